This is an optimization exercise on Yosys and OpenROAD, whose aim is small area and a short achievable clock period, not a production implementation.
At most, simulation tests tie the RTL to the original design; equivalence was not proved.
Order is by start time. A run may have started before the one above it ended, and the first run may already hold edits.
Not every run is shown, and edits may drop behaviour that the tests do not exercise.
Only the layout flow was run in runs 2 to 8, 12 to 15, 18, 19, 21, 24, 27 to 30, 37, 40 and 41; the RTL was not checked for function there.
Power and IR drop assume default switching activity.

### design/flow/config.mk
export PLATFORM = sky130hd
export DESIGN_NAME = frame_detect
export DESIGN_NICKNAME = frame_detect
export VERILOG_FILES = /design/flow/design.v
export SDC_FILE = /design/flow/constraint.sdc
export NUM_CORES = 4
export LEC_CHECK = 0
export CAP_MARGIN = 20
export CORE_MARGIN = 2
export CORE_UTILIZATION = 40
export SLEW_MARGIN = 20
### design/flow/constraint.sdc
create_clock -name core_clock -period 10.0 [get_ports {clk}]
set_input_delay 2.0000 -clock core_clock [delete_from_list [all_inputs] [get_ports {clk}]]
set_output_delay 2.0000 -clock core_clock [all_outputs]
set_load 0.01 [all_outputs]
### design/flow/design.v
module frame_detect (
    input  wire         clk,
    input  wire         rst,           
    input  wire         in_valid,
    input  wire [15:0]  in_mag,
    output reg          msg_valid,
    output reg          msg_long,
    output wire [111:0] msg_data
);
    reg         rst_q;           
    reg         ev;              
    reg  [15:0] x;               
    always @(posedge clk) begin
        rst_q <= rst;
        ev    <= in_valid & ~rst;
        x     <= in_mag;
    end
    reg [15:0] w1, w2, w3, w4, w5, w6, w7, w8, w9;
    always @(posedge clk) begin
        if (ev) begin
            w1 <= x;  w2 <= w1; w3 <= w2; w4 <= w3; w5 <= w4;
            w6 <= w5; w7 <= w6; w8 <= w7; w9 <= w8;
        end
    end
    wire g1 = w1 > x;            
    wire g2 = w2 > x;
    wire g3 = w3 > x;
    wire g4 = w4 > x;
    wire g5 = w5 > x;
    wire g6 = w6 > x;
    wire l1 = w1 < x;            
    reg q1, q2, q3, q4, q5;
    always @(posedge clk) begin
        if (ev) begin
            q1 <= g1;
            q2 <= q1 & g2;
            q3 <= q2 & g3;
            q4 <= q3 & g4;
            q5 <= q4 & g5;
        end
    end
    wire [17:0] peak_sum  = w9 + w7 + w2 + x;
    wire [15:0] mean_high = peak_sum[17:2];
    wire [17:0] mean3     = 3 * mean_high;
    wire quiet = (mean_high != 16'd0) &&
                 ({2'b00, w9} < mean3) && ({2'b00, w7} < mean3) &&
                 ({2'b00, w2} < mean3) && ({2'b00, x}  < mean3);
    reg        seen;             
    reg [14:1] pv;
    wire       verdict = pv[14] & q5 & g6;      
    always @(posedge clk) begin
        if (rst_q) begin
            seen <= 1'b0;
            pv   <= 14'd0;
        end else if (ev) begin
            seen   <= 1'b1;
            pv[1]  <= seen & g1;                 
            pv[2]  <= pv[1] & l1;                
            pv[3]  <= pv[2];
            pv[4]  <= pv[3];
            pv[5]  <= pv[4];
            pv[6]  <= pv[5] & q3 & g4;           
            pv[7]  <= pv[6] & l1;                
            pv[8]  <= pv[7] & g1;                
            pv[9]  <= pv[8] & l1 & quiet;        
            pv[10] <= pv[9];
            pv[11] <= pv[10];
            pv[12] <= pv[11];
            pv[13] <= pv[12];
            pv[14] <= pv[13];
        end
    end
    reg        act;              
    reg        cur_long;
    reg  [7:0] fc;
    reg        pend;
    reg  [6:0] pc;
    reg [55:0] p, q;
    reg        stg;              
    wire odd     = fc[0];
    wire col     = act & odd & (fc <= (cur_long ? 8'd223 : 8'd111));
    wire col_lo  = col & (fc <= 8'd111);         
    wire col_hi  = col & (fc >  8'd111);         
    wire to_q    = col_lo & (pend | stg);
    wire to_p    = col_lo & ~(pend | stg);
    wire skip_end = act & (fc == (cur_long ? 8'd238 : 8'd126));
    wire pres_long  = act & cur_long & (fc == 8'd223);
    wire pres_short = pend & (pc == 7'd96);
    wire move    = stg & ~pend & ~col;
    always @(posedge clk) begin
        if (rst_q) begin
            act  <= 1'b0;
            pend <= 1'b0;
            stg  <= 1'b0;
        end else if (ev) begin
            if (act) begin
                fc <= fc + 8'd1;
                if (fc == 8'd1) begin
                    cur_long <= g1;
                    stg      <= pend;
                end
                if (skip_end) begin
                    act <= 1'b0;
                    if (!cur_long) begin
                        pend <= 1'b1;
                        pc   <= 7'd0;
                    end
                end
            end else if (verdict) begin
                act <= 1'b1;
                fc  <= 8'd0;
            end
            if (pend) begin
                pc <= pc + 7'd1;
                if (pres_short)
                    pend <= 1'b0;
            end
            if (move)
                stg <= 1'b0;
        end
    end
    always @(posedge clk) begin
        if (ev) begin
            if (to_p)
                p <= {p[54:0], g1};
            else if (move)
                p <= q;
            if (to_q | col_hi)
                q <= {q[54:0], g1};
        end
    end
    always @(posedge clk) begin
        msg_valid <= ev & ~rst & (pres_long | pres_short);
        if (ev & (pres_long | pres_short))
            msg_long <= pres_long;
    end
    assign msg_data = {p, q & {56{msg_long}}};
endmodule
### design/flow/run.sh
#!/bin/bash
# synth_recipe.tcl (not shown) runs the flow's synth.tcl, then flattens the netlist and writes it again
# the make line also repeats each setting of config.mk as NAME=value (left out here)
make -C /OpenROAD-flow-scripts/flow DESIGN_CONFIG=/design/flow/config.mk WORK_HOME=/design/flow/orfs CLKGATE_MAP_FILE= SYNTH_SCRIPT=/design/flow/synth_recipe.tcl finish
==> summary.md, run 1 <==
| Metric | Value |
|---|---|
| Antenna Nets Post-Route | 0 |
| Most Frequent Cell on Critical Path | fa_1 |
| Chip Width | 210 um |
| Number of synthesized flops with an enable pin | 278 |
| Clock Sink Count | 315 |
| GRT Util Overall | 0.170 |
| Max cap viols | 0 |
| Lkg Pwr | 7.69 nW |
| RePlAce Congestion | 0.864 |
| Internal power | 3.22 mW |
| Largest net degree at the start of global routing | 81 |
| Synthesized Nets | 1531 |
| IO Pins | 133 |
| Synth top cells by count | 278 x edfxtp_1, 194 x ha_1, 70 x inv_1, 63 x a21oi_1, 63 x and2_1 |
| Global-route wire length before repair | 58700 um |
| Combinational power share | 0.429 |
| Buffers on Ports | 132 |
| Area contributors post-synth | edfxtp_1 49%, ha_1 14%, dfxtp_1 4.4%, fa_1 3.9%, mux2_2 3.7% |
| CTS tree | built |
| WHS | 415 ps |
| CTS Root Cell | clkbuf_16 |
| P_sw | 1.83 mW |
| Post-synth design cell area | 17000 um^2 |
| Antenna violations before repair | 0 |
| PostCTS Resize Cnt | 0 |
| Fill cell count | 3695 |
| Routed wire length | 37200 um |
| DRT iter0 DRCs | 591 |
| Mean number of vias per cell | 5.33 |
| Data arrival time of the critical path | 7350 ps |
| Slew Viols, Final | 0 |
| Fmax | 145 MHz |
| H-Tree Depth | 2 |
| Area of the multi-input gates | 7550 um^2 |
| Class of the worst hold path | reg2reg |
| Final hold viol count | 0 |
| Die area | 44100 um^2 |
| Layout cell share with drive strength beyond 1 | 0.0993 |
| Synthesis warning total | 1 |
| Clock skew | 24.9 ps |
| FF+latch count, synth | 315 |
| Pwr/cell area | 249 nW/um^2 |
| Worst skew pair latency | 550 ps |
| Worst Tran Pin Value | 1040 ps |
| Share of the synthesized area in the top cell type | 0.492 |
| Syn avg cell area | 13.2 um^2 |
| Async SR Flop Fraction | 0 |
| Synth-to-layout area growth | 19.3% |
| Clock-pin slew on the worst setup and hold paths | 60 ps |
| Core ar. | 41900 um^2 |
| Fin Setup TNS | 0 ps |
| Register Area | 9090 um^2 |
| Vias in the first global route | 10853 |
| CTS buffer count | 38 |
| Max clock buf depth | 3 |
| Critical path fanouts, max | 7 |
| Drt pass-1 iters | 5 |
| Tmin final | 6880 ps |
| Chip Height | 210 um |
| DRC Markers | 0 |
| Number of antenna diodes | 0 |
| Worst setup SP type | flip-flop |
| Worst slew margin | 0.305 |
| Sequential area share after synthesis | 0.535 |
| Clock Power Share | 0.278 |
| Max IR drop VDD | 0.133 mV |
| Nets@finish | 1687 |
| Final worst path period share | 0.688 |
| Overall Power | 5.05 mW |
| Grt total ovfl | 0 |
| Largest regs | p: 56 flops, q: 56 flops |
| Initial Util | 0.405 |
| Prevailing post-synth register cell | edfxtp_1 |
| CP required | 10480 ps |
| Most common cell in the synthesized netlist | edfxtp_1 |
| Number of setup buffers added after CTS | 0 |
| Worst Setup Path Type | reg2reg |
| Number of hold buffers added after cts | 0 |
| Critical Path Sink Type | flip-flop |
| Post-DP HPWL | 27700 um |
| Sw frac | 0.362 |
| Dominant cell type by area after synthesis | edfxtp_1 |
| Mapped Cells | 1285 |
| Vias | 10705 |
| Unique cell type count in the Yosys netlist | 84 |
| Final setup viols | 0 |
| Rows | 75 |
| Place WS | 3180 ps |
| RSZ-0062 raised after global routing | no |
| WL/cell | 18.5 um |
| Fin worst setup slack | 3120 ps |
| Slowest stage delay, CP | 630 ps |
| Critical path's slowest cell | fa_1 |
| Status | no timing/DRC/antenna violations |
| Sequential share of power | 0.293 |
placed cells by master (no fill, tap or decap), types with 4 or more instances in the layout:
cell type,instances
or3_1,7
buf_4,6
bufinv_16,4
o31ai_1,6
clkinv_1,6
or2_2,4
o21ai_0,44
clkbuf_16,39
inv_1,70
mux2i_1,9
clkbuf_1,7
a21oi_1,63
nor2b_1,21
o21ai_1,5
nand2_1,24
nand2b_1,26
o211ai_1,7
mux2_2,56
dfxtp_1,36
xnor2_1,24
nor2_1,50
clkdlybuf4s50_1,132
ha_1,194
a2111oi_0,4
edfxtp_1,278
a31oi_1,4
fa_1,33
nand4_1,29
and3_1,5
nand3_1,22
xor2_1,12
and2_1,63
a211o_1,4
nor3_1,14
a211oi_1,6
o21a_1,25
clkinv_2,4
clkbuf_8,4
a21o_1,34
power groups by stage:
stage                     Sequential [mW]  Clock, mW  Combinational, mW
after floorplan                      1.51          0               1.62
after global placement               1.51          0               2.11
after detailed placement             1.51          0               2.16
after CTS                            1.48       1.44               2.17
after global routing                 1.49       1.49               2.45
final                                1.48       1.40               2.17
final cells by class:
cell class                      count  area share
Multi-Input combinational cell    875       0.373
Sequential cell                   315       0.449
Inverter                           73      0.0137
Timing Repair Buffer              138      0.0675
Clock buffer                       50      0.0522
Clock inverter                     19      0.0112
Tap cell                          539      0.0333
worst paths after layout:
kind	startpoint	to	slack (ps)	depth (start not counted)
worst min register to register	w8[7]$_DFFE_PP_	w9[7]$_DFFE_PP_	410	0
worst max register to register	x[1]$_DFF_P_	pv[9]$_SDFFE_PP0P_	3120	28
worst min-delay path	w8[7]$_DFFE_PP_	w9[7]$_DFFE_PP_	410	0
worst max-delay path	x[1]$_DFF_P_	pv[9]$_SDFFE_PP0P_	3120	28
routing by layer:
metal | up-vias | routed length [um] | GRT usage
li1 | 5176 | - | -
met1 | 5251 | 18000 | 0.238
met2 | 239 | 16900 | 0.275
met3 | 39 | 1750 | 0.0338
met4 | 0 | 550 | 0.0389
met5 | - | 0 | 0
logic make-up (layout without fill, tap and decap cells):
| logic type | count (synthesis) | in the layout | share of synthesized area |
|---|---|---|---|
| and+or+nand+nor | 295 | 295 | 0.0983 |
| DFF | 315 | 315 | 0.535 |
| AOI/OAI and AO/OA | 251 | 251 | 0.102 |
| adders and majority gates | 228 | 228 | 0.182 |
| xor gates and xnor gates | 36 | 36 | 0.0186 |
| muxes | 65 | 65 | 0.0425 |
| buffers and inverters | 95 | 280 | 0.0212 |
worst max-delay path, delay by kind of cell, from the launching register on:
kind	cells	cell delay [ps]
simple gates	7	1100
compound gates	12	2420
fa+ha+maj	5	2100
buf+inv	2	250
xor+xnor	2	590
flops	1	350
metrics by stage:
stage | instances | cell area (um^2) | util
2_1_floorplan | 1285 | 17000 | -
3_3_place_gp | 1940 | 19000 | 0.452
3_5_place_dp | 1940 | 19000 | 0.452
4_1_cts | 2009 | 20200 | 0.483
5_1_grt | 2009 | 20200 | 0.483
6_report | 2009 | 20200 | 0.483
==> run 2: changes to the inputs <==
--- a/design/flow/design.v
+++ b/design/flow/design.v
@@ -16,9 +16,9 @@
         x     <= in_mag;
     end
-    reg [15:0] w1, w2, w3, w4, w5, w6, w7, w8, w9;
+    reg [15:0] w1, w2, w3, w4, w5, w6, w7, w8, w9, w10;
     always @(posedge clk) begin
         if (ev) begin
             w1 <= x;  w2 <= w1; w3 <= w2; w4 <= w3; w5 <= w4;
-            w6 <= w5; w7 <= w6; w8 <= w7; w9 <= w8;
+            w6 <= w5; w7 <= w6; w8 <= w7; w9 <= w8; w10 <= w9;
         end
     end
@@ -41,9 +41,12 @@
     end
     wire [17:0] peak_sum  = w9 + w7 + w2 + x;
-    wire [15:0] mean_high = peak_sum[17:2];
-    wire [17:0] mean3     = 3 * mean_high;
-    wire quiet = (mean_high != 16'd0) &&
-                 ({2'b00, w9} < mean3) && ({2'b00, w7} < mean3) &&
-                 ({2'b00, w2} < mean3) && ({2'b00, x}  < mean3);
+    reg  [15:0] mean_q;
+    always @(posedge clk)
+        if (ev)
+            mean_q <= peak_sum[17:2];
+    wire [17:0] mean3     = 3 * mean_q;
+    wire quiet = (mean_q != 16'd0) &&
+                 ({2'b00, w10} < mean3) && ({2'b00, w8} < mean3) &&
+                 ({2'b00, w3}  < mean3) && ({2'b00, w1} < mean3);
     reg        seen;             
     reg [14:1] pv;
@@ -63,6 +66,6 @@
             pv[7]  <= pv[6] & l1;                
             pv[8]  <= pv[7] & g1;                
-            pv[9]  <= pv[8] & l1 & quiet;        
-            pv[10] <= pv[9];
+            pv[9]  <= pv[8] & l1;                
+            pv[10] <= pv[9] & quiet;             
             pv[11] <= pv[10];
             pv[12] <= pv[11];
==> summary.md, run 2 <==
| Metric | Value |
|---|---|
| Sw frac | 0.275 (-0.0866) |
| Sequential area share after synthesis | 0.568 (+0.0331) |
| Buffers on Ports | 132 (unchanged) |
| Unique cell type count in the Yosys netlist | 76 (-9.5%) |
| Commonest cells after routing, fill and taps aside | 310 x edfxtp_1, 195 x ha_1, 132 x clkdlybuf4s50_1 |
| CTS buffer count | 39 (+2.6%) |
| Final setup viols | 0 (unchanged) |
| Drt pass-1 iters | 5 (unchanged) |
| Syn avg cell area | 13.9 um^2 (+5.1%) |
| Mean number of vias per cell | 5.25 (-1.5%) |
| Sequential share of power | 0.411 (+0.118) |
| Max cap viols | 0 (unchanged) |
| Lkg Pwr | 7.98 nW (+3.9%) |
| Status | no timing/DRC/antenna violations |
| Async SR Flop Fraction | 0 (unchanged) |
| Rows | 77 (+2.7%) |
| Area contributors post-synth | edfxtp_1 53%, ha_1 14%, dfxtp_1 4.2%, fa_1 3.7%, mux2_1 2.5% |
| CP Buf/Inv Count | 0 (-2) |
| Number of hold buffers added after cts | 0 (unchanged) |
| Synthesized Nets | 1520 (-0.72%) |
| Max IR drop VDD | 0.123 mV (-7.3%) |
| CTS Root Cell | clkbuf_16 |
| Clock-pin slew on the worst setup and hold paths | 60 ps (about the same) |
| Prevailing post-synth register cell | edfxtp_1 |
| Class of the worst hold path | reg2reg |
| IO Pins | 133 (unchanged) |
| Largest regs | p: 56 flops, q: 56 flops |
| GRT Util Overall | 0.172 (+0.00164) |
| Critical path fanouts, max | 6 (-1) |
| Most Frequent Cell on Critical Path | a21oi_1 |
| H-Tree Depth | 2 (unchanged) |
| Antenna violations before repair | 1 (+1) |
| Tmin final | 4450 ps (-2420 ps) |
| Pwr/cell area | 193 nW/um^2 (-23%) |
| Dominant cell type by area after synthesis | edfxtp_1 |
| CP required | 10460 ps (-20 ps) |
| Clock skew | 11.2 ps (-13.7 ps) |
| Post-synth design cell area | 17700 um^2 (+4.1%) |
| Internal power | 2.95 mW (-8.5%) |
| Antenna Nets Post-Route | 0 (unchanged) |
| Final worst path period share | 0.445 (-0.242) |
| P_sw | 1.12 mW (-39%) |
| RSZ-0062 raised after global routing | no |
| Number of antenna diodes | 0 (unchanged) |
| CTS tree | built |
| Global-route wire length before repair | 62000 um (+5.5%) |
| Reg2reg setup slack | 5550 ps (+2420 ps) |
| Mapped Cells | 1273 (-0.93%) |
| Fmax | 225 MHz (+54%) |
| Number of synthesized flops with an enable pin | 310 (+12%) |
| Crit-path cells | ha_1 -> fa_1 -> a21oi_1 -> o22ai_1 -> o211ai_1 -> a21oi_1 -> a31oi_1 -> xor2_1 -> ha_1 -> and3_1 -> nand2_1 -> and2_1 -> o22ai_1 -> a221o_1 -> a21oi_1 -> o2111ai_1 -> o31ai_2 |
| Slowest stage delay, CP | 480 ps (-150 ps) |
| Initial Util | 0.402 (-0.00229) |
| WL/cell | 19.4 um (+4.6%) |
| Worst Tran Pin Value | 1010 ps (-35.5 ps) |
| Overall Power | 4.07 mW (-19%) |
| Chip Width | 214 um (+2.0%) |
| Synth top cells by count | 310 x edfxtp_1, 195 x ha_1, 66 x inv_1, 62 x and2_1, 54 x a21oi_1 |
| Share of the synthesized area in the top cell type | 0.527 (+0.0348) |
| Fin Setup TNS | 0 ps (unchanged) |
| Synthesis warning total | 1 (unchanged) |
| Worst Setup Path Type | reg2reg |
| Vias in the first global route | 11112 (+2.4%) |
| DRT iter0 DRCs | 612 (+3.6%) |
| Synth-to-layout area growth | 19.2% (about the same) |
| Die area | 45900 um^2 (+4.1%) |
| Routed wire length | 39800 um (+7.0%) |
| Placed cells | 1984 (+2.3%) |
| DRC Markers | 0 (unchanged) |
| Fill cell count | 3848 (+4.1%) |
| Largest net degree at the start of global routing | 79 (-2.5%) |
| PostCTS Resize Cnt | 0 (unchanged) |
| Worst setup SP type | flip-flop |
| Worst slew margin | 0.328 (+0.0237) |
| Combinational power share | 0.214 (-0.215) |
| Vias | 10783 (+0.73%) |
| Clock Sink Count | 347 (+10%) |
| Post-DP HPWL | 29200 um (+5.2%) |
| Delay-heaviest family, CP | compound AO/OA/AOI/OAI gates |
| Most common cell in the synthesized netlist | edfxtp_1 |
| RePlAce Congestion | 0.875 (+1.4%) |
| Number of setup buffers added after CTS | 0 (unchanged) |
| FF+latch count, synth | 347 (+10%) |
| Worst skew pair latency | 540 ps (about the same) |
| Chip Height | 214 um (+2.0%) |
| Clock Power Share | 0.375 (+0.097) |
| Critical Path Sink Type | flip-flop |
| Final hold viol count | 0 (unchanged) |
| Nets@finish | 1680 (-0.41%) |
| Layout cell share with drive strength beyond 1 | 0.0663 (-0.0330) |
| Critical path's slowest cell | edfxtp_1 |
| Grt total ovfl | 0 (unchanged) |
| Core ar. | 43900 um^2 (+4.7%) |
| Non-filler cells, final | 2055 (+2.3%) |
| Commonest non-fill, non-tap cell in the layout | edfxtp_1 |
| Max clock buf depth | 3 (unchanged) |
| Data arrival time of the critical path | 4910 ps (-2440 ps) |
| Slew Viols, Final | 0 (unchanged) |
==> run 2: final timing paths <==
kind	startpoint	endpoint	depth (start not counted)
setup / recovery	mean_q[0]$_DFFE_PP_	pv[10]$_SDFFE_PP0P_	17
hold / removal	w8[1]$_DFFE_PP_	w9[1]$_DFFE_PP_	0
setup reg to reg	mean_q[0]$_DFFE_PP_	pv[10]$_SDFFE_PP0P_	17
hold reg to reg	w8[1]$_DFFE_PP_	w9[1]$_DFFE_PP_	0
==> run 2: layout make-up <==
class | instances | area, um^2 | area share
inverter | 67 | 251 | 0.0119
multi-input combinational | 837 | 7280 | 0.345
tap | 592 | 741 | 0.0352
sequential | 347 | 10100 | 0.477
clock buffer | 60 | 1160 | 0.0550
timing repair buffer | 141 | 1390 | 0.0659
clock inverter | 11 | 203 | 0.00962
==> run 2: cells by family (layout without fill, tap and decap cells) <==
kind of cell	after synthesis	in the layout	synth area share
DFF	347	347	0.568
and+or+nand+nor	283	283	0.0866
adders and majority gates	232	232	0.178
AOI/OAI and AO/OA	223	223	0.0861
buffers and inverters	89	279	0.0212
muxes	63	63	0.0396
xor gates and xnor gates	36	36	0.0205
==> run 2: per-layer routing <==
layer,vias up,routed length (um),global-route usage
li1,5151,-,-
met1,5271,18500,0.237
met2,294,18100,0.273
met3,67,2050,0.0321
met4,0,1190,0.0597
met5,-,0,0
==> run 2: metrics by stage <==
stage,utilization,instance area [um^2],worst slack [ps],hold slack (ps)
after global placement,0.449,19700,5760,432
after global routing,0.480,21100,5200,458
after floorplan,-,17700,2170,426
after CTS,0.480,21100,5620,450
after detailed placement,0.449,19700,5650,436
final,0.480,21100,5550,450
==> run 2: power groups by stage <==
| stage | Sequential, mW | Clock (mW) | Combinational [mW] |
|---|---|---|---|
| after global placement | 1.70 | 0 | 0.822 |
| after global routing | 1.68 | 1.61 | 0.976 |
| after CTS | 1.67 | 1.56 | 0.868 |
| after floorplan | 1.70 | 0 | 0.637 |
| final | 1.67 | 1.53 | 0.870 |
| after detailed placement | 1.70 | 0 | 0.859 |
==> run 3: changes to the inputs <==
--- a/design/flow/design.v
+++ b/design/flow/design.v
@@ -81,60 +81,63 @@
     reg [55:0] p, q;
     reg        stg;              
-    wire odd     = fc[0];
-    wire col     = act & odd & (fc <= (cur_long ? 8'd223 : 8'd111));
-    wire col_lo  = col & (fc <= 8'd111);         
-    wire col_hi  = col & (fc >  8'd111);         
-    wire to_q    = col_lo & (pend | stg);
-    wire to_p    = col_lo & ~(pend | stg);
-    wire skip_end = act & (fc == (cur_long ? 8'd238 : 8'd126));
-    wire pres_long  = act & cur_long & (fc == 8'd223);
-    wire pres_short = pend & (pc == 7'd96);
-    wire move    = stg & ~pend & ~col;
+    reg        e_skip_end;       
+    reg        e_pres_long;      
+    reg        e_pres_short;     
+    reg        e_lo;             
+    reg        e_hi;             
+    reg        e_to_p;           
+    reg        e_to_q;           
+    reg        e_move;           
+    wire       cont   = act & ~e_skip_end;
+    wire       act_n  = cont | (~act & verdict);
+    wire       long_n = (act & (fc == 8'd1)) ? g1 : cur_long;
+    wire       pend_n = (pend & ~e_pres_short) | (e_skip_end & ~cur_long);
+    wire       stg_n  = (stg & ~e_move) | (act & (fc == 8'd1) & pend);
+    wire       lo_n   = cont & ~fc[0] & (fc <= 8'd110);
+    wire       hi_n   = cont & ~fc[0] & (fc >= 8'd112) & (fc <= 8'd222) & long_n;
     always @(posedge clk) begin
         if (rst_q) begin
-            act  <= 1'b0;
-            pend <= 1'b0;
-            stg  <= 1'b0;
+            act          <= 1'b0;
+            pend         <= 1'b0;
+            stg          <= 1'b0;
+            e_skip_end   <= 1'b0;
+            e_pres_long  <= 1'b0;
+            e_pres_short <= 1'b0;
+            e_lo         <= 1'b0;
+            e_hi         <= 1'b0;
+            e_to_p       <= 1'b0;
+            e_to_q       <= 1'b0;
+            e_move       <= 1'b0;
         end else if (ev) begin
-            if (act) begin
-                fc <= fc + 8'd1;
-                if (fc == 8'd1) begin
-                    cur_long <= g1;
-                    stg      <= pend;
-                end
-                if (skip_end) begin
-                    act <= 1'b0;
-                    if (!cur_long) begin
-                        pend <= 1'b1;
-                        pc   <= 7'd0;
-                    end
-                end
-            end else if (verdict) begin
-                act <= 1'b1;
-                fc  <= 8'd0;
-            end
-            if (pend) begin
-                pc <= pc + 7'd1;
-                if (pres_short)
-                    pend <= 1'b0;
-            end
-            if (move)
-                stg <= 1'b0;
+            act      <= act_n;
+            cur_long <= long_n;
+            pend     <= pend_n;
+            stg      <= stg_n;
+            fc       <= act ? fc + 8'd1 : 8'd0;
+            pc       <= pend ? pc + 7'd1 : 7'd0;
+            e_skip_end   <= cont & (fc == (long_n ? 8'd237 : 8'd125));
+            e_pres_long  <= cont & long_n & (fc == 8'd222);
+            e_pres_short <= pend_n & pend & (pc == 7'd95);
+            e_lo         <= lo_n;
+            e_hi         <= hi_n;
+            e_to_p       <= lo_n & ~(pend_n | stg_n);
+            e_to_q       <= (lo_n & (pend_n | stg_n)) | hi_n;
+            e_move       <= stg_n & ~pend_n & ~lo_n & ~hi_n;
         end
     end
     always @(posedge clk) begin
         if (ev) begin
-            if (to_p)
+            if (e_to_p)
                 p <= {p[54:0], g1};
-            else if (move)
+            else if (e_move)
                 p <= q;
-            if (to_q | col_hi)
+            if (e_to_q)
                 q <= {q[54:0], g1};
         end
     end
     always @(posedge clk) begin
-        msg_valid <= ev & ~rst & (pres_long | pres_short);
-        if (ev & (pres_long | pres_short))
-            msg_long <= pres_long;
+        msg_valid <= ev & ~rst & (e_pres_long | e_pres_short);
+        if (ev & (e_pres_long | e_pres_short))
+            msg_long <= e_pres_long;
     end
     assign msg_data = {p, q & {56{msg_long}}};
--- a/design/flow/config.mk
+++ b/design/flow/config.mk
@@ -6,4 +6,5 @@
 export NUM_CORES = 4
 export LEC_CHECK = 0
+export ABC_CLOCK_PERIOD_IN_PS = 2500
 export CAP_MARGIN = 20
 export CORE_MARGIN = 2
==> summary.md, run 3 <==
| Metric | Value |
|---|---|
| Status | no timing/DRC/antenna violations |
| Max cap viols | 0 (unchanged) |
| Tmin final | 4340 ps (-109 ps) |
| M2 GR Usage | 0.273 (-0.000472) |
| Synthesis warning total | 1 (unchanged) |
| Fin worst setup slack | 5660 ps (+109 ps) |
| Synth-to-layout area growth | 18.6% |
| Final hold viol count | 0 (unchanged) |
| Critical path's slowest cell | edfxtp_1 |
| Slowest stage delay, CP | 460 ps (-20 ps) |
| Grt total ovfl | 0 (unchanged) |
| CP required | 10460 ps (about the same) |
| Finished Core Util | 0.480 (+0.000628) |
| Number of setup buffers added after CTS | 0 (unchanged) |
| Class of the worst hold path | reg2reg |
| Synthesized Nets | 1549 (+1.9%) |
| Slew Viols, Final | 0 (unchanged) |
| Worst Setup Path Type | reg2reg |
| Final setup viols | 0 (unchanged) |
| Dominant cell type by area after synthesis | edfxtp_1 |
| Vias in the first global route | 11058 (-0.49%) |
| Fill cell count | 3840 (-0.21%) |
| H-Tree Depth | 2 (unchanged) |
| Post-synth design cell area | 17900 um^2 (+1.3%) |
| GRT Util Overall | 0.168 (-0.00426) |
| Worst skew pair latency | 560 ps (+20 ps) |
| Die area | 46500 um^2 (+1.2%) |
| Buffers on Ports | 132 (unchanged) |
| Overall Power | 4.03 mW (-0.87%) |
| CTS Root Cell | clkbuf_16 |
| Number of hold buffers added after cts | 0 (unchanged) |
| Area contributors post-synth | edfxtp_1 52%, ha_1 13%, dfxtp_1 4.8%, fa_1 3.7%, mux2_2 3.6% |
| Worst Tran Pin Value | 880 ps (-127 ps) |
| Grt peak-use layer | met2 |
| Prevailing post-synth register cell | edfxtp_1 |
| GRT met3 Usage | 0.0352 (+0.00318) |
| Finished Cell Area | 21200 um^2 (+0.79%) |
| Number of antenna diodes | 0 (unchanged) |
| Clock-pin slew on the worst setup and hold paths | 60 ps (about the same) |
| Critical Path Sink Type | flip-flop |
| DRT iter0 DRCs | 811 (+33%) |
| Number of synthesized flops with an enable pin | 310 (unchanged) |
| Clock skew | 18.0 ps (+6.83 ps) |
| Clock Sink Count | 353 (+1.7%) |
| Place WS | 5730 ps (+76.9 ps) |
| Antenna Nets Post-Route | 0 (unchanged) |
| Mapped Cells | 1306 (+2.6%) |
| CTS tree | built |
| Chip Height | 216 um (+0.62%) |
| Area of the multi-input gates | 7380 um^2 (+1.4%) |
| Synth top cells by count | 310 x edfxtp_1, 191 x ha_1, 70 x and2_1, 70 x inv_1 |
| RSZ-0062 raised after global routing | no |
| Sequential area share after synthesis | 0.568 (about the same) |
| Global-route wire length before repair | 61100 um (-1.4%) |
| Final worst path period share | 0.434 (-0.0109) |
| Core ar. | 44200 um^2 (+0.66%) |
| Post-DP HPWL | 28800 um (-1.4%) |
| Worst setup SP type | flip-flop |
| Worst slew margin | 0.413 (+0.0849) |
| Fmax | 230 MHz (+2.5%) |
| Initial Util | 0.405 (+0.00243) |
| RePlAce Congestion | 0.832 (-4.9%) |
| WL/cell | 18.6 um (-3.8%) |
| Commonest cells after routing, fill and taps aside | 310 x edfxtp_1, 191 x ha_1, 132 x clkdlybuf4s50_1 |
| Data arrival time of the critical path | 4810 ps (-100 ps) |
| Antenna violations before repair | 1 (unchanged) |
| Largest regs | p: 56 flops, q: 56 flops |
| Fin Setup TNS | 0 ps (unchanged) |
| Rows | 77 (unchanged) |
| Non-filler cells, final | 2087 (+1.6%) |
| Layout cell share with drive strength beyond 1 | 0.0990 (+0.0327) |
| Placed cells | 2014 (+1.5%) |
| Largest net degree at the start of global routing | 165 (+110%) |
| IO Pins | 133 (unchanged) |
| WHS | 446 ps (-3.99 ps) |
| Syn avg cell area | 13.7 um^2 (-1.3%) |
| Share of the synthesized area in the top cell type | 0.520 (-0.00659) |
| FF+latch count, synth | 353 (+1.7%) |
| Register Area | 10200 um^2 (+1.2%) |
| Critical path fanouts, max | 4 (-2) |
| Max IR drop VDD | 0.0952 mV (-23%) |
| Nets@finish | 1707 (+1.6%) |
| Routed wire length | 38900 um (-2.3%) |
| CTS buffer count | 40 (+2.6%) |
| Lkg Pwr | 7.99 nW (about the same) |
| Unique cell type count in the Yosys netlist | 72 (-5.3%) |
| Mean number of vias per cell | 5.24 (-0.17%) |
| Grt met1 use | 0.230 (-0.00753) |
| Chip Width | 216 um (+0.62%) |
| DRC Markers | 0 (unchanged) |
| Max clock buf depth | 3 (unchanged) |
| PostCTS Resize Cnt | 0 (unchanged) |
| Vias | 10932 (+1.4%) |
| Crit-path cells | ha_1 -> fa_1 -> a21oi_1 -> o22ai_1 -> o211ai_1 -> a21oi_1 -> o211ai_1 -> nand2_1 -> xnor2_1 -> ha_1 -> a22oi_1 -> nand2_1 -> nor4_1 -> o31ai_1 -> nor4b_2 -> o311ai_1 -> o31ai_1 |
| Async SR Flop Fraction | 0 (unchanged) |
| Placed inst area | 19900 um^2 (+1.2%) |
| Pwr/cell area | 190 nW/um^2 (-1.6%) |
| Commonest non-fill, non-tap cell in the layout | edfxtp_1 |
| Most common cell in the synthesized netlist | edfxtp_1 |
| Drt pass-1 iters | 5 (unchanged) |
-- run 3: final timing paths --
kind,startpoint,endpoint,slack [ps],cells past startpoint
hold / removal,w8[11]$_DFFE_PP_,w9[11]$_DFFE_PP_,450,0
hold reg to reg,w8[11]$_DFFE_PP_,w9[11]$_DFFE_PP_,450,0
setup reg to reg,mean_q[1]$_DFFE_PP_,pv[10]$_SDFFE_PP0P_,5660,17
setup / recovery,mean_q[1]$_DFFE_PP_,pv[10]$_SDFFE_PP0P_,5660,17
-- run 3: area by class of cell --
class / instances / area share
flip-flops and latches: 353 / 0.479
inverters: 70 / 0.0124
clock buffers: 52 / 0.0516
clock inverters: 21 / 0.00919
repair buffers: 140 / 0.0656
multi-input cells: 859 / 0.347
well taps: 592 / 0.0349
-- run 3: per-layer routing --
layer | vias up | part of all wire | wire [um]
met5 | - | 0 | 0
met4 | 0 | 0.018 | 716
met3 | 47 | 0.053 | 2080
met2 | 296 | 0.46 | 17900
met1 | 5333 | 0.47 | 18200
li1 | 5256 | - | -
-- run 3: critical path, delay by kind of cell, from the launching register on --
family          cells  cell delay [ps]
compound gates      9             1760
fa+ha+maj           3             1040
simple gates        4              640
flops               1              460
xor+xnor            1              360
-- run 3: logic make-up (layout without fill, tap and decap cells) --
logic type               after synthesis  in the layout  synth area share
AO/OA/AOI/OAI                        232            232            0.0902
XOR/XNOR                              36             36            0.0176
adder cells (fa/ha/maj)              225            225             0.171
buffers and inverters                 94            283            0.0201
flip-flops                           353            353             0.568
multiplexers                          64             64            0.0398
AND/OR/NAND/NOR                      302            302            0.0933
-- run 3: power by group --
group          leakage [nW]  internal, mW  switching (mW)
sequential             3.17          1.66          0.0483
clock                 0.632         0.853           0.590
combinational          4.19         0.365           0.516
==> run 4: changes to the inputs <==
--- a/design/flow/config.mk
+++ b/design/flow/config.mk
@@ -6,5 +6,4 @@
 export NUM_CORES = 4
 export LEC_CHECK = 0
-export ABC_CLOCK_PERIOD_IN_PS = 2500
 export CAP_MARGIN = 20
 export CORE_MARGIN = 2
==> summary.md, run 4 <==
| Metric | Value |
|---|---|
| Tmin final | 4340 ps (unchanged) |
| Initial Util | 0.405 (unchanged) |
| CTS Root Cell | clkbuf_16 |
| Max clock buf depth | 3 (unchanged) |
| Core ar. | 44200 um^2 (unchanged) |
| Final setup viols | 0 (unchanged) |
| Clock skew | 18.0 ps (unchanged) |
| Number of hold buffers added after cts | 0 (unchanged) |
| Worst setup SP type | flip-flop |
| Min-delay src | w8[11]$_DFFE_PP_ |
| DRT iter0 DRCs | 811 (unchanged) |
| H-Tree Depth | 2 (unchanged) |
| RePlAce Congestion | 0.832 (unchanged) |
| Share of the synthesized area in the top cell type | 0.520 (unchanged) |
| Routed wire length | 38900 um (unchanged) |
| Synthesis warning total | 1 (unchanged) |
| Worst slew margin | 0.413 (unchanged) |
| Class of the worst hold path | reg2reg |
| Chip Width | 216 um (unchanged) |
| PostCTS Resize Cnt | 0 (unchanged) |
| Prevailing post-synth register cell | edfxtp_1 |
| WHS | 446 ps (unchanged) |
| Fmax | 230 MHz (unchanged) |
| Critical Path Sink Type | flip-flop |
| Rows | 77 (unchanged) |
| Fill cell count | 3840 (unchanged) |
| Mapped Cells | 1306 (unchanged) |
| Syn avg cell area | 13.7 um^2 (unchanged) |
| Final hold viol count | 0 (unchanged) |
| Antenna violations before repair | 1 (unchanged) |
| Worst Tran Pin Value | 880 ps (unchanged) |
| Number of synthesized flops with an enable pin | 310 (unchanged) |
| Commonest cells after routing, fill and taps aside | 310 x edfxtp_1, 191 x ha_1, 132 x clkdlybuf4s50_1 |
| Most common cell in the synthesized netlist | edfxtp_1 |
| Max IR drop VDD | 0.0952 mV (unchanged) |
| Post-synth design cell area | 17900 um^2 (unchanged) |
| Dominant cell type by area after synthesis | edfxtp_1 |
| CTS buffer count | 40 (unchanged) |
| Pwr/cell area | 190 nW/um^2 (unchanged) |
| Antenna Nets Post-Route | 0 (unchanged) |
| Largest regs | p: 56 flops, q: 56 flops |
| Drt pass-1 iters | 5 (unchanged) |
| Reg-to-reg critical path startpoint | mean_q[1]$_DFFE_PP_ |
| DRC Markers | 0 (unchanged) |
| Data arrival time of the critical path | 4810 ps (about the same) |
| Layout cell share with drive strength beyond 1 | 0.0990 (unchanged) |
| Area contributors post-synth | edfxtp_1 52%, ha_1 13%, dfxtp_1 4.8%, fa_1 3.7%, mux2_2 3.6% |
| Hold path depth | 0 (unchanged) |
| Nets@finish | 1707 (unchanged) |
| R2R cell count | 17 (unchanged) |
| Post-DP HPWL | 28800 um (unchanged) |
| Chip Height | 216 um (unchanged) |
| IO Pins | 133 (unchanged) |
| Reg2reg setup slack | 5660 ps (about the same) |
| CTS tree | built |
| Max cap viols | 0 (unchanged) |
| Final worst path period share | 0.434 (unchanged) |
| FF+latch count, synth | 353 (unchanged) |
| Global-route wire length before repair | 61100 um (unchanged) |
| Lkg Pwr | 7.99 nW (unchanged) |
| Sequential area share after synthesis | 0.568 (unchanged) |
| Vias in the first global route | 11058 (unchanged) |
| Reg2reg end | pv[10]$_SDFFE_PP0P_ |
| Worst skew pair latency | 560 ps (about the same) |
| Worst Setup Path Type | reg2reg |
| Commonest non-fill, non-tap cell in the layout | edfxtp_1 |
| Async SR Flop Fraction | 0 (unchanged) |
| Synth-to-layout area growth | 18.6% (unchanged) |
| Unique cell type count in the Yosys netlist | 72 (unchanged) |
| Vias | 10932 (unchanged) |
| Number of setup buffers added after CTS | 0 (unchanged) |
| Die area | 46500 um^2 (unchanged) |
| Grt total ovfl | 0 (unchanged) |
| Largest net degree at the start of global routing | 165 (unchanged) |
| Slew Viols, Final | 0 (unchanged) |
| Fin Setup TNS | 0 ps (unchanged) |
| GRT Util Overall | 0.168 (unchanged) |
| RSZ-0062 raised after global routing | no |
| Critical path fanouts, max | 4 (unchanged) |
| Synthesized Nets | 1549 (unchanged) |
| Number of antenna diodes | 0 (unchanged) |
| Buffers on Ports | 132 (unchanged) |
| WL/cell | 18.6 um (unchanged) |
| Hold endpoint | w9[11]$_DFFE_PP_ |
| Clock Sink Count | 353 (unchanged) |
| CP required | 10460 ps (about the same) |
| Mean number of vias per cell | 5.24 (unchanged) |
| Synth top cells by count | 310 x edfxtp_1, 191 x ha_1, 70 x and2_1, 70 x inv_1 |
| Status | no timing/DRC/antenna violations |
| Clock-pin slew on the worst setup and hold paths | 60 ps (about the same) |
-- run 4: cell counts in the layout (fill, tap and decap cells not counted) --
Identical to the previous run, type by type.
-- run 4: worst max-delay path by stage --
stage | endpoint | cells past startpoint | from
floorplan | q[0]$_DFFE_PP_ | 3 | ev$_DFF_P_
global placement | pv[10]$_SDFFE_PP0P_ | 17 | mean_q[1]$_DFFE_PP_
detailed placement | pv[10]$_SDFFE_PP0P_ | 17 | mean_q[1]$_DFFE_PP_
CTS | pv[10]$_SDFFE_PP0P_ | 17 | mean_q[1]$_DFFE_PP_
global route | pv[10]$_SDFFE_PP0P_ | 17 | mean_q[1]$_DFFE_PP_
finish | pv[10]$_SDFFE_PP0P_ | 17 | mean_q[1]$_DFFE_PP_
-- run 4: cell type report --
| cell class | count | area [um^2] | share of cell area |
|---|---|---|---|
| Multi-Input combinational cell | 859 | 7380 | 0.347 |
| Clock inverter | 21 | 195 | 0.00919 |
| Tap cell | 592 | 741 | 0.0349 |
| Clock buffer | 52 | 1100 | 0.0516 |
| Timing Repair Buffer | 140 | 1390 | 0.0656 |
| Inverter | 70 | 263 | 0.0124 |
| Sequential cell | 353 | 10200 | 0.479 |
-- run 4: metrics by stage --
step	setup WS, ps	util	area [um^2]	cells	total power [mW]
floorplan	3230	-	17900	1306	2.37
global placement	5800	0.451	19900	2014	2.58
detailed placement	5730	0.451	19900	2014	2.61
CTS	5720	0.480	21200	2087	4.07
global route	5260	0.480	21200	2087	4.25
finish	5660	0.480	21200	2087	4.03
-- run 4: critical path, cell delays in order (launching register included) --
cell,delay (ps)
edfxtp_1,460
ha_1,280
fa_1,410
a21oi_1,270
o22ai_1,170
o211ai_1,320
a21oi_1,150
o211ai_1,210
nand2_1,90
xnor2_1,360
ha_1,350
a22oi_1,200
nand2_1,80
nor4_1,220
o31ai_1,130
nor4b_2,250
o311ai_1,120
o31ai_1,190
-- run 4: routing by layer --
layer,global-route usage,part of all wire,vias up
met5,0,0,-
met4,0.0421,0.018,0
met3,0.0352,0.053,47
met2,0.273,0.46,296
met1,0.230,0.47,5333
li1,-,-,5256
-- run 4: kinds of logic after synthesis --
family | count (synthesis) | share of synthesized area
flops | 353 | 0.568
simple gates | 302 | 0.0933
compound gates | 232 | 0.0902
fa+ha+maj | 225 | 0.171
buf+inv | 94 | 0.0201
mux | 64 | 0.0398
xor+xnor | 36 | 0.0176
-- run 4: power by group --
group | leakage [nW] | internal, mW | switching, mW
Clock | 0.632 | 0.853 | 0.590
Sequential | 3.17 | 1.66 | 0.0483
Combinational | 4.19 | 0.365 | 0.516
==> run 5: changes to the inputs <==
==> design/flow/flow/run.sh (new file) <==
#!/bin/bash
# Standard ORFS layout (standard.sh) with these changes:
#  - ports buffered with buf_2 instead of the resizer's default pick
#  - repair_timing aims for extra setup slack (it only upsizes/rebuffers)
set -euo pipefail
export BUFFER_PORTS_ARGS="-buffer_cell sky130_fd_sc_hd__buf_2"
export SETUP_SLACK_MARGIN=7
export ABC_AREA=1
bash standard.sh > flow.log 2>&1
==> design/flow/standard.sh (new file) <==
#!/bin/bash
# synth_recipe.tcl (not shown) runs the flow's synth.tcl, then flattens the netlist and writes it again
# the make line also repeats each setting of config.mk as NAME=value (left out here)
make -C /OpenROAD-flow-scripts/flow DESIGN_CONFIG=/design/flow/config.mk WORK_HOME=/design/flow/orfs CLKGATE_MAP_FILE= SYNTH_SCRIPT=/design/flow/synth_recipe.tcl "${@:-finish}"
removed: design/flow/run.sh
==> summary.md, run 5 <==
| Metric | Value |
|---|---|
| Lkg Pwr | 9.44 nW (+18%) |
| Chip Width | 215 um (-0.14%) |
| Largest regs | p: 56 flops, q: 56 flops |
| Max cap viols | 0 (unchanged) |
| Commonest non-fill, non-tap cell in the layout | nand2_1 |
| Post-synth design cell area | 17900 um^2 (-0.28%) |
| Number of synthesized flops with an enable pin | 310 (unchanged) |
| Reg2reg setup slack | 6550 ps (+890 ps) |
| Delay-heaviest family, CP | buffers and inverters |
| Worst slew margin | 0.457 (+0.0438) |
| Compound-Gate Fraction of Synth Area | 0.0663 (-0.0239) |
| Prevailing post-synth register cell | edfxtp_1 |
| Reg-to-reg critical path startpoint | mean_q[5]$_DFFE_PP_ |
| Grt peak-use layer | met2 |
| Status | no timing/DRC/antenna violations |
| Synthesis warning total | 1 (unchanged) |
| Crit-path cells | buf_6 -> buf_16 -> nand2_1 -> inv_1 -> buf_2 |
| Mapped Cells | 1601 (+23%) |
| Dominant cell type by area after synthesis | edfxtp_1 |
| Sequential share of power | 0.408 (-0.016) |
| Die area | 46300 um^2 (-0.27%) |
| P_sw | 1.24 mW (+7.5%) |
| Final worst path period share | 0.350 (-0.0841) |
| Non-filler cells, final | 2488 (+19%) |
| Critical Path Sink Type | output pin |
| Critical path's slowest cell | edfxtp_1 |
| Final setup viols | 0 (unchanged) |
| Min-delay src | w5[10]$_DFFE_PP_ |
| Data arrival time of the critical path | 1500 ps (-3310 ps) |
| Fin Setup TNS | 0 ps (unchanged) |
| Xor and xnor area share after synthesis | 0.0132 (-0.00437) |
| Vias | 12307 (+13%) |
| Antenna violations before repair | 0 (-1) |
| Nets@finish | 2108 (+23%) |
| Fmax | 286 MHz (+24%) |
| Global-route wire length before repair | 63700 um (+4.2%) |
| DRC Markers | 0 (unchanged) |
| Largest net degree at the start of global routing | 87 (-47%) |
| Area contributors post-synth | edfxtp_1 52%, ha_1 13%, nand2_1 8.4%, dfxtp_1 4.8%, inv_1 3.9% |
| Clock skew | 31.5 ps (+13.5 ps) |
| RePlAce Congestion | 0.824 (-0.97%) |
| CTS buffer count | 39 (-2.5%) |
| Internal power | 2.95 mW (+2.5%) |
| Max clock buf depth | 3 (unchanged) |
| Class of the worst hold path | reg2reg |
| DRT iter0 DRCs | 866 (+6.8%) |
| R2R cell count | 22 (+5) |
| WL/cell | 16.3 um (-12%) |
| Layout cell share with drive strength beyond 1 | 0.219 (+0.120) |
| Most common cell in the synthesized netlist | nand2_1 |
| Core ar. | 44100 um^2 (-0.22%) |
| Placed inst area | 19300 um^2 (-3.1%) |
| Sw frac | 0.296 (+0.00985) |
| Finished Cell Area | 21900 um^2 (+3.1%) |
| FF+latch count, synth | 353 (unchanged) |
| Main combinational cell family by area after synthesis | adder cells |
| Commonest cells after routing, fill and taps aside | 382 x nand2_1, 310 x edfxtp_1, 179 x inv_1 |
| Unique cell type count in the Yosys netlist | 47 (-35%) |
| Worst Tran Pin Value | 814 ps (-65.7 ps) |
| Tmin final | 3500 ps (-841 ps) |
| Async SR Flop Fraction | 0 (unchanged) |
| Number of antenna diodes | 0 (unchanged) |
| Synth-to-layout area growth | 22.6% |
| Placed cells | 2308 (+15%) |
| Slowest stage delay, CP | 370 ps (-90 ps) |
| Syn avg cell area | 11.2 um^2 (-19%) |
| Worst skew pair latency | 560 ps (about the same) |
| CTS Root Cell | clkbuf_16 |
| Routed wire length | 40600 um (+4.5%) |
| Simple-gate share of the synthesized area | 0.135 (+0.0421) |
| RSZ-0062 raised after global routing | yes |
| GRT Util Overall | 0.173 (+0.00541) |
| Buffers on Ports | 132 (unchanged) |
| CTS tree | built |
| Overall Power | 4.19 mW (+4.0%) |
| Chip Height | 215 um (-0.14%) |
| Max IR drop VDD | 0.127 mV (+33%) |
| Hold endpoint | w6[10]$_DFFE_PP_ |
| Multiplexer share of the synthesized area | 0 (-0.0398) |
| Grt total ovfl | 0 (unchanged) |
| Sequential area share after synthesis | 0.570 (+0.00159) |
| Clock-pin slew on the worst setup and hold paths | 60 ps (about the same) |
| Share of the synthesized area in the top cell type | 0.521 (+0.00146) |
| Synthesized Nets | 1844 (+19%) |
| Finished Core Util | 0.496 (+0.0158) |
| CP Buf/Inv Count | 4 (+4) |
| H-Tree Depth | 2 (unchanged) |
| IO Pins | 133 (unchanged) |
| Post-DP HPWL | 28300 um (-1.6%) |
| Antenna Nets Post-Route | 0 (unchanged) |
| Vias in the first global route | 12292 (+11%) |
| Stages on worst setup path | 5 (-12) |
| Initial Util | 0.405 (about the same) |
| Worst Setup Path Type | reg2out |
| Clock Sink Count | 353 (unchanged) |
| Critical path fanouts, max | 25 (+21) |
| Fill cell count | 3950 (+2.9%) |
| Reg2reg end | pv[10]$_SDFFE_PP0P_ |
| Rows | 77 (unchanged) |
| Pwr/cell area | 191 nW/um^2 (+0.86%) |
| Worst setup SP type | flip-flop |
| GRT met3 Usage | 0.0263 (-0.00891) |
| CP required | 8000 ps (-2460 ps) |
| Hold path depth | 0 (unchanged) |
| M2 GR Usage | 0.292 (+0.0191) |
| Synth top cells by count | 400 x nand2_1, 310 x edfxtp_1, 191 x ha_1, 187 x inv_1, 102 x a21oi_1 |
| Final hold viol count | 0 (unchanged) |
| Number of hold buffers added after cts | 0 (unchanged) |
| Drt pass-1 iters | 4 (-1) |
| Post-synthesis adder-cell area fraction | 0.171 (about the same) |
| Mean number of vias per cell | 4.95 (-5.6%) |
| Combinational power share | 0.259 (+0.041) |
| Clock Power Share | 0.333 (-0.025) |
| Grt met1 use | 0.230 (about the same) |
| Slew Viols, Final | 0 (unchanged) |
run 5: cell types whose count changed in the layout (fill, tap and decap cells not counted), moves of 22 or more:
cell             change
nand2_1            +347
nand2_2             +26
mux2_2              -57
inv_1              +109
and2_1              -69
a21oi_1             +36
a21o_1              -35
buf_4               +90
nor2_1              +34
clkdlybuf4s50_1    -132
nor2b_1             -22
buf_2              +128
run 5: power groups by stage:
stage                     clock, mW  combinational (mW)  sequential [mW]
after floorplan                   0               0.669             1.73
final                          1.40                1.09             1.71
after global routing           1.49                1.23             1.72
after detailed placement          0               0.891             1.74
after global placement            0               0.867             1.74
after CTS                      1.44               0.992             1.71
run 5: worst reg2reg max path, stage by stage, from the launching register on:
cell and delay, ps:
edfxtp_1 410, buf_6 140, ha_4 270, a21oi_2 200, nand2_1 120, nand2_2 90
nand3_2 70, nand2_2 80, nand2_2 70, a21oi_4 170, o21ai_2 90, xnor2_2 180
ha_2 190, or4_4 530, a21oi_2 110, nand3_1 90, a21oi_2 130, nand2_1 60
nor2_1 80, nand2_1 60, nand2_1 80, nand2_2 50, a21oi_2 100
run 5: area by class of cell:
cell class | count | area [um^2] | share of cell area
repair buffers | 247 | 1670 | 0.0761
repair inverters | 1 | 5.00 | 0.000229
flip-flops and latches | 353 | 10200 | 0.465
multi-input cells | 1036 | 7350 | 0.336
well taps | 592 | 741 | 0.0338
inverters | 187 | 709 | 0.0324
clock inverters | 14 | 141 | 0.00646
clock buffers | 58 | 1100 | 0.0502
run 5: timing repair:
item	CTS	global route
pin swaps	37	41
resized for setup	48	57
setup buffers	71	34
cloned	2	1
endpoints found under the setup margin	214	183
run 5: metrics by stage:
| stage | hold slack (ps) | setup slack (ps) |
|---|---|---|
| 3_5_place_dp | 438 | 6330 |
| 5_1_grt | 459 | 6340 |
| 4_1_cts | 452 | 6470 |
| 6_report | 447 | 6500 |
| 3_3_place_gp | 433 | 6460 |
| 2_1_floorplan | 421 | 6580 |
run 5: how the worst max path moves through the flow:
stage | start | to | slack [ps]
global route | mean_q[5]$_DFFE_PP_ | pv[10]$_SDFFE_PP0P_ | 6340
detailed placement | mean_q[0]$_DFFE_PP_ | pv[10]$_SDFFE_PP0P_ | 6330
floorplan | ev$_DFF_P_ | p[0]$_DFFE_PP_ | 6580
global placement | mean_q[0]$_DFFE_PP_ | pv[10]$_SDFFE_PP0P_ | 6460
finish | msg_long$_DFFE_PP_ | msg_data[28] | 6500
CTS | msg_long$_DFFE_PP_ | msg_data[16] | 6470
run 5: cell families after synthesis:
group | after synthesis
AOI/OAI and AO/OA | 204
adders and majority gates | 224
and+or+nand+nor | 581
DFF | 353
buffers and inverters | 212
xor gates and xnor gates | 27
run 5: metal layers:
metal | wire, um | up-vias
li1 | - | 6030
met1 | 18400 | 5911
met2 | 19500 | 302
met3 | 1780 | 64
met4 | 949 | 0
met5 | 0 | -
==> run 6: changes to the inputs <==
--- a/design/flow/flow/run.sh
+++ b/design/flow/flow/run.sh
@@ -6,4 +6,3 @@
 export BUFFER_PORTS_ARGS="-buffer_cell sky130_fd_sc_hd__buf_2"
 export SETUP_SLACK_MARGIN=7
-export ABC_AREA=1
 bash standard.sh > flow.log 2>&1
==> summary.md, run 6 <==
| Metric | Value |
|---|---|
| Status | no timing/DRC/antenna violations |
| Synth-to-layout area growth | 23.4% |
| Unique cell type count in the Yosys netlist | 72 (+53%) |
| CTS tree | built |
| DRT iter0 DRCs | 547 (-37%) |
| Antenna violations before repair | 1 (+1) |
| Clock-pin slew on the worst setup and hold paths | 60 ps (about the same) |
| Fmax | 262 MHz (-8.1%) |
| Slew Viols, Final | 0 (unchanged) |
| Synth top cells by count | 310 x edfxtp_1, 191 x ha_1, 70 x and2_1, 70 x inv_1 |
| Sequential area share after synthesis | 0.568 (-0.00159) |
| Fin Setup TNS | 0 ps (unchanged) |
| IO Pins | 133 (unchanged) |
| Max clock buf depth | 3 (unchanged) |
| Worst Tran Pin Value | 962 ps (+148 ps) |
| Share of the synthesized area in the top cell type | 0.520 (-0.00146) |
| Final setup viols | 0 (unchanged) |
| RePlAce Congestion | 0.849 (+3.0%) |
| Number of hold buffers added after cts | 0 (unchanged) |
| Pwr/cell area | 188 nW/um^2 (-2.0%) |
| DRC Markers | 0 (unchanged) |
| Core ar. | 44200 um^2 (+0.22%) |
| Drt pass-1 iters | 5 (+1) |
| Class of the worst hold path | reg2reg |
| Commonest non-fill, non-tap cell in the layout | edfxtp_1 |
| Final hold viol count | 0 (unchanged) |
| Dominant cell type by area after synthesis | edfxtp_1 |
| H-Tree Depth | 2 (unchanged) |
| Worst slew margin | 0.358 (-0.0988) |
| Routed wire length | 41600 um (+2.5%) |
| Reg-to-reg critical path startpoint | mean_q[1]$_DFFE_PP_ |
| Overall Power | 4.14 mW (-1.1%) |
| CTS Root Cell | clkbuf_16 |
| CP required | 10470 ps (+2470 ps) |
| Die area | 46500 um^2 (+0.27%) |
| Commonest cells after routing, fill and taps aside | 310 x edfxtp_1, 184 x ha_1, 72 x buf_2 |
| Critical Path Sink Type | flip-flop |
| RSZ-0062 raised after global routing | yes |
| Tmin final | 3810 ps (+310 ps) |
| Number of antenna diodes | 0 (unchanged) |
| Buffers on Ports | 132 (unchanged) |
| Critical path fanouts, max | 4 (-84%) |
| WHS | 454 ps (+6.51 ps) |
| Data arrival time of the critical path | 4280 ps (+2780 ps) |
| Largest regs | p: 56 flops, q: 56 flops |
| Clock skew | 22.7 ps (-8.79 ps) |
| Chip Width | 216 um (+0.14%) |
| Most common cell in the synthesized netlist | edfxtp_1 |
| Global-route wire length before repair | 63700 um (about the same) |
| Mapped Cells | 1306 (-18%) |
| Post-synth design cell area | 17900 um^2 (+0.28%) |
| Chip Height | 216 um (+0.14%) |
| WL/cell | 19.4 um (+19%) |
| Number of synthesized flops with an enable pin | 310 (unchanged) |
| Clock Sink Count | 353 (unchanged) |
| Post-DP HPWL | 28700 um (+1.5%) |
| Non-filler cells, final | 2150 (-14%) |
| Synthesized Nets | 1549 (-16%) |
| Rows | 77 (unchanged) |
| Prevailing post-synth register cell | edfxtp_1 |
| Fill cell count | 3733 (-5.5%) |
| Vias | 11324 (-8.0%) |
| Layout cell share with drive strength beyond 1 | 0.284 (+0.0655) |
| Max cap viols | 0 (unchanged) |
| Worst Setup Path Type | reg2reg |
| FF+latch count, synth | 353 (unchanged) |
| Crit. Startpoint | mean_q[1]$_DFFE_PP_ |
| Largest net degree at the start of global routing | 80 (-8.0%) |
| Worst setup SP type | flip-flop |
| Lkg Pwr | 8.65 nW (-8.4%) |
| Grt total ovfl | 0 (unchanged) |
| CTS buffer count | 40 (+2.6%) |
| Mean number of vias per cell | 5.27 (+6.5%) |
| Area contributors post-synth | edfxtp_1 52%, ha_1 13%, dfxtp_1 4.8%, fa_1 3.7%, mux2_2 3.6% |
| Synthesis warning total | 1 (unchanged) |
| Min-delay src | w5[12]$_DFFE_PP_ |
| Initial Util | 0.405 (about the same) |
| Syn avg cell area | 13.7 um^2 (+23%) |
| Antenna Nets Post-Route | 0 (unchanged) |
| GRT Util Overall | 0.176 (+0.00304) |
| Vias in the first global route | 11511 (-6.4%) |
| Placed cells | 2011 (-13%) |
| Worst skew pair latency | 560 ps (about the same) |
| Nets@finish | 1771 (-16%) |
| Final worst path period share | 0.381 (+0.0310) |
| Async SR Flop Fraction | 0 (unchanged) |
| Max IR drop VDD | 0.108 mV (-15%) |
## run 6: cell count changes after synthesis, sizes merged, moves of 15 or more
cell / previous run / this run
o21a: 10 / 26
a21oi: 107 / 57
mux2: 0 / 57
xnor2: 8 / 24
a21o: 3 / 38
nor2b: 0 / 22
nor2: 83 / 44
o21ai: 47 / 29
and2: 0 / 70
inv: 187 / 70
nand2b: 0 / 15
nand2: 414 / 35
## run 6: through the flow
step           worst slack (ps)  utilization  area, um^2
2_1_floorplan              6560            -       18000
3_3_place_gp               6100        0.437       19300
3_5_place_dp               5930        0.437       19300
4_1_cts                    6160        0.489       21600
5_1_grt                    5960        0.500       22100
6_report                   6190        0.500       22100
## run 6: routing by layer
layer | up-vias | wire length, um | global-route usage
met5 | - | 0 | 0
met4 | 0 | 1150 | 0.0556
met3 | 68 | 1660 | 0.0271
met2 | 272 | 19500 | 0.292
met1 | 5605 | 19300 | 0.238
li1 | 5379 | - | -
## run 6: cell families (layout without fill, tap and decap cells)
logic type                 after synthesis  after routing  synth area share
AOI/OAI and AO/OA                      232            232            0.0902
and+or+nand+nor                        302            302            0.0933
xor gates and xnor gates                36             36            0.0176
muxes                                   64             64            0.0398
DFF                                    353            353             0.568
buffers and inverters                   94            346            0.0201
adders and majority gates              225            225             0.171
## run 6: final timing paths
kind                         endpoint  slack, ps  depth (start not counted)
setup / recovery  pv[10]$_SDFFE_PP0P_       6190                         18
hold / removal       w6[12]$_DFFE_PP_        450                          0
setup reg to reg  pv[10]$_SDFFE_PP0P_       6190                         18
hold reg to reg      w6[12]$_DFFE_PP_        450                          0
## run 6: what timing repair did
action,in CTS,in global routing
pin swaps,49,11
resized for setup,105,76
setup endpoints to repair,202,201
gates cloned,7,0
setup buffers,42,18
endpoints found under the hold margin,0,0
## run 6: worst max-delay path, stage by stage, from the launching register on
cell	delay, ps
edfxtp_1	440
ha_4	200
fa_2	420
a21oi_4	180
o22ai_2	100
o211ai_1	250
a21oi_2	110
o211ai_1	200
nand2_1	130
xnor2_2	150
buf_6	150
ha_4	160
nor4_4	270
nand4_1	140
nor4_2	160
o31ai_1	130
nor4b_2	240
o311ai_1	130
o31ai_1	190
## run 6: layout make-up
class / count / area [um^2] / area share
Inverter: 70 / 263 / 0.0119
Timing Repair Buffer: 204 / 1800 / 0.0813
Clock inverter: 20 / 191 / 0.00867
Sequential cell: 353 / 10200 / 0.461
Tap cell: 592 / 741 / 0.0335
Clock buffer: 52 / 1090 / 0.0492
Multi-Input combinational cell: 859 / 7840 / 0.355
## run 6: power by group
part	switching, mW	total [mW]	internal [mW]
Clock	0.589	1.43	0.845
Combinational	0.558	0.999	0.442
Sequential	0.0507	1.71	1.66
Total	1.20	4.14	2.95
==> run 7: changes to the inputs <==
--- a/design/flow/design.v
+++ b/design/flow/design.v
@@ -136,9 +136,14 @@
         end
     end
+    reg [3:0] lng;
     always @(posedge clk) begin
         msg_valid <= ev & ~rst & (e_pres_long | e_pres_short);
         if (ev & (e_pres_long | e_pres_short))
             msg_long <= e_pres_long;
+        lng[0] <= e_pres_long;
+        lng[1] <= e_pres_long & ev;
+        lng[2] <= e_pres_long & ~e_pres_short;
+        lng[3] <= e_pres_long & ~rst;
     end
-    assign msg_data = {p, q & {56{msg_long}}};
+    assign msg_data = {p, q & {{14{lng[3]}}, {14{lng[2]}}, {14{lng[1]}}, {14{lng[0]}}}};
 endmodule
==> design/flow/flow/run.sh (replaced) <==
#!/bin/bash
set -euo pipefail
export BUFFER_PORTS_ARGS="-buffer_cell sky130_fd_sc_hd__buf_2"
export SETUP_SLACK_MARGIN=7
bash standard.sh > flow.log 2>&1
--- a/design/flow/config.mk
+++ b/design/flow/config.mk
@@ -6,6 +6,9 @@
 export NUM_CORES = 4
 export LEC_CHECK = 0
+export ABC_AREA = 1
 export CAP_MARGIN = 20
 export CORE_MARGIN = 2
 export CORE_UTILIZATION = 40
+export CTS_BUF_LIST = sky130_fd_sc_hd__clkbuf_8
+export CTS_CLUSTER_SIZE = 30
 export SLEW_MARGIN = 20
==> summary.md, run 7 <==
| Metric | Value |
|---|---|
| Metal3 WL | 2160 um (+30%) |
| Placed inst area | 19500 um^2 (+0.80%) |
| Critical path fanouts, max | 4 (unchanged) |
| Data arrival time of the critical path | 4010 ps (-270 ps) |
| CTS tree | built |
| Dominant cell type by area after synthesis | edfxtp_1 |
| Core ar. | 44400 um^2 (+0.44%) |
| Place WS | 6410 ps (+477 ps) |
| RSZ-0062 raised after global routing | yes |
| Clock skew | 16.9 ps (-5.86 ps) |
| CP required | 10570 ps (+100 ps) |
| Most common cell in the synthesized netlist | nand2_1 |
| CTS Root Cell | clkbuf_8 |
| Number of antenna diodes | 0 (unchanged) |
| DR top layer | met4 |
| Largest regs | p: 56 flops, q: 56 flops |
| Chip Width | 216 um (+0.39%) |
| IO Pins | 133 (unchanged) |
| GRT Util Overall | 0.175 (-0.00171) |
| Routed wire length | 41800 um (+0.29%) |
| Max cap viols | 0 (unchanged) |
| Synthesized Nets | 1856 (+20%) |
| Overall Power | 4.04 mW (-2.4%) |
| Syn avg cell area | 11.2 um^2 (-18%) |
| Crit-path cells | ha_2 -> fa_2 -> a31oi_4 -> o21ai_4 -> a31oi_4 -> xor2_4 -> buf_4 -> ha_1 -> nand2_1 -> o21ai_0 -> nor2_1 -> nand3_1 -> nand2_1 -> nand3b_1 -> nand2_1 -> a21oi_1 -> nor2_1 -> nand2_1 -> nand2_1 -> nand2_1 -> a21oi_2 |
| Area contributors post-synth | edfxtp_1 52%, ha_1 13%, nand2_1 8.4%, dfxtp_1 5.2%, inv_1 3.9% |
| Slew Viols, Final | 0 (unchanged) |
| Fin worst setup slack | 6570 ps (+377 ps) |
| Hold path depth | 0 (unchanged) |
| Worst Tran Pin Value | 1010 ps (+49.4 ps) |
| Final hold viol count | 0 (unchanged) |
| CTS buffer count | 61 (+53%) |
| Clock-pin slew on the worst setup and hold paths | 60 ps (about the same) |
| Slowest stage delay, CP | 400 ps (-40 ps) |
| Synth-to-layout area growth | 24.4% |
| Worst setup SP type | flip-flop |
| Buffers on Ports | 132 (unchanged) |
| Post-DP HPWL | 28600 um (-0.30%) |
| Global-route wire length before repair | 64800 um (+1.7%) |
| Drt pass-1 iters | 5 (unchanged) |
| Layout cell share with drive strength beyond 1 | 0.261 (-0.0237) |
| Vias | 12553 (+11%) |
| Largest net degree at the start of global routing | 181 (+130%) |
| Post-synth design cell area | 18000 um^2 (+0.79%) |
| Stages on worst setup path | 21 (+3) |
| FF+latch count, synth | 357 (+1.1%) |
| Placed cells | 2320 (+15%) |
| WL/cell | 16.4 um (-15%) |
| Fin Setup TNS | 0 ps (unchanged) |
| Non-filler cells, final | 2541 (+18%) |
| Finished Core Util | 0.505 (+0.00569) |
| DRC Markers | 0 (unchanged) |
| Mean number of vias per cell | 4.94 (-6.2%) |
| Met1 WL | 18900 um (-2.1%) |
| Mapped Cells | 1613 (+24%) |
| Fmax | 291 MHz (+11%) |
| WHS | 410 ps (-43.1 ps) |
| Vias in the first global route | 12648 (+9.9%) |
| Rows | 77 (unchanged) |
| Synth top cells by count | 404 x nand2_1, 310 x edfxtp_1, 191 x ha_1, 186 x inv_1, 96 x a21oi_1 |
| Fill cell count | 3831 (+2.6%) |
| Sequential area share after synthesis | 0.568 (about the same) |
| Nets@finish | 2140 (+21%) |
| CP Buf/Inv Count | 1 (unchanged) |
| Prevailing post-synth register cell | edfxtp_1 |
| Antenna violations before repair | 0 (-1) |
| Tmin final | 3430 ps (-377 ps) |
| Die area | 46800 um^2 (+0.78%) |
| Finished Cell Area | 22400 um^2 (+1.6%) |
| Commonest cells after routing, fill and taps aside | 348 x nand2_1, 310 x edfxtp_1, 181 x ha_1 |
| Status | no timing/DRC/antenna violations |
| Commonest non-fill, non-tap cell in the layout | nand2_1 |
| Unique cell type count in the Yosys netlist | 52 (-28%) |
| RePlAce Congestion | 0.824 (-2.9%) |
| Antenna Nets Post-Route | 0 (unchanged) |
| Share of the synthesized area in the top cell type | 0.516 (-0.00407) |
| Critical Path Sink Type | flip-flop |
| Max IR drop VDD | 0.0870 mV (-19%) |
| Final setup viols | 0 (unchanged) |
| Most Frequent Cell on Critical Path | nand2_1 |
| Worst Setup Path Type | reg2reg |
| DR WL met2 | 19800 um (+1.5%) |
| R2R cell count | 21 (+3) |
| Delay-heaviest family, CP | simple AND/OR/NAND/NOR gates |
| Synthesis warning total | 1 (unchanged) |
| Grt total ovfl | 0 (unchanged) |
| Final worst path period share | 0.343 (-0.0377) |
| Lkg Pwr | 9.89 nW (+14%) |
| Clock Sink Count | 357 (+1.1%) |
| Async SR Flop Fraction | 0 (unchanged) |
| Critical path's slowest cell | edfxtp_1 |
| Pwr/cell area | 180 nW/um^2 (-4.0%) |
| Class of the worst hold path | reg2reg |
| Worst slew margin | 0.325 (-0.0329) |
| Max clock buf depth | 3 (unchanged) |
| Chip Height | 216 um (+0.39%) |
| DRT iter0 DRCs | 753 (+38%) |
| Initial Util | 0.406 (+0.00143) |
| H-Tree Depth | 2 (unchanged) |
| Number of synthesized flops with an enable pin | 310 (unchanged) |
| Worst skew pair latency | 660 ps (+100 ps) |
[run 7: changes by cell type after synthesis, sizes merged, moves of 36 or more]
cell | before | now
nand2 | 35 | 418
a21o | 38 | 2
nor2 | 44 | 87
and2 | 70 | 0
mux2 | 57 | 0
inv | 70 | 189
a21oi | 57 | 99
[run 7: cell families (layout without fill, tap and decap cells)]
group	Yosys count	count (layout)	share of synthesized area
AO/OA/AOI/OAI	192	192	0.0625
XOR/XNOR	27	27	0.0131
adder cells (fa/ha/maj)	224	224	0.169
buffers and inverters	213	549	0.0464
flip-flops	357	357	0.568
AND/OR/NAND/NOR	600	600	0.141
[run 7: path summary, 6_finish.rpt]
kind	start	endpoint	slack, ps
worst min register to register	e_pres_long$_SDFFE_PP0P_	lng[0]$_DFF_P_	410
worst max-delay path	mean_q[1]$_DFFE_PP_	pv[10]$_SDFFE_PP0P_	6570
worst min-delay path	e_pres_long$_SDFFE_PP0P_	lng[0]$_DFF_P_	410
worst max register to register	mean_q[1]$_DFFE_PP_	pv[10]$_SDFFE_PP0P_	6570
[run 7: power breakdown]
group | switching (mW) | internal, mW | total, mW
Sequential | 0.0465 | 1.68 | 1.73
Combinational | 0.611 | 0.440 | 1.05
Clock | 0.597 | 0.670 | 1.27
[run 7: area by class of cell]
type,instances,area [um^2],area share
Sequential cell,357,10300,0.458
Multi-Input combinational cell,1043,7570,0.337
Timing Repair Buffer,244,1960,0.0872
Clock buffer,68,936,0.0417
Tap cell,592,741,0.0330
Inverter,190,724,0.0323
Clock inverter,47,239,0.0106
[run 7: repair_timing]
| item | in CTS | in global routing |
|---|---|---|
| gates cloned | 0 | 0 |
| pin swaps | 31 | 60 |
| resized for setup | 76 | 188 |
| hold buffers | 0 | 0 |
| setup endpoints to repair | 121 | 126 |
| setup buffers | 67 | 39 |
[run 7: per-layer routing]
metal / GRT usage / vias up
met2: 0.286 / 341
met1: 0.233 / 6024
met5: 0 / -
met4: 0.0525 / 0
met3: 0.0369 / 65
li1: - / 6123
==> run 8: changes to the inputs <==
--- a/design/flow/config.mk
+++ b/design/flow/config.mk
@@ -10,5 +10,3 @@
 export CORE_MARGIN = 2
 export CORE_UTILIZATION = 40
-export CTS_BUF_LIST = sky130_fd_sc_hd__clkbuf_8
-export CTS_CLUSTER_SIZE = 30
 export SLEW_MARGIN = 20
==> summary.md, run 8 <==
| Metric | Value |
|---|---|
| Initial Util | 0.406 (unchanged) |
| Routed wire length | 42200 um (+1.1%) |
| Synthesized Nets | 1856 (unchanged) |
| Synthesis warning total | 1 (unchanged) |
| Dominant cell type by area after synthesis | edfxtp_1 |
| Async SR Flop Fraction | 0 (unchanged) |
| H-Tree Depth | 2 (unchanged) |
| Clock Power Share | 0.340 (+0.027) |
| Post-synth design cell area | 18000 um^2 (unchanged) |
| CP required | 10470 ps (-100 ps) |
| Tmin final | 3450 ps (+14.5 ps) |
| Fmax | 290 MHz (-0.42%) |
| IO Pins | 133 (unchanged) |
| Register Area | 10300 um^2 (unchanged) |
| DRC Markers | 0 (unchanged) |
| Core ar. | 44400 um^2 (unchanged) |
| Commonest non-fill, non-tap cell in the layout | nand2_1 |
| Layout cell share with drive strength beyond 1 | 0.270 (+0.00938) |
| Sequential share of power | 0.410 (-0.017) |
| Fill cell count | 3718 (-2.9%) |
| Synth top cells by count | 404 x nand2_1, 310 x edfxtp_1, 191 x ha_1, 186 x inv_1, 96 x a21oi_1 |
| Synth-to-layout area growth | 26.5% |
| Sequential area share after synthesis | 0.568 (unchanged) |
| Status | no timing/DRC/antenna violations |
| Critical path fanouts, max | 5 (+1) |
| Vias | 12504 (-0.39%) |
| WL/cell | 16.8 um (+2.2%) |
| Chip Width | 216 um (unchanged) |
| CTS tree | built |
| Fin worst setup slack | 6550 ps (-14.5 ps) |
| Lkg Pwr | 10.0 nW (+1.5%) |
| Grt total ovfl | 0 (unchanged) |
| Antenna Nets Post-Route | 0 (unchanged) |
| Final worst path period share | 0.345 (+0.00145) |
| Max IR drop VDD | 0.103 mV (+19%) |
| Internal power | 2.96 mW (+6.2%) |
| Area contributors post-synth | edfxtp_1 52%, ha_1 13%, nand2_1 8.4%, dfxtp_1 5.2%, inv_1 3.9% |
| GRT Util Overall | 0.176 (+0.00112) |
| Mean number of vias per cell | 4.97 (+0.64%) |
| Final hold viol count | 0 (unchanged) |
| Most common cell in the synthesized netlist | nand2_1 |
| RSZ-0062 raised after global routing | yes |
| Die area | 46800 um^2 (unchanged) |
| Worst Setup Path Type | reg2reg |
| WHS | 406 ps (-4.20 ps) |
| Worst slew margin | 0.327 (+0.00194) |
| Clock-pin slew on the worst setup and hold paths | 60 ps (about the same) |
| Rows | 77 (unchanged) |
| Finished Core Util | 0.514 (+0.00862) |
| Number of hold buffers added after cts | 0 (unchanged) |
| Post-DP HPWL | 28600 um (unchanged) |
| Share of the synthesized area in the top cell type | 0.516 (unchanged) |
| Combinational power share | 0.250 (-0.010) |
| Fin Setup TNS | 0 ps (unchanged) |
| Mapped Cells | 1613 (unchanged) |
| Worst Tran Pin Value | 1010 ps (-2.91 ps) |
| P_sw | 1.24 mW (-1.1%) |
| Nets@finish | 2135 (-0.23%) |
| DRT iter0 DRCs | 890 (+18%) |
| Pwr/cell area | 184 nW/um^2 (+2.2%) |
| Overall Power | 4.20 mW (+4.0%) |
| Drt pass-1 iters | 6 (+1) |
| CTS Root Cell | clkbuf_16 |
| Buffers on Ports | 132 (unchanged) |
| Chip Height | 216 um (unchanged) |
| Global-route wire length before repair | 65300 um (+0.88%) |
| Area of the multi-input gates | 7690 um^2 (+1.6%) |
| Vias in the first global route | 12606 (-0.33%) |
| Slew Viols, Final | 0 (unchanged) |
| Unique cell type count in the Yosys netlist | 52 (unchanged) |
| RePlAce Congestion | 0.824 (unchanged) |
| Prevailing post-synth register cell | edfxtp_1 |
| Class of the worst hold path | reg2reg |
| Critical Path Sink Type | flip-flop |
| Largest net degree at the start of global routing | 181 (unchanged) |
| Clock Sink Count | 357 (unchanged) |
| Max clock buf depth | 3 (unchanged) |
| Antenna violations before repair | 0 (unchanged) |
| Worst setup SP type | flip-flop |
| Number of synthesized flops with an enable pin | 310 (unchanged) |
| Commonest cells after routing, fill and taps aside | 340 x nand2_1, 310 x edfxtp_1, 181 x ha_1 |
| Final setup viols | 0 (unchanged) |
| FF+latch count, synth | 357 (unchanged) |
| Syn avg cell area | 11.2 um^2 (unchanged) |
| Largest regs | p: 56 flops, q: 56 flops |
| Max cap viols | 0 (unchanged) |
| CTS buffer count | 40 (-34%) |
| Sw frac | 0.295 (-0.0151) |
| Data arrival time of the critical path | 3920 ps (-90 ps) |
| Worst skew pair latency | 550 ps (-110 ps) |
| Clock skew | 24.5 ps (+7.62 ps) |
| Place WS | 6410 ps (unchanged) |
-- run 8: per-layer routing --
metal	share of wire	routed length [um]	vias to the layer above	GRT usage
li1	-	-	6103	-
met1	0.45	19100	6026	0.235
met2	0.48	20300	305	0.295
met3	0.040	1710	70	0.0244
met4	0.026	1100	0	0.0578
met5	0	0	-	0
-- run 8: worst paths after layout --
path,cells past startpoint,to,startpoint,slack [ps]
max,21,pv[10]$_SDFFE_PP0P_,mean_q[4]$_DFFE_PP_,6550
max reg2reg,21,pv[10]$_SDFFE_PP0P_,mean_q[4]$_DFFE_PP_,6550
min,0,lng[0]$_DFF_P_,e_pres_long$_SDFFE_PP0P_,410
min reg2reg,0,lng[0]$_DFF_P_,e_pres_long$_SDFFE_PP0P_,410
-- run 8: critical path, cell delays in order, from the launching register on --
cell and delay [ps]:
edfxtp_1 410, inv_1 60, ha_1 380, nand2_2 150
inv_1 50, nand2_1 70, nand2_1 50, nand2_1 160
nand3_2 120, a21oi_1 200, o21bai_2 100, a21boi_2 180
xor2_1 150, ha_1 210, or4_1 500, nor2_1 120
nand2_1 70, nor2_1 90, nand2_1 60, nand2_1 60
nand2_1 60, a21oi_2 100
-- run 8: cell type report --
class | instances | area share
clock buffer | 58 | 0.0504
timing repair buffer | 260 | 0.0934
tap | 592 | 0.0325
sequential | 357 | 0.450
antenna | 1 | 0.000110
inverter | 190 | 0.0316
clock inverter | 14 | 0.00510
multi-input combinational | 1043 | 0.337
-- run 8: power groups by stage --
stage	sequential, mW	combinational [mW]	clock (mW)
floorplan	1.75	0.682	0
global placement	1.75	0.882	0
detailed placement	1.76	0.911	0
CTS	1.72	0.988	1.46
global route	1.73	1.20	1.51
finish	1.72	1.05	1.43
-- run 8: logic make-up (layout without fill, tap and decap cells) --
family	Yosys count	in the layout	share of synthesized area
AO/OA/AOI/OAI	192	192	0.0625
AND/OR/NAND/NOR	600	600	0.141
flip-flops	357	357	0.568
adder cells (fa/ha/maj)	224	224	0.169
other	0	1	0
XOR/XNOR	27	27	0.0131
buffers and inverters	213	522	0.0464
-- run 8: what timing repair did --
action | CTS | global route
setup endpoints to repair | 121 | 126
pin swaps | 66 | 34
hold endpoints to repair | 0 | 0
setup buffers | 83 | 39
gates resized for setup | 162 | 149
-- run 8: through the flow --
stage,cells,cell area (um^2)
global placement,2320,19500
detailed placement,2320,19500
CTS,2475,21900
floorplan,1613,18200
global route,2514,22800
finish,2515,22800
==> run 9: changes to the inputs <==
--- a/design/flow/design.v
+++ b/design/flow/design.v
@@ -16,9 +16,10 @@
         x     <= in_mag;
     end
-    reg [15:0] w1, w2, w3, w4, w5, w6, w7, w8, w9, w10;
+    reg [15:0] w1, w2, w3, w4, w5, w6, w7, w8, w9, w10, w11;
     always @(posedge clk) begin
         if (ev) begin
             w1 <= x;  w2 <= w1; w3 <= w2; w4 <= w3; w5 <= w4;
             w6 <= w5; w7 <= w6; w8 <= w7; w9 <= w8; w10 <= w9;
+            w11 <= w10;
         end
     end
@@ -40,13 +41,19 @@
         end
     end
-    wire [17:0] peak_sum  = w9 + w7 + w2 + x;
+    reg  [17:0] part_q;
     reg  [15:0] mean_q;
+    reg  [17:0] mean3_q;
+    reg         mean_nz;
+    wire [17:0] peak_sum = part_q + x;
     always @(posedge clk)
-        if (ev)
-            mean_q <= peak_sum[17:2];
-    wire [17:0] mean3     = 3 * mean_q;
-    wire quiet = (mean_q != 16'd0) &&
-                 ({2'b00, w10} < mean3) && ({2'b00, w8} < mean3) &&
-                 ({2'b00, w3}  < mean3) && ({2'b00, w1} < mean3);
+        if (ev) begin
+            part_q  <= w8 + w6 + w1;
+            mean_q  <= peak_sum[17:2];
+            mean3_q <= 3 * mean_q;
+            mean_nz <= mean_q != 16'd0;
+        end
+    wire quiet = mean_nz &&
+                 ({2'b00, w11} < mean3_q) && ({2'b00, w9} < mean3_q) &&
+                 ({2'b00, w4}  < mean3_q) && ({2'b00, w2} < mean3_q);
     reg        seen;             
     reg [14:1] pv;
@@ -67,6 +74,6 @@
             pv[8]  <= pv[7] & g1;                
             pv[9]  <= pv[8] & l1;                
-            pv[10] <= pv[9] & quiet;             
-            pv[11] <= pv[10];
+            pv[10] <= pv[9];
+            pv[11] <= pv[10] & quiet;            
             pv[12] <= pv[11];
             pv[13] <= pv[12];
--- a/design/flow/config.mk
+++ b/design/flow/config.mk
@@ -10,3 +10,5 @@
 export CORE_MARGIN = 2
 export CORE_UTILIZATION = 40
+export CTS_BUF_LIST = sky130_fd_sc_hd__clkbuf_8
+export CTS_CLUSTER_SIZE = 30
 export SLEW_MARGIN = 20
==> summary.md, run 9 <==
| Metric | Value |
|---|---|
| Final setup viols | 0 (unchanged) |
| Fmax | 295 MHz (+1.9%) |
| Final hold viol count | 0 (unchanged) |
| DRC Markers | 0 (unchanged) |
| Antenna Nets Post-Route | 0 (unchanged) |
| Max cap viols | 0 (unchanged) |
| RSZ-0062 raised after global routing | yes |
| Nets@finish | 2342 (+9.7%) |
| Drt pass-1 iters | 4 (-2) |
| RePlAce Congestion | 0.907 (+10%) |
| Sequential area share after synthesis | 0.585 (+0.0173) |
| Min-delay src | w7[10]$_DFFE_PP_ |
| Clock-pin slew on the worst setup and hold paths | 70 ps (about the same) |
| Post-DP HPWL | 32800 um (+14%) |
| Routed wire length | 46400 um (+9.8%) |
| Core ar. | 50100 um^2 (+13%) |
| Share of the synthesized area in the top cell type | 0.539 (+0.0230) |
| GRT Util Overall | 0.177 (+0.00131) |
| FF+latch count, synth | 410 (+15%) |
| Layout cell share with drive strength beyond 1 | 0.190 (-0.0805) |
| Mapped Cells | 1815 (+13%) |
| IO Pins | 133 (unchanged) |
| Chip Width | 229 um (+5.8%) |
| Data arrival time of the critical path | 1390 ps (-2530 ps) |
| Reg-to-reg critical path startpoint | w1[3]$_DFFE_PP_ |
| Non-filler cells, final | 2819 (+12%) |
| Mean number of vias per cell | 4.92 (-1.0%) |
| Synthesized Nets | 2067 (+11%) |
| Status | no timing/DRC/antenna violations |
| Tmin final | 3390 ps (-62.7 ps) |
| H-Tree Depth | 3 (+1) |
| Reg2reg end | part_q[12]$_DFFE_PP_ |
| Number of hold buffers added after cts | 0 (unchanged) |
| Area contributors post-synth | edfxtp_1 54%, ha_1 13%, nand2_1 8.3%, dfxtp_1 4.7%, inv_1 4.0% |
| Most common cell in the synthesized netlist | nand2_1 |
| Antenna violations before repair | 0 (unchanged) |
| CP required | 8000 ps (-2470 ps) |
| Worst Setup Path Type | reg2out |
| Hold path depth | 0 (unchanged) |
| Placed inst area | 21700 um^2 (+12%) |
| Class of the worst hold path | reg2reg |
| Max clock buf depth | 3 (unchanged) |
| Prevailing post-synth register cell | edfxtp_1 |
| Place WS | 7040 ps (+627 ps) |
| Dominant cell type by area after synthesis | edfxtp_1 |
| Post-synth design cell area | 20200 um^2 (+12%) |
| Final worst path period share | 0.339 (-0.00627) |
| WL/cell | 16.5 um (-2.0%) |
| Grt total ovfl | 0 (unchanged) |
| Global-route wire length before repair | 73200 um (+12%) |
| Reg2reg setup slack | 7290 ps (+740 ps) |
| Worst slew margin | 0.258 (-0.0695) |
| Clock Sink Count | 410 (+15%) |
| Synthesis warning total | 1 (unchanged) |
| Async SR Flop Fraction | 0 (unchanged) |
| Syn avg cell area | 11.1 um^2 (-0.37%) |
| Commonest non-fill, non-tap cell in the layout | nand2_1 |
| CTS Root Cell | clkbuf_8 |
| Vias in the first global route | 14007 (+11%) |
| Pwr/cell area | 168 nW/um^2 (-9.0%) |
| Rows | 82 (+6.5%) |
| Unique cell type count in the Yosys netlist | 49 (-5.8%) |
| Critical path fanouts, max | 7 (+2) |
| Initial Util | 0.404 (-0.00225) |
| Chip Height | 229 um (+5.8%) |
| CTS tree | built |
| R2R cell count | 9 (-57%) |
| Synth top cells by count | 448 x nand2_1, 363 x edfxtp_1, 215 x ha_1, 213 x inv_1, 121 x a21oi_1 |
| Finished Cell Area | 24100 um^2 (+5.5%) |
| Clock skew | 20.8 ps (-3.69 ps) |
| Largest net degree at the start of global routing | 191 (+5.5%) |
| Worst skew pair latency | 640 ps (+90 ps) |
| Number of synthesized flops with an enable pin | 363 (+17%) |
| CTS buffer count | 73 (+83%) |
| Synth-to-layout area growth | 19.0% |
| Number of antenna diodes | 0 (-1) |
| Critical Path Sink Type | output pin |
| Hold endpoint | w8[10]$_DFFE_PP_ |
| Fin worst setup slack | 6610 ps (+62.7 ps) |
| Worst setup SP type | flip-flop |
| Commonest cells after routing, fill and taps aside | 421 x nand2_1, 363 x edfxtp_1, 220 x inv_1 |
| DRT iter0 DRCs | 921 (+3.5%) |
| Max IR drop VDD | 0.101 mV (-1.8%) |
| Slew Viols, Final | 0 (unchanged) |
| Worst Tran Pin Value | 1110 ps (+104 ps) |
| Lkg Pwr | 10.6 nW (+5.9%) |
| Fin Setup TNS | 0 ps (unchanged) |
| Placed cells | 2604 (+12%) |
| Buffers on Ports | 132 (unchanged) |
| Vias | 13869 (+11%) |
| Die area | 52400 um^2 (+12%) |
| Largest regs | p: 56 flops, q: 56 flops |
==> run 9: cell count changes after synthesis, sizes merged, moves of 15 or more <==
cell and delta:
fa -15, a21oi +28, o21ai +20, nor2 +16, edfxtp +53, nand2 +34, ha +24, inv +26
==> run 9: area by class of cell <==
type	instances	area, um^2
Inverter	215	811
Clock buffer	83	1140
Multi-Input combinational cell	1167	7570
Tap cell	672	841
Timing Repair Buffer	223	1590
Fill cell	4554	26000
Sequential cell	410	11900
Clock inverter	49	248
==> run 9: what timing repair did <==
item / 4_1_cts / 5_1_grt
endpoints found under the setup margin: 114 / 114
setup buffers: 56 / 27
pin swaps: 0 / 13
gates resized for setup: 10 / 87
==> run 9: how the worst max path moves through the flow <==
| stage | startpoint | to | slack, ps | cells after the start |
|---|---|---|---|---|
| after floorplan | ev$_DFF_P_ | p[0]$_DFFE_PP_ | 6160 | 4 |
| after global placement | lng[0]$_DFF_P_ | msg_data[6] | 7080 | 3 |
| after detailed placement | lng[0]$_DFF_P_ | msg_data[0] | 7040 | 3 |
| after CTS | q[0]$_DFFE_PP_ | msg_data[0] | 6590 | 3 |
| after global routing | lng[1]$_DFF_P_ | msg_data[26] | 6540 | 4 |
| final | lng[1]$_DFF_P_ | msg_data[26] | 6610 | 4 |
==> run 9: metal layers <==
layer,vias to the layer above,GRT usage,share of wire
met5,-,0,0
met3,97,0.0353,0.048
li1,6813,-,-
met2,368,0.293,0.47
met4,0,0.0670,0.029
met1,6591,0.229,0.45
==> run 9: logic make-up after synthesis <==
group,after synthesis,synth area share
AOI/OAI and AO/OA,239,0.0690
xor gates and xnor gates,42,0.0182
adders and majority gates,233,0.151
buffers and inverters,238,0.0442
DFF,410,0.585
and+or+nand+nor,653,0.132
==> run 9: worst max-delay path: stages (launching register included) <==
cell and delay [ps]:
dfxtp_4 390, buf_8 140, nand2_2 60, inv_2 50
buf_6 90
==> run 9: report_power, final <==
part	switching, mW	internal [mW]	leakage, nW	total (mW)
logic	0.343	0.195	6.11	0.539
clock network	0.709	0.788	0.810	1.50
registers	0.0463	1.95	3.71	2.00
total	1.10	2.94	10.6	4.04
==> run 9: through the flow <==
step | hold WS (ps) | util | power (mW)
floorplan | 385 | - | 2.41
global placement | 401 | 0.434 | 2.55
detailed placement | 405 | 0.434 | 2.57
CTS | 412 | 0.471 | 4.08
global route | 430 | 0.481 | 4.24
finish | 417 | 0.481 | 4.04
==> run 10: changes to the inputs <==
--- a/design/flow/config.mk
+++ b/design/flow/config.mk
@@ -10,5 +10,6 @@
 export CORE_MARGIN = 2
 export CORE_UTILIZATION = 40
-export CTS_BUF_LIST = sky130_fd_sc_hd__clkbuf_8
+export CTS_BUF_LIST = sky130_fd_sc_hd__clkbuf_16
+export CTS_CLUSTER_DIAMETER = 80
 export CTS_CLUSTER_SIZE = 30
 export SLEW_MARGIN = 20
==> summary.md, run 10 <==
| Metric | Value |
|---|---|
| Reg-to-reg critical path startpoint | w1[3]$_DFFE_PP_ |
| Final worst path period share | 0.332 (-0.00669) |
| Synth top cells by count | 448 x nand2_1, 363 x edfxtp_1, 215 x ha_1, 213 x inv_1, 121 x a21oi_1 |
| WL/cell | 16.5 um (+0.46%) |
| M2 GR Usage | 0.292 (-0.000760) |
| Grt met1 use | 0.229 (-0.000437) |
| Sequential area share after synthesis | 0.585 (unchanged) |
| Drt pass-1 iters | 5 (+1) |
| Largest net degree at the start of global routing | 191 (unchanged) |
| Sequential share of power | 0.532 (+0.036) |
| Worst Setup Path Type | reg2out |
| Syn avg cell area | 11.1 um^2 (unchanged) |
| RSZ-0062 raised after global routing | yes |
| Vias in the first global route | 13501 (-3.6%) |
| Slew Viols, Final | 0 (unchanged) |
| Mean number of vias per cell | 4.97 (+1.1%) |
| Routed wire length | 45200 um (-2.5%) |
| Tmin final | 3320 ps (-66.9 ps) |
| Global-route wire length before repair | 71300 um (-2.6%) |
| Reg2reg end | part_q[12]$_DFFE_PP_ |
| Max clock buf depth | 3 (unchanged) |
| Grt peak-use layer | met2 |
| Min-delay src | w10[7]$_DFFE_PP_ |
| Status | no timing/DRC/antenna violations |
| Most common cell in the synthesized netlist | nand2_1 |
| Largest regs | p: 56 flops, q: 56 flops |
| Area contributors post-synth | edfxtp_1 54%, ha_1 13%, nand2_1 8.3%, dfxtp_1 4.7%, inv_1 4.0% |
| GRT met3 Usage | 0.0187 (-0.0166) |
| P_sw | 1.08 mW (-1.4%) |
| Critical Path Sink Type | output pin |
| Antenna violations before repair | 0 (unchanged) |
| FF+latch count, synth | 410 (unchanged) |
| GRT Util Overall | 0.170 (-0.00681) |
| Data arrival time of the critical path | 1320 ps (-70 ps) |
| Clock Sink Count | 410 (unchanged) |
| CTS tree | built |
| Critical path fanouts, max | 7 (unchanged) |
| Rows | 82 (unchanged) |
| RePlAce Congestion | 0.907 (unchanged) |
| IO Pins | 133 (unchanged) |
| Worst Tran Pin Value | 1110 ps (-0.429 ps) |
| Clock skew | 36.9 ps (+16.1 ps) |
| Worst skew pair latency | 610 ps (-30 ps) |
| Layout cell share with drive strength beyond 1 | 0.175 (-0.0151) |
| Commonest non-fill, non-tap cell in the layout | nand2_1 |
| Final setup viols | 0 (unchanged) |
| Post-synth design cell area | 20200 um^2 (unchanged) |
| Synthesized Nets | 2067 (unchanged) |
| Internal power | 2.67 mW (-9.1%) |
| Initial Util | 0.404 (unchanged) |
| Fin Setup TNS | 0 ps (unchanged) |
| Combinational power share | 0.143 (+0.010) |
| Unique cell type count in the Yosys netlist | 49 (unchanged) |
| Fill cell count | 4548 (-0.13%) |
| Mapped Cells | 1815 (unchanged) |
| Number of synthesized flops with an enable pin | 363 (unchanged) |
| H-Tree Depth | 1 (-2) |
| Hold endpoint | w11[7]$_DFFE_PP_ |
| Nets@finish | 2296 (-2.0%) |
| CP required | 8000 ps (about the same) |
| R2R cell count | 9 (unchanged) |
| CTS buffer count | 25 (-66%) |
| Dominant cell type by area after synthesis | edfxtp_1 |
| Overall Power | 3.75 mW (-7.0%) |
| Class of the worst hold path | reg2reg |
| DRC Markers | 0 (unchanged) |
| Worst setup SP type | flip-flop |
| Die area | 52400 um^2 (unchanged) |
| Chip Width | 229 um (unchanged) |
| Final hold viol count | 0 (unchanged) |
| CTS Root Cell | clkbuf_16 |
| Post-DP HPWL | 32800 um (unchanged) |
| Pwr/cell area | 159 nW/um^2 (-5.2%) |
| Core ar. | 50100 um^2 (unchanged) |
| Grt total ovfl | 0 (unchanged) |
| Chip Height | 229 um (unchanged) |
| Vias | 13606 (-1.9%) |
| Worst slew margin | 0.258 (+0.000286) |
| Synthesis warning total | 1 (unchanged) |
| Clock Power Share | 0.325 (-0.046) |
| Lkg Pwr | 10.3 nW (-3.2%) |
| Antenna Nets Post-Route | 0 (unchanged) |
| Max IR drop VDD | 0.138 mV (+36%) |
| Reg2reg setup slack | 7280 ps (about the same) |
| Sw frac | 0.289 (+0.0164) |
| Max cap viols | 0 (unchanged) |
| Fmax | 301 MHz (+2.0%) |
| Async SR Flop Fraction | 0 (unchanged) |
| Number of antenna diodes | 0 (unchanged) |
| Hold path depth | 0 (unchanged) |
| Prevailing post-synth register cell | edfxtp_1 |
| Clock-pin slew on the worst setup and hold paths | 120 ps (+50 ps) |
| Share of the synthesized area in the top cell type | 0.539 (unchanged) |
| Commonest cells after routing, fill and taps aside | 420 x nand2_1, 363 x edfxtp_1, 215 x ha_1 |
| Buffers on Ports | 132 (unchanged) |
| DRT iter0 DRCs | 1018 (+11%) |
| Synth-to-layout area growth | 16.7% |
## run 10: worst max path at each step
stage                           to  cells past startpoint            from
detailed placement     msg_data[0]                      3  lng[0]$_DFF_P_
floorplan           p[0]$_DFFE_PP_                      4      ev$_DFF_P_
finish                msg_data[22]                      4  lng[1]$_DFF_P_
global route           msg_data[0]                      4  lng[0]$_DFF_P_
CTS                    msg_data[0]                      3  q[0]$_DFFE_PP_
global placement       msg_data[6]                      3  lng[0]$_DFF_P_
## run 10: per-layer routing
metal,up-vias,part of all wire
met3,57,0.038
met5,-,0
li1,6698,-
met1,6522,0.45
met4,0,0.026
met2,329,0.48
## run 10: area by class of cell
class	count	area (um^2)	share of cell area
sequential	410	11900	0.502
multi-input combinational	1167	7580	0.321
timing repair buffer	225	1570	0.0665
tap	672	841	0.0356
inverter	215	811	0.0343
clock buffer	25	626	0.0265
clock inverter	21	323	0.0137
## run 10: what timing repair did
| item | CTS | global route |
|---|---|---|
| setup buffers | 56 | 29 |
| cloned | 0 | 0 |
| endpoints found under the setup margin | 114 | 114 |
| pin swaps | 0 | 9 |
| hold buffers | 0 | 0 |
| endpoints found under the hold margin | 0 | 0 |
| resized for setup | 10 | 89 |
## run 10: logic make-up (layout without fill, tap and decap cells)
family | after synthesis | count (layout) | synth area share
AND/OR/NAND/NOR | 653 | 653 | 0.132
flip-flops | 410 | 410 | 0.585
AO/OA/AOI/OAI | 239 | 239 | 0.0690
adder cells (fa/ha/maj) | 233 | 233 | 0.151
XOR/XNOR | 42 | 42 | 0.0182
buffers and inverters | 238 | 486 | 0.0442
## run 10: per-stage QoR
| step | setup WS [ps] | hold slack, ps | util | cell area [um^2] | std cells |
|---|---|---|---|---|---|
| after floorplan | 6160 | 385 | - | 20300 | 1815 |
| after global placement | 7080 | 401 | 0.434 | 21700 | 2604 |
| after detailed placement | 7040 | 405 | 0.434 | 21700 | 2604 |
| after CTS | 6670 | 419 | 0.462 | 23100 | 2706 |
| after global routing | 6620 | 421 | 0.472 | 23600 | 2735 |
| final | 6680 | 405 | 0.472 | 23600 | 2735 |
## run 10: critical path, stage by stage, from the launching register on
cell,delay [ps]
dfxtp_4,390
buf_8,140
nand2_2,60
inv_2,50
buf_6,90
## run 10: power by group through the flow
stage          clock network, mW  logic (mW)  registers [mW]
2_1_floorplan                  0       0.376            2.03
3_3_place_gp                   0       0.520            2.03
3_5_place_dp                   0       0.535            2.04
4_1_cts                     1.26       0.542            2.00
5_1_grt                     1.31       0.616            2.01
6_report                    1.22       0.538            2.00
==> run 11: changes to the inputs <==
==> design/flow/flow/run.sh (replaced) <==
#!/bin/bash
set -euo pipefail
export BUFFER_PORTS_ARGS="-buffer_cell sky130_fd_sc_hd__buf_2"
export SETUP_SLACK_MARGIN=6.6
bash standard.sh > flow.log 2>&1
==> summary.md, run 11 <==
| Metric | Value |
|---|---|
| Status | no timing/DRC/antenna violations |
| Fin Setup TNS | 0 ps (unchanged) |
| Overall Power | 3.65 mW (-2.7%) |
| Area contributors post-synth | edfxtp_1 54%, ha_1 13%, nand2_1 8.3%, dfxtp_1 4.7%, inv_1 4.0% |
| H-Tree Depth | 1 (unchanged) |
| Fmax | 303 MHz (+0.74%) |
| Worst Setup Path Type | reg2out |
| WHS | 404 ps (-0.965 ps) |
| Antenna Nets Post-Route | 0 (unchanged) |
| Layout cell share with drive strength beyond 1 | 0.112 (-0.0620) |
| Max cap viols | 0 (unchanged) |
| Hold path depth | 0 (unchanged) |
| Die area | 52400 um^2 (unchanged) |
| Xor and xnor area share after synthesis | 0.0182 (unchanged) |
| Reg2reg setup slack | 7190 ps (-90 ps) |
| Finished Cell Area | 22600 um^2 (-4.4%) |
| Largest regs | p: 56 flops, q: 56 flops |
| Final worst path period share | 0.330 (-0.00243) |
| Final hold viol count | 0 (unchanged) |
| Largest net degree at the start of global routing | 80 (-58%) |
| Routed wire length | 43500 um (-3.7%) |
| Post-synthesis adder-cell area fraction | 0.151 (unchanged) |
| Chip Width | 229 um (unchanged) |
| Mapped Cells | 1815 (unchanged) |
| Hold endpoint | w11[14]$_DFFE_PP_ |
| Worst skew pair latency | 580 ps (-30 ps) |
| Data arrival time of the critical path | 1300 ps (-20 ps) |
| Dominant cell type by area after synthesis | edfxtp_1 |
| Clock skew | 33.5 ps (-3.42 ps) |
| Share of the synthesized area in the top cell type | 0.539 (unchanged) |
| Lkg Pwr | 9.81 nW (-4.6%) |
| Placed inst area | 21700 um^2 (about the same) |
| Synth-to-layout area growth | 11.6% |
| RePlAce Congestion | 0.901 (-0.65%) |
| WL/cell | 16.4 um (-0.50%) |
| Clock Sink Count | 410 (unchanged) |
| Sequential area share after synthesis | 0.585 (unchanged) |
| CTS buffer count | 23 (-8.0%) |
| Tmin final | 3300 ps (-24.3 ps) |
| Mean number of vias per cell | 5.00 (+0.57%) |
| Slew Viols, Final | 0 (unchanged) |
| RSZ-0062 raised after global routing | no |
| CP required | 8000 ps (about the same) |
| Number of hold buffers added after cts | 0 (unchanged) |
| Crit-path cells | nand2_1 -> inv_1 -> buf_2 |
| Number of synthesized flops with an enable pin | 363 (unchanged) |
| Syn avg cell area | 11.1 um^2 (unchanged) |
| Final setup viols | 0 (unchanged) |
| Max IR drop VDD | 0.151 mV (+9.5%) |
| Vias | 13238 (-2.7%) |
| Worst setup SP type | flip-flop |
| Synth top cells by count | 448 x nand2_1, 363 x edfxtp_1, 215 x ha_1, 213 x inv_1, 121 x a21oi_1 |
| Prevailing post-synth register cell | edfxtp_1 |
| CTS tree | built |
| Post-DP HPWL | 32500 um (-0.93%) |
| CTS Root Cell | clkbuf_16 |
| Max clock buf depth | 3 (unchanged) |
| Initial Util | 0.404 (unchanged) |
| Nets@finish | 2209 (-3.8%) |
| Number of antenna diodes | 0 (unchanged) |
| Most common cell in the synthesized netlist | nand2_1 |
| FF+latch count, synth | 410 (unchanged) |
| Global-route wire length before repair | 68700 um (-3.7%) |
| Non-filler cells, final | 2646 (-3.3%) |
| Chip Height | 229 um (unchanged) |
| Crit. Startpoint | q[36]$_DFFE_PP_ |
| Unique cell type count in the Yosys netlist | 49 (unchanged) |
| Number of setup buffers added after CTS | 0 (-100%) |
| Class of the worst hold path | reg2reg |
| Min-delay src | w10[14]$_DFFE_PP_ |
| Compound-Gate Fraction of Synth Area | 0.0690 (unchanged) |
| Commonest non-fill, non-tap cell in the layout | nand2_1 |
| Reg-to-reg critical path startpoint | ev$_DFF_P_ |
| IO Pins | 133 (unchanged) |
| Synthesis warning total | 1 (unchanged) |
| R2R cell count | 2 (-7) |
| Multiplexer share of the synthesized area | 0 (unchanged) |
| DRT iter0 DRCs | 886 (-13%) |
| Buffers on Ports | 132 (unchanged) |
| Pwr/cell area | 162 nW/um^2 (+1.8%) |
| Async SR Flop Fraction | 0 (unchanged) |
| Slowest stage delay, CP | 470 ps (+80 ps) |
| Placed cells | 2604 (unchanged) |
| DRC Markers | 0 (unchanged) |
| Worst Tran Pin Value | 1010 ps (-99.1 ps) |
| Critical Path Sink Type | output pin |
| Grt total ovfl | 0 (unchanged) |
| Antenna violations before repair | 0 (unchanged) |
| Commonest cells after routing, fill and taps aside | 448 x nand2_1, 363 x edfxtp_1, 215 x ha_1 |
| Worst slew margin | 0.324 (+0.0661) |
| Rows | 82 (unchanged) |
| Simple-gate share of the synthesized area | 0.132 (unchanged) |
| Vias in the first global route | 13023 (-3.5%) |
| Critical path fanouts, max | 3 (-4) |
| Reg2reg end | w8[15]$_DFFE_PP_ |
| Main combinational cell family by area after synthesis | adder cells |
| Critical path's slowest cell | edfxtp_1 |
| GRT Util Overall | 0.164 (-0.00596) |
| Post-synth design cell area | 20200 um^2 (unchanged) |
| Drt pass-1 iters | 5 (unchanged) |
| Clock-pin slew on the worst setup and hold paths | 100 ps (-20 ps) |
| Core ar. | 50100 um^2 (unchanged) |
| Synthesized Nets | 2067 (unchanged) |
==> run 11: stage by stage <==
stage / util / worst slack (ps)
detailed placement: 0.434 / 7040
CTS: 0.451 / 6610
finish: 0.451 / 6700
floorplan: - / 6160
global placement: 0.434 / 7080
global route: 0.451 / 6610
==> run 11: critical path: cells and delay by family, from the launching register on <==
| kind | cells | cell delay [ps] |
|---|---|---|
| buffers and inverters | 2 | 150 |
| DFF | 1 | 470 |
| and+or+nand+nor | 1 | 90 |
==> run 11: cells by family after synthesis <==
family,count (synthesis)
simple gates,653
xor+xnor,42
fa+ha+maj,233
compound gates,239
buf+inv,238
flops,410
==> run 11: worst max path at each step <==
stage,endpoint,depth (start not counted),slack (ps)
global route,msg_data[0],3,6610
detailed placement,msg_data[2],3,7040
finish,msg_data[36],3,6700
floorplan,p[0]$_DFFE_PP_,4,6160
CTS,msg_data[27],3,6610
global placement,msg_data[6],3,7080
==> run 11: report_power, final <==
part,internal [mW],switching [mW],total (mW),leakage [nW]
Combinational,0.193,0.341,0.533,5.70
Clock,0.501,0.620,1.12,0.402
Sequential,1.95,0.0488,2.00,3.71
==> run 11: routing by layer <==
layer / vias to the layer above / global-route usage / wire [um]
met5: - / 0 / 0
met4: 0 / 0.0499 / 1310
met3: 70 / 0.0207 / 1770
met2: 333 / 0.274 / 20300
met1: 6325 / 0.224 / 20100
li1: 6510 / - / -
==> run 11: repair_timing <==
| item | in CTS | in global routing |
|---|---|---|
| endpoints found under the setup margin | 56 | 26 |
| gates resized for setup | 5 | 3 |
| hold endpoints to repair | 0 | 0 |
==> run 11: area by class of cell <==
type	count	area, um^2
multi-input combinational	1167	7500
clock buffer	24	601
fill	4606	27500
sequential	410	11900
clock inverter	18	234
timing repair buffer	140	721
tap	672	841
inverter	215	811
==> run 12: changes to the inputs <==
--- a/design/flow/design.v
+++ b/design/flow/design.v
@@ -143,14 +143,11 @@
         end
     end
-    reg [3:0] lng;
+    reg [55:0] lo;
     always @(posedge clk) begin
         msg_valid <= ev & ~rst & (e_pres_long | e_pres_short);
         if (ev & (e_pres_long | e_pres_short))
             msg_long <= e_pres_long;
-        lng[0] <= e_pres_long;
-        lng[1] <= e_pres_long & ev;
-        lng[2] <= e_pres_long & ~e_pres_short;
-        lng[3] <= e_pres_long & ~rst;
+        lo <= {q[54:0], g1} & {56{ev & e_pres_long}};
     end
-    assign msg_data = {p, q & {{14{lng[3]}}, {14{lng[2]}}, {14{lng[1]}}, {14{lng[0]}}}};
+    assign msg_data = {p, lo};
 endmodule
==> summary.md, run 12 <==
| Metric | Value |
|---|---|
| Status | no timing/DRC/antenna violations |
| H-Tree Depth | 1 (unchanged) |
| Synth-to-layout area growth | 11.9% |
| Multiplexer share of the synthesized area | 0 (unchanged) |
| Xor and xnor area share after synthesis | 0.0170 (-0.00122) |
| Lkg Pwr | 9.93 nW (+1.2%) |
| Slew Viols, Final | 0 (unchanged) |
| Global-route wire length before repair | 68900 um (+0.36%) |
| Synthesized Nets | 2070 (+0.15%) |
| Grt total ovfl | 0 (unchanged) |
| Reg-to-reg critical path startpoint | ev$_DFF_P_ |
| Max cap viols | 0 (unchanged) |
| Data arrival time of the critical path | 1210 ps (-90 ps) |
| CTS Root Cell | clkbuf_16 |
| Fin Setup TNS | 0 ps (unchanged) |
| CTS tree | built |
| Synth top cells by count | 363 x edfxtp_1, 285 x nand2_1, 215 x ha_1, 211 x inv_1, 150 x nor2_1 |
| Share of the synthesized area in the top cell type | 0.515 (-0.0239) |
| Worst setup SP type | flip-flop |
| Die area | 54800 um^2 (+4.6%) |
| Mapped Cells | 1818 (+0.17%) |
| Layout cell share with drive strength beyond 1 | 0.114 (+0.00162) |
| IO Pins | 133 (unchanged) |
| Dominant cell type by area after synthesis | edfxtp_1 |
| DRC Markers | 0 (unchanged) |
| Place WS | 6890 ps (-156 ps) |
| Buffers on Ports | 132 (unchanged) |
| Drt pass-1 iters | 5 (unchanged) |
| Nets@finish | 2212 (+0.14%) |
| Worst Setup Path Type | reg2out |
| Min-delay src | w7[14]$_DFFE_PP_ |
| Most common cell in the synthesized netlist | edfxtp_1 |
| R2R cell count | 4 (+2) |
| Hold endpoint | w8[14]$_DFFE_PP_ |
| Crit-path cells | buf_2 |
| Area contributors post-synth | edfxtp_1 51%, ha_1 13%, dfxtp_1 9.4%, nand2_1 5.1%, inv_1 3.7% |
| Fmax | 311 MHz (+2.6%) |
| Vias in the first global route | 13139 (+0.89%) |
| Post-synthesis adder-cell area fraction | 0.144 (-0.00668) |
| Compound-Gate Fraction of Synth Area | 0.0794 (+0.0105) |
| Clock-pin slew on the worst setup and hold paths | 110 ps (about the same) |
| Sequential area share after synthesis | 0.609 (+0.0233) |
| GRT Util Overall | 0.161 (-0.00331) |
| Worst slew margin | 0.330 (+0.00568) |
| Number of synthesized flops with an enable pin | 363 (unchanged) |
| Final setup viols | 0 (unchanged) |
| Critical Path Sink Type | output pin |
| Final worst path period share | 0.321 (-0.00840) |
| Critical path fanouts, max | 1 (-2) |
| Max clock buf depth | 3 (unchanged) |
| DRT iter0 DRCs | 829 (-6.4%) |
| Mean number of vias per cell | 5.01 (+0.16%) |
| RSZ-0062 raised after global routing | no |
| Main combinational cell family by area after synthesis | adder cells |
| Post-DP HPWL | 32800 um (+1.1%) |
| Clock Sink Count | 462 (+13%) |
| Final hold viol count | 0 (unchanged) |
| Chip Height | 234 um (+2.3%) |
| Clock skew | 29.6 ps (-3.84 ps) |
| Routed wire length | 44500 um (+2.3%) |
| Synthesis warning total | 1 (unchanged) |
| Pwr/cell area | 172 nW/um^2 (+6.1%) |
| Unique cell type count in the Yosys netlist | 50 (+2.0%) |
| RePlAce Congestion | 0.860 (-4.5%) |
| Simple-gate share of the synthesized area | 0.107 (-0.0251) |
| WL/cell | 16.7 um (+1.5%) |
| Delay-heaviest family, CP | flip-flops |
| Largest net degree at the start of global routing | 112 (+40%) |
| Reg2reg setup slack | 6970 ps (-220 ps) |
| Core ar. | 52400 um^2 (+4.7%) |
| Largest regs | lo: 56 flops, p: 56 flops, q: 56 flops |
| Async SR Flop Fraction | 0 (unchanged) |
| PostCTS Resize Cnt | 0 (-5) |
| Number of hold buffers added after cts | 0 (unchanged) |
| Commonest non-fill, non-tap cell in the layout | edfxtp_1 |
| Commonest cells after routing, fill and taps aside | 363 x edfxtp_1, 284 x nand2_1, 215 x ha_1 |
| Tmin final | 3210 ps (-84.0 ps) |
| Fill cell count | 4819 (+4.6%) |
| CP required | 8000 ps (about the same) |
| Vias | 13375 (+1.0%) |
| Syn avg cell area | 11.6 um^2 (+4.5%) |
| Post-synth design cell area | 21200 um^2 (+4.6%) |
| Slowest stage delay, CP | 450 ps (-20 ps) |
| Rows | 84 (+2.4%) |
| Fin worst setup slack | 6790 ps (+84.0 ps) |
| Critical path's slowest cell | edfxtp_1 |
| Hold path depth | 0 (unchanged) |
| Number of antenna diodes | 0 (unchanged) |
| FF+latch count, synth | 462 (+13%) |
| CTS buffer count | 27 (+17%) |
| Number of setup buffers added after CTS | 0 (unchanged) |
| Worst skew pair latency | 600 ps (+20 ps) |
| Initial Util | 0.404 (-0.000446) |
| CP Buf/Inv Count | 1 (-1) |
| Prevailing post-synth register cell | edfxtp_1 |
| Class of the worst hold path | reg2reg |
| Max IR drop VDD | 0.141 mV (-6.6%) |
| Worst Tran Pin Value | 1010 ps (-8.52 ps) |
| Chip Width | 234 um (+2.3%) |
| Reg2reg end | pv[11]$_SDFFE_PP0P_ |
| Antenna violations before repair | 0 (unchanged) |
| Antenna Nets Post-Route | 0 (unchanged) |
## run 12: changes by cell type after synthesis, moves of 4 or more
| cell | before | now |
|---|---|---|
| nand4_1 | 18 | 22 |
| o21ai_0 | 48 | 108 |
| o21a_1 | 7 | 3 |
| inv_2 | 2 | 7 |
| o211ai_1 | 10 | 6 |
| nand2_1 | 448 | 285 |
| nor2_1 | 99 | 150 |
| nor4_1 | 4 | 9 |
| clkbuf_1 | 17 | 22 |
| dfxtp_1 | 47 | 99 |
## run 12: cell type report
class,count,area [um^2],share of cell area
Clock buffer,27,676,0.0285
Multi-Input combinational cell,1111,7380,0.312
Clock inverter,23,317,0.0134
Tap cell,688,861,0.0364
Sequential cell,462,12900,0.544
Timing Repair Buffer,138,718,0.0303
Inverter,220,835,0.0352
## run 12: worst reg2reg max path, stage by stage (launching register included)
cell	delay, ps
dfxtp_4	780
buf_4	880
buf_4	910
nand4_1	210
a21oi_1	170
## run 12: how the worst max path moves through the flow
stage	from	endpoint	cells after the start
2_1_floorplan	ev$_DFF_P_	p[0]$_DFFE_PP_	4
3_3_place_gp	ev$_DFF_P_	pv[11]$_SDFFE_PP0P_	4
3_5_place_dp	ev$_DFF_P_	pv[11]$_SDFFE_PP0P_	4
4_1_cts	p[8]$_DFFE_PP_	msg_data[64]	1
5_1_grt	ev$_DFF_P_	pv[11]$_SDFFE_PP0P_	4
6_report	msg_long$_DFFE_PP_	msg_long	1
## run 12: where the power goes
group / total (mW) / switching, mW / internal, mW
Combinational: 0.535 / 0.339 / 0.196
Sequential: 2.21 / 0.0513 / 2.16
Clock: 1.32 / 0.740 / 0.580
Total: 4.06 / 1.13 / 2.93
## run 12: through the flow
step	cell area (um^2)	hold WS [ps]	power (mW)	utilization	instances
global placement	22700	400	2.77	0.432	2618
CTS	23700	420	4.11	0.451	2669
global route	23700	435	4.25	0.451	2669
detailed placement	22700	405	2.79	0.433	2619
finish	23700	425	4.06	0.451	2669
floorplan	21200	400	2.63	-	1818
## run 12: logic make-up after synthesis
group | Yosys count
xor+xnor | 41
fa+ha+maj | 233
simple gates | 543
compound gates | 294
buf+inv | 245
flops | 462
## run 12: metal layers
| layer | wire [um] | vias to the layer above | track usage | share of wire |
|---|---|---|---|---|
| li1 | - | 6586 | - | - |
| met1 | 20800 | 6415 | 0.220 | 0.47 |
| met2 | 20400 | 302 | 0.267 | 0.46 |
| met3 | 1860 | 72 | 0.0195 | 0.042 |
| met4 | 1460 | 0 | 0.0514 | 0.033 |
| met5 | 0 | - | 0 | 0 |
==> run 13: changes to the inputs <==
--- a/design/flow/design.v
+++ b/design/flow/design.v
@@ -10,13 +10,15 @@
     reg         rst_q;           
     reg         ev;              
+    reg         ev_w;            
     reg  [15:0] x;               
     always @(posedge clk) begin
         rst_q <= rst;
         ev    <= in_valid & ~rst;
+        ev_w  <= in_valid;
         x     <= in_mag;
     end
     reg [15:0] w1, w2, w3, w4, w5, w6, w7, w8, w9, w10, w11;
     always @(posedge clk) begin
-        if (ev) begin
+        if (ev_w) begin
             w1 <= x;  w2 <= w1; w3 <= w2; w4 <= w3; w5 <= w4;
             w6 <= w5; w7 <= w6; w8 <= w7; w9 <= w8; w10 <= w9;
@@ -24,11 +26,28 @@
         end
     end
-    wire g1 = w1 > x;            
-    wire g2 = w2 > x;
-    wire g3 = w3 > x;
-    wire g4 = w4 > x;
-    wire g5 = w5 > x;
-    wire g6 = w6 > x;
-    wire l1 = w1 < x;            
+    function gt;
+        input [17:0] a, b;
+        reg   [31:0] g, e;   
+        integer i, st;
+        begin
+            g = 32'd0;
+            e = 32'hffffffff;
+            g[17:0] = a & ~b;
+            e[17:0] = a | ~b;
+            for (st = 1; st < 32; st = st * 2)
+                for (i = 0; i < 32; i = i + 2 * st) begin
+                    g[i] = g[i + st] | (e[i + st] & g[i]);
+                    e[i] = e[i + st] & e[i];
+                end
+            gt = g[0];
+        end
+    endfunction
+    wire g1 = gt({2'b00, w1}, {2'b00, x});   
+    wire g2 = gt({2'b00, w2}, {2'b00, x});
+    wire g3 = gt({2'b00, w3}, {2'b00, x});
+    wire g4 = gt({2'b00, w4}, {2'b00, x});
+    wire g5 = gt({2'b00, w5}, {2'b00, x});
+    wire g6 = gt({2'b00, w6}, {2'b00, x});
+    wire l1 = gt({2'b00, x}, {2'b00, w1});   
     reg q1, q2, q3, q4, q5;
     always @(posedge clk) begin
@@ -47,5 +66,5 @@
     wire [17:0] peak_sum = part_q + x;
     always @(posedge clk)
-        if (ev) begin
+        if (ev_w) begin
             part_q  <= w8 + w6 + w1;
             mean_q  <= peak_sum[17:2];
@@ -54,6 +73,6 @@
         end
     wire quiet = mean_nz &&
-                 ({2'b00, w11} < mean3_q) && ({2'b00, w9} < mean3_q) &&
-                 ({2'b00, w4}  < mean3_q) && ({2'b00, w2} < mean3_q);
+                 gt(mean3_q, {2'b00, w11}) && gt(mean3_q, {2'b00, w9}) &&
+                 gt(mean3_q, {2'b00, w4})  && gt(mean3_q, {2'b00, w2});
     reg        seen;             
     reg [14:1] pv;
==> summary.md, run 13 <==
| Metric | Value |
|---|---|
| Critical path fanouts, max | 2 (+1) |
| Vias | 13626 (+1.9%) |
| Final worst path period share | 0.323 (+0.00217) |
| RSZ-0062 raised after global routing | no |
| Fin Setup TNS | 0 ps (unchanged) |
| Number of setup buffers added after CTS | 0 (unchanged) |
| Most common cell in the synthesized netlist | nand2_1 |
| Drt pass-1 iters | 5 (unchanged) |
| Nets@finish | 2125 (-3.9%) |
| Area contributors post-synth | edfxtp_1 54%, dfxtp_1 9.9%, nand2_1 7.0%, inv_1 4.3%, ha_1 3.6% |
| Post-DP HPWL | 31100 um (-5.3%) |
| Core ar. | 50100 um^2 (-4.5%) |
| Non-filler cells, final | 2723 (+2.0%) |
| H-Tree Depth | 1 (unchanged) |
| Max IR drop VDD | 0.150 mV (+6.2%) |
| Synth-to-layout area growth | 12.4% |
| PostCTS Resize Cnt | 0 (unchanged) |
| Worst skew pair latency | 610 ps (about the same) |
| Data arrival time of the critical path | 1230 ps (+20 ps) |
| Synthesized Nets | 1993 (-3.7%) |
| Fmax | 309 MHz (-0.67%) |
| Place WS | 6730 ps (-153 ps) |
| Met1 WL | 20200 um (-2.9%) |
| WL/cell | 16.0 um (-4.3%) |
| Placed cells | 2671 (+2.0%) |
| Slowest stage delay, CP | 450 ps (about the same) |
| Mean number of vias per cell | 5.00 (-0.14%) |
| CTS Root Cell | clkbuf_16 |
| Worst Setup Path Type | reg2out |
| Post-synth design cell area | 20300 um^2 (-4.3%) |
| Overall Power | 4.81 mW (+18%) |
| Worst slew margin | 0.324 (-0.00591) |
| Commonest cells after routing, fill and taps aside | 378 x nand2_1, 363 x edfxtp_1, 233 x inv_1 |
| Global-route wire length before repair | 69600 um (+0.98%) |
| Number of antenna diodes | 0 (unchanged) |
| Dominant cell type by area after synthesis | edfxtp_1 |
| Synth top cells by count | 379 x nand2_1, 363 x edfxtp_1, 232 x inv_1, 180 x nor2_1, 130 x o21ai_0 |
| Delay-heaviest family, CP | flip-flops |
| Tmin final | 3230 ps (+21.7 ps) |
| DRC Markers | 0 (unchanged) |
| Sequential area share after synthesis | 0.637 (+0.0284) |
| Class of the worst hold path | reg2reg |
| Max clock buf depth | 3 (unchanged) |
| Worst Tran Pin Value | 1010 ps (+8.87 ps) |
| Clock Sink Count | 463 (+0.22%) |
| Die area | 52500 um^2 (-4.2%) |
| IO Pins | 133 (unchanged) |
| CTS buffer count | 28 (+3.7%) |
| Slew Viols, Final | 0 (unchanged) |
| Routed wire length | 43500 um (-2.3%) |
| Pwr/cell area | 211 nW/um^2 (+23%) |
| Initial Util | 0.405 (+0.000970) |
| Fin worst setup slack | 6770 ps (-21.7 ps) |
| Buffers on Ports | 132 (unchanged) |
| Largest regs | lo: 56 flops, p: 56 flops, q: 56 flops |
| Unique cell type count in the Yosys netlist | 52 (+4.0%) |
| Antenna violations before repair | 0 (unchanged) |
| WHS | 423 ps (-1.76 ps) |
| CP Buf/Inv Count | 1 (unchanged) |
| Antenna Nets Post-Route | 0 (unchanged) |
| Commonest non-fill, non-tap cell in the layout | nand2_1 |
| Max cap viols | 0 (unchanged) |
| Lkg Pwr | 9.25 nW (-6.9%) |
| Share of the synthesized area in the top cell type | 0.538 (+0.0232) |
| GRT Util Overall | 0.164 (+0.00361) |
| Layout cell share with drive strength beyond 1 | 0.121 (+0.00732) |
| Clock-pin slew on the worst setup and hold paths | 110 ps (about the same) |
| Async SR Flop Fraction | 0 (unchanged) |
| Mapped Cells | 1897 (+4.3%) |
| Grt total ovfl | 0 (unchanged) |
| Synthesis warning total | 1 (unchanged) |
| Metal3 WL | 2600 um (+40%) |
| Largest net degree at the start of global routing | 114 (+1.8%) |
| DR WL met2 | 19600 um (-3.6%) |
| Final hold viol count | 0 (unchanged) |
| FF+latch count, synth | 463 (+0.22%) |
| CTS tree | built |
| CP required | 8000 ps (about the same) |
| Vias in the first global route | 13065 (-0.56%) |
| Worst setup SP type | flip-flop |
| Clock skew | 23.3 ps (-6.31 ps) |
| Prevailing post-synth register cell | edfxtp_1 |
| Final setup viols | 0 (unchanged) |
| Status | no timing/DRC/antenna violations |
| Crit-path cells | buf_2 |
| RePlAce Congestion | 0.935 (+8.7%) |
| Number of synthesized flops with an enable pin | 363 (unchanged) |
| Critical path's slowest cell | edfxtp_1 |
| Chip Height | 229 um (-2.1%) |
| Syn avg cell area | 10.7 um^2 (-8.3%) |
| Critical Path Sink Type | output pin |
| Number of hold buffers added after cts | 0 (unchanged) |
| DR top layer | met4 |
| Chip Width | 229 um (-2.1%) |
| DRT iter0 DRCs | 1032 (+24%) |
| Rows | 82 (-2.4%) |
## run 13: cell count changes after synthesis, moves of 7 or more
cell / previous run / this run
a21o_1: 10 / 3
a21oi_1: 119 / 108
ha_1: 215 / 59
inv_1: 211 / 232
nand2_1: 285 / 379
nand3_1: 49 / 61
nand4_1: 22 / 9
nor2_1: 150 / 180
nor4_1: 9 / 2
o21ai_0: 108 / 130
o21ai_1: 8 / 19
o22ai_1: 1 / 27
or2_2: 1 / 16
## run 13: cell families after synthesis
| logic type | count (synthesis) | share of synthesized area |
|---|---|---|
| flip-flops | 463 | 0.637 |
| AO/OA/AOI/OAI | 343 | 0.0953 |
| adder cells (fa/ha/maj) | 78 | 0.0547 |
| XOR/XNOR | 43 | 0.0186 |
| multiplexers | 1 | 0.000556 |
| AND/OR/NAND/NOR | 686 | 0.140 |
| buffers and inverters | 283 | 0.0540 |
## run 13: cell type report
cell class / instances / area [um^2]
Inverter: 247 / 932
Clock inverter: 24 / 405
Timing Repair Buffer: 138 / 709
Tap cell: 672 / 841
Fill cell: 4673 / 27300
Multi-Input combinational cell: 1151 / 6270
Clock buffer: 28 / 701
Sequential cell: 463 / 12900
## run 13: report_power, final
| group | leakage [nW] | internal (mW) | switching (mW) | total, mW |
|---|---|---|---|---|
| Sequential | 4.23 | 2.27 | 0.137 | 2.41 |
| Combinational | 4.49 | 0.380 | 0.656 | 1.04 |
| Clock | 0.530 | 0.609 | 0.758 | 1.37 |
| Total | 9.25 | 3.26 | 1.55 | 4.81 |
## run 13: per-stage QoR
| stage | instance area, um^2 | util |
|---|---|---|
| after CTS | 22800 | 0.455 |
| after detailed placement | 21700 | 0.433 |
| after global placement | 21700 | 0.433 |
| final | 22800 | 0.455 |
| after floorplan | 20300 | - |
| after global routing | 22800 | 0.455 |
## run 13: worst register-to-register path, delay by kind of cell (launching register included)
family / cells / cell delay (ps)
buffers and inverters: 2 / 1570
flip-flops: 1 / 970
## run 13: path summary, 6_finish.rpt
check,cells past startpoint,end,start,slack (ps)
hold reg to reg,0,w8[7]$_DFFE_PP_,w7[7]$_DFFE_PP_,420
setup / recovery,1,msg_data[66],p[10]$_DFFE_PP_,6770
setup reg to reg,2,w11[5]$_DFFE_PP_,ev_w$_DFF_P_,6990
hold / removal,0,w8[7]$_DFFE_PP_,w7[7]$_DFFE_PP_,420
## run 13: per-layer routing
metal | vias up | GRT usage
met4 | 0 | 0.0469
met1 | 6488 | 0.236
li1 | 6684 | -
met5 | - | 0
met3 | 60 | 0.0203
met2 | 394 | 0.263
==> run 14: changes to the inputs <==
--- a/design/flow/design.v
+++ b/design/flow/design.v
@@ -162,11 +162,14 @@
         end
     end
-    reg [55:0] lo;
+    reg [3:0] lng;
     always @(posedge clk) begin
         msg_valid <= ev & ~rst & (e_pres_long | e_pres_short);
         if (ev & (e_pres_long | e_pres_short))
             msg_long <= e_pres_long;
-        lo <= {q[54:0], g1} & {56{ev & e_pres_long}};
+        lng[0] <= e_pres_long;
+        lng[1] <= e_pres_long & ev;
+        lng[2] <= e_pres_long & ~e_pres_short;
+        lng[3] <= e_pres_long & ~rst;
     end
-    assign msg_data = {p, lo};
+    assign msg_data = {p, q & {{14{lng[3]}}, {14{lng[2]}}, {14{lng[1]}}, {14{lng[0]}}}};
 endmodule
==> summary.md, run 14 <==
| Metric | Value |
|---|---|
| Max cap viols | 0 (unchanged) |
| Vias in the first global route | 12534 (-4.1%) |
| Lkg Pwr | 9.35 nW (+1.1%) |
| Critical path fanouts, max | 14 (+12) |
| Number of antenna diodes | 0 (unchanged) |
| Nets@finish | 2123 (-0.094%) |
| Global-route wire length before repair | 67600 um (-2.9%) |
| Largest net degree at the start of global routing | 175 (+54%) |
| CTS Root Cell | clkbuf_16 |
| Chip Height | 224 um (-2.2%) |
| RePlAce Congestion | 0.873 (-6.5%) |
| Antenna Nets Post-Route | 0 (unchanged) |
| Routed wire length | 43300 um (-0.49%) |
| Synth-to-layout area growth | 11.8% |
| Fmax | 302 MHz (-2.5%) |
| Vias | 13476 (-1.1%) |
| Sequential area share after synthesis | 0.612 (-0.0245) |
| Synth top cells by count | 538 x nand2_1, 363 x edfxtp_1, 219 x inv_1, 136 x nor2_1, 96 x a21oi_1 |
| Initial Util | 0.406 (+0.00107) |
| Mapped Cells | 1897 (unchanged) |
| Finished Cell Area | 21700 um^2 (-4.9%) |
| Commonest cells after routing, fill and taps aside | 538 x nand2_1, 363 x edfxtp_1, 218 x inv_1 |
| Prevailing post-synth register cell | edfxtp_1 |
| Worst Tran Pin Value | 1080 ps (+67.2 ps) |
| Die area | 50200 um^2 (-4.3%) |
| Synthesized Nets | 1993 (unchanged) |
| Post-DP HPWL | 31300 um (+0.57%) |
| WL/cell | 16.3 um (+1.9%) |
| CP required | 8000 ps (about the same) |
| Number of synthesized flops with an enable pin | 363 (unchanged) |
| Chip Width | 224 um (-2.2%) |
| FF+latch count, synth | 411 (-11%) |
| Final setup viols | 0 (unchanged) |
| GRT Util Overall | 0.169 (+0.00484) |
| Area contributors post-synth | edfxtp_1 56%, nand2_1 10%, dfxtp_1 5.0%, inv_1 4.2%, ha_1 3.8% |
| Worst setup SP type | flip-flop |
| Delay-heaviest family, CP | flip-flops |
| Commonest non-fill, non-tap cell in the layout | nand2_1 |
| Fill cell count | 4444 (-4.9%) |
| Rows | 80 (-2.4%) |
| DRC Markers | 0 (unchanged) |
| Clock-pin slew on the worst setup and hold paths | 110 ps (about the same) |
| Status | no timing/DRC/antenna violations |
| Fin Setup TNS | 0 ps (unchanged) |
| Slew Viols, Final | 0 (unchanged) |
| Largest regs | p: 56 flops, q: 56 flops |
| Most common cell in the synthesized netlist | nand2_1 |
| Class of the worst hold path | reg2reg |
| H-Tree Depth | 1 (unchanged) |
| CTS buffer count | 25 (-11%) |
| Syn avg cell area | 10.2 um^2 (-4.4%) |
| Crit-path cells | nand2_1 -> inv_1 -> buf_2 |
| Max IR drop VDD | 0.153 mV (+2.0%) |
| Antenna violations before repair | 0 (unchanged) |
| Data arrival time of the critical path | 1320 ps (+90 ps) |
| Dominant cell type by area after synthesis | edfxtp_1 |
| DRT iter0 DRCs | 986 (-4.5%) |
| Clock Sink Count | 411 (-11%) |
| Core ar. | 47700 um^2 (-4.6%) |
| Critical path's slowest cell | dfxtp_4 |
| Drt pass-1 iters | 5 (unchanged) |
| Max clock buf depth | 3 (unchanged) |
| Clock skew | 18.3 ps (-5.01 ps) |
| Mean number of vias per cell | 5.07 (+1.2%) |
| IO Pins | 133 (unchanged) |
| Async SR Flop Fraction | 0 (unchanged) |
| Final worst path period share | 0.332 (+0.00832) |
| Overall Power | 4.48 mW (-6.8%) |
| RSZ-0062 raised after global routing | no |
| Worst slew margin | 0.279 (-0.0448) |
| Fin worst setup slack | 6680 ps (-83.2 ps) |
| Slowest stage delay, CP | 470 ps (+20 ps) |
| Tmin final | 3320 ps (+83.2 ps) |
| Worst Setup Path Type | reg2out |
| Worst skew pair latency | 570 ps (-40 ps) |
| Unique cell type count in the Yosys netlist | 52 (unchanged) |
| Post-synth design cell area | 19400 um^2 (-4.4%) |
| Critical Path Sink Type | output pin |
| CTS tree | built |
| CP Buf/Inv Count | 2 (+1) |
| Grt total ovfl | 0 (unchanged) |
| Share of the synthesized area in the top cell type | 0.563 (+0.0247) |
| Buffers on Ports | 132 (unchanged) |
| Pwr/cell area | 207 nW/um^2 (-2.1%) |
| Final hold viol count | 0 (unchanged) |
| Placed inst area | 20700 um^2 (-4.3%) |
| Place WS | 7000 ps (+265 ps) |
| Synthesis warning total | 1 (unchanged) |
| Layout cell share with drive strength beyond 1 | 0.123 (+0.00182) |
-- run 14: kinds of logic after synthesis --
family / Yosys count / synth area share
AO/OA/AOI/OAI: 285 / 0.0831
AND/OR/NAND/NOR: 805 / 0.172
buffers and inverters: 273 / 0.0545
adder cells (fa/ha/maj): 78 / 0.0572
flip-flops: 411 / 0.612
XOR/XNOR: 45 / 0.0211
-- run 14: area by class of cell --
cell class	instances	area [um^2]	area share
clock inverters	20	295	0.0136
multi-input cells	1213	6460	0.298
clock buffers	25	626	0.0289
inverters	238	910	0.0420
repair buffers	138	718	0.0332
well taps	615	769	0.0355
flip-flops and latches	411	11900	0.548
-- run 14: through the flow --
| stage | hold WS (ps) | instances | util |
|---|---|---|---|
| global placement | 400 | 2615 | 0.434 |
| floorplan | 385 | 1897 | - |
| detailed placement | 405 | 2615 | 0.434 |
| finish | 412 | 2660 | 0.454 |
| CTS | 418 | 2660 | 0.454 |
| global route | 419 | 2660 | 0.454 |
-- run 14: final timing paths --
path | slack (ps) | depth (start not counted) | endpoint | from
worst max-delay path | 6680 | 3 | msg_data[4] | lng[0]$_DFF_P_
worst min-delay path | 410 | 0 | w8[12]$_DFFE_PP_ | w7[12]$_DFFE_PP_
worst max register to register | 7020 | 3 | p[48]$_DFFE_PP_ | ev$_DFF_P_
worst min register to register | 410 | 0 | w8[12]$_DFFE_PP_ | w7[12]$_DFFE_PP_
-- run 14: timing repair --
action                     in CTS  in global routing
setup endpoints to repair      56                  2
hold buffers                    0                  0
setup buffers                   0                  0
resized for setup               6                  1
gates cloned                    0                  0
-- run 14: worst register-to-register path: cells and delay by family, from the launching register on --
kind | cells | cell delay (ps)
buffers and inverters | 2 | 1310
flip-flops | 1 | 970
AO/OA/AOI/OAI | 1 | 280
-- run 14: metal layers --
layer,share of wire,track usage
met1,0.47,0.244
met2,0.45,0.274
met3,0.063,0.0192
met4,0.018,0.0398
met5,0,0
-- run 14: where the power goes --
part / internal [mW] / switching, mW / leakage, nW
registers: 2.07 / 0.139 / 3.82
clock network: 0.524 / 0.684 / 0.446
logic: 0.392 / 0.676 / 5.09
total: 2.98 / 1.50 / 9.35
==> run 15: changes to the inputs <==
==> design/flow/flow/run.sh (replaced) <==
#!/bin/bash
set -euo pipefail
export BUFFER_PORTS_ARGS="-buffer_cell sky130_fd_sc_hd__buf_2"
export SETUP_SLACK_MARGIN=6.8
bash standard.sh > flow.log 2>&1
==> summary.md, run 15 <==
| Metric | Value |
|---|---|
| Max IR drop VDD | 0.152 mV (-0.52%) |
| Die area | 50200 um^2 (unchanged) |
| Lkg Pwr | 9.61 nW (+2.8%) |
| Share of the synthesized area in the top cell type | 0.563 (unchanged) |
| Unique cell type count in the Yosys netlist | 52 (unchanged) |
| Final hold viol count | 0 (unchanged) |
| Clock Power Share | 0.269 (about the same) |
| DRT iter0 DRCs | 1030 (+4.5%) |
| Grt total ovfl | 0 (unchanged) |
| Critical path fanouts, max | 7 (-7) |
| Chip Width | 224 um (unchanged) |
| Layout cell share with drive strength beyond 1 | 0.152 (+0.0288) |
| Slew Viols, Final | 0 (unchanged) |
| Core ar. | 47700 um^2 (unchanged) |
| Data arrival time of the critical path | 1330 ps (about the same) |
| Pwr/cell area | 202 nW/um^2 (-2.2%) |
| FF+latch count, synth | 411 (unchanged) |
| Dominant cell type by area after synthesis | edfxtp_1 |
| Critical Path Sink Type | output pin |
| DRC Markers | 0 (unchanged) |
| Max clock buf depth | 3 (unchanged) |
| Buffers on Ports | 132 (unchanged) |
| Fin Setup TNS | 0 ps (unchanged) |
| Clock skew | 21.0 ps (+2.67 ps) |
| Final worst path period share | 0.333 (+0.00126) |
| Worst skew pair latency | 580 ps (about the same) |
| Synth-to-layout area growth | 14.4% |
| Fill cell count | 4400 (-0.99%) |
| Largest net degree at the start of global routing | 175 (unchanged) |
| Worst slew margin | 0.247 (-0.0319) |
| GRT Util Overall | 0.171 (+0.00124) |
| Final setup viols | 0 (unchanged) |
| Nets@finish | 2176 (+2.5%) |
| Sw frac | 0.335 (about the same) |
| Synthesized Nets | 1993 (unchanged) |
| Class of the worst hold path | reg2reg |
| Mean number of vias per cell | 5.08 (+0.27%) |
| Antenna Nets Post-Route | 0 (unchanged) |
| Tmin final | 3330 ps (+12.6 ps) |
| Most common cell in the synthesized netlist | nand2_1 |
| Rows | 80 (unchanged) |
| Post-DP HPWL | 31300 um (unchanged) |
| Async SR Flop Fraction | 0 (unchanged) |
| Vias in the first global route | 12684 (+1.2%) |
| IO Pins | 133 (unchanged) |
| Number of hold buffers added after cts | 0 (unchanged) |
| Chip Height | 224 um (unchanged) |
| Vias | 13782 (+2.3%) |
| WL/cell | 16.2 um (-0.27%) |
| Antenna violations before repair | 0 (unchanged) |
| Global-route wire length before repair | 68200 um (+0.88%) |
| Fmax | 300 MHz (-0.38%) |
| Worst Setup Path Type | reg2out |
| RSZ-0062 raised after global routing | yes |
| Mapped Cells | 1897 (unchanged) |
| CTS Root Cell | clkbuf_16 |
| Worst Tran Pin Value | 1130 ps (+47.8 ps) |
| Sequential area share after synthesis | 0.612 (unchanged) |
| Drt pass-1 iters | 5 (unchanged) |
| Sequential share of power | 0.492 (about the same) |
| CP required | 8000 ps (about the same) |
| Max cap viols | 0 (unchanged) |
| Slowest stage delay, CP | 390 ps (-80 ps) |
| Clock Sink Count | 411 (unchanged) |
| P_sw | 1.50 mW (about the same) |
| CTS buffer count | 25 (unchanged) |
| Synth top cells by count | 538 x nand2_1, 363 x edfxtp_1, 219 x inv_1, 136 x nor2_1, 96 x a21oi_1 |
| CTS tree | built |
| Critical path's slowest cell | dfxtp_4 |
| Finished Core Util | 0.464 (+0.0105) |
| Number of antenna diodes | 0 (unchanged) |
| Largest regs | p: 56 flops, q: 56 flops |
| Crit-path cells | buf_8 -> nand2_1 -> inv_1 -> buf_2 |
| Commonest cells after routing, fill and taps aside | 530 x nand2_1, 363 x edfxtp_1, 213 x inv_1 |
| Status | no timing/DRC/antenna violations |
| Post-synth design cell area | 19400 um^2 (unchanged) |
| Synthesis warning total | 1 (unchanged) |
| Internal power | 2.98 mW (about the same) |
| Number of synthesized flops with an enable pin | 363 (unchanged) |
| H-Tree Depth | 1 (unchanged) |
| Area contributors post-synth | edfxtp_1 56%, nand2_1 10%, dfxtp_1 5.0%, inv_1 4.2%, ha_1 3.8% |
| RePlAce Congestion | 0.873 (unchanged) |
| Syn avg cell area | 10.2 um^2 (unchanged) |
| Commonest non-fill, non-tap cell in the layout | nand2_1 |
| Combinational power share | 0.239 (about the same) |
| Clock-pin slew on the worst setup and hold paths | 110 ps (about the same) |
| Routed wire length | 44000 um (+1.7%) |
| Initial Util | 0.406 (unchanged) |
| Worst setup SP type | flip-flop |
| Prevailing post-synth register cell | edfxtp_1 |
## run 15: cell types whose count changed in the layout (fill, tap and decap cells not counted), sizes merged
cell / delta
inv: -1
buf: +52
clkinvlp: +2
## run 15: cell families (layout without fill, tap and decap cells)
group	Yosys count	count (layout)	synth area share
buffers and inverters	273	474	0.0545
XOR/XNOR	45	45	0.0211
AO/OA/AOI/OAI	285	285	0.0831
AND/OR/NAND/NOR	805	805	0.172
flip-flops	411	411	0.612
adder cells (fa/ha/maj)	78	78	0.0572
## run 15: metrics by stage
| step | setup slack, ps | power, mW | hold WS (ps) | area [um^2] | std cells |
|---|---|---|---|---|---|
| floorplan | 7060 | 3.00 | 385 | 19400 | 1897 |
| global placement | 7050 | 3.28 | 400 | 20700 | 2615 |
| detailed placement | 7000 | 3.31 | 405 | 20700 | 2615 |
| CTS | 6660 | 4.52 | 418 | 21900 | 2695 |
| global route | 6610 | 4.73 | 419 | 22200 | 2713 |
| finish | 6670 | 4.48 | 411 | 22200 | 2713 |
## run 15: layer usage
| metal | global-route usage | share of wire | wire (um) |
|---|---|---|---|
| met5 | 0 | 0 | 0 |
| met4 | 0.0406 | 0.018 | 793 |
| met3 | 0.0189 | 0.056 | 2490 |
| met2 | 0.277 | 0.45 | 20000 |
| met1 | 0.246 | 0.47 | 20800 |
## run 15: path summary, 6_finish.rpt
path         slack [ps]              endpoint                startpoint  depth (start not counted)
max                6670           msg_data[7]            lng[0]$_DFF_P_                          4
min                 410        lng[0]$_DFF_P_  e_pres_long$_SDFFE_PP0P_                          0
max reg2reg        7150  part_q[11]$_DFFE_PP_           w1[1]$_DFFE_PP_                         11
min reg2reg         410        lng[0]$_DFF_P_  e_pres_long$_SDFFE_PP0P_                          0
## run 15: layout make-up
cell class	instances	area (um^2)	area share
Timing Repair inverter	1	5.00	0.000226
Clock inverter	20	295	0.0133
Inverter	238	913	0.0412
Sequential cell	411	11900	0.536
Clock buffer	25	626	0.0282
Timing Repair Buffer	190	1180	0.0531
Tap cell	615	769	0.0347
Multi-Input combinational cell	1213	6490	0.293
## run 15: power groups by stage
stage	combinational [mW]	clock [mW]	sequential, mW
after floorplan	0.806	0	2.19
after global placement	1.04	0	2.24
after detailed placement	1.07	0	2.24
after global routing	1.20	1.30	2.23
after CTS	1.07	1.25	2.20
final	1.07	1.21	2.20
## run 15: timing repair
| action | 4_1_cts | 5_1_grt |
|---|---|---|
| resized for setup | 8 | 30 |
| pin swaps | 0 | 1 |
| cloned | 0 | 1 |
| setup buffers | 35 | 17 |
| setup endpoints to repair | 66 | 126 |
## run 15: worst max-delay path, delay by kind of cell, from the launching register on
kind	cells	cell delay [ps]
and+or+nand+nor	1	60
buffers and inverters	3	310
DFF	1	390
==> run 16: changes to the inputs <==
--- a/design/flow/design.v
+++ b/design/flow/design.v
@@ -18,10 +18,9 @@
         x     <= in_mag;
     end
-    reg [15:0] w1, w2, w3, w4, w5, w6, w7, w8, w9, w10, w11;
+    reg [15:0] w1, w2, w3, w4, w5, w6, w7, w8, w9, w10;
     always @(posedge clk) begin
         if (ev_w) begin
             w1 <= x;  w2 <= w1; w3 <= w2; w4 <= w3; w5 <= w4;
             w6 <= w5; w7 <= w6; w8 <= w7; w9 <= w8; w10 <= w9;
-            w11 <= w10;
         end
     end
@@ -62,17 +61,14 @@
     reg  [17:0] part_q;
     reg  [15:0] mean_q;
-    reg  [17:0] mean3_q;
-    reg         mean_nz;
     wire [17:0] peak_sum = part_q + x;
+    wire [17:0] mean3    = 3 * mean_q;
     always @(posedge clk)
         if (ev_w) begin
             part_q  <= w8 + w6 + w1;
             mean_q  <= peak_sum[17:2];
-            mean3_q <= 3 * mean_q;
-            mean_nz <= mean_q != 16'd0;
         end
-    wire quiet = mean_nz &&
-                 gt(mean3_q, {2'b00, w11}) && gt(mean3_q, {2'b00, w9}) &&
-                 gt(mean3_q, {2'b00, w4})  && gt(mean3_q, {2'b00, w2});
+    wire quiet = (mean_q != 16'd0) &&
+                 gt(mean3, {2'b00, w10}) && gt(mean3, {2'b00, w8}) &&
+                 gt(mean3, {2'b00, w3})  && gt(mean3, {2'b00, w1});
     reg        seen;             
     reg [14:1] pv;
@@ -93,6 +89,6 @@
             pv[8]  <= pv[7] & g1;                
             pv[9]  <= pv[8] & l1;                
-            pv[10] <= pv[9];
-            pv[11] <= pv[10] & quiet;            
+            pv[10] <= pv[9] & quiet;             
+            pv[11] <= pv[10];
             pv[12] <= pv[11];
             pv[13] <= pv[12];
==> design/flow/flow/run.sh (replaced) <==
#!/bin/bash
set -euo pipefail
export BUFFER_PORTS_ARGS="-buffer_cell sky130_fd_sc_hd__buf_2"
export SETUP_SLACK_MARGIN=5.5
bash standard.sh > flow.log 2>&1
==> summary.md, run 16 <==
| Metric | Value |
|---|---|
| Final setup viols | 0 (unchanged) |
| Worst Setup Path Type | reg2out |
| Placed cells | 2581 (-1.3%) |
| Nets@finish | 2102 (-3.4%) |
| Commonest non-fill, non-tap cell in the layout | nand2_1 |
| Reg2reg setup slack | 6570 ps (-580 ps) |
| CTS Root Cell | clkbuf_16 |
| Unique cell type count in the Yosys netlist | 50 (-3.8%) |
| RePlAce Congestion | 0.853 (-2.4%) |
| IO Pins | 133 (unchanged) |
| Antenna Nets Post-Route | 0 (unchanged) |
| Drt pass-1 iters | 7 (+2) |
| Worst skew pair latency | 590 ps (about the same) |
| Max IR drop VDD | 0.162 mV (+6.8%) |
| Worst slew margin | 0.329 (+0.0821) |
| WHS | 423 ps (+12.0 ps) |
| Largest net degree at the start of global routing | 83 (-53%) |
| Register Area | 10800 um^2 (-9.0%) |
| Pwr/cell area | 230 nW/um^2 (+13%) |
| Sequential area share after synthesis | 0.590 (-0.0224) |
| Reg-to-reg critical path startpoint | w1[1]$_DFFE_PP_ |
| Layout cell share with drive strength beyond 1 | 0.119 (-0.0335) |
| Hold path depth | 0 (unchanged) |
| Mapped Cells | 1870 (-1.4%) |
| Critical path fanouts, max | 14 (+7) |
| R2R cell count | 13 (+2) |
| Vias in the first global route | 12527 (-1.2%) |
| Tmin final | 3610 ps (+277 ps) |
| Clock skew | 32.5 ps (+11.5 ps) |
| Worst setup SP type | flip-flop |
| DR top layer | met4 |
| Post-DP HPWL | 32200 um (+2.9%) |
| Post-synth design cell area | 18300 um^2 (-5.4%) |
| Area of the multi-input gates | 6440 um^2 (-0.77%) |
| Area contributors post-synth | edfxtp_1 54%, nand2_1 11%, dfxtp_1 5.2%, inv_1 5.2%, ha_1 4.0% |
| Routed wire length | 43700 um (-0.79%) |
| Critical Path Sink Type | output pin |
| DRT iter0 DRCs | 1272 (+23%) |
| Fill cell count | 4247 (-3.5%) |
| GRT Util Overall | 0.180 (+0.00958) |
| Reg2reg end | part_q[15]$_DFFE_PP_ |
| Synth-to-layout area growth | 12.4% |
| Commonest cells after routing, fill and taps aside | 559 x nand2_1, 328 x edfxtp_1, 253 x inv_1 |
| H-Tree Depth | 1 (unchanged) |
| Met1 WL | 20500 um (-1.4%) |
| Data arrival time of the critical path | 1610 ps (+280 ps) |
| Number of setup buffers added after CTS | 0 (-100%) |
| Overall Power | 4.73 mW (+5.5%) |
| Die area | 47500 um^2 (-5.3%) |
| Core ar. | 45300 um^2 (-5.2%) |
| Number of hold buffers added after cts | 0 (unchanged) |
| Share of the synthesized area in the top cell type | 0.538 (-0.0252) |
| Non-filler cells, final | 2625 (-3.2%) |
| Synth top cells by count | 559 x nand2_1, 328 x edfxtp_1, 254 x inv_1, 114 x nand3_1, 101 x nor2_1 |
| DR WL met2 | 19700 um (-1.5%) |
| WL/cell | 16.6 um (+2.5%) |
| Status | no timing/DRC/antenna violations |
| Slew Viols, Final | 0 (unchanged) |
| Dominant cell type by area after synthesis | edfxtp_1 |
| Max clock buf depth | 3 (unchanged) |
| CTS buffer count | 24 (-4.0%) |
| Initial Util | 0.405 (-0.00107) |
| Grt total ovfl | 0 (unchanged) |
| PostCTS Resize Cnt | 0 (-8) |
| Global-route wire length before repair | 68200 um (about the same) |
| Final worst path period share | 0.361 (+0.0277) |
| Mean number of vias per cell | 5.11 (+0.66%) |
| Largest regs | p: 56 flops, q: 56 flops, part_q: 18 flops |
| RSZ-0062 raised after global routing | no |
| Chip Height | 218 um (-2.7%) |
| Max cap viols | 0 (unchanged) |
| Fmax | 277 MHz (-7.7%) |
| CP required | 8000 ps (about the same) |
| Chip Width | 218 um (-2.7%) |
| Metal3 WL | 2810 um (+13%) |
| CTS tree | built |
| Prevailing post-synth register cell | edfxtp_1 |
| Fin Setup TNS | 0 ps (unchanged) |
| Hold endpoint | w8[6]$_DFFE_PP_ |
| Lkg Pwr | 9.14 nW (-4.8%) |
| Synthesized Nets | 1965 (-1.4%) |
| Async SR Flop Fraction | 0 (unchanged) |
| Number of synthesized flops with an enable pin | 328 (-9.6%) |
| Vias | 13423 (-2.6%) |
| Final hold viol count | 0 (unchanged) |
| Clock-pin slew on the worst setup and hold paths | 100 ps (about the same) |
| FF+latch count, synth | 376 (-8.5%) |
| Class of the worst hold path | reg2reg |
| Most common cell in the synthesized netlist | nand2_1 |
| Min-delay src | w7[6]$_DFFE_PP_ |
| Rows | 78 (-2.5%) |
| Syn avg cell area | 9.80 um^2 (-4.0%) |
| Worst Tran Pin Value | 1010 ps (-123 ps) |
| DRC Markers | 0 (unchanged) |
| Clock Sink Count | 376 (-8.5%) |
| Buffers on Ports | 132 (unchanged) |
| Synthesis warning total | 1 (unchanged) |
| Antenna violations before repair | 0 (unchanged) |
| Number of antenna diodes | 0 (unchanged) |
## run 16: worst max-delay path by stage
stage	start	endpoint	slack, ps	depth (start not counted)
floorplan	ev$_DFF_P_	p[0]$_DFFE_PP_	6090	2
global placement	w1[1]$_DFFE_PP_	part_q[15]$_DFFE_PP_	6610	13
detailed placement	w1[1]$_DFFE_PP_	part_q[15]$_DFFE_PP_	6570	13
CTS	lng[0]$_DFF_P_	msg_data[4]	6370	3
global route	lng[0]$_DFF_P_	msg_data[12]	6290	3
finish	lng[2]$_DFF_P_	msg_data[37]	6390	3
## run 16: metrics by stage
stage / utilization / area, um^2 / setup WS (ps)
floorplan: - / 18300 / 6090
global placement: 0.435 / 19700 / 6610
detailed placement: 0.435 / 19700 / 6570
CTS: 0.455 / 20600 / 6370
global route: 0.455 / 20600 / 6290
finish: 0.455 / 20600 / 6390
## run 16: power by group
part	switching, mW	internal [mW]	leakage, nW
Sequential	0.0905	1.83	3.48
Clock	0.646	0.504	0.438
Combinational	1.11	0.550	5.23
## run 16: area by class of cell
type / count / share of cell area
clock buffers: 24 / 0.0292
inverters: 260 / 0.0474
clock inverters: 20 / 0.0146
flip-flops and latches: 376 / 0.525
repair buffers: 138 / 0.0343
well taps: 600 / 0.0365
multi-input cells: 1207 / 0.313
## run 16: worst max-delay path, stage by stage (launching register included)
cell and delay [ps]:
dfxtp_1 670, nand2_1 130, inv_1 90, buf_2 130
## run 16: cells by family (layout without fill, tap and decap cells)
logic type | count (synthesis) | in the layout | share of synthesized area
xor gates and xnor gates | 31 | 31 | 0.0148
adders and majority gates | 76 | 76 | 0.0593
DFF | 376 | 376 | 0.590
and+or+nand+nor | 864 | 864 | 0.199
buffers and inverters | 287 | 442 | 0.0590
AOI/OAI and AO/OA | 236 | 236 | 0.0777
## run 16: layer usage
| layer | up-vias | GRT usage |
|---|---|---|
| li1 | 6573 | - |
| met1 | 6390 | 0.263 |
| met2 | 409 | 0.289 |
| met3 | 51 | 0.0208 |
| met4 | 0 | 0.0385 |
| met5 | - | 0 |
==> run 17: changes to the inputs <==
==> design/flow/flow/run.sh (replaced) <==
#!/bin/bash
set -euo pipefail
export BUFFER_PORTS_ARGS="-buffer_cell sky130_fd_sc_hd__buf_2"
export SETUP_SLACK_MARGIN=6.3
bash standard.sh > flow.log 2>&1
==> summary.md, run 17 <==
| Metric | Value |
|---|---|
| Unique cell type count in the Yosys netlist | 50 (unchanged) |
| Antenna Nets Post-Route | 0 (unchanged) |
| Pwr/cell area | 228 nW/um^2 (-0.57%) |
| Sequential area share after synthesis | 0.590 (unchanged) |
| Layout cell share with drive strength beyond 1 | 0.118 (-0.000988) |
| Non-filler cells, final | 2625 (unchanged) |
| Metal3 WL | 2330 um (-17%) |
| Initial Util | 0.405 (unchanged) |
| H-Tree Depth | 1 (unchanged) |
| DR top layer | met4 |
| DR WL met2 | 19000 um (-3.5%) |
| Max clock buf depth | 3 (unchanged) |
| Clock-pin slew on the worst setup and hold paths | 90 ps (about the same) |
| Post-DP HPWL | 32200 um (about the same) |
| Critical path's slowest cell | dfxtp_1 |
| Finished Core Util | 0.454 (-0.00105) |
| CTS tree | built |
| Grt total ovfl | 0 (unchanged) |
| GRT Util Overall | 0.180 (about the same) |
| Synthesized Nets | 1965 (unchanged) |
| Buffers on Ports | 132 (unchanged) |
| RePlAce Congestion | 0.860 (+0.88%) |
| Overall Power | 4.69 mW (-0.80%) |
| Mean number of vias per cell | 5.08 (-0.66%) |
| Slowest stage delay, CP | 660 ps (about the same) |
| Data arrival time of the critical path | 1600 ps (about the same) |
| Worst skew pair latency | 570 ps (-20 ps) |
| Core ar. | 45300 um^2 (unchanged) |
| Max IR drop VDD | 0.126 mV (-22%) |
| Commonest non-fill, non-tap cell in the layout | nand2_1 |
| Clock skew | 32.3 ps (-0.195 ps) |
| FF+latch count, synth | 376 (unchanged) |
| Critical path fanouts, max | 14 (unchanged) |
| Synth top cells by count | 559 x nand2_1, 328 x edfxtp_1, 254 x inv_1, 114 x nand3_1, 101 x nor2_1 |
| Largest regs | p: 56 flops, q: 56 flops, part_q: 18 flops |
| Nets@finish | 2102 (unchanged) |
| Fmax | 278 MHz (+0.25%) |
| Vias | 13335 (-0.66%) |
| CTS Root Cell | clkbuf_16 |
| CTS buffer count | 24 (unchanged) |
| Chip Height | 218 um (unchanged) |
| Final setup viols | 0 (unchanged) |
| Worst Tran Pin Value | 1010 ps (+3.02 ps) |
| WL/cell | 16.6 um (-0.36%) |
| Max cap viols | 0 (unchanged) |
| Antenna violations before repair | 0 (unchanged) |
| Rows | 78 (unchanged) |
| Post-synth design cell area | 18300 um^2 (unchanged) |
| Chip Width | 218 um (unchanged) |
| Worst slew margin | 0.327 (-0.00202) |
| Clock Sink Count | 376 (unchanged) |
| Crit-path cells | nand2_1 -> inv_1 -> buf_2 |
| Dominant cell type by area after synthesis | edfxtp_1 |
| Async SR Flop Fraction | 0 (unchanged) |
| Register Area | 10800 um^2 (about the same) |
| Number of synthesized flops with an enable pin | 328 (unchanged) |
| DRC Markers | 0 (unchanged) |
| DRT iter0 DRCs | 1133 (-11%) |
| Lkg Pwr | 9.13 nW (-0.16%) |
| Prevailing post-synth register cell | edfxtp_1 |
| Global-route wire length before repair | 68000 um (-0.17%) |
| Worst setup SP type | flip-flop |
| Critical Path Sink Type | output pin |
| Slew Viols, Final | 0 (unchanged) |
| IO Pins | 133 (unchanged) |
| Mapped Cells | 1870 (unchanged) |
| Status | no timing/DRC/antenna violations |
| Final worst path period share | 0.360 (-0.000903) |
| Die area | 47500 um^2 (unchanged) |
| Largest net degree at the start of global routing | 79 (-4.8%) |
| Worst Setup Path Type | reg2out |
| Share of the synthesized area in the top cell type | 0.538 (unchanged) |
| Fin Setup TNS | 0 ps (unchanged) |
| RSZ-0062 raised after global routing | no |
| Area contributors post-synth | edfxtp_1 54%, nand2_1 11%, dfxtp_1 5.2%, inv_1 5.2%, ha_1 4.0% |
| Routed wire length | 43500 um (-0.36%) |
| Placed cells | 2581 (unchanged) |
| Drt pass-1 iters | 5 (-2) |
| Met1 WL | 21000 um (+2.5%) |
| CP Buf/Inv Count | 2 (unchanged) |
| Area of the multi-input gates | 6440 um^2 (unchanged) |
| Commonest cells after routing, fill and taps aside | 559 x nand2_1, 328 x edfxtp_1, 256 x inv_1 |
| Synthesis warning total | 1 (unchanged) |
| Fill cell count | 4274 (+0.64%) |
| Vias in the first global route | 12703 (+1.4%) |
| Synth-to-layout area growth | 12.2% |
| Tmin final | 3600 ps (-9.03 ps) |
| Delay-heaviest family, CP | flip-flops |
| Number of antenna diodes | 0 (unchanged) |
| Final hold viol count | 0 (unchanged) |
| CP required | 8000 ps (about the same) |
| Syn avg cell area | 9.80 um^2 (unchanged) |
| Class of the worst hold path | reg2reg |
| Most common cell in the synthesized netlist | nand2_1 |
==> run 17: cell counts after synthesis <==
No cell type changed its count.
==> run 17: layout make-up <==
type                       instances  share of cell area
clock buffer                      25              0.0304
tap                              600              0.0365
sequential                       376               0.527
clock inverter                    19              0.0111
inverter                         260              0.0475
timing repair buffer             138              0.0343
multi-input combinational       1207               0.314
==> run 17: worst reg2reg max path, stage by stage (launching register included) <==
cell and delay [ps]:
edfxtp_1 480, fa_1 560, ha_1 190, inv_1 70
fa_1 440, nand3b_1 170, nand2_1 140, a21oi_1 140
o21ai_2 170, a21oi_1 110, o21bai_1 200, a21boi_1 120
o21ai_0 260, xor2_1 100
==> run 17: metal layers <==
layer	global-route usage	vias to the layer above
li1	-	6574
met1	0.260	6312
met5	0	-
met3	0.0238	64
met4	0.0492	0
met2	0.285	385
==> run 17: final timing paths <==
check | start | end | slack [ps] | cells after the start
setup / recovery | lng[2]$_DFF_P_ | msg_data[41] | 6400 | 3
hold / removal | w7[12]$_DFFE_PP_ | w8[12]$_DFFE_PP_ | 410 | 0
setup reg to reg | w1[1]$_DFFE_PP_ | part_q[15]$_DFFE_PP_ | 6580 | 13
hold reg to reg | w7[12]$_DFFE_PP_ | w8[12]$_DFFE_PP_ | 410 | 0
==> run 17: repair_timing <==
action | in CTS | in global routing
gates resized for setup | 0 | 1
setup buffers | 0 | 0
hold buffers | 0 | 0
endpoints found under the setup margin | 0 | 1
hold endpoints to repair | 0 | 0
==> run 17: kinds of logic (layout without fill, tap and decap cells) <==
logic type	after synthesis	after routing	synth area share
AO/OA/AOI/OAI	236	236	0.0777
XOR/XNOR	31	31	0.0148
AND/OR/NAND/NOR	864	864	0.199
adder cells (fa/ha/maj)	76	76	0.0593
buffers and inverters	287	442	0.0590
flip-flops	376	376	0.590
==> run 17: metrics by stage <==
step | cell area, um^2 | setup slack [ps] | hold slack, ps
2_1_floorplan | 18300 | 6940 | 373
3_3_place_gp | 19700 | 6610 | 386
3_5_place_dp | 19700 | 6570 | 389
4_1_cts | 20500 | 6380 | 412
5_1_grt | 20500 | 6310 | 429
6_report | 20500 | 6400 | 411
==> run 17: power by group <==
group          total, mW  internal [mW]  switching (mW)
logic               1.67          0.550            1.12
clock network       1.10          0.498           0.601
registers           1.92           1.83          0.0908
==> run 18: changes to the inputs <==
--- a/design/flow/design.v
+++ b/design/flow/design.v
@@ -158,5 +158,5 @@
         end
     end
-    reg [3:0] lng;
+    reg [7:0] lng;
     always @(posedge clk) begin
         msg_valid <= ev & ~rst & (e_pres_long | e_pres_short);
@@ -165,7 +165,16 @@
         lng[0] <= e_pres_long;
         lng[1] <= e_pres_long & ev;
-        lng[2] <= e_pres_long & ~e_pres_short;
-        lng[3] <= e_pres_long & ~rst;
+        lng[2] <= e_pres_long & ~rst;
+        lng[3] <= e_pres_long & ev & ~rst;
+        if (ev)
+            lng[4] <= e_pres_long;
+        if (ev | rst)
+            lng[5] <= e_pres_long;
+        if (~rst)
+            lng[6] <= e_pres_long;
+        if (ev & ~rst)
+            lng[7] <= e_pres_long;
     end
-    assign msg_data = {p, q & {{14{lng[3]}}, {14{lng[2]}}, {14{lng[1]}}, {14{lng[0]}}}};
+    assign msg_data = {p, q & {{7{lng[7]}}, {7{lng[6]}}, {7{lng[5]}}, {7{lng[4]}},
+                               {7{lng[3]}}, {7{lng[2]}}, {7{lng[1]}}, {7{lng[0]}}}};
 endmodule
==> design/flow/flow/run.sh (replaced) <==
#!/bin/bash
set -euo pipefail
export BUFFER_PORTS_ARGS="-buffer_cell sky130_fd_sc_hd__buf_2"
export SETUP_SLACK_MARGIN=6.6
bash standard.sh > flow.log 2>&1
--- a/design/flow/config.mk
+++ b/design/flow/config.mk
@@ -9,7 +9,8 @@
 export CAP_MARGIN = 20
 export CORE_MARGIN = 2
-export CORE_UTILIZATION = 40
+export CORE_UTILIZATION = 60
 export CTS_BUF_LIST = sky130_fd_sc_hd__clkbuf_16
 export CTS_CLUSTER_DIAMETER = 80
 export CTS_CLUSTER_SIZE = 30
+export PLACE_DENSITY = 0.7
 export SLEW_MARGIN = 20
==> summary.md, run 18 <==
| Metric | Value |
|---|---|
| Status | no timing/DRC/antenna violations |
| Final setup viols | 0 (unchanged) |
| Number of antenna diodes | 0 (unchanged) |
| Number of synthesized flops with an enable pin | 332 (+1.2%) |
| Post-DP HPWL | 31800 um (-1.2%) |
| Slew Viols, Final | 0 (unchanged) |
| Worst slew margin | 0.392 (+0.0642) |
| Sequential area share after synthesis | 0.591 (about the same) |
| Prevailing post-synth register cell | edfxtp_1 |
| Synthesis warning total | 1 (unchanged) |
| CTS tree | built |
| Synth top cells by count | 560 x nand2_1, 332 x edfxtp_1, 252 x inv_1, 119 x nand3_1, 113 x nor2_1 |
| Most common cell in the synthesized netlist | nand2_1 |
| GRT Util Overall | 0.266 (+0.0859) |
| Register Area | 10900 um^2 (+1.1%) |
| Largest net degree at the start of global routing | 90 (+14%) |
| Data arrival time of the critical path | 1430 ps (-170 ps) |
| Mapped Cells | 1895 (+1.3%) |
| Delay-heaviest family, CP | flip-flops |
| Final worst path period share | 0.343 (-0.0170) |
| IO Pins | 133 (unchanged) |
| DRC Markers | 0 (unchanged) |
| Lkg Pwr | 9.09 nW (-0.45%) |
| Worst setup SP type | flip-flop |
| Max IR drop VDD | 0.168 mV (+33%) |
| Critical Path Sink Type | output pin |
| Max cap viols | 0 (unchanged) |
| Tmin final | 3430 ps (-170 ps) |
| Commonest cells after routing, fill and taps aside | 558 x nand2_1, 332 x edfxtp_1, 250 x inv_1 |
| Nets@finish | 2128 (+1.2%) |
| Rows | 64 (-18%) |
| Unique cell type count in the Yosys netlist | 49 (-2.0%) |
| H-Tree Depth | 1 (unchanged) |
| Worst Setup Path Type | reg2out |
| Chip Width | 180 um (-18%) |
| Clock Sink Count | 380 (+1.1%) |
| Worst skew pair latency | 540 ps (-30 ps) |
| DRT iter0 DRCs | 1274 (+12%) |
| Routed wire length | 43300 um (-0.50%) |
| Die area | 32300 um^2 (-32%) |
| Final hold viol count | 0 (unchanged) |
| CP Buf/Inv Count | 2 (unchanged) |
| Dominant cell type by area after synthesis | edfxtp_1 |
| Placed cells | 2406 (-6.8%) |
| Global-route wire length before repair | 68800 um (+1.1%) |
| Max clock buf depth | 3 (unchanged) |
| Layout cell share with drive strength beyond 1 | 0.114 (-0.00311) |
| Area of the multi-input gates | 6540 um^2 (+1.5%) |
| Vias | 13810 (+3.6%) |
| RSZ-0062 raised after global routing | yes |
| Post-synth design cell area | 18500 um^2 (+1.0%) |
| Async SR Flop Fraction | 0 (unchanged) |
| Vias in the first global route | 12832 (+1.0%) |
| Clock skew | 20.8 ps (-11.5 ps) |
| Drt pass-1 iters | 6 (+1) |
| Synth-to-layout area growth | 9.96% |
| Worst Tran Pin Value | 913 ps (-96.4 ps) |
| WL/cell | 17.7 um (+7.0%) |
| CP required | 8000 ps (about the same) |
| CTS Root Cell | clkbuf_16 |
| Area contributors post-synth | edfxtp_1 54%, nand2_1 11%, dfxtp_1 5.2%, inv_1 5.1%, ha_1 3.9% |
| Fmax | 292 MHz (+5.0%) |
| Non-filler cells, final | 2441 (-7.0%) |
| Clock-pin slew on the worst setup and hold paths | 110 ps (+20 ps) |
| Fill cell count | 2431 (-43%) |
| Slowest stage delay, CP | 540 ps (-120 ps) |
| Class of the worst hold path | reg2reg |
| Antenna violations before repair | 0 (unchanged) |
| Synthesized Nets | 1990 (+1.3%) |
| Syn avg cell area | 9.77 um^2 (-0.31%) |
| Largest regs | p: 56 flops, q: 56 flops, part_q: 18 flops |
| Fin Setup TNS | 0 ps (unchanged) |
| Share of the synthesized area in the top cell type | 0.539 (+0.00104) |
| Buffers on Ports | 132 (unchanged) |
| CTS buffer count | 18 (-25%) |
| Antenna Nets Post-Route | 0 (unchanged) |
| FF+latch count, synth | 380 (+1.1%) |
| Initial Util | 0.607 (+0.202) |
| Commonest non-fill, non-tap cell in the layout | nand2_1 |
| Core ar. | 30500 um^2 (-33%) |
| Grt total ovfl | 0 (unchanged) |
| RePlAce Congestion | 0.999 (+16%) |
| Critical path's slowest cell | edfxtp_1 |
| Chip Height | 180 um (-18%) |
| Mean number of vias per cell | 5.66 (+11%) |
| Pwr/cell area | 225 nW/um^2 (-1.3%) |
| Critical path fanouts, max | 7 (-7) |
| Crit-path cells | nand2_1 -> inv_1 -> buf_2 |
==> run 18: worst reg2reg max path: cells and delay by family, from the launching register on <==
| kind | cells | cell delay (ps) |
|---|---|---|
| adder cells (fa/ha/maj) | 3 | 1210 |
| AND/OR/NAND/NOR | 2 | 340 |
| flip-flops | 1 | 450 |
| XOR/XNOR | 1 | 130 |
| buffers and inverters | 1 | 80 |
| AO/OA/AOI/OAI | 6 | 840 |
==> run 18: what timing repair did <==
action	in CTS	in global routing
endpoints found under the setup margin	8	38
hold buffers	0	0
setup buffers	0	2
gates resized for setup	2	13
hold endpoints to repair	0	0
pin swaps	5	24
==> run 18: power breakdown <==
part / leakage, nW / total, mW / switching [mW] / internal, mW
logic: 5.24 / 1.72 / 1.15 / 0.571
registers: 3.52 / 1.94 / 0.0895 / 1.85
clock network: 0.324 / 0.922 / 0.516 / 0.406
==> run 18: area by class of cell <==
class                           count  share of cell area
Inverter                          259              0.0479
Timing Repair Buffer              141              0.0383
Multi-Input combinational cell   1233               0.321
Clock inverter                     12             0.00627
Tap cell                          396              0.0243
Sequential cell                   380               0.537
Clock buffer                       20              0.0246
==> run 18: logic make-up (layout without fill, tap and decap cells) <==
logic type / after synthesis / after routing / synth area share
adder cells (fa/ha/maj): 76 / 76 / 0.0587
flip-flops: 380 / 380 / 0.591
XOR/XNOR: 33 / 33 / 0.0156
AND/OR/NAND/NOR: 888 / 888 / 0.203
AO/OA/AOI/OAI: 236 / 236 / 0.0748
buffers and inverters: 282 / 432 / 0.0574
==> run 18: path summary, 6_finish.rpt <==
check                                       from                    to  slack, ps  cells past startpoint
worst min-delay path            w7[13]$_DFFE_PP_      w8[13]$_DFFE_PP_        410                      0
worst min register to register  w7[13]$_DFFE_PP_      w8[13]$_DFFE_PP_        410                      0
worst max-delay path            lng[4]$_DFFE_PP_          msg_data[33]       6570                      3
worst max register to register   w1[1]$_DFFE_PP_  part_q[13]$_DFFE_PP_       6700                     13
==> run 18: per-stage QoR <==
step | hold slack (ps) | instance area [um^2] | utilization | power (mW) | setup slack [ps]
2_1_floorplan | 400 | 18500 | - | 3.24 | 6950
5_1_grt | 429 | 20400 | 0.667 | 4.89 | 6490
4_1_cts | 412 | 20300 | 0.664 | 4.58 | 6540
3_3_place_gp | 401 | 19600 | 0.644 | 3.62 | 6670
6_report | 414 | 20400 | 0.667 | 4.58 | 6570
3_5_place_dp | 405 | 19600 | 0.644 | 3.66 | 6600
==> run 18: per-layer routing <==
layer  GRT usage  vias to the layer above  routed length, um
met5           0                        -                  0
met4      0.0715                        0               1180
met3      0.0336                       72               3380
met2       0.400                      577              18900
met1       0.413                     6520              19900
li1            -                     6641                  -
==> run 19: changes to the inputs <==
--- a/design/flow/config.mk
+++ b/design/flow/config.mk
@@ -9,8 +9,7 @@
 export CAP_MARGIN = 20
 export CORE_MARGIN = 2
-export CORE_UTILIZATION = 60
+export CORE_UTILIZATION = 40
 export CTS_BUF_LIST = sky130_fd_sc_hd__clkbuf_16
 export CTS_CLUSTER_DIAMETER = 80
 export CTS_CLUSTER_SIZE = 30
-export PLACE_DENSITY = 0.7
 export SLEW_MARGIN = 20
==> summary.md, run 19 <==
| Metric | Value |
|---|---|
| Status | no timing/DRC/antenna violations |
| Sw frac | 0.384 (+0.000658) |
| CP required | 8000 ps (about the same) |
| Most common cell in the synthesized netlist | nand2_1 |
| Die area | 48000 um^2 (+49%) |
| Synthesis warning total | 1 (unchanged) |
| H-Tree Depth | 1 (unchanged) |
| Synth top cells by count | 560 x nand2_1, 332 x edfxtp_1, 252 x inv_1, 119 x nand3_1, 113 x nor2_1 |
| Clock skew | 35.2 ps (+14.4 ps) |
| Vias | 13793 (-0.12%) |
| Global-route wire length before repair | 69700 um (+1.3%) |
| Slew Viols, Final | 0 (unchanged) |
| Worst setup SP type | flip-flop |
| Worst skew pair latency | 560 ps (+20 ps) |
| DRC Markers | 0 (unchanged) |
| Max cap viols | 0 (unchanged) |
| Sequential area share after synthesis | 0.591 (unchanged) |
| Reg2reg end | part_q[13]$_DFFE_PP_ |
| Commonest cells after routing, fill and taps aside | 560 x nand2_1, 332 x edfxtp_1, 241 x inv_1 |
| Vias in the first global route | 12855 (+0.18%) |
| Max clock buf depth | 3 (unchanged) |
| Nets@finish | 2134 (+0.28%) |
| Fin Setup TNS | 0 ps (unchanged) |
| Met1 WL | 21700 um (+9.0%) |
| Number of synthesized flops with an enable pin | 332 (unchanged) |
| Max IR drop VDD | 0.126 mV (-25%) |
| DR top layer | met4 |
| IO Pins | 133 (unchanged) |
| CTS tree | built |
| Clock Sink Count | 380 (unchanged) |
| Rows | 78 (+22%) |
| Core ar. | 45500 um^2 (+49%) |
| Tmin final | 3390 ps (-38.8 ps) |
| Number of antenna diodes | 0 (unchanged) |
| Sequential share of power | 0.404 (-0.019) |
| GRT Util Overall | 0.183 (-0.0830) |
| Class of the worst hold path | reg2reg |
| Layout cell share with drive strength beyond 1 | 0.122 (+0.00723) |
| RSZ-0062 raised after global routing | yes |
| Clock Power Share | 0.234 (+0.033) |
| Metal3 WL | 2640 um (-22%) |
| RePlAce Congestion | 0.907 (-9.2%) |
| Prevailing post-synth register cell | edfxtp_1 |
| Async SR Flop Fraction | 0 (unchanged) |
| Critical path fanouts, max | 7 (unchanged) |
| Lkg Pwr | 9.18 nW (+0.95%) |
| Dominant cell type by area after synthesis | edfxtp_1 |
| Unique cell type count in the Yosys netlist | 49 (unchanged) |
| Largest net degree at the start of global routing | 81 (-10%) |
| Min-delay src | w7[13]$_DFFE_PP_ |
| Fmax | 295 MHz (+1.1%) |
| Reg2reg setup slack | 6730 ps (+30 ps) |
| Critical path's slowest cell | edfxtp_1 |
| Final setup viols | 0 (unchanged) |
| Data arrival time of the critical path | 1390 ps (-40 ps) |
| Worst Tran Pin Value | 1000 ps (+87.2 ps) |
| Antenna Nets Post-Route | 0 (unchanged) |
| Final worst path period share | 0.339 (-0.00388) |
| Hold endpoint | w8[13]$_DFFE_PP_ |
| Area contributors post-synth | edfxtp_1 54%, nand2_1 11%, dfxtp_1 5.2%, inv_1 5.1%, ha_1 3.9% |
| Hold path depth | 0 (unchanged) |
| Post-synth design cell area | 18500 um^2 (unchanged) |
| Syn avg cell area | 9.77 um^2 (unchanged) |
| Slowest stage delay, CP | 540 ps (about the same) |
| Share of the synthesized area in the top cell type | 0.539 (unchanged) |
| DR WL met2 | 19400 um (+2.8%) |
| Critical Path Sink Type | output pin |
| Worst Setup Path Type | reg2out |
| Drt pass-1 iters | 5 (-1) |
| Combinational power share | 0.362 (-0.014) |
| Commonest non-fill, non-tap cell in the layout | nand2_1 |
| Mapped Cells | 1895 (unchanged) |
| Placed cells | 2611 (+8.5%) |
| DRT iter0 DRCs | 1296 (+1.7%) |
| Buffers on Ports | 132 (unchanged) |
| CTS buffer count | 23 (+5) |
| R2R cell count | 13 (unchanged) |
| CTS Root Cell | clkbuf_16 |
| Routed wire length | 44500 um (+2.9%) |
| P_sw | 1.84 mW (+4.9%) |
| Chip Width | 219 um (+22%) |
| Initial Util | 0.407 (-0.200) |
| Largest regs | p: 56 flops, q: 56 flops, part_q: 18 flops |
| Crit-path cells | nand2_1 -> inv_1 -> buf_2 |
| Synth-to-layout area growth | 12.7% |
| Worst slew margin | 0.334 (-0.0581) |
| Internal power | 2.96 mW (+4.6%) |
| WL/cell | 16.8 um (-5.4%) |
| Synthesized Nets | 1990 (unchanged) |
| Final hold viol count | 0 (unchanged) |
| Antenna violations before repair | 0 (unchanged) |
| Clock-pin slew on the worst setup and hold paths | 100 ps (about the same) |
| Grt total ovfl | 0 (unchanged) |
| Reg-to-reg critical path startpoint | w1[1]$_DFFE_PP_ |
| FF+latch count, synth | 380 (unchanged) |
| Non-filler cells, final | 2655 (+8.8%) |
| Chip Height | 219 um (+22%) |
| Mean number of vias per cell | 5.20 (-8.2%) |
| Pwr/cell area | 230 nW/um^2 (+2.2%) |
| Post-DP HPWL | 33000 um (+3.7%) |
run 19: area by class of cell:
type / instances / area (um^2)
Clock buffer: 23 / 576
Clock inverter: 18 / 285
Fill cell: 4315 / 24600
Inverter: 259 / 972
Multi-Input combinational cell: 1233 / 6530
Sequential cell: 380 / 10900
Tap cell: 600 / 751
Timing Repair Buffer: 142 / 805
run 19: critical path: cells and delay by family, from the launching register on:
kind                   cells  cell delay, ps
buffers and inverters      2             170
DFF                        1             540
and+or+nand+nor            1             120
run 19: metal layers:
metal  track usage  up-vias
met1         0.275     6599
li1              -     6661
met3        0.0194       50
met2         0.284      483
met4        0.0439        0
met5             0        -
run 19: worst max path at each step:
stage | startpoint | to | depth (start not counted)
after floorplan | w1[1]$_DFFE_PP_ | part_q[13]$_DFFE_PP_ | 13
after global placement | w1[1]$_DFFE_PP_ | part_q[13]$_DFFE_PP_ | 13
after detailed placement | w1[1]$_DFFE_PP_ | part_q[13]$_DFFE_PP_ | 13
after CTS | lng[6]$_DFFE_PN_ | msg_data[44] | 3
after global routing | w1[1]$_DFFE_PP_ | part_q[13]$_DFFE_PP_ | 13
final | lng[7]$_DFFE_PP_ | msg_data[54] | 3
run 19: cell families after synthesis:
logic type | count (synthesis) | synth area share
adders and majority gates | 76 | 0.0587
DFF | 380 | 0.591
xor gates and xnor gates | 33 | 0.0156
and+or+nand+nor | 888 | 0.203
buffers and inverters | 282 | 0.0574
AOI/OAI and AO/OA | 236 | 0.0748
run 19: metrics by stage:
step | setup WS, ps | area (um^2) | hold slack (ps) | utilization | power [mW]
global route | 6520 | 20900 | 409 | 0.459 | 5.13
floorplan | 6950 | 18500 | 400 | - | 3.24
CTS | 6560 | 20800 | 415 | 0.457 | 4.81
global placement | 6650 | 19900 | 401 | 0.438 | 3.65
finish | 6610 | 20900 | 414 | 0.459 | 4.80
detailed placement | 6620 | 19900 | 405 | 0.438 | 3.68
run 19: timing repair:
item,4_1_cts,5_1_grt
gates resized for setup,8,19
hold buffers,0,0
pin swaps,14,16
endpoints found under the hold margin,0,0
setup buffers,0,3
setup endpoints to repair,19,42
run 19: power groups by stage:
stage	combinational [mW]	sequential, mW	clock, mW
3_5_place_dp	1.71	1.98	0
4_1_cts	1.71	1.94	1.16
3_3_place_gp	1.68	1.97	0
5_1_grt	1.96	1.96	1.22
6_report	1.74	1.94	1.12
2_1_floorplan	1.29	1.95	0
==> run 20: changes to the inputs <==
--- a/design/flow/design.v
+++ b/design/flow/design.v
@@ -158,5 +158,5 @@
         end
     end
-    reg [7:0] lng;
+    reg [3:0] lng;
     always @(posedge clk) begin
         msg_valid <= ev & ~rst & (e_pres_long | e_pres_short);
@@ -165,16 +165,7 @@
         lng[0] <= e_pres_long;
         lng[1] <= e_pres_long & ev;
-        lng[2] <= e_pres_long & ~rst;
-        lng[3] <= e_pres_long & ev & ~rst;
-        if (ev)
-            lng[4] <= e_pres_long;
-        if (ev | rst)
-            lng[5] <= e_pres_long;
-        if (~rst)
-            lng[6] <= e_pres_long;
-        if (ev & ~rst)
-            lng[7] <= e_pres_long;
+        lng[2] <= e_pres_long & ~e_pres_short;
+        lng[3] <= e_pres_long & ~rst;
     end
-    assign msg_data = {p, q & {{7{lng[7]}}, {7{lng[6]}}, {7{lng[5]}}, {7{lng[4]}},
-                               {7{lng[3]}}, {7{lng[2]}}, {7{lng[1]}}, {7{lng[0]}}}};
+    assign msg_data = {p, q & {{14{lng[3]}}, {14{lng[2]}}, {14{lng[1]}}, {14{lng[0]}}}};
 endmodule
==> summary.md, run 20 <==
| Metric | Value |
|---|---|
| WL/cell | 16.6 um (-1.1%) |
| Commonest cells after routing, fill and taps aside | 558 x nand2_1, 328 x edfxtp_1, 256 x inv_1 |
| Post-synth design cell area | 18300 um^2 (-1.0%) |
| Final hold viol count | 0 (unchanged) |
| Global-route wire length before repair | 68000 um (-2.5%) |
| Rows | 78 (unchanged) |
| Worst skew pair latency | 570 ps (about the same) |
| Pwr/cell area | 228 nW/um^2 (-0.97%) |
| Non-filler cells, final | 2626 (-1.1%) |
| Placed inst area | 19700 um^2 (-1.1%) |
| Prevailing post-synth register cell | edfxtp_1 |
| Sequential area share after synthesis | 0.590 (about the same) |
| Internal power | 2.88 mW (-2.7%) |
| Drt pass-1 iters | 5 (unchanged) |
| Clock skew | 31.1 ps (-4.11 ps) |
| Overall Power | 4.69 mW (-2.2%) |
| Post-DP HPWL | 32200 um (-2.4%) |
| Clock Power Share | 0.234 (about the same) |
| Most common cell in the synthesized netlist | nand2_1 |
| Share of the synthesized area in the top cell type | 0.538 (-0.00104) |
| Max IR drop VDD | 0.126 mV (+0.55%) |
| Final setup viols | 0 (unchanged) |
| Core ar. | 45300 um^2 (-0.43%) |
| WHS | 408 ps (-6.28 ps) |
| Finished Core Util | 0.455 (-0.00396) |
| CTS tree | built |
| Async SR Flop Fraction | 0 (unchanged) |
| Crit. Startpoint | q[51]$_DFFE_PP_ |
| Nets@finish | 2103 (-1.5%) |
| Status | no timing/DRC/antenna violations |
| Grt total ovfl | 0 (unchanged) |
| CP required | 8000 ps (about the same) |
| Routed wire length | 43600 um (-2.2%) |
| Sequential share of power | 0.409 (+0.005) |
| Worst Tran Pin Value | 1000 ps (+3.90 ps) |
| Worst slew margin | 0.331 (-0.00260) |
| Layout cell share with drive strength beyond 1 | 0.122 (+0.000754) |
| Max clock buf depth | 3 (unchanged) |
| Worst Setup Path Type | reg2out |
| Initial Util | 0.405 (-0.00239) |
| DRT iter0 DRCs | 1117 (-14%) |
| Number of synthesized flops with an enable pin | 328 (-1.2%) |
| Chip Width | 218 um (-0.50%) |
| Synthesis warning total | 1 (unchanged) |
| Tmin final | 3320 ps (-72.5 ps) |
| Final worst path period share | 0.332 (-0.00725) |
| Finished Cell Area | 20600 um^2 (-1.3%) |
| Vias in the first global route | 12708 (-1.1%) |
| P_sw | 1.82 mW (-1.5%) |
| Class of the worst hold path | reg2reg |
| Fmax | 302 MHz (+2.2%) |
| Synth top cells by count | 559 x nand2_1, 328 x edfxtp_1, 254 x inv_1, 114 x nand3_1, 101 x nor2_1 |
| Max cap viols | 0 (unchanged) |
| Area contributors post-synth | edfxtp_1 54%, nand2_1 11%, dfxtp_1 5.2%, inv_1 5.2%, ha_1 4.0% |
| Reg-to-reg critical path startpoint | w1[1]$_DFFE_PP_ |
| Placed cells | 2581 (-1.1%) |
| Critical path's slowest cell | edfxtp_1 |
| Data arrival time of the critical path | 1320 ps (-70 ps) |
| Antenna violations before repair | 0 (unchanged) |
| Antenna Nets Post-Route | 0 (unchanged) |
| Chip Height | 218 um (-0.50%) |
| Largest net degree at the start of global routing | 79 (-2.5%) |
| Clock-pin slew on the worst setup and hold paths | 110 ps (about the same) |
| RSZ-0062 raised after global routing | no |
| Critical path fanouts, max | 3 (-4) |
| Dominant cell type by area after synthesis | edfxtp_1 |
| Crit-path cells | nand2_1 -> inv_1 -> buf_2 |
| FF+latch count, synth | 376 (-1.1%) |
| Buffers on Ports | 132 (unchanged) |
| Slowest stage delay, CP | 470 ps (-70 ps) |
| Worst setup SP type | flip-flop |
| Die area | 47500 um^2 (-1.0%) |
| Syn avg cell area | 9.80 um^2 (+0.31%) |
| RePlAce Congestion | 0.860 (-5.2%) |
| Slew Viols, Final | 0 (unchanged) |
| Clock Sink Count | 376 (-1.1%) |
| Number of antenna diodes | 0 (unchanged) |
| DRC Markers | 0 (unchanged) |
| Sw frac | 0.387 (+0.00285) |
| Min-delay src | w7[12]$_DFFE_PP_ |
| Mean number of vias per cell | 5.09 (-2.1%) |
| CTS buffer count | 24 (+4.3%) |
| Synthesized Nets | 1965 (-1.3%) |
| Commonest non-fill, non-tap cell in the layout | nand2_1 |
| Lkg Pwr | 9.14 nW (-0.37%) |
| Critical Path Sink Type | output pin |
| Fin worst setup slack | 6680 ps (+72.5 ps) |
| Vias | 13356 (-3.2%) |
| Place WS | 6570 ps (-41.9 ps) |
| Synth-to-layout area growth | 12.4% |
| Unique cell type count in the Yosys netlist | 50 (+2.0%) |
| GRT Util Overall | 0.180 (-0.00299) |
| Combinational power share | 0.357 (-0.005) |
| Largest regs | p: 56 flops, q: 56 flops, part_q: 18 flops |
| CTS Root Cell | clkbuf_16 |
| IO Pins | 133 (unchanged) |
| Mapped Cells | 1870 (-1.3%) |
| Fin Setup TNS | 0 ps (unchanged) |
| H-Tree Depth | 1 (unchanged) |
## run 20: cell count changes after synthesis, moves of 3 or more
cell      previous run  this run
clkbuf_1            17        21
a21oi_1             68        65
nand3_1            119       114
nor2_1             113       101
a21boi_1             4         1
o221ai_1             4         7
or2_2               16         9
clkinv_1             5         2
o21bai_1             2         6
nand4_1             22        18
a31oi_1              6         3
edfxtp_1           332       328
## run 20: worst paths after layout
path | endpoint | slack, ps | cells past startpoint
setup reg to reg | part_q[15]$_DFFE_PP_ | 6810 | 13
setup / recovery | msg_data[51] | 6680 | 3
hold reg to reg | w8[12]$_DFFE_PP_ | 410 | 0
hold / removal | w8[12]$_DFFE_PP_ | 410 | 0
## run 20: cell families (layout without fill, tap and decap cells)
kind of cell	count (synthesis)	after routing	share of synthesized area
buffers and inverters	287	443	0.0590
XOR/XNOR	31	31	0.0148
flip-flops	376	376	0.590
AO/OA/AOI/OAI	236	236	0.0777
adder cells (fa/ha/maj)	76	76	0.0593
AND/OR/NAND/NOR	864	864	0.199
## run 20: layout make-up
| type | count | area, um^2 |
|---|---|---|
| Clock inverter | 19 | 228 |
| Tap cell | 600 | 751 |
| Timing Repair Buffer | 139 | 713 |
| Multi-Input combinational cell | 1207 | 6460 |
| Inverter | 260 | 976 |
| Clock buffer | 25 | 626 |
| Fill cell | 4272 | 24700 |
| Sequential cell | 376 | 10800 |
## run 20: repair_timing
action | CTS | global route
hold buffers | 0 | 0
resized for setup | 8 | 8
hold endpoints to repair | 0 | 0
endpoints found under the setup margin | 58 | 9
pin swaps | 0 | 3
setup buffers | 0 | 1
## run 20: power by group through the flow
stage | clock [mW] | sequential [mW] | combinational, mW
2_1_floorplan | 0 | 1.93 | 1.25
3_3_place_gp | 0 | 1.95 | 1.62
3_5_place_dp | 0 | 1.96 | 1.66
4_1_cts | 1.14 | 1.92 | 1.67
5_1_grt | 1.19 | 1.93 | 1.91
6_report | 1.10 | 1.92 | 1.68
## run 20: critical path, delay by kind of cell, from the launching register on
family,cells,cell delay (ps)
and+or+nand+nor,1,110
DFF,1,470
buffers and inverters,2,170
## run 20: per-layer routing
metal / wire length [um] / vias to the layer above / track usage
met4: 1170 / 0 / 0.0492
met2: 19000 / 434 / 0.285
met1: 20800 / 6282 / 0.260
met3: 2620 / 62 / 0.0238
met5: 0 / - / 0
li1: - / 6578 / -
==> run 21: changes to the inputs <==
--- a/design/flow/design.v
+++ b/design/flow/design.v
@@ -158,5 +158,5 @@
         end
     end
-    reg [3:0] lng;
+    reg [7:0] lng;
     always @(posedge clk) begin
         msg_valid <= ev & ~rst & (e_pres_long | e_pres_short);
@@ -165,7 +165,12 @@
         lng[0] <= e_pres_long;
         lng[1] <= e_pres_long & ev;
-        lng[2] <= e_pres_long & ~e_pres_short;
-        lng[3] <= e_pres_long & ~rst;
+        lng[2] <= e_pres_long & ~rst;
+        lng[3] <= e_pres_long & ev & ~rst;
+        lng[4] <= e_pres_long & ~e_pres_short;
+        lng[5] <= e_pres_long & ~e_pres_short & ev;
+        lng[6] <= e_pres_long & ~e_pres_short & ~rst;
+        lng[7] <= e_pres_long & ~e_pres_short & ev & ~rst;
     end
-    assign msg_data = {p, q & {{14{lng[3]}}, {14{lng[2]}}, {14{lng[1]}}, {14{lng[0]}}}};
+    assign msg_data = {p, q & {{7{lng[7]}}, {7{lng[6]}}, {7{lng[5]}}, {7{lng[4]}},
+                               {7{lng[3]}}, {7{lng[2]}}, {7{lng[1]}}, {7{lng[0]}}}};
 endmodule
==> summary.md, run 21 <==
| Metric | Value |
|---|---|
| Synth top cells by count | 586 x nand2_1, 328 x edfxtp_1, 270 x inv_1, 110 x nand3_1, 105 x nor2_1 |
| Chip Height | 219 um (+0.31%) |
| RSZ-0062 raised after global routing | yes |
| Synthesis warning total | 1 (unchanged) |
| Data arrival time of the critical path | 1310 ps (about the same) |
| DR top layer | met4 |
| Clock-pin slew on the worst setup and hold paths | 100 ps (about the same) |
| Finished Cell Area | 20900 um^2 (+1.5%) |
| CTS tree | built |
| Status | no timing/DRC/antenna violations |
| Critical path's slowest cell | edfxtp_1 |
| Mapped Cells | 1904 (+1.8%) |
| Worst Tran Pin Value | 1010 ps (+10.5 ps) |
| IO Pins | 133 (unchanged) |
| Min-delay src | e_pres_long$_SDFFE_PP0P_ |
| Tmin final | 3310 ps (-5.52 ps) |
| GRT Util Overall | 0.184 (+0.00352) |
| Grt total ovfl | 0 (unchanged) |
| Mean number of vias per cell | 5.09 (about the same) |
| Worst slew margin | 0.324 (-0.00701) |
| H-Tree Depth | 1 (unchanged) |
| Final worst path period share | 0.331 (-0.000552) |
| Number of synthesized flops with an enable pin | 328 (unchanged) |
| Post-synth design cell area | 18400 um^2 (+0.64%) |
| Clock Sink Count | 380 (+1.1%) |
| Fill cell count | 4329 (+1.3%) |
| Initial Util | 0.405 (+0.000850) |
| Most common cell in the synthesized netlist | nand2_1 |
| CTS buffer count | 26 (+8.3%) |
| Commonest cells after routing, fill and taps aside | 586 x nand2_1, 328 x edfxtp_1, 268 x inv_1 |
| Fin Setup TNS | 0 ps (unchanged) |
| Buffers on Ports | 132 (unchanged) |
| Slowest stage delay, CP | 430 ps (-40 ps) |
| Overall Power | 4.89 mW (+4.1%) |
| Metal3 WL | 2880 um (+9.8%) |
| Drt pass-1 iters | 5 (unchanged) |
| Rows | 78 (unchanged) |
| CTS Root Cell | clkbuf_16 |
| Vias | 13600 (+1.8%) |
| Clock skew | 20.4 ps (-10.7 ps) |
| Antenna violations before repair | 0 (unchanged) |
| Met1 WL | 21600 um (+3.6%) |
| Worst setup SP type | flip-flop |
| Sequential area share after synthesis | 0.591 (about the same) |
| Area contributors post-synth | edfxtp_1 53%, nand2_1 12%, dfxtp_1 5.6%, inv_1 5.5%, ha_1 3.9% |
| Syn avg cell area | 9.68 um^2 (-1.2%) |
| Reg-to-reg critical path startpoint | w1[1]$_DFFE_PP_ |
| Max IR drop VDD | 0.131 mV (+3.6%) |
| DRT iter0 DRCs | 1179 (+5.6%) |
| Share of the synthesized area in the top cell type | 0.534 (-0.00343) |
| Pwr/cell area | 234 nW/um^2 (+2.5%) |
| Critical path fanouts, max | 3 (unchanged) |
| Global-route wire length before repair | 69400 um (+2.0%) |
| Critical Path Sink Type | output pin |
| Max clock buf depth | 3 (unchanged) |
| Stages on worst setup path | 3 (unchanged) |
| Core ar. | 45500 um^2 (+0.43%) |
| Vias in the first global route | 12396 (-2.5%) |
| Die area | 47800 um^2 (+0.63%) |
| Crit-path cells | nand2_1 -> inv_1 -> buf_2 |
| Reg2reg end | part_q[13]$_DFFE_PP_ |
| Largest regs | p: 56 flops, q: 56 flops, part_q: 18 flops |
| WL/cell | 16.8 um (+1.4%) |
| R2R cell count | 15 (+2) |
| Reg2reg setup slack | 6760 ps (-50 ps) |
| Max cap viols | 0 (unchanged) |
| Worst Setup Path Type | reg2out |
| Antenna Nets Post-Route | 0 (unchanged) |
| Commonest non-fill, non-tap cell in the layout | nand2_1 |
| Hold endpoint | lng[0]$_DFF_P_ |
| Class of the worst hold path | reg2reg |
| Placed inst area | 19800 um^2 (+0.73%) |
| Final setup viols | 0 (unchanged) |
| Layout cell share with drive strength beyond 1 | 0.115 (-0.00706) |
| DR WL met2 | 19500 um (+2.5%) |
| DRC Markers | 0 (unchanged) |
| Hold path depth | 0 (unchanged) |
| Largest net degree at the start of global routing | 79 (unchanged) |
| Delay-heaviest family, CP | flip-flops |
| RePlAce Congestion | 0.888 (+3.3%) |
| Fmax | 302 MHz (+0.17%) |
| Synth-to-layout area growth | 13.4% |
| Number of antenna diodes | 0 (unchanged) |
| Post-DP HPWL | 32700 um (+1.7%) |
| Nets@finish | 2147 (+2.1%) |
| Lkg Pwr | 9.37 nW (+2.5%) |
| Chip Width | 219 um (+0.31%) |
| Unique cell type count in the Yosys netlist | 48 (-4.0%) |
| Dominant cell type by area after synthesis | edfxtp_1 |
| Synthesized Nets | 1999 (+1.7%) |
| Async SR Flop Fraction | 0 (unchanged) |
| CP Buf/Inv Count | 2 (unchanged) |
| Worst skew pair latency | 590 ps (+20 ps) |
| Slew Viols, Final | 0 (unchanged) |
| Final hold viol count | 0 (unchanged) |
| Prevailing post-synth register cell | edfxtp_1 |
| FF+latch count, synth | 380 (+1.1%) |
| Routed wire length | 45000 um (+3.1%) |
| CP required | 8000 ps (about the same) |
-- run 21: per-stage QoR --
step / utilization / worst slack [ps] / cells / hold slack (ps)
floorplan: - / 6970 / 1904 / 373
global placement: 0.436 / 6650 / 2620 / 384
detailed placement: 0.436 / 6620 / 2620 / 385
CTS: 0.459 / 6620 / 2668 / 400
global route: 0.460 / 6560 / 2672 / 398
finish: 0.460 / 6690 / 2672 / 394
-- run 21: layer usage --
layer	global-route usage	up-vias
li1	-	6686
met1	0.272	6445
met2	0.283	414
met3	0.0238	55
met4	0.0511	0
met5	0	-
-- run 21: final cells by class --
class	count	area, um^2	share of cell area
clock inverters	21	343	0.0164
flip-flops and latches	380	10900	0.522
multi-input cells	1226	6450	0.309
well taps	600	751	0.0359
inverters	275	1030	0.0494
repair buffers	143	743	0.0356
clock buffers	27	676	0.0323
-- run 21: logic make-up after synthesis --
kind of cell	after synthesis	share of synthesized area
xor+xnor	31	0.0147
fa+ha+maj	76	0.0589
buf+inv	298	0.0607
simple gates	877	0.197
compound gates	242	0.0781
flops	380	0.591
-- run 21: repair_timing --
| item | 4_1_cts | 5_1_grt |
|---|---|---|
| setup buffers | 0 | 4 |
| resized for setup | 4 | 7 |
| endpoints found under the setup margin | 5 | 29 |
| hold buffers | 0 | 0 |
| pin swaps | 0 | 2 |
-- run 21: worst max-delay path by stage --
stage / from / to / slack (ps)
after floorplan: w1[1]$_DFFE_PP_ / part_q[13]$_DFFE_PP_ / 6970
after global placement: w1[1]$_DFFE_PP_ / part_q[13]$_DFFE_PP_ / 6650
after detailed placement: w1[1]$_DFFE_PP_ / part_q[13]$_DFFE_PP_ / 6620
after CTS: lng[1]$_DFF_P_ / msg_data[7] / 6620
after global routing: w1[1]$_DFFE_PP_ / part_q[13]$_DFFE_PP_ / 6560
final: q[44]$_DFFE_PP_ / msg_data[44] / 6690
-- run 21: worst reg2reg max path, stage by stage (launching register included) --
cell	delay, ps
edfxtp_1	470
fa_1	570
ha_1	200
inv_1	80
fa_1	450
inv_1	70
nand3_1	60
nand2_1	140
a31oi_2	160
o21ai_2	200
a21oi_1	80
o21bai_1	190
nand2_1	70
nand2_1	60
a21oi_1	70
xnor2_1	120
-- run 21: power breakdown --
group	internal (mW)	switching (mW)	total [mW]
combinational	0.553	1.14	1.69
sequential	1.85	0.0945	1.94
clock	0.583	0.670	1.25
==> run 22: changes to the inputs <==
--- a/design/flow/design.v
+++ b/design/flow/design.v
@@ -158,5 +158,5 @@
         end
     end
-    reg [7:0] lng;
+    reg [3:0] lng;
     always @(posedge clk) begin
         msg_valid <= ev & ~rst & (e_pres_long | e_pres_short);
@@ -165,12 +165,7 @@
         lng[0] <= e_pres_long;
         lng[1] <= e_pres_long & ev;
-        lng[2] <= e_pres_long & ~rst;
-        lng[3] <= e_pres_long & ev & ~rst;
-        lng[4] <= e_pres_long & ~e_pres_short;
-        lng[5] <= e_pres_long & ~e_pres_short & ev;
-        lng[6] <= e_pres_long & ~e_pres_short & ~rst;
-        lng[7] <= e_pres_long & ~e_pres_short & ev & ~rst;
+        lng[2] <= e_pres_long & ~e_pres_short;
+        lng[3] <= e_pres_long & ~rst;
     end
-    assign msg_data = {p, q & {{7{lng[7]}}, {7{lng[6]}}, {7{lng[5]}}, {7{lng[4]}},
-                               {7{lng[3]}}, {7{lng[2]}}, {7{lng[1]}}, {7{lng[0]}}}};
+    assign msg_data = {p, q & {{14{lng[3]}}, {14{lng[2]}}, {14{lng[1]}}, {14{lng[0]}}}};
 endmodule
--- a/design/flow/config.mk
+++ b/design/flow/config.mk
@@ -11,5 +11,5 @@
 export CORE_UTILIZATION = 40
 export CTS_BUF_LIST = sky130_fd_sc_hd__clkbuf_16
-export CTS_CLUSTER_DIAMETER = 80
-export CTS_CLUSTER_SIZE = 30
+export CTS_CLUSTER_DIAMETER = 50
+export CTS_CLUSTER_SIZE = 20
 export SLEW_MARGIN = 20
==> summary.md, run 22 <==
| Metric | Value |
|---|---|
| FF+latch count, synth | 376 (-1.1%) |
| Worst slew margin | 0.331 (+0.00692) |
| DRC Markers | 0 (unchanged) |
| Largest regs | p: 56 flops, q: 56 flops, part_q: 18 flops |
| Finished Cell Area | 21200 um^2 (+1.6%) |
| Rows | 78 (unchanged) |
| Pwr/cell area | 246 nW/um^2 (+5.2%) |
| Delay-heaviest family, CP | flip-flops |
| GRT Util Overall | 0.184 (about the same) |
| Share of the synthesized area in the top cell type | 0.538 (+0.00343) |
| Place WS | 6570 ps (-48.1 ps) |
| Internal power | 3.27 mW (+9.5%) |
| Critical Path Sink Type | output pin |
| Die area | 47500 um^2 (-0.63%) |
| Largest net degree at the start of global routing | 79 (unchanged) |
| Clock Power Share | 0.312 (+0.055) |
| Sw frac | 0.374 (-0.0148) |
| RSZ-0062 raised after global routing | yes |
| Status | no timing/DRC/antenna violations |
| Critical path fanouts, max | 14 (+11) |
| Final hold viol count | 0 (unchanged) |
| Vias | 13503 (-0.71%) |
| CP required | 8000 ps (about the same) |
| Number of synthesized flops with an enable pin | 328 (unchanged) |
| Combinational power share | 0.320 (-0.026) |
| Worst Tran Pin Value | 1000 ps (-10.4 ps) |
| Sequential share of power | 0.368 (-0.030) |
| Post-DP HPWL | 32200 um (-1.7%) |
| DRT iter0 DRCs | 1169 (-0.85%) |
| Clock skew | 20.5 ps (+0.0705 ps) |
| WL/cell | 16.5 um (-1.7%) |
| Final setup viols | 0 (unchanged) |
| Grt total ovfl | 0 (unchanged) |
| Post-synth design cell area | 18300 um^2 (-0.64%) |
| Async SR Flop Fraction | 0 (unchanged) |
| Fin Setup TNS | 0 ps (unchanged) |
| Layout cell share with drive strength beyond 1 | 0.139 (+0.0234) |
| Max clock buf depth | 3 (unchanged) |
| Worst skew pair latency | 580 ps (about the same) |
| Placed cells | 2581 (-1.5%) |
| Antenna Nets Post-Route | 0 (unchanged) |
| Synthesis warning total | 1 (unchanged) |
| Slowest stage delay, CP | 440 ps (about the same) |
| Unique cell type count in the Yosys netlist | 50 (+4.2%) |
| Data arrival time of the critical path | 1320 ps (about the same) |
| Antenna violations before repair | 0 (unchanged) |
| Number of hold buffers added after cts | 0 (unchanged) |
| CTS buffer count | 43 (+65%) |
| CTS tree | built |
| Fin worst setup slack | 6680 ps (-11.2 ps) |
| Number of antenna diodes | 0 (unchanged) |
| Mapped Cells | 1870 (-1.8%) |
| Commonest cells after routing, fill and taps aside | 558 x nand2_1, 328 x edfxtp_1, 252 x inv_1 |
| Placed inst area | 19700 um^2 (-0.73%) |
| Tmin final | 3320 ps (+11.2 ps) |
| Clock Sink Count | 376 (-1.1%) |
| H-Tree Depth | 2 (+1) |
| Synthesized Nets | 1965 (-1.7%) |
| CTS Root Cell | clkbuf_16 |
| Max cap viols | 0 (unchanged) |
| Sequential area share after synthesis | 0.590 (about the same) |
| Commonest non-fill, non-tap cell in the layout | nand2_1 |
| Syn avg cell area | 9.80 um^2 (+1.2%) |
| Dominant cell type by area after synthesis | edfxtp_1 |
| WHS | 384 ps (-10.1 ps) |
| Drt pass-1 iters | 5 (unchanged) |
| Lkg Pwr | 9.44 nW (+0.74%) |
| Chip Height | 218 um (-0.31%) |
| Buffers on Ports | 132 (unchanged) |
| IO Pins | 133 (unchanged) |
| RePlAce Congestion | 0.860 (-3.2%) |
| Nets@finish | 2122 (-1.2%) |
| Critical path's slowest cell | dfxtp_4 |
| Core ar. | 45300 um^2 (-0.43%) |
| Clock-pin slew on the worst setup and hold paths | 70 ps (-30 ps) |
| Vias in the first global route | 12909 (+4.1%) |
| Max IR drop VDD | 0.123 mV (-5.8%) |
| Class of the worst hold path | reg2reg |
| P_sw | 1.96 mW (+2.8%) |
| Crit-path cells | nand2_1 -> inv_1 -> buf_2 |
| Mean number of vias per cell | 5.07 (-0.34%) |
| Routed wire length | 44000 um (-2.1%) |
| Global-route wire length before repair | 68800 um (-0.80%) |
| Overall Power | 5.22 mW (+6.9%) |
| Initial Util | 0.405 (-0.000850) |
| Most common cell in the synthesized netlist | nand2_1 |
| Area contributors post-synth | edfxtp_1 54%, nand2_1 11%, dfxtp_1 5.2%, inv_1 5.2%, ha_1 4.0% |
| Chip Width | 218 um (-0.31%) |
| Synth-to-layout area growth | 15.9% |
| Final worst path period share | 0.332 (+0.00112) |
| Finished Core Util | 0.469 (+0.00916) |
| Worst setup SP type | flip-flop |
| Prevailing post-synth register cell | edfxtp_1 |
| Slew Viols, Final | 0 (unchanged) |
| CP Buf/Inv Count | 2 (unchanged) |
| Synth top cells by count | 559 x nand2_1, 328 x edfxtp_1, 254 x inv_1, 114 x nand3_1, 101 x nor2_1 |
| Non-filler cells, final | 2662 (-0.37%) |
| Fmax | 301 MHz (-0.34%) |
| Worst Setup Path Type | reg2out |
run 22: cell type report:
cell class | count | area, um^2
inverter | 260 | 976
clock inverter | 36 | 398
tap | 600 | 751
clock buffer | 44 | 1100
fill | 4229 | 24100
timing repair buffer | 139 | 713
multi-input combinational | 1207 | 6460
sequential | 376 | 10800
run 22: what timing repair did:
action | in CTS | in global routing
gates resized for setup | 7 | 8
endpoints found under the setup margin | 58 | 19
setup buffers | 0 | 1
cloned | 0 | 0
pin swaps | 0 | 2
run 22: logic make-up after synthesis:
logic type / count (synthesis) / share of synthesized area
XOR/XNOR: 31 / 0.0148
AND/OR/NAND/NOR: 864 / 0.199
AO/OA/AOI/OAI: 236 / 0.0777
buffers and inverters: 287 / 0.0590
adder cells (fa/ha/maj): 76 / 0.0593
flip-flops: 376 / 0.590
run 22: worst paths after layout:
path	from	endpoint	slack, ps	cells past startpoint
hold reg to reg	e_pres_long$_SDFFE_PP0P_	lng[0]$_DFF_P_	380	0
setup reg to reg	w1[1]$_DFFE_PP_	part_q[15]$_DFFE_PP_	6770	13
setup / recovery	lng[2]$_DFF_P_	msg_data[41]	6680	3
hold / removal	e_pres_long$_SDFFE_PP0P_	lng[0]$_DFF_P_	380	0
run 22: layer usage:
metal  GRT usage  wire length (um)  up-vias
met5           0                 0        -
met4      0.0728              1390        0
met3      0.0264              2550       76
met2       0.284             19100      409
met1       0.261             21000     6379
li1            -                 -     6639
run 22: power by group through the flow:
stage	Sequential [mW]	Combinational, mW	Clock [mW]
3_3_place_gp	1.95	1.62	0
6_report	1.92	1.67	1.63
4_1_cts	1.92	1.67	1.67
2_1_floorplan	1.93	1.25	0
3_5_place_dp	1.96	1.66	0
5_1_grt	1.93	1.91	1.73
==> run 23: changes to the inputs <==
==> design/flow/run.sh (new file) <==
#!/bin/bash
# synth_recipe.tcl (not shown) runs the flow's synth.tcl, then flattens the netlist and writes it again
# the make line also repeats each setting of config.mk as NAME=value (left out here)
make -C /OpenROAD-flow-scripts/flow DESIGN_CONFIG=/design/flow/config.mk WORK_HOME=/design/flow/orfs CLKGATE_MAP_FILE= SYNTH_SCRIPT=/design/flow/synth_recipe.tcl finish
--- a/design/flow/config.mk
+++ b/design/flow/config.mk
@@ -11,5 +11,6 @@
 export CORE_UTILIZATION = 40
 export CTS_BUF_LIST = sky130_fd_sc_hd__clkbuf_16
-export CTS_CLUSTER_DIAMETER = 50
-export CTS_CLUSTER_SIZE = 20
+export CTS_CLUSTER_DIAMETER = 80
+export CTS_CLUSTER_SIZE = 30
+export SETUP_SLACK_MARGIN = 5
 export SLEW_MARGIN = 20
removed: design/flow/flow/run.sh
removed: design/flow/standard.sh
==> summary.md, run 23 <==
| Metric | Value |
|---|---|
| Status | no timing/DRC/antenna violations |
| Tmin final | 4010 ps (+690 ps) |
| Chip Height | 218 um (unchanged) |
| R2R cell count | 13 (unchanged) |
| Sequential area share after synthesis | 0.590 (unchanged) |
| Async SR Flop Fraction | 0 (unchanged) |
| Core ar. | 45300 um^2 (unchanged) |
| Fin worst setup slack | 5990 ps (-690 ps) |
| Clock Sink Count | 376 (unchanged) |
| IO Pins | 133 (unchanged) |
| Worst slew margin | 0.309 (-0.0217) |
| Largest regs | p: 56 flops, q: 56 flops, part_q: 18 flops |
| Min-delay src | e_pres_long$_SDFFE_PP0P_ |
| Fill cell count | 4315 (+2.0%) |
| Slew Viols, Final | 0 (unchanged) |
| Commonest cells after routing, fill and taps aside | 559 x nand2_1, 328 x edfxtp_1, 253 x inv_1 |
| DRT iter0 DRCs | 1131 (-3.3%) |
| Antenna violations before repair | 0 (unchanged) |
| CTS buffer count | 22 (-49%) |
| Clock-pin slew on the worst setup and hold paths | 100 ps (+30 ps) |
| Mapped Cells | 1870 (unchanged) |
| Max clock buf depth | 3 (unchanged) |
| Max IR drop VDD | 0.134 mV (+8.5%) |
| Placed inst area | 20400 um^2 (+3.4%) |
| Area contributors post-synth | edfxtp_1 54%, nand2_1 11%, dfxtp_1 5.2%, inv_1 5.2%, ha_1 4.0% |
| PostCTS Resize Cnt | 0 (-7) |
| Worst Setup Path Type | reg2out |
| Number of antenna diodes | 0 (unchanged) |
| Syn avg cell area | 9.80 um^2 (unchanged) |
| Commonest non-fill, non-tap cell in the layout | nand2_1 |
| Pwr/cell area | 220 nW/um^2 (-10%) |
| Non-filler cells, final | 2621 (-1.5%) |
| Routed wire length | 44000 um (-0.16%) |
| Finished Cell Area | 21200 um^2 (-0.28%) |
| Hold path depth | 0 (unchanged) |
| Worst Tran Pin Value | 1040 ps (+32.5 ps) |
| Data arrival time of the critical path | 2010 ps (+690 ps) |
| DRC Markers | 0 (unchanged) |
| Prevailing post-synth register cell | edfxtp_1 |
| FF+latch count, synth | 376 (unchanged) |
| Worst skew pair latency | 570 ps (about the same) |
| Critical path fanouts, max | 14 (unchanged) |
| Share of the synthesized area in the top cell type | 0.538 (unchanged) |
| Lkg Pwr | 8.98 nW (-4.8%) |
| Layout cell share with drive strength beyond 1 | 0.0515 (-0.0872) |
| RePlAce Congestion | 0.894 (+3.9%) |
| Unique cell type count in the Yosys netlist | 50 (unchanged) |
| Vias | 13421 (-0.61%) |
| Reg2reg end | part_q[15]$_DFFE_PP_ |
| Clock skew | 24.3 ps (+3.80 ps) |
| H-Tree Depth | 1 (-1) |
| Number of setup buffers added after CTS | 0 (unchanged) |
| Nets@finish | 2101 (-0.99%) |
| Reg2reg setup slack | 6580 ps (-190 ps) |
| Overall Power | 4.66 mW (-11%) |
| Number of synthesized flops with an enable pin | 328 (unchanged) |
| Die area | 47500 um^2 (unchanged) |
| Fin Setup TNS | 0 ps (unchanged) |
| GRT Util Overall | 0.182 (-0.00152) |
| Final setup viols | 0 (unchanged) |
| Mean number of vias per cell | 5.12 (+0.95%) |
| Initial Util | 0.405 (unchanged) |
| Synthesis warning total | 1 (unchanged) |
| CTS tree | built |
| Number of hold buffers added after cts | 0 (unchanged) |
| Rows | 78 (unchanged) |
| Final hold viol count | 0 (unchanged) |
| Fmax | 249 MHz (-17%) |
| Worst setup SP type | flip-flop |
| Place WS | 6570 ps (-2.92 ps) |
| Crit. Startpoint | lng[0]$_DFF_P_ |
| Grt total ovfl | 0 (unchanged) |
| Dominant cell type by area after synthesis | edfxtp_1 |
| Buffers on Ports | 132 (unchanged) |
| Post-synth design cell area | 18300 um^2 (unchanged) |
| Synthesized Nets | 1965 (unchanged) |
| Class of the worst hold path | reg2reg |
| Chip Width | 218 um (unchanged) |
| Post-DP HPWL | 32600 um (+1.4%) |
| Hold endpoint | lng[0]$_DFF_P_ |
| Drt pass-1 iters | 5 (unchanged) |
| WL/cell | 16.8 um (+1.4%) |
| Critical Path Sink Type | output pin |
| Max cap viols | 0 (unchanged) |
| Vias in the first global route | 12723 (-1.4%) |
| RSZ-0062 raised after global routing | no |
| Global-route wire length before repair | 68800 um (about the same) |
| CP required | 8000 ps (about the same) |
| Most common cell in the synthesized netlist | nand2_1 |
| Reg-to-reg critical path startpoint | w1[1]$_DFFE_PP_ |
| Placed cells | 2582 (+0.039%) |
| CTS Root Cell | clkbuf_16 |
| Synth top cells by count | 559 x nand2_1, 328 x edfxtp_1, 254 x inv_1, 114 x nand3_1, 101 x nor2_1 |
| Largest net degree at the start of global routing | 80 (+1.3%) |
| Synth-to-layout area growth | 15.6% |
| Final worst path period share | 0.401 (+0.0690) |
| Antenna Nets Post-Route | 0 (unchanged) |
[run 23: cell counts after synthesis]
No cell type changed its count.
[run 23: area by class of cell]
cell class / instances / area (um^2) / share of cell area
Clock buffer: 23 / 576 / 0.0272
Clock inverter: 16 / 238 / 0.0112
Inverter: 260 / 976 / 0.0461
Multi-Input combinational cell: 1207 / 6440 / 0.304
Sequential cell: 376 / 10800 / 0.511
Tap cell: 600 / 751 / 0.0355
Timing Repair Buffer: 139 / 1370 / 0.0649
[run 23: stage by stage]
stage | util | hold WS (ps)
floorplan | - | 373
global placement | 0.450 | 401
detailed placement | 0.450 | 397
CTS | 0.468 | 411
global route | 0.468 | 417
finish | 0.468 | 407
[run 23: worst max-delay path: stages (launching register included)]
cell	delay, ps
dfxtp_1	700
nand2_1	140
inv_1	80
clkdlybuf4s50_1	530
[run 23: cells by family after synthesis]
group / after synthesis / share of synthesized area
buf+inv: 287 / 0.0590
xor+xnor: 31 / 0.0148
fa+ha+maj: 76 / 0.0593
flops: 376 / 0.590
compound gates: 236 / 0.0777
simple gates: 864 / 0.199
[run 23: worst max path at each step]
stage / endpoint / slack, ps / cells past startpoint
4_1_cts: msg_data[4] / 5950 / 3
2_1_floorplan: p[0]$_DFFE_PP_ / 6090 / 2
6_report: msg_data[4] / 5990 / 3
3_5_place_dp: msg_data[4] / 6570 / 3
5_1_grt: msg_data[43] / 5870 / 3
3_3_place_gp: msg_data[46] / 6600 / 3
[run 23: report_power, final]
part	switching (mW)	total, mW	leakage [nW]	internal (mW)
clock network	0.601	1.07	0.395	0.470
logic	1.12	1.67	5.11	0.554
registers	0.0905	1.92	3.48	1.83
[run 23: per-layer routing]
metal,part of all wire,global-route usage,up-vias
met5,0,0,-
met4,0.021,0.0463,0
met3,0.057,0.0201,39
met2,0.45,0.295,402
met1,0.47,0.262,6431
li1,-,-,6549
==> run 24: changes to the inputs <==
--- a/design/flow/design.v
+++ b/design/flow/design.v
@@ -8,18 +8,9 @@
     output wire [111:0] msg_data
 );
-    reg         rst_q;           
-    reg         ev;              
-    reg         ev_w;            
-    reg  [15:0] x;               
-    always @(posedge clk) begin
-        rst_q <= rst;
-        ev    <= in_valid & ~rst;
-        ev_w  <= in_valid;
-        x     <= in_mag;
-    end
+    wire acc = in_valid & ~rst;      
     reg [15:0] w1, w2, w3, w4, w5, w6, w7, w8, w9, w10;
     always @(posedge clk) begin
-        if (ev_w) begin
-            w1 <= x;  w2 <= w1; w3 <= w2; w4 <= w3; w5 <= w4;
+        if (in_valid) begin
+            w1 <= in_mag; w2 <= w1; w3 <= w2; w4 <= w3; w5 <= w4;
             w6 <= w5; w7 <= w6; w8 <= w7; w9 <= w8; w10 <= w9;
         end
@@ -42,14 +33,14 @@
         end
     endfunction
-    wire g1 = gt({2'b00, w1}, {2'b00, x});   
-    wire g2 = gt({2'b00, w2}, {2'b00, x});
-    wire g3 = gt({2'b00, w3}, {2'b00, x});
-    wire g4 = gt({2'b00, w4}, {2'b00, x});
-    wire g5 = gt({2'b00, w5}, {2'b00, x});
-    wire g6 = gt({2'b00, w6}, {2'b00, x});
-    wire l1 = gt({2'b00, x}, {2'b00, w1});   
+    wire g1 = gt({2'b00, w1}, {2'b00, in_mag});   
+    wire g2 = gt({2'b00, w2}, {2'b00, in_mag});
+    wire g3 = gt({2'b00, w3}, {2'b00, in_mag});
+    wire g4 = gt({2'b00, w4}, {2'b00, in_mag});
+    wire g5 = gt({2'b00, w5}, {2'b00, in_mag});
+    wire g6 = gt({2'b00, w6}, {2'b00, in_mag});
+    wire l1 = gt({2'b00, in_mag}, {2'b00, w1});   
     reg q1, q2, q3, q4, q5;
     always @(posedge clk) begin
-        if (ev) begin
+        if (acc) begin
             q1 <= g1;
             q2 <= q1 & g2;
@@ -61,8 +52,8 @@
     reg  [17:0] part_q;
     reg  [15:0] mean_q;
-    wire [17:0] peak_sum = part_q + x;
+    wire [17:0] peak_sum = part_q + in_mag;
     wire [17:0] mean3    = 3 * mean_q;
     always @(posedge clk)
-        if (ev_w) begin
+        if (in_valid) begin
             part_q  <= w8 + w6 + w1;
             mean_q  <= peak_sum[17:2];
@@ -75,8 +66,8 @@
     wire       verdict = pv[14] & q5 & g6;      
     always @(posedge clk) begin
-        if (rst_q) begin
+        if (rst) begin
             seen <= 1'b0;
             pv   <= 14'd0;
-        end else if (ev) begin
+        end else if (acc) begin
             seen   <= 1'b1;
             pv[1]  <= seen & g1;                 
@@ -106,4 +97,5 @@
     reg        e_pres_long;      
     reg        e_pres_short;     
+    reg        e_pend_end;       
     reg        e_lo;             
     reg        e_hi;             
@@ -114,10 +106,10 @@
     wire       act_n  = cont | (~act & verdict);
     wire       long_n = (act & (fc == 8'd1)) ? g1 : cur_long;
-    wire       pend_n = (pend & ~e_pres_short) | (e_skip_end & ~cur_long);
+    wire       pend_n = (pend & ~e_pend_end) | (e_skip_end & ~cur_long);
     wire       stg_n  = (stg & ~e_move) | (act & (fc == 8'd1) & pend);
     wire       lo_n   = cont & ~fc[0] & (fc <= 8'd110);
     wire       hi_n   = cont & ~fc[0] & (fc >= 8'd112) & (fc <= 8'd222) & long_n;
     always @(posedge clk) begin
-        if (rst_q) begin
+        if (rst) begin
             act          <= 1'b0;
             pend         <= 1'b0;
@@ -126,4 +118,5 @@
             e_pres_long  <= 1'b0;
             e_pres_short <= 1'b0;
+            e_pend_end   <= 1'b0;
             e_lo         <= 1'b0;
             e_hi         <= 1'b0;
@@ -131,5 +124,5 @@
             e_to_q       <= 1'b0;
             e_move       <= 1'b0;
-        end else if (ev) begin
+        end else if (acc) begin
             act      <= act_n;
             cur_long <= long_n;
@@ -141,4 +134,5 @@
             e_pres_long  <= cont & long_n & (fc == 8'd222);
             e_pres_short <= pend_n & pend & (pc == 7'd95);
+            e_pend_end   <= pend_n & pend & (pc == 7'd96);
             e_lo         <= lo_n;
             e_hi         <= hi_n;
@@ -149,5 +143,5 @@
     end
     always @(posedge clk) begin
-        if (ev) begin
+        if (acc) begin
             if (e_to_p)
                 p <= {p[54:0], g1};
@@ -158,13 +152,16 @@
         end
     end
+    reg       r_pres, r_long;
     reg [3:0] lng;
     always @(posedge clk) begin
-        msg_valid <= ev & ~rst & (e_pres_long | e_pres_short);
-        if (ev & (e_pres_long | e_pres_short))
-            msg_long <= e_pres_long;
-        lng[0] <= e_pres_long;
-        lng[1] <= e_pres_long & ev;
-        lng[2] <= e_pres_long & ~e_pres_short;
-        lng[3] <= e_pres_long & ~rst;
+        r_pres    <= acc & (e_pres_long | e_pres_short);
+        r_long    <= e_pres_long;
+        msg_valid <= r_pres & ~rst;
+        if (r_pres)
+            msg_long <= r_long;
+        lng[0] <= r_long;
+        lng[1] <= r_long & r_pres;
+        lng[2] <= r_long & ~rst;
+        lng[3] <= r_long & r_pres & ~rst;
     end
     assign msg_data = {p, q & {{14{lng[3]}}, {14{lng[2]}}, {14{lng[1]}}, {14{lng[0]}}}};
==> design/flow/flow/run.sh (new file) <==
#!/bin/bash
set -euo pipefail
export BUFFER_PORTS_ARGS="-buffer_cell sky130_fd_sc_hd__buf_2"
export SETUP_SLACK_MARGIN=6.6
bash standard.sh > flow.log 2>&1
==> design/flow/standard.sh (new file) <==
#!/bin/bash
# synth_recipe.tcl (not shown) runs the flow's synth.tcl, then flattens the netlist and writes it again
# the make line also repeats each setting of config.mk as NAME=value (left out here)
make -C /OpenROAD-flow-scripts/flow DESIGN_CONFIG=/design/flow/config.mk WORK_HOME=/design/flow/orfs CLKGATE_MAP_FILE= SYNTH_SCRIPT=/design/flow/synth_recipe.tcl "${@:-finish}"
--- a/design/flow/config.mk
+++ b/design/flow/config.mk
@@ -13,4 +13,3 @@
 export CTS_CLUSTER_DIAMETER = 80
 export CTS_CLUSTER_SIZE = 30
-export SETUP_SLACK_MARGIN = 5
 export SLEW_MARGIN = 20
removed: design/flow/run.sh
==> summary.md, run 24 <==
| Metric | Value |
|---|---|
| Share of the synthesized area in the top cell type | 0.544 (+0.00665) |
| Die area | 47000 um^2 (-1.2%) |
| Core ar. | 44400 um^2 (-1.9%) |
| CTS Root Cell | clkbuf_16 |
| Mapped Cells | 1897 (+1.4%) |
| Post-synth design cell area | 18100 um^2 (-1.2%) |
| Prevailing post-synth register cell | edfxtp_1 |
| Largest regs | p: 56 flops, q: 56 flops, part_q: 18 flops |
| CP required | 10310 ps (+2310 ps) |
| Buffers on Ports | 132 (unchanged) |
| Overall Power | 4.62 mW (-0.95%) |
| Nets@finish | 2158 (+2.7%) |
| Number of antenna diodes | 0 (unchanged) |
| Final setup viols | 0 (unchanged) |
| Synthesis warning total | 1 (unchanged) |
| Post-DP HPWL | 32300 um (-1.0%) |
| RSZ-0062 raised after global routing | yes |
| Chip Width | 217 um (-0.60%) |
| Synth top cells by count | 573 x nand2_1, 328 x edfxtp_1, 256 x inv_1, 123 x nand3_1, 116 x nor2_1 |
| Max cap viols | 0 (unchanged) |
| Synth-to-layout area growth | 15.3% |
| Worst skew pair latency | 550 ps (-20 ps) |
| Hold path depth | 0 (unchanged) |
| Worst setup SP type | primary input |
| Critical path fanouts, max | 6 (-8) |
| IO Pins | 133 (unchanged) |
| Final worst path period share | 0.336 (-0.0654) |
| Synthesized Nets | 1993 (+1.4%) |
| Max IR drop VDD | 0.150 mV (+12%) |
| DRC Markers | 0 (unchanged) |
| Class of the worst hold path | reg2reg |
| Clock skew | 23.6 ps (-0.725 ps) |
| Critical Path Sink Type | flip-flop |
| Global-route wire length before repair | 70200 um (+2.0%) |
| Commonest non-fill, non-tap cell in the layout | nand2_1 |
| Grt total ovfl | 0 (unchanged) |
| Lkg Pwr | 9.24 nW (+2.8%) |
| Antenna violations before repair | 1 (+1) |
| Largest net degree at the start of global routing | 76 (-5.0%) |
| Status | no timing/DRC/antenna violations |
| Number of synthesized flops with an enable pin | 328 (unchanged) |
| GRT Util Overall | 0.187 (+0.00442) |
| Area contributors post-synth | edfxtp_1 54%, nand2_1 12%, inv_1 5.3%, ha_1 4.1%, dfxtp_1 3.5% |
| Layout cell share with drive strength beyond 1 | 0.148 (+0.0969) |
| Syn avg cell area | 9.54 um^2 (-2.6%) |
| Vias | 13820 (+3.0%) |
| FF+latch count, synth | 360 (-4.3%) |
| Fin Setup TNS | 0 ps (unchanged) |
| Tmin final | 3360 ps (-654 ps) |
| Async SR Flop Fraction | 0 (unchanged) |
| R2R cell count | 14 (+1) |
| Clock-pin slew on the worst setup and hold paths | 110 ps (about the same) |
| Commonest cells after routing, fill and taps aside | 565 x nand2_1, 328 x edfxtp_1, 248 x inv_1 |
| Routed wire length | 44700 um (+1.6%) |
| WL/cell | 16.7 um (-0.19%) |
| Mean number of vias per cell | 5.18 (+1.2%) |
| Chip Height | 217 um (-0.60%) |
| Fmax | 298 MHz (+19%) |
| Worst Setup Path Type | in2reg |
| Unique cell type count in the Yosys netlist | 46 (-8.0%) |
| Sequential area share after synthesis | 0.580 (-0.0104) |
| CTS tree | built |
| Initial Util | 0.407 (+0.00288) |
| RePlAce Congestion | 0.946 (+5.9%) |
| Data arrival time of the critical path | 3670 ps (+1660 ps) |
| Dominant cell type by area after synthesis | edfxtp_1 |
| Vias in the first global route | 12936 (+1.7%) |
| Antenna Nets Post-Route | 0 (unchanged) |
| Pwr/cell area | 221 nW/um^2 (+0.53%) |
| DRT iter0 DRCs | 1253 (+11%) |
| Worst Tran Pin Value | 904 ps (-132 ps) |
| Clock Sink Count | 360 (-4.3%) |
| Slew Viols, Final | 0 (unchanged) |
| Worst slew margin | 0.397 (+0.0877) |
| Rows | 77 (-1.3%) |
| Max clock buf depth | 3 (unchanged) |
| Final hold viol count | 0 (unchanged) |
| CTS buffer count | 21 (-4.5%) |
| Most common cell in the synthesized netlist | nand2_1 |
| H-Tree Depth | 1 (unchanged) |
| Drt pass-1 iters | 8 (+3) |
==> run 24: cells by family after synthesis <==
family          share of synthesized area
simple gates                        0.204
flops                               0.580
buf+inv                            0.0614
compound gates                     0.0797
fa+ha+maj                          0.0607
xor+xnor                           0.0150
==> run 24: metrics by stage <==
step / cell area [um^2] / util / cells / worst slack [ps] / hold slack, ps
6_report: 20900 / 0.470 / 2668 / 6640 / 386
5_1_grt: 20900 / 0.470 / 2668 / 6550 / 401
4_1_cts: 20600 / 0.463 / 2648 / 6600 / 388
3_5_place_dp: 19500 / 0.439 / 2592 / 4750 / 383
3_3_place_gp: 19500 / 0.439 / 2592 / 4820 / 382
2_1_floorplan: 18200 / - / 1897 / 6260 / 347
==> run 24: worst max-delay path, cell delays in order <==
cell	delay (ps)
buf_6	110
clkinvlp_4	140
buf_4	160
o22ai_1	140
o21bai_1	170
a21oi_1	150
nor2_1	150
o21ai_2	120
nand3_1	100
o2111ai_2	200
and2_1	220
==> run 24: per-layer routing <==
| metal | wire, um | up-vias | GRT usage |
|---|---|---|---|
| met3 | 2960 | 57 | 0.0234 |
| met5 | 13 | - | 0 |
| li1 | - | 6700 | - |
| met4 | 973 | 2 | 0.0486 |
| met1 | 20700 | 6599 | 0.270 |
| met2 | 20000 | 462 | 0.298 |
==> run 24: final timing paths <==
check / from / endpoint / slack [ps]
hold reg to reg: e_pres_long$_SDFFE_PP0P_ / r_long$_DFF_P_ / 390
setup / recovery: in_mag[2] / q4$_DFFE_PP_ / 6640
setup reg to reg: w1[1]$_DFFE_PP_ / part_q[17]$_DFFE_PP_ / 6730
hold / removal: e_pres_long$_SDFFE_PP0P_ / r_long$_DFF_P_ / 390
==> run 24: repair_timing <==
action / 4_1_cts / 5_1_grt
setup buffers: 16 / 20
hold buffers: 0 / 0
pin swaps: 14 / 26
endpoints found under the setup margin: 293 / 38
resized for setup: 47 / 36
gates cloned: 3 / 0
==> run 24: area by class of cell <==
cell class	instances	area, um^2
inverter	262	1010
tap	592	741
clock buffer	21	526
multi-input combinational	1242	6770
sequential	360	10500
fill	4125	23600
clock inverter	16	249
timing repair buffer	173	1050
timing repair inverter	2	10.0
==> run 24: where the power goes <==
| part | switching [mW] | internal (mW) | total, mW |
|---|---|---|---|
| combinational | 1.15 | 0.587 | 1.74 |
| clock | 0.568 | 0.460 | 1.03 |
| sequential | 0.0892 | 1.76 | 1.85 |
==> run 25: changes to the inputs <==
==> design/flow/design.v: back to that of run 16 <==
--- a/design/flow/config.mk
+++ b/design/flow/config.mk
@@ -7,5 +7,5 @@
 export LEC_CHECK = 0
 export ABC_AREA = 1
-export CAP_MARGIN = 20
+export CAP_MARGIN = 10
 export CORE_MARGIN = 2
 export CORE_UTILIZATION = 40
@@ -13,3 +13,3 @@
 export CTS_CLUSTER_DIAMETER = 80
 export CTS_CLUSTER_SIZE = 30
-export SLEW_MARGIN = 20
+export SLEW_MARGIN = 10
==> summary.md, run 25 <==
| Metric | Value |
|---|---|
| Status | no timing/DRC/antenna violations |
| Clock-pin slew on the worst setup and hold paths | 110 ps (about the same) |
| Routed wire length | 43500 um (-2.5%) |
| Synthesized Nets | 1965 (-1.4%) |
| Worst skew pair latency | 570 ps (+20 ps) |
| Grt total ovfl | 0 (unchanged) |
| Pwr/cell area | 228 nW/um^2 (+2.9%) |
| Finished Cell Area | 20600 um^2 (-1.3%) |
| Nets@finish | 2103 (-2.5%) |
| Area of the multi-input gates | 6460 um^2 (-4.5%) |
| Synth top cells by count | 559 x nand2_1, 328 x edfxtp_1, 254 x inv_1, 114 x nand3_1, 101 x nor2_1 |
| Final worst path period share | 0.332 (-0.00336) |
| Fmax | 301 MHz (+1.0%) |
| Antenna Nets Post-Route | 0 (unchanged) |
| Worst slew margin | 0.252 (-0.145) |
| Layout cell share with drive strength beyond 1 | 0.122 (-0.0260) |
| CP required | 8000 ps (-2310 ps) |
| Critical path fanouts, max | 3 (-3) |
| Mean number of vias per cell | 5.07 (-2.1%) |
| Number of synthesized flops with an enable pin | 328 (unchanged) |
| CP Buf/Inv Count | 2 (-1) |
| Unique cell type count in the Yosys netlist | 50 (+8.7%) |
| Crit-path cells | nand2_1 -> inv_1 -> buf_2 |
| Antenna violations before repair | 0 (-1) |
| IO Pins | 133 (unchanged) |
| Synth-to-layout area growth | 12.4% |
| Commonest non-fill, non-tap cell in the layout | nand2_1 |
| WHS | 407 ps (+21.0 ps) |
| Clock skew | 31.1 ps (+7.51 ps) |
| FF+latch count, synth | 376 (+4.4%) |
| WL/cell | 16.6 um (-0.96%) |
| Area contributors post-synth | edfxtp_1 54%, nand2_1 11%, dfxtp_1 5.2%, inv_1 5.2%, ha_1 4.0% |
| Rows | 78 (+1.3%) |
| Post-synth design cell area | 18300 um^2 (+1.2%) |
| Die area | 47500 um^2 (+1.2%) |
| Worst Tran Pin Value | 1120 ps (+218 ps) |
| DRT iter0 DRCs | 1145 (-8.6%) |
| RSZ-0062 raised after global routing | no |
| Largest regs | p: 56 flops, q: 56 flops, part_q: 18 flops |
| Largest net degree at the start of global routing | 79 (+3.9%) |
| Fin worst setup slack | 6680 ps (+33.6 ps) |
| Fin Setup TNS | 0 ps (unchanged) |
| Clock Sink Count | 376 (+4.4%) |
| Sequential area share after synthesis | 0.590 (+0.0104) |
| Final hold viol count | 0 (unchanged) |
| Data arrival time of the critical path | 1320 ps (-2350 ps) |
| Number of antenna diodes | 0 (unchanged) |
| Overall Power | 4.69 mW (+1.5%) |
| Chip Height | 218 um (+0.61%) |
| Post-DP HPWL | 32200 um (-0.35%) |
| Placed inst area | 19700 um^2 (+1.0%) |
| Drt pass-1 iters | 5 (-3) |
| Global-route wire length before repair | 68000 um (-3.1%) |
| DRC Markers | 0 (unchanged) |
| Prevailing post-synth register cell | edfxtp_1 |
| Vias in the first global route | 12708 (-1.8%) |
| GRT Util Overall | 0.180 (-0.00659) |
| Tmin final | 3320 ps (-33.6 ps) |
| CTS buffer count | 24 (+14%) |
| Delay-heaviest family, CP | flip-flops |
| Initial Util | 0.405 (-0.00288) |
| Async SR Flop Fraction | 0 (unchanged) |
| H-Tree Depth | 1 (unchanged) |
| Max cap viols | 0 (unchanged) |
| CTS tree | built |
| Class of the worst hold path | reg2reg |
| Core ar. | 45300 um^2 (+2.0%) |
| Critical path's slowest cell | edfxtp_1 |
| Number of hold buffers added after cts | 0 (unchanged) |
| CTS Root Cell | clkbuf_16 |
| Max clock buf depth | 3 (unchanged) |
| Register Area | 10800 um^2 (+3.1%) |
| Lkg Pwr | 9.14 nW (-1.1%) |
| Finished Core Util | 0.455 (-0.0150) |
| Non-filler cells, final | 2626 (-1.6%) |
| Mapped Cells | 1870 (-1.4%) |
| Place WS | 6570 ps (+1820 ps) |
| Worst setup SP type | flip-flop |
| Syn avg cell area | 9.80 um^2 (+2.7%) |
| Slew Viols, Final | 0 (unchanged) |
| Vias | 13321 (-3.6%) |
| Fill cell count | 4271 (+3.5%) |
| Buffers on Ports | 132 (unchanged) |
| Commonest cells after routing, fill and taps aside | 558 x nand2_1, 328 x edfxtp_1, 256 x inv_1 |
| Max IR drop VDD | 0.126 mV (-16%) |
| Placed cells | 2581 (-0.42%) |
| Chip Width | 218 um (+0.61%) |
| Dominant cell type by area after synthesis | edfxtp_1 |
| Synthesis warning total | 1 (unchanged) |
| Slowest stage delay, CP | 480 ps (+260 ps) |
| RePlAce Congestion | 0.860 (-9.1%) |
| Critical Path Sink Type | output pin |
| Most common cell in the synthesized netlist | nand2_1 |
| Share of the synthesized area in the top cell type | 0.538 (-0.00665) |
| Final setup viols | 0 (unchanged) |
| Worst Setup Path Type | reg2out |
==> run 25: changes by cell type after synthesis, moves of 5 or more <==
cell       change
nand2_1       -14
o211ai_1       +6
a21oi_1        -9
nor2_1        -15
nand2_2        +9
nand3_1        -9
dfxtp_1       +16
a31oi_1        -7
o2111ai_1      -5
o21ai_1        -5
clkbuf_1      -11
==> run 25: worst reg2reg max path, cell delays in order (launching register included) <==
cell      delay, ps
edfxtp_1        470
fa_1            560
ha_2            190
inv_1            60
fa_1            440
nand3b_1        190
nand2_2         120
a21oi_2          90
o21ai_2         150
a21oi_1         110
o21bai_2        200
a21boi_2        100
o21ai_2         170
xor2_1           80
==> run 25: layout make-up <==
class / instances / area share
clock buffer: 25 / 0.0304
clock inverter: 19 / 0.0111
inverter: 260 / 0.0474
multi-input combinational: 1207 / 0.314
sequential: 376 / 0.526
tap: 600 / 0.0365
timing repair buffer: 139 / 0.0346
==> run 25: cell families after synthesis <==
group,count (synthesis),share of synthesized area
adders and majority gates,76,0.0593
AOI/OAI and AO/OA,236,0.0777
xor gates and xnor gates,31,0.0148
and+or+nand+nor,864,0.199
buffers and inverters,287,0.0590
DFF,376,0.590
==> run 25: routing by layer <==
| metal | vias to the layer above | global-route usage | wire length [um] | part of all wire |
|---|---|---|---|---|
| met4 | 0 | 0.0492 | 1160 | 0.027 |
| met3 | 60 | 0.0238 | 2830 | 0.065 |
| met2 | 419 | 0.285 | 19000 | 0.44 |
| met1 | 6264 | 0.260 | 20500 | 0.47 |
| li1 | 6578 | - | - | - |
| met5 | - | 0 | 0 | 0 |
==> run 25: worst paths after layout <==
path / endpoint / from / slack [ps] / cells after the start
setup / recovery: msg_data[51] / q[51]$_DFFE_PP_ / 6680 / 3
hold / removal: w8[12]$_DFFE_PP_ / w7[12]$_DFFE_PP_ / 410 / 0
setup reg to reg: part_q[15]$_DFFE_PP_ / w1[1]$_DFFE_PP_ / 6810 / 13
hold reg to reg: w8[12]$_DFFE_PP_ / w7[12]$_DFFE_PP_ / 410 / 0
==> run 25: timing repair <==
action                     in CTS  in global routing
gates cloned                    0                  0
gates resized for setup         8                  8
pin swaps                       0                  3
setup buffers                   0                  1
setup endpoints to repair      58                  9
==> run 25: power breakdown <==
| part | total, mW | switching (mW) | internal [mW] |
|---|---|---|---|
| registers | 1.92 | 0.0904 | 1.83 |
| logic | 1.67 | 1.12 | 0.553 |
| clock network | 1.10 | 0.601 | 0.498 |
| total | 4.69 | 1.81 | 2.88 |
==> run 26: changes to the inputs <==
==> design/flow/flow/run.sh (replaced) <==
#!/bin/bash
set -euo pipefail
export BUFFER_PORTS_ARGS="-buffer_cell sky130_fd_sc_hd__buf_2"
export SETUP_SLACK_MARGIN=6.7
bash standard.sh > flow.log 2>&1
--- a/design/flow/config.mk
+++ b/design/flow/config.mk
@@ -7,5 +7,5 @@
 export LEC_CHECK = 0
 export ABC_AREA = 1
-export CAP_MARGIN = 10
+export CAP_MARGIN = 20
 export CORE_MARGIN = 2
 export CORE_UTILIZATION = 40
@@ -13,3 +13,3 @@
 export CTS_CLUSTER_DIAMETER = 80
 export CTS_CLUSTER_SIZE = 30
-export SLEW_MARGIN = 10
+export SLEW_MARGIN = 20
==> summary.md, run 26 <==
| Metric | Value |
|---|---|
| Clock Sink Count | 376 (unchanged) |
| Vias in the first global route | 12804 (+0.76%) |
| Pwr/cell area | 222 nW/um^2 (-2.4%) |
| Worst setup SP type | flip-flop |
| Register Area | 10800 um^2 (about the same) |
| Synth top cells by count | 559 x nand2_1, 328 x edfxtp_1, 254 x inv_1, 114 x nand3_1, 101 x nor2_1 |
| Routed wire length | 44200 um (+1.5%) |
| Synth-to-layout area growth | 15.4% |
| Area contributors post-synth | edfxtp_1 54%, nand2_1 11%, dfxtp_1 5.2%, inv_1 5.2%, ha_1 4.0% |
| Max IR drop VDD | 0.127 mV (+0.51%) |
| Async SR Flop Fraction | 0 (unchanged) |
| Clock skew | 31.8 ps (+0.770 ps) |
| WHS | 409 ps (+1.47 ps) |
| Syn avg cell area | 9.80 um^2 (unchanged) |
| Reg2reg setup slack | 6880 ps (+70 ps) |
| Core ar. | 45300 um^2 (unchanged) |
| Post-synth design cell area | 18300 um^2 (unchanged) |
| Buffers on Ports | 132 (unchanged) |
| Grt total ovfl | 0 (unchanged) |
| Die area | 47500 um^2 (unchanged) |
| RSZ-0062 raised after global routing | yes |
| GRT Util Overall | 0.181 (+0.000934) |
| FF+latch count, synth | 376 (unchanged) |
| Synthesized Nets | 1965 (unchanged) |
| Fmax | 301 MHz (+0.18%) |
| Data arrival time of the critical path | 1320 ps (about the same) |
| Status | no timing/DRC/antenna violations |
| Clock-pin slew on the worst setup and hold paths | 110 ps (about the same) |
| Clock Power Share | 0.234 (about the same) |
| Overall Power | 4.70 mW (+0.22%) |
| Most common cell in the synthesized netlist | nand2_1 |
| Final worst path period share | 0.332 (-0.000606) |
| Area of the multi-input gates | 6550 um^2 (+1.4%) |
| Antenna violations before repair | 0 (unchanged) |
| Placed cells | 2581 (unchanged) |
| Number of hold buffers added after cts | 0 (unchanged) |
| CP required | 8000 ps (about the same) |
| Sw frac | 0.387 (+0.000427) |
| Fill cell count | 4212 (-1.4%) |
| Largest regs | p: 56 flops, q: 56 flops, part_q: 18 flops |
| Vias | 13523 (+1.5%) |
| Largest net degree at the start of global routing | 79 (unchanged) |
| Fin worst setup slack | 6680 ps (+6.06 ps) |
| Worst slew margin | 0.327 (+0.0751) |
| Non-filler cells, final | 2657 (+1.2%) |
| H-Tree Depth | 1 (unchanged) |
| Drt pass-1 iters | 6 (+1) |
| Number of antenna diodes | 0 (unchanged) |
| Sequential share of power | 0.408 (about the same) |
| Chip Height | 218 um (unchanged) |
| Class of the worst hold path | reg2reg |
| Final hold viol count | 0 (unchanged) |
| Max cap viols | 0 (unchanged) |
| DRT iter0 DRCs | 1044 (-8.8%) |
| Rows | 78 (unchanged) |
| Slew Viols, Final | 0 (unchanged) |
| Max clock buf depth | 3 (unchanged) |
| Initial Util | 0.405 (unchanged) |
| CTS tree | built |
| P_sw | 1.82 mW (+0.33%) |
| CTS Root Cell | clkbuf_16 |
| Prevailing post-synth register cell | edfxtp_1 |
| IO Pins | 133 (unchanged) |
| Chip Width | 218 um (unchanged) |
| Commonest cells after routing, fill and taps aside | 532 x nand2_1, 328 x edfxtp_1, 227 x inv_1 |
| Combinational power share | 0.358 (about the same) |
| Worst Tran Pin Value | 1010 ps (-113 ps) |
| Final setup viols | 0 (unchanged) |
| Dominant cell type by area after synthesis | edfxtp_1 |
| Critical Path Sink Type | output pin |
| Number of synthesized flops with an enable pin | 328 (unchanged) |
| Place WS | 6570 ps (unchanged) |
| RePlAce Congestion | 0.860 (unchanged) |
| DRC Markers | 0 (unchanged) |
| Synthesis warning total | 1 (unchanged) |
| Worst skew pair latency | 570 ps (about the same) |
| Tmin final | 3320 ps (-6.06 ps) |
| Antenna Nets Post-Route | 0 (unchanged) |
| Unique cell type count in the Yosys netlist | 50 (unchanged) |
| Sequential area share after synthesis | 0.590 (unchanged) |
| Internal power | 2.88 mW (+0.15%) |
| Worst Setup Path Type | reg2out |
| Nets@finish | 2134 (+1.5%) |
| Mapped Cells | 1870 (unchanged) |
| Share of the synthesized area in the top cell type | 0.538 (unchanged) |
| WL/cell | 16.6 um (+0.29%) |
| Mean number of vias per cell | 5.09 (+0.33%) |
| CTS buffer count | 24 (unchanged) |
| Critical path fanouts, max | 7 (+4) |
| Lkg Pwr | 9.30 nW (+1.7%) |
| Fin Setup TNS | 0 ps (unchanged) |
| Global-route wire length before repair | 68400 um (+0.51%) |
| Layout cell share with drive strength beyond 1 | 0.162 (+0.0400) |
| Post-DP HPWL | 32200 um (unchanged) |
| Commonest non-fill, non-tap cell in the layout | nand2_1 |
run 26: cell counts after synthesis:
Identical to the previous run, type by type.
run 26: cell type report:
type	instances	area share
well taps	600	0.0355
inverters	260	0.0461
repair buffers	170	0.0560
flip-flops and latches	376	0.512
multi-input cells	1207	0.310
clock inverters	19	0.0108
clock buffers	25	0.0296
run 26: critical path, cell delays in order, from the launching register on:
cell,delay [ps]
dfxtp_4,370
buf_6,130
nand2_1,80
inv_1,40
buf_2,130
run 26: power groups by stage:
stage,logic (mW),registers (mW),clock network [mW]
floorplan,1.25,1.93,0
global placement,1.62,1.95,0
detailed placement,1.66,1.96,0
CTS,1.67,1.92,1.14
global route,1.92,1.93,1.19
finish,1.68,1.92,1.10
run 26: path summary, 6_finish.rpt:
| path | startpoint | endpoint | cells after the start |
|---|---|---|---|
| max | lng[3]$_DFF_P_ | msg_data[48] | 4 |
| min | w7[12]$_DFFE_PP_ | w8[12]$_DFFE_PP_ | 0 |
| max reg2reg | w1[1]$_DFFE_PP_ | part_q[15]$_DFFE_PP_ | 13 |
| min reg2reg | w7[12]$_DFFE_PP_ | w8[12]$_DFFE_PP_ | 0 |
run 26: through the flow:
step                       util  instance area, um^2
after floorplan               -                18300
after global placement    0.435                19700
after detailed placement  0.435                19700
after CTS                 0.458                20700
after global routing      0.467                21100
final                     0.467                21100
run 26: cells by family after synthesis:
| family | share of synthesized area |
|---|---|
| adder cells (fa/ha/maj) | 0.0593 |
| buffers and inverters | 0.0590 |
| XOR/XNOR | 0.0148 |
| AND/OR/NAND/NOR | 0.199 |
| flip-flops | 0.590 |
| AO/OA/AOI/OAI | 0.0777 |
run 26: metal layers:
metal	vias to the layer above	wire (um)	GRT usage
li1	6641	-	-
met1	6447	20900	0.261
met2	373	19500	0.288
met3	62	2560	0.0237
met4	0	1180	0.0492
met5	-	0	0
run 26: repair_timing:
| item | 4_1_cts | 5_1_grt |
|---|---|---|
| pin swaps | 4 | 13 |
| endpoints found under the setup margin | 58 | 56 |
| setup buffers | 21 | 11 |
| resized for setup | 11 | 111 |
==> run 27: changes to the inputs <==
--- a/design/flow/design.v
+++ b/design/flow/design.v
@@ -49,5 +49,5 @@
     wire g6 = gt({2'b00, w6}, {2'b00, x});
     wire l1 = gt({2'b00, x}, {2'b00, w1});   
-    reg q1, q2, q3, q4, q5;
+    reg q1, q2, q3;
     always @(posedge clk) begin
         if (ev) begin
@@ -55,6 +55,4 @@
             q2 <= q1 & g2;
             q3 <= q2 & g3;
-            q4 <= q3 & g4;
-            q5 <= q4 & g5;
         end
     end
@@ -73,5 +71,5 @@
     reg        seen;             
     reg [14:1] pv;
-    wire       verdict = pv[14] & q5 & g6;      
+    wire       verdict = pv[14] & g6;           
     always @(posedge clk) begin
         if (rst_q) begin
@@ -89,9 +87,9 @@
             pv[8]  <= pv[7] & g1;                
             pv[9]  <= pv[8] & l1;                
-            pv[10] <= pv[9] & quiet;             
-            pv[11] <= pv[10];
-            pv[12] <= pv[11];
-            pv[13] <= pv[12];
-            pv[14] <= pv[13];
+            pv[10] <= pv[9] & quiet & g1;        
+            pv[11] <= pv[10] & g2;               
+            pv[12] <= pv[11] & g3;               
+            pv[13] <= pv[12] & g4;               
+            pv[14] <= pv[13] & g5;               
         end
     end
==> design/flow/flow/run.sh (replaced) <==
#!/bin/bash
set -euo pipefail
export BUFFER_PORTS_ARGS="-buffer_cell sky130_fd_sc_hd__buf_2"
export SETUP_SLACK_MARGIN=6.6
bash standard.sh > flow.log 2>&1
==> summary.md, run 27 <==
| Metric | Value |
|---|---|
| DRC Markers | 0 (unchanged) |
| Global-route wire length before repair | 68600 um (+0.33%) |
| Routed wire length | 44000 um (-0.46%) |
| Chip Width | 218 um (about the same) |
| Worst Setup Path Type | reg2out |
| Synthesized Nets | 1991 (+1.3%) |
| CTS tree | built |
| Chip Height | 218 um (about the same) |
| RSZ-0062 raised after global routing | yes |
| Crit-path cells | nand2_1 -> inv_1 -> buf_2 |
| Critical Path Sink Type | output pin |
| Prevailing post-synth register cell | edfxtp_1 |
| Slew Viols, Final | 0 (unchanged) |
| Clock Sink Count | 374 (-0.53%) |
| Synth-to-layout area growth | 13.2% |
| Fmax | 300 MHz (-0.40%) |
| Reg2reg end | part_q[13]$_DFFE_PP_ |
| Status | no timing/DRC/antenna violations |
| Placed cells | 2606 (+0.97%) |
| CP required | 8000 ps (about the same) |
| Unique cell type count in the Yosys netlist | 55 (+10%) |
| Post-synth design cell area | 18300 um^2 (about the same) |
| Tmin final | 3330 ps (+13.4 ps) |
| Class of the worst hold path | reg2reg |
| RePlAce Congestion | 0.889 (+3.3%) |
| Core ar. | 45300 um^2 (unchanged) |
| Dominant cell type by area after synthesis | edfxtp_1 |
| Vias | 13534 (+0.081%) |
| WL/cell | 16.6 um (-0.42%) |
| Commonest non-fill, non-tap cell in the layout | nand2_1 |
| Die area | 47600 um^2 (about the same) |
| Sequential area share after synthesis | 0.586 (-0.00372) |
| Clock skew | 29.4 ps (-2.40 ps) |
| Layout cell share with drive strength beyond 1 | 0.128 (-0.0345) |
| WHS | 417 ps (+8.62 ps) |
| CTS Root Cell | clkbuf_16 |
| Antenna Nets Post-Route | 0 (unchanged) |
| H-Tree Depth | 1 (unchanged) |
| Rows | 78 (unchanged) |
| Final worst path period share | 0.333 (+0.00134) |
| Buffers on Ports | 132 (unchanged) |
| Worst skew pair latency | 570 ps (about the same) |
| Clock-pin slew on the worst setup and hold paths | 100 ps (about the same) |
| Share of the synthesized area in the top cell type | 0.534 (-0.00368) |
| Fin Setup TNS | 0 ps (unchanged) |
| Delay-heaviest family, CP | flip-flops |
| Data arrival time of the critical path | 1330 ps (about the same) |
| Mean number of vias per cell | 5.10 (+0.12%) |
| Commonest cells after routing, fill and taps aside | 576 x nand2_1, 326 x edfxtp_1, 255 x inv_1 |
| FF+latch count, synth | 374 (-0.53%) |
| Largest regs | p: 56 flops, q: 56 flops, part_q: 18 flops |
| Synthesis warning total | 1 (unchanged) |
| Syn avg cell area | 9.67 um^2 (-1.3%) |
| Synth top cells by count | 577 x nand2_1, 326 x edfxtp_1, 256 x inv_1, 121 x nand3_1, 104 x nor2_1 |
| Critical path fanouts, max | 14 (+7) |
| Worst slew margin | 0.266 (-0.0614) |
| Worst Setup EP | msg_data[0] |
| Mapped Cells | 1896 (+1.4%) |
| Final hold viol count | 0 (unchanged) |
| Max IR drop VDD | 0.152 mV (+20%) |
| Pwr/cell area | 232 nW/um^2 (+4.2%) |
| Reg2reg setup slack | 6790 ps (-90 ps) |
| Non-filler cells, final | 2656 (-0.038%) |
| Max cap viols | 0 (unchanged) |
| Post-DP HPWL | 32400 um (+0.63%) |
| Largest net degree at the start of global routing | 83 (+5.1%) |
| Crit. Startpoint | lng[0]$_DFF_P_ |
| Nets@finish | 2133 (-0.047%) |
| Critical path's slowest cell | dfxtp_4 |
| Reg-to-reg critical path startpoint | w1[1]$_DFFE_PP_ |
| Antenna violations before repair | 0 (unchanged) |
| CP Buf/Inv Count | 2 (-1) |
| Area contributors post-synth | edfxtp_1 53%, nand2_1 12%, dfxtp_1 5.2%, inv_1 5.2%, ha_1 4.0% |
| Final setup viols | 0 (unchanged) |
| IO Pins | 133 (unchanged) |
| Min-delay src | w7[11]$_DFFE_PP_ |
| Initial Util | 0.405 (about the same) |
| Grt total ovfl | 0 (unchanged) |
| Number of synthesized flops with an enable pin | 326 (-0.61%) |
| GRT Util Overall | 0.181 (-0.000350) |
| Slowest stage delay, CP | 450 ps (+80 ps) |
| R2R cell count | 13 (unchanged) |
| Most common cell in the synthesized netlist | nand2_1 |
| Number of antenna diodes | 0 (unchanged) |
| DRT iter0 DRCs | 1108 (+6.1%) |
| Max clock buf depth | 3 (unchanged) |
| Worst setup SP type | flip-flop |
| Async SR Flop Fraction | 0 (unchanged) |
| Drt pass-1 iters | 5 (-1) |
| Vias in the first global route | 12598 (-1.6%) |
| Worst Tran Pin Value | 1100 ps (+92.2 ps) |
| CTS buffer count | 24 (unchanged) |
| Stages on worst setup path | 3 (-1) |
| Lkg Pwr | 9.27 nW (-0.33%) |
| Finished Core Util | 0.458 (-0.00879) |
-- run 27: changes by cell type after synthesis, sizes merged, moves of 3 or more --
cell,delta
nor2,+3
nand4,-3
nor4,-6
o221ai,-5
clkbuf,+4
inv,+3
nand3,+6
nand2,+22
a211oi,-3
or2,+6
a22oi,-3
o22ai,-5
a21oi,+6
-- run 27: cell families after synthesis --
logic type,synth area share
simple gates,0.205
fa+ha+maj,0.0592
compound gates,0.0752
xor+xnor,0.0143
flops,0.586
buf+inv,0.0598
-- run 27: routing by layer --
metal / track usage / up-vias / part of all wire
met5: 0 / - / 0
met4: 0.0388 / 0 / 0.017
met3: 0.0198 / 54 / 0.060
met2: 0.293 / 401 / 0.45
met1: 0.262 / 6460 / 0.47
li1: - / 6619 / -
-- run 27: cell type report --
class / instances / area, um^2
fill: 4281 / 24500
multi-input combinational: 1231 / 6520
timing repair buffer: 145 / 758
inverter: 262 / 983
clock buffer: 25 / 626
tap: 600 / 751
sequential: 374 / 10800
clock inverter: 19 / 342
-- run 27: how the worst min path moves through the flow --
stage                             endpoint  cells past startpoint
after floorplan             lng[0]$_DFF_P_                      0
after global placement      lng[0]$_DFF_P_                      0
after detailed placement    lng[0]$_DFF_P_                      0
after CTS                 w8[11]$_DFFE_PP_                      0
after global routing       w8[4]$_DFFE_PP_                      0
final                     w8[11]$_DFFE_PP_                      0
-- run 27: where the power goes --
part,switching (mW),leakage [nW],internal [mW]
registers,0.0874,3.46,1.81
logic,1.13,5.35,0.564
clock network,0.623,0.459,0.584
total,1.84,9.27,2.96
-- run 27: repair_timing --
action	in CTS	in global routing
hold buffers	0	0
endpoints found under the hold margin	0	0
setup endpoints to repair	58	19
pin swaps	0	6
gates resized for setup	8	8
gates cloned	0	0
setup buffers	1	5
-- run 27: through the flow --
step / area (um^2) / total power [mW] / worst slack [ps]
after global placement: 19700 / 3.58 / 6590
final: 20700 / 4.81 / 6670
after floorplan: 18300 / 3.18 / 6940
after global routing: 20700 / 5.14 / 6580
after detailed placement: 19700 / 3.61 / 6520
after CTS: 20700 / 4.82 / 6620
==> run 28: changes to the inputs <==
--- a/design/flow/design.v
+++ b/design/flow/design.v
@@ -57,13 +57,10 @@
         end
     end
-    reg  [17:0] part_q;
     reg  [15:0] mean_q;
-    wire [17:0] peak_sum = part_q + x;
+    wire [17:0] peak_sum = w9 + w7 + w2 + x;
     wire [17:0] mean3    = 3 * mean_q;
     always @(posedge clk)
-        if (ev_w) begin
-            part_q  <= w8 + w6 + w1;
-            mean_q  <= peak_sum[17:2];
-        end
+        if (ev_w)
+            mean_q <= peak_sum[17:2];
     wire quiet = (mean_q != 16'd0) &&
                  gt(mean3, {2'b00, w10}) && gt(mean3, {2'b00, w8}) &&
==> summary.md, run 28 <==
| Metric | Value |
|---|---|
| Clock Sink Count | 356 (-4.8%) |
| Initial Util | 0.405 (about the same) |
| DRC Markers | 0 (unchanged) |
| Prevailing post-synth register cell | edfxtp_1 |
| Tmin final | 3330 ps (-1.84 ps) |
| Fin worst setup slack | 6670 ps (+1.84 ps) |
| Place WS | 6090 ps (-427 ps) |
| RePlAce Congestion | 0.883 (-0.64%) |
| Mean number of vias per cell | 5.02 (-1.5%) |
| Synthesis warning total | 1 (unchanged) |
| Number of hold buffers added after cts | 0 (unchanged) |
| Final worst path period share | 0.333 (about the same) |
| GRT Util Overall | 0.178 (-0.00276) |
| Worst Setup Path Type | reg2reg |
| CP required | 10290 ps (+2290 ps) |
| Synthesized Nets | 1941 (-2.5%) |
| Rows | 77 (-1.3%) |
| Worst skew pair latency | 560 ps (about the same) |
| CTS Root Cell | clkbuf_16 |
| Clock-pin slew on the worst setup and hold paths | 110 ps (about the same) |
| Chip Width | 216 um (-1.1%) |
| Number of antenna diodes | 0 (unchanged) |
| Commonest non-fill, non-tap cell in the layout | nand2_1 |
| Placed inst area | 19300 um^2 (-2.1%) |
| WL/cell | 16.3 um (-1.3%) |
| Antenna Nets Post-Route | 0 (unchanged) |
| Global-route wire length before repair | 66400 um (-3.2%) |
| Number of synthesized flops with an enable pin | 308 (-5.5%) |
| Final setup viols | 0 (unchanged) |
| Reg2reg setup slack | 6670 ps (-120 ps) |
| Max IR drop VDD | 0.136 mV (-11%) |
| DRT iter0 DRCs | 1110 (+0.18%) |
| Lkg Pwr | 9.11 nW (-1.7%) |
| Placed cells | 2522 (-3.2%) |
| Drt pass-1 iters | 5 (unchanged) |
| Area contributors post-synth | edfxtp_1 52%, nand2_1 11%, inv_1 5.4%, dfxtp_1 5.4%, ha_1 5.2% |
| FF+latch count, synth | 356 (-4.8%) |
| Buffers on Ports | 132 (unchanged) |
| CTS buffer count | 22 (-8.3%) |
| Max cap viols | 0 (unchanged) |
| Class of the worst hold path | reg2reg |
| Layout cell share with drive strength beyond 1 | 0.147 (+0.0193) |
| Sequential area share after synthesis | 0.570 (-0.0163) |
| Critical Path Sink Type | flip-flop |
| Post-DP HPWL | 31100 um (-4.0%) |
| Final hold viol count | 0 (unchanged) |
| Most common cell in the synthesized netlist | nand2_1 |
| Worst setup SP type | flip-flop |
| Fin Setup TNS | 0 ps (unchanged) |
| Clock skew | 41.6 ps (+12.2 ps) |
| Worst Tran Pin Value | 1010 ps (-89.7 ps) |
| Max clock buf depth | 3 (unchanged) |
| Data arrival time of the critical path | 3620 ps (+2290 ps) |
| Worst slew margin | 0.325 (+0.0598) |
| Dominant cell type by area after synthesis | edfxtp_1 |
| Status | no timing/DRC/antenna violations |
| Finished Cell Area | 20300 um^2 (-2.1%) |
| Overall Power | 4.92 mW (+2.3%) |
| Commonest cells after routing, fill and taps aside | 521 x nand2_1, 308 x edfxtp_1, 256 x inv_1 |
| Largest net degree at the start of global routing | 78 (-6.0%) |
| Finished Core Util | 0.459 (+0.00122) |
| Slew Viols, Final | 0 (unchanged) |
| Pwr/cell area | 242 nW/um^2 (+4.5%) |
| Synth-to-layout area growth | 13.4% |
| Nets@finish | 2093 (-1.9%) |
| Routed wire length | 42100 um (-4.3%) |
| Core ar. | 44200 um^2 (-2.3%) |
| Largest regs | p: 56 flops, q: 56 flops |
| Post-synth design cell area | 17900 um^2 (-2.3%) |
| CTS tree | built |
| Critical path fanouts, max | 14 (unchanged) |
| Grt total ovfl | 0 (unchanged) |
| Antenna violations before repair | 0 (unchanged) |
| Async SR Flop Fraction | 0 (unchanged) |
| Vias | 12919 (-4.5%) |
| WHS | 417 ps (-0.846 ps) |
| Chip Height | 216 um (-1.1%) |
| Non-filler cells, final | 2575 (-3.0%) |
| Synth top cells by count | 525 x nand2_1, 308 x edfxtp_1, 258 x inv_1, 112 x nand3_1, 93 x nor2_1 |
| IO Pins | 133 (unchanged) |
| Mapped Cells | 1815 (-4.3%) |
| RSZ-0062 raised after global routing | yes |
| Fmax | 300 MHz (about the same) |
| Share of the synthesized area in the top cell type | 0.516 (-0.0176) |
| Syn avg cell area | 9.87 um^2 (+2.1%) |
| Unique cell type count in the Yosys netlist | 53 (-3.6%) |
| Die area | 46500 um^2 (-2.3%) |
| Vias in the first global route | 12239 (-2.8%) |
| H-Tree Depth | 1 (unchanged) |
==> run 28: critical path, cell delays in order, from the launching register on <==
cell	delay, ps
dfxtp_4	410
fa_1	500
fa_1	510
nand2_2	60
nor2_4	100
inv_2	50
fa_2	370
o21ai_2	180
a21oi_2	80
o21bai_1	200
a21oi_2	100
o21ai_2	170
a21boi_2	100
o21ai_2	150
xor2_1	80
==> run 28: cells by family (layout without fill, tap and decap cells) <==
group           count (synthesis)  count (layout)  share of synthesized area
fa+ha+maj                     107             107                     0.0886
flops                         356             356                      0.570
simple gates                  834             834                      0.201
buf+inv                       296             464                     0.0628
xor+xnor                       15              15                    0.00733
compound gates                207             207                     0.0702
==> run 28: final timing paths <==
check,cells after the start,startpoint,endpoint
max,14,x[1]$_DFF_P_,mean_q[13]$_DFFE_PP_
min,0,e_pres_long$_SDFFE_PP0P_,lng[0]$_DFF_P_
max reg2reg,14,x[1]$_DFF_P_,mean_q[13]$_DFFE_PP_
min reg2reg,0,e_pres_long$_SDFFE_PP0P_,lng[0]$_DFF_P_
==> run 28: repair_timing <==
item | CTS | global route
setup endpoints to repair | 62 | 15
setup buffers | 3 | 10
resized for setup | 15 | 16
pin swaps | 7 | 17
==> run 28: layer usage <==
layer | vias to the layer above | wire length (um) | track usage
li1 | 6338 | - | -
met1 | 6121 | 19900 | 0.260
met2 | 418 | 18900 | 0.283
met3 | 42 | 2380 | 0.0193
met4 | 0 | 909 | 0.0467
met5 | - | 0 | 0
==> run 28: where the power goes <==
group / internal (mW) / switching [mW] / total, mW / leakage (nW)
Clock: 0.499 / 0.589 / 1.09 / 0.407
Combinational: 0.669 / 1.37 / 2.04 / 5.41
Sequential: 1.71 / 0.0792 / 1.79 / 3.29
==> run 28: area by class of cell <==
type,count,area (um^2)
clock buffer,23,576
sequential,356,10200
clock inverter,17,274
timing repair buffer,152,811
multi-input combinational,1163,6660
inverter,272,1020
fill,4198,23900
tap,592,741
==> run 29: changes to the inputs <==
--- a/design/flow/design.v
+++ b/design/flow/design.v
@@ -57,10 +57,15 @@
         end
     end
+    reg  [16:0] pair_q;
+    reg  [17:0] part_q;
     reg  [15:0] mean_q;
-    wire [17:0] peak_sum = w9 + w7 + w2 + x;
+    wire [17:0] peak_sum = part_q + x;
     wire [17:0] mean3    = 3 * mean_q;
     always @(posedge clk)
-        if (ev_w)
-            mean_q <= peak_sum[17:2];
+        if (ev_w) begin
+            pair_q  <= w7 + w5;
+            part_q  <= pair_q + w1;
+            mean_q  <= peak_sum[17:2];
+        end
     wire quiet = (mean_q != 16'd0) &&
                  gt(mean3, {2'b00, w10}) && gt(mean3, {2'b00, w8}) &&
@@ -153,14 +158,11 @@
         end
     end
-    reg [3:0] lng;
+    reg [55:0] lo;
     always @(posedge clk) begin
         msg_valid <= ev & ~rst & (e_pres_long | e_pres_short);
         if (ev & (e_pres_long | e_pres_short))
             msg_long <= e_pres_long;
-        lng[0] <= e_pres_long;
-        lng[1] <= e_pres_long & ev;
-        lng[2] <= e_pres_long & ~e_pres_short;
-        lng[3] <= e_pres_long & ~rst;
+        lo <= {q[54:0], g1} & {56{ev & e_pres_long}};
     end
-    assign msg_data = {p, q & {{14{lng[3]}}, {14{lng[2]}}, {14{lng[1]}}, {14{lng[0]}}}};
+    assign msg_data = {p, lo};
 endmodule
==> design/flow/flow/run.sh (replaced) <==
#!/bin/bash
set -euo pipefail
export BUFFER_PORTS_ARGS="-buffer_cell sky130_fd_sc_hd__buf_2"
export SETUP_SLACK_MARGIN=6.85
bash standard.sh > flow.log 2>&1
==> summary.md, run 29 <==
| Metric | Value |
|---|---|
| Post-DP HPWL | 32900 um (+5.9%) |
| Clock skew | 36.9 ps (-4.69 ps) |
| Initial Util | 0.406 (+0.00138) |
| CP Buf/Inv Count | 1 (unchanged) |
| Die area | 51600 um^2 (+11%) |
| Tmin final | 3210 ps (-115 ps) |
| Grt peak-use layer | met2 |
| Final hold viol count | 0 (unchanged) |
| Antenna violations before repair | 0 (unchanged) |
| Largest net degree at the start of global routing | 112 (+44%) |
| Layout cell share with drive strength beyond 1 | 0.130 (-0.0168) |
| Max clock buf depth | 3 (unchanged) |
| Internal power | 3.17 mW (+10%) |
| Crit-path cells | buf_2 |
| CTS Root Cell | clkbuf_16 |
| Synthesis warning total | 1 (unchanged) |
| CTS buffer count | 27 (+23%) |
| M2 GR Usage | 0.281 (-0.00145) |
| Clock Sink Count | 443 (+24%) |
| Grt met1 use | 0.245 (-0.0155) |
| Slew Viols, Final | 0 (unchanged) |
| Pwr/cell area | 217 nW/um^2 (-10%) |
| Number of antenna diodes | 0 (unchanged) |
| Min-delay src | w9[9]$_DFFE_PP_ |
| Clock-pin slew on the worst setup and hold paths | 110 ps (about the same) |
| Async SR Flop Fraction | 0 (unchanged) |
| Class of the worst hold path | reg2reg |
| Nets@finish | 2245 (+7.3%) |
| Synthesized Nets | 2057 (+6.0%) |
| H-Tree Depth | 1 (unchanged) |
| Max IR drop VDD | 0.131 mV (-4.0%) |
| Share of the synthesized area in the top cell type | 0.517 (about the same) |
| Xor and xnor area share after synthesis | 0.0206 (+0.0133) |
| Drt pass-1 iters | 5 (unchanged) |
| Clock Power Share | 0.265 (+0.044) |
| Sequential area share after synthesis | 0.617 (+0.0471) |
| WL/cell | 16.2 um (-1.0%) |
| Syn avg cell area | 10.2 um^2 (+3.1%) |
| Chip Width | 227 um (+5.4%) |
| DRT iter0 DRCs | 1105 (-0.45%) |
| Worst slew margin | 0.329 (+0.00331) |
| Fin Setup TNS | 0 ps (unchanged) |
| Sequential share of power | 0.443 (+0.079) |
| Global-route wire length before repair | 71200 um (+7.2%) |
| Reg-to-reg critical path startpoint | ev_w$_DFF_P_ |
| Delay-heaviest family, CP | flip-flops |
| Post-synth design cell area | 19900 um^2 (+11%) |
| Place WS | 6860 ps (+764 ps) |
| CTS tree | built |
| Post-synthesis adder-cell area fraction | 0.0501 (-0.0385) |
| Commonest cells after routing, fill and taps aside | 422 x nand2_1, 343 x edfxtp_1, 251 x inv_1 |
| Main combinational cell family by area after synthesis | simple AND/OR/NAND/NOR gates |
| Rows | 81 (+5.2%) |
| Reg2reg end | w4[3]$_DFFE_PP_ |
| Mapped Cells | 1960 (+8.0%) |
| Grt total ovfl | 0 (unchanged) |
| GRT met3 Usage | 0.0226 (+0.00328) |
| Vias in the first global route | 13696 (+12%) |
| Final setup viols | 0 (unchanged) |
| R2R cell count | 2 (-12) |
| Multiplexer share of the synthesized area | 0 (unchanged) |
| GRT Util Overall | 0.174 (-0.00387) |
| P_sw | 1.79 mW (-13%) |
| Reg2reg setup slack | 7130 ps (+460 ps) |
| Mean number of vias per cell | 5.09 (+1.4%) |
| Core ar. | 49100 um^2 (+11%) |
| Largest regs | lo: 56 flops, p: 56 flops, q: 56 flops |
| Buffers on Ports | 132 (unchanged) |
| RSZ-0062 raised after global routing | yes |
| Simple-gate share of the synthesized area | 0.168 (-0.0327) |
| Data arrival time of the critical path | 1210 ps (-2410 ps) |
| Fill cell count | 4550 (+8.4%) |
| FF+latch count, synth | 443 (+24%) |
| Most common cell in the synthesized netlist | nand2_1 |
| Worst skew pair latency | 610 ps (+50 ps) |
| CP required | 8000 ps (-2290 ps) |
| Critical Path Sink Type | output pin |
| Unique cell type count in the Yosys netlist | 52 (-1.9%) |
| Fin worst setup slack | 6790 ps (+115 ps) |
| Synth top cells by count | 424 x nand2_1, 343 x edfxtp_1, 250 x inv_1, 167 x nor2_1, 134 x o21ai_0 |
| Dominant cell type by area after synthesis | edfxtp_1 |
| RePlAce Congestion | 0.893 (+1.1%) |
| Number of synthesized flops with an enable pin | 343 (+11%) |
| Prevailing post-synth register cell | edfxtp_1 |
| Hold endpoint | w10[9]$_DFFE_PP_ |
| Combinational power share | 0.292 (-0.123) |
| Synth-to-layout area growth | 14.6% |
| Area contributors post-synth | edfxtp_1 52%, dfxtp_1 10%, nand2_1 8.0%, ha_1 4.7%, inv_1 4.7% |
| Final worst path period share | 0.321 (-0.0115) |
| Fmax | 311 MHz (+3.6%) |
| Vias | 14409 (+12%) |
| IO Pins | 133 (unchanged) |
| Worst Tran Pin Value | 1010 ps (-4.96 ps) |
| Compound-Gate Fraction of Synth Area | 0.0908 (+0.0206) |
| WHS | 416 ps (-0.897 ps) |
| Status | no timing/DRC/antenna violations |
| Worst setup SP type | flip-flop |
| Placed cells | 2736 (+8.5%) |
| Commonest non-fill, non-tap cell in the layout | nand2_1 |
| Lkg Pwr | 9.69 nW (+6.4%) |
| Non-filler cells, final | 2833 (+10%) |
| Critical path fanouts, max | 2 (-12) |
| Chip Height | 227 um (+5.4%) |
| Max cap viols | 0 (unchanged) |
| DRC Markers | 0 (unchanged) |
| Worst Setup Path Type | reg2out |
| Hold path depth | 0 (unchanged) |
| Routed wire length | 45800 um (+8.9%) |
| Antenna Nets Post-Route | 0 (unchanged) |
| Critical path's slowest cell | edfxtp_1 |
| Sw frac | 0.361 (-0.0544) |
| Slowest stage delay, CP | 440 ps (-70 ps) |
run 29: worst max-delay path by stage:
stage / startpoint / end / slack, ps / cells past startpoint
2_1_floorplan: e_to_p$_SDFFE_PP0P_ / p[0]$_DFFE_PP_ / 7210 / 3
3_3_place_gp: ev_w$_DFF_P_ / w4[1]$_DFFE_PP_ / 6940 / 2
6_report: p[53]$_DFFE_PP_ / msg_data[109] / 6790 / 1
3_5_place_dp: ev_w$_DFF_P_ / pair_q[0]$_DFFE_PP_ / 6860 / 2
4_1_cts: p[54]$_DFFE_PP_ / msg_data[110] / 6750 / 1
5_1_grt: p[1]$_DFFE_PP_ / msg_data[57] / 6740 / 1
run 29: power groups by stage:
| stage | clock (mW) | sequential [mW] | combinational [mW] |
|---|---|---|---|
| 2_1_floorplan | 0 | 2.20 | 1.09 |
| 3_3_place_gp | 0 | 2.23 | 1.40 |
| 3_5_place_dp | 0 | 2.23 | 1.43 |
| 4_1_cts | 1.36 | 2.19 | 1.44 |
| 5_1_grt | 1.41 | 2.20 | 1.65 |
| 6_report | 1.31 | 2.19 | 1.45 |
run 29: final cells by class:
class	instances	area [um^2]	area share
inverter	255	957	0.0419
timing repair buffer	185	1100	0.0481
multi-input combinational	1236	6600	0.289
clock buffer	28	701	0.0307
sequential	443	12300	0.539
clock inverter	22	352	0.0154
tap	664	831	0.0364
run 29: kinds of logic after synthesis:
logic type      after synthesis
flops                       443
compound gates              316
fa+ha+maj                    78
simple gates                795
buf+inv                     281
xor+xnor                     47
run 29: timing repair:
action / 4_1_cts / 5_1_grt
setup endpoints to repair: 97 / 58
pin swaps: 0 / 0
hold buffers: 0 / 0
setup buffers: 32 / 15
gates resized for setup: 3 / 7
run 29: per-layer routing:
layer	up-vias	wire, um
met5	-	0
met4	0	1130
met3	66	2750
met2	415	20300
met1	6861	21700
li1	7067	-
run 29: per-stage QoR:
step / power, mW / instance area [um^2] / utilization
2_1_floorplan: 3.29 / 19900 / -
3_3_place_gp: 3.62 / 21400 / 0.436
3_5_place_dp: 3.66 / 21400 / 0.436
4_1_cts: 4.99 / 22700 / 0.463
5_1_grt: 5.26 / 22800 / 0.466
6_report: 4.95 / 22800 / 0.466
==> run 30: changes to the inputs <==
==> design/flow/flow/run.sh (replaced) <==
#!/bin/bash
set -euo pipefail
export BUFFER_PORTS_ARGS="-buffer_cell sky130_fd_sc_hd__buf_2"
export SETUP_SLACK_MARGIN=6.6
bash standard.sh > flow.log 2>&1
==> summary.md, run 30 <==
| Metric | Value |
|---|---|
| Status | no timing/DRC/antenna violations |
| DRC Markers | 0 (unchanged) |
| Buffers on Ports | 132 (unchanged) |
| Max clock buf depth | 3 (unchanged) |
| Sequential share of power | 0.441 (-0.002) |
| Worst skew pair latency | 600 ps (about the same) |
| Initial Util | 0.406 (unchanged) |
| Async SR Flop Fraction | 0 (unchanged) |
| Tmin final | 3220 ps (+10.0 ps) |
| Largest net degree at the start of global routing | 112 (unchanged) |
| Fill cell count | 4652 (+2.2%) |
| WL/cell | 16.4 um (+1.6%) |
| R2R cell count | 18 (+16) |
| Commonest non-fill, non-tap cell in the layout | nand2_1 |
| Final hold viol count | 0 (unchanged) |
| Pwr/cell area | 221 nW/um^2 (+2.1%) |
| WHS | 425 ps (+9.13 ps) |
| Combinational power share | 0.286 (-0.006) |
| Share of the synthesized area in the top cell type | 0.517 (unchanged) |
| Unique cell type count in the Yosys netlist | 52 (unchanged) |
| Routed wire length | 45900 um (about the same) |
| Internal power | 3.19 mW (+0.73%) |
| Sequential area share after synthesis | 0.617 (unchanged) |
| Register Area | 12300 um^2 (unchanged) |
| Most common cell in the synthesized netlist | nand2_1 |
| Fin Setup TNS | 0 ps (unchanged) |
| Clock Sink Count | 443 (unchanged) |
| Vias | 14198 (-1.5%) |
| Lkg Pwr | 9.47 nW (-2.2%) |
| Slowest stage delay, CP | 450 ps (about the same) |
| P_sw | 1.79 mW (+0.44%) |
| CTS tree | built |
| Clock Power Share | 0.273 (+0.008) |
| Global-route wire length before repair | 71800 um (+0.85%) |
| Number of antenna diodes | 0 (unchanged) |
| Commonest cells after routing, fill and taps aside | 423 x nand2_1, 343 x edfxtp_1, 250 x inv_1 |
| Chip Height | 227 um (unchanged) |
| Area contributors post-synth | edfxtp_1 52%, dfxtp_1 10%, nand2_1 8.0%, ha_1 4.7%, inv_1 4.7% |
| PostCTS Resize Cnt | 0 (-3) |
| Delay-heaviest family, CP | flip-flops |
| Stages on worst setup path | 1 (unchanged) |
| Crit-path cells | buf_2 |
| Post-DP HPWL | 33700 um (+2.5%) |
| Mean number of vias per cell | 5.09 (about the same) |
| Final worst path period share | 0.322 (+0.00100) |
| Sw frac | 0.360 (-0.000652) |
| Critical path's slowest cell | edfxtp_1 |
| Number of hold buffers added after cts | 0 (unchanged) |
| Critical path fanouts, max | 2 (unchanged) |
| Synthesized Nets | 2057 (unchanged) |
| Critical Path Sink Type | output pin |
| H-Tree Depth | 1 (unchanged) |
| Area of the multi-input gates | 6590 um^2 (-0.11%) |
| Worst setup SP type | flip-flop |
| CTS Root Cell | clkbuf_16 |
| Layout cell share with drive strength beyond 1 | 0.113 (-0.0176) |
| Place WS | 7230 ps (+375 ps) |
| RSZ-0062 raised after global routing | no |
| Fmax | 310 MHz (-0.31%) |
| Max IR drop VDD | 0.126 mV (-3.6%) |
| Synth top cells by count | 424 x nand2_1, 343 x edfxtp_1, 250 x inv_1, 167 x nor2_1, 134 x o21ai_0 |
| RePlAce Congestion | 0.872 (-2.3%) |
| CP required | 8000 ps (about the same) |
| Max cap viols | 0 (unchanged) |
| Worst Tran Pin Value | 1040 ps (+33.3 ps) |
| Chip Width | 227 um (unchanged) |
| GRT Util Overall | 0.177 (+0.00256) |
| Worst slew margin | 0.304 (-0.0248) |
| Drt pass-1 iters | 5 (unchanged) |
| Largest regs | lo: 56 flops, p: 56 flops, q: 56 flops |
| Rows | 81 (unchanged) |
| Number of setup buffers added after CTS | 0 (-100%) |
| Dominant cell type by area after synthesis | edfxtp_1 |
| Mapped Cells | 1960 (unchanged) |
| Syn avg cell area | 10.2 um^2 (unchanged) |
| Hold path depth | 0 (unchanged) |
| FF+latch count, synth | 443 (unchanged) |
| DRT iter0 DRCs | 1191 (+7.8%) |
| Core ar. | 49100 um^2 (unchanged) |
| Post-synth design cell area | 19900 um^2 (unchanged) |
| Clock-pin slew on the worst setup and hold paths | 110 ps (about the same) |
| Nets@finish | 2201 (-2.0%) |
| Class of the worst hold path | reg2reg |
| Data arrival time of the critical path | 1220 ps (about the same) |
| Number of synthesized flops with an enable pin | 343 (unchanged) |
| Final setup viols | 0 (unchanged) |
| Antenna violations before repair | 0 (unchanged) |
| Die area | 51600 um^2 (unchanged) |
| CTS buffer count | 28 (+3.7%) |
| Fin worst setup slack | 6780 ps (-10.0 ps) |
| Vias in the first global route | 13460 (-1.7%) |
| Slew Viols, Final | 0 (unchanged) |
| Clock skew | 23.7 ps (-13.2 ps) |
| Worst Setup Path Type | reg2out |
| Antenna Nets Post-Route | 0 (unchanged) |
| Synth-to-layout area growth | 13.0% |
| Grt total ovfl | 0 (unchanged) |
| IO Pins | 133 (unchanged) |
| CP Buf/Inv Count | 1 (unchanged) |
| Synthesis warning total | 1 (unchanged) |
| Prevailing post-synth register cell | edfxtp_1 |
## run 30: final timing paths
check	start	end	slack, ps
min	w9[11]$_DFFE_PP_	w10[11]$_DFFE_PP_	420
max reg2reg	mean_q[0]$_DFFE_PP_	pv[10]$_SDFFE_PP0P_	7210
min reg2reg	w9[11]$_DFFE_PP_	w10[11]$_DFFE_PP_	420
max	p[49]$_DFFE_PP_	msg_data[105]	6780
## run 30: area by class of cell
type | instances | area share
inverters | 255 | 0.0425
clock inverters | 23 | 0.0164
multi-input cells | 1236 | 0.293
clock buffers | 29 | 0.0322
flip-flops and latches | 443 | 0.546
well taps | 664 | 0.0369
repair buffers | 140 | 0.0329
## run 30: kinds of logic (layout without fill, tap and decap cells)
logic type / Yosys count / after routing / synth area share
and+or+nand+nor: 795 / 795 / 0.168
AOI/OAI and AO/OA: 316 / 316 / 0.0908
xor gates and xnor gates: 47 / 47 / 0.0206
adders and majority gates: 78 / 78 / 0.0501
DFF: 443 / 443 / 0.617
buffers and inverters: 281 / 447 / 0.0530
## run 30: metal layers
layer / wire, um / vias to the layer above / GRT usage / share of wire
met5: 0 / - / 0 / 0
met4: 1250 / 0 / 0.0502 / 0.027
met3: 2550 / 73 / 0.0234 / 0.056
met2: 20300 / 405 / 0.283 / 0.44
met1: 21800 / 6732 / 0.252 / 0.47
li1: - / 6988 / - / -
## run 30: power by group through the flow
stage | logic [mW] | clock network [mW] | registers, mW
after global placement | 1.39 | 0 | 2.23
after CTS | 1.43 | 1.40 | 2.19
after detailed placement | 1.42 | 0 | 2.24
after floorplan | 1.09 | 0 | 2.21
after global routing | 1.63 | 1.45 | 2.21
final | 1.43 | 1.36 | 2.19
## run 30: per-stage QoR
stage | total power [mW] | cells | cell area [um^2] | utilization
6_report | 4.98 | 2790 | 22500 | 0.459
5_1_grt | 5.30 | 2790 | 22500 | 0.459
4_1_cts | 5.02 | 2790 | 22500 | 0.459
3_5_place_dp | 3.66 | 2738 | 21400 | 0.437
3_3_place_gp | 3.62 | 2737 | 21400 | 0.436
2_1_floorplan | 3.29 | 1960 | 19900 | -
==> run 31: changes to the inputs <==
--- a/design/flow/design.v
+++ b/design/flow/design.v
@@ -49,5 +49,5 @@
     wire g6 = gt({2'b00, w6}, {2'b00, x});
     wire l1 = gt({2'b00, x}, {2'b00, w1});   
-    reg q1, q2, q3;
+    reg q1, q2, q3, q4, q5;
     always @(posedge clk) begin
         if (ev) begin
@@ -55,7 +55,8 @@
             q2 <= q1 & g2;
             q3 <= q2 & g3;
+            q4 <= q3 & g4;
+            q5 <= q4 & g5;
         end
     end
-    reg  [16:0] pair_q;
     reg  [17:0] part_q;
     reg  [15:0] mean_q;
@@ -64,6 +65,5 @@
     always @(posedge clk)
         if (ev_w) begin
-            pair_q  <= w7 + w5;
-            part_q  <= pair_q + w1;
+            part_q  <= w8 + w6 + w1;
             mean_q  <= peak_sum[17:2];
         end
@@ -73,5 +73,5 @@
     reg        seen;             
     reg [14:1] pv;
-    wire       verdict = pv[14] & g6;           
+    wire       verdict = pv[14] & q5 & g6;      
     always @(posedge clk) begin
         if (rst_q) begin
@@ -89,9 +89,9 @@
             pv[8]  <= pv[7] & g1;                
             pv[9]  <= pv[8] & l1;                
-            pv[10] <= pv[9] & quiet & g1;        
-            pv[11] <= pv[10] & g2;               
-            pv[12] <= pv[11] & g3;               
-            pv[13] <= pv[12] & g4;               
-            pv[14] <= pv[13] & g5;               
+            pv[10] <= pv[9] & quiet;             
+            pv[11] <= pv[10];
+            pv[12] <= pv[11];
+            pv[13] <= pv[12];
+            pv[14] <= pv[13];
         end
     end
@@ -158,11 +158,14 @@
         end
     end
-    reg [55:0] lo;
+    reg [3:0] lng;
     always @(posedge clk) begin
         msg_valid <= ev & ~rst & (e_pres_long | e_pres_short);
         if (ev & (e_pres_long | e_pres_short))
             msg_long <= e_pres_long;
-        lo <= {q[54:0], g1} & {56{ev & e_pres_long}};
+        lng[0] <= e_pres_long;
+        lng[1] <= e_pres_long & ev;
+        lng[2] <= e_pres_long & ~e_pres_short;
+        lng[3] <= e_pres_long & ~rst;
     end
-    assign msg_data = {p, lo};
+    assign msg_data = {p, q & {{14{lng[3]}}, {14{lng[2]}}, {14{lng[1]}}, {14{lng[0]}}}};
 endmodule
--- a/design/flow/config.mk
+++ b/design/flow/config.mk
@@ -13,3 +13,4 @@
 export CTS_CLUSTER_DIAMETER = 80
 export CTS_CLUSTER_SIZE = 30
+export PLACE_DENSITY = 0.7
 export SLEW_MARGIN = 20
==> summary.md, run 31 <==
| Metric | Value |
|---|---|
| Number of antenna diodes | 0 (unchanged) |
| Critical path's slowest cell | edfxtp_1 |
| Lkg Pwr | 9.13 nW (-3.6%) |
| Slew Viols, Final | 0 (unchanged) |
| Dominant cell type by area after synthesis | edfxtp_1 |
| Hold endpoint | w10[13]$_DFFE_PP_ |
| RePlAce Congestion | 0.906 (+3.9%) |
| CTS buffer count | 23 (-18%) |
| Chip Height | 218 um (-4.1%) |
| Max clock buf depth | 3 (unchanged) |
| Final hold viol count | 0 (unchanged) |
| Vias | 13709 (-3.4%) |
| Most common cell in the synthesized netlist | nand2_1 |
| R2R cell count | 13 (-5) |
| Share of the synthesized area in the top cell type | 0.538 (+0.0210) |
| Commonest cells after routing, fill and taps aside | 558 x nand2_1, 328 x edfxtp_1, 255 x inv_1 |
| Rows | 78 (-3.7%) |
| Reg2reg setup slack | 6750 ps (-460 ps) |
| Fmax | 299 MHz (-3.6%) |
| Tmin final | 3340 ps (+119 ps) |
| CTS tree | built |
| DRT iter0 DRCs | 1509 (+27%) |
| Unique cell type count in the Yosys netlist | 50 (-3.8%) |
| GRT Util Overall | 0.175 (-0.00121) |
| IO Pins | 133 (unchanged) |
| Global-route wire length before repair | 67000 um (-6.8%) |
| Number of synthesized flops with an enable pin | 328 (-4.4%) |
| Fin Setup TNS | 0 ps (unchanged) |
| Final worst path period share | 0.334 (+0.0119) |
| Chip Width | 218 um (-4.1%) |
| Final setup viols | 0 (unchanged) |
| Synthesis warning total | 1 (unchanged) |
| Reg2reg end | part_q[15]$_DFFE_PP_ |
| Largest regs | p: 56 flops, q: 56 flops, part_q: 18 flops |
| Hold path depth | 0 (unchanged) |
| Prevailing post-synth register cell | edfxtp_1 |
| Commonest non-fill, non-tap cell in the layout | nand2_1 |
| WL/cell | 16.4 um (about the same) |
| Class of the worst hold path | reg2reg |
| Core ar. | 45300 um^2 (-7.7%) |
| Syn avg cell area | 9.80 um^2 (-3.7%) |
| Number of hold buffers added after cts | 0 (unchanged) |
| Post-DP HPWL | 31900 um (-5.4%) |
| Routed wire length | 43100 um (-6.0%) |
| Clock Sink Count | 376 (-15%) |
| Grt total ovfl | 0 (unchanged) |
| Worst setup SP type | flip-flop |
| Status | no timing/DRC/antenna violations |
| Antenna Nets Post-Route | 0 (unchanged) |
| CTS Root Cell | clkbuf_16 |
| Data arrival time of the critical path | 1340 ps (+120 ps) |
| Worst Setup Path Type | reg2out |
| Vias in the first global route | 12661 (-5.9%) |
| Area contributors post-synth | edfxtp_1 54%, nand2_1 11%, dfxtp_1 5.2%, inv_1 5.2%, ha_1 4.0% |
| Reg-to-reg critical path startpoint | w8[1]$_DFFE_PP_ |
| Async SR Flop Fraction | 0 (unchanged) |
| Crit-path cells | nand2_1 -> inv_1 -> buf_2 |
| H-Tree Depth | 1 (unchanged) |
| Post-synth design cell area | 18300 um^2 (-8.1%) |
| CP required | 8000 ps (about the same) |
| RSZ-0062 raised after global routing | yes |
| Mean number of vias per cell | 5.22 (+2.7%) |
| Critical path fanouts, max | 3 (+1) |
| Non-filler cells, final | 2624 (-5.9%) |
| Clock-pin slew on the worst setup and hold paths | 100 ps (about the same) |
| Nets@finish | 2103 (-4.5%) |
| Synth-to-layout area growth | 12.4% |
| Drt pass-1 iters | 5 (unchanged) |
| Clock skew | 36.0 ps (+12.3 ps) |
| Min-delay src | w9[13]$_DFFE_PP_ |
| Sequential area share after synthesis | 0.590 (-0.0270) |
| Placed cells | 2582 (-5.7%) |
| Die area | 47500 um^2 (-8.0%) |
| Pwr/cell area | 229 nW/um^2 (+3.4%) |
| Slowest stage delay, CP | 490 ps (+40 ps) |
| Critical Path Sink Type | output pin |
| Worst Tran Pin Value | 945 ps (-95.3 ps) |
| Initial Util | 0.405 (-0.00185) |
| Layout cell share with drive strength beyond 1 | 0.122 (+0.00865) |
| Worst slew margin | 0.370 (+0.0661) |
| Max cap viols | 0 (unchanged) |
| Antenna violations before repair | 0 (unchanged) |
| Largest net degree at the start of global routing | 77 (-31%) |
| Mapped Cells | 1870 (-4.6%) |
| Synthesized Nets | 1965 (-4.5%) |
| Synth top cells by count | 559 x nand2_1, 328 x edfxtp_1, 254 x inv_1, 114 x nand3_1, 101 x nor2_1 |
| Max IR drop VDD | 0.112 mV (-11%) |
| FF+latch count, synth | 376 (-15%) |
| DRC Markers | 0 (unchanged) |
| Worst skew pair latency | 560 ps (-40 ps) |
| Buffers on Ports | 132 (unchanged) |
## run 31: cell types whose count changed in the layout (fill, tap and decap cells not counted), sizes merged, moves of 15 or more
cell    previous run  this run
dfxtp            100        48
edfxtp           343       328
a21oi             85        69
nor2             173       108
o21ai            145        80
fa                 3        18
ha                75        58
nand2            439       579
## run 31: logic make-up after synthesis
family | after synthesis | share of synthesized area
buffers and inverters | 287 | 0.0590
AND/OR/NAND/NOR | 864 | 0.199
flip-flops | 376 | 0.590
AO/OA/AOI/OAI | 236 | 0.0777
XOR/XNOR | 31 | 0.0148
adder cells (fa/ha/maj) | 76 | 0.0593
## run 31: repair_timing
action | in CTS | in global routing
setup buffers | 0 | 1
pin swaps | 0 | 4
resized for setup | 8 | 8
endpoints found under the setup margin | 58 | 10
## run 31: final cells by class
| class | count | area [um^2] |
|---|---|---|
| clock buffers | 23 | 576 |
| fillers | 4179 | 24700 |
| inverters | 260 | 976 |
| repair buffers | 140 | 733 |
| well taps | 600 | 751 |
| clock inverters | 18 | 263 |
| multi-input cells | 1207 | 6460 |
| flip-flops and latches | 376 | 10800 |
## run 31: layer usage
metal  vias up  global-route usage  wire, um
met3        62              0.0167      3180
li1       6568                   -         -
met2       564               0.288     19700
met4         0              0.0417       969
met1      6515               0.251     19300
met5         -                   0         0
## run 31: worst max path at each step
stage	slack [ps]	cells after the start	start	to
6_report	6660	3	q[29]$_DFFE_PP_	msg_data[29]
5_1_grt	6550	14	w8[1]$_DFFE_PP_	part_q[17]$_DFFE_PP_
4_1_cts	6630	3	lng[1]$_DFF_P_	msg_data[19]
3_5_place_dp	6590	13	w1[1]$_DFFE_PP_	part_q[15]$_DFFE_PP_
3_3_place_gp	6650	13	w1[1]$_DFFE_PP_	part_q[15]$_DFFE_PP_
2_1_floorplan	6940	13	w1[1]$_DFFE_PP_	part_q[15]$_DFFE_PP_
## run 31: worst max-delay path, delay by kind of cell (launching register included)
family	cells	cell delay (ps)
buffers and inverters	2	180
flip-flops	1	490
AND/OR/NAND/NOR	1	120
## run 31: where the power goes
| part | switching, mW | internal (mW) | total (mW) |
|---|---|---|---|
| clock network | 0.581 | 0.509 | 1.09 |
| logic | 1.15 | 0.555 | 1.70 |
| registers | 0.0902 | 1.83 | 1.92 |
## run 31: through the flow
| stage | area (um^2) | util | hold slack [ps] | setup slack (ps) | total power [mW] |
|---|---|---|---|---|---|
| 4_1_cts | 20600 | 0.454 | 392 | 6630 | 4.71 |
| 5_1_grt | 20600 | 0.455 | 413 | 6550 | 5.00 |
| 2_1_floorplan | 18300 | - | 373 | 6940 | 3.18 |
| 3_5_place_dp | 19700 | 0.435 | 388 | 6590 | 3.61 |
| 3_3_place_gp | 19700 | 0.435 | 379 | 6650 | 3.55 |
| 6_report | 20600 | 0.455 | 401 | 6660 | 4.71 |
==> run 32: changes to the inputs <==
--- a/design/flow/config.mk
+++ b/design/flow/config.mk
@@ -13,4 +13,4 @@
 export CTS_CLUSTER_DIAMETER = 80
 export CTS_CLUSTER_SIZE = 30
-export PLACE_DENSITY = 0.7
+export PLACE_DENSITY = 0.5
 export SLEW_MARGIN = 20
==> summary.md, run 32 <==
| Metric | Value |
|---|---|
| Final worst path period share | 0.337 (+0.00218) |
| FF+latch count, synth | 376 (unchanged) |
| Worst Tran Pin Value | 947 ps (+2.22 ps) |
| Prevailing post-synth register cell | edfxtp_1 |
| CP Buf/Inv Count | 3 (+1) |
| Fill cell count | 4367 (+4.5%) |
| Place WS | 6580 ps (-11.9 ps) |
| Crit-path cells | buf_4 -> nand2_1 -> inv_1 -> buf_2 |
| Grt total ovfl | 0 (unchanged) |
| Fin worst setup slack | 6630 ps (-21.8 ps) |
| Worst slew margin | 0.368 (-0.00148) |
| DRC Markers | 0 (unchanged) |
| Fmax | 297 MHz (-0.65%) |
| Pwr/cell area | 236 nW/um^2 (+3.1%) |
| Data arrival time of the critical path | 1370 ps (+30 ps) |
| H-Tree Depth | 1 (unchanged) |
| Number of antenna diodes | 0 (unchanged) |
| DRT iter0 DRCs | 980 (-35%) |
| Post-DP HPWL | 33300 um (+4.3%) |
| Buffers on Ports | 132 (unchanged) |
| Antenna violations before repair | 0 (unchanged) |
| Critical path's slowest cell | dfxtp_4 |
| Tmin final | 3370 ps (+21.8 ps) |
| Nets@finish | 2111 (+0.38%) |
| Worst Setup Path Type | reg2out |
| Clock Sink Count | 376 (unchanged) |
| Rows | 78 (unchanged) |
| Chip Width | 218 um (unchanged) |
| Mapped Cells | 1870 (unchanged) |
| Max cap viols | 0 (unchanged) |
| Syn avg cell area | 9.80 um^2 (unchanged) |
| Slowest stage delay, CP | 370 ps (-120 ps) |
| Worst setup SP type | flip-flop |
| Share of the synthesized area in the top cell type | 0.538 (unchanged) |
| Area contributors post-synth | edfxtp_1 54%, nand2_1 11%, dfxtp_1 5.2%, inv_1 5.2%, ha_1 4.0% |
| Class of the worst hold path | reg2reg |
| Overall Power | 4.91 mW (+4.3%) |
| Drt pass-1 iters | 5 (unchanged) |
| Die area | 47500 um^2 (unchanged) |
| Synthesis warning total | 1 (unchanged) |
| Fin Setup TNS | 0 ps (unchanged) |
| Critical path fanouts, max | 5 (+2) |
| Number of synthesized flops with an enable pin | 328 (unchanged) |
| Clock skew | 24.2 ps (-11.8 ps) |
| Post-synth design cell area | 18300 um^2 (unchanged) |
| Mean number of vias per cell | 5.04 (-3.6%) |
| Antenna Nets Post-Route | 0 (unchanged) |
| Largest net degree at the start of global routing | 75 (-2.6%) |
| Layout cell share with drive strength beyond 1 | 0.128 (+0.00616) |
| Chip Height | 218 um (unchanged) |
| Commonest cells after routing, fill and taps aside | 558 x nand2_1, 328 x edfxtp_1, 252 x inv_1 |
| Final setup viols | 0 (unchanged) |
| Async SR Flop Fraction | 0 (unchanged) |
| Worst skew pair latency | 590 ps (+30 ps) |
| Max IR drop VDD | 0.123 mV (+10%) |
| Unique cell type count in the Yosys netlist | 50 (unchanged) |
| WHS | 397 ps (-3.73 ps) |
| CTS Root Cell | clkbuf_16 |
| Final hold viol count | 0 (unchanged) |
| Core ar. | 45300 um^2 (unchanged) |
| Delay-heaviest family, CP | flip-flops |
| GRT Util Overall | 0.189 (+0.0140) |
| Clock-pin slew on the worst setup and hold paths | 100 ps (about the same) |
| Finished Core Util | 0.460 (+0.00517) |
| RePlAce Congestion | 0.850 (-6.2%) |
| CTS buffer count | 26 (+13%) |
| Critical Path Sink Type | output pin |
| Most common cell in the synthesized netlist | nand2_1 |
| Commonest non-fill, non-tap cell in the layout | nand2_1 |
| Status | no timing/DRC/antenna violations |
| Routed wire length | 45300 um (+5.1%) |
| Synth-to-layout area growth | 13.7% |
| WL/cell | 17.2 um (+4.6%) |
| Vias | 13279 (-3.1%) |
| Dominant cell type by area after synthesis | edfxtp_1 |
| CTS tree | built |
| Largest regs | p: 56 flops, q: 56 flops, part_q: 18 flops |
| CP required | 8000 ps (about the same) |
| Sequential area share after synthesis | 0.590 (unchanged) |
| Synthesized Nets | 1965 (unchanged) |
| Synth top cells by count | 559 x nand2_1, 328 x edfxtp_1, 254 x inv_1, 114 x nand3_1, 101 x nor2_1 |
| RSZ-0062 raised after global routing | yes |
| Slew Viols, Final | 0 (unchanged) |
| Vias in the first global route | 12495 (-1.3%) |
| Max clock buf depth | 3 (unchanged) |
| IO Pins | 133 (unchanged) |
| Initial Util | 0.405 (unchanged) |
| Global-route wire length before repair | 70900 um (+5.8%) |
| Lkg Pwr | 9.24 nW (+1.2%) |
-- run 32: cell count changes in the layout (fill, tap and decap cells not counted), sizes merged --
cell      before  now
clkinv        10    8
bufinv         2    0
clkbuf        23   27
clkinvlp       0    2
inv          266  271
buf          140  145
-- run 32: report_power, final --
part,total [mW],switching (mW),internal (mW)
clock,1.28,0.702,0.575
sequential,1.92,0.0894,1.83
combinational,1.72,1.16,0.556
total,4.91,1.95,2.96
-- run 32: cell families (layout without fill, tap and decap cells) --
| kind of cell | count (synthesis) | count (layout) | synth area share |
|---|---|---|---|
| simple gates | 864 | 864 | 0.199 |
| flops | 376 | 376 | 0.590 |
| buf+inv | 287 | 453 | 0.0590 |
| compound gates | 236 | 236 | 0.0777 |
| xor+xnor | 31 | 31 | 0.0148 |
| fa+ha+maj | 76 | 76 | 0.0593 |
-- run 32: area by class of cell --
type	instances	area, um^2	share of cell area
multi-input combinational	1207	6460	0.310
clock inverter	21	369	0.0177
inverter	260	976	0.0469
tap	600	751	0.0360
clock buffer	27	676	0.0324
timing repair buffer	145	764	0.0367
sequential	376	10800	0.520
-- run 32: routing by layer --
metal	wire length (um)	vias up	global-route usage
li1	-	6585	-
met1	21900	6286	0.281
met2	19900	369	0.296
met3	2540	39	0.0216
met4	908	0	0.0463
met5	0	-	0
-- run 32: path summary, 6_finish.rpt --
kind,endpoint,startpoint,depth (start not counted),slack [ps]
worst min-delay path,lng[0]$_DFF_P_,e_pres_long$_SDFFE_PP0P_,0,400
worst min register to register,lng[0]$_DFF_P_,e_pres_long$_SDFFE_PP0P_,0,400
worst max register to register,part_q[17]$_DFFE_PP_,w8[1]$_DFFE_PP_,14,6770
worst max-delay path,msg_data[3],lng[0]$_DFF_P_,4,6630
-- run 32: metrics by stage --
stage | instances | cell area (um^2)
3_3_place_gp | 2582 | 19700
3_5_place_dp | 2582 | 19700
2_1_floorplan | 1870 | 18300
6_report | 2636 | 20800
5_1_grt | 2636 | 20800
4_1_cts | 2631 | 20800
-- run 32: repair_timing --
item                                    4_1_cts  5_1_grt
hold buffers                                  0        0
gates resized for setup                       9        9
endpoints found under the setup margin       58       18
setup buffers                                 1        5
gates cloned                                  0        0
pin swaps                                     0        6
-- run 32: worst register-to-register path: stages, from the launching register on --
cell and delay (ps):
edfxtp_1 460, fa_1 560, ha_2 190, inv_1 60
fa_1 450, nand3b_1 190, nand2_2 110, a21oi_2 80
o21ai_2 160, a21oi_1 110, o21bai_1 240, a21boi_2 110
o21ai_2 170, a21oi_1 80, nor2_1 120
==> run 33: changes to the inputs <==
--- a/design/flow/config.mk
+++ b/design/flow/config.mk
@@ -6,5 +6,5 @@
 export NUM_CORES = 4
 export LEC_CHECK = 0
-export ABC_AREA = 1
+export ABC_AREA = 0
 export CAP_MARGIN = 20
 export CORE_MARGIN = 2
@@ -13,4 +13,3 @@
 export CTS_CLUSTER_DIAMETER = 80
 export CTS_CLUSTER_SIZE = 30
-export PLACE_DENSITY = 0.5
 export SLEW_MARGIN = 20
==> summary.md, run 33 <==
| Metric | Value |
|---|---|
| Number of synthesized flops with an enable pin | 328 (unchanged) |
| Final hold viol count | 0 (unchanged) |
| Number of hold buffers added after cts | 0 (unchanged) |
| Rows | 77 (-1.3%) |
| CP required | 10440 ps (+2440 ps) |
| Clock skew | 32.6 ps (+8.34 ps) |
| Area contributors post-synth | edfxtp_1 55%, dfxtp_1 5.3%, ha_1 4.0%, mux2_2 3.6%, maj3_1 3.3% |
| Reg2reg end | pv[10]$_SDFFE_PP0P_ |
| Final setup viols | 0 (unchanged) |
| Slew Viols, Final | 0 (unchanged) |
| Status | no timing/DRC/antenna violations |
| Fin Setup TNS | 0 ps (unchanged) |
| Reg-to-reg critical path startpoint | mean_q[0]$_DFFE_PP_ |
| Critical path's slowest cell | or4b_4 |
| Data arrival time of the critical path | 4110 ps (+2740 ps) |
| Max clock buf depth | 3 (unchanged) |
| WHS | 396 ps (-0.687 ps) |
| Core ar. | 44300 um^2 (-2.1%) |
| WL/cell | 18.8 um (+9.2%) |
| RePlAce Congestion | 0.809 (-4.7%) |
| Worst Setup Path Type | reg2reg |
| Nets@finish | 1668 (-21%) |
| IO Pins | 133 (unchanged) |
| Dominant cell type by area after synthesis | edfxtp_1 |
| Crit-path cells | ha_2 -> inv_2 -> fa_2 -> nor2b_4 -> o2111a_2 -> or4b_4 -> a21o_1 -> a21o_1 -> and2_4 -> maj3_2 -> nor2_1 -> or4b_4 -> a41oi_2 -> o41ai_2 |
| Synth top cells by count | 328 x edfxtp_1, 78 x and2_1, 78 x inv_1, 76 x nor2_1, 59 x maj3_1 |
| Prevailing post-synth register cell | edfxtp_1 |
| Unique cell type count in the Yosys netlist | 78 (+56%) |
| DRT iter0 DRCs | 843 (-14%) |
| Syn avg cell area | 13.0 um^2 (+33%) |
| Worst skew pair latency | 570 ps (-20 ps) |
| Synth-to-layout area growth | 17.8% |
| DRC Markers | 0 (unchanged) |
| Buffers on Ports | 132 (unchanged) |
| Pwr/cell area | 230 nW/um^2 (-2.5%) |
| Vias | 11730 (-12%) |
| Grt total ovfl | 0 (unchanged) |
| Class of the worst hold path | reg2reg |
| Fill cell count | 3899 (-11%) |
| GRT Util Overall | 0.168 (-0.0209) |
| Synthesis warning total | 1 (unchanged) |
| Worst Tran Pin Value | 1050 ps (+99.8 ps) |
| Tmin final | 3660 ps (+298 ps) |
| Die area | 46600 um^2 (-1.9%) |
| CP Buf/Inv Count | 1 (-2) |
| Mapped Cells | 1382 (-26%) |
| Async SR Flop Fraction | 0 (unchanged) |
| Drt pass-1 iters | 5 (unchanged) |
| Layout cell share with drive strength beyond 1 | 0.266 (+0.138) |
| CTS buffer count | 25 (-3.8%) |
| Final worst path period share | 0.366 (+0.0298) |
| Global-route wire length before repair | 62600 um (-12%) |
| Post-DP HPWL | 28500 um (-15%) |
| Slowest stage delay, CP | 490 ps (+120 ps) |
| Share of the synthesized area in the top cell type | 0.548 (+0.0104) |
| Mean number of vias per cell | 5.37 (+6.7%) |
| R2R cell count | 14 (unchanged) |
| Worst Setup EP | pv[10]$_SDFFE_PP0P_ |
| CTS Root Cell | clkbuf_16 |
| Commonest cells after routing, fill and taps aside | 328 x edfxtp_1, 132 x buf_2, 75 x inv_1 |
| Most common cell in the synthesized netlist | edfxtp_1 |
| Clock Sink Count | 376 (unchanged) |
| Routed wire length | 41000 um (-9.5%) |
| Worst setup SP type | flip-flop |
| Largest regs | p: 56 flops, q: 56 flops, part_q: 18 flops |
| Chip Height | 216 um (-0.93%) |
| Worst slew margin | 0.302 (-0.0665) |
| RSZ-0062 raised after global routing | yes |
| Critical Path Sink Type | flip-flop |
| Clock-pin slew on the worst setup and hold paths | 110 ps (about the same) |
| Max cap viols | 0 (unchanged) |
| Antenna violations before repair | 1 (+1) |
| Crit. Startpoint | mean_q[0]$_DFFE_PP_ |
| Critical path fanouts, max | 4 (-1) |
| Max IR drop VDD | 0.132 mV (+7.0%) |
| Delay-heaviest family, CP | simple AND/OR/NAND/NOR gates |
| Post-synth design cell area | 18000 um^2 (-1.9%) |
| Antenna Nets Post-Route | 0 (unchanged) |
| Lkg Pwr | 7.77 nW (-16%) |
| Chip Width | 216 um (-0.93%) |
| Fmax | 273 MHz (-8.1%) |
| Commonest non-fill, non-tap cell in the layout | edfxtp_1 |
| Sequential area share after synthesis | 0.601 (+0.0114) |
| Number of antenna diodes | 0 (unchanged) |
| Largest net degree at the start of global routing | 85 (+13%) |
| Synthesized Nets | 1477 (-25%) |
| CTS tree | built |
| Initial Util | 0.406 (+0.000997) |
| H-Tree Depth | 1 (unchanged) |
| FF+latch count, synth | 376 (unchanged) |
| Vias in the first global route | 11287 (-9.7%) |
| Stages on worst setup path | 14 (+10) |
| Reg2reg setup slack | 6340 ps (-430 ps) |
==> run 33: cell count changes in the layout (fill, tap and decap cells not counted), sizes merged, moves of 16 or more <==
cell    before  now
a21oi       69   53
maj3         0   70
xnor2        8   28
nor3         6   25
nor2       108   76
nand2      579   50
and2         3   78
inv        271   84
nand2b       0   24
o21ai       80   51
mux2         0   57
buf        145  196
nor2b        0   32
nand3      119   27
==> run 33: how the worst min path moves through the flow <==
stage / start / to / slack [ps] / cells past startpoint
2_1_floorplan: e_pres_long$_SDFFE_PP0P_ / lng[0]$_DFF_P_ / 380 / 0
3_3_place_gp: w9[2]$_DFFE_PP_ / w10[2]$_DFFE_PP_ / 400 / 0
6_report: w9[14]$_DFFE_PP_ / w10[14]$_DFFE_PP_ / 400 / 0
5_1_grt: w9[15]$_DFFE_PP_ / w10[15]$_DFFE_PP_ / 410 / 0
3_5_place_dp: w9[13]$_DFFE_PP_ / w10[13]$_DFFE_PP_ / 400 / 0
4_1_cts: w9[13]$_DFFE_PP_ / w10[13]$_DFFE_PP_ / 390 / 0
==> run 33: metal layers <==
layer,track usage,vias to the layer above,wire (um)
met5,0,-,13
met4,0.0352,2,770
met3,0.0304,45,2190
met2,0.268,288,18500
met1,0.242,5820,19500
li1,-,5575,-
==> run 33: area by class of cell <==
| class | instances | area, um^2 | share of cell area |
|---|---|---|---|
| multi-input cells | 893 | 7170 | 0.338 |
| clock buffers | 25 | 626 | 0.0295 |
| well taps | 592 | 741 | 0.0350 |
| repair buffers | 196 | 1190 | 0.0562 |
| clock inverters | 20 | 304 | 0.0144 |
| inverters | 81 | 310 | 0.0147 |
| flip-flops and latches | 376 | 10800 | 0.512 |
==> run 33: logic make-up (layout without fill, tap and decap cells) <==
| kind of cell | Yosys count | in the layout | share of synthesized area |
|---|---|---|---|
| xor+xnor | 38 | 38 | 0.0185 |
| simple gates | 377 | 377 | 0.114 |
| buf+inv | 113 | 322 | 0.0237 |
| fa+ha+maj | 146 | 146 | 0.100 |
| mux | 65 | 65 | 0.0402 |
| compound gates | 267 | 267 | 0.102 |
| flops | 376 | 376 | 0.601 |
==> run 33: stage by stage <==
stage	instances	util	instance area (um^2)	power (mW)	setup slack [ps]
6_report	2183	0.478	21200	4.87	6340
3_3_place_gp	2081	0.437	19400	3.36	6130
5_1_grt	2183	0.478	21200	5.15	6200
2_1_floorplan	1382	-	18000	3.05	6550
4_1_cts	2156	0.467	20700	4.68	6390
3_5_place_dp	2081	0.437	19400	3.39	6000
==> run 33: power by group <==
group	internal, mW	switching (mW)
sequential	1.82	0.0866
clock	0.552	0.609
combinational	0.808	0.994
==> run 33: timing repair <==
action / 4_1_cts / 5_1_grt
setup buffers: 30 / 27
cloned: 0 / 0
resized for setup: 67 / 64
pin swaps: 42 / 43
endpoints found under the setup margin: 78 / 30
==> run 34: changes to the inputs <==
--- a/design/flow/config.mk
+++ b/design/flow/config.mk
@@ -6,8 +6,8 @@
 export NUM_CORES = 4
 export LEC_CHECK = 0
-export ABC_AREA = 0
+export ABC_AREA = 1
 export CAP_MARGIN = 20
 export CORE_MARGIN = 2
-export CORE_UTILIZATION = 40
+export CORE_UTILIZATION = 50
 export CTS_BUF_LIST = sky130_fd_sc_hd__clkbuf_16
 export CTS_CLUSTER_DIAMETER = 80
==> summary.md, run 34 <==
| Metric | Value |
|---|---|
| Data arrival time of the critical path | 1310 ps (-2800 ps) |
| RePlAce Congestion | 0.849 (+4.9%) |
| Worst skew pair latency | 560 ps (about the same) |
| Finished Cell Area | 20300 um^2 (-4.2%) |
| Initial Util | 0.504 (+0.0985) |
| Rows | 70 (-9.1%) |
| Worst Setup EP | msg_data[0] |
| Async SR Flop Fraction | 0 (unchanged) |
| Syn avg cell area | 9.80 um^2 (-25%) |
| Number of antenna diodes | 0 (unchanged) |
| Largest regs | p: 56 flops, q: 56 flops, part_q: 18 flops |
| Non-filler cells, final | 2488 (+14%) |
| GRT Util Overall | 0.222 (+0.0535) |
| Commonest cells after routing, fill and taps aside | 558 x nand2_1, 328 x edfxtp_1, 255 x inv_1 |
| Worst slew margin | 0.421 (+0.119) |
| Vias | 13304 (+13%) |
| RSZ-0062 raised after global routing | yes |
| Global-route wire length before repair | 67200 um (+7.4%) |
| DRT iter0 DRCs | 1032 (+22%) |
| CP required | 8000 ps (-2440 ps) |
| Drt pass-1 iters | 5 (unchanged) |
| Slew Viols, Final | 0 (unchanged) |
| Prevailing post-synth register cell | edfxtp_1 |
| Share of the synthesized area in the top cell type | 0.538 (-0.0104) |
| Status | no timing/DRC/antenna violations |
| Clock-pin slew on the worst setup and hold paths | 110 ps (about the same) |
| Lkg Pwr | 9.08 nW (+17%) |
| Core ar. | 36300 um^2 (-18%) |
| Antenna Nets Post-Route | 0 (unchanged) |
| Synth-to-layout area growth | 10.8% |
| Critical path fanouts, max | 3 (-1) |
| Max IR drop VDD | 0.183 mV (+39%) |
| Fin Setup TNS | 0 ps (unchanged) |
| Clock Sink Count | 376 (unchanged) |
| Chip Height | 195 um (-9.5%) |
| Worst Setup Path Type | reg2out |
| Final setup viols | 0 (unchanged) |
| Worst setup SP type | flip-flop |
| WL/cell | 17.2 um (-8.5%) |
| Critical Path Sink Type | output pin |
| IO Pins | 133 (unchanged) |
| Number of synthesized flops with an enable pin | 328 (unchanged) |
| Synthesized Nets | 1965 (+33%) |
| Crit. Startpoint | q[0]$_DFFE_PP_ |
| Final hold viol count | 0 (unchanged) |
| Class of the worst hold path | reg2reg |
| Nets@finish | 2101 (+26%) |
| Commonest non-fill, non-tap cell in the layout | nand2_1 |
| Antenna violations before repair | 0 (-1) |
| Max cap viols | 0 (unchanged) |
| Largest net degree at the start of global routing | 67 (-21%) |
| Post-DP HPWL | 31400 um (+10%) |
| Grt total ovfl | 0 (unchanged) |
| Fmax | 302 MHz (+11%) |
| DRC Markers | 0 (unchanged) |
| Routed wire length | 42800 um (+4.3%) |
| Pwr/cell area | 228 nW/um^2 (-0.93%) |
| H-Tree Depth | 1 (unchanged) |
| CTS Root Cell | clkbuf_16 |
| CTS tree | built |
| Reg2reg end | part_q[14]$_DFFE_PP_ |
| Reg2reg setup slack | 6770 ps (+430 ps) |
| Buffers on Ports | 132 (unchanged) |
| WHS | 405 ps (+8.72 ps) |
| Post-synth design cell area | 18300 um^2 (+1.9%) |
| Synth top cells by count | 559 x nand2_1, 328 x edfxtp_1, 254 x inv_1, 114 x nand3_1, 101 x nor2_1 |
| R2R cell count | 13 (-1) |
| Number of hold buffers added after cts | 0 (unchanged) |
| Placed inst area | 19500 um^2 (+0.91%) |
| Clock skew | 28.7 ps (-3.92 ps) |
| Worst Tran Pin Value | 869 ps (-178 ps) |
| Synthesis warning total | 1 (unchanged) |
| Area contributors post-synth | edfxtp_1 54%, nand2_1 11%, dfxtp_1 5.2%, inv_1 5.2%, ha_1 4.0% |
| Placed cells | 2450 (+18%) |
| CTS buffer count | 20 (-20%) |
| Dominant cell type by area after synthesis | edfxtp_1 |
| FF+latch count, synth | 376 (unchanged) |
| Mean number of vias per cell | 5.35 (-0.49%) |
| Max clock buf depth | 3 (unchanged) |
| Final worst path period share | 0.331 (-0.0355) |
| Chip Width | 195 um (-9.5%) |
| Sequential area share after synthesis | 0.590 (-0.0114) |
| Overall Power | 4.62 mW (-5.1%) |
| Reg-to-reg critical path startpoint | w1[3]$_DFFE_PP_ |
| Vias in the first global route | 12582 (+11%) |
| Tmin final | 3310 ps (-355 ps) |
| Die area | 38200 um^2 (-18%) |
| Most common cell in the synthesized netlist | nand2_1 |
| Fill cell count | 3204 (-18%) |
| Unique cell type count in the Yosys netlist | 50 (-36%) |
| Layout cell share with drive strength beyond 1 | 0.118 (-0.148) |
| Mapped Cells | 1870 (+35%) |
==> run 34: changes by cell type after synthesis, moves of 19 or more <==
cell,previous run,this run
and2_1,78,3
inv_1,78,254
maj3_1,59,0
mux2_2,57,0
nand2_1,50,559
nand2_2,0,20
nand2b_1,24,0
nand3_1,27,114
nor2_1,76,101
nor2b_1,32,0
nor3_1,25,6
o21ai_0,49,73
xnor2_1,28,8
==> run 34: through the flow <==
stage,utilization,setup slack [ps]
floorplan,-,6940
global placement,0.537,6640
detailed placement,0.537,6630
CTS,0.557,6590
global route,0.558,6560
finish,0.558,6690
==> run 34: critical path: stages (launching register included) <==
cell and delay [ps]:
edfxtp_1 440, nand2_1 130, inv_1 60, buf_2 130
==> run 34: how the worst min path moves through the flow <==
stage	cells past startpoint	slack [ps]	end	startpoint
3_5_place_dp	0	390	lng[0]$_DFF_P_	e_pres_long$_SDFFE_PP0P_
5_1_grt	0	430	w8[0]$_DFFE_PP_	w7[0]$_DFFE_PP_
6_report	0	410	lng[0]$_DFF_P_	e_pres_long$_SDFFE_PP0P_
4_1_cts	0	400	lng[0]$_DFF_P_	e_pres_long$_SDFFE_PP0P_
3_3_place_gp	0	390	lng[0]$_DFF_P_	e_pres_long$_SDFFE_PP0P_
2_1_floorplan	0	370	lng[0]$_DFF_P_	e_pres_long$_SDFFE_PP0P_
==> run 34: where the power goes <==
part / internal [mW] / switching (mW)
sequential: 1.83 / 0.0867
combinational: 0.553 / 1.16
clock: 0.442 / 0.554
total: 2.82 / 1.80
==> run 34: area by class of cell <==
| cell class | count | area [um^2] | share of cell area |
|---|---|---|---|
| clock inverters | 15 | 189 | 0.00931 |
| flip-flops and latches | 376 | 10800 | 0.534 |
| clock buffers | 21 | 526 | 0.0259 |
| multi-input cells | 1207 | 6460 | 0.318 |
| repair buffers | 141 | 728 | 0.0359 |
| well taps | 468 | 586 | 0.0289 |
| inverters | 260 | 976 | 0.0481 |
==> run 34: what timing repair did <==
item | CTS | global route
setup buffers | 0 | 2
endpoints found under the setup margin | 57 | 37
pin swaps | 0 | 1
resized for setup | 6 | 8
==> run 34: kinds of logic after synthesis <==
family | synth area share
adder cells (fa/ha/maj) | 0.0593
AO/OA/AOI/OAI | 0.0777
XOR/XNOR | 0.0148
AND/OR/NAND/NOR | 0.199
flip-flops | 0.590
buffers and inverters | 0.0590
==> run 34: per-layer routing <==
metal | track usage | up-vias | routed length (um)
li1 | - | 6547 | -
met1 | 0.333 | 6307 | 20400
met2 | 0.342 | 404 | 18700
met3 | 0.0280 | 46 | 2680
met4 | 0.0588 | 0 | 947
met5 | 0 | - | 0
==> run 35: changes to the inputs <==
--- a/design/flow/config.mk
+++ b/design/flow/config.mk
@@ -7,5 +7,5 @@
 export LEC_CHECK = 0
 export ABC_AREA = 1
-export CAP_MARGIN = 20
+export CAP_MARGIN = 10
 export CORE_MARGIN = 2
 export CORE_UTILIZATION = 50
@@ -13,3 +13,3 @@
 export CTS_CLUSTER_DIAMETER = 80
 export CTS_CLUSTER_SIZE = 30
-export SLEW_MARGIN = 20
+export SLEW_MARGIN = 10
==> summary.md, run 35 <==
| Metric | Value |
|---|---|
| Status | no timing/DRC/antenna violations |
| Die area | 38200 um^2 (unchanged) |
| CTS Root Cell | clkbuf_16 |
| Slowest stage delay, CP | 440 ps (about the same) |
| Routed wire length | 42800 um (unchanged) |
| Min-delay src | e_pres_long$_SDFFE_PP0P_ |
| Async SR Flop Fraction | 0 (unchanged) |
| Unique cell type count in the Yosys netlist | 50 (unchanged) |
| Commonest cells after routing, fill and taps aside | 558 x nand2_1, 328 x edfxtp_1, 255 x inv_1 |
| Finished Cell Area | 20300 um^2 (unchanged) |
| WL/cell | 17.2 um (unchanged) |
| CP Buf/Inv Count | 2 (unchanged) |
| Drt pass-1 iters | 5 (unchanged) |
| Register Area | 10800 um^2 (unchanged) |
| DRT iter0 DRCs | 1032 (unchanged) |
| Vias in the first global route | 12582 (unchanged) |
| Max IR drop VDD | 0.183 mV (unchanged) |
| Tmin final | 3310 ps (unchanged) |
| DRC Markers | 0 (unchanged) |
| Critical path's slowest cell | edfxtp_1 |
| Sequential area share after synthesis | 0.590 (unchanged) |
| RePlAce Congestion | 0.849 (unchanged) |
| Finished Core Util | 0.558 (unchanged) |
| Prevailing post-synth register cell | edfxtp_1 |
| Reg-to-reg critical path startpoint | w1[3]$_DFFE_PP_ |
| Mapped Cells | 1870 (unchanged) |
| Largest regs | p: 56 flops, q: 56 flops, part_q: 18 flops |
| Worst Setup Path Type | reg2out |
| Buffers on Ports | 132 (unchanged) |
| Mean number of vias per cell | 5.35 (unchanged) |
| Number of synthesized flops with an enable pin | 328 (unchanged) |
| Data arrival time of the critical path | 1310 ps (about the same) |
| Largest net degree at the start of global routing | 67 (unchanged) |
| CTS buffer count | 20 (unchanged) |
| Core ar. | 36300 um^2 (unchanged) |
| Antenna violations before repair | 0 (unchanged) |
| Number of antenna diodes | 0 (unchanged) |
| Most common cell in the synthesized netlist | nand2_1 |
| Slew Viols, Final | 0 (unchanged) |
| Lkg Pwr | 9.08 nW (unchanged) |
| Area contributors post-synth | edfxtp_1 54%, nand2_1 11%, dfxtp_1 5.2%, inv_1 5.2%, ha_1 4.0% |
| Post-DP HPWL | 31400 um (unchanged) |
| Initial Util | 0.504 (unchanged) |
| Post-synth design cell area | 18300 um^2 (unchanged) |
| Final worst path period share | 0.331 (unchanged) |
| Placed inst area | 19500 um^2 (unchanged) |
| Overall Power | 4.62 mW (unchanged) |
| Number of hold buffers added after cts | 0 (unchanged) |
| Critical Path Sink Type | output pin |
| Worst Tran Pin Value | 869 ps (unchanged) |
| Commonest non-fill, non-tap cell in the layout | nand2_1 |
| Final setup viols | 0 (unchanged) |
| Synthesized Nets | 1965 (unchanged) |
| Synth top cells by count | 559 x nand2_1, 328 x edfxtp_1, 254 x inv_1, 114 x nand3_1, 101 x nor2_1 |
| Synth-to-layout area growth | 10.8% (unchanged) |
| CTS tree | built |
| Area of the multi-input gates | 6460 um^2 (unchanged) |
| RSZ-0062 raised after global routing | yes |
| Share of the synthesized area in the top cell type | 0.538 (unchanged) |
| Worst setup SP type | flip-flop |
| Chip Width | 195 um (unchanged) |
| Vias | 13304 (unchanged) |
| Final hold viol count | 0 (unchanged) |
| FF+latch count, synth | 376 (unchanged) |
| Crit-path cells | nand2_1 -> inv_1 -> buf_2 |
| Delay-heaviest family, CP | flip-flops |
| Pwr/cell area | 228 nW/um^2 (unchanged) |
| Clock skew | 28.7 ps (unchanged) |
| Syn avg cell area | 9.80 um^2 (unchanged) |
| Clock Sink Count | 376 (unchanged) |
| Nets@finish | 2101 (unchanged) |
| Max clock buf depth | 3 (unchanged) |
| Global-route wire length before repair | 67200 um (unchanged) |
| Crit. Startpoint | q[0]$_DFFE_PP_ |
| Dominant cell type by area after synthesis | edfxtp_1 |
| Fin Setup TNS | 0 ps (unchanged) |
| GRT Util Overall | 0.222 (unchanged) |
| Critical path fanouts, max | 3 (unchanged) |
| Class of the worst hold path | reg2reg |
| Max cap viols | 0 (unchanged) |
| H-Tree Depth | 1 (unchanged) |
| Fill cell count | 3204 (unchanged) |
| Fmax | 302 MHz (unchanged) |
| Rows | 70 (unchanged) |
| Chip Height | 195 um (unchanged) |
| Clock-pin slew on the worst setup and hold paths | 110 ps (about the same) |
| CP required | 8000 ps (about the same) |
| Worst skew pair latency | 560 ps (about the same) |
| Worst slew margin | 0.421 (unchanged) |
| WHS | 405 ps (unchanged) |
| Grt total ovfl | 0 (unchanged) |
| IO Pins | 133 (unchanged) |
| Synthesis warning total | 1 (unchanged) |
| Antenna Nets Post-Route | 0 (unchanged) |
| Layout cell share with drive strength beyond 1 | 0.118 (unchanged) |
[run 35: final cells by class]
| cell class | instances | share of cell area |
|---|---|---|
| clock buffer | 21 | 0.0259 |
| clock inverter | 15 | 0.00931 |
| inverter | 260 | 0.0481 |
| multi-input combinational | 1207 | 0.318 |
| sequential | 376 | 0.534 |
| tap | 468 | 0.0289 |
| timing repair buffer | 141 | 0.0359 |
[run 35: kinds of logic (layout without fill, tap and decap cells)]
group | after synthesis | in the layout | share of synthesized area
AOI/OAI and AO/OA | 236 | 236 | 0.0777
xor gates and xnor gates | 31 | 31 | 0.0148
adders and majority gates | 76 | 76 | 0.0593
buffers and inverters | 287 | 437 | 0.0590
DFF | 376 | 376 | 0.590
and+or+nand+nor | 864 | 864 | 0.199
[run 35: power breakdown]
part	switching [mW]	leakage, nW	internal [mW]	total [mW]
sequential	0.0867	3.48	1.83	1.92
combinational	1.16	5.24	0.553	1.71
clock	0.554	0.354	0.442	0.996
[run 35: what timing repair did]
action	4_1_cts	5_1_grt
setup buffers	0	2
endpoints found under the setup margin	57	37
gates resized for setup	6	8
pin swaps	0	1
[run 35: worst paths after layout]
kind	endpoint	cells after the start	slack, ps
max	msg_data[0]	3	6690
max reg2reg	part_q[14]$_DFFE_PP_	13	6770
min reg2reg	lng[0]$_DFF_P_	0	410
min	lng[0]$_DFF_P_	0	410
[run 35: metal layers]
layer  GRT usage  vias to the layer above  share of wire  wire [um]
met5           0                        -              0          0
met4      0.0588                        0          0.022        947
met3      0.0280                       46          0.063       2680
met2       0.342                      404           0.44      18700
met1       0.333                     6307           0.48      20400
li1            -                     6547              -          -
[run 35: metrics by stage]
stage / std cells / setup WS (ps)
after floorplan: 1870 / 6940
after CTS: 2486 / 6590
after detailed placement: 2450 / 6630
final: 2488 / 6690
after global placement: 2450 / 6640
after global routing: 2488 / 6560
==> run 36: changes to the inputs <==
--- a/design/flow/config.mk
+++ b/design/flow/config.mk
@@ -7,9 +7,9 @@
 export LEC_CHECK = 0
 export ABC_AREA = 1
-export CAP_MARGIN = 10
+export CAP_MARGIN = 20
 export CORE_MARGIN = 2
-export CORE_UTILIZATION = 50
+export CORE_UTILIZATION = 45
 export CTS_BUF_LIST = sky130_fd_sc_hd__clkbuf_16
 export CTS_CLUSTER_DIAMETER = 80
 export CTS_CLUSTER_SIZE = 30
-export SLEW_MARGIN = 10
+export SLEW_MARGIN = 20
==> summary.md, run 36 <==
| Metric | Value |
|---|---|
| Syn avg cell area | 9.80 um^2 (unchanged) |
| Critical path's slowest cell | edfxtp_1 |
| RePlAce Congestion | 0.875 (+3.0%) |
| Drt pass-1 iters | 5 (unchanged) |
| Final setup viols | 0 (unchanged) |
| Grt met1 use | 0.307 (-0.0260) |
| Clock Power Share | 0.237 (+0.022) |
| Worst Setup Path Type | reg2out |
| Synth-to-layout area growth | 12.1% |
| Number of antenna diodes | 0 (unchanged) |
| CTS tree | built |
| Lkg Pwr | 9.15 nW (+0.82%) |
| Critical Path Sink Type | output pin |
| CP required | 8000 ps (about the same) |
| Tmin final | 3320 ps (+10.5 ps) |
| Mapped Cells | 1870 (unchanged) |
| GRT met3 Usage | 0.0236 (-0.00438) |
| Finished Core Util | 0.514 (-0.0440) |
| Dominant cell type by area after synthesis | edfxtp_1 |
| Final hold viol count | 0 (unchanged) |
| Overall Power | 4.70 mW (+1.7%) |
| Share of the synthesized area in the top cell type | 0.538 (unchanged) |
| Worst skew pair latency | 580 ps (+20 ps) |
| Critical path fanouts, max | 3 (unchanged) |
| Core ar. | 39900 um^2 (+9.8%) |
| DRC Markers | 0 (unchanged) |
| Fmax | 301 MHz (-0.32%) |
| Hold endpoint | lng[0]$_DFF_P_ |
| Crit. Startpoint | q[42]$_DFFE_PP_ |
| Main combinational cell family by area after synthesis | simple AND/OR/NAND/NOR gates |
| Grt total ovfl | 0 (unchanged) |
| Nets@finish | 2107 (+0.29%) |
| Chip Width | 206 um (+5.3%) |
| Worst setup SP type | flip-flop |
| Compound-Gate Fraction of Synth Area | 0.0777 (unchanged) |
| Initial Util | 0.459 (-0.0450) |
| P_sw | 1.81 mW (+0.40%) |
| Slew Viols, Final | 0 (unchanged) |
| Fin Setup TNS | 0 ps (unchanged) |
| Synthesis warning total | 1 (unchanged) |
| Xor and xnor area share after synthesis | 0.0148 (unchanged) |
| Sw frac | 0.385 (-0.00483) |
| Prevailing post-synth register cell | edfxtp_1 |
| Number of synthesized flops with an enable pin | 328 (unchanged) |
| Combinational power share | 0.355 (-0.015) |
| Mean number of vias per cell | 5.19 (-3.0%) |
| Largest regs | p: 56 flops, q: 56 flops, part_q: 18 flops |
| Sequential area share after synthesis | 0.590 (unchanged) |
| Area contributors post-synth | edfxtp_1 54%, nand2_1 11%, dfxtp_1 5.2%, inv_1 5.2%, ha_1 4.0% |
| Class of the worst hold path | reg2reg |
| Data arrival time of the critical path | 1320 ps (about the same) |
| Clock Sink Count | 376 (unchanged) |
| Chip Height | 206 um (+5.3%) |
| Final worst path period share | 0.332 (+0.00105) |
| CTS buffer count | 24 (+20%) |
| Sequential share of power | 0.408 (-0.006) |
| Most common cell in the synthesized netlist | nand2_1 |
| Commonest non-fill, non-tap cell in the layout | nand2_1 |
| Crit-path cells | nand2_1 -> inv_1 -> buf_2 |
| RSZ-0062 raised after global routing | yes |
| Status | no timing/DRC/antenna violations |
| Min-delay src | e_pres_long$_SDFFE_PP0P_ |
| Post-DP HPWL | 31500 um (+0.31%) |
| Commonest cells after routing, fill and taps aside | 558 x nand2_1, 328 x edfxtp_1, 253 x inv_1 |
| M2 GR Usage | 0.313 (-0.0292) |
| Max cap viols | 0 (unchanged) |
| Rows | 73 (+4.3%) |
| Global-route wire length before repair | 67500 um (+0.53%) |
| FF+latch count, synth | 376 (unchanged) |
| Worst slew margin | 0.358 (-0.0628) |
| Synthesized Nets | 1965 (unchanged) |
| GRT Util Overall | 0.203 (-0.0186) |
| Multiplexer share of the synthesized area | 0 (unchanged) |
| DRT iter0 DRCs | 1178 (+14%) |
| Unique cell type count in the Yosys netlist | 50 (unchanged) |
| Max IR drop VDD | 0.149 mV (-19%) |
| H-Tree Depth | 1 (unchanged) |
| Simple-gate share of the synthesized area | 0.199 (unchanged) |
| Max clock buf depth | 3 (unchanged) |
| Die area | 42300 um^2 (+11%) |
| R2R cell count | 13 (unchanged) |
| Layout cell share with drive strength beyond 1 | 0.126 (+0.00730) |
| Vias in the first global route | 12333 (-2.0%) |
| Clock-pin slew on the worst setup and hold paths | 110 ps (about the same) |
| Internal power | 2.89 mW (+2.5%) |
| Reg2reg end | part_q[15]$_DFFE_PP_ |
| CTS Root Cell | clkbuf_16 |
| Clock skew | 22.2 ps (-6.44 ps) |
| Post-synth design cell area | 18300 um^2 (unchanged) |
| Async SR Flop Fraction | 0 (unchanged) |
| Slowest stage delay, CP | 460 ps (+20 ps) |
| Antenna Nets Post-Route | 0 (unchanged) |
| IO Pins | 133 (unchanged) |
| Largest net degree at the start of global routing | 76 (+13%) |
| Pwr/cell area | 229 nW/um^2 (+0.49%) |
| Grt peak-use layer | met2 |
| Buffers on Ports | 132 (unchanged) |
| Antenna violations before repair | 0 (unchanged) |
| Reg2reg setup slack | 6770 ps (about the same) |
| Synth top cells by count | 559 x nand2_1, 328 x edfxtp_1, 254 x inv_1, 114 x nand3_1, 101 x nor2_1 |
| Post-synthesis adder-cell area fraction | 0.0593 (unchanged) |
| Hold path depth | 0 (unchanged) |
| Worst Tran Pin Value | 963 ps (+94.2 ps) |
| Routed wire length | 42800 um (about the same) |
| Vias | 13254 (-0.38%) |
| Reg-to-reg critical path startpoint | w1[1]$_DFFE_PP_ |
| WL/cell | 16.7 um (-2.5%) |
## run 36: cell counts after synthesis
No cell type changed its count.
## run 36: critical path: cells and delay by family, from the launching register on
family | cells | cell delay [ps]
buffers and inverters | 2 | 180
DFF | 1 | 460
and+or+nand+nor | 1 | 100
## run 36: area by class of cell
cell class / instances / area, um^2
clock buffers: 24 / 601
clock inverters: 20 / 262
fillers: 3598 / 19400
inverters: 260 / 980
multi-input cells: 1207 / 6460
flip-flops and latches: 376 / 10800
well taps: 525 / 657
repair buffers: 143 / 743
## run 36: metrics by stage
step | worst slack [ps] | cells | cell area (um^2) | hold WS [ps]
6_report | 6680 | 2555 | 20500 | 391
5_1_grt | 6590 | 2555 | 20500 | 411
4_1_cts | 6600 | 2553 | 20500 | 394
3_5_place_dp | 6460 | 2507 | 19600 | 391
3_3_place_gp | 6580 | 2507 | 19600 | 394
2_1_floorplan | 6940 | 1870 | 18300 | 373
## run 36: worst max path at each step
stage | endpoint | slack (ps) | depth (start not counted)
3_3_place_gp | part_q[15]$_DFFE_PP_ | 6580 | 13
4_1_cts | msg_data[18] | 6600 | 3
5_1_grt | msg_data[1] | 6590 | 3
6_report | msg_data[42] | 6680 | 3
3_5_place_dp | part_q[15]$_DFFE_PP_ | 6460 | 13
2_1_floorplan | part_q[15]$_DFFE_PP_ | 6940 | 13
## run 36: per-layer routing
metal / routed length, um / part of all wire
met4: 801 / 0.019
met5: 0 / 0
met1: 20600 / 0.48
met3: 2640 / 0.062
met2: 18700 / 0.44
## run 36: timing repair
action,in CTS,in global routing
pin swaps,1,3
setup buffers,2,2
resized for setup,8,8
hold buffers,0,0
endpoints found under the setup margin,58,77
## run 36: logic make-up (layout without fill, tap and decap cells)
logic type      after synthesis  in the layout
buf+inv                     287            447
flops                       376            376
xor+xnor                     31             31
compound gates              236            236
fa+ha+maj                    76             76
simple gates                864            864
## run 36: power by group through the flow
stage | logic [mW] | registers, mW | clock network [mW]
2_1_floorplan | 1.25 | 1.93 | 0
3_3_place_gp | 1.63 | 1.95 | 0
3_5_place_dp | 1.65 | 1.96 | 0
4_1_cts | 1.66 | 1.92 | 1.15
5_1_grt | 1.91 | 1.93 | 1.21
6_report | 1.67 | 1.92 | 1.12
==> run 37: changes to the inputs <==
--- a/design/flow/design.v
+++ b/design/flow/design.v
@@ -49,5 +49,5 @@
     wire g6 = gt({2'b00, w6}, {2'b00, x});
     wire l1 = gt({2'b00, x}, {2'b00, w1});   
-    reg q1, q2, q3, q4, q5;
+    reg q1, q2, q3;
     always @(posedge clk) begin
         if (ev) begin
@@ -55,17 +55,12 @@
             q2 <= q1 & g2;
             q3 <= q2 & g3;
-            q4 <= q3 & g4;
-            q5 <= q4 & g5;
         end
     end
-    reg  [17:0] part_q;
     reg  [15:0] mean_q;
-    wire [17:0] peak_sum = part_q + x;
+    wire [17:0] peak_sum = w9 + w7 + w2 + x;
     wire [17:0] mean3    = 3 * mean_q;
     always @(posedge clk)
-        if (ev_w) begin
-            part_q  <= w8 + w6 + w1;
-            mean_q  <= peak_sum[17:2];
-        end
+        if (ev_w)
+            mean_q <= peak_sum[17:2];
     wire quiet = (mean_q != 16'd0) &&
                  gt(mean3, {2'b00, w10}) && gt(mean3, {2'b00, w8}) &&
@@ -73,5 +68,5 @@
     reg        seen;             
     reg [14:1] pv;
-    wire       verdict = pv[14] & q5 & g6;      
+    wire       verdict = pv[14] & g6;           
     always @(posedge clk) begin
         if (rst_q) begin
@@ -89,9 +84,9 @@
             pv[8]  <= pv[7] & g1;                
             pv[9]  <= pv[8] & l1;                
-            pv[10] <= pv[9] & quiet;             
-            pv[11] <= pv[10];
-            pv[12] <= pv[11];
-            pv[13] <= pv[12];
-            pv[14] <= pv[13];
+            pv[10] <= pv[9] & quiet & g1;        
+            pv[11] <= pv[10] & g2;               
+            pv[12] <= pv[11] & g3;               
+            pv[13] <= pv[12] & g4;               
+            pv[14] <= pv[13] & g5;               
         end
     end
--- a/design/flow/config.mk
+++ b/design/flow/config.mk
@@ -9,5 +9,5 @@
 export CAP_MARGIN = 20
 export CORE_MARGIN = 2
-export CORE_UTILIZATION = 45
+export CORE_UTILIZATION = 50
 export CTS_BUF_LIST = sky130_fd_sc_hd__clkbuf_16
 export CTS_CLUSTER_DIAMETER = 80
==> summary.md, run 37 <==
| Metric | Value |
|---|---|
| Status | no timing/DRC/antenna violations |
| Antenna Nets Post-Route | 0 (unchanged) |
| Commonest cells after routing, fill and taps aside | 522 x nand2_1, 308 x edfxtp_1, 258 x inv_1 |
| Clock-pin slew on the worst setup and hold paths | 110 ps (about the same) |
| Async SR Flop Fraction | 0 (unchanged) |
| Grt total ovfl | 0 (unchanged) |
| Commonest non-fill, non-tap cell in the layout | nand2_1 |
| FF+latch count, synth | 356 (-5.3%) |
| Hold path depth | 0 (unchanged) |
| Reg-to-reg critical path startpoint | w2[1]$_DFFE_PP_ |
| Placed cells | 2390 (-4.7%) |
| Post-synth design cell area | 17900 um^2 (-2.2%) |
| Data arrival time of the critical path | 3630 ps (+2310 ps) |
| Non-filler cells, final | 2435 (-4.7%) |
| Syn avg cell area | 9.87 um^2 (+0.73%) |
| Synth-to-layout area growth | 11.4% |
| Final hold viol count | 0 (unchanged) |
| Clock skew | 18.2 ps (-3.98 ps) |
| Rows | 69 (-5.5%) |
| Largest net degree at the start of global routing | 62 (-18%) |
| Dominant cell type by area after synthesis | edfxtp_1 |
| CP required | 10290 ps (+2290 ps) |
| Worst skew pair latency | 540 ps (-40 ps) |
| DRC Markers | 0 (unchanged) |
| Max clock buf depth | 3 (unchanged) |
| Mapped Cells | 1815 (-2.9%) |
| CTS Root Cell | clkbuf_16 |
| Final worst path period share | 0.335 (+0.00302) |
| CTS buffer count | 19 (-21%) |
| Max cap viols | 0 (unchanged) |
| Post-DP HPWL | 31100 um (-1.4%) |
| Routed wire length | 42200 um (-1.3%) |
| Slew Viols, Final | 0 (unchanged) |
| Die area | 37400 um^2 (-12%) |
| Fin Setup TNS | 0 ps (unchanged) |
| Chip Height | 193 um (-6.1%) |
| Lkg Pwr | 9.02 nW (-1.5%) |
| Drt pass-1 iters | 6 (+1) |
| Nets@finish | 2088 (-0.90%) |
| Critical Path Sink Type | flip-flop |
| WL/cell | 17.3 um (+3.6%) |
| Fill cell count | 3174 (-12%) |
| Min-delay src | e_pres_long$_SDFFE_PP0P_ |
| Synth top cells by count | 525 x nand2_1, 308 x edfxtp_1, 258 x inv_1, 112 x nand3_1, 93 x nor2_1 |
| Largest regs | p: 56 flops, q: 56 flops |
| Vias in the first global route | 12215 (-0.96%) |
| Number of synthesized flops with an enable pin | 308 (-6.1%) |
| Worst slew margin | 0.387 (+0.0286) |
| Reg2reg end | mean_q[13]$_DFFE_PP_ |
| GRT Util Overall | 0.222 (+0.0190) |
| Reg2reg setup slack | 6650 ps (-120 ps) |
| Buffers on Ports | 132 (unchanged) |
| WHS | 389 ps (-1.86 ps) |
| Class of the worst hold path | reg2reg |
| Worst Setup Path Type | reg2reg |
| Chip Width | 193 um (-6.1%) |
| Layout cell share with drive strength beyond 1 | 0.141 (+0.0157) |
| Global-route wire length before repair | 67300 um (-0.42%) |
| Hold endpoint | lng[0]$_DFF_P_ |
| Fmax | 299 MHz (-0.90%) |
| Crit. Startpoint | w2[1]$_DFFE_PP_ |
| DRT iter0 DRCs | 1092 (-7.3%) |
| Synthesized Nets | 1941 (-1.2%) |
| Worst setup SP type | flip-flop |
| Prevailing post-synth register cell | edfxtp_1 |
| Placed inst area | 19100 um^2 (-2.5%) |
| Initial Util | 0.506 (+0.0470) |
| Finished Cell Area | 20000 um^2 (-2.8%) |
| Pwr/cell area | 238 nW/um^2 (+4.1%) |
| Area contributors post-synth | edfxtp_1 52%, nand2_1 11%, inv_1 5.4%, dfxtp_1 5.4%, ha_1 5.2% |
| Critical path fanouts, max | 2 (-1) |
| Max IR drop VDD | 0.154 mV (+3.6%) |
| Tmin final | 3350 ps (+30.2 ps) |
| Most common cell in the synthesized netlist | nand2_1 |
| IO Pins | 133 (unchanged) |
| RePlAce Congestion | 0.884 (+1.1%) |
| RSZ-0062 raised after global routing | yes |
| Worst Tran Pin Value | 919 ps (-43.9 ps) |
| Sequential area share after synthesis | 0.570 (-0.0201) |
| CTS tree | built |
| H-Tree Depth | 1 (unchanged) |
| Number of antenna diodes | 0 (unchanged) |
| Vias | 12978 (-2.1%) |
| Unique cell type count in the Yosys netlist | 53 (+6.0%) |
| Mean number of vias per cell | 5.33 (+2.7%) |
| Clock Sink Count | 356 (-5.3%) |
| Core ar. | 35400 um^2 (-11%) |
| Synthesis warning total | 1 (unchanged) |
| Final setup viols | 0 (unchanged) |
| R2R cell count | 14 (+1) |
| Share of the synthesized area in the top cell type | 0.516 (-0.0213) |
| Antenna violations before repair | 0 (unchanged) |
[run 37: changes by cell type in the layout (fill, tap and decap cells not counted), moves of 6 or more]
| cell | before | now |
|---|---|---|
| fa_1 | 17 | 32 |
| edfxtp_1 | 328 | 308 |
| xor2_1 | 23 | 11 |
| buf_4 | 11 | 18 |
| nor2_1 | 100 | 90 |
| a21oi_1 | 64 | 48 |
| nand2_1 | 558 | 522 |
| nand3_2 | 5 | 11 |
| ha_1 | 57 | 73 |
[run 37: through the flow]
stage / setup WS [ps] / utilization / power, mW
after floorplan: 6620 / - / 3.27
after global placement: 6150 / 0.540 / 3.74
after detailed placement: 6100 / 0.540 / 3.79
after CTS: 6600 / 0.560 / 4.75
after global routing: 6530 / 0.564 / 5.11
final: 6650 / 0.564 / 4.75
[run 37: power by group]
| part | switching [mW] | total, mW | internal [mW] | leakage [nW] |
|---|---|---|---|---|
| clock network | 0.527 | 0.934 | 0.406 | 0.324 |
| registers | 0.0865 | 1.79 | 1.71 | 3.29 |
| logic | 1.36 | 2.03 | 0.664 | 5.41 |
| total | 1.98 | 4.75 | 2.78 | 9.02 |
[run 37: critical path: stages, from the launching register on]
cell      delay [ps]
edfxtp_1         430
fa_1             480
fa_1             490
nand2_1           60
nor2_2           120
inv_1             70
fa_2             370
o21ai_4          160
a21oi_2           80
o21bai_1         180
a21oi_2          110
o21ai_2          200
a21boi_2         110
o21ai_2          170
xor2_1            80
[run 37: logic make-up after synthesis]
logic type,synth area share
and+or+nand+nor,0.201
DFF,0.570
buffers and inverters,0.0628
AOI/OAI and AO/OA,0.0702
adders and majority gates,0.0886
xor gates and xnor gates,0.00733
[run 37: timing repair]
action | in CTS | in global routing
endpoints found under the setup margin | 60 | 33
pin swaps | 8 | 7
setup buffers | 5 | 7
cloned | 0 | 0
gates resized for setup | 14 | 14
hold buffers | 0 | 0
[run 37: final cells by class]
cell class	count	area (um^2)	share of cell area
Tap cell	461	577	0.0289
Clock inverter	14	184	0.00922
Inverter	272	1020	0.0513
Clock buffer	19	475	0.0238
Timing Repair Buffer	150	796	0.0399
Sequential cell	356	10200	0.513
Multi-Input combinational cell	1163	6660	0.334
[run 37: worst max path at each step]
stage / endpoint / cells past startpoint / slack, ps
floorplan: mean_q[13]$_DFFE_PP_ / 14 / 6620
CTS: mean_q[13]$_DFFE_PP_ / 14 / 6600
global route: mean_q[14]$_DFFE_PP_ / 18 / 6530
finish: mean_q[13]$_DFFE_PP_ / 14 / 6650
detailed placement: mean_q[13]$_DFFE_PP_ / 14 / 6100
global placement: mean_q[13]$_DFFE_PP_ / 14 / 6150
[run 37: layer usage]
layer	GRT usage	up-vias	wire length, um
met4	0.0356	0	552
li1	-	6320	-
met1	0.343	6208	20100
met5	0	-	0
met3	0.0246	38	2690
met2	0.346	412	18900
==> run 38: changes to the inputs <==
--- a/design/flow/design.v
+++ b/design/flow/design.v
@@ -49,5 +49,5 @@
     wire g6 = gt({2'b00, w6}, {2'b00, x});
     wire l1 = gt({2'b00, x}, {2'b00, w1});   
-    reg q1, q2, q3;
+    reg q1, q2, q3, q4, q5;
     always @(posedge clk) begin
         if (ev) begin
@@ -55,12 +55,17 @@
             q2 <= q1 & g2;
             q3 <= q2 & g3;
+            q4 <= q3 & g4;
+            q5 <= q4 & g5;
         end
     end
+    reg  [17:0] part_q;
     reg  [15:0] mean_q;
-    wire [17:0] peak_sum = w9 + w7 + w2 + x;
+    wire [17:0] peak_sum = part_q + x;
     wire [17:0] mean3    = 3 * mean_q;
     always @(posedge clk)
-        if (ev_w)
-            mean_q <= peak_sum[17:2];
+        if (ev_w) begin
+            part_q  <= w8 + w6 + w1;
+            mean_q  <= peak_sum[17:2];
+        end
     wire quiet = (mean_q != 16'd0) &&
                  gt(mean3, {2'b00, w10}) && gt(mean3, {2'b00, w8}) &&
@@ -68,5 +73,5 @@
     reg        seen;             
     reg [14:1] pv;
-    wire       verdict = pv[14] & g6;           
+    wire       verdict = pv[14] & q5 & g6;      
     always @(posedge clk) begin
         if (rst_q) begin
@@ -84,9 +89,9 @@
             pv[8]  <= pv[7] & g1;                
             pv[9]  <= pv[8] & l1;                
-            pv[10] <= pv[9] & quiet & g1;        
-            pv[11] <= pv[10] & g2;               
-            pv[12] <= pv[11] & g3;               
-            pv[13] <= pv[12] & g4;               
-            pv[14] <= pv[13] & g5;               
+            pv[10] <= pv[9] & quiet;             
+            pv[11] <= pv[10];
+            pv[12] <= pv[11];
+            pv[13] <= pv[12];
+            pv[14] <= pv[13];
         end
     end
--- a/design/flow/config.mk
+++ b/design/flow/config.mk
@@ -10,5 +10,5 @@
 export CORE_MARGIN = 2
 export CORE_UTILIZATION = 50
-export CTS_BUF_LIST = sky130_fd_sc_hd__clkbuf_16
+export CTS_BUF_LIST = sky130_fd_sc_hd__clkbuf_16 sky130_fd_sc_hd__clkbuf_8
 export CTS_CLUSTER_DIAMETER = 80
 export CTS_CLUSTER_SIZE = 30
==> summary.md, run 38 <==
| Metric | Value |
|---|---|
| Status | no timing/DRC/antenna violations |
| Largest regs | p: 56 flops, q: 56 flops, part_q: 18 flops |
| IO Pins | 133 (unchanged) |
| Synth top cells by count | 559 x nand2_1, 328 x edfxtp_1, 254 x inv_1, 114 x nand3_1, 101 x nor2_1 |
| Worst skew pair latency | 550 ps (about the same) |
| Async SR Flop Fraction | 0 (unchanged) |
| Sw frac | 0.389 (-0.0269) |
| Crit-path cells | nand2_1 -> inv_1 -> buf_2 |
| Slowest stage delay, CP | 440 ps (-50 ps) |
| Grt total ovfl | 0 (unchanged) |
| Area of the multi-input gates | 6460 um^2 (-3.0%) |
| Chip Width | 195 um (+1.1%) |
| Data arrival time of the critical path | 1310 ps (-2320 ps) |
| Synthesized Nets | 1965 (+1.2%) |
| GRT Util Overall | 0.222 (-0.000347) |
| DRT iter0 DRCs | 1036 (-5.1%) |
| Sequential area share after synthesis | 0.590 (+0.0201) |
| Place WS | 6630 ps (+533 ps) |
| CTS tree | built |
| FF+latch count, synth | 376 (+5.6%) |
| Syn avg cell area | 9.80 um^2 (-0.72%) |
| Worst slew margin | 0.416 (+0.0288) |
| Class of the worst hold path | reg2reg |
| RePlAce Congestion | 0.849 (-4.0%) |
| Antenna Nets Post-Route | 0 (unchanged) |
| CP required | 8000 ps (-2290 ps) |
| Final hold viol count | 0 (unchanged) |
| Largest net degree at the start of global routing | 67 (+8.1%) |
| Prevailing post-synth register cell | edfxtp_1 |
| Critical path's slowest cell | edfxtp_1 |
| Global-route wire length before repair | 67200 um (-0.11%) |
| Final worst path period share | 0.331 (-0.00377) |
| Post-DP HPWL | 31400 um (+1.1%) |
| Max cap viols | 0 (unchanged) |
| Drt pass-1 iters | 5 (-1) |
| Post-synth design cell area | 18300 um^2 (+2.3%) |
| CTS Root Cell | clkbuf_16 |
| Crit. Startpoint | q[0]$_DFFE_PP_ |
| Fmax | 302 MHz (+1.1%) |
| Die area | 38200 um^2 (+2.2%) |
| Reg-to-reg critical path startpoint | w1[3]$_DFFE_PP_ |
| Initial Util | 0.504 (-0.00198) |
| Sequential share of power | 0.413 (+0.035) |
| Fill cell count | 3202 (+0.88%) |
| Fin Setup TNS | 0 ps (unchanged) |
| Nets@finish | 2101 (+0.62%) |
| Layout cell share with drive strength beyond 1 | 0.119 (-0.0225) |
| Clock-pin slew on the worst setup and hold paths | 110 ps (about the same) |
| Most common cell in the synthesized netlist | nand2_1 |
| Synth-to-layout area growth | 10.8% |
| Commonest cells after routing, fill and taps aside | 558 x nand2_1, 328 x edfxtp_1, 255 x inv_1 |
| Min-delay src | e_pres_long$_SDFFE_PP0P_ |
| Worst Setup Path Type | reg2out |
| Worst setup SP type | flip-flop |
| Pwr/cell area | 228 nW/um^2 (-4.3%) |
| Vias | 13284 (+2.4%) |
| CTS buffer count | 20 (+1) |
| Internal power | 2.83 mW (+1.9%) |
| P_sw | 1.80 mW (-8.9%) |
| Combinational power share | 0.370 (-0.056) |
| Mean number of vias per cell | 5.34 (+0.18%) |
| DRC Markers | 0 (unchanged) |
| Critical Path Sink Type | output pin |
| Clock Power Share | 0.217 (+0.021) |
| Register Area | 10800 um^2 (+5.8%) |
| Unique cell type count in the Yosys netlist | 50 (-5.7%) |
| Clock skew | 27.1 ps (+8.90 ps) |
| Synthesis warning total | 1 (unchanged) |
| Vias in the first global route | 12580 (+3.0%) |
| Max clock buf depth | 3 (unchanged) |
| H-Tree Depth | 1 (unchanged) |
| Slew Viols, Final | 0 (unchanged) |
| Mapped Cells | 1870 (+3.0%) |
| WL/cell | 17.2 um (-0.99%) |
| Number of synthesized flops with an enable pin | 328 (+6.5%) |
| Rows | 70 (+1.4%) |
| Final setup viols | 0 (unchanged) |
| Number of antenna diodes | 0 (unchanged) |
| Chip Height | 195 um (+1.1%) |
| Antenna violations before repair | 0 (unchanged) |
| Dominant cell type by area after synthesis | edfxtp_1 |
| Max IR drop VDD | 0.183 mV (+19%) |
| Area contributors post-synth | edfxtp_1 54%, nand2_1 11%, dfxtp_1 5.2%, inv_1 5.2%, ha_1 4.0% |
| Fin worst setup slack | 6690 ps (+37.7 ps) |
| Critical path fanouts, max | 3 (+1) |
| Share of the synthesized area in the top cell type | 0.538 (+0.0213) |
| Lkg Pwr | 9.08 nW (+0.75%) |
| Clock Sink Count | 376 (+5.6%) |
| Routed wire length | 42700 um (+1.2%) |
| Commonest non-fill, non-tap cell in the layout | nand2_1 |
| Buffers on Ports | 132 (unchanged) |
| WHS | 404 ps (+14.7 ps) |
| Tmin final | 3310 ps (-37.7 ps) |
| Core ar. | 36300 um^2 (+2.7%) |
| Worst Tran Pin Value | 877 ps (-42.1 ps) |
| RSZ-0062 raised after global routing | yes |
-- run 38: changes by cell type in the layout (fill, tap and decap cells not counted), sizes merged, moves of 5 or more --
cell and delta:
ha -16, a22oi +5, xor2 +12, fa -15, nand2 +28, a21oi +14
edfxtp +20, nor2 +7, buf -9, clkinv -6, inv -5
-- run 38: timing repair --
action	CTS	global route
setup buffers	0	2
gates cloned	0	0
pin swaps	0	1
setup endpoints to repair	57	37
hold buffers	0	0
resized for setup	6	8
-- run 38: path summary, 6_finish.rpt --
path / cells past startpoint / slack [ps] / to
worst min register to register: 0 / 400 / lng[0]$_DFF_P_
worst max register to register: 13 / 6770 / part_q[14]$_DFFE_PP_
worst min-delay path: 0 / 400 / lng[0]$_DFF_P_
worst max-delay path: 3 / 6690 / msg_data[0]
-- run 38: worst max-delay path, delay by kind of cell (launching register included) --
family	cells	cell delay [ps]
buf+inv	2	190
flops	1	440
simple gates	1	130
-- run 38: layer usage --
layer	vias to the layer above	global-route usage	wire length, um
met3	46	0.0280	2590
li1	6547	-	-
met1	6291	0.333	20600
met2	400	0.342	18600
met5	-	0	0
met4	0	0.0588	947
-- run 38: final cells by class --
type | count | area share
timing repair buffer | 141 | 0.0359
clock buffer | 22 | 0.0266
multi-input combinational | 1207 | 0.318
sequential | 376 | 0.533
tap | 468 | 0.0288
clock inverter | 14 | 0.00912
inverter | 260 | 0.0481
-- run 38: cell families after synthesis --
logic type	synth area share
buffers and inverters	0.0590
AO/OA/AOI/OAI	0.0777
AND/OR/NAND/NOR	0.199
XOR/XNOR	0.0148
adder cells (fa/ha/maj)	0.0593
flip-flops	0.590
-- run 38: power groups by stage --
stage	registers (mW)	logic, mW	clock network [mW]
finish	1.92	1.71	1.00
detailed placement	1.95	1.69	0
CTS	1.92	1.70	1.04
global placement	1.95	1.67	0
floorplan	1.93	1.25	0
global route	1.93	1.96	1.08
-- run 38: metrics by stage --
step	power [mW]	util	cells	area (um^2)
floorplan	3.18	-	1870	18300
global placement	3.62	0.537	2450	19500
detailed placement	3.65	0.537	2450	19500
CTS	4.66	0.558	2486	20300
global route	4.97	0.559	2488	20300
finish	4.63	0.559	2488	20300
==> run 39: changes to the inputs <==
--- a/design/flow/config.mk
+++ b/design/flow/config.mk
@@ -10,6 +10,6 @@
 export CORE_MARGIN = 2
 export CORE_UTILIZATION = 50
-export CTS_BUF_LIST = sky130_fd_sc_hd__clkbuf_16 sky130_fd_sc_hd__clkbuf_8
-export CTS_CLUSTER_DIAMETER = 80
+export CTS_BUF_LIST = sky130_fd_sc_hd__clkbuf_16
+export CTS_CLUSTER_DIAMETER = 110
 export CTS_CLUSTER_SIZE = 30
 export SLEW_MARGIN = 20
==> summary.md, run 39 <==
| Metric | Value |
|---|---|
| Sequential area share after synthesis | 0.590 (unchanged) |
| WHS | 401 ps (-2.63 ps) |
| Critical path fanouts, max | 14 (+11) |
| Worst setup SP type | flip-flop |
| Most common cell in the synthesized netlist | nand2_1 |
| GRT met3 Usage | 0.0245 (-0.00345) |
| Chip Width | 195 um (unchanged) |
| Share of the synthesized area in the top cell type | 0.538 (unchanged) |
| Max clock buf depth | 3 (unchanged) |
| FF+latch count, synth | 376 (unchanged) |
| CTS Root Cell | clkbuf_16 |
| Area contributors post-synth | edfxtp_1 54%, nand2_1 11%, dfxtp_1 5.2%, inv_1 5.2%, ha_1 4.0% |
| Largest net degree at the start of global routing | 67 (unchanged) |
| Buffers on Ports | 132 (unchanged) |
| Fin Setup TNS | 0 ps (unchanged) |
| Non-filler cells, final | 2480 (-0.32%) |
| Vias | 13235 (-0.37%) |
| Largest regs | p: 56 flops, q: 56 flops, part_q: 18 flops |
| Commonest non-fill, non-tap cell in the layout | nand2_1 |
| GRT Util Overall | 0.222 (+0.000384) |
| DRC Markers | 0 (unchanged) |
| Clock-pin slew on the worst setup and hold paths | 120 ps (about the same) |
| Grt total ovfl | 0 (unchanged) |
| Max IR drop VDD | 0.129 mV (-29%) |
| Reg-to-reg critical path startpoint | w1[1]$_DFFE_PP_ |
| Register Area | 10800 um^2 (about the same) |
| Routed wire length | 42700 um (-0.16%) |
| Synth top cells by count | 559 x nand2_1, 328 x edfxtp_1, 254 x inv_1, 114 x nand3_1, 101 x nor2_1 |
| Number of antenna diodes | 0 (unchanged) |
| Global-route wire length before repair | 67200 um (about the same) |
| Number of synthesized flops with an enable pin | 328 (unchanged) |
| Fmax | 302 MHz (about the same) |
| Crit-path cells | nand2_1 -> inv_1 -> buf_2 |
| Syn avg cell area | 9.80 um^2 (unchanged) |
| Slowest stage delay, CP | 480 ps (+40 ps) |
| Number of hold buffers added after cts | 0 (unchanged) |
| Async SR Flop Fraction | 0 (unchanged) |
| RSZ-0062 raised after global routing | yes |
| Mapped Cells | 1870 (unchanged) |
| Prevailing post-synth register cell | edfxtp_1 |
| Unique cell type count in the Yosys netlist | 50 (unchanged) |
| Antenna violations before repair | 0 (unchanged) |
| CP required | 8000 ps (about the same) |
| IO Pins | 133 (unchanged) |
| Tmin final | 3310 ps (-0.460 ps) |
| Initial Util | 0.504 (unchanged) |
| Clock skew | 21.1 ps (-6.05 ps) |
| M2 GR Usage | 0.346 (+0.00344) |
| Rows | 70 (unchanged) |
| H-Tree Depth | 1 (unchanged) |
| Commonest cells after routing, fill and taps aside | 558 x nand2_1, 328 x edfxtp_1, 263 x inv_1 |
| Area of the multi-input gates | 6460 um^2 (unchanged) |
| Lkg Pwr | 8.99 nW (-0.99%) |
| Grt met1 use | 0.335 (+0.00216) |
| Synthesized Nets | 1965 (unchanged) |
| Chip Height | 195 um (unchanged) |
| Data arrival time of the critical path | 1310 ps (about the same) |
| Dominant cell type by area after synthesis | edfxtp_1 |
| Worst skew pair latency | 530 ps (-20 ps) |
| Post-synth design cell area | 18300 um^2 (unchanged) |
| Finished Core Util | 0.552 (-0.00682) |
| Worst Tran Pin Value | 885 ps (+8.73 ps) |
| DRT iter0 DRCs | 1028 (-0.77%) |
| Final setup viols | 0 (unchanged) |
| Layout cell share with drive strength beyond 1 | 0.113 (-0.00599) |
| Pwr/cell area | 220 nW/um^2 (-3.6%) |
| Final hold viol count | 0 (unchanged) |
| Critical path's slowest cell | dfxtp_2 |
| Synthesis warning total | 1 (unchanged) |
| Clock Sink Count | 376 (unchanged) |
| Placed cells | 2450 (unchanged) |
| Core ar. | 36300 um^2 (unchanged) |
| Die area | 38200 um^2 (unchanged) |
| Vias in the first global route | 12540 (-0.32%) |
| Slew Viols, Final | 0 (unchanged) |
| CTS tree | built |
| Status | no timing/DRC/antenna violations |
| Antenna Nets Post-Route | 0 (unchanged) |
| Worst slew margin | 0.410 (-0.00582) |
| Hold path depth | 0 (unchanged) |
| Grt peak-use layer | met2 |
| Max cap viols | 0 (unchanged) |
| Min-delay src | e_pres_long$_SDFFE_PP0P_ |
| Mean number of vias per cell | 5.34 (about the same) |
| Fill cell count | 3224 (+0.69%) |
| Final worst path period share | 0.331 (about the same) |
| Nets@finish | 2097 (-0.19%) |
| Class of the worst hold path | reg2reg |
| CTS buffer count | 16 (-20%) |
| Worst Setup Path Type | reg2out |
| Synth-to-layout area growth | 9.47% |
| RePlAce Congestion | 0.849 (unchanged) |
| Post-DP HPWL | 31400 um (unchanged) |
| R2R cell count | 13 (unchanged) |
| WL/cell | 17.2 um (+0.16%) |
| Crit. Startpoint | lng[1]$_DFF_P_ |
| Drt pass-1 iters | 5 (unchanged) |
| Critical Path Sink Type | output pin |
==> run 39: cell counts after synthesis <==
No cell type changed its count.
==> run 39: logic make-up after synthesis <==
logic type      after synthesis  synth area share
compound gates              236            0.0777
xor+xnor                     31            0.0148
fa+ha+maj                    76            0.0593
buf+inv                     287            0.0590
flops                       376             0.590
simple gates                864             0.199
==> run 39: critical path, delay by kind of cell (launching register included) <==
family | cells | cell delay, ps
buf+inv | 2 | 210
flops | 1 | 480
simple gates | 1 | 80
==> run 39: stage by stage <==
stage          setup slack (ps)  area, um^2  power [mW]
6_report                   6690       20100        4.41
5_1_grt                    6530       20100        4.76
4_1_cts                    6600       20000        4.45
3_5_place_dp               6630       19500        3.65
3_3_place_gp               6640       19500        3.62
2_1_floorplan              6940       18300        3.18
==> run 39: layout make-up <==
class,instances,share of cell area
Timing Repair Buffer,141,0.0363
Tap cell,468,0.0292
Clock inverter,11,0.00268
Multi-Input combinational cell,1207,0.322
Inverter,260,0.0487
Clock buffer,17,0.0212
Sequential cell,376,0.540
==> run 39: routing by layer <==
layer,part of all wire,wire length (um)
met1,0.48,20400
met3,0.062,2660
met2,0.44,18700
met4,0.022,944
met5,0,0
==> run 39: worst paths after layout <==
kind,endpoint,slack [ps]
worst max-delay path,msg_data[17],6690
worst max register to register,part_q[15]$_DFFE_PP_,6770
worst min register to register,lng[0]$_DFF_P_,400
worst min-delay path,lng[0]$_DFF_P_,400
==> run 39: repair_timing <==
item / 4_1_cts / 5_1_grt
setup buffers: 0 / 2
gates cloned: 0 / 0
resized for setup: 6 / 7
setup endpoints to repair: 57 / 31
pin swaps: 0 / 1
==> run 39: power breakdown <==
part	internal (mW)	switching [mW]
combinational	0.553	1.15
clock	0.316	0.473
sequential	1.83	0.0868
==> run 40: changes to the inputs <==
--- a/design/flow/design.v
+++ b/design/flow/design.v
@@ -49,5 +49,5 @@
     wire g6 = gt({2'b00, w6}, {2'b00, x});
     wire l1 = gt({2'b00, x}, {2'b00, w1});   
-    reg q1, q2, q3, q4, q5;
+    reg q1, q2, q3;
     always @(posedge clk) begin
         if (ev) begin
@@ -55,17 +55,12 @@
             q2 <= q1 & g2;
             q3 <= q2 & g3;
-            q4 <= q3 & g4;
-            q5 <= q4 & g5;
         end
     end
-    reg  [17:0] part_q;
     reg  [15:0] mean_q;
-    wire [17:0] peak_sum = part_q + x;
+    wire [17:0] peak_sum = w9 + w7 + w2 + x;
     wire [17:0] mean3    = 3 * mean_q;
     always @(posedge clk)
-        if (ev_w) begin
-            part_q  <= w8 + w6 + w1;
-            mean_q  <= peak_sum[17:2];
-        end
+        if (ev_w)
+            mean_q <= peak_sum[17:2];
     wire quiet = (mean_q != 16'd0) &&
                  gt(mean3, {2'b00, w10}) && gt(mean3, {2'b00, w8}) &&
@@ -73,5 +68,5 @@
     reg        seen;             
     reg [14:1] pv;
-    wire       verdict = pv[14] & q5 & g6;      
+    wire       verdict = pv[14] & g6;           
     always @(posedge clk) begin
         if (rst_q) begin
@@ -89,9 +84,9 @@
             pv[8]  <= pv[7] & g1;                
             pv[9]  <= pv[8] & l1;                
-            pv[10] <= pv[9] & quiet;             
-            pv[11] <= pv[10];
-            pv[12] <= pv[11];
-            pv[13] <= pv[12];
-            pv[14] <= pv[13];
+            pv[10] <= pv[9] & quiet & g1;        
+            pv[11] <= pv[10] & g2;               
+            pv[12] <= pv[11] & g3;               
+            pv[13] <= pv[12] & g4;               
+            pv[14] <= pv[13] & g5;               
         end
     end
==> summary.md, run 40 <==
| Metric | Value |
|---|---|
| Final hold viol count | 0 (unchanged) |
| CTS buffer count | 15 (-1) |
| Synthesis warning total | 1 (unchanged) |
| Clock skew | 23.9 ps (+2.81 ps) |
| Data arrival time of the critical path | 3620 ps (+2310 ps) |
| Synth top cells by count | 525 x nand2_1, 308 x edfxtp_1, 258 x inv_1, 112 x nand3_1, 93 x nor2_1 |
| Max clock buf depth | 3 (unchanged) |
| Drt pass-1 iters | 5 (unchanged) |
| Post-synth design cell area | 17900 um^2 (-2.2%) |
| Area contributors post-synth | edfxtp_1 52%, nand2_1 11%, inv_1 5.4%, dfxtp_1 5.4%, ha_1 5.2% |
| Global-route wire length before repair | 66800 um (-0.59%) |
| Number of antenna diodes | 0 (unchanged) |
| Finished Core Util | 0.557 (+0.00482) |
| Sequential area share after synthesis | 0.570 (-0.0201) |
| Tmin final | 3330 ps (+19.8 ps) |
| Fill cell count | 3179 (-1.4%) |
| Worst slew margin | 0.448 (+0.0383) |
| Rows | 69 (-1.4%) |
| Critical path fanouts, max | 2 (-12) |
| Worst Setup Path Type | reg2reg |
| Slew Viols, Final | 0 (unchanged) |
| Layout cell share with drive strength beyond 1 | 0.135 (+0.0220) |
| RSZ-0062 raised after global routing | yes |
| Routed wire length | 42000 um (-1.5%) |
| RePlAce Congestion | 0.884 (+4.2%) |
| Clock-pin slew on the worst setup and hold paths | 120 ps (about the same) |
| Chip Height | 193 um (-1.1%) |
| Final setup viols | 0 (unchanged) |
| Largest regs | p: 56 flops, q: 56 flops |
| Unique cell type count in the Yosys netlist | 53 (+6.0%) |
| Commonest cells after routing, fill and taps aside | 522 x nand2_1, 308 x edfxtp_1, 264 x inv_1 |
| Status | no timing/DRC/antenna violations |
| Final worst path period share | 0.333 (+0.00198) |
| Initial Util | 0.506 (+0.00198) |
| WL/cell | 17.3 um (+0.67%) |
| GRT Util Overall | 0.221 (-0.000947) |
| Syn avg cell area | 9.87 um^2 (+0.73%) |
| Die area | 37400 um^2 (-2.2%) |
| Mapped Cells | 1815 (-2.9%) |
| Share of the synthesized area in the top cell type | 0.516 (-0.0213) |
| Synth-to-layout area growth | 10.0% |
| Worst Tran Pin Value | 828 ps (-57.4 ps) |
| Worst setup SP type | flip-flop |
| Fmax | 300 MHz (-0.60%) |
| Pwr/cell area | 231 nW/um^2 (+4.8%) |
| Critical Path Sink Type | flip-flop |
| Dominant cell type by area after synthesis | edfxtp_1 |
| CTS tree | built |
| Most common cell in the synthesized netlist | nand2_1 |
| Fin Setup TNS | 0 ps (unchanged) |
| Clock Sink Count | 356 (-5.3%) |
| Synthesized Nets | 1941 (-1.2%) |
| DRT iter0 DRCs | 987 (-4.0%) |
| Grt total ovfl | 0 (unchanged) |
| Lkg Pwr | 8.92 nW (-0.78%) |
| Mean number of vias per cell | 5.31 (-0.47%) |
| CTS Root Cell | clkbuf_16 |
| Chip Width | 193 um (-1.1%) |
| Vias in the first global route | 12138 (-3.2%) |
| Post-DP HPWL | 31100 um (-1.1%) |
| Worst skew pair latency | 520 ps (about the same) |
| Nets@finish | 2084 (-0.62%) |
| Vias | 12886 (-2.6%) |
| DRC Markers | 0 (unchanged) |
| Class of the worst hold path | reg2reg |
| H-Tree Depth | 1 (unchanged) |
| Buffers on Ports | 132 (unchanged) |
| CP required | 10290 ps (+2290 ps) |
| Antenna violations before repair | 0 (unchanged) |
| Number of synthesized flops with an enable pin | 308 (-6.1%) |
| Commonest non-fill, non-tap cell in the layout | nand2_1 |
| Number of hold buffers added after cts | 0 (unchanged) |
| Largest net degree at the start of global routing | 62 (-7.5%) |
| Max cap viols | 0 (unchanged) |
| Antenna Nets Post-Route | 0 (unchanged) |
| Async SR Flop Fraction | 0 (unchanged) |
| Core ar. | 35400 um^2 (-2.6%) |
| IO Pins | 133 (unchanged) |
| Prevailing post-synth register cell | edfxtp_1 |
| FF+latch count, synth | 356 (-5.3%) |
| Max IR drop VDD | 0.137 mV (+6.4%) |
[run 40: final cells by class]
class                   instances  area, um^2  area share
multi-input cells            1163        6660       0.338
inverters                     272        1020      0.0520
clock buffers                  15         375      0.0191
well taps                     461         577      0.0293
flip-flops and latches        356       10200       0.519
repair buffers                150         796      0.0404
clock inverters                 9        35.0     0.00178
[run 40: worst max-delay path: stages (launching register included)]
cell and delay (ps):
edfxtp_1 430, fa_1 480, fa_1 490, nand2_1 60, nor2_2 120, inv_1 70, fa_2 370, o21ai_4 160
a21oi_2 80, o21bai_1 180, a21oi_2 110, o21ai_2 190, a21boi_2 110, o21ai_2 170, xor2_1 80
[run 40: cells by family (layout without fill, tap and decap cells)]
| group | after synthesis | in the layout | synth area share |
|---|---|---|---|
| xor+xnor | 15 | 15 | 0.00733 |
| simple gates | 834 | 834 | 0.201 |
| compound gates | 207 | 207 | 0.0702 |
| flops | 356 | 356 | 0.570 |
| fa+ha+maj | 107 | 107 | 0.0886 |
| buf+inv | 296 | 446 | 0.0628 |
[run 40: through the flow]
| stage | std cells | hold WS [ps] | area (um^2) | worst slack [ps] | total power [mW] |
|---|---|---|---|---|---|
| 2_1_floorplan | 1815 | 373 | 17900 | 6620 | 3.27 |
| 3_3_place_gp | 2390 | 386 | 19100 | 6150 | 3.74 |
| 3_5_place_dp | 2390 | 389 | 19100 | 6100 | 3.79 |
| 4_1_cts | 2419 | 394 | 19600 | 6620 | 4.54 |
| 5_1_grt | 2426 | 402 | 19700 | 6550 | 4.89 |
| 6_report | 2426 | 397 | 19700 | 6670 | 4.54 |
[run 40: path summary, 6_finish.rpt]
kind | start | to | slack (ps) | cells past startpoint
worst min-delay path | e_pres_long$_SDFFE_PP0P_ | lng[0]$_DFF_P_ | 400 | 0
worst max register to register | w2[1]$_DFFE_PP_ | mean_q[13]$_DFFE_PP_ | 6670 | 14
worst max-delay path | w2[1]$_DFFE_PP_ | mean_q[13]$_DFFE_PP_ | 6670 | 14
worst min register to register | e_pres_long$_SDFFE_PP0P_ | lng[0]$_DFF_P_ | 400 | 0
[run 40: routing by layer]
layer / track usage / vias to the layer above / routed length [um]
li1: - / 6295 / -
met1: 0.343 / 6182 / 20400
met2: 0.346 / 380 / 18700
met3: 0.0216 / 29 / 2460
met4: 0.0342 / 0 / 490
met5: 0 / - / 0
[run 40: report_power, final]
| group | leakage (nW) | total [mW] | internal [mW] | switching (mW) |
|---|---|---|---|---|
| registers | 3.29 | 1.80 | 1.71 | 0.0866 |
| logic | 5.41 | 2.02 | 0.663 | 1.36 |
| clock network | 0.231 | 0.723 | 0.279 | 0.444 |
[run 40: timing repair]
| action | in CTS | in global routing |
|---|---|---|
| gates cloned | 0 | 0 |
| pin swaps | 8 | 7 |
| gates resized for setup | 14 | 14 |
| setup buffers | 5 | 7 |
| endpoints found under the setup margin | 60 | 45 |
==> run 41: changes to the inputs <==
--- a/design/flow/config.mk
+++ b/design/flow/config.mk
@@ -11,5 +11,5 @@
 export CORE_UTILIZATION = 50
 export CTS_BUF_LIST = sky130_fd_sc_hd__clkbuf_16
-export CTS_CLUSTER_DIAMETER = 110
+export CTS_CLUSTER_DIAMETER = 95
 export CTS_CLUSTER_SIZE = 30
 export SLEW_MARGIN = 20
==> summary.md, run 41 <==
| Metric | Value |
|---|---|
| Placed inst area | 19100 um^2 (unchanged) |
| FF+latch count, synth | 356 (unchanged) |
| CTS buffer count | 16 (+1) |
| CP required | 10270 ps (-20 ps) |
| GRT Util Overall | 0.221 (-0.000374) |
| WL/cell | 17.3 um (-0.25%) |
| Unique cell type count in the Yosys netlist | 53 (unchanged) |
| Post-DP HPWL | 31100 um (unchanged) |
| Max clock buf depth | 3 (unchanged) |
| Area contributors post-synth | edfxtp_1 52%, nand2_1 11%, inv_1 5.4%, dfxtp_1 5.4%, ha_1 5.2% |
| Global-route wire length before repair | 66900 um (about the same) |
| Rows | 69 (unchanged) |
| CP Buf/Inv Count | 1 (unchanged) |
| Antenna Nets Post-Route | 0 (unchanged) |
| Max cap viols | 0 (unchanged) |
| Async SR Flop Fraction | 0 (unchanged) |
| Tmin final | 3340 ps (+13.4 ps) |
| CTS tree | built |
| Pwr/cell area | 234 nW/um^2 (+1.7%) |
| Number of synthesized flops with an enable pin | 308 (unchanged) |
| Slew Viols, Final | 0 (unchanged) |
| Sequential area share after synthesis | 0.570 (unchanged) |
| Initial Util | 0.506 (unchanged) |
| Syn avg cell area | 9.87 um^2 (unchanged) |
| Number of antenna diodes | 0 (unchanged) |
| Data arrival time of the critical path | 3620 ps (about the same) |
| Buffers on Ports | 132 (unchanged) |
| Max IR drop VDD | 0.139 mV (+0.85%) |
| Nets@finish | 2085 (+0.048%) |
| DRT iter0 DRCs | 1020 (+3.3%) |
| Clock-pin slew on the worst setup and hold paths | 110 ps (about the same) |
| Vias | 12939 (+0.41%) |
| Antenna violations before repair | 0 (unchanged) |
| Lkg Pwr | 8.98 nW (+0.58%) |
| Layout cell share with drive strength beyond 1 | 0.138 (+0.00328) |
| Delay-heaviest family, CP | adder cells |
| Number of hold buffers added after cts | 0 (unchanged) |
| Fill cell count | 3159 (-0.63%) |
| Chip Height | 193 um (unchanged) |
| Clock Sink Count | 356 (unchanged) |
| IO Pins | 133 (unchanged) |
| Overall Power | 4.65 mW (+2.4%) |
| Critical Path Sink Type | flip-flop |
| Synthesis warning total | 1 (unchanged) |
| Critical path fanouts, max | 2 (unchanged) |
| Worst Tran Pin Value | 925 ps (+96.6 ps) |
| Clock skew | 23.5 ps (-0.384 ps) |
| Fin Setup TNS | 0 ps (unchanged) |
| Status | no timing/DRC/antenna violations |
| DRC Markers | 0 (unchanged) |
| Largest net degree at the start of global routing | 62 (unchanged) |
| Die area | 37400 um^2 (unchanged) |
| Synth top cells by count | 525 x nand2_1, 308 x edfxtp_1, 258 x inv_1, 112 x nand3_1, 93 x nor2_1 |
| Post-synth design cell area | 17900 um^2 (unchanged) |
| Class of the worst hold path | reg2reg |
| Synth-to-layout area growth | 10.7% |
| Grt total ovfl | 0 (unchanged) |
| Dominant cell type by area after synthesis | edfxtp_1 |
| WHS | 390 ps (-7.13 ps) |
| Crit-path cells | fa_1 -> fa_1 -> nand2_1 -> nor2_2 -> inv_1 -> fa_2 -> o21ai_4 -> a21oi_2 -> o21bai_1 -> a21oi_2 -> o21ai_2 -> a21boi_2 -> o21ai_2 -> xor2_1 |
| RSZ-0062 raised after global routing | yes |
| Prevailing post-synth register cell | edfxtp_1 |
| Slowest stage delay, CP | 490 ps (about the same) |
| Worst skew pair latency | 540 ps (+20 ps) |
| Synthesized Nets | 1941 (unchanged) |
| Drt pass-1 iters | 5 (unchanged) |
| Worst Setup Path Type | reg2reg |
| Mean number of vias per cell | 5.32 (+0.25%) |
| Fmax | 299 MHz (-0.40%) |
| CTS Root Cell | clkbuf_16 |
| Final worst path period share | 0.334 (+0.00134) |
| Most common cell in the synthesized netlist | nand2_1 |
| Finished Core Util | 0.560 (+0.00364) |
| Core ar. | 35400 um^2 (unchanged) |
| Commonest non-fill, non-tap cell in the layout | nand2_1 |
| RePlAce Congestion | 0.884 (unchanged) |
| H-Tree Depth | 1 (unchanged) |
| Worst slew margin | 0.383 (-0.0651) |
| Share of the synthesized area in the top cell type | 0.516 (unchanged) |
| Final setup viols | 0 (unchanged) |
| Largest regs | p: 56 flops, q: 56 flops |
| Final hold viol count | 0 (unchanged) |
| Chip Width | 193 um (unchanged) |
| Vias in the first global route | 12171 (+0.27%) |
| Worst setup SP type | flip-flop |
| Routed wire length | 42000 um (about the same) |
| Commonest cells after routing, fill and taps aside | 522 x nand2_1, 308 x edfxtp_1, 262 x inv_1 |
| Finished Cell Area | 19800 um^2 (+0.65%) |
| Mapped Cells | 1815 (unchanged) |
| Critical path's slowest cell | fa_1 |
[run 41: cell count changes in the layout (fill, tap and decap cells not counted), sizes merged]
cell	before	now
bufinv	0	1
clkbuf	15	18
clkinv	8	10
inv	273	271
[run 41: repair_timing]
action                                  in CTS  in global routing
setup buffers                                5                  7
gates resized for setup                     14                 15
gates cloned                                 0                  0
pin swaps                                    8                  7
endpoints found under the setup margin      60                 10
[run 41: kinds of logic after synthesis]
logic type	synth area share
simple gates	0.201
xor+xnor	0.00733
buf+inv	0.0628
compound gates	0.0702
flops	0.570
fa+ha+maj	0.0886
[run 41: final cells by class]
| class | count | area [um^2] | area share |
|---|---|---|---|
| sequential | 356 | 10200 | 0.516 |
| clock buffer | 18 | 450 | 0.0227 |
| multi-input combinational | 1163 | 6660 | 0.336 |
| inverter | 272 | 1020 | 0.0516 |
| tap | 461 | 577 | 0.0291 |
| timing repair buffer | 150 | 796 | 0.0401 |
| clock inverter | 10 | 86.3 | 0.00435 |
[run 41: worst reg2reg max path, delay by kind of cell (launching register included)]
| kind | cells | cell delay [ps] |
|---|---|---|
| AO/OA/AOI/OAI | 7 | 1010 |
| XOR/XNOR | 1 | 80 |
| adder cells (fa/ha/maj) | 3 | 1340 |
| buffers and inverters | 1 | 70 |
| flip-flops | 1 | 430 |
| AND/OR/NAND/NOR | 2 | 170 |
[run 41: routing by layer]
layer	GRT usage	wire, um
met2	0.344	18800
met4	0.0359	631
met5	0	0
met1	0.344	20000
met3	0.0207	2480
[run 41: worst paths after layout]
| path | startpoint | depth (start not counted) | slack, ps | to |
|---|---|---|---|---|
| min reg2reg | e_pres_long$_SDFFE_PP0P_ | 0 | 390 | lng[0]$_DFF_P_ |
| max | w2[1]$_DFFE_PP_ | 14 | 6660 | mean_q[13]$_DFFE_PP_ |
| min | e_pres_long$_SDFFE_PP0P_ | 0 | 390 | lng[0]$_DFF_P_ |
| max reg2reg | w2[1]$_DFFE_PP_ | 14 | 6660 | mean_q[13]$_DFFE_PP_ |
[run 41: per-stage QoR]
stage	std cells	worst slack, ps
2_1_floorplan	1815	6620
3_3_place_gp	2390	6150
3_5_place_dp	2390	6100
4_1_cts	2423	6600
5_1_grt	2430	6520
6_report	2430	6660
[run 41: power by group]
| group | switching, mW | total (mW) | internal [mW] |
|---|---|---|---|
| Clock | 0.470 | 0.831 | 0.361 |
| Combinational | 1.36 | 2.02 | 0.663 |
| Sequential | 0.0864 | 1.79 | 1.71 |
| Total | 1.92 | 4.65 | 2.73 |
==> run 42: changes to the inputs <==
--- a/design/flow/design.v
+++ b/design/flow/design.v
@@ -49,5 +49,5 @@
     wire g6 = gt({2'b00, w6}, {2'b00, x});
     wire l1 = gt({2'b00, x}, {2'b00, w1});   
-    reg q1, q2, q3;
+    reg q1, q2, q3, q4, q5;
     always @(posedge clk) begin
         if (ev) begin
@@ -55,12 +55,17 @@
             q2 <= q1 & g2;
             q3 <= q2 & g3;
+            q4 <= q3 & g4;
+            q5 <= q4 & g5;
         end
     end
+    reg  [17:0] part_q;
     reg  [15:0] mean_q;
-    wire [17:0] peak_sum = w9 + w7 + w2 + x;
+    wire [17:0] peak_sum = part_q + x;
     wire [17:0] mean3    = 3 * mean_q;
     always @(posedge clk)
-        if (ev_w)
-            mean_q <= peak_sum[17:2];
+        if (ev_w) begin
+            part_q  <= w8 + w6 + w1;
+            mean_q  <= peak_sum[17:2];
+        end
     wire quiet = (mean_q != 16'd0) &&
                  gt(mean3, {2'b00, w10}) && gt(mean3, {2'b00, w8}) &&
@@ -68,5 +73,5 @@
     reg        seen;             
     reg [14:1] pv;
-    wire       verdict = pv[14] & g6;           
+    wire       verdict = pv[14] & q5 & g6;      
     always @(posedge clk) begin
         if (rst_q) begin
@@ -84,9 +89,9 @@
             pv[8]  <= pv[7] & g1;                
             pv[9]  <= pv[8] & l1;                
-            pv[10] <= pv[9] & quiet & g1;        
-            pv[11] <= pv[10] & g2;               
-            pv[12] <= pv[11] & g3;               
-            pv[13] <= pv[12] & g4;               
-            pv[14] <= pv[13] & g5;               
+            pv[10] <= pv[9] & quiet;             
+            pv[11] <= pv[10];
+            pv[12] <= pv[11];
+            pv[13] <= pv[12];
+            pv[14] <= pv[13];
         end
     end
--- a/design/flow/config.mk
+++ b/design/flow/config.mk
@@ -9,7 +9,7 @@
 export CAP_MARGIN = 20
 export CORE_MARGIN = 2
-export CORE_UTILIZATION = 50
+export CORE_UTILIZATION = 55
 export CTS_BUF_LIST = sky130_fd_sc_hd__clkbuf_16
-export CTS_CLUSTER_DIAMETER = 95
+export CTS_CLUSTER_DIAMETER = 110
 export CTS_CLUSTER_SIZE = 30
 export SLEW_MARGIN = 20
==> summary.md, run 42 <==
| Metric | Value |
|---|---|
| Mean number of vias per cell | 5.34 (+0.31%) |
| Die area | 34800 um^2 (-6.9%) |
| Grt total ovfl | 0 (unchanged) |
| CTS tree | built |
| Dominant cell type by area after synthesis | edfxtp_1 |
| Synth top cells by count | 559 x nand2_1, 328 x edfxtp_1, 254 x inv_1, 114 x nand3_1, 101 x nor2_1 |
| Commonest non-fill, non-tap cell in the layout | nand2_1 |
| Worst Setup Path Type | reg2out |
| Initial Util | 0.560 (+0.0542) |
| IO Pins | 133 (unchanged) |
| Pwr/cell area | 220 nW/um^2 (-6.3%) |
| H-Tree Depth | 1 (unchanged) |
| Chip Height | 187 um (-3.5%) |
| Drt pass-1 iters | 5 (unchanged) |
| Final hold viol count | 0 (unchanged) |
| Class of the worst hold path | reg2reg |
| Clock-pin slew on the worst setup and hold paths | 120 ps (about the same) |
| Final setup viols | 0 (unchanged) |
| Area of the multi-input gates | 6460 um^2 (-3.1%) |
| Buffers on Ports | 132 (unchanged) |
| P_sw | 1.70 mW (-11%) |
| Commonest cells after routing, fill and taps aside | 559 x nand2_1, 328 x edfxtp_1, 262 x inv_1 |
| Clock Power Share | 0.180 (about the same) |
| Clock skew | 39.0 ps (+15.4 ps) |
| Mapped Cells | 1870 (+3.0%) |
| Syn avg cell area | 9.80 um^2 (-0.72%) |
| Tmin final | 3320 ps (-26.8 ps) |
| Combinational power share | 0.385 (-0.050) |
| Slew Viols, Final | 0 (unchanged) |
| Placed inst area | 19500 um^2 (+2.0%) |
| Data arrival time of the critical path | 1320 ps (-2300 ps) |
| Core ar. | 32700 um^2 (-7.6%) |
| Lkg Pwr | 9.00 nW (+0.27%) |
| Post-synth design cell area | 18300 um^2 (+2.3%) |
| Antenna violations before repair | 0 (unchanged) |
| Placed cells | 2424 (+1.4%) |
| Finished Cell Area | 20000 um^2 (+1.0%) |
| CTS buffer count | 16 (unchanged) |
| Fill cell count | 2848 (-9.8%) |
| Nets@finish | 2098 (+0.62%) |
| Max cap viols | 0 (unchanged) |
| Async SR Flop Fraction | 0 (unchanged) |
| Most common cell in the synthesized netlist | nand2_1 |
| Unique cell type count in the Yosys netlist | 50 (-5.7%) |
| Sw frac | 0.387 (-0.0256) |
| Vias | 13112 (+1.3%) |
| Number of synthesized flops with an enable pin | 328 (+6.5%) |
| Critical path fanouts, max | 14 (+12) |
| Final worst path period share | 0.332 (-0.00268) |
| Synthesis warning total | 1 (unchanged) |
| Max IR drop VDD | 0.162 mV (+17%) |
| Largest regs | p: 56 flops, q: 56 flops, part_q: 18 flops |
| Vias in the first global route | 12472 (+2.5%) |
| DRT iter0 DRCs | 1028 (+0.78%) |
| RSZ-0062 raised after global routing | yes |
| Overall Power | 4.40 mW (-5.3%) |
| Critical Path Sink Type | output pin |
| Worst Tran Pin Value | 949 ps (+24.7 ps) |
| Clock Sink Count | 376 (+5.6%) |
| Area contributors post-synth | edfxtp_1 54%, nand2_1 11%, dfxtp_1 5.2%, inv_1 5.2%, ha_1 4.0% |
| Internal power | 2.70 mW (-1.2%) |
| Status | no timing/DRC/antenna violations |
| WL/cell | 16.9 um (-2.4%) |
| FF+latch count, synth | 376 (+5.6%) |
| Rows | 66 (-4.3%) |
| CP required | 8000 ps (-2270 ps) |
| Fmax | 301 MHz (+0.81%) |
| Synthesized Nets | 1965 (+1.2%) |
| Share of the synthesized area in the top cell type | 0.538 (+0.0213) |
| GRT Util Overall | 0.237 (+0.0156) |
| Worst skew pair latency | 550 ps (about the same) |
| Register Area | 10800 um^2 (+5.8%) |
| Max clock buf depth | 3 (unchanged) |
| Fin Setup TNS | 0 ps (unchanged) |
| Sequential area share after synthesis | 0.590 (+0.0201) |
| Global-route wire length before repair | 66100 um (-1.2%) |
| Sequential share of power | 0.435 (+0.049) |
| Slowest stage delay, CP | 500 ps (about the same) |
| Worst setup SP type | flip-flop |
| DRC Markers | 0 (unchanged) |
| Worst slew margin | 0.366 (-0.0171) |
| Chip Width | 187 um (-3.5%) |
| Layout cell share with drive strength beyond 1 | 0.113 (-0.0254) |
| Post-DP HPWL | 30400 um (-2.1%) |
| Largest net degree at the start of global routing | 67 (+8.1%) |
| WHS | 401 ps (+11.1 ps) |
| Routed wire length | 41400 um (-1.4%) |
| Antenna Nets Post-Route | 0 (unchanged) |
| Crit-path cells | nand2_1 -> inv_1 -> buf_2 |
| Synth-to-layout area growth | 9.32% |
| Non-filler cells, final | 2455 (+1.0%) |
| Number of antenna diodes | 0 (unchanged) |
| RePlAce Congestion | 0.881 (-0.32%) |
| CTS Root Cell | clkbuf_16 |
| Prevailing post-synth register cell | edfxtp_1 |
| Critical path's slowest cell | dfxtp_2 |
==> run 42: per-layer routing <==
metal,global-route usage,wire length (um),up-vias
li1,-,-,6537
met1,0.356,19800,6105
met2,0.364,17700,419
met3,0.0355,2940,51
met4,0.0574,974,0
met5,0,0,-
==> run 42: kinds of logic (layout without fill, tap and decap cells) <==
group	after synthesis	count (layout)	share of synthesized area
and+or+nand+nor	864	864	0.199
DFF	376	376	0.590
buffers and inverters	287	430	0.0590
AOI/OAI and AO/OA	236	236	0.0777
adders and majority gates	76	76	0.0593
xor gates and xnor gates	31	31	0.0148
==> run 42: worst paths after layout <==
check	from	to	slack, ps	depth (start not counted)
setup / recovery	lng[1]$_DFF_P_	msg_data[17]	6680	3
hold / removal	e_pres_long$_SDFFE_PP0P_	lng[0]$_DFF_P_	400	0
setup reg to reg	w1[1]$_DFFE_PP_	part_q[17]$_DFFE_PP_	6780	14
hold reg to reg	e_pres_long$_SDFFE_PP0P_	lng[0]$_DFF_P_	400	0
==> run 42: layout make-up <==
class / instances / share of cell area
flip-flops and latches: 376 / 0.541
multi-input cells: 1207 / 0.322
inverters: 260 / 0.0487
repair buffers: 142 / 0.0367
well taps: 442 / 0.0276
clock buffers: 17 / 0.0212
clock inverters: 11 / 0.00269
==> run 42: worst max-delay path: cells and delay by family, from the launching register on <==
kind | cells | cell delay, ps
buffers and inverters | 2 | 200
flip-flops | 1 | 500
AND/OR/NAND/NOR | 1 | 90
==> run 42: power groups by stage <==
stage          Clock [mW]  Sequential [mW]  Combinational [mW]
3_5_place_dp            0             1.95                1.67
5_1_grt             0.867             1.93                1.92
6_report            0.792             1.92                1.69
4_1_cts             0.815             1.92                1.68
2_1_floorplan           0             1.93                1.25
3_3_place_gp            0             1.95                1.65
==> run 42: metrics by stage <==
step	utilization	worst slack [ps]
floorplan	-	6940
global placement	0.596	6630
detailed placement	0.596	6580
CTS	0.611	6630
global route	0.612	6560
finish	0.612	6680
==> run 42: timing repair <==
item / in CTS / in global routing
setup buffers: 0 / 3
resized for setup: 5 / 8
pin swaps: 0 / 2
hold buffers: 0 / 0
setup endpoints to repair: 58 / 21

## afterwards: timing with drivers on the ports
The results above use ideal ports. As a check the final layouts listed here were re-extracted and re-timed, cells and wires unchanged.
Step 1, drivers: a clkbuf_16 drives clk and a buf_2 each remaining input, both assumed.
Step 2, shift: input delay + t, output delay - t, t = (earliest + latest rising clock arrival at the registers) / 2. This alone moves slack from input paths to output paths.
a / b / c = no drivers / after step 1 / after step 2; a / b = the first two.
run | t (ns) | slack for setup (ns) | hold WS [ns] | slew at the worst register clock pin (ns) | worst slew at a driven data input, ns
run 1 | 0.588 | 3.124 / 3.124 / 3.124 | 0.415 / 0.415 / 0.415 | 0.06 / 0.06 | 0.04
run 2 | 0.585 | 5.548 / 5.548 / 5.548 | 0.450 / 0.450 / 0.450 | 0.06 / 0.06 | 0.06
run 3 | 0.597 | 5.657 / 5.657 / 5.657 | 0.446 / 0.446 / 0.446 | 0.06 / 0.06 | 0.06
run 4 | 0.597 | 5.657 / 5.657 / 5.657 | 0.446 / 0.446 / 0.446 | 0.06 / 0.06 | 0.06
run 5 | 0.593 | 6.498 / 6.448 / 6.550 | 0.447 / 0.447 / 0.447 | 0.06 / 0.06 | 0.04
run 6 | 0.601 | 6.188 / 6.188 / 6.188 | 0.454 / 0.454 / 0.454 | 0.06 / 0.06 | 0.06
run 7 | 0.695 | 6.565 / 6.555 / 6.565 | 0.410 / 0.410 / 0.410 | 0.07 / 0.07 | 0.06
run 8 | 0.587 | 6.551 / 6.551 / 6.551 | 0.406 / 0.406 / 0.406 | 0.06 / 0.06 | 0.07
run 9 | 0.678 | 6.614 / 6.566 / 7.244 | 0.417 / 0.417 / 0.417 | 0.07 / 0.07 | 0.06
run 10 | 0.641 | 6.680 / 6.621 / 7.262 | 0.405 / 0.405 / 0.405 | 0.12 / 0.12 | 0.05
run 11 | 0.615 | 6.705 / 6.652 / 7.192 | 0.404 / 0.404 / 0.404 | 0.11 / 0.11 | 0.07
run 12 | 0.638 | 6.789 / 6.738 / 6.971 | 0.425 / 0.425 / 0.425 | 0.11 / 0.11 | 0.03
run 13 | 0.653 | 6.767 / 6.715 / 6.990 | 0.423 / 0.423 / 0.423 | 0.11 / 0.11 | 0.03
run 14 | 0.617 | 6.684 / 6.633 / 7.017 | 0.412 / 0.412 / 0.412 | 0.11 / 0.11 | 0.07
run 15 | 0.619 | 6.671 / 6.621 / 7.151 | 0.411 / 0.411 / 0.411 | 0.11 / 0.11 | 0.07
run 16 | 0.627 | 6.394 / 6.340 / 6.575 | 0.423 / 0.423 / 0.423 | 0.12 / 0.12 | 0.03
run 17 | 0.613 | 6.403 / 6.348 / 6.581 | 0.411 / 0.411 / 0.411 | 0.11 / 0.11 | 0.03
run 18 | 0.584 | 6.573 / 6.520 / 6.704 | 0.414 / 0.414 / 0.414 | 0.12 / 0.12 | 0.04
run 19 | 0.593 | 6.612 / 6.562 / 6.727 | 0.414 / 0.414 / 0.414 | 0.11 / 0.11 | 0.08
run 20 | 0.613 | 6.684 / 6.630 / 6.811 | 0.408 / 0.408 / 0.408 | 0.11 / 0.11 | 0.03
run 21 | 0.631 | 6.690 / 6.637 / 6.756 | 0.394 / 0.394 / 0.394 | 0.10 / 0.10 | 0.04
run 22 | 0.621 | 6.679 / 6.627 / 6.772 | 0.384 / 0.384 / 0.384 | 0.08 / 0.08 | 0.03
run 23 | 0.611 | 5.988 / 5.934 / 6.544 | 0.407 / 0.407 / 0.407 | 0.11 / 0.11 | 0.03
run 24 | 0.595 | 6.642 / 6.620 / 6.057 | 0.386 / 0.386 / 0.386 | 0.11 / 0.11 | 0.07
run 25 | 0.612 | 6.676 / 6.621 / 6.810 | 0.407 / 0.407 / 0.407 | 0.11 / 0.11 | 0.03
run 26 | 0.613 | 6.682 / 6.627 / 6.882 | 0.409 / 0.409 / 0.409 | 0.11 / 0.11 | 0.03
run 27 | 0.615 | 6.669 / 6.615 / 6.789 | 0.417 / 0.417 / 0.417 | 0.11 / 0.11 | 0.06
run 28 | 0.589 | 6.670 / 6.636 / 6.670 | 0.417 / 0.417 / 0.417 | 0.11 / 0.11 | 0.03
run 29 | 0.647 | 6.785 / 6.728 / 7.127 | 0.416 / 0.416 / 0.416 | 0.11 / 0.11 | 0.03
run 30 | 0.643 | 6.775 / 6.719 / 7.208 | 0.425 / 0.425 / 0.425 | 0.11 / 0.11 | 0.03
run 31 | 0.599 | 6.656 / 6.606 / 6.754 | 0.401 / 0.401 / 0.401 | 0.11 / 0.11 | 0.04
run 32 | 0.635 | 6.634 / 6.580 / 6.768 | 0.397 / 0.397 / 0.397 | 0.11 / 0.11 | 0.05
run 33 | 0.611 | 6.336 / 6.336 / 6.336 | 0.396 / 0.396 / 0.396 | 0.11 / 0.11 | 0.03
run 34 | 0.589 | 6.691 / 6.643 / 6.768 | 0.405 / 0.405 / 0.405 | 0.11 / 0.11 | 0.06
run 35 | 0.589 | 6.691 / 6.643 / 6.768 | 0.405 / 0.405 / 0.405 | 0.11 / 0.11 | 0.06
run 36 | 0.621 | 6.681 / 6.628 / 6.773 | 0.391 / 0.391 / 0.391 | 0.11 / 0.11 | 0.03
run 37 | 0.581 | 6.650 / 6.637 / 6.650 | 0.389 / 0.389 / 0.389 | 0.11 / 0.11 | 0.06
run 38 | 0.589 | 6.688 / 6.640 / 6.768 | 0.404 / 0.404 / 0.404 | 0.12 / 0.12 | 0.06
run 39 | 0.570 | 6.689 / 6.639 / 6.770 | 0.401 / 0.401 / 0.401 | 0.12 / 0.12 | 0.06
run 40 | 0.568 | 6.669 / 6.634 / 6.669 | 0.397 / 0.397 / 0.397 | 0.12 / 0.12 | 0.06
run 41 | 0.575 | 6.655 / 6.655 / 6.655 | 0.390 / 0.390 / 0.390 | 0.12 / 0.12 | 0.06
run 42 | 0.580 | 6.682 / 6.631 / 6.783 | 0.401 / 0.401 / 0.401 | 0.12 / 0.12 | 0.05
After both steps setup and hold are still met in every run listed. The setup slack of run 24, which loses most, moves by -0.022 ns with the drivers and by -0.585 ns with both steps.
